From an optimization exercise on the open Yosys and OpenROAD flow, aimed at small area, a short achievable clock period and few clock cycles per item; shortcuts taken in it are not production practice.
Only simulation tests tie the RTL to the original design; equivalence was not proved.
Runs are listed by start time; runs that overlapped did not see each other's results, and the first one shown may already differ from the original design.
The series may have gaps, and a smaller design here may also do less where the tests do not look.

==> flow/design.v <==
module blade_fmul (
    input  wire [31:0] a,
    input  wire [31:0] b,
    output reg  [31:0] y
);
    wire        sa = a[31];
    wire        sb = b[31];
    wire [7:0]  ea = a[30:23];
    wire [7:0]  eb = b[30:23];
    wire [22:0] fa = a[22:0];
    wire [22:0] fb = b[22:0];
    wire a_nan  = (ea == 8'hFF) && (fa != 0);
    wire b_nan  = (eb == 8'hFF) && (fb != 0);
    wire a_inf  = (ea == 8'hFF) && (fa == 0);
    wire b_inf  = (eb == 8'hFF) && (fb == 0);
    wire a_zero = (ea == 8'h00) && (fa == 0);
    wire b_zero = (eb == 8'h00) && (fb == 0);
    wire sy     = sa ^ sb;
    wire [23:0] ma = {ea != 0, fa};
    wire [23:0] mb = {eb != 0, fb};
    wire [9:0]  xa = (ea == 0) ? 10'd1 : {2'b00, ea};
    wire [9:0]  xb = (eb == 0) ? 10'd1 : {2'b00, eb};
    wire [47:0] prod = ma * mb;
    function [5:0] lzc48(input [47:0] v);
        integer i;
        reg found;
        begin
            lzc48 = 6'd48;
            found = 1'b0;
            for (i = 47; i >= 0; i = i - 1) begin
                if (!found && v[i]) begin
                    lzc48 = 6'd47 - i[5:0];
                    found = 1'b1;
                end
            end
        end
    endfunction
    reg [5:0]         lz;
    reg [47:0]        pn;
    reg signed [11:0] e;
    reg [5:0]         sh;
    reg signed [11:0] nsh;
    reg [72:0]        wide;
    reg [23:0]        m;
    reg               g, st, rnd;
    reg [7:0]         ef;
    always @* begin
        lz   = lzc48(prod);
        pn   = prod << lz;
        e    = $signed({2'b00, xa}) + $signed({2'b00, xb}) - 12'sd126 - $signed({6'd0, lz});
        nsh  = 12'sd1 - e;
        if (e < 12'sd1) begin
            sh = (nsh > 12'sd26) ? 6'd26 : nsh[5:0];
            ef = 8'd0;
        end else begin
            sh = 6'd0;
            ef = e[7:0];
        end
        wide = {pn, 25'd0} >> sh;
        m    = wide[72:49];
        g    = wide[48];
        st   = |wide[47:0];
        rnd  = g & (st | m[0]);
        if (a_nan || b_nan || (a_inf && b_zero) || (b_inf && a_zero))
            y = 32'h7FC00000;
        else if (a_inf || b_inf)
            y = {sy, 8'hFF, 23'd0};
        else if (a_zero || b_zero)
            y = {sy, 31'd0};
        else if (e > 12'sd254)
            y = {sy, 8'hFF, 23'd0};
        else
            y = {sy, ef, m[22:0]} + {31'd0, rnd};
    end
endmodule
module blade_fadd (
    input  wire [31:0] a,
    input  wire [31:0] b,
    input  wire        sub,
    output reg  [31:0] y
);
    wire [31:0] bb = {b[31] ^ sub, b[30:0]};
    wire a_nan = (a[30:23] == 8'hFF) && (a[22:0] != 0);
    wire b_nan = (bb[30:23] == 8'hFF) && (bb[22:0] != 0);
    wire a_inf = (a[30:23] == 8'hFF) && (a[22:0] == 0);
    wire b_inf = (bb[30:23] == 8'hFF) && (bb[22:0] == 0);
    wire        swap = bb[30:0] > a[30:0];
    wire [31:0] p = swap ? bb : a;
    wire [31:0] q = swap ? a : bb;
    wire [23:0] mp = {p[30:23] != 0, p[22:0]};
    wire [23:0] mq = {q[30:23] != 0, q[22:0]};
    wire [7:0]  xp = (p[30:23] == 0) ? 8'd1 : p[30:23];
    wire [7:0]  xq = (q[30:23] == 0) ? 8'd1 : q[30:23];
    wire [7:0]  d  = xp - xq;
    wire        eff_sub = p[31] ^ q[31];
    function [4:0] lzc27(input [26:0] v);
        integer i;
        reg found;
        begin
            lzc27 = 5'd27;
            found = 1'b0;
            for (i = 26; i >= 0; i = i - 1) begin
                if (!found && v[i]) begin
                    lzc27 = 5'd26 - i[4:0];
                    found = 1'b1;
                end
            end
        end
    endfunction
    reg [4:0]  ds;
    reg [50:0] qw;
    reg [26:0] al, bl;
    reg [27:0] S;
    reg [26:0] N;
    reg [9:0]  e;
    reg [4:0]  lz, ls;
    reg [7:0]  xm1;
    reg [23:0] m;
    reg        rnd;
    reg [7:0]  ef;
    always @* begin
        ds = (d > 8'd26) ? 5'd26 : d[4:0];
        qw = {mq, 27'd0} >> ds;
        al = {mp, 3'b000};
        bl = {qw[50:27], qw[26], qw[25], |qw[24:0]};
        S  = eff_sub ? ({1'b0, al} - {1'b0, bl}) : ({1'b0, al} + {1'b0, bl});
        if (S[27]) begin
            N  = S[27:1] | {26'd0, S[0]};
            e  = {2'b00, xp} + 10'd1;
            lz = 5'd0;
            ls = 5'd0;
            xm1 = 8'd0;
        end else begin
            lz = lzc27(S[26:0]);
            xm1 = xp - 8'd1;
            ls = ({3'd0, lz} < xp) ? lz : xm1[4:0];
            N  = S[26:0] << ls;
            e  = {2'b00, xp} - {5'd0, ls};
        end
        m   = N[26:3];
        rnd = N[2] & (N[1] | N[0] | m[0]);
        ef  = m[23] ? e[7:0] : 8'd0;
        if (a_nan || b_nan || (a_inf && b_inf && (a[31] != bb[31])))
            y = 32'h7FC00000;
        else if (a_inf)
            y = a;
        else if (b_inf)
            y = bb;
        else if (S == 0)
            y = {a[31] & bb[31], 31'd0};
        else if (e > 10'd254)
            y = {p[31], 8'hFF, 23'd0};
        else
            y = {p[31], ef, m[22:0]} + {31'd0, rnd};
    end
endmodule
module blade_biquad (
    input  wire        clk,
    input  wire        rst,
    input  wire        cmd_valid,
    output wire        cmd_ready,
    input  wire        cmd_clear,
    input  wire [31:0] cmd_x0,
    input  wire [31:0] cmd_x1,
    input  wire [31:0] cmd_b0,
    input  wire [31:0] cmd_b1,
    input  wire [31:0] cmd_b2,
    input  wire [31:0] cmd_a1,
    input  wire [31:0] cmd_a2,
    output reg         rsp_valid,
    output reg  [31:0] rsp_y0,
    output reg  [31:0] rsp_y1
);
    localparam [3:0] K_B0X  = 4'd0,    
                     K_Y    = 4'd1,    
                     K_B1X  = 4'd2,    
                     K_A1Y  = 4'd3,    
                     K_T1   = 4'd4,    
                     K_S1   = 4'd5,    
                     K_B2X  = 4'd6,    
                     K_A2Y  = 4'd7,    
                     K_S2   = 4'd8;    
    reg        busy;
    reg        lane;
    reg [3:0]  step;
    reg [31:0] x0, x1, b0, b1, b2, a1, a2;
    reg [31:0] s1_0, s1_1, s2_0, s2_1;
    reg [31:0] p, t;
    assign cmd_ready = !busy;
    wire accept = cmd_valid && cmd_ready;
    wire [31:0] x  = lane ? x1   : x0;
    wire [31:0] s1 = lane ? s1_1 : s1_0;
    wire [31:0] s2 = lane ? s2_1 : s2_0;
    wire [31:0] y  = lane ? rsp_y1 : rsp_y0;
    reg  [31:0] mul_a, mul_b;
    reg  [31:0] add_a, add_b;
    reg         add_sub;
    wire [31:0] mul_y, add_y;
    blade_fmul u_mul (.a(mul_a), .b(mul_b), .y(mul_y));
    blade_fadd u_add (.a(add_a), .b(add_b), .sub(add_sub), .y(add_y));
    always @* begin
        mul_a   = x;
        mul_b   = b0;
        add_a   = p;
        add_b   = s1;
        add_sub = 1'b0;
        case (step)
            K_B0X: begin mul_a = x; mul_b = b0; end
            K_Y:   begin add_a = p; add_b = s1; add_sub = 1'b0; end
            K_B1X: begin mul_a = x; mul_b = b1; end
            K_A1Y: begin mul_a = y; mul_b = a1; end
            K_T1:  begin add_a = t; add_b = p;  add_sub = 1'b1; end
            K_S1:  begin add_a = t; add_b = s2; add_sub = 1'b0; end
            K_B2X: begin mul_a = x; mul_b = b2; end
            K_A2Y: begin mul_a = y; mul_b = a2; end
            K_S2:  begin add_a = t; add_b = p;  add_sub = 1'b1; end
            default: ;
        endcase
    end
    always @(posedge clk) begin
        if (rst) begin
            busy      <= 1'b0;
            lane      <= 1'b0;
            step      <= K_B0X;
            rsp_valid <= 1'b0;
            s1_0      <= 32'd0;
            s1_1      <= 32'd0;
            s2_0      <= 32'd0;
            s2_1      <= 32'd0;
        end else begin
            rsp_valid <= 1'b0;
            if (!busy) begin
                if (accept) begin
                    if (cmd_clear) begin
                        s1_0 <= 32'd0;
                        s1_1 <= 32'd0;
                        s2_0 <= 32'd0;
                        s2_1 <= 32'd0;
                    end else begin
                        x0   <= cmd_x0;
                        x1   <= cmd_x1;
                        b0   <= cmd_b0;
                        b1   <= cmd_b1;
                        b2   <= cmd_b2;
                        a1   <= cmd_a1;
                        a2   <= cmd_a2;
                        busy <= 1'b1;
                        lane <= 1'b0;
                        step <= K_B0X;
                    end
                end
            end else begin
                case (step)
                    K_B0X: p <= mul_y;
                    K_Y: begin
                        if (lane) rsp_y1 <= add_y;
                        else      rsp_y0 <= add_y;
                    end
                    K_B1X: t <= mul_y;
                    K_A1Y: p <= mul_y;
                    K_T1:  t <= add_y;
                    K_S1: begin
                        if (lane) s1_1 <= add_y;
                        else      s1_0 <= add_y;
                    end
                    K_B2X: t <= mul_y;
                    K_A2Y: p <= mul_y;
                    K_S2: begin
                        if (lane) s2_1 <= add_y;
                        else      s2_0 <= add_y;
                    end
                    default: ;
                endcase
                if (step == K_S2) begin
                    step <= K_B0X;
                    lane <= !lane;
                    if (lane) begin
                        busy      <= 1'b0;
                        rsp_valid <= 1'b1;
                    end
                end else begin
                    step <= step + 4'd1;
                end
            end
        end
    end
endmodule
==> flow/run.sh <==
#!/bin/bash
# synth_recipe.tcl (not shown) runs the flow's synth.tcl, then flattens the netlist and writes it again
# the make line also repeats each setting of config.mk as NAME=value (left out here)
make -C /OpenROAD-flow-scripts/flow DESIGN_CONFIG=/design/flow/config.mk WORK_HOME=/design/flow/orfs CLKGATE_MAP_FILE= SYNTH_SCRIPT=/design/flow/synth_recipe.tcl finish
==> flow/config.mk <==
export PLATFORM = sky130hd
export DESIGN_NAME = blade_biquad
export DESIGN_NICKNAME = blade_biquad
export VERILOG_FILES = /design/flow/design.v
export SDC_FILE = /design/flow/constraint.sdc
export NUM_CORES = 4
export LEC_CHECK = 0
export CAP_MARGIN = 20
export CORE_MARGIN = 2
export CORE_UTILIZATION = 40
export PLACE_DENSITY = 0.6
export SLEW_MARGIN = 20
==> flow/constraint.sdc <==
create_clock -name core_clock -period 24.0 [get_ports {clk}]
set_input_delay 4.8000 -clock core_clock [delete_from_list [all_inputs] [get_ports {clk}]]
set_output_delay 4.8000 -clock core_clock [all_outputs]
set_load 0.01 [all_outputs]
==> results of run 1 <==
-- cell type report --
type	count	area, um^2	share of cell area (%)
Timing Repair Buffer	494	4450	6.83
Multi-Input combinational cell	5207	40400	61.9
Clock buffer	74	1650	2.53
Antenna cell	6	15.0	0.0231
Inverter	692	2600	3.99
Sequential cell	487	13300	20.4
Tap cell	1903	2380	3.66
Clock inverter	36	415	0.638
-- worst register-to-register path, delay by kind of cell (launching register included) --
family | cells | cell delay, ps
mux | 2 | 900
xor+xnor | 2 | 390
compound gates | 29 | 9340
fa+ha+maj | 7 | 2400
buf+inv | 10 | 1950
flops | 1 | 850
simple gates | 28 | 6660
-- registers in the layout, indices dropped and copies added (netlist names), 32 cells and up --
name,cells
rsp_y0,32
s2_0,32
x1,32
x0,32
a2,32
t,32
b0,32
s1_1,32
p,32
b2,32
a1,32
rsp_y1,32
b1,32
s1_0,32
s2_1,32
-- per-stage QoR --
step	utilization, %	cell area [um^2]	instances	worst slack [ps]	hold WS [ps]
after floorplan	-	57500	6773	4530	420
after global placement	44.0	63000	8781	1950	428
after global routing	45.5	65100	8895	13.9	466
final	45.5	65100	8899	1230	448
after detailed placement	44.0	63000	8781	1910	437
after CTS	45.5	65100	8891	1750	450
-- logic make-up (layout without fill, tap and decap cells) --
kind of cell | count (synthesis) | after routing | share of synthesized area [%]
XOR/XNOR | 140 | 140 | 2.18
AO/OA/AOI/OAI | 1578 | 1578 | 18.7
flip-flops | 487 | 487 | 23.1
buffers and inverters | 1079 | 1296 | 7.25
adder cells (fa/ha/maj) | 789 | 789 | 23.5
multiplexers | 330 | 330 | 6.31
other | 0 | 6 | 0
AND/OR/NAND/NOR | 2370 | 2370 | 18.9
-- worst max path at each step --
| stage | slack [ps] | endpoint | depth (start not counted) | startpoint |
|---|---|---|---|---|
| 6_report | 1230 | rsp_y1[26] | 78 | step[2] |
| 5_1_grt | 10 | t[5] | 82 | step[2] |
| 4_1_cts | 1750 | t[5] | 74 | step[3] |
| 3_5_place_dp | 1910 | t[5] | 74 | step[3] |
| 3_3_place_gp | 1950 | rsp_y0[25] | 77 | step[3] |
| 2_1_floorplan | 4530 | t[28] | 68 | lane |
-- what timing repair did --
action / in CTS / in global routing
endpoints found under the setup margin: 0 / 7
setup buffers: 0 / 1
gates resized for setup: 0 / 1
hold endpoints to repair: 0 / 0
-- layout by cell type (no fill, tap or decap), types with 58 or more instances in the layout --
| cell | count |
|---|---|
| nand3_1 | 220 |
| mux2_2 | 89 |
| edfxtp_1 | 352 |
| a21o_1 | 67 |
| a21oi_1 | 323 |
| a211oi_1 | 62 |
| fa_1 | 487 |
| and2_1 | 60 |
| nand4_1 | 65 |
| ha_1 | 302 |
| buf_4 | 201 |
| clkdlybuf4s50_1 | 292 |
| o22ai_1 | 58 |
| nor2_1 | 635 |
| a22oi_1 | 146 |
| o21ai_0 | 251 |
| dfxtp_1 | 133 |
| nor3_1 | 149 |
| nor4_1 | 67 |
| nand2_1 | 853 |
| xnor2_1 | 96 |
| clkbuf_16 | 62 |
| o211ai_1 | 62 |
| mux2i_1 | 223 |
| inv_1 | 685 |
-- per-layer routing --
metal	GRT usage [%]	share of wire [%]	wire length (um)
met1	48.2	42	108000
met5	0	0.012	32
met2	50.7	42	109000
met3	8.83	11	29300
met4	13.3	4.5	11500
==> run summary, run 1 <==
total gr overflow 0; MaxCap Viol Count 0; Max stage delay on crit path 850 ps; Distinct cells, synth 117; skew final 45.4 ps; drt total wl 259,000 um; Final Slew Violations 0; I/O Buffers 293; Post-Syn Area 0.0575 mm^2; gp weighted congestion 1.01; Post-synth EDFFs 352; hold endpoint s1_1[27]; Tmin final 22,770 ps; vias in the first global route 54,400; post-synthesis net count 7,790; most used cell, CP a21oi_1; DRT antenna net count 0; pin count of the biggest net entering global routing 168; nature of the critical path startpoint register; effective utilization at floorplan 40.2%; CP Class register to register; CP required 24,390 ps; cell with the most instances after synthesis nand2_1; CTS tree built; RSZ-0062 raised after global routing no; router iterations before antenna repair 8; synthesized flop and latch total 487; area grow syn2layout 13.3%; Row Count 139; chip width 383 um; ys flop type edfxtp_1; share of post-route cells with drive strength above 1 7.42%; Crit. End Element register; CP delay by family, top compound AO/OA/AOI/OAI gates; Hold Path Depth 2; r2r endpoint rsp_y1[26]; r2r startpoint step[2]; io pins 294; All-Layer GR Usage 34.4%; Routed wire per std cell 29.0 um; Die ar. 0.147 mm^2; worst reg-to-reg path cell count 78; FFs w/ async S/R, synth 0%; final hold vios 0; hold_buf cts 0; fill count 14,000; Slew @ Worst Pin 1270 ps; ranking of synthesized cells by area edfxtp_1, fa_1, ha_1, nand2_1, dfxtp_1; clk latency of the worst-skew pair 720 ps; DP Wirelength 202,000 um; H-tree levels 2; vias 56,100; core footprint 0.143 mm^2; # clock sinks 487; Root Driver clkbuf_16; drt via density 6.31; first-pass GRT wire length 375,000 um; arrival time worst endpoint 23,160 ps; Final Setup Violations 0; DRC 0; Fmax achieved 0.0439 GHz; nets@finish 7,958; setup TNS 0 ps; initial drt markers 7,547; run status complete, no violations; r2r setup slk 1230 ps; clock-pin slew on the worst setup and hold paths 60 ps; syn avg cell area 8.49 um^2; Synth top area share 18.4%; Die Y-Extent 383 um; min-delay worst type register to register; top cells by count, synth nand2_1, inv_1, nor2_1, fa_1, edfxtp_1; Worst path slowest cell dfxtp_1; CTS Buffer Depth 3; Syn Inst Count 6,773; period utilisation layout 94.9%; crit path max fanout 20; hold path start s1_1[27]; CTS buffer count 59; area leader, netlist edfxtp_1; initial antenna violation count 8; WP buf/inv 10; Synth Warn # 3; Seq/Total Area, Yosys 23.1%; worst rel slew slack 14.2%
Testbench counts, summed over its fixed seeds: cycles 91,208, items 4,800.
Power of run 1 is not shown: default switching activity piles up to over one toggle a cycle in this logic, so the estimate is an artifact.
==> run 2: changes to the inputs <==
==> flow/design.v (replaced) <==
module blade_fmul_s1 (
    input  wire [31:0] a,
    input  wire [31:0] b,
    output wire [47:0] prod,    
    output wire [9:0]  e,       
    output wire        sy,
    output wire [1:0]  spec     
);
    wire [7:0]  ea = a[30:23];
    wire [7:0]  eb = b[30:23];
    wire        a_zero = (a[30:0] == 0);
    wire        b_zero = (b[30:0] == 0);
    wire        a_inf  = (ea == 8'hFF) && (a[22:0] == 0);
    wire        b_inf  = (eb == 8'hFF) && (b[22:0] == 0);
    wire        a_nan  = (ea == 8'hFF) && (a[22:0] != 0);
    wire        b_nan  = (eb == 8'hFF) && (b[22:0] != 0);
    wire        a_sub  = (ea == 0);
    wire        b_sub  = (eb == 0);
    assign sy = a[31] ^ b[31];
    assign spec = (a_nan || b_nan || (a_inf && b_zero) || (b_inf && a_zero)) ? 2'd1 :
                  (a_inf || b_inf)                                          ? 2'd2 :
                  (a_zero || b_zero || (a_sub && b_sub))                    ? 2'd3 : 2'd0;
    wire [31:0] n = a_sub ? a : b;
    wire [31:0] o = a_sub ? b : a;
    wire [23:0] mn = {n[30:23] != 0, n[22:0]};
    function [4:0] lzc24(input [23:0] v);
        integer i;
        reg found;
        begin
            lzc24 = 5'd0;
            found = 1'b0;
            for (i = 23; i >= 0; i = i - 1) begin
                if (!found && v[i]) begin
                    lzc24 = 5'd23 - i[4:0];
                    found = 1'b1;
                end
            end
        end
    endfunction
    wire [4:0]  lz  = lzc24(mn);
    wire [23:0] mnn = mn << lz;
    wire [9:0]  xn  = (n[30:23] == 0) ? (10'd1 - {5'd0, lz}) : {2'd0, n[30:23]};
    assign prod = mnn * {1'b1, o[22:0]};
    assign e    = xn + {2'd0, o[30:23]} - 10'd127;
endmodule
module blade_fmul_s2 (
    input  wire [47:0] prod,
    input  wire [9:0]  e,
    input  wire        sy,
    input  wire [1:0]  spec,
    output reg  [31:0] y
);
    wire        hi = prod[47];
    wire [47:0] nrm = hi ? prod : {prod[46:0], 1'b0};    
    wire [9:0]  ex  = e + {9'd0, hi};
    wire        tiny = ex[9] || (ex == 0);              
    wire [9:0]  r   = 10'd1 - ex;                        
    wire [4:0]  rs  = (r > 10'd26) ? 5'd26 : r[4:0];
    wire [51:0] wide = {nrm[47:22], 26'd0} >> rs;
    wire        st_lo = |nrm[21:0];
    reg [23:0] m;
    reg        g, st, rnd;
    reg [7:0]  ef;
    always @* begin
        if (tiny) begin
            m  = wide[51:28];
            g  = wide[27];
            st = (|wide[26:0]) | st_lo;
            ef = 8'd0;
        end else begin
            m  = nrm[47:24];
            g  = nrm[23];
            st = (|nrm[22:0]);
            ef = ex[7:0];
        end
        rnd = g & (st | m[0]);
        case (spec)
            2'd1: y = 32'h7FC00000;
            2'd2: y = {sy, 8'hFF, 23'd0};
            2'd3: y = {sy, 31'd0};
            default:
                if (!ex[9] && ex > 10'd254) y = {sy, 8'hFF, 23'd0};
                else                        y = {sy, ef, m[22:0]} + {31'd0, rnd};
        endcase
    end
endmodule
module blade_fmul (
    input  wire [31:0] a,
    input  wire [31:0] b,
    output wire [31:0] y
);
    wire [47:0] prod;
    wire [9:0]  e;
    wire        sy;
    wire [1:0]  spec;
    blade_fmul_s1 u1 (.a(a), .b(b), .prod(prod), .e(e), .sy(sy), .spec(spec));
    blade_fmul_s2 u2 (.prod(prod), .e(e), .sy(sy), .spec(spec), .y(y));
endmodule
module blade_fadd_s1 (
    input  wire [31:0] a,
    input  wire [31:0] b,
    input  wire        sub,
    output reg  [27:0] S,       
    output wire [7:0]  xp,      
    output wire        sp,      
    output wire        zs,      
    output wire        nan,
    output wire        inf,
    output wire        is       
);
    wire [31:0] bb = {b[31] ^ sub, b[30:0]};
    wire a_max = (a[30:23] == 8'hFF);
    wire b_max = (bb[30:23] == 8'hFF);
    wire a_nan = a_max && (a[22:0] != 0);
    wire b_nan = b_max && (bb[22:0] != 0);
    wire a_inf = a_max && (a[22:0] == 0);
    wire b_inf = b_max && (bb[22:0] == 0);
    assign nan = a_nan || b_nan || (a_inf && b_inf && (a[31] != bb[31]));
    assign inf = a_inf || b_inf;
    assign is  = a_inf ? a[31] : bb[31];
    assign zs  = a[31] & bb[31];
    wire        swap = bb[30:0] > a[30:0];
    wire [31:0] p = swap ? bb : a;
    wire [31:0] q = swap ? a : bb;
    wire        p_n = p[30:23] != 0;
    wire        q_n = q[30:23] != 0;
    wire [23:0] mp = {p_n, p[22:0]};
    wire [23:0] mq = {q_n, q[22:0]};
    wire [7:0]  d  = p[30:23] - q[30:23] - {7'd0, q_n ^ p_n};
    wire        eff_sub = p[31] ^ q[31];
    assign xp = p_n ? p[30:23] : 8'd1;
    assign sp = p[31];
    reg [4:0]  ds;
    reg [50:0] qw;
    reg [26:0] al, bl;
    always @* begin
        ds = (d > 8'd26) ? 5'd26 : d[4:0];
        qw = {mq, 27'd0} >> ds;
        al = {mp, 3'b000};
        bl = {qw[50:27], qw[26], qw[25], |qw[24:0]};
        S  = eff_sub ? ({1'b0, al} - {1'b0, bl}) : ({1'b0, al} + {1'b0, bl});
    end
endmodule
module blade_fadd_s2 (
    input  wire [27:0] S,
    input  wire [7:0]  xp,
    input  wire        sp,
    input  wire        zs,
    input  wire        nan,
    input  wire        inf,
    input  wire        is,
    output reg  [31:0] y
);
    function [4:0] lzc27(input [26:0] v);
        integer i;
        reg found;
        begin
            lzc27 = 5'd27;
            found = 1'b0;
            for (i = 26; i >= 0; i = i - 1) begin
                if (!found && v[i]) begin
                    lzc27 = 5'd26 - i[4:0];
                    found = 1'b1;
                end
            end
        end
    endfunction
    reg [26:0] N;
    reg [8:0]  e;
    reg [4:0]  lz, ls;
    reg [7:0]  xm1;
    reg [23:0] m;
    reg        rnd;
    reg [7:0]  ef;
    always @* begin
        lz  = lzc27(S[26:0]);
        xm1 = xp - 8'd1;
        ls  = ({3'd0, lz} < xp) ? lz : xm1[4:0];
        if (S[27]) begin
            N = S[27:1] | {26'd0, S[0]};
            e = {1'b0, xp} + 9'd1;
        end else begin
            N = S[26:0] << ls;
            e = {1'b0, xp} - {4'd0, ls};
        end
        m   = N[26:3];
        rnd = N[2] & (N[1] | N[0] | m[0]);
        ef  = m[23] ? e[7:0] : 8'd0;
        if (nan)
            y = 32'h7FC00000;
        else if (inf)
            y = {is, 8'hFF, 23'd0};
        else if (S == 0)
            y = {zs, 31'd0};
        else if (e[8] || e[7:0] == 8'hFF)
            y = {sp, 8'hFF, 23'd0};
        else
            y = {sp, ef, m[22:0]} + {31'd0, rnd};
    end
endmodule
module blade_fadd (
    input  wire [31:0] a,
    input  wire [31:0] b,
    input  wire        sub,
    output wire [31:0] y
);
    wire [27:0] S;
    wire [7:0]  xp;
    wire        sp, zs, nan, inf, is;
    blade_fadd_s1 u1 (.a(a), .b(b), .sub(sub), .S(S), .xp(xp), .sp(sp), .zs(zs),
                      .nan(nan), .inf(inf), .is(is));
    blade_fadd_s2 u2 (.S(S), .xp(xp), .sp(sp), .zs(zs), .nan(nan), .inf(inf), .is(is), .y(y));
endmodule
module blade_biquad (
    input  wire        clk,
    input  wire        rst,
    input  wire        cmd_valid,
    output wire        cmd_ready,
    input  wire        cmd_clear,
    input  wire [31:0] cmd_x0,
    input  wire [31:0] cmd_x1,
    input  wire [31:0] cmd_b0,
    input  wire [31:0] cmd_b1,
    input  wire [31:0] cmd_b2,
    input  wire [31:0] cmd_a1,
    input  wire [31:0] cmd_a2,
    output reg         rsp_valid,
    output reg  [31:0] rsp_y0,
    output reg  [31:0] rsp_y1
);
    reg [12:1] f;
    reg        gbusy;
    reg [4:0]  gc;
    reg        clr_ok;
    wire fast_cond = (cmd_b1[30:0] == 31'd0) &&
                     (cmd_b2 == {~cmd_b0[31], cmd_b0[30:0]}) &&
                     (cmd_x0[30:23] != 8'hFF) && (cmd_x1[30:23] != 8'hFF);
    wire fast_busy = |f;
    wire fast_slot = !(|f[5:1]) && !f[7] && !f[8] && !gbusy;
    wire start_f   = cmd_valid && !cmd_clear && fast_cond && fast_slot;
    wire start_g   = cmd_valid && !cmd_clear && !fast_cond && !fast_busy && !gbusy;
    wire g1  = gbusy && gc == 5'd1;
    wire g15 = gbusy && gc == 5'd15;
    assign cmd_ready = f[3] || g15 || clr_ok;
    wire clear_acc = clr_ok && cmd_valid;    
    reg [31:0] areg, breg;           
    reg [31:0] a1r, a2r;             
    reg [31:0] pm;                   
    reg [31:0] tb0, tb1;             
    reg [31:0] s1_0, s1_1, s2_0, s2_1;
    reg        zA0, zA1, zB1;        
    wire       gl1 = gbusy && gc >= 5'd9;
    wire [4:0] gs  = gl1 ? gc - 5'd9 : gc;      
    wire ld_x1 = f[3] || (gbusy && (gc == 5'd9 || gc == 5'd12 || gc == 5'd15));
    wire ld_b1 = gbusy && (gc == 5'd3 || gc == 5'd12);
    wire ld_b2 = gbusy && (gc == 5'd6 || gc == 5'd15);
    wire m_y0 = f[5] || f[6] || (gbusy && (gc == 5'd5 || gc == 5'd8));
    wire m_y1 = f[8] || f[9] || (gbusy && (gc == 5'd14 || gc == 5'd17));
    wire m_a1 = f[5] || f[8] || (gbusy && gs == 5'd5);
    wire m_a2 = f[6] || f[9] || (gbusy && gs == 5'd8);
    wire [31:0] mul_a = m_y0 ? rsp_y0 : m_y1 ? rsp_y1 : areg;
    wire [31:0] mul_b = m_a1 ? a1r : m_a2 ? a2r : breg;
    wire [47:0] m_prod;
    wire [9:0]  m_e;
    wire        m_sy;
    wire [1:0]  m_spec;
    blade_fmul_s1 u_m1 (.a(mul_a), .b(mul_b), .prod(m_prod), .e(m_e), .sy(m_sy), .spec(m_spec));
    reg  [47:0] mr_prod;
    reg  [9:0]  mr_e;
    reg         mr_sy;
    reg  [1:0]  mr_spec;
    wire [31:0] m_y;
    blade_fmul_s2 u_m2 (.prod(mr_prod), .e(mr_e), .sy(mr_sy), .spec(mr_spec), .y(m_y));
    wire a_s1_0 = f[3] || (gbusy && gc == 5'd3);
    wire a_s1_1 = f[6] || (gbusy && gc == 5'd12);
    wire a_s2_0 = f[7] || (gbusy && gc == 5'd9);
    wire a_s2_1 = f[10] || (gbusy && gc == 5'd18);
    wire a_tb0  = f[8] || (gbusy && (gc == 5'd7 || gc == 5'd10));
    wire a_tb1  = f[11] || (gbusy && (gc == 5'd16 || gc == 5'd19));
    wire b_tn   = f[7] || f[10];
    wire b_tz   = f[7] ? zA0 : zB1;
    wire b_tb0  = gbusy && gc == 5'd9;
    wire b_tb1  = gbusy && gc == 5'd18;
    wire a_sub  = f[8] || f[11] ||
                  (gbusy && (gc == 5'd7 || gc == 5'd10 || gc == 5'd16 || gc == 5'd19));
    localparam [2:0] D_NONE = 3'd0, D_Y0 = 3'd1, D_Y1 = 3'd2, D_S1_0 = 3'd3,
                     D_S1_1 = 3'd4, D_S2_0 = 3'd5, D_S2_1 = 3'd6, D_TB = 3'd7;
    reg [2:0] a_dst;
    always @* begin
        a_dst = D_NONE;
        if (f[3])  a_dst = D_Y0;
        if (f[6])  a_dst = D_Y1;
        if (f[7])  a_dst = D_S1_0;
        if (f[8])  a_dst = D_S2_0;
        if (f[10]) a_dst = D_S1_1;
        if (f[11]) a_dst = D_S2_1;
        if (gbusy) begin
            case (gc)
                5'd3:  a_dst = D_Y0;
                5'd7:  a_dst = D_TB;
                5'd9:  a_dst = D_S1_0;
                5'd10: a_dst = D_S2_0;
                5'd12: a_dst = D_Y1;
                5'd16: a_dst = D_TB;
                5'd18: a_dst = D_S1_1;
                5'd19: a_dst = D_S2_1;
                default: ;
            endcase
        end
    end
    wire        pm_zero = (pm[30:0] == 31'd0);
    wire        tn_sign = pm_zero ? (~pm[31] & b_tz) : ~pm[31];
    wire [31:0] add_a = a_s1_0 ? s1_0 : a_s1_1 ? s1_1 : a_s2_0 ? s2_0 :
                        a_s2_1 ? s2_1 : a_tb0 ? tb0 : tb1;
    wire [31:0] add_b = b_tn  ? {tn_sign, pm[30:0]} :
                        b_tb0 ? tb0 : b_tb1 ? tb1 : pm;
    wire [27:0] a_S;
    wire [7:0]  a_xp;
    wire        a_sp, a_zs, a_nan, a_inf, a_is;
    blade_fadd_s1 u_a1 (.a(add_a), .b(add_b), .sub(a_sub), .S(a_S), .xp(a_xp), .sp(a_sp),
                        .zs(a_zs), .nan(a_nan), .inf(a_inf), .is(a_is));
    reg  [27:0] ar_S;
    reg  [7:0]  ar_xp;
    reg         ar_sp, ar_zs, ar_nan, ar_inf, ar_is;
    reg  [2:0]  ar_dst;
    reg         ar_lane;             
    wire [31:0] a_y;
    blade_fadd_s2 u_a2 (.S(ar_S), .xp(ar_xp), .sp(ar_sp), .zs(ar_zs), .nan(ar_nan),
                        .inf(ar_inf), .is(ar_is), .y(a_y));
    wire tb0_pm  = f[3] || (gbusy && (gc == 5'd6 || gc == 5'd9));
    wire tb1_pm  = f[6] || (gbusy && (gc == 5'd15 || gc == 5'd18));
    wire tb_neg  = f[3] || f[6];
    always @(posedge clk) begin
        mr_prod <= m_prod;
        mr_e    <= m_e;
        mr_sy   <= m_sy;
        mr_spec <= m_spec;
        pm      <= m_y;
        ar_S    <= a_S;
        ar_xp   <= a_xp;
        ar_sp   <= a_sp;
        ar_zs   <= a_zs;
        ar_nan  <= a_nan;
        ar_inf  <= a_inf;
        ar_is   <= a_is;
        ar_lane <= gl1;
        areg <= ld_x1 ? cmd_x1 : cmd_x0;
        breg <= ld_b1 ? cmd_b1 : ld_b2 ? cmd_b2 : cmd_b0;
        if (f[3] || g1) begin
            a1r <= cmd_a1;
            a2r <= cmd_a2;
        end
        if (f[3]) begin
            zA0 <= cmd_b1[31] ^ cmd_x0[31];
            zA1 <= cmd_b1[31] ^ cmd_x1[31];
        end
        if (f[9])
            zB1 <= zA1;
        if (tb0_pm)
            tb0 <= {pm[31] ^ tb_neg, pm[30:0]};
        else if (ar_dst == D_TB && !ar_lane)
            tb0 <= a_y;
        if (tb1_pm)
            tb1 <= {pm[31] ^ tb_neg, pm[30:0]};
        else if (ar_dst == D_TB && ar_lane)
            tb1 <= a_y;
        if (ar_dst == D_Y0) rsp_y0 <= a_y;
        if (ar_dst == D_Y1) rsp_y1 <= a_y;
        if (rst) begin
            f         <= 12'd0;
            gbusy     <= 1'b0;
            gc        <= 5'd0;
            clr_ok    <= 1'b0;
            rsp_valid <= 1'b0;
            ar_dst    <= D_NONE;
            s1_0      <= 32'd0;
            s1_1      <= 32'd0;
            s2_0      <= 32'd0;
            s2_1      <= 32'd0;
        end else begin
            f      <= {f[11:1], start_f};
            ar_dst <= a_dst;
            if (start_g) begin
                gbusy <= 1'b1;
                gc    <= 5'd1;
            end else if (gbusy) begin
                if (gc == 5'd20) gbusy <= 1'b0;
                gc <= gc + 5'd1;
            end
            clr_ok <= cmd_valid && cmd_clear && !clear_acc && !gbusy && !start_g &&
                      !(|f[11:1]) && !start_f;
            rsp_valid <= f[7] || g15;
            if (clear_acc) begin
                s1_0 <= 32'd0;
                s1_1 <= 32'd0;
                s2_0 <= 32'd0;
                s2_1 <= 32'd0;
            end else begin
                if (ar_dst == D_S1_0) s1_0 <= a_y;
                if (ar_dst == D_S1_1) s1_1 <= a_y;
                if (ar_dst == D_S2_0) s2_0 <= a_y;
                if (ar_dst == D_S2_1) s2_1 <= a_y;
            end
        end
    end
endmodule
==> run 2 against run 1 <==
  * Still clean
  * Setup slack gained 6800 ps
  * Hold slack got worse by 21 ps
  * Synthesized area shrank 2.4%
  * Count of clock-buffer cells in the layout increased by 12
  * Cell count shrank 0.87%
  * Synthesized cell count fell by 0.34%
  * Critical path depth is 22 lower
  * Final area shrank 2.4%
  * First-iteration DRC count is 39% lower
  * Die area down 2.4%
  * Non-clock buffer count decreased by 55
  * Via count is 8.8% lower
  * Highest routed layer unchanged
==> run summary, run 2 <==
run status complete, no violations; worst rel slew slack 18.7% (+4.5 points); io pins 294 (unchanged); syn avg cell area 8.31 um^2 (-2.1%); r2r setup slk 8060 ps (+6820 ps); CTS tree built; synthesized flop and latch total 545 (+12%); most used cell, CP a21oi_1; r2r endpoint ar_S[27]; worst reg-to-reg path cell count 56 (-28%); Root Driver clkbuf_16; clock-pin slew on the worst setup and hold paths 60 ps (about the same); nets@finish 7,909 (-0.62%); vias 51,200 (-8.8%); fill count 13,800 (-1.7%); skew final 30.1 ps (-15.3 ps); CTS buffer count 67 (+14%); ys flop type dfxtp_1; total gr overflow 0 (unchanged); PostCTS Resize Cnt 0 (unchanged); FFs w/ async S/R, synth 0% (unchanged); most frequent cells in the layout nand2_1, inv_1, nor2_1, fa_1, a21oi_1; pin count of the biggest net entering global routing 75 (-55%); CTS Buffer Depth 3 (unchanged); first-pass GRT wire length 328,000 um (-13%); dpl cells 8,692 (-1.0%); area leader, netlist fa_1; Max stage delay on crit path 860 ps (about the same); DRT antenna net count 0 (unchanged); arrival time worst endpoint 16,510 ps (-6650 ps); top cells by count, synth nand2_1, inv_1, nor2_1, fa_1, a21oi_1; chip width 379 um (-1.2%); Most flops, register mr_prod; nature of the critical path startpoint register; post-synthesis net count 7,774 (-0.21%); wl on met1 86,600 um (-20%); initial antenna violation count 8 (unchanged); fin cells 8,822 (-0.87%); Synth top area share 17.4% (-1.0 points); ranking of synthesized cells by area fa_1, dfxtp_1, edfxtp_1, ha_1, nand2_1; cell with the most instances after synthesis nand2_1; Crit. End Element register; max reg flops 48; min-delay worst type register to register; CP Class register to register; Syn Inst Count 6,750 (-0.34%); Final Slew Violations 0 (unchanged); clk latency of the worst-skew pair 650 ps (-70 ps); Slew @ Worst Pin 1210 ps (-60.0 ps); drt via density 5.80 (-8.0%); final hold vios 0 (unchanged); r2r startpoint gc[3]; I/O Buffers 293 (unchanged); Seq/Total Area, Yosys 22.9% (-0.15 points); core footprint 0.139 mm^2 (-2.6%); WP buf/inv 6 (-4); hold path start zA1; Synth Warn # 5 (+2); share of post-route cells with drive strength above 1 6.83% (-0.59 points); crit path max fanout 65 (+230%); CP delay by family, top compound AO/OA/AOI/OAI gates; WL met3 15,100 um (-48%); Final Setup Violations 0 (unchanged); router iterations before antenna repair 8 (unchanged); initial drt markers 4,575 (-39%); All-Layer GR Usage 30.5% (-4.0 points); vias in the first global route 50,900 (-6.4%); MaxCap Viol Count 0 (unchanged); DRC 0 (unchanged); period utilisation layout 66.4% (-28 points); met2 WL 106,000 um (-2.8%); Hold Path Depth 0 (-2); DP Wirelength 174,000 um (-14%); pre-CTS WS 8150 ps (+6240 ps); Tmin final 15,940 ps (-6820 ps); hold_ws 428 ps (-20.5 ps); Die ar. 0.143 mm^2 (-2.4%); Post-synth EDFFs 195 (-45%); Routed wire per std cell 25.0 um (-14%); effective utilization at floorplan 40.3% (+0.080 points); final worst slack 8060 ps (+6820 ps); Fmax achieved 0.0627 GHz (+43%); # clock sinks 545 (+12%); Row Count 137 (-1.4%); hold endpoint zB1; H-tree levels 3 (+1); Distinct cells, synth 114 (-2.6%); drt total wl 220,000 um (-15%); Worst path slowest cell dfxtp_1; DR top layer met5; Post-Syn Area 0.0561 mm^2 (-2.4%); hold_buf cts 0 (unchanged); gp weighted congestion 0.991 (-2.1%); setup TNS 0 ps (unchanged); Post-CTS Setup Repair Bufs 0 (unchanged); most common cell after layout, fill and taps aside nand2_1; RSZ-0062 raised after global routing no; area grow syn2layout 13.3% (about the same); Die Y-Extent 379 um (-1.2%); CP required 24,570 ps (+180 ps)
## run 2: cell count changes after synthesis, sizes merged, moves of 47 or more
cell	delta
a22oi	-99
a21oi	+64
dfxtp	+215
edfxtp	-157
nor2	+47
mux2i	+115
nor3	-58
nand3	-92
nand2	+92
## run 2: cell families after synthesis
family	count (synthesis)	synth area share (%)
buffers and inverters	1109	7.58
AO/OA/AOI/OAI	1379	15.9
adder cells (fa/ha/maj)	796	24.3
multiplexers	429	7.96
AND/OR/NAND/NOR	2299	18.3
XOR/XNOR	193	3.04
flip-flops	545	22.9
## run 2: final cells by class
type | instances | area [um^2] | share of cell area [%]
Multi-Input combinational cell | 5096 | 39300 | 61.8
Sequential cell | 545 | 12900 | 20.2
Timing Repair Buffer | 439 | 4020 | 6.33
Inverter | 736 | 2760 | 4.35
Tap cell | 1876 | 2350 | 3.69
Clock buffer | 86 | 1860 | 2.92
Clock inverter | 36 | 437 | 0.687
Antenna cell | 8 | 20.0 | 0.0315
## run 2: how the worst max path moves through the flow
stage / start / endpoint / slack, ps / cells after the start
global route: gc[3] / ar_S[27] / 6900 / 56
CTS: gc[0] / ar_S[27] / 8080 / 61
global placement: gc[3] / ar_S[27] / 8120 / 58
detailed placement: gc[0] / ar_S[27] / 8150 / 61
floorplan: gc[1] / mr_prod[47] / 11930 / 54
finish: gc[3] / ar_S[27] / 8060 / 56
## run 2: metal layers
layer | vias up | track usage, %
met5 | - | 0
met4 | 6 | 15.0
met3 | 518 | 4.56
met2 | 2290 | 52.1
met1 | 25100 | 37.3
li1 | 23300 | -
## run 2: metrics by stage
step	area (um^2)	utilization, %
2_1_floorplan	56100	-
6_report	63600	45.6
3_3_place_gp	61200	43.9
3_5_place_dp	61300	44.0
5_1_grt	63600	45.6
4_1_cts	63600	45.6
## run 2: worst register-to-register path, delay by kind of cell (launching register included)
| family | cells | cell delay (ps) |
|---|---|---|
| flops | 1 | 860 |
| xor+xnor | 1 | 250 |
| compound gates | 30 | 6780 |
| buf+inv | 6 | 2050 |
| fa+ha+maj | 5 | 1710 |
| simple gates | 14 | 4260 |
Testbench counts for the RTL of run 2, summed over its fixed seeds: cycles 28,824, items 4,800.
Power of run 2 is not shown: the default activity estimate is doubtful for this run.
==> run 3: changes to the inputs <==
==> flow/design.v (replaced) <==
module blade_fmul_s1 (
    input  wire [31:0] a,
    input  wire [31:0] b,
    output wire [47:0] prod,    
    output wire [9:0]  e,       
    output wire [4:0]  lz,      
    output wire        sy,
    output wire [1:0]  spec     
);
    wire [7:0]  ea = a[30:23];
    wire [7:0]  eb = b[30:23];
    wire        a_zero = (a[30:0] == 0);
    wire        b_zero = (b[30:0] == 0);
    wire        a_inf  = (ea == 8'hFF) && (a[22:0] == 0);
    wire        b_inf  = (eb == 8'hFF) && (b[22:0] == 0);
    wire        a_nan  = (ea == 8'hFF) && (a[22:0] != 0);
    wire        b_nan  = (eb == 8'hFF) && (b[22:0] != 0);
    wire        a_sub  = (ea == 0);
    wire        b_sub  = (eb == 0);
    assign sy = a[31] ^ b[31];
    assign spec = (a_nan || b_nan || (a_inf && b_zero) || (b_inf && a_zero)) ? 2'd1 :
                  (a_inf || b_inf)                                          ? 2'd2 :
                  (a_zero || b_zero || (a_sub && b_sub))                    ? 2'd3 : 2'd0;
    function [4:0] lzc23(input [22:0] v);
        integer i;
        reg found;
        begin
            lzc23 = 5'd23;
            found = 1'b0;
            for (i = 22; i >= 0; i = i - 1) begin
                if (!found && v[i]) begin
                    lzc23 = 5'd23 - i[4:0];
                    found = 1'b1;
                end
            end
        end
    endfunction
    wire [22:0] fs = a_sub ? a[22:0] : b[22:0];
    assign lz = (a_sub || b_sub) ? lzc23(fs) : 5'd0;
    assign prod = {!a_sub, a[22:0]} * {!b_sub, b[22:0]};
    assign e    = {2'd0, ea} + {2'd0, eb} + {9'd0, a_sub} + {9'd0, b_sub}
                  - 10'd127 - {5'd0, lz};
endmodule
module blade_fmul_s2 (
    input  wire [47:0] prod,
    input  wire [9:0]  e,
    input  wire [4:0]  lz,
    input  wire        sy,
    input  wire [1:0]  spec,
    output reg  [31:0] y
);
    wire [47:0] pl  = prod << lz;
    wire        hi  = pl[47];
    wire [47:0] nrm = hi ? pl : {pl[46:0], 1'b0};       
    wire [9:0]  ex  = e + {9'd0, hi};
    wire        tiny = ex[9] || (ex == 0);              
    wire [9:0]  r   = 10'd1 - ex;                        
    wire [4:0]  rs  = (r > 10'd26) ? 5'd26 : r[4:0];
    wire [51:0] wide = {nrm[47:22], 26'd0} >> rs;
    wire        st_lo = |nrm[21:0];
    reg [23:0] m;
    reg        g, st, rnd;
    reg [7:0]  ef;
    always @* begin
        if (tiny) begin
            m  = wide[51:28];
            g  = wide[27];
            st = (|wide[26:0]) | st_lo;
            ef = 8'd0;
        end else begin
            m  = nrm[47:24];
            g  = nrm[23];
            st = (|nrm[22:0]);
            ef = ex[7:0];
        end
        rnd = g & (st | m[0]);
        case (spec)
            2'd1: y = 32'h7FC00000;
            2'd2: y = {sy, 8'hFF, 23'd0};
            2'd3: y = {sy, 31'd0};
            default:
                if (!ex[9] && ex > 10'd254) y = {sy, 8'hFF, 23'd0};
                else                        y = {sy, ef, m[22:0]} + {31'd0, rnd};
        endcase
    end
endmodule
module blade_fmul (
    input  wire [31:0] a,
    input  wire [31:0] b,
    output wire [31:0] y
);
    wire [47:0] prod;
    wire [9:0]  e;
    wire [4:0]  lz;
    wire        sy;
    wire [1:0]  spec;
    blade_fmul_s1 u1 (.a(a), .b(b), .prod(prod), .e(e), .lz(lz), .sy(sy), .spec(spec));
    blade_fmul_s2 u2 (.prod(prod), .e(e), .lz(lz), .sy(sy), .spec(spec), .y(y));
endmodule
module blade_fadd_s1 (
    input  wire [31:0] a,
    input  wire [31:0] b,
    input  wire        sub,
    output wire [23:0] mp,      
    output reg  [26:0] bl,      
    output wire        eff_sub,
    output wire [7:0]  xp,      
    output wire        sp,      
    output wire        zs,      
    output wire        nan,
    output wire        inf,
    output wire        is       
);
    wire [31:0] bb = {b[31] ^ sub, b[30:0]};
    wire a_max = (a[30:23] == 8'hFF);
    wire b_max = (bb[30:23] == 8'hFF);
    wire a_nan = a_max && (a[22:0] != 0);
    wire b_nan = b_max && (bb[22:0] != 0);
    wire a_inf = a_max && (a[22:0] == 0);
    wire b_inf = b_max && (bb[22:0] == 0);
    assign nan = a_nan || b_nan || (a_inf && b_inf && (a[31] != bb[31]));
    assign inf = a_inf || b_inf;
    assign is  = a_inf ? a[31] : bb[31];
    assign zs  = a[31] & bb[31];
    wire        swap = bb[30:0] > a[30:0];
    wire [31:0] p = swap ? bb : a;
    wire [31:0] q = swap ? a : bb;
    wire        p_n = p[30:23] != 0;
    wire        q_n = q[30:23] != 0;
    assign      mp = {p_n, p[22:0]};
    wire [23:0] mq = {q_n, q[22:0]};
    wire [7:0]  d  = p[30:23] - q[30:23] - {7'd0, q_n ^ p_n};
    assign      eff_sub = p[31] ^ q[31];
    assign xp = p_n ? p[30:23] : 8'd1;
    assign sp = p[31];
    reg [4:0]  ds;
    reg [50:0] qw;
    always @* begin
        ds = (d > 8'd26) ? 5'd26 : d[4:0];
        qw = {mq, 27'd0} >> ds;
        bl = {qw[50:27], qw[26], qw[25], |qw[24:0]};
    end
endmodule
module blade_fadd_s2 (
    input  wire [23:0] mp,
    input  wire [26:0] bl,
    input  wire        eff_sub,
    input  wire [7:0]  xp,
    input  wire        sp,
    input  wire        zs,
    input  wire        nan,
    input  wire        inf,
    input  wire        is,
    output reg  [31:0] y
);
    function [4:0] lzc27(input [26:0] v);
        integer i;
        reg found;
        begin
            lzc27 = 5'd27;
            found = 1'b0;
            for (i = 26; i >= 0; i = i - 1) begin
                if (!found && v[i]) begin
                    lzc27 = 5'd26 - i[4:0];
                    found = 1'b1;
                end
            end
        end
    endfunction
    wire [27:0] S = eff_sub ? ({1'b0, mp, 3'b000} - {1'b0, bl}) : ({1'b0, mp, 3'b000} + {1'b0, bl});
    reg [26:0] N;
    reg [8:0]  e;
    reg [4:0]  lz, ls;
    reg [7:0]  xm1;
    reg [23:0] m;
    reg        rnd;
    reg [7:0]  ef;
    always @* begin
        lz  = lzc27(S[26:0]);
        xm1 = xp - 8'd1;
        ls  = ({3'd0, lz} < xp) ? lz : xm1[4:0];
        if (S[27]) begin
            N = S[27:1] | {26'd0, S[0]};
            e = {1'b0, xp} + 9'd1;
        end else begin
            N = S[26:0] << ls;
            e = {1'b0, xp} - {4'd0, ls};
        end
        m   = N[26:3];
        rnd = N[2] & (N[1] | N[0] | m[0]);
        ef  = m[23] ? e[7:0] : 8'd0;
        if (nan)
            y = 32'h7FC00000;
        else if (inf)
            y = {is, 8'hFF, 23'd0};
        else if (S == 0)
            y = {zs, 31'd0};
        else if (e[8] || e[7:0] == 8'hFF)
            y = {sp, 8'hFF, 23'd0};
        else
            y = {sp, ef, m[22:0]} + {31'd0, rnd};
    end
endmodule
module blade_fadd (
    input  wire [31:0] a,
    input  wire [31:0] b,
    input  wire        sub,
    output wire [31:0] y
);
    wire [23:0] mp;
    wire [26:0] bl;
    wire        eff_sub;
    wire [7:0]  xp;
    wire        sp, zs, nan, inf, is;
    blade_fadd_s1 u1 (.a(a), .b(b), .sub(sub), .mp(mp), .bl(bl), .eff_sub(eff_sub), .xp(xp),
                      .sp(sp), .zs(zs), .nan(nan), .inf(inf), .is(is));
    blade_fadd_s2 u2 (.mp(mp), .bl(bl), .eff_sub(eff_sub), .xp(xp), .sp(sp), .zs(zs), .nan(nan), .inf(inf), .is(is), .y(y));
endmodule
module blade_biquad (
    input  wire        clk,
    input  wire        rst,
    input  wire        cmd_valid,
    output wire        cmd_ready,
    input  wire        cmd_clear,
    input  wire [31:0] cmd_x0,
    input  wire [31:0] cmd_x1,
    input  wire [31:0] cmd_b0,
    input  wire [31:0] cmd_b1,
    input  wire [31:0] cmd_b2,
    input  wire [31:0] cmd_a1,
    input  wire [31:0] cmd_a2,
    output reg         rsp_valid,
    output reg  [31:0] rsp_y0,
    output reg  [31:0] rsp_y1
);
    reg [12:1] f;
    reg [20:1] g;
    reg        clr_ok;
    wire fast_cond = (cmd_b1[30:0] == 31'd0) &&
                     (cmd_b2 == {~cmd_b0[31], cmd_b0[30:0]}) &&
                     (cmd_x0[30:23] != 8'hFF) && (cmd_x1[30:23] != 8'hFF);
    wire fast_busy = |f;
    wire gbusy     = |g;
    wire fast_slot = !(|f[5:1]) && !f[7] && !f[8] && !gbusy;
    wire start_f   = cmd_valid && !cmd_clear && fast_cond && fast_slot;
    wire start_g   = cmd_valid && !cmd_clear && !fast_cond && !fast_busy && !gbusy;
    assign cmd_ready = f[3] || g[15] || clr_ok;
    wire clear_acc = clr_ok && cmd_valid;    
    wire [12:0] fN = rst ? 13'd0 : {f[12:1], start_f};    
    wire [20:0] gN = rst ? 21'd0 : {g[20:1], start_g};
    reg ld_x1, ld_b1, ld_b2;                        
    reg m_y0, m_y1, m_a1, m_a2;                     
    reg a_s1_0, a_s1_1, a_s2_0, a_s2_1, a_tb0;      
    reg b_tn, b_tz_0, b_tb0, b_tb1, a_sub;          
    reg lat_a, lat_z, lat_zb;                       
    reg tb0_pm, tb1_pm, tb_neg;                     
    reg [2:0] a_dst;                                
    reg       a_lane;                               
    localparam [2:0] D_NONE = 3'd0, D_Y0 = 3'd1, D_Y1 = 3'd2, D_S1_0 = 3'd3,
                     D_S1_1 = 3'd4, D_S2_0 = 3'd5, D_S2_1 = 3'd6, D_TB = 3'd7;
    always @(posedge clk) begin
        ld_x1  <= fN[2] || gN[8] || gN[11] || gN[14];
        ld_b1  <= gN[2] || gN[11];
        ld_b2  <= gN[5] || gN[14];
        m_y0   <= fN[4] || fN[5] || gN[4] || gN[7];
        m_y1   <= fN[7] || fN[8] || gN[13] || gN[16];
        m_a1   <= fN[4] || fN[7] || gN[4] || gN[13];
        m_a2   <= fN[5] || fN[8] || gN[7] || gN[16];
        a_s1_0 <= fN[2] || gN[2];
        a_s1_1 <= fN[5] || gN[11];
        a_s2_0 <= fN[6] || gN[8];
        a_s2_1 <= fN[9] || gN[17];
        a_tb0  <= fN[7] || gN[6] || gN[9];
        b_tn   <= fN[6] || fN[9];
        b_tz_0 <= fN[6];
        b_tb0  <= gN[8];
        b_tb1  <= gN[17];
        a_sub  <= fN[7] || fN[10] || gN[6] || gN[9] || gN[15] || gN[18];
        lat_a  <= fN[2] || gN[0];
        lat_z  <= fN[2];
        lat_zb <= fN[8];
        tb0_pm <= fN[2] || gN[5] || gN[8];
        tb1_pm <= fN[5] || gN[14] || gN[17];
        tb_neg <= fN[2] || fN[5];
        a_dst  <= (fN[2] || gN[2])   ? D_Y0   :
                  (fN[5] || gN[11])  ? D_Y1   :
                  (fN[6] || gN[8])   ? D_S1_0 :
                  (fN[7] || gN[9])  ? D_S2_0 :
                  (fN[9] || gN[17]) ? D_S1_1 :
                  (fN[10] || gN[18]) ? D_S2_1 :
                  (gN[6] || gN[15])  ? D_TB   : D_NONE;
        a_lane <= gN[15];
    end
    reg [31:0] areg, breg;           
    reg [31:0] a1r, a2r;             
    reg [31:0] pm;                   
    reg [31:0] tb0, tb1;             
    reg [31:0] s1_0, s1_1, s2_0, s2_1;
    reg        zA0, zA1, zB1;        
    wire [31:0] mul_a = m_y0 ? rsp_y0 : m_y1 ? rsp_y1 : areg;
    wire [31:0] mul_b = m_a1 ? a1r : m_a2 ? a2r : breg;
    wire [47:0] m_prod;
    wire [9:0]  m_e;
    wire [4:0]  m_lz;
    wire        m_sy;
    wire [1:0]  m_spec;
    blade_fmul_s1 u_m1 (.a(mul_a), .b(mul_b), .prod(m_prod), .e(m_e), .lz(m_lz),
                        .sy(m_sy), .spec(m_spec));
    reg  [47:0] mr_prod;
    reg  [9:0]  mr_e;
    reg  [4:0]  mr_lz;
    reg         mr_sy;
    reg  [1:0]  mr_spec;
    wire [31:0] m_y;
    blade_fmul_s2 u_m2 (.prod(mr_prod), .e(mr_e), .lz(mr_lz), .sy(mr_sy), .spec(mr_spec),
                        .y(m_y));
    wire        b_tz    = b_tz_0 ? zA0 : zB1;
    wire        pm_zero = (pm[30:0] == 31'd0);
    wire        tn_sign = pm_zero ? (~pm[31] & b_tz) : ~pm[31];
    wire [31:0] add_a = a_s1_0 ? s1_0 : a_s1_1 ? s1_1 : a_s2_0 ? s2_0 :
                        a_s2_1 ? s2_1 : a_tb0 ? tb0 : tb1;
    wire [31:0] add_b = b_tn  ? {tn_sign, pm[30:0]} :
                        b_tb0 ? tb0 : b_tb1 ? tb1 : pm;
    wire [23:0] a_mp;
    wire [26:0] a_bl;
    wire        a_es;
    wire [7:0]  a_xp;
    wire        a_sp, a_zs, a_nan, a_inf, a_is;
    blade_fadd_s1 u_a1 (.a(add_a), .b(add_b), .sub(a_sub), .mp(a_mp), .bl(a_bl),
                        .eff_sub(a_es), .xp(a_xp), .sp(a_sp), .zs(a_zs), .nan(a_nan),
                        .inf(a_inf), .is(a_is));
    reg  [23:0] ar_mp;
    reg  [26:0] ar_bl;
    reg         ar_es;
    reg  [7:0]  ar_xp;
    reg         ar_sp, ar_zs, ar_nan, ar_inf, ar_is;
    reg  [2:0]  ar_dst;
    reg         ar_lane;
    wire [31:0] a_y;
    blade_fadd_s2 u_a2 (.mp(ar_mp), .bl(ar_bl), .eff_sub(ar_es), .xp(ar_xp), .sp(ar_sp),
                        .zs(ar_zs), .nan(ar_nan), .inf(ar_inf), .is(ar_is), .y(a_y));
    always @(posedge clk) begin
        mr_prod <= m_prod;
        mr_e    <= m_e;
        mr_lz   <= m_lz;
        mr_sy   <= m_sy;
        mr_spec <= m_spec;
        pm      <= m_y;
        ar_mp   <= a_mp;
        ar_bl   <= a_bl;
        ar_es   <= a_es;
        ar_xp   <= a_xp;
        ar_sp   <= a_sp;
        ar_zs   <= a_zs;
        ar_nan  <= a_nan;
        ar_inf  <= a_inf;
        ar_is   <= a_is;
        ar_lane <= a_lane;
        areg <= ld_x1 ? cmd_x1 : cmd_x0;
        breg <= ld_b1 ? cmd_b1 : ld_b2 ? cmd_b2 : cmd_b0;
        if (lat_a) begin
            a1r <= cmd_a1;
            a2r <= cmd_a2;
        end
        if (lat_z) begin
            zA0 <= cmd_b1[31] ^ cmd_x0[31];
            zA1 <= cmd_b1[31] ^ cmd_x1[31];
        end
        if (lat_zb)
            zB1 <= zA1;
        if (tb0_pm)
            tb0 <= {pm[31] ^ tb_neg, pm[30:0]};
        else if (ar_dst == D_TB && !ar_lane)
            tb0 <= a_y;
        if (tb1_pm)
            tb1 <= {pm[31] ^ tb_neg, pm[30:0]};
        else if (ar_dst == D_TB && ar_lane)
            tb1 <= a_y;
        if (ar_dst == D_Y0) rsp_y0 <= a_y;
        if (ar_dst == D_Y1) rsp_y1 <= a_y;
        f <= fN[11:0];
        g <= gN[19:0];
        if (rst) begin
            clr_ok    <= 1'b0;
            rsp_valid <= 1'b0;
            ar_dst    <= D_NONE;
            s1_0      <= 32'd0;
            s1_1      <= 32'd0;
            s2_0      <= 32'd0;
            s2_1      <= 32'd0;
        end else begin
            ar_dst <= a_dst;
            clr_ok <= cmd_valid && cmd_clear && !clear_acc && !gbusy &&
                      !(|f[11:1]);
            rsp_valid <= f[7] || g[15];
            if (clear_acc) begin
                s1_0 <= 32'd0;
                s1_1 <= 32'd0;
                s2_0 <= 32'd0;
                s2_1 <= 32'd0;
            end else begin
                if (ar_dst == D_S1_0) s1_0 <= a_y;
                if (ar_dst == D_S1_1) s1_1 <= a_y;
                if (ar_dst == D_S2_0) s2_0 <= a_y;
                if (ar_dst == D_S2_1) s2_1 <= a_y;
            end
        end
    end
endmodule
==> run 3 against run 2 <==
  * Still clean on timing, DRC and antenna
  * Sequential cell count rose by 64
  * Cell count rose by 2.8%
  * Hold slack got worse by 41 ps
  * Final area rose by 3.9%
  * Wire length rose by 3.6%
  * Critical path type unchanged
==> run summary, run 3 <==
CP Launch Point mr_lz[0]; PostCTS Resize Cnt 0 (unchanged); Final Setup Violations 0 (unchanged); Syn Inst Count 6,981 (+3.4%); hold_buf cts 0 (unchanged); Die Y-Extent 387 um (+2.2%); Crit. End Element register; run status complete, no violations; max reg flops 48 (unchanged); CTS tree built; Post-CTS Setup Repair Bufs 0 (unchanged); syn avg cell area 8.39 um^2 (+0.97%); Synth Warn # 5 (unchanged); critical path endpoint pm[23]; Seq/Total Area, Yosys 24.1% (+1.2 points); DP Area 0.0636 mm^2 (+3.9%); skew final 52.8 ps (+22.7 ps); io pins 294 (unchanged); pre-CTS WS 12,760 ps (+4610 ps); Slew @ Worst Pin 1200 ps (-13.3 ps); setup TNS 0 ps (unchanged); area grow syn2layout 12.7%; post-route design area 0.0660 mm^2 (+3.9%); top cells by count, synth nand2_1, nor2_1, inv_1, a21oi_1, fa_1; Most flops, register mr_prod; drt total wl 228,000 um (+3.6%); Max stage delay on crit path 710 ps (-150 ps); Post-Syn Area 0.0586 mm^2 (+4.4%); cell with the most instances after synthesis nand2_1; period utilisation layout 47.6% (-19 points); # clock sinks 609 (+12%); met2 GRT Util 44.2% (-7.9 points); arrival time worst endpoint 11,950 ps (-4560 ps); met1 Usage GRT 40.5% (+3.2 points); gp weighted congestion 1.00 (+0.90%); total gr overflow 0 (unchanged); r2r startpoint mr_lz[0]; pin count of the biggest net entering global routing 82 (+9.3%); All-Layer GR Usage 29.8% (-0.71 points); CTS Buffer Depth 3 (unchanged); CP Class register to register; Root Driver clkbuf_16; nature of the critical path startpoint register; area leader, netlist fa_1; drt via density 5.90 (+1.6%); post-synthesis net count 8,005 (+3.0%); Post-synth EDFFs 195 (unchanged); DRC 0 (unchanged); Worst path depth 30 (-46%); clk latency of the worst-skew pair 700 ps (+50 ps); min-delay worst type register to register; gr busiest metal met2; final worst slack 12,580 ps (+4520 ps); ranking of synthesized cells by area fa_1, dfxtp_1, edfxtp_1, nand2_1, ha_1; Fmax achieved 0.0876 GHz (+40%); initial drt markers 6,057 (+32%); vias 53,400 (+4.4%); I/O Buffers 293 (unchanged); clock-pin slew on the worst setup and hold paths 60 ps (about the same); share of post-route cells with drive strength above 1 7.32% (+0.49 points); vias in the first global route 51,400 (+0.97%); nets@finish 8,112 (+2.6%); synthesized flop and latch total 609 (+12%); M3 GR Usage 7.07% (+2.5 points); Row Count 140 (+2.2%); CP delay by family, top simple AND/OR/NAND/NOR gates; H-tree levels 3 (unchanged); FFs w/ async S/R, synth 0% (unchanged); Tmin final 11,420 ps (-4520 ps); Final Slew Violations 0 (unchanged); chip width 387 um (+2.2%); initial antenna violation count 16 (+8); r2r setup slk 12,580 ps (+4520 ps); first-pass GRT wire length 337,000 um (+2.6%); r2r endpoint pm[23]; most frequent cells in the layout nand2_1, nor2_1, inv_1, fa_1, a21oi_1; Distinct cells, synth 121 (+6.1%); WP buf/inv 3 (-3); worst reg-to-reg path cell count 30 (-46%); crit path max fanout 52 (-20%); RSZ-0062 raised after global routing no; Worst path slowest cell or4b_2; DRT antenna net count 0 (unchanged); core footprint 0.146 mm^2 (+4.5%); ys flop type dfxtp_1; router iterations before antenna repair 8 (unchanged); worst rel slew slack 19.9% (+1.2 points); final hold vios 0 (unchanged); CP required 24,530 ps (-40 ps); most common cell after layout, fill and taps aside nand2_1; Routed wire per std cell 25.2 um (+0.78%); Synth top area share 16.7% (-0.67 points); CTS buffer count 71 (+6.0%); MaxCap Viol Count 0 (unchanged); effective utilization at floorplan 40.2% (about the same); Die ar. 0.150 mm^2 (+4.4%); DP Wirelength 175,000 um (+0.91%)
[run 3: worst min path at each step]
stage | slack [ps] | start | cells after the start | endpoint
after floorplan | 340 | g[16] | 0 | ar_lane
final | 390 | g[16] | 0 | ar_lane
after detailed placement | 380 | g[16] | 0 | ar_lane
after global routing | 390 | g[16] | 0 | ar_lane
after global placement | 390 | g[16] | 0 | ar_lane
after CTS | 390 | g[16] | 0 | ar_lane
[run 3: cell type report]
cell class	count	area, um^2
timing repair buffer	425	3930
tap	1917	2400
fill	14400	79500
antenna	2	5.00
multi-input combinational	5301	40600
inverter	680	2550
sequential	609	14200
clock buffer	96	1970
clock inverter	35	437
[run 3: metal layers]
metal,vias up,wire (um)
met5,-,40
met4,6,12200
met3,489,24400
met2,2946,96800
met1,25900,94800
li1,24100,-
[run 3: kinds of logic after synthesis]
| kind of cell | share of synthesized area, % |
|---|---|
| AOI/OAI and AO/OA | 16.3 |
| buffers and inverters | 7.00 |
| and+or+nand+nor | 18.4 |
| muxes | 8.03 |
| DFF | 24.1 |
| adders and majority gates | 23.3 |
| xor gates and xnor gates | 2.87 |
[run 3: stage by stage]
step	util [%]	std cells	hold WS (ps)
3_5_place_dp	43.7	8932	385
4_1_cts	45.4	9063	392
6_report	45.4	9065	387
2_1_floorplan	-	6981	344
5_1_grt	45.4	9064	392
3_3_place_gp	43.7	8931	391
Testbench counts for the RTL of run 3, summed over its fixed seeds: cycles 28,824, items 4,800.
Power of run 3 is not shown: the default activity estimate is doubtful for this run.
==> run 4: changes to the inputs <==
--- a/flow/design.v
+++ b/flow/design.v
@@ -130,5 +130,9 @@
     assign      mp = {p_n, p[22:0]};
     wire [23:0] mq = {q_n, q[22:0]};
-    wire [7:0]  d  = p[30:23] - q[30:23] - {7'd0, q_n ^ p_n};
+    wire [7:0]  xa = (a[30:23] == 0) ? 8'd1 : a[30:23];
+    wire [7:0]  xb = (bb[30:23] == 0) ? 8'd1 : bb[30:23];
+    wire [7:0]  dab = xa - xb;
+    wire [7:0]  dba = xb - xa;
+    wire [7:0]  d  = swap ? dba : dab;
     assign      eff_sub = p[31] ^ q[31];
     assign xp = p_n ? p[30:23] : 8'd1;
@@ -154,35 +158,61 @@
     output reg  [31:0] y
 );
-    function [4:0] lzc27(input [26:0] v);
-        integer i;
-        reg found;
+    wire [27:0] S = eff_sub ? ({1'b0, mp, 3'b000} - {1'b0, bl}) : ({1'b0, mp, 3'b000} + {1'b0, bl});
+    wire [7:0]  xm1 = xp - 8'd1;
+    wire [26:0] lim = (xm1 <= 8'd26) ? (27'h4000000 >> xm1[4:0]) : 27'd0;
+    wire [31:0] v   = {S[26:0] | lim, 5'b11111};
+    function [1:0] lzc2(input [1:0] x);
+        lzc2 = {x == 2'b00, x == 2'b01};
+    endfunction
+    function [2:0] lzc4(input [3:0] x);
+        reg [1:0] h, l;
         begin
-            lzc27 = 5'd27;
-            found = 1'b0;
-            for (i = 26; i >= 0; i = i - 1) begin
-                if (!found && v[i]) begin
-                    lzc27 = 5'd26 - i[4:0];
-                    found = 1'b1;
-                end
-            end
+            h = lzc2(x[3:2]);
+            l = lzc2(x[1:0]);
+            lzc4 = h[1] ? {l[1], 1'b1, l[0]} : {1'b0, h};
         end
     endfunction
-    wire [27:0] S = eff_sub ? ({1'b0, mp, 3'b000} - {1'b0, bl}) : ({1'b0, mp, 3'b000} + {1'b0, bl});
+    function [3:0] lzc8(input [7:0] x);
+        reg [2:0] h, l;
+        begin
+            h = lzc4(x[7:4]);
+            l = lzc4(x[3:0]);
+            lzc8 = h[2] ? {l[2], 1'b1, l[1:0]} : {1'b0, h};
+        end
+    endfunction
+    function [4:0] lzc16(input [15:0] x);
+        reg [3:0] h, l;
+        begin
+            h = lzc8(x[15:8]);
+            l = lzc8(x[7:0]);
+            lzc16 = h[3] ? {l[3], 1'b1, l[2:0]} : {1'b0, h};
+        end
+    endfunction
+    function [5:0] lzc32(input [31:0] x);
+        reg [4:0] h, l;
+        begin
+            h = lzc16(x[31:16]);
+            l = lzc16(x[15:0]);
+            lzc32 = h[4] ? {l[4], 1'b1, l[3:0]} : {1'b0, h};
+        end
+    endfunction
+    wire [5:0]  lzv = lzc32(v);         
+    wire [4:0]  ls  = lzv[4:0];
+    wire [26:0] n16 = ls[4] ? {S[10:0], 16'd0} : S[26:0];
+    wire [26:0] n8  = ls[3] ? {n16[18:0], 8'd0} : n16;
+    wire [26:0] n4  = ls[2] ? {n8[22:0], 4'd0} : n8;
+    wire [26:0] n2  = ls[1] ? {n4[24:0], 2'd0} : n4;
+    wire [26:0] n1  = ls[0] ? {n2[25:0], 1'd0} : n2;
     reg [26:0] N;
     reg [8:0]  e;
-    reg [4:0]  lz, ls;
-    reg [7:0]  xm1;
     reg [23:0] m;
     reg        rnd;
     reg [7:0]  ef;
     always @* begin
-        lz  = lzc27(S[26:0]);
-        xm1 = xp - 8'd1;
-        ls  = ({3'd0, lz} < xp) ? lz : xm1[4:0];
         if (S[27]) begin
             N = S[27:1] | {26'd0, S[0]};
             e = {1'b0, xp} + 9'd1;
         end else begin
-            N = S[26:0] << ls;
+            N = n1;
             e = {1'b0, xp} - {4'd0, ls};
         end
@@ -235,5 +265,5 @@
 );
     reg [12:1] f;
-    reg [20:1] g;
+    reg [17:1] g;
     reg        clr_ok;
     wire fast_cond = (cmd_b1[30:0] == 31'd0) &&
@@ -245,10 +275,9 @@
     wire start_f   = cmd_valid && !cmd_clear && fast_cond && fast_slot;
     wire start_g   = cmd_valid && !cmd_clear && !fast_cond && !fast_busy && !gbusy;
-    assign cmd_ready = f[3] || g[15] || clr_ok;
+    assign cmd_ready = f[3] || g[9] || clr_ok;
     wire clear_acc = clr_ok && cmd_valid;    
-    wire [12:0] fN = rst ? 13'd0 : {f[12:1], start_f};    
-    wire [20:0] gN = rst ? 21'd0 : {g[20:1], start_g};
-    reg ld_x1, ld_b1, ld_b2;                        
-    reg m_y0, m_y1, m_a1, m_a2;                     
+    wire [11:0] fN = rst ? 12'd0 : {f[11:1], start_f};
+    wire [16:0] gN = rst ? 17'd0 : {g[16:1], start_g};
+    reg ld_x1, ld_b1, ld_b2, ld_y, hold_a, ld_a1, ld_a2;  
     reg a_s1_0, a_s1_1, a_s2_0, a_s2_1, a_tb0;      
     reg b_tn, b_tz_0, b_tb0, b_tb1, a_sub;          
@@ -260,35 +289,35 @@
                      D_S1_1 = 3'd4, D_S2_0 = 3'd5, D_S2_1 = 3'd6, D_TB = 3'd7;
     always @(posedge clk) begin
-        ld_x1  <= fN[2] || gN[8] || gN[11] || gN[14];
-        ld_b1  <= gN[2] || gN[11];
-        ld_b2  <= gN[5] || gN[14];
-        m_y0   <= fN[4] || fN[5] || gN[4] || gN[7];
-        m_y1   <= fN[7] || fN[8] || gN[13] || gN[16];
-        m_a1   <= fN[4] || fN[7] || gN[4] || gN[13];
-        m_a2   <= fN[5] || fN[8] || gN[7] || gN[16];
+        ld_x1  <= fN[2] || gN[6] || gN[7] || gN[8];
+        ld_b1  <= gN[0] || gN[7];
+        ld_b2  <= gN[1] || gN[8];
+        ld_y   <= fN[3] || fN[6] || gN[3] || gN[10];
+        hold_a <= fN[4] || fN[7] || gN[4] || gN[11];
+        ld_a1  <= fN[3] || fN[6] || gN[3] || gN[10];
+        ld_a2  <= fN[4] || fN[7] || gN[4] || gN[11];
         a_s1_0 <= fN[2] || gN[2];
-        a_s1_1 <= fN[5] || gN[11];
+        a_s1_1 <= fN[5] || gN[9];
         a_s2_0 <= fN[6] || gN[8];
-        a_s2_1 <= fN[9] || gN[17];
-        a_tb0  <= fN[7] || gN[6] || gN[9];
+        a_s2_1 <= fN[9] || gN[15];
+        a_tb0  <= fN[7] || gN[6] || gN[14];
         b_tn   <= fN[6] || fN[9];
         b_tz_0 <= fN[6];
         b_tb0  <= gN[8];
-        b_tb1  <= gN[17];
-        a_sub  <= fN[7] || fN[10] || gN[6] || gN[9] || gN[15] || gN[18];
+        b_tb1  <= gN[15];
+        a_sub  <= fN[7] || fN[10] || gN[6] || gN[7] || gN[13] || gN[14];
         lat_a  <= fN[2] || gN[0];
         lat_z  <= fN[2];
         lat_zb <= fN[8];
-        tb0_pm <= fN[2] || gN[5] || gN[8];
-        tb1_pm <= fN[5] || gN[14] || gN[17];
+        tb0_pm <= fN[2] || gN[3] || gN[11];
+        tb1_pm <= fN[5] || gN[4] || gN[10];
         tb_neg <= fN[2] || fN[5];
         a_dst  <= (fN[2] || gN[2])   ? D_Y0   :
-                  (fN[5] || gN[11])  ? D_Y1   :
+                  (fN[5] || gN[9])   ? D_Y1   :
                   (fN[6] || gN[8])   ? D_S1_0 :
-                  (fN[7] || gN[9])  ? D_S2_0 :
-                  (fN[9] || gN[17]) ? D_S1_1 :
-                  (fN[10] || gN[18]) ? D_S2_1 :
-                  (gN[6] || gN[15])  ? D_TB   : D_NONE;
-        a_lane <= gN[15];
+                  (fN[7] || gN[7])   ? D_S2_0 :
+                  (fN[9] || gN[15])  ? D_S1_1 :
+                  (fN[10] || gN[14]) ? D_S2_1 :
+                  (gN[6] || gN[13])  ? D_TB   : D_NONE;
+        a_lane <= gN[13];
     end
     reg [31:0] areg, breg;           
@@ -298,6 +327,4 @@
     reg [31:0] s1_0, s1_1, s2_0, s2_1;
     reg        zA0, zA1, zB1;        
-    wire [31:0] mul_a = m_y0 ? rsp_y0 : m_y1 ? rsp_y1 : areg;
-    wire [31:0] mul_b = m_a1 ? a1r : m_a2 ? a2r : breg;
     wire [47:0] m_prod;
     wire [9:0]  m_e;
@@ -305,5 +332,5 @@
     wire        m_sy;
     wire [1:0]  m_spec;
-    blade_fmul_s1 u_m1 (.a(mul_a), .b(mul_b), .prod(m_prod), .e(m_e), .lz(m_lz),
+    blade_fmul_s1 u_m1 (.a(areg), .b(breg), .prod(m_prod), .e(m_e), .lz(m_lz),
                         .sy(m_sy), .spec(m_spec));
     reg  [47:0] mr_prod;
@@ -357,6 +384,7 @@
         ar_is   <= a_is;
         ar_lane <= a_lane;
-        areg <= ld_x1 ? cmd_x1 : cmd_x0;
-        breg <= ld_b1 ? cmd_b1 : ld_b2 ? cmd_b2 : cmd_b0;
+        if (!hold_a)
+            areg <= ld_y ? a_y : ld_x1 ? cmd_x1 : cmd_x0;
+        breg <= ld_a1 ? a1r : ld_a2 ? a2r : ld_b1 ? cmd_b1 : ld_b2 ? cmd_b2 : cmd_b0;
         if (lat_a) begin
             a1r <= cmd_a1;
@@ -380,5 +408,5 @@
         if (ar_dst == D_Y1) rsp_y1 <= a_y;
         f <= fN[11:0];
-        g <= gN[19:0];
+        g <= gN[16:0];
         if (rst) begin
             clr_ok    <= 1'b0;
@@ -393,5 +421,5 @@
             clr_ok <= cmd_valid && cmd_clear && !clear_acc && !gbusy &&
                       !(|f[11:1]);
-            rsp_valid <= f[7] || g[15];
+            rsp_valid <= f[7] || g[11];
             if (clear_acc) begin
                 s1_0 <= 32'd0;
--- a/flow/config.mk
+++ b/flow/config.mk
@@ -6,4 +6,5 @@
 export NUM_CORES = 4
 export LEC_CHECK = 0
+export ABC_AREA = 1
 export CAP_MARGIN = 20
 export CORE_MARGIN = 2
==> run 4 against run 3 <==
  * Cell count up 20%
  * Synthesized area grew 3.7%
  * Clock skew shrank 4.0 ps
  * Synthesized cell count is 25% higher
  * Critical endpoint is now ar_bl[0]
  * Sequential cell count shrank 5
  * Non-clock buffer count decreased by 20
  * Count of clock-buffer cells in the layout increased by 5
  * First-iteration DRC count fell by 6.5%
  * Sequential share of layout area shrank 0.21 points
  * Register-to-register slack gained 2400 ps
  * Critical path depth down 3
  * Still clean on timing, DRC and antenna
  * Final area is 2.4% higher
==> run summary, run 4 <==
run status complete, no violations; H-tree levels 3 (unchanged); All-Layer GR Usage 29.5% (-0.29 points); Post-CTS Setup Repair Bufs 0 (unchanged); DRC 0 (unchanged); max reg flops 48 (unchanged); drt via density 5.42 (-8.0%); Max stage delay on crit path 1030 ps (+320 ps); setup TNS 0 ps (unchanged); I/O Buffers 293 (unchanged); crit path max fanout 36 (-31%); CTS tree built; # clock sinks 604 (-0.82%); gp weighted congestion 1.02 (+2.0%); worst reg-to-reg path cell count 27 (-10%); FFs w/ async S/R, synth 0% (unchanged); register area 0.0144 mm^2 (+1.4%); Tmin final 9020 ps (-2390 ps); share of post-route cells with drive strength above 1 4.75% (-2.6 points); syn avg cell area 6.97 um^2 (-17%); Final Slew Violations 0 (unchanged); most frequent cells in the layout nand2_1, inv_1, nand3_1, nor2_1, o21ai_0; synthesized flop and latch total 604 (-0.82%); ranking of synthesized cells by area fa_1, nand2_1, dfxtp_1, edfxtp_1, inv_1; Worst path depth 27 (-10%); Row Count 142 (+1.4%); area grow syn2layout 11.4%; top cells by count, synth nand2_1, inv_1, nand3_1, nor2_1, o21ai_0; nets@finish 9,792 (+21%); RSZ-0062 raised after global routing no; vias in the first global route 57,600 (+12%); Crit. End Element register; pin count of the biggest net entering global routing 93 (+13%); router iterations before antenna repair 6 (-2); DP Wirelength 182,000 um (+3.8%); Slew @ Worst Pin 1190 ps (-12.3 ps); period utilisation layout 37.6% (-10 points); Die ar. 0.155 mm^2 (+3.6%); Synth top area share 16.1% (-0.59 points); drt total wl 233,000 um (+2.0%); WP buf/inv 4 (+1); most used cell, CP nand2_1; final hold vios 0 (unchanged); total gr overflow 0 (unchanged); nature of the critical path startpoint register; clock-pin slew on the worst setup and hold paths 60 ps (about the same); CP Class register to register; initial antenna violation count 13 (-3); effective utilization at floorplan 40.4% (+0.16 points); core footprint 0.150 mm^2 (+3.3%); ys flop type dfxtp_1; hold_buf cts 0 (unchanged); worst rel slew slack 19.9% (about the same); arrival time worst endpoint 9610 ps (-2340 ps); Multi-input gate area 0.0392 mm^2 (-3.4%); Syn Inst Count 8,710 (+25%); Fmax achieved 0.111 GHz (+27%); CP delay by family, top simple AND/OR/NAND/NOR gates; cell with the most instances after synthesis nand2_1; io pins 294 (unchanged); Post-synth EDFFs 227 (+16%); CTS Buffer Depth 3 (unchanged); area leader, netlist fa_1; clk latency of the worst-skew pair 690 ps (about the same); first-pass GRT wire length 352,000 um (+4.5%); Synth Warn # 5 (unchanged); fill count 15,600 (+8.2%); Hold Path Depth 0 (unchanged); initial drt markers 5,661 (-6.5%); Final Setup Violations 0 (unchanged); chip width 394 um (+1.8%); Seq/Total Area, Yosys 23.7% (-0.49 points); vias 58,800 (+10%); skew final 48.8 ps (-4.00 ps); DRT antenna net count 0 (unchanged); CP required 24,580 ps (+50 ps); Root Driver clkbuf_16; Routed wire per std cell 21.5 um (-15%); most common cell after layout, fill and taps aside nand2_1; Worst path slowest cell dfxtp_1; min-delay worst type register to register; MaxCap Viol Count 0 (unchanged); PostCTS Resize Cnt 0 (unchanged); Post-Syn Area 0.0607 mm^2 (+3.7%); post-synthesis net count 9,744 (+22%); Distinct cells, synth 77 (-36%); Die Y-Extent 394 um (+1.8%); CTS buffer count 71 (unchanged); Most flops, register mr_prod
## run 4: cell count changes in the layout (fill, tap and decap cells not counted), sizes merged, moves of 53 or more
cell    previous run  this run
inv              682      1436
a211oi            56         3
nand4             63       120
xnor2            115        35
o21ai            333       601
and2              60         3
nor2b             53         0
nand3            104       664
mux2              93         0
nand2           1056      2366
mux2i            268        25
## run 4: cells by family (layout without fill, tap and decap cells)
kind of cell / after synthesis / in the layout / share of synthesized area [%]
AOI/OAI and AO/OA: 1282 / 1282 / 11.5
xor gates and xnor gates: 128 / 128 / 1.86
adders and majority gates: 806 / 806 / 22.7
buffers and inverters: 1879 / 1983 / 11.9
DFF: 604 / 604 / 23.7
muxes: 25 / 25 / 0.412
other: 0 / 3 / 0
and+or+nand+nor: 3986 / 3986 / 28.0
## run 4: area by class of cell
cell class,instances,share of cell area [%]
clock inverter,28,0.507
antenna,3,0.0111
clock buffer,101,2.92
tap,2016,3.73
multi-input combinational,6227,58.0
inverter,1449,8.04
sequential,604,21.2
timing repair buffer,405,5.58
## run 4: per-layer routing
layer / share of wire (%) / track usage (%) / vias to the layer above
li1: - / - / 27700
met1: 42 / 38.9 / 28100
met2: 46 / 48.3 / 2539
met4: 4.1 / 10.7 / 8
met5: 0.018 / 0 / -
met3: 8.0 / 5.03 / 461
## run 4: final timing paths
kind          from       end  slack (ps)
max           g[9]  ar_bl[0]       14980
min          g[14]   ar_lane         370
max reg2reg   g[9]  ar_bl[0]       14980
min reg2reg  g[14]   ar_lane         370
## run 4: stage by stage
stage | hold WS [ps] | cell area [um^2] | std cells | worst slack, ps | util (%)
final | 365 | 67700 | 10800 | 14980 | 45.0
after global routing | 369 | 67600 | 10800 | 14330 | 45.0
after CTS | 362 | 67600 | 10800 | 15020 | 45.0
after detailed placement | 349 | 65300 | 10700 | 15010 | 43.5
after global placement | 345 | 65300 | 10700 | 15080 | 43.5
after floorplan | 331 | 60700 | 8710 | 16710 | -
Testbench counts for the RTL of run 4, summed over its fixed seeds: cycles 28,824, items 4,800.
Power of run 4 is not shown: default switching activity piles up to over one toggle a cycle in this logic, so the estimate is an artifact.
==> run 5: changes to the inputs <==
--- a/flow/design.v
+++ b/flow/design.v
@@ -2,4 +2,6 @@
     input  wire [31:0] a,
     input  wire [31:0] b,
+    input  wire        ha,      
+    input  wire        hb,      
     output wire [47:0] prod,    
     output wire [9:0]  e,       
@@ -16,6 +18,6 @@
     wire        a_nan  = (ea == 8'hFF) && (a[22:0] != 0);
     wire        b_nan  = (eb == 8'hFF) && (b[22:0] != 0);
-    wire        a_sub  = (ea == 0);
-    wire        b_sub  = (eb == 0);
+    wire        a_sub  = !ha;
+    wire        b_sub  = !hb;
     assign sy = a[31] ^ b[31];
     assign spec = (a_nan || b_nan || (a_inf && b_zero) || (b_inf && a_zero)) ? 2'd1 :
@@ -38,5 +40,5 @@
     wire [22:0] fs = a_sub ? a[22:0] : b[22:0];
     assign lz = (a_sub || b_sub) ? lzc23(fs) : 5'd0;
-    assign prod = {!a_sub, a[22:0]} * {!b_sub, b[22:0]};
+    blade_mul24 u_mul (.a({ha, a[22:0]}), .b({hb, b[22:0]}), .p(prod));
     assign e    = {2'd0, ea} + {2'd0, eb} + {9'd0, a_sub} + {9'd0, b_sub}
                   - 10'd127 - {5'd0, lz};
@@ -51,12 +53,18 @@
 );
     wire [47:0] pl  = prod << lz;
-    wire        hi  = pl[47];
-    wire [47:0] nrm = hi ? pl : {pl[46:0], 1'b0};       
+    wire [26:0] pt  = pl[47:21];
+    wire [5:0]  kl  = 6'd21 - {1'b0, lz};                 
+    wire [20:0] mlo = kl[5] ? 21'd0 : ~(21'h1FFFFF << kl[4:0]);
+    wire        st20 = |(prod[20:0] & mlo);              
+    wire        hi  = pt[26];
+    wire [25:0] nt  = hi ? pt[26:1] : pt[25:0];           
+    wire        nst = hi ? (pt[0] | st20) : st20;         
     wire [9:0]  ex  = e + {9'd0, hi};
     wire        tiny = ex[9] || (ex == 0);              
     wire [9:0]  r   = 10'd1 - ex;                        
     wire [4:0]  rs  = (r > 10'd26) ? 5'd26 : r[4:0];
-    wire [51:0] wide = {nrm[47:22], 26'd0} >> rs;
-    wire        st_lo = |nrm[21:0];
+    wire [25:0] wsh = nt >> rs;
+    wire [25:0] msk = ~(26'h3FFFFFF << rs);
+    wire        wst = |(nt & msk);
     reg [23:0] m;
     reg        g, st, rnd;
@@ -64,12 +72,12 @@
     always @* begin
         if (tiny) begin
-            m  = wide[51:28];
-            g  = wide[27];
-            st = (|wide[26:0]) | st_lo;
+            m  = wsh[25:2];
+            g  = wsh[1];
+            st = wsh[0] | wst | nst;
             ef = 8'd0;
         end else begin
-            m  = nrm[47:24];
-            g  = nrm[23];
-            st = (|nrm[22:0]);
+            m  = nt[25:2];
+            g  = nt[1];
+            st = nt[0] | nst;
             ef = ex[7:0];
         end
@@ -95,7 +103,1028 @@
     wire        sy;
     wire [1:0]  spec;
-    blade_fmul_s1 u1 (.a(a), .b(b), .prod(prod), .e(e), .lz(lz), .sy(sy), .spec(spec));
+    blade_fmul_s1 u1 (.a(a), .b(b), .ha(a[30:23] != 0), .hb(b[30:23] != 0), .prod(prod), .e(e), .lz(lz), .sy(sy), .spec(spec));
     blade_fmul_s2 u2 (.prod(prod), .e(e), .lz(lz), .sy(sy), .spec(spec), .y(y));
 endmodule
+module blade_mul24 (
+    input  wire [23:0] a,
+    input  wire [23:0] b,
+    output wire [47:0] p
+);
+    wire t1 = (a[19] & b[0]) ^ (a[18] & b[1]);
+    wire t2 = (a[19] & b[0]) & (a[18] & b[1]);
+    wire t3 = (a[20] & b[0]) ^ (a[19] & b[1]) ^ (a[18] & b[2]);
+    wire t4 = ((a[20] & b[0]) & (a[19] & b[1])) | ((a[20] & b[0]) & (a[18] & b[2])) | ((a[19] & b[1]) & (a[18] & b[2]));
+    wire t5 = (a[17] & b[3]) ^ (a[16] & b[4]);
+    wire t6 = (a[17] & b[3]) & (a[16] & b[4]);
+    wire t7 = (a[21] & b[0]) ^ (a[20] & b[1]) ^ (a[19] & b[2]);
+    wire t8 = ((a[21] & b[0]) & (a[20] & b[1])) | ((a[21] & b[0]) & (a[19] & b[2])) | ((a[20] & b[1]) & (a[19] & b[2]));
+    wire t9 = (a[18] & b[3]) ^ (a[17] & b[4]) ^ (a[16] & b[5]);
+    wire t10 = ((a[18] & b[3]) & (a[17] & b[4])) | ((a[18] & b[3]) & (a[16] & b[5])) | ((a[17] & b[4]) & (a[16] & b[5]));
+    wire t11 = (a[15] & b[6]) ^ (a[14] & b[7]);
+    wire t12 = (a[15] & b[6]) & (a[14] & b[7]);
+    wire t13 = (a[22] & b[0]) ^ (a[21] & b[1]) ^ (a[20] & b[2]);
+    wire t14 = ((a[22] & b[0]) & (a[21] & b[1])) | ((a[22] & b[0]) & (a[20] & b[2])) | ((a[21] & b[1]) & (a[20] & b[2]));
+    wire t15 = (a[19] & b[3]) ^ (a[18] & b[4]) ^ (a[17] & b[5]);
+    wire t16 = ((a[19] & b[3]) & (a[18] & b[4])) | ((a[19] & b[3]) & (a[17] & b[5])) | ((a[18] & b[4]) & (a[17] & b[5]));
+    wire t17 = (a[16] & b[6]) ^ (a[15] & b[7]) ^ (a[14] & b[8]);
+    wire t18 = ((a[16] & b[6]) & (a[15] & b[7])) | ((a[16] & b[6]) & (a[14] & b[8])) | ((a[15] & b[7]) & (a[14] & b[8]));
+    wire t19 = (a[13] & b[9]) ^ (a[12] & b[10]);
+    wire t20 = (a[13] & b[9]) & (a[12] & b[10]);
+    wire t21 = (a[22] & b[1]) ^ (a[21] & b[2]) ^ (a[20] & b[3]);
+    wire t22 = ((a[22] & b[1]) & (a[21] & b[2])) | ((a[22] & b[1]) & (a[20] & b[3])) | ((a[21] & b[2]) & (a[20] & b[3]));
+    wire t23 = (a[19] & b[4]) ^ (a[18] & b[5]) ^ (a[17] & b[6]);
+    wire t24 = ((a[19] & b[4]) & (a[18] & b[5])) | ((a[19] & b[4]) & (a[17] & b[6])) | ((a[18] & b[5]) & (a[17] & b[6]));
+    wire t25 = (a[16] & b[7]) ^ (a[15] & b[8]) ^ (a[14] & b[9]);
+    wire t26 = ((a[16] & b[7]) & (a[15] & b[8])) | ((a[16] & b[7]) & (a[14] & b[9])) | ((a[15] & b[8]) & (a[14] & b[9]));
+    wire t27 = (a[13] & b[10]) ^ (a[12] & b[11]) ^ (a[11] & b[12]);
+    wire t28 = ((a[13] & b[10]) & (a[12] & b[11])) | ((a[13] & b[10]) & (a[11] & b[12])) | ((a[12] & b[11]) & (a[11] & b[12]));
+    wire t29 = (a[10] & b[13]) ^ (a[9] & b[14]);
+    wire t30 = (a[10] & b[13]) & (a[9] & b[14]);
+    wire t31 = (a[22] & b[2]) ^ (a[21] & b[3]) ^ (a[20] & b[4]);
+    wire t32 = ((a[22] & b[2]) & (a[21] & b[3])) | ((a[22] & b[2]) & (a[20] & b[4])) | ((a[21] & b[3]) & (a[20] & b[4]));
+    wire t33 = (a[19] & b[5]) ^ (a[18] & b[6]) ^ (a[17] & b[7]);
+    wire t34 = ((a[19] & b[5]) & (a[18] & b[6])) | ((a[19] & b[5]) & (a[17] & b[7])) | ((a[18] & b[6]) & (a[17] & b[7]));
+    wire t35 = (a[16] & b[8]) ^ (a[15] & b[9]) ^ (a[14] & b[10]);
+    wire t36 = ((a[16] & b[8]) & (a[15] & b[9])) | ((a[16] & b[8]) & (a[14] & b[10])) | ((a[15] & b[9]) & (a[14] & b[10]));
+    wire t37 = (a[13] & b[11]) ^ (a[12] & b[12]) ^ (a[11] & b[13]);
+    wire t38 = ((a[13] & b[11]) & (a[12] & b[12])) | ((a[13] & b[11]) & (a[11] & b[13])) | ((a[12] & b[12]) & (a[11] & b[13]));
+    wire t39 = (a[10] & b[14]) ^ (a[9] & b[15]);
+    wire t40 = (a[10] & b[14]) & (a[9] & b[15]);
+    wire t41 = (a[22] & b[3]) ^ (a[21] & b[4]) ^ (a[20] & b[5]);
+    wire t42 = ((a[22] & b[3]) & (a[21] & b[4])) | ((a[22] & b[3]) & (a[20] & b[5])) | ((a[21] & b[4]) & (a[20] & b[5]));
+    wire t43 = (a[19] & b[6]) ^ (a[18] & b[7]) ^ (a[17] & b[8]);
+    wire t44 = ((a[19] & b[6]) & (a[18] & b[7])) | ((a[19] & b[6]) & (a[17] & b[8])) | ((a[18] & b[7]) & (a[17] & b[8]));
+    wire t45 = (a[16] & b[9]) ^ (a[15] & b[10]) ^ (a[14] & b[11]);
+    wire t46 = ((a[16] & b[9]) & (a[15] & b[10])) | ((a[16] & b[9]) & (a[14] & b[11])) | ((a[15] & b[10]) & (a[14] & b[11]));
+    wire t47 = (a[13] & b[12]) ^ (a[12] & b[13]) ^ (a[11] & b[14]);
+    wire t48 = ((a[13] & b[12]) & (a[12] & b[13])) | ((a[13] & b[12]) & (a[11] & b[14])) | ((a[12] & b[13]) & (a[11] & b[14]));
+    wire t49 = (a[22] & b[4]) ^ (a[21] & b[5]) ^ (a[20] & b[6]);
+    wire t50 = ((a[22] & b[4]) & (a[21] & b[5])) | ((a[22] & b[4]) & (a[20] & b[6])) | ((a[21] & b[5]) & (a[20] & b[6]));
+    wire t51 = (a[19] & b[7]) ^ (a[18] & b[8]) ^ (a[17] & b[9]);
+    wire t52 = ((a[19] & b[7]) & (a[18] & b[8])) | ((a[19] & b[7]) & (a[17] & b[9])) | ((a[18] & b[8]) & (a[17] & b[9]));
+    wire t53 = (a[16] & b[10]) ^ (a[15] & b[11]) ^ (a[14] & b[12]);
+    wire t54 = ((a[16] & b[10]) & (a[15] & b[11])) | ((a[16] & b[10]) & (a[14] & b[12])) | ((a[15] & b[11]) & (a[14] & b[12]));
+    wire t55 = (a[22] & b[5]) ^ (a[21] & b[6]) ^ (a[20] & b[7]);
+    wire t56 = ((a[22] & b[5]) & (a[21] & b[6])) | ((a[22] & b[5]) & (a[20] & b[7])) | ((a[21] & b[6]) & (a[20] & b[7]));
+    wire t57 = (a[19] & b[8]) ^ (a[18] & b[9]) ^ (a[17] & b[10]);
+    wire t58 = ((a[19] & b[8]) & (a[18] & b[9])) | ((a[19] & b[8]) & (a[17] & b[10])) | ((a[18] & b[9]) & (a[17] & b[10]));
+    wire t59 = (a[22] & b[6]) ^ (a[21] & b[7]) ^ (a[20] & b[8]);
+    wire t60 = ((a[22] & b[6]) & (a[21] & b[7])) | ((a[22] & b[6]) & (a[20] & b[8])) | ((a[21] & b[7]) & (a[20] & b[8]));
+    wire t61 = (a[13] & b[0]) ^ (a[12] & b[1]);
+    wire t62 = (a[13] & b[0]) & (a[12] & b[1]);
+    wire t63 = (a[14] & b[0]) ^ (a[13] & b[1]) ^ (a[12] & b[2]);
+    wire t64 = ((a[14] & b[0]) & (a[13] & b[1])) | ((a[14] & b[0]) & (a[12] & b[2])) | ((a[13] & b[1]) & (a[12] & b[2]));
+    wire t65 = (a[11] & b[3]) ^ (a[10] & b[4]);
+    wire t66 = (a[11] & b[3]) & (a[10] & b[4]);
+    wire t67 = (a[15] & b[0]) ^ (a[14] & b[1]) ^ (a[13] & b[2]);
+    wire t68 = ((a[15] & b[0]) & (a[14] & b[1])) | ((a[15] & b[0]) & (a[13] & b[2])) | ((a[14] & b[1]) & (a[13] & b[2]));
+    wire t69 = (a[12] & b[3]) ^ (a[11] & b[4]) ^ (a[10] & b[5]);
+    wire t70 = ((a[12] & b[3]) & (a[11] & b[4])) | ((a[12] & b[3]) & (a[10] & b[5])) | ((a[11] & b[4]) & (a[10] & b[5]));
+    wire t71 = (a[9] & b[6]) ^ (a[8] & b[7]);
+    wire t72 = (a[9] & b[6]) & (a[8] & b[7]);
+    wire t73 = (a[16] & b[0]) ^ (a[15] & b[1]) ^ (a[14] & b[2]);
+    wire t74 = ((a[16] & b[0]) & (a[15] & b[1])) | ((a[16] & b[0]) & (a[14] & b[2])) | ((a[15] & b[1]) & (a[14] & b[2]));
+    wire t75 = (a[13] & b[3]) ^ (a[12] & b[4]) ^ (a[11] & b[5]);
+    wire t76 = ((a[13] & b[3]) & (a[12] & b[4])) | ((a[13] & b[3]) & (a[11] & b[5])) | ((a[12] & b[4]) & (a[11] & b[5]));
+    wire t77 = (a[10] & b[6]) ^ (a[9] & b[7]) ^ (a[8] & b[8]);
+    wire t78 = ((a[10] & b[6]) & (a[9] & b[7])) | ((a[10] & b[6]) & (a[8] & b[8])) | ((a[9] & b[7]) & (a[8] & b[8]));
+    wire t79 = (a[7] & b[9]) ^ (a[6] & b[10]);
+    wire t80 = (a[7] & b[9]) & (a[6] & b[10]);
+    wire t81 = (a[17] & b[0]) ^ (a[16] & b[1]) ^ (a[15] & b[2]);
+    wire t82 = ((a[17] & b[0]) & (a[16] & b[1])) | ((a[17] & b[0]) & (a[15] & b[2])) | ((a[16] & b[1]) & (a[15] & b[2]));
+    wire t83 = (a[14] & b[3]) ^ (a[13] & b[4]) ^ (a[12] & b[5]);
+    wire t84 = ((a[14] & b[3]) & (a[13] & b[4])) | ((a[14] & b[3]) & (a[12] & b[5])) | ((a[13] & b[4]) & (a[12] & b[5]));
+    wire t85 = (a[11] & b[6]) ^ (a[10] & b[7]) ^ (a[9] & b[8]);
+    wire t86 = ((a[11] & b[6]) & (a[10] & b[7])) | ((a[11] & b[6]) & (a[9] & b[8])) | ((a[10] & b[7]) & (a[9] & b[8]));
+    wire t87 = (a[8] & b[9]) ^ (a[7] & b[10]) ^ (a[6] & b[11]);
+    wire t88 = ((a[8] & b[9]) & (a[7] & b[10])) | ((a[8] & b[9]) & (a[6] & b[11])) | ((a[7] & b[10]) & (a[6] & b[11]));
+    wire t89 = (a[5] & b[12]) ^ (a[4] & b[13]);
+    wire t90 = (a[5] & b[12]) & (a[4] & b[13]);
+    wire t91 = (a[18] & b[0]) ^ (a[17] & b[1]) ^ (a[16] & b[2]);
+    wire t92 = ((a[18] & b[0]) & (a[17] & b[1])) | ((a[18] & b[0]) & (a[16] & b[2])) | ((a[17] & b[1]) & (a[16] & b[2]));
+    wire t93 = (a[15] & b[3]) ^ (a[14] & b[4]) ^ (a[13] & b[5]);
+    wire t94 = ((a[15] & b[3]) & (a[14] & b[4])) | ((a[15] & b[3]) & (a[13] & b[5])) | ((a[14] & b[4]) & (a[13] & b[5]));
+    wire t95 = (a[12] & b[6]) ^ (a[11] & b[7]) ^ (a[10] & b[8]);
+    wire t96 = ((a[12] & b[6]) & (a[11] & b[7])) | ((a[12] & b[6]) & (a[10] & b[8])) | ((a[11] & b[7]) & (a[10] & b[8]));
+    wire t97 = (a[9] & b[9]) ^ (a[8] & b[10]) ^ (a[7] & b[11]);
+    wire t98 = ((a[9] & b[9]) & (a[8] & b[10])) | ((a[9] & b[9]) & (a[7] & b[11])) | ((a[8] & b[10]) & (a[7] & b[11]));
+    wire t99 = (a[6] & b[12]) ^ (a[5] & b[13]) ^ (a[4] & b[14]);
+    wire t100 = ((a[6] & b[12]) & (a[5] & b[13])) | ((a[6] & b[12]) & (a[4] & b[14])) | ((a[5] & b[13]) & (a[4] & b[14]));
+    wire t101 = (a[3] & b[15]) ^ (a[2] & b[16]);
+    wire t102 = (a[3] & b[15]) & (a[2] & b[16]);
+    wire t103 = t1 ^ (a[17] & b[2]) ^ (a[16] & b[3]);
+    wire t104 = (t1 & (a[17] & b[2])) | (t1 & (a[16] & b[3])) | ((a[17] & b[2]) & (a[16] & b[3]));
+    wire t105 = (a[15] & b[4]) ^ (a[14] & b[5]) ^ (a[13] & b[6]);
+    wire t106 = ((a[15] & b[4]) & (a[14] & b[5])) | ((a[15] & b[4]) & (a[13] & b[6])) | ((a[14] & b[5]) & (a[13] & b[6]));
+    wire t107 = (a[12] & b[7]) ^ (a[11] & b[8]) ^ (a[10] & b[9]);
+    wire t108 = ((a[12] & b[7]) & (a[11] & b[8])) | ((a[12] & b[7]) & (a[10] & b[9])) | ((a[11] & b[8]) & (a[10] & b[9]));
+    wire t109 = (a[9] & b[10]) ^ (a[8] & b[11]) ^ (a[7] & b[12]);
+    wire t110 = ((a[9] & b[10]) & (a[8] & b[11])) | ((a[9] & b[10]) & (a[7] & b[12])) | ((a[8] & b[11]) & (a[7] & b[12]));
+    wire t111 = (a[6] & b[13]) ^ (a[5] & b[14]) ^ (a[4] & b[15]);
+    wire t112 = ((a[6] & b[13]) & (a[5] & b[14])) | ((a[6] & b[13]) & (a[4] & b[15])) | ((a[5] & b[14]) & (a[4] & b[15]));
+    wire t113 = (a[3] & b[16]) ^ (a[2] & b[17]) ^ (a[1] & b[18]);
+    wire t114 = ((a[3] & b[16]) & (a[2] & b[17])) | ((a[3] & b[16]) & (a[1] & b[18])) | ((a[2] & b[17]) & (a[1] & b[18]));
+    wire t115 = t3 ^ t5 ^ (a[15] & b[5]);
+    wire t116 = (t3 & t5) | (t3 & (a[15] & b[5])) | (t5 & (a[15] & b[5]));
+    wire t117 = (a[14] & b[6]) ^ (a[13] & b[7]) ^ (a[12] & b[8]);
+    wire t118 = ((a[14] & b[6]) & (a[13] & b[7])) | ((a[14] & b[6]) & (a[12] & b[8])) | ((a[13] & b[7]) & (a[12] & b[8]));
+    wire t119 = (a[11] & b[9]) ^ (a[10] & b[10]) ^ (a[9] & b[11]);
+    wire t120 = ((a[11] & b[9]) & (a[10] & b[10])) | ((a[11] & b[9]) & (a[9] & b[11])) | ((a[10] & b[10]) & (a[9] & b[11]));
+    wire t121 = (a[8] & b[12]) ^ (a[7] & b[13]) ^ (a[6] & b[14]);
+    wire t122 = ((a[8] & b[12]) & (a[7] & b[13])) | ((a[8] & b[12]) & (a[6] & b[14])) | ((a[7] & b[13]) & (a[6] & b[14]));
+    wire t123 = (a[5] & b[15]) ^ (a[4] & b[16]) ^ (a[3] & b[17]);
+    wire t124 = ((a[5] & b[15]) & (a[4] & b[16])) | ((a[5] & b[15]) & (a[3] & b[17])) | ((a[4] & b[16]) & (a[3] & b[17]));
+    wire t125 = (a[2] & b[18]) ^ (a[1] & b[19]) ^ (a[0] & b[20]);
+    wire t126 = ((a[2] & b[18]) & (a[1] & b[19])) | ((a[2] & b[18]) & (a[0] & b[20])) | ((a[1] & b[19]) & (a[0] & b[20]));
+    wire t127 = t7 ^ t9 ^ t11;
+    wire t128 = (t7 & t9) | (t7 & t11) | (t9 & t11);
+    wire t129 = (a[13] & b[8]) ^ (a[12] & b[9]) ^ (a[11] & b[10]);
+    wire t130 = ((a[13] & b[8]) & (a[12] & b[9])) | ((a[13] & b[8]) & (a[11] & b[10])) | ((a[12] & b[9]) & (a[11] & b[10]));
+    wire t131 = (a[10] & b[11]) ^ (a[9] & b[12]) ^ (a[8] & b[13]);
+    wire t132 = ((a[10] & b[11]) & (a[9] & b[12])) | ((a[10] & b[11]) & (a[8] & b[13])) | ((a[9] & b[12]) & (a[8] & b[13]));
+    wire t133 = (a[7] & b[14]) ^ (a[6] & b[15]) ^ (a[5] & b[16]);
+    wire t134 = ((a[7] & b[14]) & (a[6] & b[15])) | ((a[7] & b[14]) & (a[5] & b[16])) | ((a[6] & b[15]) & (a[5] & b[16]));
+    wire t135 = (a[4] & b[17]) ^ (a[3] & b[18]) ^ (a[2] & b[19]);
+    wire t136 = ((a[4] & b[17]) & (a[3] & b[18])) | ((a[4] & b[17]) & (a[2] & b[19])) | ((a[3] & b[18]) & (a[2] & b[19]));
+    wire t137 = (a[1] & b[20]) ^ (a[0] & b[21]) ^ t4;
+    wire t138 = ((a[1] & b[20]) & (a[0] & b[21])) | ((a[1] & b[20]) & t4) | ((a[0] & b[21]) & t4);
+    wire t139 = t13 ^ t15 ^ t17;
+    wire t140 = (t13 & t15) | (t13 & t17) | (t15 & t17);
+    wire t141 = t19 ^ (a[11] & b[11]) ^ (a[10] & b[12]);
+    wire t142 = (t19 & (a[11] & b[11])) | (t19 & (a[10] & b[12])) | ((a[11] & b[11]) & (a[10] & b[12]));
+    wire t143 = (a[9] & b[13]) ^ (a[8] & b[14]) ^ (a[7] & b[15]);
+    wire t144 = ((a[9] & b[13]) & (a[8] & b[14])) | ((a[9] & b[13]) & (a[7] & b[15])) | ((a[8] & b[14]) & (a[7] & b[15]));
+    wire t145 = (a[6] & b[16]) ^ (a[5] & b[17]) ^ (a[4] & b[18]);
+    wire t146 = ((a[6] & b[16]) & (a[5] & b[17])) | ((a[6] & b[16]) & (a[4] & b[18])) | ((a[5] & b[17]) & (a[4] & b[18]));
+    wire t147 = (a[3] & b[19]) ^ (a[2] & b[20]) ^ (a[1] & b[21]);
+    wire t148 = ((a[3] & b[19]) & (a[2] & b[20])) | ((a[3] & b[19]) & (a[1] & b[21])) | ((a[2] & b[20]) & (a[1] & b[21]));
+    wire t149 = (a[0] & b[22]) ^ t8 ^ t10;
+    wire t150 = ((a[0] & b[22]) & t8) | ((a[0] & b[22]) & t10) | (t8 & t10);
+    wire t151 = t21 ^ t23 ^ t25;
+    wire t152 = (t21 & t23) | (t21 & t25) | (t23 & t25);
+    wire t153 = t27 ^ t29 ^ (a[8] & b[15]);
+    wire t154 = (t27 & t29) | (t27 & (a[8] & b[15])) | (t29 & (a[8] & b[15]));
+    wire t155 = (a[7] & b[16]) ^ (a[6] & b[17]) ^ (a[5] & b[18]);
+    wire t156 = ((a[7] & b[16]) & (a[6] & b[17])) | ((a[7] & b[16]) & (a[5] & b[18])) | ((a[6] & b[17]) & (a[5] & b[18]));
+    wire t157 = (a[4] & b[19]) ^ (a[3] & b[20]) ^ (a[2] & b[21]);
+    wire t158 = ((a[4] & b[19]) & (a[3] & b[20])) | ((a[4] & b[19]) & (a[2] & b[21])) | ((a[3] & b[20]) & (a[2] & b[21]));
+    wire t159 = (a[1] & b[22]) ^ (a[23] & b[0]) ^ (a[0] & b[23]);
+    wire t160 = ((a[1] & b[22]) & (a[23] & b[0])) | ((a[1] & b[22]) & (a[0] & b[23])) | ((a[23] & b[0]) & (a[0] & b[23]));
+    wire t161 = t14 ^ t16 ^ t18;
+    wire t162 = (t14 & t16) | (t14 & t18) | (t16 & t18);
+    wire t163 = t31 ^ t33 ^ t35;
+    wire t164 = (t31 & t33) | (t31 & t35) | (t33 & t35);
+    wire t165 = t37 ^ t39 ^ (a[8] & b[16]);
+    wire t166 = (t37 & t39) | (t37 & (a[8] & b[16])) | (t39 & (a[8] & b[16]));
+    wire t167 = (a[7] & b[17]) ^ (a[6] & b[18]) ^ (a[5] & b[19]);
+    wire t168 = ((a[7] & b[17]) & (a[6] & b[18])) | ((a[7] & b[17]) & (a[5] & b[19])) | ((a[6] & b[18]) & (a[5] & b[19]));
+    wire t169 = (a[4] & b[20]) ^ (a[3] & b[21]) ^ (a[2] & b[22]);
+    wire t170 = ((a[4] & b[20]) & (a[3] & b[21])) | ((a[4] & b[20]) & (a[2] & b[22])) | ((a[3] & b[21]) & (a[2] & b[22]));
+    wire t171 = (a[23] & b[1]) ^ (a[1] & b[23]) ^ t22;
+    wire t172 = ((a[23] & b[1]) & (a[1] & b[23])) | ((a[23] & b[1]) & t22) | ((a[1] & b[23]) & t22);
+    wire t173 = t24 ^ t26 ^ t28;
+    wire t174 = (t24 & t26) | (t24 & t28) | (t26 & t28);
+    wire t175 = t41 ^ t43 ^ t45;
+    wire t176 = (t41 & t43) | (t41 & t45) | (t43 & t45);
+    wire t177 = t47 ^ (a[10] & b[15]) ^ (a[9] & b[16]);
+    wire t178 = (t47 & (a[10] & b[15])) | (t47 & (a[9] & b[16])) | ((a[10] & b[15]) & (a[9] & b[16]));
+    wire t179 = (a[8] & b[17]) ^ (a[7] & b[18]) ^ (a[6] & b[19]);
+    wire t180 = ((a[8] & b[17]) & (a[7] & b[18])) | ((a[8] & b[17]) & (a[6] & b[19])) | ((a[7] & b[18]) & (a[6] & b[19]));
+    wire t181 = (a[5] & b[20]) ^ (a[4] & b[21]) ^ (a[3] & b[22]);
+    wire t182 = ((a[5] & b[20]) & (a[4] & b[21])) | ((a[5] & b[20]) & (a[3] & b[22])) | ((a[4] & b[21]) & (a[3] & b[22]));
+    wire t183 = (a[23] & b[2]) ^ (a[2] & b[23]) ^ t32;
+    wire t184 = ((a[23] & b[2]) & (a[2] & b[23])) | ((a[23] & b[2]) & t32) | ((a[2] & b[23]) & t32);
+    wire t185 = t34 ^ t36 ^ t38;
+    wire t186 = (t34 & t36) | (t34 & t38) | (t36 & t38);
+    wire t187 = t49 ^ t51 ^ t53;
+    wire t188 = (t49 & t51) | (t49 & t53) | (t51 & t53);
+    wire t189 = (a[13] & b[13]) ^ (a[12] & b[14]) ^ (a[11] & b[15]);
+    wire t190 = ((a[13] & b[13]) & (a[12] & b[14])) | ((a[13] & b[13]) & (a[11] & b[15])) | ((a[12] & b[14]) & (a[11] & b[15]));
+    wire t191 = (a[10] & b[16]) ^ (a[9] & b[17]) ^ (a[8] & b[18]);
+    wire t192 = ((a[10] & b[16]) & (a[9] & b[17])) | ((a[10] & b[16]) & (a[8] & b[18])) | ((a[9] & b[17]) & (a[8] & b[18]));
+    wire t193 = (a[7] & b[19]) ^ (a[6] & b[20]) ^ (a[5] & b[21]);
+    wire t194 = ((a[7] & b[19]) & (a[6] & b[20])) | ((a[7] & b[19]) & (a[5] & b[21])) | ((a[6] & b[20]) & (a[5] & b[21]));
+    wire t195 = (a[4] & b[22]) ^ (a[23] & b[3]) ^ (a[3] & b[23]);
+    wire t196 = ((a[4] & b[22]) & (a[23] & b[3])) | ((a[4] & b[22]) & (a[3] & b[23])) | ((a[23] & b[3]) & (a[3] & b[23]));
+    wire t197 = t42 ^ t44 ^ t46;
+    wire t198 = (t42 & t44) | (t42 & t46) | (t44 & t46);
+    wire t199 = t55 ^ t57 ^ (a[16] & b[11]);
+    wire t200 = (t55 & t57) | (t55 & (a[16] & b[11])) | (t57 & (a[16] & b[11]));
+    wire t201 = (a[15] & b[12]) ^ (a[14] & b[13]) ^ (a[13] & b[14]);
+    wire t202 = ((a[15] & b[12]) & (a[14] & b[13])) | ((a[15] & b[12]) & (a[13] & b[14])) | ((a[14] & b[13]) & (a[13] & b[14]));
+    wire t203 = (a[12] & b[15]) ^ (a[11] & b[16]) ^ (a[10] & b[17]);
+    wire t204 = ((a[12] & b[15]) & (a[11] & b[16])) | ((a[12] & b[15]) & (a[10] & b[17])) | ((a[11] & b[16]) & (a[10] & b[17]));
+    wire t205 = (a[9] & b[18]) ^ (a[8] & b[19]) ^ (a[7] & b[20]);
+    wire t206 = ((a[9] & b[18]) & (a[8] & b[19])) | ((a[9] & b[18]) & (a[7] & b[20])) | ((a[8] & b[19]) & (a[7] & b[20]));
+    wire t207 = (a[6] & b[21]) ^ (a[5] & b[22]) ^ (a[23] & b[4]);
+    wire t208 = ((a[6] & b[21]) & (a[5] & b[22])) | ((a[6] & b[21]) & (a[23] & b[4])) | ((a[5] & b[22]) & (a[23] & b[4]));
+    wire t209 = (a[4] & b[23]) ^ t50 ^ t52;
+    wire t210 = ((a[4] & b[23]) & t50) | ((a[4] & b[23]) & t52) | (t50 & t52);
+    wire t211 = t59 ^ (a[19] & b[9]) ^ (a[18] & b[10]);
+    wire t212 = (t59 & (a[19] & b[9])) | (t59 & (a[18] & b[10])) | ((a[19] & b[9]) & (a[18] & b[10]));
+    wire t213 = (a[17] & b[11]) ^ (a[16] & b[12]) ^ (a[15] & b[13]);
+    wire t214 = ((a[17] & b[11]) & (a[16] & b[12])) | ((a[17] & b[11]) & (a[15] & b[13])) | ((a[16] & b[12]) & (a[15] & b[13]));
+    wire t215 = (a[14] & b[14]) ^ (a[13] & b[15]) ^ (a[12] & b[16]);
+    wire t216 = ((a[14] & b[14]) & (a[13] & b[15])) | ((a[14] & b[14]) & (a[12] & b[16])) | ((a[13] & b[15]) & (a[12] & b[16]));
+    wire t217 = (a[11] & b[17]) ^ (a[10] & b[18]) ^ (a[9] & b[19]);
+    wire t218 = ((a[11] & b[17]) & (a[10] & b[18])) | ((a[11] & b[17]) & (a[9] & b[19])) | ((a[10] & b[18]) & (a[9] & b[19]));
+    wire t219 = (a[8] & b[20]) ^ (a[7] & b[21]) ^ (a[6] & b[22]);
+    wire t220 = ((a[8] & b[20]) & (a[7] & b[21])) | ((a[8] & b[20]) & (a[6] & b[22])) | ((a[7] & b[21]) & (a[6] & b[22]));
+    wire t221 = (a[23] & b[5]) ^ (a[5] & b[23]) ^ t56;
+    wire t222 = ((a[23] & b[5]) & (a[5] & b[23])) | ((a[23] & b[5]) & t56) | ((a[5] & b[23]) & t56);
+    wire t223 = (a[22] & b[7]) ^ (a[21] & b[8]) ^ (a[20] & b[9]);
+    wire t224 = ((a[22] & b[7]) & (a[21] & b[8])) | ((a[22] & b[7]) & (a[20] & b[9])) | ((a[21] & b[8]) & (a[20] & b[9]));
+    wire t225 = (a[19] & b[10]) ^ (a[18] & b[11]) ^ (a[17] & b[12]);
+    wire t226 = ((a[19] & b[10]) & (a[18] & b[11])) | ((a[19] & b[10]) & (a[17] & b[12])) | ((a[18] & b[11]) & (a[17] & b[12]));
+    wire t227 = (a[16] & b[13]) ^ (a[15] & b[14]) ^ (a[14] & b[15]);
+    wire t228 = ((a[16] & b[13]) & (a[15] & b[14])) | ((a[16] & b[13]) & (a[14] & b[15])) | ((a[15] & b[14]) & (a[14] & b[15]));
+    wire t229 = (a[13] & b[16]) ^ (a[12] & b[17]) ^ (a[11] & b[18]);
+    wire t230 = ((a[13] & b[16]) & (a[12] & b[17])) | ((a[13] & b[16]) & (a[11] & b[18])) | ((a[12] & b[17]) & (a[11] & b[18]));
+    wire t231 = (a[10] & b[19]) ^ (a[9] & b[20]) ^ (a[8] & b[21]);
+    wire t232 = ((a[10] & b[19]) & (a[9] & b[20])) | ((a[10] & b[19]) & (a[8] & b[21])) | ((a[9] & b[20]) & (a[8] & b[21]));
+    wire t233 = (a[7] & b[22]) ^ (a[23] & b[6]) ^ (a[6] & b[23]);
+    wire t234 = ((a[7] & b[22]) & (a[23] & b[6])) | ((a[7] & b[22]) & (a[6] & b[23])) | ((a[23] & b[6]) & (a[6] & b[23]));
+    wire t235 = (a[22] & b[8]) ^ (a[21] & b[9]) ^ (a[20] & b[10]);
+    wire t236 = ((a[22] & b[8]) & (a[21] & b[9])) | ((a[22] & b[8]) & (a[20] & b[10])) | ((a[21] & b[9]) & (a[20] & b[10]));
+    wire t237 = (a[19] & b[11]) ^ (a[18] & b[12]) ^ (a[17] & b[13]);
+    wire t238 = ((a[19] & b[11]) & (a[18] & b[12])) | ((a[19] & b[11]) & (a[17] & b[13])) | ((a[18] & b[12]) & (a[17] & b[13]));
+    wire t239 = (a[16] & b[14]) ^ (a[15] & b[15]) ^ (a[14] & b[16]);
+    wire t240 = ((a[16] & b[14]) & (a[15] & b[15])) | ((a[16] & b[14]) & (a[14] & b[16])) | ((a[15] & b[15]) & (a[14] & b[16]));
+    wire t241 = (a[13] & b[17]) ^ (a[12] & b[18]) ^ (a[11] & b[19]);
+    wire t242 = ((a[13] & b[17]) & (a[12] & b[18])) | ((a[13] & b[17]) & (a[11] & b[19])) | ((a[12] & b[18]) & (a[11] & b[19]));
+    wire t243 = (a[10] & b[20]) ^ (a[9] & b[21]) ^ (a[8] & b[22]);
+    wire t244 = ((a[10] & b[20]) & (a[9] & b[21])) | ((a[10] & b[20]) & (a[8] & b[22])) | ((a[9] & b[21]) & (a[8] & b[22]));
+    wire t245 = (a[22] & b[9]) ^ (a[21] & b[10]) ^ (a[20] & b[11]);
+    wire t246 = ((a[22] & b[9]) & (a[21] & b[10])) | ((a[22] & b[9]) & (a[20] & b[11])) | ((a[21] & b[10]) & (a[20] & b[11]));
+    wire t247 = (a[19] & b[12]) ^ (a[18] & b[13]) ^ (a[17] & b[14]);
+    wire t248 = ((a[19] & b[12]) & (a[18] & b[13])) | ((a[19] & b[12]) & (a[17] & b[14])) | ((a[18] & b[13]) & (a[17] & b[14]));
+    wire t249 = (a[16] & b[15]) ^ (a[15] & b[16]) ^ (a[14] & b[17]);
+    wire t250 = ((a[16] & b[15]) & (a[15] & b[16])) | ((a[16] & b[15]) & (a[14] & b[17])) | ((a[15] & b[16]) & (a[14] & b[17]));
+    wire t251 = (a[13] & b[18]) ^ (a[12] & b[19]) ^ (a[11] & b[20]);
+    wire t252 = ((a[13] & b[18]) & (a[12] & b[19])) | ((a[13] & b[18]) & (a[11] & b[20])) | ((a[12] & b[19]) & (a[11] & b[20]));
+    wire t253 = (a[22] & b[10]) ^ (a[21] & b[11]) ^ (a[20] & b[12]);
+    wire t254 = ((a[22] & b[10]) & (a[21] & b[11])) | ((a[22] & b[10]) & (a[20] & b[12])) | ((a[21] & b[11]) & (a[20] & b[12]));
+    wire t255 = (a[19] & b[13]) ^ (a[18] & b[14]) ^ (a[17] & b[15]);
+    wire t256 = ((a[19] & b[13]) & (a[18] & b[14])) | ((a[19] & b[13]) & (a[17] & b[15])) | ((a[18] & b[14]) & (a[17] & b[15]));
+    wire t257 = (a[16] & b[16]) ^ (a[15] & b[17]) ^ (a[14] & b[18]);
+    wire t258 = ((a[16] & b[16]) & (a[15] & b[17])) | ((a[16] & b[16]) & (a[14] & b[18])) | ((a[15] & b[17]) & (a[14] & b[18]));
+    wire t259 = (a[22] & b[11]) ^ (a[21] & b[12]) ^ (a[20] & b[13]);
+    wire t260 = ((a[22] & b[11]) & (a[21] & b[12])) | ((a[22] & b[11]) & (a[20] & b[13])) | ((a[21] & b[12]) & (a[20] & b[13]));
+    wire t261 = (a[19] & b[14]) ^ (a[18] & b[15]) ^ (a[17] & b[16]);
+    wire t262 = ((a[19] & b[14]) & (a[18] & b[15])) | ((a[19] & b[14]) & (a[17] & b[16])) | ((a[18] & b[15]) & (a[17] & b[16]));
+    wire t263 = (a[22] & b[12]) ^ (a[21] & b[13]) ^ (a[20] & b[14]);
+    wire t264 = ((a[22] & b[12]) & (a[21] & b[13])) | ((a[22] & b[12]) & (a[20] & b[14])) | ((a[21] & b[13]) & (a[20] & b[14]));
+    wire t265 = (a[9] & b[0]) ^ (a[8] & b[1]);
+    wire t266 = (a[9] & b[0]) & (a[8] & b[1]);
+    wire t267 = (a[10] & b[0]) ^ (a[9] & b[1]) ^ (a[8] & b[2]);
+    wire t268 = ((a[10] & b[0]) & (a[9] & b[1])) | ((a[10] & b[0]) & (a[8] & b[2])) | ((a[9] & b[1]) & (a[8] & b[2]));
+    wire t269 = (a[7] & b[3]) ^ (a[6] & b[4]);
+    wire t270 = (a[7] & b[3]) & (a[6] & b[4]);
+    wire t271 = (a[11] & b[0]) ^ (a[10] & b[1]) ^ (a[9] & b[2]);
+    wire t272 = ((a[11] & b[0]) & (a[10] & b[1])) | ((a[11] & b[0]) & (a[9] & b[2])) | ((a[10] & b[1]) & (a[9] & b[2]));
+    wire t273 = (a[8] & b[3]) ^ (a[7] & b[4]) ^ (a[6] & b[5]);
+    wire t274 = ((a[8] & b[3]) & (a[7] & b[4])) | ((a[8] & b[3]) & (a[6] & b[5])) | ((a[7] & b[4]) & (a[6] & b[5]));
+    wire t275 = (a[5] & b[6]) ^ (a[4] & b[7]);
+    wire t276 = (a[5] & b[6]) & (a[4] & b[7]);
+    wire t277 = (a[12] & b[0]) ^ (a[11] & b[1]) ^ (a[10] & b[2]);
+    wire t278 = ((a[12] & b[0]) & (a[11] & b[1])) | ((a[12] & b[0]) & (a[10] & b[2])) | ((a[11] & b[1]) & (a[10] & b[2]));
+    wire t279 = (a[9] & b[3]) ^ (a[8] & b[4]) ^ (a[7] & b[5]);
+    wire t280 = ((a[9] & b[3]) & (a[8] & b[4])) | ((a[9] & b[3]) & (a[7] & b[5])) | ((a[8] & b[4]) & (a[7] & b[5]));
+    wire t281 = (a[6] & b[6]) ^ (a[5] & b[7]) ^ (a[4] & b[8]);
+    wire t282 = ((a[6] & b[6]) & (a[5] & b[7])) | ((a[6] & b[6]) & (a[4] & b[8])) | ((a[5] & b[7]) & (a[4] & b[8]));
+    wire t283 = (a[3] & b[9]) ^ (a[2] & b[10]);
+    wire t284 = (a[3] & b[9]) & (a[2] & b[10]);
+    wire t285 = t61 ^ (a[11] & b[2]) ^ (a[10] & b[3]);
+    wire t286 = (t61 & (a[11] & b[2])) | (t61 & (a[10] & b[3])) | ((a[11] & b[2]) & (a[10] & b[3]));
+    wire t287 = (a[9] & b[4]) ^ (a[8] & b[5]) ^ (a[7] & b[6]);
+    wire t288 = ((a[9] & b[4]) & (a[8] & b[5])) | ((a[9] & b[4]) & (a[7] & b[6])) | ((a[8] & b[5]) & (a[7] & b[6]));
+    wire t289 = (a[6] & b[7]) ^ (a[5] & b[8]) ^ (a[4] & b[9]);
+    wire t290 = ((a[6] & b[7]) & (a[5] & b[8])) | ((a[6] & b[7]) & (a[4] & b[9])) | ((a[5] & b[8]) & (a[4] & b[9]));
+    wire t291 = (a[3] & b[10]) ^ (a[2] & b[11]) ^ (a[1] & b[12]);
+    wire t292 = ((a[3] & b[10]) & (a[2] & b[11])) | ((a[3] & b[10]) & (a[1] & b[12])) | ((a[2] & b[11]) & (a[1] & b[12]));
+    wire t293 = t63 ^ t65 ^ (a[9] & b[5]);
+    wire t294 = (t63 & t65) | (t63 & (a[9] & b[5])) | (t65 & (a[9] & b[5]));
+    wire t295 = (a[8] & b[6]) ^ (a[7] & b[7]) ^ (a[6] & b[8]);
+    wire t296 = ((a[8] & b[6]) & (a[7] & b[7])) | ((a[8] & b[6]) & (a[6] & b[8])) | ((a[7] & b[7]) & (a[6] & b[8]));
+    wire t297 = (a[5] & b[9]) ^ (a[4] & b[10]) ^ (a[3] & b[11]);
+    wire t298 = ((a[5] & b[9]) & (a[4] & b[10])) | ((a[5] & b[9]) & (a[3] & b[11])) | ((a[4] & b[10]) & (a[3] & b[11]));
+    wire t299 = (a[2] & b[12]) ^ (a[1] & b[13]) ^ (a[0] & b[14]);
+    wire t300 = ((a[2] & b[12]) & (a[1] & b[13])) | ((a[2] & b[12]) & (a[0] & b[14])) | ((a[1] & b[13]) & (a[0] & b[14]));
+    wire t301 = t67 ^ t69 ^ t71;
+    wire t302 = (t67 & t69) | (t67 & t71) | (t69 & t71);
+    wire t303 = (a[7] & b[8]) ^ (a[6] & b[9]) ^ (a[5] & b[10]);
+    wire t304 = ((a[7] & b[8]) & (a[6] & b[9])) | ((a[7] & b[8]) & (a[5] & b[10])) | ((a[6] & b[9]) & (a[5] & b[10]));
+    wire t305 = (a[4] & b[11]) ^ (a[3] & b[12]) ^ (a[2] & b[13]);
+    wire t306 = ((a[4] & b[11]) & (a[3] & b[12])) | ((a[4] & b[11]) & (a[2] & b[13])) | ((a[3] & b[12]) & (a[2] & b[13]));
+    wire t307 = (a[1] & b[14]) ^ (a[0] & b[15]) ^ t64;
+    wire t308 = ((a[1] & b[14]) & (a[0] & b[15])) | ((a[1] & b[14]) & t64) | ((a[0] & b[15]) & t64);
+    wire t309 = t73 ^ t75 ^ t77;
+    wire t310 = (t73 & t75) | (t73 & t77) | (t75 & t77);
+    wire t311 = t79 ^ (a[5] & b[11]) ^ (a[4] & b[12]);
+    wire t312 = (t79 & (a[5] & b[11])) | (t79 & (a[4] & b[12])) | ((a[5] & b[11]) & (a[4] & b[12]));
+    wire t313 = (a[3] & b[13]) ^ (a[2] & b[14]) ^ (a[1] & b[15]);
+    wire t314 = ((a[3] & b[13]) & (a[2] & b[14])) | ((a[3] & b[13]) & (a[1] & b[15])) | ((a[2] & b[14]) & (a[1] & b[15]));
+    wire t315 = (a[0] & b[16]) ^ t68 ^ t70;
+    wire t316 = ((a[0] & b[16]) & t68) | ((a[0] & b[16]) & t70) | (t68 & t70);
+    wire t317 = t81 ^ t83 ^ t85;
+    wire t318 = (t81 & t83) | (t81 & t85) | (t83 & t85);
+    wire t319 = t87 ^ t89 ^ (a[3] & b[14]);
+    wire t320 = (t87 & t89) | (t87 & (a[3] & b[14])) | (t89 & (a[3] & b[14]));
+    wire t321 = (a[2] & b[15]) ^ (a[1] & b[16]) ^ (a[0] & b[17]);
+    wire t322 = ((a[2] & b[15]) & (a[1] & b[16])) | ((a[2] & b[15]) & (a[0] & b[17])) | ((a[1] & b[16]) & (a[0] & b[17]));
+    wire t323 = t74 ^ t76 ^ t78;
+    wire t324 = (t74 & t76) | (t74 & t78) | (t76 & t78);
+    wire t325 = t91 ^ t93 ^ t95;
+    wire t326 = (t91 & t93) | (t91 & t95) | (t93 & t95);
+    wire t327 = t97 ^ t99 ^ t101;
+    wire t328 = (t97 & t99) | (t97 & t101) | (t99 & t101);
+    wire t329 = (a[1] & b[17]) ^ (a[0] & b[18]) ^ t82;
+    wire t330 = ((a[1] & b[17]) & (a[0] & b[18])) | ((a[1] & b[17]) & t82) | ((a[0] & b[18]) & t82);
+    wire t331 = t84 ^ t86 ^ t88;
+    wire t332 = (t84 & t86) | (t84 & t88) | (t86 & t88);
+    wire t333 = t103 ^ t105 ^ t107;
+    wire t334 = (t103 & t105) | (t103 & t107) | (t105 & t107);
+    wire t335 = t109 ^ t111 ^ t113;
+    wire t336 = (t109 & t111) | (t109 & t113) | (t111 & t113);
+    wire t337 = (a[0] & b[19]) ^ t92 ^ t94;
+    wire t338 = ((a[0] & b[19]) & t92) | ((a[0] & b[19]) & t94) | (t92 & t94);
+    wire t339 = t96 ^ t98 ^ t100;
+    wire t340 = (t96 & t98) | (t96 & t100) | (t98 & t100);
+    wire t341 = t115 ^ t117 ^ t119;
+    wire t342 = (t115 & t117) | (t115 & t119) | (t117 & t119);
+    wire t343 = t121 ^ t123 ^ t125;
+    wire t344 = (t121 & t123) | (t121 & t125) | (t123 & t125);
+    wire t345 = t2 ^ t104 ^ t106;
+    wire t346 = (t2 & t104) | (t2 & t106) | (t104 & t106);
+    wire t347 = t108 ^ t110 ^ t112;
+    wire t348 = (t108 & t110) | (t108 & t112) | (t110 & t112);
+    wire t349 = t127 ^ t129 ^ t131;
+    wire t350 = (t127 & t129) | (t127 & t131) | (t129 & t131);
+    wire t351 = t133 ^ t135 ^ t137;
+    wire t352 = (t133 & t135) | (t133 & t137) | (t135 & t137);
+    wire t353 = t6 ^ t116 ^ t118;
+    wire t354 = (t6 & t116) | (t6 & t118) | (t116 & t118);
+    wire t355 = t120 ^ t122 ^ t124;
+    wire t356 = (t120 & t122) | (t120 & t124) | (t122 & t124);
+    wire t357 = t139 ^ t141 ^ t143;
+    wire t358 = (t139 & t141) | (t139 & t143) | (t141 & t143);
+    wire t359 = t145 ^ t147 ^ t149;
+    wire t360 = (t145 & t147) | (t145 & t149) | (t147 & t149);
+    wire t361 = t12 ^ t128 ^ t130;
+    wire t362 = (t12 & t128) | (t12 & t130) | (t128 & t130);
+    wire t363 = t132 ^ t134 ^ t136;
+    wire t364 = (t132 & t134) | (t132 & t136) | (t134 & t136);
+    wire t365 = t151 ^ t153 ^ t155;
+    wire t366 = (t151 & t153) | (t151 & t155) | (t153 & t155);
+    wire t367 = t157 ^ t159 ^ t161;
+    wire t368 = (t157 & t159) | (t157 & t161) | (t159 & t161);
+    wire t369 = t20 ^ t140 ^ t142;
+    wire t370 = (t20 & t140) | (t20 & t142) | (t140 & t142);
+    wire t371 = t144 ^ t146 ^ t148;
+    wire t372 = (t144 & t146) | (t144 & t148) | (t146 & t148);
+    wire t373 = t163 ^ t165 ^ t167;
+    wire t374 = (t163 & t165) | (t163 & t167) | (t165 & t167);
+    wire t375 = t169 ^ t171 ^ t173;
+    wire t376 = (t169 & t171) | (t169 & t173) | (t171 & t173);
+    wire t377 = t30 ^ t152 ^ t154;
+    wire t378 = (t30 & t152) | (t30 & t154) | (t152 & t154);
+    wire t379 = t156 ^ t158 ^ t160;
+    wire t380 = (t156 & t158) | (t156 & t160) | (t158 & t160);
+    wire t381 = t175 ^ t177 ^ t179;
+    wire t382 = (t175 & t177) | (t175 & t179) | (t177 & t179);
+    wire t383 = t181 ^ t183 ^ t185;
+    wire t384 = (t181 & t183) | (t181 & t185) | (t183 & t185);
+    wire t385 = t40 ^ t164 ^ t166;
+    wire t386 = (t40 & t164) | (t40 & t166) | (t164 & t166);
+    wire t387 = t168 ^ t170 ^ t172;
+    wire t388 = (t168 & t170) | (t168 & t172) | (t170 & t172);
+    wire t389 = t187 ^ t189 ^ t191;
+    wire t390 = (t187 & t189) | (t187 & t191) | (t189 & t191);
+    wire t391 = t193 ^ t195 ^ t197;
+    wire t392 = (t193 & t195) | (t193 & t197) | (t195 & t197);
+    wire t393 = t48 ^ t176 ^ t178;
+    wire t394 = (t48 & t176) | (t48 & t178) | (t176 & t178);
+    wire t395 = t180 ^ t182 ^ t184;
+    wire t396 = (t180 & t182) | (t180 & t184) | (t182 & t184);
+    wire t397 = t199 ^ t201 ^ t203;
+    wire t398 = (t199 & t201) | (t199 & t203) | (t201 & t203);
+    wire t399 = t205 ^ t207 ^ t209;
+    wire t400 = (t205 & t207) | (t205 & t209) | (t207 & t209);
+    wire t401 = t54 ^ t188 ^ t190;
+    wire t402 = (t54 & t188) | (t54 & t190) | (t188 & t190);
+    wire t403 = t192 ^ t194 ^ t196;
+    wire t404 = (t192 & t194) | (t192 & t196) | (t194 & t196);
+    wire t405 = t211 ^ t213 ^ t215;
+    wire t406 = (t211 & t213) | (t211 & t215) | (t213 & t215);
+    wire t407 = t217 ^ t219 ^ t221;
+    wire t408 = (t217 & t219) | (t217 & t221) | (t219 & t221);
+    wire t409 = t58 ^ t200 ^ t202;
+    wire t410 = (t58 & t200) | (t58 & t202) | (t200 & t202);
+    wire t411 = t204 ^ t206 ^ t208;
+    wire t412 = (t204 & t206) | (t204 & t208) | (t206 & t208);
+    wire t413 = t223 ^ t225 ^ t227;
+    wire t414 = (t223 & t225) | (t223 & t227) | (t225 & t227);
+    wire t415 = t229 ^ t231 ^ t233;
+    wire t416 = (t229 & t231) | (t229 & t233) | (t231 & t233);
+    wire t417 = t60 ^ t212 ^ t214;
+    wire t418 = (t60 & t212) | (t60 & t214) | (t212 & t214);
+    wire t419 = t216 ^ t218 ^ t220;
+    wire t420 = (t216 & t218) | (t216 & t220) | (t218 & t220);
+    wire t421 = t235 ^ t237 ^ t239;
+    wire t422 = (t235 & t237) | (t235 & t239) | (t237 & t239);
+    wire t423 = t241 ^ t243 ^ (a[23] & b[7]);
+    wire t424 = (t241 & t243) | (t241 & (a[23] & b[7])) | (t243 & (a[23] & b[7]));
+    wire t425 = (a[7] & b[23]) ^ t224 ^ t226;
+    wire t426 = ((a[7] & b[23]) & t224) | ((a[7] & b[23]) & t226) | (t224 & t226);
+    wire t427 = t228 ^ t230 ^ t232;
+    wire t428 = (t228 & t230) | (t228 & t232) | (t230 & t232);
+    wire t429 = t245 ^ t247 ^ t249;
+    wire t430 = (t245 & t247) | (t245 & t249) | (t247 & t249);
+    wire t431 = t251 ^ (a[10] & b[21]) ^ (a[9] & b[22]);
+    wire t432 = (t251 & (a[10] & b[21])) | (t251 & (a[9] & b[22])) | ((a[10] & b[21]) & (a[9] & b[22]));
+    wire t433 = (a[23] & b[8]) ^ (a[8] & b[23]) ^ t236;
+    wire t434 = ((a[23] & b[8]) & (a[8] & b[23])) | ((a[23] & b[8]) & t236) | ((a[8] & b[23]) & t236);
+    wire t435 = t238 ^ t240 ^ t242;
+    wire t436 = (t238 & t240) | (t238 & t242) | (t240 & t242);
+    wire t437 = t253 ^ t255 ^ t257;
+    wire t438 = (t253 & t255) | (t253 & t257) | (t255 & t257);
+    wire t439 = (a[13] & b[19]) ^ (a[12] & b[20]) ^ (a[11] & b[21]);
+    wire t440 = ((a[13] & b[19]) & (a[12] & b[20])) | ((a[13] & b[19]) & (a[11] & b[21])) | ((a[12] & b[20]) & (a[11] & b[21]));
+    wire t441 = (a[10] & b[22]) ^ (a[23] & b[9]) ^ (a[9] & b[23]);
+    wire t442 = ((a[10] & b[22]) & (a[23] & b[9])) | ((a[10] & b[22]) & (a[9] & b[23])) | ((a[23] & b[9]) & (a[9] & b[23]));
+    wire t443 = t246 ^ t248 ^ t250;
+    wire t444 = (t246 & t248) | (t246 & t250) | (t248 & t250);
+    wire t445 = t259 ^ t261 ^ (a[16] & b[17]);
+    wire t446 = (t259 & t261) | (t259 & (a[16] & b[17])) | (t261 & (a[16] & b[17]));
+    wire t447 = (a[15] & b[18]) ^ (a[14] & b[19]) ^ (a[13] & b[20]);
+    wire t448 = ((a[15] & b[18]) & (a[14] & b[19])) | ((a[15] & b[18]) & (a[13] & b[20])) | ((a[14] & b[19]) & (a[13] & b[20]));
+    wire t449 = (a[12] & b[21]) ^ (a[11] & b[22]) ^ (a[23] & b[10]);
+    wire t450 = ((a[12] & b[21]) & (a[11] & b[22])) | ((a[12] & b[21]) & (a[23] & b[10])) | ((a[11] & b[22]) & (a[23] & b[10]));
+    wire t451 = (a[10] & b[23]) ^ t254 ^ t256;
+    wire t452 = ((a[10] & b[23]) & t254) | ((a[10] & b[23]) & t256) | (t254 & t256);
+    wire t453 = t263 ^ (a[19] & b[15]) ^ (a[18] & b[16]);
+    wire t454 = (t263 & (a[19] & b[15])) | (t263 & (a[18] & b[16])) | ((a[19] & b[15]) & (a[18] & b[16]));
+    wire t455 = (a[17] & b[17]) ^ (a[16] & b[18]) ^ (a[15] & b[19]);
+    wire t456 = ((a[17] & b[17]) & (a[16] & b[18])) | ((a[17] & b[17]) & (a[15] & b[19])) | ((a[16] & b[18]) & (a[15] & b[19]));
+    wire t457 = (a[14] & b[20]) ^ (a[13] & b[21]) ^ (a[12] & b[22]);
+    wire t458 = ((a[14] & b[20]) & (a[13] & b[21])) | ((a[14] & b[20]) & (a[12] & b[22])) | ((a[13] & b[21]) & (a[12] & b[22]));
+    wire t459 = (a[23] & b[11]) ^ (a[11] & b[23]) ^ t260;
+    wire t460 = ((a[23] & b[11]) & (a[11] & b[23])) | ((a[23] & b[11]) & t260) | ((a[11] & b[23]) & t260);
+    wire t461 = (a[22] & b[13]) ^ (a[21] & b[14]) ^ (a[20] & b[15]);
+    wire t462 = ((a[22] & b[13]) & (a[21] & b[14])) | ((a[22] & b[13]) & (a[20] & b[15])) | ((a[21] & b[14]) & (a[20] & b[15]));
+    wire t463 = (a[19] & b[16]) ^ (a[18] & b[17]) ^ (a[17] & b[18]);
+    wire t464 = ((a[19] & b[16]) & (a[18] & b[17])) | ((a[19] & b[16]) & (a[17] & b[18])) | ((a[18] & b[17]) & (a[17] & b[18]));
+    wire t465 = (a[16] & b[19]) ^ (a[15] & b[20]) ^ (a[14] & b[21]);
+    wire t466 = ((a[16] & b[19]) & (a[15] & b[20])) | ((a[16] & b[19]) & (a[14] & b[21])) | ((a[15] & b[20]) & (a[14] & b[21]));
+    wire t467 = (a[13] & b[22]) ^ (a[23] & b[12]) ^ (a[12] & b[23]);
+    wire t468 = ((a[13] & b[22]) & (a[23] & b[12])) | ((a[13] & b[22]) & (a[12] & b[23])) | ((a[23] & b[12]) & (a[12] & b[23]));
+    wire t469 = (a[22] & b[14]) ^ (a[21] & b[15]) ^ (a[20] & b[16]);
+    wire t470 = ((a[22] & b[14]) & (a[21] & b[15])) | ((a[22] & b[14]) & (a[20] & b[16])) | ((a[21] & b[15]) & (a[20] & b[16]));
+    wire t471 = (a[19] & b[17]) ^ (a[18] & b[18]) ^ (a[17] & b[19]);
+    wire t472 = ((a[19] & b[17]) & (a[18] & b[18])) | ((a[19] & b[17]) & (a[17] & b[19])) | ((a[18] & b[18]) & (a[17] & b[19]));
+    wire t473 = (a[16] & b[20]) ^ (a[15] & b[21]) ^ (a[14] & b[22]);
+    wire t474 = ((a[16] & b[20]) & (a[15] & b[21])) | ((a[16] & b[20]) & (a[14] & b[22])) | ((a[15] & b[21]) & (a[14] & b[22]));
+    wire t475 = (a[22] & b[15]) ^ (a[21] & b[16]) ^ (a[20] & b[17]);
+    wire t476 = ((a[22] & b[15]) & (a[21] & b[16])) | ((a[22] & b[15]) & (a[20] & b[17])) | ((a[21] & b[16]) & (a[20] & b[17]));
+    wire t477 = (a[19] & b[18]) ^ (a[18] & b[19]) ^ (a[17] & b[20]);
+    wire t478 = ((a[19] & b[18]) & (a[18] & b[19])) | ((a[19] & b[18]) & (a[17] & b[20])) | ((a[18] & b[19]) & (a[17] & b[20]));
+    wire t479 = (a[22] & b[16]) ^ (a[21] & b[17]) ^ (a[20] & b[18]);
+    wire t480 = ((a[22] & b[16]) & (a[21] & b[17])) | ((a[22] & b[16]) & (a[20] & b[18])) | ((a[21] & b[17]) & (a[20] & b[18]));
+    wire t481 = (a[6] & b[0]) ^ (a[5] & b[1]);
+    wire t482 = (a[6] & b[0]) & (a[5] & b[1]);
+    wire t483 = (a[7] & b[0]) ^ (a[6] & b[1]) ^ (a[5] & b[2]);
+    wire t484 = ((a[7] & b[0]) & (a[6] & b[1])) | ((a[7] & b[0]) & (a[5] & b[2])) | ((a[6] & b[1]) & (a[5] & b[2]));
+    wire t485 = (a[4] & b[3]) ^ (a[3] & b[4]);
+    wire t486 = (a[4] & b[3]) & (a[3] & b[4]);
+    wire t487 = (a[8] & b[0]) ^ (a[7] & b[1]) ^ (a[6] & b[2]);
+    wire t488 = ((a[8] & b[0]) & (a[7] & b[1])) | ((a[8] & b[0]) & (a[6] & b[2])) | ((a[7] & b[1]) & (a[6] & b[2]));
+    wire t489 = (a[5] & b[3]) ^ (a[4] & b[4]) ^ (a[3] & b[5]);
+    wire t490 = ((a[5] & b[3]) & (a[4] & b[4])) | ((a[5] & b[3]) & (a[3] & b[5])) | ((a[4] & b[4]) & (a[3] & b[5]));
+    wire t491 = (a[2] & b[6]) ^ (a[1] & b[7]);
+    wire t492 = (a[2] & b[6]) & (a[1] & b[7]);
+    wire t493 = t265 ^ (a[7] & b[2]) ^ (a[6] & b[3]);
+    wire t494 = (t265 & (a[7] & b[2])) | (t265 & (a[6] & b[3])) | ((a[7] & b[2]) & (a[6] & b[3]));
+    wire t495 = (a[5] & b[4]) ^ (a[4] & b[5]) ^ (a[3] & b[6]);
+    wire t496 = ((a[5] & b[4]) & (a[4] & b[5])) | ((a[5] & b[4]) & (a[3] & b[6])) | ((a[4] & b[5]) & (a[3] & b[6]));
+    wire t497 = (a[2] & b[7]) ^ (a[1] & b[8]) ^ (a[0] & b[9]);
+    wire t498 = ((a[2] & b[7]) & (a[1] & b[8])) | ((a[2] & b[7]) & (a[0] & b[9])) | ((a[1] & b[8]) & (a[0] & b[9]));
+    wire t499 = t267 ^ t269 ^ (a[5] & b[5]);
+    wire t500 = (t267 & t269) | (t267 & (a[5] & b[5])) | (t269 & (a[5] & b[5]));
+    wire t501 = (a[4] & b[6]) ^ (a[3] & b[7]) ^ (a[2] & b[8]);
+    wire t502 = ((a[4] & b[6]) & (a[3] & b[7])) | ((a[4] & b[6]) & (a[2] & b[8])) | ((a[3] & b[7]) & (a[2] & b[8]));
+    wire t503 = (a[1] & b[9]) ^ (a[0] & b[10]) ^ t266;
+    wire t504 = ((a[1] & b[9]) & (a[0] & b[10])) | ((a[1] & b[9]) & t266) | ((a[0] & b[10]) & t266);
+    wire t505 = t271 ^ t273 ^ t275;
+    wire t506 = (t271 & t273) | (t271 & t275) | (t273 & t275);
+    wire t507 = (a[3] & b[8]) ^ (a[2] & b[9]) ^ (a[1] & b[10]);
+    wire t508 = ((a[3] & b[8]) & (a[2] & b[9])) | ((a[3] & b[8]) & (a[1] & b[10])) | ((a[2] & b[9]) & (a[1] & b[10]));
+    wire t509 = (a[0] & b[11]) ^ t268 ^ t270;
+    wire t510 = ((a[0] & b[11]) & t268) | ((a[0] & b[11]) & t270) | (t268 & t270);
+    wire t511 = t277 ^ t279 ^ t281;
+    wire t512 = (t277 & t279) | (t277 & t281) | (t279 & t281);
+    wire t513 = t283 ^ (a[1] & b[11]) ^ (a[0] & b[12]);
+    wire t514 = (t283 & (a[1] & b[11])) | (t283 & (a[0] & b[12])) | ((a[1] & b[11]) & (a[0] & b[12]));
+    wire t515 = t272 ^ t274 ^ t276;
+    wire t516 = (t272 & t274) | (t272 & t276) | (t274 & t276);
+    wire t517 = t285 ^ t287 ^ t289;
+    wire t518 = (t285 & t287) | (t285 & t289) | (t287 & t289);
+    wire t519 = t291 ^ (a[0] & b[13]) ^ t278;
+    wire t520 = (t291 & (a[0] & b[13])) | (t291 & t278) | ((a[0] & b[13]) & t278);
+    wire t521 = t280 ^ t282 ^ t284;
+    wire t522 = (t280 & t282) | (t280 & t284) | (t282 & t284);
+    wire t523 = t293 ^ t295 ^ t297;
+    wire t524 = (t293 & t295) | (t293 & t297) | (t295 & t297);
+    wire t525 = t299 ^ t62 ^ t286;
+    wire t526 = (t299 & t62) | (t299 & t286) | (t62 & t286);
+    wire t527 = t288 ^ t290 ^ t292;
+    wire t528 = (t288 & t290) | (t288 & t292) | (t290 & t292);
+    wire t529 = t301 ^ t303 ^ t305;
+    wire t530 = (t301 & t303) | (t301 & t305) | (t303 & t305);
+    wire t531 = t307 ^ t66 ^ t294;
+    wire t532 = (t307 & t66) | (t307 & t294) | (t66 & t294);
+    wire t533 = t296 ^ t298 ^ t300;
+    wire t534 = (t296 & t298) | (t296 & t300) | (t298 & t300);
+    wire t535 = t309 ^ t311 ^ t313;
+    wire t536 = (t309 & t311) | (t309 & t313) | (t311 & t313);
+    wire t537 = t315 ^ t72 ^ t302;
+    wire t538 = (t315 & t72) | (t315 & t302) | (t72 & t302);
+    wire t539 = t304 ^ t306 ^ t308;
+    wire t540 = (t304 & t306) | (t304 & t308) | (t306 & t308);
+    wire t541 = t317 ^ t319 ^ t321;
+    wire t542 = (t317 & t319) | (t317 & t321) | (t319 & t321);
+    wire t543 = t323 ^ t80 ^ t310;
+    wire t544 = (t323 & t80) | (t323 & t310) | (t80 & t310);
+    wire t545 = t312 ^ t314 ^ t316;
+    wire t546 = (t312 & t314) | (t312 & t316) | (t314 & t316);
+    wire t547 = t325 ^ t327 ^ t329;
+    wire t548 = (t325 & t327) | (t325 & t329) | (t327 & t329);
+    wire t549 = t331 ^ t90 ^ t318;
+    wire t550 = (t331 & t90) | (t331 & t318) | (t90 & t318);
+    wire t551 = t320 ^ t322 ^ t324;
+    wire t552 = (t320 & t322) | (t320 & t324) | (t322 & t324);
+    wire t553 = t333 ^ t335 ^ t337;
+    wire t554 = (t333 & t335) | (t333 & t337) | (t335 & t337);
+    wire t555 = t339 ^ t102 ^ t326;
+    wire t556 = (t339 & t102) | (t339 & t326) | (t102 & t326);
+    wire t557 = t328 ^ t330 ^ t332;
+    wire t558 = (t328 & t330) | (t328 & t332) | (t330 & t332);
+    wire t559 = t341 ^ t343 ^ t345;
+    wire t560 = (t341 & t343) | (t341 & t345) | (t343 & t345);
+    wire t561 = t347 ^ t114 ^ t334;
+    wire t562 = (t347 & t114) | (t347 & t334) | (t114 & t334);
+    wire t563 = t336 ^ t338 ^ t340;
+    wire t564 = (t336 & t338) | (t336 & t340) | (t338 & t340);
+    wire t565 = t349 ^ t351 ^ t353;
+    wire t566 = (t349 & t351) | (t349 & t353) | (t351 & t353);
+    wire t567 = t355 ^ t126 ^ t342;
+    wire t568 = (t355 & t126) | (t355 & t342) | (t126 & t342);
+    wire t569 = t344 ^ t346 ^ t348;
+    wire t570 = (t344 & t346) | (t344 & t348) | (t346 & t348);
+    wire t571 = t357 ^ t359 ^ t361;
+    wire t572 = (t357 & t359) | (t357 & t361) | (t359 & t361);
+    wire t573 = t363 ^ t138 ^ t350;
+    wire t574 = (t363 & t138) | (t363 & t350) | (t138 & t350);
+    wire t575 = t352 ^ t354 ^ t356;
+    wire t576 = (t352 & t354) | (t352 & t356) | (t354 & t356);
+    wire t577 = t365 ^ t367 ^ t369;
+    wire t578 = (t365 & t367) | (t365 & t369) | (t367 & t369);
+    wire t579 = t371 ^ t150 ^ t358;
+    wire t580 = (t371 & t150) | (t371 & t358) | (t150 & t358);
+    wire t581 = t360 ^ t362 ^ t364;
+    wire t582 = (t360 & t362) | (t360 & t364) | (t362 & t364);
+    wire t583 = t373 ^ t375 ^ t377;
+    wire t584 = (t373 & t375) | (t373 & t377) | (t375 & t377);
+    wire t585 = t379 ^ t162 ^ t366;
+    wire t586 = (t379 & t162) | (t379 & t366) | (t162 & t366);
+    wire t587 = t368 ^ t370 ^ t372;
+    wire t588 = (t368 & t370) | (t368 & t372) | (t370 & t372);
+    wire t589 = t381 ^ t383 ^ t385;
+    wire t590 = (t381 & t383) | (t381 & t385) | (t383 & t385);
+    wire t591 = t387 ^ t174 ^ t374;
+    wire t592 = (t387 & t174) | (t387 & t374) | (t174 & t374);
+    wire t593 = t376 ^ t378 ^ t380;
+    wire t594 = (t376 & t378) | (t376 & t380) | (t378 & t380);
+    wire t595 = t389 ^ t391 ^ t393;
+    wire t596 = (t389 & t391) | (t389 & t393) | (t391 & t393);
+    wire t597 = t395 ^ t186 ^ t382;
+    wire t598 = (t395 & t186) | (t395 & t382) | (t186 & t382);
+    wire t599 = t384 ^ t386 ^ t388;
+    wire t600 = (t384 & t386) | (t384 & t388) | (t386 & t388);
+    wire t601 = t397 ^ t399 ^ t401;
+    wire t602 = (t397 & t399) | (t397 & t401) | (t399 & t401);
+    wire t603 = t403 ^ t198 ^ t390;
+    wire t604 = (t403 & t198) | (t403 & t390) | (t198 & t390);
+    wire t605 = t392 ^ t394 ^ t396;
+    wire t606 = (t392 & t394) | (t392 & t396) | (t394 & t396);
+    wire t607 = t405 ^ t407 ^ t409;
+    wire t608 = (t405 & t407) | (t405 & t409) | (t407 & t409);
+    wire t609 = t411 ^ t210 ^ t398;
+    wire t610 = (t411 & t210) | (t411 & t398) | (t210 & t398);
+    wire t611 = t400 ^ t402 ^ t404;
+    wire t612 = (t400 & t402) | (t400 & t404) | (t402 & t404);
+    wire t613 = t413 ^ t415 ^ t417;
+    wire t614 = (t413 & t415) | (t413 & t417) | (t415 & t417);
+    wire t615 = t419 ^ t222 ^ t406;
+    wire t616 = (t419 & t222) | (t419 & t406) | (t222 & t406);
+    wire t617 = t408 ^ t410 ^ t412;
+    wire t618 = (t408 & t410) | (t408 & t412) | (t410 & t412);
+    wire t619 = t421 ^ t423 ^ t425;
+    wire t620 = (t421 & t423) | (t421 & t425) | (t423 & t425);
+    wire t621 = t427 ^ t234 ^ t414;
+    wire t622 = (t427 & t234) | (t427 & t414) | (t234 & t414);
+    wire t623 = t416 ^ t418 ^ t420;
+    wire t624 = (t416 & t418) | (t416 & t420) | (t418 & t420);
+    wire t625 = t429 ^ t431 ^ t433;
+    wire t626 = (t429 & t431) | (t429 & t433) | (t431 & t433);
+    wire t627 = t435 ^ t244 ^ t422;
+    wire t628 = (t435 & t244) | (t435 & t422) | (t244 & t422);
+    wire t629 = t424 ^ t426 ^ t428;
+    wire t630 = (t424 & t426) | (t424 & t428) | (t426 & t428);
+    wire t631 = t437 ^ t439 ^ t441;
+    wire t632 = (t437 & t439) | (t437 & t441) | (t439 & t441);
+    wire t633 = t443 ^ t252 ^ t430;
+    wire t634 = (t443 & t252) | (t443 & t430) | (t252 & t430);
+    wire t635 = t432 ^ t434 ^ t436;
+    wire t636 = (t432 & t434) | (t432 & t436) | (t434 & t436);
+    wire t637 = t445 ^ t447 ^ t449;
+    wire t638 = (t445 & t447) | (t445 & t449) | (t447 & t449);
+    wire t639 = t451 ^ t258 ^ t438;
+    wire t640 = (t451 & t258) | (t451 & t438) | (t258 & t438);
+    wire t641 = t440 ^ t442 ^ t444;
+    wire t642 = (t440 & t442) | (t440 & t444) | (t442 & t444);
+    wire t643 = t453 ^ t455 ^ t457;
+    wire t644 = (t453 & t455) | (t453 & t457) | (t455 & t457);
+    wire t645 = t459 ^ t262 ^ t446;
+    wire t646 = (t459 & t262) | (t459 & t446) | (t262 & t446);
+    wire t647 = t448 ^ t450 ^ t452;
+    wire t648 = (t448 & t450) | (t448 & t452) | (t450 & t452);
+    wire t649 = t461 ^ t463 ^ t465;
+    wire t650 = (t461 & t463) | (t461 & t465) | (t463 & t465);
+    wire t651 = t467 ^ t264 ^ t454;
+    wire t652 = (t467 & t264) | (t467 & t454) | (t264 & t454);
+    wire t653 = t456 ^ t458 ^ t460;
+    wire t654 = (t456 & t458) | (t456 & t460) | (t458 & t460);
+    wire t655 = t469 ^ t471 ^ t473;
+    wire t656 = (t469 & t471) | (t469 & t473) | (t471 & t473);
+    wire t657 = (a[23] & b[13]) ^ (a[13] & b[23]) ^ t462;
+    wire t658 = ((a[23] & b[13]) & (a[13] & b[23])) | ((a[23] & b[13]) & t462) | ((a[13] & b[23]) & t462);
+    wire t659 = t464 ^ t466 ^ t468;
+    wire t660 = (t464 & t466) | (t464 & t468) | (t466 & t468);
+    wire t661 = t475 ^ t477 ^ (a[16] & b[21]);
+    wire t662 = (t475 & t477) | (t475 & (a[16] & b[21])) | (t477 & (a[16] & b[21]));
+    wire t663 = (a[15] & b[22]) ^ (a[23] & b[14]) ^ (a[14] & b[23]);
+    wire t664 = ((a[15] & b[22]) & (a[23] & b[14])) | ((a[15] & b[22]) & (a[14] & b[23])) | ((a[23] & b[14]) & (a[14] & b[23]));
+    wire t665 = t470 ^ t472 ^ t474;
+    wire t666 = (t470 & t472) | (t470 & t474) | (t472 & t474);
+    wire t667 = t479 ^ (a[19] & b[19]) ^ (a[18] & b[20]);
+    wire t668 = (t479 & (a[19] & b[19])) | (t479 & (a[18] & b[20])) | ((a[19] & b[19]) & (a[18] & b[20]));
+    wire t669 = (a[17] & b[21]) ^ (a[16] & b[22]) ^ (a[23] & b[15]);
+    wire t670 = ((a[17] & b[21]) & (a[16] & b[22])) | ((a[17] & b[21]) & (a[23] & b[15])) | ((a[16] & b[22]) & (a[23] & b[15]));
+    wire t671 = (a[15] & b[23]) ^ t476 ^ t478;
+    wire t672 = ((a[15] & b[23]) & t476) | ((a[15] & b[23]) & t478) | (t476 & t478);
+    wire t673 = (a[22] & b[17]) ^ (a[21] & b[18]) ^ (a[20] & b[19]);
+    wire t674 = ((a[22] & b[17]) & (a[21] & b[18])) | ((a[22] & b[17]) & (a[20] & b[19])) | ((a[21] & b[18]) & (a[20] & b[19]));
+    wire t675 = (a[19] & b[20]) ^ (a[18] & b[21]) ^ (a[17] & b[22]);
+    wire t676 = ((a[19] & b[20]) & (a[18] & b[21])) | ((a[19] & b[20]) & (a[17] & b[22])) | ((a[18] & b[21]) & (a[17] & b[22]));
+    wire t677 = (a[23] & b[16]) ^ (a[16] & b[23]) ^ t480;
+    wire t678 = ((a[23] & b[16]) & (a[16] & b[23])) | ((a[23] & b[16]) & t480) | ((a[16] & b[23]) & t480);
+    wire t679 = (a[22] & b[18]) ^ (a[21] & b[19]) ^ (a[20] & b[20]);
+    wire t680 = ((a[22] & b[18]) & (a[21] & b[19])) | ((a[22] & b[18]) & (a[20] & b[20])) | ((a[21] & b[19]) & (a[20] & b[20]));
+    wire t681 = (a[19] & b[21]) ^ (a[18] & b[22]) ^ (a[23] & b[17]);
+    wire t682 = ((a[19] & b[21]) & (a[18] & b[22])) | ((a[19] & b[21]) & (a[23] & b[17])) | ((a[18] & b[22]) & (a[23] & b[17]));
+    wire t683 = (a[22] & b[19]) ^ (a[21] & b[20]) ^ (a[20] & b[21]);
+    wire t684 = ((a[22] & b[19]) & (a[21] & b[20])) | ((a[22] & b[19]) & (a[20] & b[21])) | ((a[21] & b[20]) & (a[20] & b[21]));
+    wire t685 = (a[4] & b[0]) ^ (a[3] & b[1]);
+    wire t686 = (a[4] & b[0]) & (a[3] & b[1]);
+    wire t687 = (a[5] & b[0]) ^ (a[4] & b[1]) ^ (a[3] & b[2]);
+    wire t688 = ((a[5] & b[0]) & (a[4] & b[1])) | ((a[5] & b[0]) & (a[3] & b[2])) | ((a[4] & b[1]) & (a[3] & b[2]));
+    wire t689 = (a[2] & b[3]) ^ (a[1] & b[4]);
+    wire t690 = (a[2] & b[3]) & (a[1] & b[4]);
+    wire t691 = t481 ^ (a[4] & b[2]) ^ (a[3] & b[3]);
+    wire t692 = (t481 & (a[4] & b[2])) | (t481 & (a[3] & b[3])) | ((a[4] & b[2]) & (a[3] & b[3]));
+    wire t693 = (a[2] & b[4]) ^ (a[1] & b[5]) ^ (a[0] & b[6]);
+    wire t694 = ((a[2] & b[4]) & (a[1] & b[5])) | ((a[2] & b[4]) & (a[0] & b[6])) | ((a[1] & b[5]) & (a[0] & b[6]));
+    wire t695 = t483 ^ t485 ^ (a[2] & b[5]);
+    wire t696 = (t483 & t485) | (t483 & (a[2] & b[5])) | (t485 & (a[2] & b[5]));
+    wire t697 = (a[1] & b[6]) ^ (a[0] & b[7]) ^ t482;
+    wire t698 = ((a[1] & b[6]) & (a[0] & b[7])) | ((a[1] & b[6]) & t482) | ((a[0] & b[7]) & t482);
+    wire t699 = t487 ^ t489 ^ t491;
+    wire t700 = (t487 & t489) | (t487 & t491) | (t489 & t491);
+    wire t701 = (a[0] & b[8]) ^ t484 ^ t486;
+    wire t702 = ((a[0] & b[8]) & t484) | ((a[0] & b[8]) & t486) | (t484 & t486);
+    wire t703 = t493 ^ t495 ^ t497;
+    wire t704 = (t493 & t495) | (t493 & t497) | (t495 & t497);
+    wire t705 = t488 ^ t490 ^ t492;
+    wire t706 = (t488 & t490) | (t488 & t492) | (t490 & t492);
+    wire t707 = t499 ^ t501 ^ t503;
+    wire t708 = (t499 & t501) | (t499 & t503) | (t501 & t503);
+    wire t709 = t494 ^ t496 ^ t498;
+    wire t710 = (t494 & t496) | (t494 & t498) | (t496 & t498);
+    wire t711 = t505 ^ t507 ^ t509;
+    wire t712 = (t505 & t507) | (t505 & t509) | (t507 & t509);
+    wire t713 = t500 ^ t502 ^ t504;
+    wire t714 = (t500 & t502) | (t500 & t504) | (t502 & t504);
+    wire t715 = t511 ^ t513 ^ t515;
+    wire t716 = (t511 & t513) | (t511 & t515) | (t513 & t515);
+    wire t717 = t506 ^ t508 ^ t510;
+    wire t718 = (t506 & t508) | (t506 & t510) | (t508 & t510);
+    wire t719 = t517 ^ t519 ^ t521;
+    wire t720 = (t517 & t519) | (t517 & t521) | (t519 & t521);
+    wire t721 = t512 ^ t514 ^ t516;
+    wire t722 = (t512 & t514) | (t512 & t516) | (t514 & t516);
+    wire t723 = t523 ^ t525 ^ t527;
+    wire t724 = (t523 & t525) | (t523 & t527) | (t525 & t527);
+    wire t725 = t518 ^ t520 ^ t522;
+    wire t726 = (t518 & t520) | (t518 & t522) | (t520 & t522);
+    wire t727 = t529 ^ t531 ^ t533;
+    wire t728 = (t529 & t531) | (t529 & t533) | (t531 & t533);
+    wire t729 = t524 ^ t526 ^ t528;
+    wire t730 = (t524 & t526) | (t524 & t528) | (t526 & t528);
+    wire t731 = t535 ^ t537 ^ t539;
+    wire t732 = (t535 & t537) | (t535 & t539) | (t537 & t539);
+    wire t733 = t530 ^ t532 ^ t534;
+    wire t734 = (t530 & t532) | (t530 & t534) | (t532 & t534);
+    wire t735 = t541 ^ t543 ^ t545;
+    wire t736 = (t541 & t543) | (t541 & t545) | (t543 & t545);
+    wire t737 = t536 ^ t538 ^ t540;
+    wire t738 = (t536 & t538) | (t536 & t540) | (t538 & t540);
+    wire t739 = t547 ^ t549 ^ t551;
+    wire t740 = (t547 & t549) | (t547 & t551) | (t549 & t551);
+    wire t741 = t542 ^ t544 ^ t546;
+    wire t742 = (t542 & t544) | (t542 & t546) | (t544 & t546);
+    wire t743 = t553 ^ t555 ^ t557;
+    wire t744 = (t553 & t555) | (t553 & t557) | (t555 & t557);
+    wire t745 = t548 ^ t550 ^ t552;
+    wire t746 = (t548 & t550) | (t548 & t552) | (t550 & t552);
+    wire t747 = t559 ^ t561 ^ t563;
+    wire t748 = (t559 & t561) | (t559 & t563) | (t561 & t563);
+    wire t749 = t554 ^ t556 ^ t558;
+    wire t750 = (t554 & t556) | (t554 & t558) | (t556 & t558);
+    wire t751 = t565 ^ t567 ^ t569;
+    wire t752 = (t565 & t567) | (t565 & t569) | (t567 & t569);
+    wire t753 = t560 ^ t562 ^ t564;
+    wire t754 = (t560 & t562) | (t560 & t564) | (t562 & t564);
+    wire t755 = t571 ^ t573 ^ t575;
+    wire t756 = (t571 & t573) | (t571 & t575) | (t573 & t575);
+    wire t757 = t566 ^ t568 ^ t570;
+    wire t758 = (t566 & t568) | (t566 & t570) | (t568 & t570);
+    wire t759 = t577 ^ t579 ^ t581;
+    wire t760 = (t577 & t579) | (t577 & t581) | (t579 & t581);
+    wire t761 = t572 ^ t574 ^ t576;
+    wire t762 = (t572 & t574) | (t572 & t576) | (t574 & t576);
+    wire t763 = t583 ^ t585 ^ t587;
+    wire t764 = (t583 & t585) | (t583 & t587) | (t585 & t587);
+    wire t765 = t578 ^ t580 ^ t582;
+    wire t766 = (t578 & t580) | (t578 & t582) | (t580 & t582);
+    wire t767 = t589 ^ t591 ^ t593;
+    wire t768 = (t589 & t591) | (t589 & t593) | (t591 & t593);
+    wire t769 = t584 ^ t586 ^ t588;
+    wire t770 = (t584 & t586) | (t584 & t588) | (t586 & t588);
+    wire t771 = t595 ^ t597 ^ t599;
+    wire t772 = (t595 & t597) | (t595 & t599) | (t597 & t599);
+    wire t773 = t590 ^ t592 ^ t594;
+    wire t774 = (t590 & t592) | (t590 & t594) | (t592 & t594);
+    wire t775 = t601 ^ t603 ^ t605;
+    wire t776 = (t601 & t603) | (t601 & t605) | (t603 & t605);
+    wire t777 = t596 ^ t598 ^ t600;
+    wire t778 = (t596 & t598) | (t596 & t600) | (t598 & t600);
+    wire t779 = t607 ^ t609 ^ t611;
+    wire t780 = (t607 & t609) | (t607 & t611) | (t609 & t611);
+    wire t781 = t602 ^ t604 ^ t606;
+    wire t782 = (t602 & t604) | (t602 & t606) | (t604 & t606);
+    wire t783 = t613 ^ t615 ^ t617;
+    wire t784 = (t613 & t615) | (t613 & t617) | (t615 & t617);
+    wire t785 = t608 ^ t610 ^ t612;
+    wire t786 = (t608 & t610) | (t608 & t612) | (t610 & t612);
+    wire t787 = t619 ^ t621 ^ t623;
+    wire t788 = (t619 & t621) | (t619 & t623) | (t621 & t623);
+    wire t789 = t614 ^ t616 ^ t618;
+    wire t790 = (t614 & t616) | (t614 & t618) | (t616 & t618);
+    wire t791 = t625 ^ t627 ^ t629;
+    wire t792 = (t625 & t627) | (t625 & t629) | (t627 & t629);
+    wire t793 = t620 ^ t622 ^ t624;
+    wire t794 = (t620 & t622) | (t620 & t624) | (t622 & t624);
+    wire t795 = t631 ^ t633 ^ t635;
+    wire t796 = (t631 & t633) | (t631 & t635) | (t633 & t635);
+    wire t797 = t626 ^ t628 ^ t630;
+    wire t798 = (t626 & t628) | (t626 & t630) | (t628 & t630);
+    wire t799 = t637 ^ t639 ^ t641;
+    wire t800 = (t637 & t639) | (t637 & t641) | (t639 & t641);
+    wire t801 = t632 ^ t634 ^ t636;
+    wire t802 = (t632 & t634) | (t632 & t636) | (t634 & t636);
+    wire t803 = t643 ^ t645 ^ t647;
+    wire t804 = (t643 & t645) | (t643 & t647) | (t645 & t647);
+    wire t805 = t638 ^ t640 ^ t642;
+    wire t806 = (t638 & t640) | (t638 & t642) | (t640 & t642);
+    wire t807 = t649 ^ t651 ^ t653;
+    wire t808 = (t649 & t651) | (t649 & t653) | (t651 & t653);
+    wire t809 = t644 ^ t646 ^ t648;
+    wire t810 = (t644 & t646) | (t644 & t648) | (t646 & t648);
+    wire t811 = t655 ^ t657 ^ t659;
+    wire t812 = (t655 & t657) | (t655 & t659) | (t657 & t659);
+    wire t813 = t650 ^ t652 ^ t654;
+    wire t814 = (t650 & t652) | (t650 & t654) | (t652 & t654);
+    wire t815 = t661 ^ t663 ^ t665;
+    wire t816 = (t661 & t663) | (t661 & t665) | (t663 & t665);
+    wire t817 = t656 ^ t658 ^ t660;
+    wire t818 = (t656 & t658) | (t656 & t660) | (t658 & t660);
+    wire t819 = t667 ^ t669 ^ t671;
+    wire t820 = (t667 & t669) | (t667 & t671) | (t669 & t671);
+    wire t821 = t662 ^ t664 ^ t666;
+    wire t822 = (t662 & t664) | (t662 & t666) | (t664 & t666);
+    wire t823 = t673 ^ t675 ^ t677;
+    wire t824 = (t673 & t675) | (t673 & t677) | (t675 & t677);
+    wire t825 = t668 ^ t670 ^ t672;
+    wire t826 = (t668 & t670) | (t668 & t672) | (t670 & t672);
+    wire t827 = t679 ^ t681 ^ (a[17] & b[23]);
+    wire t828 = (t679 & t681) | (t679 & (a[17] & b[23])) | (t681 & (a[17] & b[23]));
+    wire t829 = t674 ^ t676 ^ t678;
+    wire t830 = (t674 & t676) | (t674 & t678) | (t676 & t678);
+    wire t831 = t683 ^ (a[19] & b[22]) ^ (a[23] & b[18]);
+    wire t832 = (t683 & (a[19] & b[22])) | (t683 & (a[23] & b[18])) | ((a[19] & b[22]) & (a[23] & b[18]));
+    wire t833 = (a[18] & b[23]) ^ t680 ^ t682;
+    wire t834 = ((a[18] & b[23]) & t680) | ((a[18] & b[23]) & t682) | (t680 & t682);
+    wire t835 = (a[22] & b[20]) ^ (a[21] & b[21]) ^ (a[20] & b[22]);
+    wire t836 = ((a[22] & b[20]) & (a[21] & b[21])) | ((a[22] & b[20]) & (a[20] & b[22])) | ((a[21] & b[21]) & (a[20] & b[22]));
+    wire t837 = (a[23] & b[19]) ^ (a[19] & b[23]) ^ t684;
+    wire t838 = ((a[23] & b[19]) & (a[19] & b[23])) | ((a[23] & b[19]) & t684) | ((a[19] & b[23]) & t684);
+    wire t839 = (a[22] & b[21]) ^ (a[21] & b[22]) ^ (a[23] & b[20]);
+    wire t840 = ((a[22] & b[21]) & (a[21] & b[22])) | ((a[22] & b[21]) & (a[23] & b[20])) | ((a[21] & b[22]) & (a[23] & b[20]));
+    wire t841 = (a[3] & b[0]) ^ (a[2] & b[1]);
+    wire t842 = (a[3] & b[0]) & (a[2] & b[1]);
+    wire t843 = t685 ^ (a[2] & b[2]) ^ (a[1] & b[3]);
+    wire t844 = (t685 & (a[2] & b[2])) | (t685 & (a[1] & b[3])) | ((a[2] & b[2]) & (a[1] & b[3]));
+    wire t845 = t687 ^ t689 ^ (a[0] & b[5]);
+    wire t846 = (t687 & t689) | (t687 & (a[0] & b[5])) | (t689 & (a[0] & b[5]));
+    wire t847 = t691 ^ t693 ^ t688;
+    wire t848 = (t691 & t693) | (t691 & t688) | (t693 & t688);
+    wire t849 = t695 ^ t697 ^ t692;
+    wire t850 = (t695 & t697) | (t695 & t692) | (t697 & t692);
+    wire t851 = t699 ^ t701 ^ t696;
+    wire t852 = (t699 & t701) | (t699 & t696) | (t701 & t696);
+    wire t853 = t703 ^ t705 ^ t700;
+    wire t854 = (t703 & t705) | (t703 & t700) | (t705 & t700);
+    wire t855 = t707 ^ t709 ^ t704;
+    wire t856 = (t707 & t709) | (t707 & t704) | (t709 & t704);
+    wire t857 = t711 ^ t713 ^ t708;
+    wire t858 = (t711 & t713) | (t711 & t708) | (t713 & t708);
+    wire t859 = t715 ^ t717 ^ t712;
+    wire t860 = (t715 & t717) | (t715 & t712) | (t717 & t712);
+    wire t861 = t719 ^ t721 ^ t716;
+    wire t862 = (t719 & t721) | (t719 & t716) | (t721 & t716);
+    wire t863 = t723 ^ t725 ^ t720;
+    wire t864 = (t723 & t725) | (t723 & t720) | (t725 & t720);
+    wire t865 = t727 ^ t729 ^ t724;
+    wire t866 = (t727 & t729) | (t727 & t724) | (t729 & t724);
+    wire t867 = t731 ^ t733 ^ t728;
+    wire t868 = (t731 & t733) | (t731 & t728) | (t733 & t728);
+    wire t869 = t735 ^ t737 ^ t732;
+    wire t870 = (t735 & t737) | (t735 & t732) | (t737 & t732);
+    wire t871 = t739 ^ t741 ^ t736;
+    wire t872 = (t739 & t741) | (t739 & t736) | (t741 & t736);
+    wire t873 = t743 ^ t745 ^ t740;
+    wire t874 = (t743 & t745) | (t743 & t740) | (t745 & t740);
+    wire t875 = t747 ^ t749 ^ t744;
+    wire t876 = (t747 & t749) | (t747 & t744) | (t749 & t744);
+    wire t877 = t751 ^ t753 ^ t748;
+    wire t878 = (t751 & t753) | (t751 & t748) | (t753 & t748);
+    wire t879 = t755 ^ t757 ^ t752;
+    wire t880 = (t755 & t757) | (t755 & t752) | (t757 & t752);
+    wire t881 = t759 ^ t761 ^ t756;
+    wire t882 = (t759 & t761) | (t759 & t756) | (t761 & t756);
+    wire t883 = t763 ^ t765 ^ t760;
+    wire t884 = (t763 & t765) | (t763 & t760) | (t765 & t760);
+    wire t885 = t767 ^ t769 ^ t764;
+    wire t886 = (t767 & t769) | (t767 & t764) | (t769 & t764);
+    wire t887 = t771 ^ t773 ^ t768;
+    wire t888 = (t771 & t773) | (t771 & t768) | (t773 & t768);
+    wire t889 = t775 ^ t777 ^ t772;
+    wire t890 = (t775 & t777) | (t775 & t772) | (t777 & t772);
+    wire t891 = t779 ^ t781 ^ t776;
+    wire t892 = (t779 & t781) | (t779 & t776) | (t781 & t776);
+    wire t893 = t783 ^ t785 ^ t780;
+    wire t894 = (t783 & t785) | (t783 & t780) | (t785 & t780);
+    wire t895 = t787 ^ t789 ^ t784;
+    wire t896 = (t787 & t789) | (t787 & t784) | (t789 & t784);
+    wire t897 = t791 ^ t793 ^ t788;
+    wire t898 = (t791 & t793) | (t791 & t788) | (t793 & t788);
+    wire t899 = t795 ^ t797 ^ t792;
+    wire t900 = (t795 & t797) | (t795 & t792) | (t797 & t792);
+    wire t901 = t799 ^ t801 ^ t796;
+    wire t902 = (t799 & t801) | (t799 & t796) | (t801 & t796);
+    wire t903 = t803 ^ t805 ^ t800;
+    wire t904 = (t803 & t805) | (t803 & t800) | (t805 & t800);
+    wire t905 = t807 ^ t809 ^ t804;
+    wire t906 = (t807 & t809) | (t807 & t804) | (t809 & t804);
+    wire t907 = t811 ^ t813 ^ t808;
+    wire t908 = (t811 & t813) | (t811 & t808) | (t813 & t808);
+    wire t909 = t815 ^ t817 ^ t812;
+    wire t910 = (t815 & t817) | (t815 & t812) | (t817 & t812);
+    wire t911 = t819 ^ t821 ^ t816;
+    wire t912 = (t819 & t821) | (t819 & t816) | (t821 & t816);
+    wire t913 = t823 ^ t825 ^ t820;
+    wire t914 = (t823 & t825) | (t823 & t820) | (t825 & t820);
+    wire t915 = t827 ^ t829 ^ t824;
+    wire t916 = (t827 & t829) | (t827 & t824) | (t829 & t824);
+    wire t917 = t831 ^ t833 ^ t828;
+    wire t918 = (t831 & t833) | (t831 & t828) | (t833 & t828);
+    wire t919 = t835 ^ t837 ^ t832;
+    wire t920 = (t835 & t837) | (t835 & t832) | (t837 & t832);
+    wire t921 = t839 ^ (a[20] & b[23]) ^ t836;
+    wire t922 = (t839 & (a[20] & b[23])) | (t839 & t836) | ((a[20] & b[23]) & t836);
+    wire t923 = (a[22] & b[22]) ^ (a[23] & b[21]) ^ (a[21] & b[23]);
+    wire t924 = ((a[22] & b[22]) & (a[23] & b[21])) | ((a[22] & b[22]) & (a[21] & b[23])) | ((a[23] & b[21]) & (a[21] & b[23]));
+    wire t925 = (a[2] & b[0]) ^ (a[1] & b[1]);
+    wire t926 = (a[2] & b[0]) & (a[1] & b[1]);
+    wire t927 = t841 ^ (a[1] & b[2]) ^ (a[0] & b[3]);
+    wire t928 = (t841 & (a[1] & b[2])) | (t841 & (a[0] & b[3])) | ((a[1] & b[2]) & (a[0] & b[3]));
+    wire t929 = t843 ^ (a[0] & b[4]) ^ t842;
+    wire t930 = (t843 & (a[0] & b[4])) | (t843 & t842) | ((a[0] & b[4]) & t842);
+    wire t931 = t845 ^ t686 ^ t844;
+    wire t932 = (t845 & t686) | (t845 & t844) | (t686 & t844);
+    wire t933 = t847 ^ t690 ^ t846;
+    wire t934 = (t847 & t690) | (t847 & t846) | (t690 & t846);
+    wire t935 = t849 ^ t694 ^ t848;
+    wire t936 = (t849 & t694) | (t849 & t848) | (t694 & t848);
+    wire t937 = t851 ^ t698 ^ t850;
+    wire t938 = (t851 & t698) | (t851 & t850) | (t698 & t850);
+    wire t939 = t853 ^ t702 ^ t852;
+    wire t940 = (t853 & t702) | (t853 & t852) | (t702 & t852);
+    wire t941 = t855 ^ t706 ^ t854;
+    wire t942 = (t855 & t706) | (t855 & t854) | (t706 & t854);
+    wire t943 = t857 ^ t710 ^ t856;
+    wire t944 = (t857 & t710) | (t857 & t856) | (t710 & t856);
+    wire t945 = t859 ^ t714 ^ t858;
+    wire t946 = (t859 & t714) | (t859 & t858) | (t714 & t858);
+    wire t947 = t861 ^ t718 ^ t860;
+    wire t948 = (t861 & t718) | (t861 & t860) | (t718 & t860);
+    wire t949 = t863 ^ t722 ^ t862;
+    wire t950 = (t863 & t722) | (t863 & t862) | (t722 & t862);
+    wire t951 = t865 ^ t726 ^ t864;
+    wire t952 = (t865 & t726) | (t865 & t864) | (t726 & t864);
+    wire t953 = t867 ^ t730 ^ t866;
+    wire t954 = (t867 & t730) | (t867 & t866) | (t730 & t866);
+    wire t955 = t869 ^ t734 ^ t868;
+    wire t956 = (t869 & t734) | (t869 & t868) | (t734 & t868);
+    wire t957 = t871 ^ t738 ^ t870;
+    wire t958 = (t871 & t738) | (t871 & t870) | (t738 & t870);
+    wire t959 = t873 ^ t742 ^ t872;
+    wire t960 = (t873 & t742) | (t873 & t872) | (t742 & t872);
+    wire t961 = t875 ^ t746 ^ t874;
+    wire t962 = (t875 & t746) | (t875 & t874) | (t746 & t874);
+    wire t963 = t877 ^ t750 ^ t876;
+    wire t964 = (t877 & t750) | (t877 & t876) | (t750 & t876);
+    wire t965 = t879 ^ t754 ^ t878;
+    wire t966 = (t879 & t754) | (t879 & t878) | (t754 & t878);
+    wire t967 = t881 ^ t758 ^ t880;
+    wire t968 = (t881 & t758) | (t881 & t880) | (t758 & t880);
+    wire t969 = t883 ^ t762 ^ t882;
+    wire t970 = (t883 & t762) | (t883 & t882) | (t762 & t882);
+    wire t971 = t885 ^ t766 ^ t884;
+    wire t972 = (t885 & t766) | (t885 & t884) | (t766 & t884);
+    wire t973 = t887 ^ t770 ^ t886;
+    wire t974 = (t887 & t770) | (t887 & t886) | (t770 & t886);
+    wire t975 = t889 ^ t774 ^ t888;
+    wire t976 = (t889 & t774) | (t889 & t888) | (t774 & t888);
+    wire t977 = t891 ^ t778 ^ t890;
+    wire t978 = (t891 & t778) | (t891 & t890) | (t778 & t890);
+    wire t979 = t893 ^ t782 ^ t892;
+    wire t980 = (t893 & t782) | (t893 & t892) | (t782 & t892);
+    wire t981 = t895 ^ t786 ^ t894;
+    wire t982 = (t895 & t786) | (t895 & t894) | (t786 & t894);
+    wire t983 = t897 ^ t790 ^ t896;
+    wire t984 = (t897 & t790) | (t897 & t896) | (t790 & t896);
+    wire t985 = t899 ^ t794 ^ t898;
+    wire t986 = (t899 & t794) | (t899 & t898) | (t794 & t898);
+    wire t987 = t901 ^ t798 ^ t900;
+    wire t988 = (t901 & t798) | (t901 & t900) | (t798 & t900);
+    wire t989 = t903 ^ t802 ^ t902;
+    wire t990 = (t903 & t802) | (t903 & t902) | (t802 & t902);
+    wire t991 = t905 ^ t806 ^ t904;
+    wire t992 = (t905 & t806) | (t905 & t904) | (t806 & t904);
+    wire t993 = t907 ^ t810 ^ t906;
+    wire t994 = (t907 & t810) | (t907 & t906) | (t810 & t906);
+    wire t995 = t909 ^ t814 ^ t908;
+    wire t996 = (t909 & t814) | (t909 & t908) | (t814 & t908);
+    wire t997 = t911 ^ t818 ^ t910;
+    wire t998 = (t911 & t818) | (t911 & t910) | (t818 & t910);
+    wire t999 = t913 ^ t822 ^ t912;
+    wire t1000 = (t913 & t822) | (t913 & t912) | (t822 & t912);
+    wire t1001 = t915 ^ t826 ^ t914;
+    wire t1002 = (t915 & t826) | (t915 & t914) | (t826 & t914);
+    wire t1003 = t917 ^ t830 ^ t916;
+    wire t1004 = (t917 & t830) | (t917 & t916) | (t830 & t916);
+    wire t1005 = t919 ^ t834 ^ t918;
+    wire t1006 = (t919 & t834) | (t919 & t918) | (t834 & t918);
+    wire t1007 = t921 ^ t838 ^ t920;
+    wire t1008 = (t921 & t838) | (t921 & t920) | (t838 & t920);
+    wire t1009 = t923 ^ t840 ^ t922;
+    wire t1010 = (t923 & t840) | (t923 & t922) | (t840 & t922);
+    wire t1011 = (a[23] & b[22]) ^ (a[22] & b[23]) ^ t924;
+    wire t1012 = ((a[23] & b[22]) & (a[22] & b[23])) | ((a[23] & b[22]) & t924) | ((a[22] & b[23]) & t924);
+    wire [47:0] r0 = {1'b0, (a[23] & b[23]), t1011, t1009, t1007, t1005, t1003, t1001, t999, t997, t995, t993, t991, t989, t987, t985, t983, t981, t979, t977, t975, t973, t971, t969, t967, t965, t963, t961, t959, t957, t955, t953, t951, t949, t947, t945, t943, t941, t939, t937, t935, t933, t931, t929, t927, t925, (a[1] & b[0]), (a[0] & b[0])};
+    wire [47:0] r1 = {1'b0, t1012, t1010, t1008, t1006, t1004, t1002, t1000, t998, t996, t994, t992, t990, t988, t986, t984, t982, t980, t978, t976, t974, t972, t970, t968, t966, t964, t962, t960, t958, t956, t954, t952, t950, t948, t946, t944, t942, t940, t938, t936, t934, t932, t930, t928, t926, (a[0] & b[2]), (a[0] & b[1]), 1'b0};
+    assign p = r0 + r1;
+endmodule
 module blade_fadd_s1 (
     input  wire [31:0] a,
@@ -322,4 +1351,5 @@
     end
     reg [31:0] areg, breg;           
+    reg        areg_h, breg_h;       
     reg [31:0] a1r, a2r;             
     reg [31:0] pm;                   
@@ -332,5 +1362,5 @@
     wire        m_sy;
     wire [1:0]  m_spec;
-    blade_fmul_s1 u_m1 (.a(areg), .b(breg), .prod(m_prod), .e(m_e), .lz(m_lz),
+    blade_fmul_s1 u_m1 (.a(areg), .b(breg), .ha(areg_h), .hb(breg_h), .prod(m_prod), .e(m_e), .lz(m_lz),
                         .sy(m_sy), .spec(m_spec));
     reg  [47:0] mr_prod;
@@ -367,4 +1397,6 @@
     blade_fadd_s2 u_a2 (.mp(ar_mp), .bl(ar_bl), .eff_sub(ar_es), .xp(ar_xp), .sp(ar_sp),
                         .zs(ar_zs), .nan(ar_nan), .inf(ar_inf), .is(ar_is), .y(a_y));
+    wire [31:0] areg_d = ld_y ? a_y : ld_x1 ? cmd_x1 : cmd_x0;
+    wire [31:0] breg_d = ld_a1 ? a1r : ld_a2 ? a2r : ld_b1 ? cmd_b1 : ld_b2 ? cmd_b2 : cmd_b0;
     always @(posedge clk) begin
         mr_prod <= m_prod;
@@ -384,7 +1416,10 @@
         ar_is   <= a_is;
         ar_lane <= a_lane;
-        if (!hold_a)
-            areg <= ld_y ? a_y : ld_x1 ? cmd_x1 : cmd_x0;
-        breg <= ld_a1 ? a1r : ld_a2 ? a2r : ld_b1 ? cmd_b1 : ld_b2 ? cmd_b2 : cmd_b0;
+        if (!hold_a) begin
+            areg   <= areg_d;
+            areg_h <= areg_d[30:23] != 8'd0;
+        end
+        breg   <= breg_d;
+        breg_h <= breg_d[30:23] != 8'd0;
         if (lat_a) begin
             a1r <= cmd_a1;
==> run 5 against run 4 <==
  * Still clean on timing, DRC and antenna
  * Die area down 1.4%
  * Via count is 0.23% lower
  * Clock skew grew 13 ps
  * Critical path depth grew 11
  * Sequential share of layout area up 0.28 points
  * Non-clock buffer count down 1
  * Fmax fell by 5.6%
  * Count of clock-buffer cells in the layout shrank 1
  * Wire length rose by 3.9%
  * Setup slack worse by 540 ps
  * Cell count fell by 0.80%
  * Critical endpoint is now tb0[2]
==> run summary, run 5 <==
router iterations before antenna repair 6 (unchanged); gp weighted congestion 1.01 (-1.4%); clk latency of the worst-skew pair 700 ps (about the same); CTS buffer count 74 (+4.2%); CP Class register to register; Fmax achieved 0.105 GHz (-5.6%); clock-pin slew on the worst setup and hold paths 60 ps (about the same); area leader, netlist fa_1; CP required 24,470 ps (-110 ps); skew final 61.3 ps (+12.5 ps); FFs w/ async S/R, synth 0% (unchanged); arrival time worst endpoint 10,040 ps (+430 ps); Final Slew Violations 0 (unchanged); drt via density 5.46 (+0.57%); top cells by count, synth nand2_1, inv_1, o21ai_0, nor2_1, nand3_1; Max stage delay on crit path 920 ps (-110 ps); Syn Inst Count 8,688 (-0.25%); Layout Utilization 45.2% (+0.21 points); DP Area 0.0644 mm^2 (-1.4%); final hold vios 0 (unchanged); DP Wirelength 187,000 um (+2.6%); DRT antenna net count 0 (unchanged); run status complete, no violations; first-pass GRT wire length 361,000 um (+2.6%); Post-CTS Setup Repair Bufs 0 (unchanged); worst rel slew slack 19.4% (-0.48 points); Distinct cells, synth 68 (-12%); drt total wl 242,000 um (+3.9%); CTS Buffer Depth 3 (unchanged); post-route design area 0.0670 mm^2 (-0.96%); H-tree levels 3 (unchanged); initial drt markers 6,323 (+12%); MaxCap Viol Count 0 (unchanged); nets@finish 9,686 (-1.1%); Most flops, register mr_prod; chip width 391 um (-0.70%); Seq/Total Area, Yosys 24.1% (+0.42 points); pre-CTS WS 14,800 ps (-211 ps); Slew @ Worst Pin 1200 ps (+7.17 ps); post-synthesis net count 9,623 (-1.2%); DRC 0 (unchanged); hold_buf cts 0 (unchanged); final worst slack 14,440 ps (-540 ps); vias in the first global route 56,600 (-1.7%); total gr overflow 0 (unchanged); share of post-route cells with drive strength above 1 4.73% (-0.022 points); Final Setup Violations 0 (unchanged); cell with the most instances after synthesis nand2_1; crit path max fanout 32 (-11%); most frequent cells in the layout nand2_1, inv_1, o21ai_0, nor2_1, nand3_1; period utilisation layout 39.9% (+2.3 points); Synth Warn # 5 (unchanged); PostCTS Resize Cnt 0 (unchanged); io pins 294 (unchanged); Die ar. 0.153 mm^2 (-1.4%); CTS tree built; pin count of the biggest net entering global routing 86 (-7.5%); initial antenna violation count 19 (+6); Die Y-Extent 391 um (-0.70%); most common cell after layout, fill and taps aside nand2_1; syn avg cell area 6.89 um^2 (-1.2%); Root Driver clkbuf_16; All-Layer GR Usage 31.3% (+1.8 points); Row Count 141 (-0.70%); synthesized flop and latch total 606 (+0.33%); Post-Syn Area 0.0599 mm^2 (-1.4%); Crit. End Element register; effective utilization at floorplan 40.4% (about the same); ranking of synthesized cells by area fa_1, nand2_1, dfxtp_1, edfxtp_1, inv_1; most used cell, CP nand2_1; setup TNS 0 ps (unchanged); Post-synth EDFFs 228 (+0.44%); I/O Buffers 293 (unchanged); min-delay worst type register to register; core footprint 0.148 mm^2 (-1.4%); RSZ-0062 raised after global routing no; nature of the critical path startpoint register; Tmin final 9560 ps (+540 ps); area grow syn2layout 11.9%; vias 58,600 (-0.23%); # clock sinks 606 (+0.33%); Worst path slowest cell nor3_1; Synth top area share 16.4% (+0.30 points); max reg flops 48 (unchanged); Routed wire per std cell 22.5 um (+4.8%); ys flop type dfxtp_1
-- run 5: cell types whose count changed after synthesis, moves of 12 or more --
cell / previous run / this run
a22o_1: 10 / 23
a22oi_1: 25 / 37
ha_1: 317 / 216
inv_1: 1403 / 1602
nand2_1: 2320 / 2200
nand3_1: 642 / 555
nand4_1: 120 / 97
nor2_1: 623 / 605
nor3_1: 58 / 76
o21ai_0: 557 / 644
-- run 5: worst max-delay path, delay by kind of cell (launching register included) --
kind	cells	cell delay, ps
adder cells (fa/ha/maj)	3	930
buffers and inverters	7	1430
flip-flops	1	350
AND/OR/NAND/NOR	18	4850
AO/OA/AOI/OAI	9	1540
XOR/XNOR	1	220
-- run 5: cell families (layout without fill, tap and decap cells) --
| logic type | Yosys count | after routing | share of synthesized area (%) |
|---|---|---|---|
| other cells | 0 | 4 | 0 |
| simple gates | 3745 | 3745 | 26.5 |
| flops | 606 | 606 | 24.1 |
| buf+inv | 2061 | 2185 | 13.2 |
| mux | 23 | 23 | 0.385 |
| fa+ha+maj | 707 | 707 | 20.9 |
| compound gates | 1425 | 1425 | 13.1 |
| xor+xnor | 121 | 121 | 1.77 |
-- run 5: per-stage QoR --
step | std cells | hold slack [ps]
after floorplan | 8688 | 331
after global placement | 10600 | 348
after detailed placement | 10600 | 347
after CTS | 10700 | 358
after global routing | 10700 | 370
final | 10700 | 358
-- run 5: per-layer routing --
| layer | global-route usage, % | wire length [um] | up-vias |
|---|---|---|---|
| met5 | 0 | 115 | - |
| met4 | 11.4 | 9750 | 18 |
| met3 | 5.56 | 21100 | 466 |
| met2 | 49.0 | 107000 | 2723 |
| met1 | 43.1 | 104000 | 28000 |
| li1 | - | - | 27500 |
-- run 5: area by class of cell --
| cell class | instances | area, um^2 |
|---|---|---|
| Clock buffer | 100 | 2080 |
| Clock inverter | 37 | 515 |
| Multi-Input combinational cell | 6021 | 37600 |
| Timing Repair Buffer | 404 | 3790 |
| Tap cell | 1930 | 2410 |
| Inverter | 1644 | 6170 |
| Antenna cell | 4 | 10.0 |
| Fill cell | 15400 | 81200 |
| Sequential cell | 606 | 14400 |
-- run 5: worst paths after layout --
kind | start | end | slack [ps] | cells after the start
max | ar_mp[0] | tb0[2] | 14440 | 38
min | g[14] | ar_lane | 360 | 0
max reg2reg | ar_mp[0] | tb0[2] | 14440 | 38
min reg2reg | g[14] | ar_lane | 360 | 0
Testbench counts for the RTL of run 5, summed over its fixed seeds: cycles 28,824, items 4,800.
Power of run 5 is left out for the same reason.
==> run 6: changes to the inputs <==
--- a/flow/design.v
+++ b/flow/design.v
@@ -5,6 +5,12 @@
     input  wire        hb,      
     output wire [47:0] prod,    
-    output wire [9:0]  e,       
+    output wire [7:0]  e8,      
     output wire [4:0]  lz,      
+    output wire        tiny0,
+    output wire        tiny1,
+    output wire        ovf0,
+    output wire        ovf1,
+    output wire [4:0]  rs0,
+    output wire [4:0]  rs1,
     output wire        sy,
     output wire [1:0]  spec     
@@ -41,11 +47,26 @@
     assign lz = (a_sub || b_sub) ? lzc23(fs) : 5'd0;
     blade_mul24 u_mul (.a({ha, a[22:0]}), .b({hb, b[22:0]}), .p(prod));
-    assign e    = {2'd0, ea} + {2'd0, eb} + {9'd0, a_sub} + {9'd0, b_sub}
-                  - 10'd127 - {5'd0, lz};
+    wire [9:0]  e = {2'd0, ea} + {2'd0, eb} + {9'd0, a_sub} + {9'd0, b_sub}
+                    - 10'd127 - {5'd0, lz};
+    wire [9:0]  r0 = 10'd1 - e;                           
+    wire [9:0]  r1 = 10'd0 - e;
+    assign e8    = e[7:0];
+    assign tiny0 = e[9] || (e == 10'd0);                  
+    assign tiny1 = e[9];                                  
+    assign ovf0  = !e[9] && (e > 10'd254);
+    assign ovf1  = !e[9] && (e > 10'd253);
+    assign rs0   = (r0 > 10'd26) ? 5'd26 : r0[4:0];
+    assign rs1   = (r1 > 10'd26) ? 5'd26 : r1[4:0];
 endmodule
 module blade_fmul_s2 (
     input  wire [47:0] prod,
-    input  wire [9:0]  e,
+    input  wire [7:0]  e8,
     input  wire [4:0]  lz,
+    input  wire        tiny0,
+    input  wire        tiny1,
+    input  wire        ovf0,
+    input  wire        ovf1,
+    input  wire [4:0]  rs0,
+    input  wire [4:0]  rs1,
     input  wire        sy,
     input  wire [1:0]  spec,
@@ -60,8 +81,8 @@
     wire [25:0] nt  = hi ? pt[26:1] : pt[25:0];           
     wire        nst = hi ? (pt[0] | st20) : st20;         
-    wire [9:0]  ex  = e + {9'd0, hi};
-    wire        tiny = ex[9] || (ex == 0);              
-    wire [9:0]  r   = 10'd1 - ex;                        
-    wire [4:0]  rs  = (r > 10'd26) ? 5'd26 : r[4:0];
+    wire [7:0]  ex8  = e8 + {7'd0, hi};
+    wire        tiny = hi ? tiny1 : tiny0;
+    wire        ovf  = hi ? ovf1 : ovf0;
+    wire [4:0]  rs   = hi ? rs1 : rs0;
     wire [25:0] wsh = nt >> rs;
     wire [25:0] msk = ~(26'h3FFFFFF << rs);
@@ -80,5 +101,5 @@
             g  = nt[1];
             st = nt[0] | nst;
-            ef = ex[7:0];
+            ef = ex8;
         end
         rnd = g & (st | m[0]);
@@ -88,5 +109,5 @@
             2'd3: y = {sy, 31'd0};
             default:
-                if (!ex[9] && ex > 10'd254) y = {sy, 8'hFF, 23'd0};
+                if (ovf) y = {sy, 8'hFF, 23'd0};
                 else                        y = {sy, ef, m[22:0]} + {31'd0, rnd};
         endcase
@@ -99,10 +120,14 @@
 );
     wire [47:0] prod;
-    wire [9:0]  e;
-    wire [4:0]  lz;
+    wire [7:0]  e8;
+    wire [4:0]  lz, rs0, rs1;
+    wire        tiny0, tiny1, ovf0, ovf1;
     wire        sy;
     wire [1:0]  spec;
-    blade_fmul_s1 u1 (.a(a), .b(b), .ha(a[30:23] != 0), .hb(b[30:23] != 0), .prod(prod), .e(e), .lz(lz), .sy(sy), .spec(spec));
-    blade_fmul_s2 u2 (.prod(prod), .e(e), .lz(lz), .sy(sy), .spec(spec), .y(y));
+    blade_fmul_s1 u1 (.a(a), .b(b), .ha(a[30:23] != 0), .hb(b[30:23] != 0), .prod(prod),
+                      .e8(e8), .lz(lz), .tiny0(tiny0), .tiny1(tiny1), .ovf0(ovf0), .ovf1(ovf1),
+                      .rs0(rs0), .rs1(rs1), .sy(sy), .spec(spec));
+    blade_fmul_s2 u2 (.prod(prod), .e8(e8), .lz(lz), .tiny0(tiny0), .tiny1(tiny1), .ovf0(ovf0),
+                      .ovf1(ovf1), .rs0(rs0), .rs1(rs1), .sy(sy), .spec(spec), .y(y));
 endmodule
 module blade_mul24 (
@@ -1294,5 +1319,5 @@
 );
     reg [12:1] f;
-    reg [17:1] g;
+    reg [22:1] g;
     reg        clr_ok;
     wire fast_cond = (cmd_b1[30:0] == 31'd0) &&
@@ -1304,49 +1329,47 @@
     wire start_f   = cmd_valid && !cmd_clear && fast_cond && fast_slot;
     wire start_g   = cmd_valid && !cmd_clear && !fast_cond && !fast_busy && !gbusy;
-    assign cmd_ready = f[3] || g[9] || clr_ok;
+    assign cmd_ready = f[3] || g[12] || clr_ok;
     wire clear_acc = clr_ok && cmd_valid;    
     wire [11:0] fN = rst ? 12'd0 : {f[11:1], start_f};
-    wire [16:0] gN = rst ? 17'd0 : {g[16:1], start_g};
-    reg ld_x1, ld_b1, ld_b2, ld_y, hold_a, ld_a1, ld_a2;  
-    reg a_s1_0, a_s1_1, a_s2_0, a_s2_1, a_tb0;      
-    reg b_tn, b_tz_0, b_tb0, b_tb1, a_sub;          
+    wire [21:0] gN = rst ? 22'd0 : {g[21:1], start_g};
+    localparam [2:0] D_NONE = 3'd0, D_Y0 = 3'd1, D_Y1 = 3'd2, D_S1_0 = 3'd3,
+                     D_S1_1 = 3'd4, D_S2_0 = 3'd5, D_S2_1 = 3'd6;
+    localparam [2:0] A_S1_0 = 3'd3, A_S1_1 = 3'd4, A_S2_0 = 3'd5, A_S2_1 = 3'd6,
+                     A_TB0 = 3'd1, A_TB1 = 3'd2;
+    reg ld_x1, ld_b1, ld_b2, ld_one, ld_y, hold_a, ld_a1, ld_a2;  
+    reg [2:0] a_src;                                
+    reg b_tn, b_tz_0, a_sub;                        
     reg lat_a, lat_z, lat_zb;                       
     reg tb0_pm, tb1_pm, tb_neg;                     
     reg [2:0] a_dst;                                
-    reg       a_lane;                               
-    localparam [2:0] D_NONE = 3'd0, D_Y0 = 3'd1, D_Y1 = 3'd2, D_S1_0 = 3'd3,
-                     D_S1_1 = 3'd4, D_S2_0 = 3'd5, D_S2_1 = 3'd6, D_TB = 3'd7;
     always @(posedge clk) begin
-        ld_x1  <= fN[2] || gN[6] || gN[7] || gN[8];
-        ld_b1  <= gN[0] || gN[7];
-        ld_b2  <= gN[1] || gN[8];
-        ld_y   <= fN[3] || fN[6] || gN[3] || gN[10];
-        hold_a <= fN[4] || fN[7] || gN[4] || gN[11];
-        ld_a1  <= fN[3] || fN[6] || gN[3] || gN[10];
-        ld_a2  <= fN[4] || fN[7] || gN[4] || gN[11];
-        a_s1_0 <= fN[2] || gN[2];
-        a_s1_1 <= fN[5] || gN[9];
-        a_s2_0 <= fN[6] || gN[8];
-        a_s2_1 <= fN[9] || gN[15];
-        a_tb0  <= fN[7] || gN[6] || gN[14];
+        ld_x1  <= fN[2] || gN[9] || gN[10] || gN[11];
+        ld_b1  <= gN[0] || gN[10];
+        ld_b2  <= gN[1] || gN[11];
+        ld_one <= gN[7] || gN[17];
+        ld_y   <= fN[3] || fN[6] || gN[3] || gN[7] || gN[13] || gN[17];
+        hold_a <= fN[4] || fN[7] || gN[4] || gN[5] || gN[6] || gN[14] || gN[15] || gN[16];
+        ld_a1  <= fN[3] || fN[6] || gN[3] || gN[13];
+        ld_a2  <= fN[4] || fN[7] || gN[6] || gN[16];
+        a_src  <= (fN[1] || gN[1])   ? A_S1_0 :
+                  (fN[4] || gN[11])  ? A_S1_1 :
+                  (fN[5] || gN[9])   ? A_S2_0 :
+                  (fN[8] || gN[19])  ? A_S2_1 :
+                  (fN[6] || gN[5] || gN[18]) ? A_TB0 : A_TB1;
         b_tn   <= fN[6] || fN[9];
         b_tz_0 <= fN[6];
-        b_tb0  <= gN[8];
-        b_tb1  <= gN[15];
-        a_sub  <= fN[7] || fN[10] || gN[6] || gN[7] || gN[13] || gN[14];
+        a_sub  <= fN[7] || fN[10] || gN[6] || gN[9] || gN[16] || gN[19];
         lat_a  <= fN[2] || gN[0];
         lat_z  <= fN[2];
         lat_zb <= fN[8];
-        tb0_pm <= fN[2] || gN[3] || gN[11];
-        tb1_pm <= fN[5] || gN[4] || gN[10];
+        tb0_pm <= fN[2] || gN[3] || gN[14];
+        tb1_pm <= fN[5] || gN[4] || gN[13];
         tb_neg <= fN[2] || fN[5];
         a_dst  <= (fN[2] || gN[2])   ? D_Y0   :
-                  (fN[5] || gN[9])   ? D_Y1   :
-                  (fN[6] || gN[8])   ? D_S1_0 :
-                  (fN[7] || gN[7])   ? D_S2_0 :
-                  (fN[9] || gN[15])  ? D_S1_1 :
-                  (fN[10] || gN[14]) ? D_S2_1 :
-                  (gN[6] || gN[13])  ? D_TB   : D_NONE;
-        a_lane <= gN[13];
+                  (fN[5] || gN[12])  ? D_Y1   :
+                  (fN[6] || gN[10])  ? D_S1_0 :
+                  (fN[7] || gN[9])   ? D_S2_0 :
+                  (fN[9] || gN[20])  ? D_S1_1 :
+                  (fN[10] || gN[19]) ? D_S2_1 : D_NONE;
     end
     reg [31:0] areg, breg;           
@@ -1354,29 +1377,32 @@
     reg [31:0] a1r, a2r;             
     reg [31:0] pm;                   
+    reg [31:0] aop;                  
     reg [31:0] tb0, tb1;             
     reg [31:0] s1_0, s1_1, s2_0, s2_1;
     reg        zA0, zA1, zB1;        
     wire [47:0] m_prod;
-    wire [9:0]  m_e;
-    wire [4:0]  m_lz;
+    wire [7:0]  m_e8;
+    wire [4:0]  m_lz, m_rs0, m_rs1;
+    wire        m_tiny0, m_tiny1, m_ovf0, m_ovf1;
     wire        m_sy;
     wire [1:0]  m_spec;
-    blade_fmul_s1 u_m1 (.a(areg), .b(breg), .ha(areg_h), .hb(breg_h), .prod(m_prod), .e(m_e), .lz(m_lz),
+    blade_fmul_s1 u_m1 (.a(areg), .b(breg), .ha(areg_h), .hb(breg_h), .prod(m_prod),
+                        .e8(m_e8), .lz(m_lz), .tiny0(m_tiny0), .tiny1(m_tiny1),
+                        .ovf0(m_ovf0), .ovf1(m_ovf1), .rs0(m_rs0), .rs1(m_rs1),
                         .sy(m_sy), .spec(m_spec));
     reg  [47:0] mr_prod;
-    reg  [9:0]  mr_e;
-    reg  [4:0]  mr_lz;
+    reg  [7:0]  mr_e8;
+    reg  [4:0]  mr_lz, mr_rs0, mr_rs1;
+    reg         mr_tiny0, mr_tiny1, mr_ovf0, mr_ovf1;
     reg         mr_sy;
     reg  [1:0]  mr_spec;
     wire [31:0] m_y;
-    blade_fmul_s2 u_m2 (.prod(mr_prod), .e(mr_e), .lz(mr_lz), .sy(mr_sy), .spec(mr_spec),
-                        .y(m_y));
+    blade_fmul_s2 u_m2 (.prod(mr_prod), .e8(mr_e8), .lz(mr_lz), .tiny0(mr_tiny0),
+                        .tiny1(mr_tiny1), .ovf0(mr_ovf0), .ovf1(mr_ovf1), .rs0(mr_rs0),
+                        .rs1(mr_rs1), .sy(mr_sy), .spec(mr_spec), .y(m_y));
     wire        b_tz    = b_tz_0 ? zA0 : zB1;
     wire        pm_zero = (pm[30:0] == 31'd0);
     wire        tn_sign = pm_zero ? (~pm[31] & b_tz) : ~pm[31];
-    wire [31:0] add_a = a_s1_0 ? s1_0 : a_s1_1 ? s1_1 : a_s2_0 ? s2_0 :
-                        a_s2_1 ? s2_1 : a_tb0 ? tb0 : tb1;
-    wire [31:0] add_b = b_tn  ? {tn_sign, pm[30:0]} :
-                        b_tb0 ? tb0 : b_tb1 ? tb1 : pm;
+    wire [31:0] add_b = {b_tn ? tn_sign : pm[31], pm[30:0]};
     wire [23:0] a_mp;
     wire [26:0] a_bl;
@@ -1384,5 +1410,5 @@
     wire [7:0]  a_xp;
     wire        a_sp, a_zs, a_nan, a_inf, a_is;
-    blade_fadd_s1 u_a1 (.a(add_a), .b(add_b), .sub(a_sub), .mp(a_mp), .bl(a_bl),
+    blade_fadd_s1 u_a1 (.a(aop), .b(add_b), .sub(a_sub), .mp(a_mp), .bl(a_bl),
                         .eff_sub(a_es), .xp(a_xp), .sp(a_sp), .zs(a_zs), .nan(a_nan),
                         .inf(a_inf), .is(a_is));
@@ -1393,17 +1419,35 @@
     reg         ar_sp, ar_zs, ar_nan, ar_inf, ar_is;
     reg  [2:0]  ar_dst;
-    reg         ar_lane;
     wire [31:0] a_y;
     blade_fadd_s2 u_a2 (.mp(ar_mp), .bl(ar_bl), .eff_sub(ar_es), .xp(ar_xp), .sp(ar_sp),
                         .zs(ar_zs), .nan(ar_nan), .inf(ar_inf), .is(ar_is), .y(a_y));
     wire [31:0] areg_d = ld_y ? a_y : ld_x1 ? cmd_x1 : cmd_x0;
-    wire [31:0] breg_d = ld_a1 ? a1r : ld_a2 ? a2r : ld_b1 ? cmd_b1 : ld_b2 ? cmd_b2 : cmd_b0;
+    wire [31:0] breg_d = ld_a1 ? a1r : ld_a2 ? a2r : ld_one ? 32'h3F800000 :
+                         ld_b1 ? cmd_b1 : ld_b2 ? cmd_b2 : cmd_b0;
+    reg  [31:0] aop_r;
+    always @* begin
+        case (a_src)
+            A_S1_0:  aop_r = s1_0;
+            A_S1_1:  aop_r = s1_1;
+            A_S2_0:  aop_r = s2_0;
+            A_S2_1:  aop_r = s2_1;
+            A_TB0:   aop_r = tb0;
+            default: aop_r = tb1;
+        endcase
+    end
+    wire [31:0] aop_d = (ar_dst == a_src) ? a_y : aop_r;
     always @(posedge clk) begin
-        mr_prod <= m_prod;
-        mr_e    <= m_e;
-        mr_lz   <= m_lz;
-        mr_sy   <= m_sy;
-        mr_spec <= m_spec;
-        pm      <= m_y;
+        mr_prod  <= m_prod;
+        mr_e8    <= m_e8;
+        mr_lz    <= m_lz;
+        mr_rs0   <= m_rs0;
+        mr_rs1   <= m_rs1;
+        mr_tiny0 <= m_tiny0;
+        mr_tiny1 <= m_tiny1;
+        mr_ovf0  <= m_ovf0;
+        mr_ovf1  <= m_ovf1;
+        mr_sy    <= m_sy;
+        mr_spec  <= m_spec;
+        pm       <= m_y;
         ar_mp   <= a_mp;
         ar_bl   <= a_bl;
@@ -1415,5 +1459,5 @@
         ar_inf  <= a_inf;
         ar_is   <= a_is;
-        ar_lane <= a_lane;
+        aop <= aop_d;
         if (!hold_a) begin
             areg   <= areg_d;
@@ -1434,14 +1478,10 @@
         if (tb0_pm)
             tb0 <= {pm[31] ^ tb_neg, pm[30:0]};
-        else if (ar_dst == D_TB && !ar_lane)
-            tb0 <= a_y;
         if (tb1_pm)
             tb1 <= {pm[31] ^ tb_neg, pm[30:0]};
-        else if (ar_dst == D_TB && ar_lane)
-            tb1 <= a_y;
         if (ar_dst == D_Y0) rsp_y0 <= a_y;
         if (ar_dst == D_Y1) rsp_y1 <= a_y;
         f <= fN[11:0];
-        g <= gN[16:0];
+        g <= gN[21:0];
         if (rst) begin
             clr_ok    <= 1'b0;
@@ -1456,5 +1496,5 @@
             clr_ok <= cmd_valid && cmd_clear && !clear_acc && !gbusy &&
                       !(|f[11:1]);
-            rsp_valid <= f[7] || g[11];
+            rsp_valid <= f[7] || g[14];
             if (clear_acc) begin
                 s1_0 <= 32'd0;
==> run 6 against run 5 <==
  * Final area decreased by 0.58%
  * Hold slack improved by 45 ps
  * First-iteration DRC count decreased by 25%
  * Setup slack improved by 1600 ps
  * Count of clock-buffer cells in the layout increased by 4
  * Still clean on timing, DRC and antenna
  * Sequential cell count increased by 49
  * Global-route usage decreased by 3.1 points
  * Sequential share of layout area increased by 1.6 points
  * Synthesized area decreased by 0.23%
  * Critical path depth increased by 5
  * Highest routed layer unchanged
  * Cell count decreased by 2.6%
  * Register-to-register slack improved by 1600 ps
==> run summary, run 6 <==
CTS buffer count 74 (unchanged); run status complete, no violations; first-pass GRT wire length 330,000 um (-8.7%); CTS Buffer Depth 3 (unchanged); Max stage delay on crit path 720 ps (-200 ps); register area 0.0154 mm^2 (+6.8%); period utilisation layout 33.1% (-6.8 points); share of post-route cells with drive strength above 1 5.22% (+0.48 points); gp weighted congestion 1.03 (+2.0%); MaxCap Viol Count 0 (unchanged); DRT antenna net count 0 (unchanged); DP Wirelength 166,000 um (-11%); total gr overflow 0 (unchanged); skew final 43.1 ps (-18.2 ps); nature of the critical path startpoint register; syn avg cell area 7.10 um^2 (+3.0%); CP Class register to register; Post-CTS Setup Repair Bufs 0 (unchanged); core footprint 0.148 mm^2 (-0.12%); Most flops, register mr_prod; Final Slew Violations 0 (unchanged); Syn Inst Count 8,418 (-3.1%); crit path max fanout 30 (-6.3%); post-route design area 0.0666 mm^2 (-0.58%); post-synthesis net count 9,355 (-2.8%); io pins 294 (unchanged); ranking of synthesized cells by area fa_1, dfxtp_1, nand2_1, edfxtp_1, inv_1; FFs w/ async S/R, synth 0% (unchanged); Crit. End Element register; Seq/Total Area, Yosys 25.8% (+1.7 points); arrival time worst endpoint 8470 ps (-1570 ps); initial drt markers 4,756 (-25%); vias in the first global route 55,000 (-2.8%); Final Setup Violations 0 (unchanged); most frequent cells in the layout nand2_1, inv_1, o21ai_0, nand3_1, nor2_1; Root Driver clkbuf_16; # clock sinks 655 (+8.1%); Die Y-Extent 390 um (-0.12%); ys flop type dfxtp_1; fill count 15,100 (-1.9%); Slew @ Worst Pin 1120 ps (-80.5 ps); hold_buf cts 0 (unchanged); PostCTS Resize Cnt 0 (unchanged); CTS tree built; RSZ-0062 raised after global routing no; Row Count 141 (unchanged); effective utilization at floorplan 40.4% (-0.047 points); top cells by count, synth nand2_1, inv_1, o21ai_0, nand3_1, nor2_1; I/O Buffers 293 (unchanged); final worst slack 16,060 ps (+1630 ps); cell with the most instances after synthesis nand2_1; nets@finish 9,410 (-2.8%); DP Area 0.0642 mm^2 (-0.33%); Worst path slowest cell nor2_1; worst reg-to-reg path cell count 43 (+13%); Hold Path Depth 2 (+2); Post-synth EDFFs 228 (unchanged); Multi-input gate area 0.0364 mm^2 (-3.1%); clk latency of the worst-skew pair 690 ps (about the same); setup TNS 0 ps (unchanged); pin count of the biggest net entering global routing 121 (+41%); most used cell, CP nand2_1; CP required 24,530 ps (+60 ps); min-delay worst type register to register; router iterations before antenna repair 8 (+2); H-tree levels 3 (unchanged); vias 56,000 (-4.4%); Fmax achieved 0.126 GHz (+21%); Post-Syn Area 0.0597 mm^2 (-0.23%); Synth Warn # 5 (unchanged); final hold vios 0 (unchanged); Routed wire per std cell 20.9 um (-7.2%); initial antenna violation count 19 (unchanged); DRC 0 (unchanged); Synth top area share 16.5% (+0.039 points); CP delay by family, top simple AND/OR/NAND/NOR gates; Distinct cells, synth 75 (+10%); hold_ws 403 ps (+45.1 ps); synthesized flop and latch total 655 (+8.1%); All-Layer GR Usage 28.2% (-3.1 points); area leader, netlist fa_1; area grow syn2layout 11.5%; Die ar. 0.152 mm^2 (-0.23%); chip width 390 um (-0.12%); most common cell after layout, fill and taps aside nand2_1; pre-CTS WS 16,120 ps (+1320 ps); clock-pin slew on the worst setup and hold paths 60 ps (about the same); drt via density 5.35 (-1.9%); drt total wl 219,000 um (-9.6%); max reg flops 48 (unchanged); Worst path depth 43 (+13%); WP buf/inv 8 (+1); Tmin final 7940 ps (-1630 ps); worst rel slew slack 24.9% (+5.5 points)
==> run 6: cell types whose count changed after synthesis, sizes merged, moves of 20 or more <==
cell / change
o21ai: -88
nor2: -87
inv: +27
a22o: -21
nand3: -20
a221oi: +23
a21oi: -48
a22oi: -26
dfxtp: +49
nand2: -117
==> run 6: cells by family (layout without fill, tap and decap cells) <==
family	count (synthesis)	in the layout	share of synthesized area (%)
compound gates	1290	1290	12.1
xor+xnor	123	123	1.80
fa+ha+maj	709	709	21.0
buf+inv	2081	2196	13.4
flops	655	655	25.8
mux	44	44	0.773
other cells	0	5	0
simple gates	3516	3516	25.2
==> run 6: worst register-to-register path, delay by kind of cell, from the launching register on <==
family | cells | cell delay (ps)
buffers and inverters | 8 | 1280
XOR/XNOR | 1 | 230
AND/OR/NAND/NOR | 25 | 3750
adder cells (fa/ha/maj) | 5 | 1480
AO/OA/AOI/OAI | 4 | 730
flip-flops | 1 | 340
==> run 6: final timing paths <==
check        slack (ps)   endpoint      from
min                 400  ar_dst[2]  a_dst[2]
min reg2reg         400  ar_dst[2]  a_dst[2]
max reg2reg       16060   areg[18]  ar_mp[0]
max               16060   areg[18]  ar_mp[0]
==> run 6: cell type report <==
type | count | share of cell area, %
clock buffers | 104 | 3.12
diodes | 5 | 0.0188
inverters | 1673 | 9.43
well taps | 1930 | 3.62
multi-input cells | 5682 | 54.7
flip-flops and latches | 655 | 23.1
repair buffers | 387 | 5.46
clock inverters | 32 | 0.539
==> run 6: stage by stage <==
stage	util [%]	instances
6_report	45.0	10500
5_1_grt	45.0	10500
4_1_cts	45.0	10500
3_5_place_dp	43.4	10300
3_3_place_gp	43.3	10300
2_1_floorplan	-	8418
==> run 6: per-layer routing <==
metal  track usage [%]  part of all wire, %
met1              36.3                   41
met2              45.8                   45
met3              6.38                  9.3
met4              11.2                  4.5
met5                 0                0.055
Testbench counts for the RTL of run 6, summed over its fixed seeds: cycles 28,824, items 4,800.
Power of run 6 is left out for the same reason.
==> run 7: changes to the inputs <==
==> flow/flow/run.sh (new file) <==
#!/bin/bash
# Layout flow: the standard ORFS flow (standard.sh, unchanged synthesis,
# floorplan, placement, CTS and routing at the design's clock and
# constraints), with a larger setup-slack margin for OpenROAD's repair_timing
# so that the resizer also shortens paths that already meet the 24 ns clock.
# standard.sh's full output goes to standard.log in this folder; the ORFS
# logs of each step stay under orfs/logs.
set -eo pipefail
export SETUP_SLACK_MARGIN=16.5
bash standard.sh > standard.log 2>&1
test -s out/final.def
==> flow/standard.sh (new file) <==
#!/bin/bash
# synth_recipe.tcl (not shown) runs the flow's synth.tcl, then flattens the netlist and writes it again
# the make line also repeats each setting of config.mk as NAME=value (left out here)
make -C /OpenROAD-flow-scripts/flow DESIGN_CONFIG=/design/flow/config.mk WORK_HOME=/design/flow/orfs CLKGATE_MAP_FILE= SYNTH_SCRIPT=/design/flow/synth_recipe.tcl "${@:-finish}"
removed: flow/run.sh
==> run 7 against run 6 <==
  * Still clean
  * Wire length up 0.46%
  * Clock skew about the same
  * Global-route usage about the same
  * Sequential share of layout area shrank 0.14 points
  * Critical path depth fell by 16
  * Count of clock-buffer cells in the layout unchanged
  * Synthesized cell count unchanged
  * Final area rose by 0.66%
  * Synthesized area is the same
==> run summary, run 7 <==
Most flops, register mr_prod; DRC 0 (unchanged); initial drt markers 4,878 (+2.6%); fraction of synthesized area in multiplexers 0.773% (unchanged); Seq/Total Area, Yosys 25.8% (unchanged); chip width 390 um (unchanged); post-synthesis net count 9,355 (unchanged); most frequent cells in the layout nand2_1, inv_1, o21ai_0, nand3_1, nor2_1; dpl cells 10,300 (unchanged); pin count of the biggest net entering global routing 121 (unchanged); area grow syn2layout 12.3%; crit path max fanout 26 (-13%); drt via density 5.36 (+0.17%); nets@finish 9,434 (+0.26%); gp weighted congestion 1.03 (unchanged); Die ar. 0.152 mm^2 (unchanged); Final Setup Violations 0 (unchanged); Fmax achieved 0.140 GHz (+11%); clk latency of the worst-skew pair 690 ps (about the same); hold path start a_dst[2]; Syn Inst Count 8,418 (unchanged); adder-cell share of the synthesized area 21.0% (unchanged); Die Y-Extent 390 um (unchanged); fin cells 10,500 (+0.21%); effective utilization at floorplan 40.4% (unchanged); Hold Path Depth 2 (unchanged); fraction of the mapped netlist area in simple logic gates 25.2% (unchanged); vias 56,300 (+0.38%); ranking of synthesized cells by area fa_1, dfxtp_1, nand2_1, edfxtp_1, inv_1; Row Count 141 (unchanged); Root Driver clkbuf_16; r2r endpoint mr_prod[43]; post-route design area 0.0671 mm^2 (+0.66%); Distinct cells, synth 75 (unchanged); max reg flops 48 (unchanged); Tmin final 7120 ps (-817 ps); Routed wire per std cell 20.9 um (+0.25%); first-pass GRT wire length 330,000 um (about the same); period utilisation layout 29.7% (-3.4 points); All-Layer GR Usage 28.2% (about the same); core footprint 0.148 mm^2 (unchanged); H-tree levels 3 (unchanged); hold endpoint ar_dst[2]; Post-Syn Area 0.0597 mm^2 (unchanged); run status complete, no violations; CTS tree built; FFs w/ async S/R, synth 0% (unchanged); worst rel slew slack 16.8% (-8.1 points); most common cell after layout, fill and taps aside nand2_1; MaxCap Viol Count 0 (unchanged); XOR/XNOR Fraction of Synth Area 1.80% (unchanged); clock-pin slew on the worst setup and hold paths 60 ps (about the same); Final Slew Violations 0 (unchanged); Synth top area share 16.5% (unchanged); area leader, netlist fa_1; nature of the critical path startpoint register; I/O Buffers 293 (unchanged); CTS Buffer Depth 3 (unchanged); Synth Warn # 5 (unchanged); io pins 294 (unchanged); router iterations before antenna repair 6 (-2); setup TNS 0 ps (unchanged); top cells by count, synth nand2_1, inv_1, o21ai_0, nand3_1, nor2_1; CP Class register to register; Slew @ Worst Pin 1240 ps (+120 ps); fill count 15,000 (-0.21%); Post-synth EDFFs 228 (unchanged); hold_buf cts 0 (unchanged); CTS buffer count 74 (unchanged); final hold vios 0 (unchanged); r2r startpoint areg[12]; drt total wl 220,000 um (+0.46%); CP required 24,580 ps (+50 ps); total gr overflow 0 (unchanged); DP Area 0.0642 mm^2 (unchanged); skew final 43.4 ps (+0.284 ps); ys flop type dfxtp_1; RSZ-0062 raised after global routing yes; r2r setup slk 16,880 ps (+820 ps); # clock sinks 655 (unchanged); synthesized flop and latch total 655 (unchanged); cell with the most instances after synthesis nand2_1; syn avg cell area 7.10 um^2 (unchanged); vias in the first global route 55,100 (+0.11%); Crit. End Element register; share of post-route cells with drive strength above 1 5.92% (+0.71 points); Layout Utilization 45.3% (+0.30 points); worst reg-to-reg path cell count 27 (-37%); DRT antenna net count 0 (unchanged); DP Wirelength 166,000 um (unchanged); post-synthesis compound-gate area fraction 12.1% (unchanged); largest family of logic cells by synthesized area simple AND/OR/NAND/NOR gates; arrival time worst endpoint 7700 ps (-770 ps); min-delay worst type register to register; initial antenna violation count 17 (-2)
==> run 7: cell counts after synthesis <==
Identical to the previous run, type by type.
==> run 7: what timing repair did <==
action	CTS	global route
setup buffers	4	15
endpoints found under the setup margin	46	237
gates cloned	1	4
resized for setup	15	52
pin swaps	2	5
==> run 7: cell type report <==
type | instances | area [um^2] | share of cell area, %
repair buffers | 407 | 3850 | 5.74
inverters | 1673 | 6310 | 9.41
clock inverters | 32 | 359 | 0.536
repair inverters | 1 | 5.00 | 0.00746
clock buffers | 104 | 2080 | 3.10
flip-flops and latches | 655 | 15400 | 23.0
multi-input cells | 5685 | 36600 | 54.6
well taps | 1930 | 2410 | 3.60
diodes | 3 | 7.51 | 0.0112
==> run 7: through the flow <==
stage	hold WS, ps	worst slack [ps]
2_1_floorplan	388	17340
3_3_place_gp	395	15910
3_5_place_dp	397	16120
4_1_cts	405	16500
5_1_grt	427	16470
6_report	403	16880
==> run 7: per-layer routing <==
metal  up-vias  part of all wire (%)  GRT usage (%)
li1      26600                     -              -
met1     26600                    41           36.4
met2      2530                    45           45.8
met3       514                   9.3           6.32
met4        18                   4.6           11.4
met5         -                 0.052              0
==> run 7: how the worst max path moves through the flow <==
stage / end / slack (ps) / from / depth (start not counted)
2_1_floorplan: mr_prod[43] / 17340 / areg[13] / 29
3_3_place_gp: aop[3] / 15910 / ar_mp[0] / 43
3_5_place_dp: s2_0[28] / 16120 / rst / 8
4_1_cts: areg[2] / 16500 / ar_mp[0] / 41
5_1_grt: areg[15] / 16470 / ar_mp[0] / 43
6_report: mr_prod[43] / 16880 / areg[12] / 27
==> run 7: cell families (layout without fill, tap and decap cells) <==
logic type | count (synthesis) | count (layout)
XOR/XNOR | 123 | 123
AO/OA/AOI/OAI | 1290 | 1290
flip-flops | 655 | 655
AND/OR/NAND/NOR | 3516 | 3519
other | 0 | 3
adder cells (fa/ha/maj) | 709 | 709
buffers and inverters | 2081 | 2217
multiplexers | 44 | 44
==> run 7: worst max-delay path, cell delays in order, from the launching register on <==
cell and delay (ps):
edfxtp_1 510, buf_8 310, nand2_1 90, inv_1 80, fa_1 440, fa_1 540, inv_1 50, fa_1 500
fa_1 540, inv_1 50, fa_1 510, fa_1 510, ha_1 360, a21oi_1 150, o21ai_0 90, o21bai_1 220
a21boi_1 260, o21ai_1 130, a21boi_0 330, o21ai_2 120, a21oi_2 240, o21ai_1 170, nand3_1 110, nand3_1 120
nand2_1 90, nand2_1 100, a21oi_1 190, xnor2_1 140
Power of run 7 is left out for the same reason.
==> run 8: changes to the inputs <==
--- a/flow/design.v
+++ b/flow/design.v
@@ -4,5 +4,7 @@
     input  wire        ha,      
     input  wire        hb,      
-    output wire [47:0] prod,    
+    output wire [21:0] plo,     
+    output wire [26:0] ph0,
+    output wire [26:0] ph1,
     output wire [7:0]  e8,      
     output wire [4:0]  lz,      
@@ -30,21 +32,43 @@
                   (a_inf || b_inf)                                          ? 2'd2 :
                   (a_zero || b_zero || (a_sub && b_sub))                    ? 2'd3 : 2'd0;
-    function [4:0] lzc23(input [22:0] v);
-        integer i;
-        reg found;
+    function [1:0] lzc2(input [1:0] x);
+        lzc2 = {x == 2'b00, x == 2'b01};
+    endfunction
+    function [2:0] lzc4(input [3:0] x);
+        reg [1:0] h, l;
+        begin
+            h = lzc2(x[3:2]);
+            l = lzc2(x[1:0]);
+            lzc4 = h[1] ? {l[1], 1'b1, l[0]} : {1'b0, h};
+        end
+    endfunction
+    function [3:0] lzc8(input [7:0] x);
+        reg [2:0] h, l;
+        begin
+            h = lzc4(x[7:4]);
+            l = lzc4(x[3:0]);
+            lzc8 = h[2] ? {l[2], 1'b1, l[1:0]} : {1'b0, h};
+        end
+    endfunction
+    function [4:0] lzc16(input [15:0] x);
+        reg [3:0] h, l;
+        begin
+            h = lzc8(x[15:8]);
+            l = lzc8(x[7:0]);
+            lzc16 = h[3] ? {l[3], 1'b1, l[2:0]} : {1'b0, h};
+        end
+    endfunction
+    function [5:0] lzc32(input [31:0] x);
+        reg [4:0] h, l;
         begin
-            lzc23 = 5'd23;
-            found = 1'b0;
-            for (i = 22; i >= 0; i = i - 1) begin
-                if (!found && v[i]) begin
-                    lzc23 = 5'd23 - i[4:0];
-                    found = 1'b1;
-                end
-            end
+            h = lzc16(x[31:16]);
+            l = lzc16(x[15:0]);
+            lzc32 = h[4] ? {l[4], 1'b1, l[3:0]} : {1'b0, h};
         end
     endfunction
     wire [22:0] fs = a_sub ? a[22:0] : b[22:0];
-    assign lz = (a_sub || b_sub) ? lzc23(fs) : 5'd0;
-    blade_mul24 u_mul (.a({ha, a[22:0]}), .b({hb, b[22:0]}), .p(prod));
+    wire [5:0]  lzs = lzc32({1'b0, fs, 8'hFF});          
+    assign lz = (a_sub || b_sub) ? lzs[4:0] : 5'd0;
+    blade_mul24 u_mul (.a({ha, a[22:0]}), .b({hb, b[22:0]}), .lo(plo), .h0(ph0), .h1(ph1));
     wire [9:0]  e = {2'd0, ea} + {2'd0, eb} + {9'd0, a_sub} + {9'd0, b_sub}
                     - 10'd127 - {5'd0, lz};
@@ -60,5 +84,7 @@
 endmodule
 module blade_fmul_s2 (
-    input  wire [47:0] prod,
+    input  wire [21:0] plo,
+    input  wire [26:0] ph0,
+    input  wire [26:0] ph1,
     input  wire [7:0]  e8,
     input  wire [4:0]  lz,
@@ -73,4 +99,5 @@
     output reg  [31:0] y
 );
+    wire [47:0] prod = {ph0 + ph1 + {26'd0, plo[21]}, plo[20:0]};
     wire [47:0] pl  = prod << lz;
     wire [26:0] pt  = pl[47:21];
@@ -119,5 +146,6 @@
     output wire [31:0] y
 );
-    wire [47:0] prod;
+    wire [21:0] plo;
+    wire [26:0] ph0, ph1;
     wire [7:0]  e8;
     wire [4:0]  lz, rs0, rs1;
@@ -125,8 +153,9 @@
     wire        sy;
     wire [1:0]  spec;
-    blade_fmul_s1 u1 (.a(a), .b(b), .ha(a[30:23] != 0), .hb(b[30:23] != 0), .prod(prod),
+    blade_fmul_s1 u1 (.a(a), .b(b), .ha(a[30:23] != 0), .hb(b[30:23] != 0),
+                      .plo(plo), .ph0(ph0), .ph1(ph1),
                       .e8(e8), .lz(lz), .tiny0(tiny0), .tiny1(tiny1), .ovf0(ovf0), .ovf1(ovf1),
                       .rs0(rs0), .rs1(rs1), .sy(sy), .spec(spec));
-    blade_fmul_s2 u2 (.prod(prod), .e8(e8), .lz(lz), .tiny0(tiny0), .tiny1(tiny1), .ovf0(ovf0),
+    blade_fmul_s2 u2 (.plo(plo), .ph0(ph0), .ph1(ph1), .e8(e8), .lz(lz), .tiny0(tiny0), .tiny1(tiny1), .ovf0(ovf0),
                       .ovf1(ovf1), .rs0(rs0), .rs1(rs1), .sy(sy), .spec(spec), .y(y));
 endmodule
@@ -134,5 +163,7 @@
     input  wire [23:0] a,
     input  wire [23:0] b,
-    output wire [47:0] p
+    output wire [21:0] lo,
+    output wire [26:0] h0,
+    output wire [26:0] h1
 );
     wire t1 = (a[19] & b[0]) ^ (a[18] & b[1]);
@@ -1150,5 +1181,7 @@
     wire [47:0] r0 = {1'b0, (a[23] & b[23]), t1011, t1009, t1007, t1005, t1003, t1001, t999, t997, t995, t993, t991, t989, t987, t985, t983, t981, t979, t977, t975, t973, t971, t969, t967, t965, t963, t961, t959, t957, t955, t953, t951, t949, t947, t945, t943, t941, t939, t937, t935, t933, t931, t929, t927, t925, (a[1] & b[0]), (a[0] & b[0])};
     wire [47:0] r1 = {1'b0, t1012, t1010, t1008, t1006, t1004, t1002, t1000, t998, t996, t994, t992, t990, t988, t986, t984, t982, t980, t978, t976, t974, t972, t970, t968, t966, t964, t962, t960, t958, t956, t954, t952, t950, t948, t946, t944, t942, t940, t938, t936, t934, t932, t930, t928, t926, (a[0] & b[2]), (a[0] & b[1]), 1'b0};
-    assign p = r0 + r1;
+    assign lo = {1'b0, r0[20:0]} + {1'b0, r1[20:0]};
+    assign h0 = r0[47:21];
+    assign h1 = r1[47:21];
 endmodule
 module blade_fadd_s1 (
@@ -1280,5 +1313,5 @@
         else if (S == 0)
             y = {zs, 31'd0};
-        else if (e[8] || e[7:0] == 8'hFF)
+        else if (S[27] && xp == 8'd254)      
             y = {sp, 8'hFF, 23'd0};
         else
@@ -1381,5 +1414,6 @@
     reg [31:0] s1_0, s1_1, s2_0, s2_1;
     reg        zA0, zA1, zB1;        
-    wire [47:0] m_prod;
+    wire [21:0] m_plo;
+    wire [26:0] m_ph0, m_ph1;
     wire [7:0]  m_e8;
     wire [4:0]  m_lz, m_rs0, m_rs1;
@@ -1387,9 +1421,10 @@
     wire        m_sy;
     wire [1:0]  m_spec;
-    blade_fmul_s1 u_m1 (.a(areg), .b(breg), .ha(areg_h), .hb(breg_h), .prod(m_prod),
+    blade_fmul_s1 u_m1 (.a(areg), .b(breg), .ha(areg_h), .hb(breg_h), .plo(m_plo), .ph0(m_ph0), .ph1(m_ph1),
                         .e8(m_e8), .lz(m_lz), .tiny0(m_tiny0), .tiny1(m_tiny1),
                         .ovf0(m_ovf0), .ovf1(m_ovf1), .rs0(m_rs0), .rs1(m_rs1),
                         .sy(m_sy), .spec(m_spec));
-    reg  [47:0] mr_prod;
+    reg  [21:0] mr_plo;
+    reg  [26:0] mr_ph0, mr_ph1;
     reg  [7:0]  mr_e8;
     reg  [4:0]  mr_lz, mr_rs0, mr_rs1;
@@ -1398,5 +1433,5 @@
     reg  [1:0]  mr_spec;
     wire [31:0] m_y;
-    blade_fmul_s2 u_m2 (.prod(mr_prod), .e8(mr_e8), .lz(mr_lz), .tiny0(mr_tiny0),
+    blade_fmul_s2 u_m2 (.plo(mr_plo), .ph0(mr_ph0), .ph1(mr_ph1), .e8(mr_e8), .lz(mr_lz), .tiny0(mr_tiny0),
                         .tiny1(mr_tiny1), .ovf0(mr_ovf0), .ovf1(mr_ovf1), .rs0(mr_rs0),
                         .rs1(mr_rs1), .sy(mr_sy), .spec(mr_spec), .y(m_y));
@@ -1438,5 +1473,7 @@
     wire [31:0] aop_d = (ar_dst == a_src) ? a_y : aop_r;
     always @(posedge clk) begin
-        mr_prod  <= m_prod;
+        mr_plo   <= m_plo;
+        mr_ph0   <= m_ph0;
+        mr_ph1   <= m_ph1;
         mr_e8    <= m_e8;
         mr_lz    <= m_lz;
==> run 8 against run 7 <==
  * Sequential share of layout area is 0.077 points higher
  * Hold slack better by 17 ps
  * Clock skew is 1.4 ps higher
  * Setup slack better by 210 ps
  * Critical path type is now primary input to register
==> run summary, run 8 <==
run status complete, no violations; Routed wire per std cell 21.0 um (+0.50%); Final Setup Violations 0 (unchanged); ys flop type dfxtp_1; router iterations before antenna repair 9 (+3); DRT antenna net count 0 (unchanged); Syn Inst Count 8,934 (+6.1%); min-delay worst type register to register; r2r setup slk 17,100 ps (+210 ps); crit path max fanout 90 (+250%); critical path endpoint s1_1[25]; drt total wl 234,000 um (+6.5%); first-pass GRT wire length 353,000 um (+7.0%); worst reg-to-reg path cell count 40 (+48%); I/O Buffers 293 (unchanged); effective utilization at floorplan 40.2% (-0.15 points); Slew @ Worst Pin 1120 ps (-114 ps); Max stage delay on crit path 720 ps (+180 ps); clk latency of the worst-skew pair 700 ps (about the same); CP Launch Point cmd_valid; CP Class primary input to register; area leader, netlist fa_1; Tmin final 6900 ps (-214 ps); MaxCap Viol Count 0 (unchanged); ranking of synthesized cells by area fa_1, dfxtp_1, nand2_1, edfxtp_1, inv_1; Die Y-Extent 397 um (+1.7%); clock-pin slew on the worst setup and hold paths 60 ps (about the same); Synth Warn # 5 (unchanged); cell with the most instances after synthesis nand2_1; post-route design area 0.0691 mm^2 (+3.0%); initial drt markers 6,428 (+32%); most frequent cells in the layout nand2_1, inv_1, nand3_1, nor2_1, o21ai_0; chip width 397 um (+1.7%); most common cell after layout, fill and taps aside nand2_1; DP Wirelength 176,000 um (+5.9%); total gr overflow 0 (unchanged); RSZ-0062 raised after global routing no; Multi-input gate area 0.0375 mm^2 (+2.3%); vias in the first global route 57,900 (+5.1%); arrival time worst endpoint 7530 ps (-170 ps); nature of the critical path startpoint primary input; Fmax achieved 0.145 GHz (+3.1%); All-Layer GR Usage 29.3% (+1.1 points); Final Slew Violations 0 (unchanged); FFs w/ async S/R, synth 0% (unchanged); core footprint 0.154 mm^2 (+3.8%); Die ar. 0.158 mm^2 (+3.4%); top cells by count, synth nand2_1, inv_1, nand3_1, nor2_1, o21ai_0; r2r startpoint ar_mp[11]; WP buf/inv 4 (unchanged); pin count of the biggest net entering global routing 121 (unchanged); Seq/Total Area, Yosys 25.8% (about the same); drt via density 5.34 (-0.37%); Crit. End Element register; Post-Syn Area 0.0618 mm^2 (+3.5%); initial antenna violation count 20 (+3); Worst path slowest cell buf_4; vias 59,400 (+5.6%); setup TNS 0 ps (unchanged); Synth top area share 16.0% (-0.49 points); register area 0.0159 mm^2 (+3.3%); CP delay by family, top buffers and inverters; worst rel slew slack 24.9% (+8.1 points); syn avg cell area 6.92 um^2 (-2.5%); crit path cell chain clkdlybuf4s50_1, a21oi_4, buf_4, inv_1, a21oi_1, o21ai_0, inv_1; DRC 0 (unchanged); Worst path depth 7 (-74%); post-synthesis net count 9,870 (+5.5%); period utilisation layout 28.8% (-0.89 points); CP required 24,630 ps (+50 ps); hold_buf cts 0 (unchanged); nets@finish 9,940 (+5.4%); fill count 15,700 (+4.7%); io pins 294 (unchanged); final hold vios 0 (unchanged); Row Count 144 (+2.1%); # clock sinks 681 (+4.0%); Root Driver clkbuf_16; skew final 44.8 ps (+1.41 ps); H-tree levels 3 (unchanged); synthesized flop and latch total 681 (+4.0%); CTS tree built; most used cell, CP inv_1; Distinct cells, synth 68 (-9.3%); gp weighted congestion 0.983 (-4.2%); share of post-route cells with drive strength above 1 4.76% (-1.2 points); Post-synth EDFFs 228 (unchanged); r2r endpoint rsp_y0[31]; area grow syn2layout 11.8%; CTS buffer count 80 (+8.1%); CTS Buffer Depth 3 (unchanged); DP Area 0.0664 mm^2 (+3.5%)
[run 8: cell count changes after synthesis, moves of 23 or more]
cell	delta
dfxtp_1	+26
inv_1	+177
o21ai_0	-60
nand3_1	+253
nor2_1	+76
nand2_1	+219
a21oi_1	-23
[run 8: cell type report]
| class | count | area share, % |
|---|---|---|
| Antenna cell | 3 | 0.0109 |
| Clock buffer | 100 | 3.16 |
| Clock inverter | 48 | 0.549 |
| Inverter | 1829 | 9.95 |
| Multi-Input combinational cell | 6018 | 54.2 |
| Sequential cell | 681 | 23.1 |
| Tap cell | 2044 | 3.70 |
| Timing Repair Buffer | 394 | 5.34 |
[run 8: repair_timing]
item / in CTS / in global routing
hold endpoints to repair: 0 / 0
resized for setup: 0 / 7
setup buffers: 0 / 3
endpoints found under the setup margin: 0 / 20
[run 8: how the worst min path moves through the flow]
stage                         from         to  slack (ps)  depth (start not counted)
after global routing           zA1        zB1         430                          0
after global placement         zA1        zB1         410                          0
after CTS                      zA1        zB1         420                          0
final                          zA1        zB1         420                          0
after floorplan           a_dst[0]  ar_dst[0]         390                          2
after detailed placement       zA1        zB1         410                          0
[run 8: cells by family (layout without fill, tap and decap cells)]
| family | Yosys count | count (layout) | share of synthesized area, % |
|---|---|---|---|
| fa+ha+maj | 708 | 708 | 20.3 |
| other cells | 0 | 3 | 0 |
| compound gates | 1112 | 1112 | 9.92 |
| simple gates | 4058 | 4059 | 28.0 |
| mux | 43 | 43 | 0.743 |
| xor+xnor | 96 | 96 | 1.39 |
| flops | 681 | 681 | 25.8 |
| buf+inv | 2236 | 2371 | 13.8 |
[run 8: per-stage QoR]
step | std cells | utilization [%] | setup WS (ps) | hold slack, ps
finish | 11100 | 44.9 | 17100 | 420
global route | 11100 | 44.9 | 16550 | 428
CTS | 11100 | 44.9 | 17040 | 423
detailed placement | 11000 | 43.2 | 16510 | 408
global placement | 11000 | 43.2 | 16480 | 408
floorplan | 8934 | - | 17880 | 388
[run 8: routing by layer]
| layer | wire [um] | GRT usage (%) | vias up |
|---|---|---|---|
| met5 | 27 | 0 | - |
| met4 | 6380 | 7.88 | 4 |
| met3 | 23200 | 5.52 | 416 |
| met2 | 102000 | 45.6 | 2756 |
| met1 | 102000 | 41.5 | 28300 |
| li1 | - | - | 27900 |
Testbench counts for the RTL of run 8, summed over its fixed seeds: cycles 28,824, items 4,800.
Power of run 8 is not shown: the default activity estimate is doubtful for this run.
==> run 9: changes to the inputs <==
--- a/flow/design.v
+++ b/flow/design.v
@@ -9,10 +9,8 @@
     output wire [7:0]  e8,      
     output wire [4:0]  lz,      
-    output wire        tiny0,
-    output wire        tiny1,
+    output wire        tz,
     output wire        ovf0,
     output wire        ovf1,
-    output wire [4:0]  rs0,
-    output wire [4:0]  rs1,
+    output wire [5:0]  t,
     output wire        sy,
     output wire [1:0]  spec     
@@ -71,15 +69,14 @@
     assign lz = (a_sub || b_sub) ? lzs[4:0] : 5'd0;
     blade_mul24 u_mul (.a({ha, a[22:0]}), .b({hb, b[22:0]}), .lo(plo), .h0(ph0), .h1(ph1));
-    wire [9:0]  e = {2'd0, ea} + {2'd0, eb} + {9'd0, a_sub} + {9'd0, b_sub}
-                    - 10'd127 - {5'd0, lz};
-    wire [9:0]  r0 = 10'd1 - e;                           
-    wire [9:0]  r1 = 10'd0 - e;
+    wire [9:0]  E0  = {2'd0, ea} + {2'd0, eb} + {9'd0, a_sub} + {9'd0, b_sub};
+    wire [9:0]  e   = E0 - 10'd127 - {5'd0, lz};
     assign e8    = e[7:0];
-    assign tiny0 = e[9] || (e == 10'd0);                  
-    assign tiny1 = e[9];                                  
-    assign ovf0  = !e[9] && (e > 10'd254);
-    assign ovf1  = !e[9] && (e > 10'd253);
-    assign rs0   = (r0 > 10'd26) ? 5'd26 : r0[4:0];
-    assign rs1   = (r1 > 10'd26) ? 5'd26 : r1[4:0];
+    assign tz    = e[9] || (e == 10'd0);                  
+    assign ovf0  = E0 > 10'd381;                          
+    assign ovf1  = E0 > 10'd380;                          
+    wire [9:0]  tt  = 10'd150 - E0;
+    wire [5:0]  tl  = 6'd50 - {1'b0, lz};
+    wire [5:0]  ttc = (tt > {4'd0, tl}) ? tl : tt[5:0];
+    assign t     = tz ? ttc : 6'd23 - {1'b0, lz};
 endmodule
 module blade_fmul_s2 (
@@ -88,11 +85,8 @@
     input  wire [26:0] ph1,
     input  wire [7:0]  e8,
-    input  wire [4:0]  lz,
-    input  wire        tiny0,
-    input  wire        tiny1,
+    input  wire        tz,
     input  wire        ovf0,
     input  wire        ovf1,
-    input  wire [4:0]  rs0,
-    input  wire [4:0]  rs1,
+    input  wire [5:0]  t,
     input  wire        sy,
     input  wire [1:0]  spec,
@@ -100,28 +94,23 @@
 );
     wire [47:0] prod = {ph0 + ph1 + {26'd0, plo[21]}, plo[20:0]};
-    wire [47:0] pl  = prod << lz;
-    wire [26:0] pt  = pl[47:21];
-    wire [5:0]  kl  = 6'd21 - {1'b0, lz};                 
-    wire [20:0] mlo = kl[5] ? 21'd0 : ~(21'h1FFFFF << kl[4:0]);
-    wire        st20 = |(prod[20:0] & mlo);              
-    wire        hi  = pt[26];
-    wire [25:0] nt  = hi ? pt[26:1] : pt[25:0];           
-    wire        nst = hi ? (pt[0] | st20) : st20;         
-    wire [7:0]  ex8  = e8 + {7'd0, hi};
-    wire        tiny = hi ? tiny1 : tiny0;
-    wire        ovf  = hi ? ovf1 : ovf0;
-    wire [4:0]  rs   = hi ? rs1 : rs0;
-    wire [25:0] wsh = nt >> rs;
-    wire [25:0] msk = ~(26'h3FFFFFF << rs);
-    wire        wst = |(nt & msk);
+    wire [70:0] xs  = {prod, 23'd0} >> t;
+    wire [26:0] yt  = xs[47:21];
+    wire [5:0]  t2  = t - 6'd2;
+    wire [47:0] mlo = (t < 6'd2) ? 48'd0 : ~(48'hFFFFFFFFFFFF << t2);
+    wire        stl = |(prod & mlo);
+    wire        hi  = yt[26];
+    wire [25:0] nt  = hi ? yt[26:1] : yt[25:0];
+    wire        nst = hi ? (yt[0] | stl) : stl;
+    wire [7:0]  ex8 = e8 + {7'd0, hi};
+    wire        ovf = !tz && (hi ? ovf1 : ovf0);
     reg [23:0] m;
     reg        g, st, rnd;
     reg [7:0]  ef;
     always @* begin
-        if (tiny) begin
-            m  = wsh[25:2];
-            g  = wsh[1];
-            st = wsh[0] | wst | nst;
-            ef = 8'd0;
+        if (tz) begin
+            m  = yt[26:3];
+            g  = yt[2];
+            st = yt[1] | yt[0] | stl;
+            ef = {7'd0, m[23]};
         end else begin
             m  = nt[25:2];
@@ -137,5 +126,5 @@
             default:
                 if (ovf) y = {sy, 8'hFF, 23'd0};
-                else                        y = {sy, ef, m[22:0]} + {31'd0, rnd};
+                else     y = {sy, ef, m[22:0]} + {31'd0, rnd};
         endcase
     end
@@ -149,14 +138,15 @@
     wire [26:0] ph0, ph1;
     wire [7:0]  e8;
-    wire [4:0]  lz, rs0, rs1;
-    wire        tiny0, tiny1, ovf0, ovf1;
+    wire [4:0]  lz;
+    wire [5:0]  t;
+    wire        tz, ovf0, ovf1;
     wire        sy;
     wire [1:0]  spec;
     blade_fmul_s1 u1 (.a(a), .b(b), .ha(a[30:23] != 0), .hb(b[30:23] != 0),
                       .plo(plo), .ph0(ph0), .ph1(ph1),
-                      .e8(e8), .lz(lz), .tiny0(tiny0), .tiny1(tiny1), .ovf0(ovf0), .ovf1(ovf1),
-                      .rs0(rs0), .rs1(rs1), .sy(sy), .spec(spec));
-    blade_fmul_s2 u2 (.plo(plo), .ph0(ph0), .ph1(ph1), .e8(e8), .lz(lz), .tiny0(tiny0), .tiny1(tiny1), .ovf0(ovf0),
-                      .ovf1(ovf1), .rs0(rs0), .rs1(rs1), .sy(sy), .spec(spec), .y(y));
+                      .e8(e8), .lz(lz), .tz(tz), .ovf0(ovf0), .ovf1(ovf1), .t(t),
+                      .sy(sy), .spec(spec));
+    blade_fmul_s2 u2 (.plo(plo), .ph0(ph0), .ph1(ph1), .e8(e8), .tz(tz), .ovf0(ovf0), .ovf1(ovf1), .t(t),
+                      .sy(sy), .spec(spec), .y(y));
 endmodule
 module blade_mul24 (
@@ -1417,23 +1407,23 @@
     wire [26:0] m_ph0, m_ph1;
     wire [7:0]  m_e8;
-    wire [4:0]  m_lz, m_rs0, m_rs1;
-    wire        m_tiny0, m_tiny1, m_ovf0, m_ovf1;
+    wire [4:0]  m_lz;
+    wire [5:0]  m_t;
+    wire        m_tz, m_ovf0, m_ovf1;
     wire        m_sy;
     wire [1:0]  m_spec;
     blade_fmul_s1 u_m1 (.a(areg), .b(breg), .ha(areg_h), .hb(breg_h), .plo(m_plo), .ph0(m_ph0), .ph1(m_ph1),
-                        .e8(m_e8), .lz(m_lz), .tiny0(m_tiny0), .tiny1(m_tiny1),
-                        .ovf0(m_ovf0), .ovf1(m_ovf1), .rs0(m_rs0), .rs1(m_rs1),
-                        .sy(m_sy), .spec(m_spec));
+                        .e8(m_e8), .lz(m_lz), .tz(m_tz), .ovf0(m_ovf0), .ovf1(m_ovf1),
+                        .t(m_t), .sy(m_sy), .spec(m_spec));
     reg  [21:0] mr_plo;
     reg  [26:0] mr_ph0, mr_ph1;
     reg  [7:0]  mr_e8;
-    reg  [4:0]  mr_lz, mr_rs0, mr_rs1;
-    reg         mr_tiny0, mr_tiny1, mr_ovf0, mr_ovf1;
+    reg  [5:0]  mr_t;
+    reg         mr_tz, mr_ovf0, mr_ovf1;
     reg         mr_sy;
     reg  [1:0]  mr_spec;
     wire [31:0] m_y;
-    blade_fmul_s2 u_m2 (.plo(mr_plo), .ph0(mr_ph0), .ph1(mr_ph1), .e8(mr_e8), .lz(mr_lz), .tiny0(mr_tiny0),
-                        .tiny1(mr_tiny1), .ovf0(mr_ovf0), .ovf1(mr_ovf1), .rs0(mr_rs0),
-                        .rs1(mr_rs1), .sy(mr_sy), .spec(mr_spec), .y(m_y));
+    blade_fmul_s2 u_m2 (.plo(mr_plo), .ph0(mr_ph0), .ph1(mr_ph1), .e8(mr_e8), .tz(mr_tz),
+                        .ovf0(mr_ovf0), .ovf1(mr_ovf1), .t(mr_t), .sy(mr_sy), .spec(mr_spec),
+                        .y(m_y));
     wire        b_tz    = b_tz_0 ? zA0 : zB1;
     wire        pm_zero = (pm[30:0] == 31'd0);
@@ -1477,9 +1467,6 @@
         mr_ph1   <= m_ph1;
         mr_e8    <= m_e8;
-        mr_lz    <= m_lz;
-        mr_rs0   <= m_rs0;
-        mr_rs1   <= m_rs1;
-        mr_tiny0 <= m_tiny0;
-        mr_tiny1 <= m_tiny1;
+        mr_t     <= m_t;
+        mr_tz    <= m_tz;
         mr_ovf0  <= m_ovf0;
         mr_ovf1  <= m_ovf1;
==> run 9 against run 8 <==
  * Die area decreased by 2.8%
  * Still clean on timing, DRC and antenna
  * Via count decreased by 5.8%
  * Sequential share of layout area increased by 0.22 points
  * Global-route usage decreased by 0.74 points
  * Hold slack got worse by 11 ps
  * Critical endpoint unchanged
  * Largest cell class unchanged
  * Synthesized cell count decreased by 4.8%
  * Wire length decreased by 5.5%
  * Register-to-register slack improved by 40 ps
  * Critical path depth increased by 1
==> run summary, run 9 <==
run status complete, no violations; Die Y-Extent 391 um (-1.4%); worst reg-to-reg path cell count 42 (+5.0%); Tmin final 7010 ps (+109 ps); Fmax achieved 0.143 GHz (-1.6%); period utilisation layout 29.2% (+0.45 points); Post-Syn Area 0.0600 mm^2 (-2.8%); first-pass GRT wire length 334,000 um (-5.6%); Routed wire per std cell 20.7 um (-1.6%); skew final 59.1 ps (+14.3 ps); ranking of synthesized cells by area fa_1, dfxtp_1, nand2_1, edfxtp_1, inv_1; hold_ws 409 ps (-11.5 ps); Final Slew Violations 0 (unchanged); largest family of logic cells by synthesized area simple AND/OR/NAND/NOR gates; PostCTS Resize Cnt 0 (unchanged); Row Count 142 (-1.4%); arrival time worst endpoint 7630 ps (+100 ps); hold_buf cts 0 (unchanged); CP Class primary input to register; Worst path depth 8 (+1); CTS buffer count 78 (-2.5%); FFs w/ async S/R, synth 0% (unchanged); clk latency of the worst-skew pair 700 ps (about the same); crit path cell chain clkdlybuf4s50_1, buf_4, a21oi_4, buf_4, inv_1, a21oi_1, o21ai_0, inv_1; router iterations before antenna repair 9 (unchanged); Seq/Total Area, Yosys 26.2% (+0.42 points); DP Area 0.0648 mm^2 (-2.5%); Distinct cells, synth 67 (-1.5%); ys flop type dfxtp_1; nature of the critical path startpoint primary input; fill count 15,300 (-2.8%); post-route design area 0.0675 mm^2 (-2.2%); XOR/XNOR Fraction of Synth Area 1.69% (+0.30 points); synthesized flop and latch total 671 (-1.5%); most common cell after layout, fill and taps aside nand2_1; worst rel slew slack 25.5% (+0.61 points); adder-cell share of the synthesized area 21.2% (+0.85 points); top cells by count, synth nand2_1, inv_1, nor2_1, nand3_1, o21ai_0; Final Setup Violations 0 (unchanged); Slew @ Worst Pin 1110 ps (-7.62 ps); fraction of the mapped netlist area in simple logic gates 25.9% (-2.2 points); r2r setup slk 17,140 ps (+40 ps); Syn Inst Count 8,509 (-4.8%); syn avg cell area 7.06 um^2 (+2.0%); Worst path slowest cell buf_4; min-delay worst type register to register; DRT antenna net count 0 (unchanged); initial antenna violation count 10 (-50%); pin count of the biggest net entering global routing 121 (unchanged); total gr overflow 0 (unchanged); final hold vios 0 (unchanged); drt via density 5.24 (-2.0%); fraction of synthesized area in multiplexers 0.836% (+0.093 points); H-tree levels 3 (unchanged); share of post-route cells with drive strength above 1 5.23% (+0.46 points); # clock sinks 671 (-1.5%); CP required 24,620 ps (about the same); nets@finish 9,548 (-3.9%); effective utilization at floorplan 40.2% (about the same); vias 55,900 (-5.8%); crit path max fanout 100 (+11%); setup TNS 0 ps (unchanged); area leader, netlist fa_1; DP Wirelength 169,000 um (-3.9%); core footprint 0.149 mm^2 (-2.8%); Synth Warn # 5 (unchanged); Die ar. 0.153 mm^2 (-2.8%); All-Layer GR Usage 28.6% (-0.74 points); Post-CTS Setup Repair Bufs 0 (unchanged); CTS tree built; CP Launch Point rst; clock-pin slew on the worst setup and hold paths 60 ps (about the same); r2r endpoint areg[31]; WP buf/inv 5 (+1); initial drt markers 5,002 (-22%); post-synthesis net count 9,457 (-4.2%); DRC 0 (unchanged); CTS Buffer Depth 3 (unchanged); Synth top area share 16.4% (+0.47 points); I/O Buffers 293 (unchanged); Crit. End Element register; critical path endpoint s1_1[25]; Max stage delay on crit path 700 ps (-20 ps); chip width 391 um (-1.4%); io pins 294 (unchanged); r2r startpoint ar_bl[20]; post-synthesis compound-gate area fraction 10.4% (+0.52 points); most frequent cells in the layout nand2_1, inv_1, nor2_1, nand3_1, o21ai_0; area grow syn2layout 12.5%; CP delay by family, top buffers and inverters; vias in the first global route 55,700 (-3.9%); Post-synth EDFFs 228 (unchanged); RSZ-0062 raised after global routing no; gp weighted congestion 0.958 (-2.5%); Root Driver clkbuf_16; drt total wl 221,000 um (-5.5%); MaxCap Viol Count 0 (unchanged); cell with the most instances after synthesis nand2_1
==> run 9: changes by cell type after synthesis, moves of 12 or more <==
| cell | delta |
|---|---|
| nand3_1 | -258 |
| nor2_1 | -64 |
| clkbuf_1 | +15 |
| inv_1 | -48 |
| buf_1 | -17 |
| nand2_1 | -127 |
| buf_2 | -15 |
| a21oi_1 | +16 |
| ha_1 | +12 |
| o21ai_1 | +15 |
| xor2_1 | +12 |
==> run 9: logic make-up (layout without fill, tap and decap cells) <==
family,Yosys count,after routing
xor+xnor,116,116
mux,47,47
fa+ha+maj,720,720
other cells,0,1
flops,671,671
buf+inv,2174,2331
compound gates,1139,1139
simple gates,3642,3642
==> run 9: worst min path at each step <==
stage	startpoint	endpoint	cells past startpoint	slack [ps]
final	a_dst[0]	ar_dst[0]	2	410
after global routing	a_dst[0]	ar_dst[0]	2	430
after CTS	a_dst[1]	ar_dst[1]	2	410
after detailed placement	a_dst[1]	ar_dst[1]	2	400
after global placement	a_dst[0]	ar_dst[0]	2	400
after floorplan	a_dst[0]	ar_dst[0]	2	390
==> run 9: area by class of cell <==
cell class	instances	area [um^2]	share of cell area, %
flip-flops and latches	671	15700	23.3
clock buffers	107	2260	3.34
repair buffers	398	3760	5.56
diodes	1	2.50	0.00370
multi-input cells	5664	36100	53.4
inverters	1787	6710	9.93
well taps	2016	2520	3.73
clock inverters	39	477	0.706
==> run 9: tightest hold or removal path, delay by kind of cell, from the launching register on <==
kind                   cells  cell delay (ps)
buffers and inverters      1               40
and+or+nand+nor            1               30
DFF                        1              300
==> run 9: per-stage QoR <==
step / setup WS [ps] / utilization (%) / std cells
5_1_grt: 16510 / 45.2 / 10700
4_1_cts: 17130 / 45.2 / 10700
3_3_place_gp: 16450 / 43.3 / 10500
6_report: 16990 / 45.2 / 10700
3_5_place_dp: 16400 / 43.4 / 10500
2_1_floorplan: 17820 / - / 8509
==> run 9: per-layer routing <==
layer / wire length [um] / up-vias / GRT usage [%] / share of wire [%]
met4: 10700 / 8 / 12.1 / 4.8
met1: 88900 / 26600 / 35.6 / 40
li1: - / 26600 / - / -
met2: 105000 / 2229 / 48.9 / 47
met5: 59 / - / 0 / 0.027
met3: 16500 / 516 / 4.57 / 7.4
Testbench counts for the RTL of run 9, summed over its fixed seeds: cycles 28,824, items 4,800.
Power of run 9 is not shown: the default activity estimate is doubtful for this run.
==> run 10: changes to the inputs <==
--- a/flow/design.v
+++ b/flow/design.v
@@ -102,9 +102,12 @@
     wire [25:0] nt  = hi ? yt[26:1] : yt[25:0];
     wire        nst = hi ? (yt[0] | stl) : stl;
-    wire [7:0]  ex8 = e8 + {7'd0, hi};
+    wire [7:0]  e81 = e8 + 8'd1;
+    wire [7:0]  e82 = e8 + 8'd2;
     wire        ovf = !tz && (hi ? ovf1 : ovf0);
     reg [23:0] m;
     reg        g, st, rnd;
     reg [7:0]  ef;
+    wire [23:0] mi  = {1'b0, m[22:0]} + {23'd0, rnd};
+    reg  [7:0]  ef1;
     always @* begin
         if (tz) begin
@@ -112,12 +115,16 @@
             g  = yt[2];
             st = yt[1] | yt[0] | stl;
-            ef = {7'd0, m[23]};
+            ef  = {7'd0, m[23]};
+            ef1 = m[23] ? 8'd2 : 8'd1;
         end else begin
-            m  = nt[25:2];
-            g  = nt[1];
-            st = nt[0] | nst;
-            ef = ex8;
+            m   = nt[25:2];
+            g   = nt[1];
+            st  = nt[0] | nst;
+            ef  = hi ? e81 : e8;
+            ef1 = hi ? e82 : e81;
         end
         rnd = g & (st | m[0]);
+    end
+    always @* begin
         case (spec)
             2'd1: y = 32'h7FC00000;
@@ -126,5 +133,5 @@
             default:
                 if (ovf) y = {sy, 8'hFF, 23'd0};
-                else     y = {sy, ef, m[22:0]} + {31'd0, rnd};
+                else     y = {sy, mi[23] ? ef1 : ef, mi[22:0]};
         endcase
     end
@@ -1282,19 +1289,28 @@
     wire [26:0] n1  = ls[0] ? {n2[25:0], 1'd0} : n2;
     reg [26:0] N;
-    reg [8:0]  e;
     reg [23:0] m;
     reg        rnd;
     reg [7:0]  ef;
+    wire [23:0] mi  = {1'b0, m[22:0]} + {23'd0, rnd};
+    wire [7:0]  xp1 = xp + 8'd1;
+    wire [7:0]  xp2 = xp + 8'd2;
+    wire [7:0]  el0 = xp - {3'd0, ls};
+    wire [7:0]  el1 = xp1 - {3'd0, ls};
+    reg  [7:0]  ef1;
     always @* begin
         if (S[27]) begin
-            N = S[27:1] | {26'd0, S[0]};
-            e = {1'b0, xp} + 9'd1;
+            N   = S[27:1] | {26'd0, S[0]};
+            m   = N[26:3];
+            ef  = xp1;
+            ef1 = xp2;
         end else begin
-            N = n1;
-            e = {1'b0, xp} - {4'd0, ls};
+            N   = n1;
+            m   = N[26:3];
+            ef  = m[23] ? el0 : 8'd0;
+            ef1 = m[23] ? el1 : 8'd1;
         end
-        m   = N[26:3];
         rnd = N[2] & (N[1] | N[0] | m[0]);
-        ef  = m[23] ? e[7:0] : 8'd0;
+    end
+    always @* begin
         if (nan)
             y = 32'h7FC00000;
@@ -1306,5 +1322,5 @@
             y = {sp, 8'hFF, 23'd0};
         else
-            y = {sp, ef, m[22:0]} + {31'd0, rnd};
+            y = {sp, mi[23] ? ef1 : ef, mi[22:0]};
     end
 endmodule
@@ -1353,16 +1369,17 @@
     wire start_g   = cmd_valid && !cmd_clear && !fast_cond && !fast_busy && !gbusy;
     assign cmd_ready = f[3] || g[12] || clr_ok;
-    wire clear_acc = clr_ok && cmd_valid;    
+    wire clear_acc = clr_ok;
     wire [11:0] fN = rst ? 12'd0 : {f[11:1], start_f};
     wire [21:0] gN = rst ? 22'd0 : {g[21:1], start_g};
-    localparam [2:0] D_NONE = 3'd0, D_Y0 = 3'd1, D_Y1 = 3'd2, D_S1_0 = 3'd3,
-                     D_S1_1 = 3'd4, D_S2_0 = 3'd5, D_S2_1 = 3'd6;
+    localparam [2:0] D_NONE = 3'd0, D_S1_0 = 3'd3, D_S1_1 = 3'd4, D_S2_0 = 3'd5,
+                     D_S2_1 = 3'd6;
     localparam [2:0] A_S1_0 = 3'd3, A_S1_1 = 3'd4, A_S2_0 = 3'd5, A_S2_1 = 3'd6,
                      A_TB0 = 3'd1, A_TB1 = 3'd2;
-    reg ld_x1, ld_b1, ld_b2, ld_one, ld_y, hold_a, ld_a1, ld_a2;  
+    reg ld_x1, ld_b1, ld_b2, ld_y, hold_a, ld_a1, ld_a2, ld_r;  
     reg [2:0] a_src;                                
     reg b_tn, b_tz_0, a_sub;                        
     reg lat_a, lat_z, lat_zb;                       
     reg tb0_pm, tb1_pm, tb_neg;                     
+    reg ld_r0, ld_r1;                               
     reg [2:0] a_dst;                                
     always @(posedge clk) begin
@@ -1370,5 +1387,6 @@
         ld_b1  <= gN[0] || gN[10];
         ld_b2  <= gN[1] || gN[11];
-        ld_one <= gN[7] || gN[17];
+        ld_r   <= fN[3] || fN[6] || fN[4] || fN[7] ||              
+                  gN[3] || gN[13] || gN[6] || gN[16] || gN[7] || gN[17];   
         ld_y   <= fN[3] || fN[6] || gN[3] || gN[7] || gN[13] || gN[17];
         hold_a <= fN[4] || fN[7] || gN[4] || gN[5] || gN[6] || gN[14] || gN[15] || gN[16];
@@ -1389,7 +1407,7 @@
         tb1_pm <= fN[5] || gN[4] || gN[13];
         tb_neg <= fN[2] || fN[5];
-        a_dst  <= (fN[2] || gN[2])   ? D_Y0   :
-                  (fN[5] || gN[12])  ? D_Y1   :
-                  (fN[6] || gN[10])  ? D_S1_0 :
+        ld_r0  <= fN[4] || gN[4];
+        ld_r1  <= fN[7] || gN[14];
+        a_dst  <= (fN[6] || gN[10])  ? D_S1_0 :
                   (fN[7] || gN[9])   ? D_S2_0 :
                   (fN[9] || gN[20])  ? D_S1_1 :
@@ -1448,6 +1466,7 @@
                         .zs(ar_zs), .nan(ar_nan), .inf(ar_inf), .is(ar_is), .y(a_y));
     wire [31:0] areg_d = ld_y ? a_y : ld_x1 ? cmd_x1 : cmd_x0;
-    wire [31:0] breg_d = ld_a1 ? a1r : ld_a2 ? a2r : ld_one ? 32'h3F800000 :
-                         ld_b1 ? cmd_b1 : ld_b2 ? cmd_b2 : cmd_b0;
+    wire [31:0] breg_p = ld_b1 ? cmd_b1 : ld_b2 ? cmd_b2 : cmd_b0;
+    wire [31:0] breg_r = ld_a1 ? a1r : ld_a2 ? a2r : 32'h3F800000;
+    wire [31:0] breg_d = ld_r ? breg_r : breg_p;
     reg  [31:0] aop_r;
     always @* begin
@@ -1504,6 +1523,6 @@
         if (tb1_pm)
             tb1 <= {pm[31] ^ tb_neg, pm[30:0]};
-        if (ar_dst == D_Y0) rsp_y0 <= a_y;
-        if (ar_dst == D_Y1) rsp_y1 <= a_y;
+        if (ld_r0) rsp_y0 <= areg;
+        if (ld_r1) rsp_y1 <= areg;
         f <= fN[11:0];
         g <= gN[21:0];
@@ -1520,5 +1539,5 @@
             clr_ok <= cmd_valid && cmd_clear && !clear_acc && !gbusy &&
                       !(|f[11:1]);
-            rsp_valid <= f[7] || g[14];
+            rsp_valid <= f[8] || g[15];
             if (clear_acc) begin
                 s1_0 <= 32'd0;
==> run 10 against run 9 <==
  * Cell count decreased by 2.0%
  * Sequential cell count grew 2
  * Count of clock-buffer cells in the layout grew 3
  * Register-to-register slack better by 40 ps
  * First-iteration DRC count increased by 9.8%
  * Fmax increased by 2.9%
  * Die area fell by 0.34%
  * Synthesized cell count shrank 1.4%
  * Utilization rose by 0.14 points
  * Critical path type is now register to register
  * Largest cell class unchanged
==> run summary, run 10 <==
run status complete, no violations; min-delay worst type register to register; effective utilization at floorplan 40.4% (+0.19 points); CTS Buffer Depth 3 (unchanged); CP Class register to register; CTS buffer count 81 (+3.8%); DRT antenna net count 0 (unchanged); All-Layer GR Usage 29.2% (+0.61 points); most frequent cells in the layout nand2_1, inv_1, o21ai_0, nand3_1, fa_1; cell with the most instances after synthesis nand2_1; final worst slack 17,180 ps (+195 ps); final hold vios 0 (unchanged); MaxCap Viol Count 0 (unchanged); area grow syn2layout 12.3%; core footprint 0.148 mm^2 (-0.82%); n_diodes 0 (-1); RSZ-0062 raised after global routing no; Slew @ Worst Pin 1160 ps (+41.9 ps); period utilisation layout 28.4% (-0.81 points); Die ar. 0.153 mm^2 (-0.34%); Max stage delay on crit path 540 ps (-160 ps); Synth top area share 16.5% (+0.090 points); nets@finish 9,433 (-1.2%); post-synthesis net count 9,345 (-1.2%); I/O Buffers 293 (unchanged); synthesized flop and latch total 673 (+0.30%); ys flop type dfxtp_1; CTS tree built; crit path max fanout 32 (-68%); Post-synth EDFFs 228 (unchanged); drt total wl 225,000 um (+1.9%); chip width 391 um (-0.17%); Post-CTS Setup Repair Bufs 0 (unchanged); Final Slew Violations 0 (unchanged); Root Driver clkbuf_16; Row Count 141 (-0.70%); pre-CTS WS 16,590 ps (+192 ps); arrival time worst endpoint 7370 ps (-260 ps); initial drt markers 5,494 (+9.8%); worst rel slew slack 22.1% (-3.4 points); Syn Inst Count 8,389 (-1.4%); pin count of the biggest net entering global routing 119 (-1.7%); H-tree levels 3 (unchanged); vias in the first global route 54,500 (-2.1%); Seq/Total Area, Yosys 26.3% (+0.16 points); top cells by count, synth nand2_1, inv_1, o21ai_0, nand3_1, fa_1; Fmax achieved 0.147 GHz (+2.9%); most used cell, CP nand2_1; hold_ws 369 ps (-39.8 ps); first-pass GRT wire length 336,000 um (+0.76%); Distinct cells, synth 79 (+18%); setup TNS 0 ps (unchanged); # clock sinks 673 (+0.30%); Die Y-Extent 391 um (-0.17%); syn avg cell area 7.13 um^2 (+1.1%); Final Setup Violations 0 (unchanged); initial antenna violation count 8 (-2); DP Wirelength 170,000 um (+0.69%); Synth Warn # 5 (unchanged); Routed wire per std cell 21.5 um (+3.9%); drt via density 5.33 (+1.8%); skew final 69.1 ps (+9.99 ps); Worst path slowest cell inv_2; clk latency of the worst-skew pair 710 ps (about the same); ranking of synthesized cells by area fa_1, dfxtp_1, nand2_1, edfxtp_1, inv_1; io pins 294 (unchanged); nature of the critical path startpoint register; Tmin final 6820 ps (-195 ps); area leader, netlist fa_1; total gr overflow 0 (unchanged); most common cell after layout, fill and taps aside nand2_1; share of post-route cells with drive strength above 1 5.03% (-0.19 points); clock-pin slew on the worst setup and hold paths 60 ps (about the same); DRC 0 (unchanged); vias 55,900 (-0.14%); router iterations before antenna repair 7 (-2); FFs w/ async S/R, synth 0% (unchanged); CP required 24,550 ps (-70 ps); Crit. End Element register; Post-Syn Area 0.0598 mm^2 (-0.34%); gp weighted congestion 0.998 (+4.1%)
## run 10: changes by cell type after synthesis, sizes merged, moves of 17 or more
| cell | before | now |
|---|---|---|
| o211ai | 35 | 52 |
| nand3 | 554 | 530 |
| a22oi | 8 | 53 |
| inv | 1778 | 1748 |
| mux2 | 25 | 0 |
| a21oi | 390 | 351 |
| o22ai | 30 | 51 |
| nor2 | 593 | 491 |
| or2 | 19 | 36 |
| nand2 | 2211 | 2166 |
## run 10: cells by family (layout without fill, tap and decap cells)
group	after synthesis	in the layout	synth area share, %
AND/OR/NAND/NOR	3466	3466	24.7
XOR/XNOR	130	130	1.95
flip-flops	673	673	26.3
adder cells (fa/ha/maj)	728	728	21.4
AO/OA/AOI/OAI	1224	1224	11.7
buffers and inverters	2161	2316	13.8
multiplexers	7	7	0.117
## run 10: final timing paths
path / startpoint / endpoint / slack (ps) / depth (start not counted)
max: mr_ph0[0] / pm[20] / 17180 / 34
min: a_dst[2] / ar_dst[2] / 370 / 2
max reg2reg: mr_ph0[0] / pm[20] / 17180 / 34
min reg2reg: a_dst[2] / ar_dst[2] / 370 / 2
## run 10: layout make-up
type	count	area (um^2)
clock buffers	110	2280
clock inverters	40	463
fillers	15000	81000
inverters	1762	6620
multi-input cells	5555	35900
flip-flops and latches	673	15800
well taps	1930	2410
repair buffers	404	3760
## run 10: critical path: cells and delay by family (launching register included)
kind / cells / cell delay (ps)
AO/OA/AOI/OAI: 6 / 970
XOR/XNOR: 1 / 380
adder cells (fa/ha/maj): 3 / 910
buffers and inverters: 3 / 690
flip-flops: 1 / 380
AND/OR/NAND/NOR: 21 / 3310
## run 10: timing repair
action | CTS | global route
hold buffers | 0 | 0
setup endpoints to repair | 0 | 71
gates resized for setup | 0 | 4
## run 10: per-layer routing
layer  track usage [%]  wire length (um)
met1              38.3             93000
met2              46.7            101000
met3              6.02             21200
met4              12.0              9990
met5            0.0957                34
## run 10: metrics by stage
| step | cells | util (%) | instance area, um^2 |
|---|---|---|---|
| final | 10500 | 45.3 | 67200 |
| after global routing | 10500 | 45.3 | 67200 |
| after CTS | 10500 | 45.3 | 67200 |
| after detailed placement | 10300 | 43.5 | 64400 |
| after global placement | 10300 | 43.5 | 64400 |
| after floorplan | 8389 | - | 59800 |
Testbench counts for the RTL of run 10, summed over its fixed seeds: cycles 28,832, items 4,800.
Power of run 10 is not shown: the default activity estimate is doubtful for this run.
==> run 11: changes to the inputs <==
--- a/flow/design.v
+++ b/flow/design.v
@@ -1421,4 +1421,5 @@
     reg [31:0] tb0, tb1;             
     reg [31:0] s1_0, s1_1, s2_0, s2_1;
+    reg [3:0]  sv;
     reg        zA0, zA1, zB1;        
     wire [21:0] m_plo;
@@ -1472,8 +1473,8 @@
     always @* begin
         case (a_src)
-            A_S1_0:  aop_r = s1_0;
-            A_S1_1:  aop_r = s1_1;
-            A_S2_0:  aop_r = s2_0;
-            A_S2_1:  aop_r = s2_1;
+            A_S1_0:  aop_r = sv[0] ? s1_0 : 32'd0;
+            A_S1_1:  aop_r = sv[1] ? s1_1 : 32'd0;
+            A_S2_0:  aop_r = sv[2] ? s2_0 : 32'd0;
+            A_S2_1:  aop_r = sv[3] ? s2_1 : 32'd0;
             A_TB0:   aop_r = tb0;
             default: aop_r = tb1;
@@ -1531,8 +1532,5 @@
             rsp_valid <= 1'b0;
             ar_dst    <= D_NONE;
-            s1_0      <= 32'd0;
-            s1_1      <= 32'd0;
-            s2_0      <= 32'd0;
-            s2_1      <= 32'd0;
+            sv        <= 4'd0;
         end else begin
             ar_dst <= a_dst;
@@ -1540,16 +1538,19 @@
                       !(|f[11:1]);
             rsp_valid <= f[8] || g[15];
-            if (clear_acc) begin
-                s1_0 <= 32'd0;
-                s1_1 <= 32'd0;
-                s2_0 <= 32'd0;
-                s2_1 <= 32'd0;
-            end else begin
-                if (ar_dst == D_S1_0) s1_0 <= a_y;
-                if (ar_dst == D_S1_1) s1_1 <= a_y;
-                if (ar_dst == D_S2_0) s2_0 <= a_y;
-                if (ar_dst == D_S2_1) s2_1 <= a_y;
+            if (clear_acc)
+                sv <= 4'd0;
+            else begin
+                if (ar_dst == D_S1_0) sv[0] <= 1'b1;
+                if (ar_dst == D_S1_1) sv[1] <= 1'b1;
+                if (ar_dst == D_S2_0) sv[2] <= 1'b1;
+                if (ar_dst == D_S2_1) sv[3] <= 1'b1;
             end
         end
     end
+    always @(posedge clk) begin
+        if (ar_dst == D_S1_0) s1_0 <= a_y;
+        if (ar_dst == D_S1_1) s1_1 <= a_y;
+        if (ar_dst == D_S2_0) s2_0 <= a_y;
+        if (ar_dst == D_S2_1) s2_1 <= a_y;
+    end
 endmodule
==> run 11 against run 10 <==
  * Wire length grew 1.8%
  * Clock skew grew 7.0 ps
  * Final area shrank 0.21%
  * Critical path depth shrank 1
  * Die area shrank 0.11%
  * Synthesized area shrank 0.11%
  * Synthesized cell count shrank 3.3%
  * First-iteration DRC count shrank 4.1%
  * Via count shrank 2.6%
  * Largest cell class unchanged
==> run summary, run 11 <==
I/O Buffers 293 (unchanged); drt via density 5.32 (-0.18%); io pins 294 (unchanged); Fmax achieved 0.147 GHz (+0.29%); first-pass GRT wire length 338,000 um (+0.61%); r2r endpoint areg_h; min-delay worst type register to register; Syn Inst Count 8,114 (-3.3%); Die Y-Extent 391 um (about the same); DRC 0 (unchanged); arrival time worst endpoint 7260 ps (-110 ps); All-Layer GR Usage 29.7% (+0.57 points); initial drt markers 5,268 (-4.1%); ys flop type edfxtp_1; Post-Syn Area 0.0598 mm^2 (-0.11%); Slew @ Worst Pin 1130 ps (-26.9 ps); router iterations before antenna repair 8 (+1); nets@finish 9,174 (-2.7%); Post-synth EDFFs 356 (+56%); WP buf/inv 4 (+1); area leader, netlist edfxtp_1; vias 54,400 (-2.6%); hold endpoint ar_dst[0]; post-route design area 0.0671 mm^2 (-0.21%); hold_ws 403 ps (+34.5 ps); Worst path slowest cell dfxtp_1; DP Area 0.0644 mm^2 (about the same); FFs w/ async S/R, synth 0% (unchanged); Seq/Total Area, Yosys 28.6% (+2.3 points); RSZ-0062 raised after global routing no; crit path max fanout 29 (-9.4%); PostCTS Resize Cnt 0 (unchanged); CP Class register to register; Final Slew Violations 0 (unchanged); clock-pin slew on the worst setup and hold paths 60 ps (about the same); # clock sinks 677 (+0.59%); clk latency of the worst-skew pair 740 ps (+30 ps); cell with the most instances after synthesis nand2_1; syn avg cell area 7.37 um^2 (+3.3%); Die ar. 0.153 mm^2 (-0.11%); DP Wirelength 172,000 um (+1.1%); Final Setup Violations 0 (unchanged); most used cell, CP nand2_1; pin count of the biggest net entering global routing 119 (unchanged); CTS buffer count 79 (-2.5%); run status complete, no violations; r2r startpoint ar_xp[1]; Routed wire per std cell 22.4 um (+4.4%); DRT antenna net count 0 (unchanged); Max stage delay on crit path 600 ps (+60 ps); gp weighted congestion 0.976 (-2.2%); CP delay by family, top simple AND/OR/NAND/NOR gates; MaxCap Viol Count 0 (unchanged); setup TNS 0 ps (unchanged); most common cell after layout, fill and taps aside nand2_1; Hold Path Depth 2 (unchanged); share of post-route cells with drive strength above 1 4.68% (-0.35 points); total gr overflow 0 (unchanged); Root Driver clkbuf_16; initial antenna violation count 4 (-4); Crit. End Element register; Distinct cells, synth 70 (-11%); CP required 24,470 ps (-80 ps); ranking of synthesized cells by area edfxtp_1, fa_1, nand2_1, dfxtp_1, inv_1; synthesized flop and latch total 677 (+0.59%); most frequent cells in the layout nand2_1, inv_1, nand3_1, fa_1, nor2_1; skew final 76.1 ps (+7.01 ps); Tmin final 6800 ps (-19.5 ps); r2r setup slk 17,200 ps (+20 ps); area grow syn2layout 12.2% (about the same); Row Count 141 (unchanged); top cells by count, synth nand2_1, inv_1, nand3_1, fa_1, nor2_1; CTS Buffer Depth 3 (unchanged); Post-CTS Setup Repair Bufs 0 (unchanged); core footprint 0.148 mm^2 (-0.12%); H-tree levels 3 (unchanged); final hold vios 0 (unchanged); post-synthesis net count 9,070 (-2.9%); nature of the critical path startpoint register; hold_buf cts 0 (unchanged); Synth top area share 17.9% (+1.4 points); worst rel slew slack 24.5% (+2.4 points); period utilisation layout 28.3% (-0.081 points); Synth Warn # 5 (unchanged); hold path start a_dst[0]; vias in the first global route 53,800 (-1.3%); drt total wl 229,000 um (+1.8%); CTS tree built; worst reg-to-reg path cell count 33 (-2.9%); effective utilization at floorplan 40.4% (about the same); chip width 391 um (about the same)
[run 11: cell count changes in the layout (fill, tap and decap cells not counted), sizes merged, moves of 40 or more]
| cell | delta |
|---|---|
| a22oi | +40 |
| edfxtp | +128 |
| inv | -58 |
| a21oi | -98 |
| o21ai | -154 |
| dfxtp | -124 |
| nand3 | +61 |
[run 11: how the worst max path moves through the flow]
| stage | slack [ps] | from | depth (start not counted) | end |
|---|---|---|---|---|
| detailed placement | 16810 | cmd_b1[10] | 8 | ld_b1 |
| global route | 16600 | ar_xp[1] | 33 | areg_h |
| global placement | 16840 | cmd_b1[10] | 8 | ld_b1 |
| finish | 17200 | ar_xp[1] | 33 | areg_h |
| floorplan | 18080 | rst | 5 | a_src[0] |
| CTS | 17260 | f[3] | 3 | cmd_ready |
[run 11: layer usage]
metal  track usage [%]  part of all wire [%]  vias up
li1                  -                     -    25500
met2              48.1                    45     2414
met5                 0                 0.013        -
met4              14.2                   5.4        4
met3              6.01                   9.1      481
met1              38.0                    40    26000
[run 11: stage by stage]
stage,util (%),worst slack (ps),cells
after CTS,45.3,17260,10200
after global placement,43.5,16840,10100
after floorplan,-,18080,8114
after global routing,45.3,16600,10200
final,45.3,17200,10200
after detailed placement,43.5,16810,10100
[run 11: kinds of logic after synthesis]
logic type	after synthesis	share of synthesized area, %
flops	677	28.6
buf+inv	2083	13.3
simple gates	3495	24.8
xor+xnor	140	2.05
mux	12	0.201
compound gates	979	9.56
fa+ha+maj	728	21.4
[run 11: cell type report]
cell class	instances	area (um^2)
Sequential cell	677	17100
Fill cell	15000	81000
Clock buffer	115	2260
Inverter	1714	6440
Antenna cell	2	5.00
Tap cell	1930	2410
Multi-Input combinational cell	5354	34700
Clock inverter	33	394
Timing Repair Buffer	392	3680
[run 11: worst register-to-register path: cells and delay by family (launching register included)]
kind            cells  cell delay (ps)
buf+inv             4             1160
fa+ha+maj           2              550
flops               1              600
simple gates       22             3270
compound gates      5             1030
Testbench counts for the RTL of run 11, summed over its fixed seeds: cycles 28,832, items 4,800.
Power of run 11 is not shown: the default activity estimate is doubtful for this run.
==> run 12: changes to the inputs <==
--- a/flow/design.v
+++ b/flow/design.v
@@ -1360,16 +1360,24 @@
     reg [22:1] g;
     reg        clr_ok;
-    wire fast_cond = (cmd_b1[30:0] == 31'd0) &&
-                     (cmd_b2 == {~cmd_b0[31], cmd_b0[30:0]}) &&
-                     (cmd_x0[30:23] != 8'hFF) && (cmd_x1[30:23] != 8'hFF);
+    reg [4:0] fc;
+    reg       cv;
+    always @(posedge clk) begin
+        fc[0] <= cmd_b1[30:0] == 31'd0;
+        fc[1] <= cmd_b2[15:0] == cmd_b0[15:0];
+        fc[2] <= cmd_b2[31:16] == {~cmd_b0[31], cmd_b0[30:16]};
+        fc[3] <= cmd_x0[30:23] != 8'hFF;
+        fc[4] <= cmd_x1[30:23] != 8'hFF;
+        cv    <= !rst && cmd_valid && !cmd_clear && !cmd_ready;
+    end
+    wire fast_cond = &fc;
     wire fast_busy = |f;
     wire gbusy     = |g;
     wire fast_slot = !(|f[5:1]) && !f[7] && !f[8] && !gbusy;
-    wire start_f   = cmd_valid && !cmd_clear && fast_cond && fast_slot;
-    wire start_g   = cmd_valid && !cmd_clear && !fast_cond && !fast_busy && !gbusy;
+    wire start_f   = cv && fast_cond && fast_slot;
+    wire start_g   = cv && !fast_cond && !fast_busy && !gbusy;
     assign cmd_ready = f[3] || g[12] || clr_ok;
     wire clear_acc = clr_ok;
-    wire [11:0] fN = rst ? 12'd0 : {f[11:1], start_f};
-    wire [21:0] gN = rst ? 22'd0 : {g[21:1], start_g};
+    wire [11:0] fN = {f[11:1], start_f};
+    wire [21:0] gN = {g[21:1], start_g};
     localparam [2:0] D_NONE = 3'd0, D_S1_0 = 3'd3, D_S1_1 = 3'd4, D_S2_0 = 3'd5,
                      D_S2_1 = 3'd6;
@@ -1409,5 +1417,6 @@
         ld_r0  <= fN[4] || gN[4];
         ld_r1  <= fN[7] || gN[14];
-        a_dst  <= (fN[6] || gN[10])  ? D_S1_0 :
+        a_dst  <= rst                ? D_NONE :
+                  (fN[6] || gN[10])  ? D_S1_0 :
                   (fN[7] || gN[9])   ? D_S2_0 :
                   (fN[9] || gN[20])  ? D_S1_1 :
@@ -1526,6 +1535,6 @@
         if (ld_r0) rsp_y0 <= areg;
         if (ld_r1) rsp_y1 <= areg;
-        f <= fN[11:0];
-        g <= gN[21:0];
+        f <= rst ? 12'd0 : fN;
+        g <= rst ? 22'd0 : gN;
         if (rst) begin
             clr_ok    <= 1'b0;
==> run 12 against run 11 <==
  * Synthesized area rose by 0.48%
  * Wire length decreased by 1.3%
  * Hold slack got worse by 24 ps
  * Via count grew 1.3%
  * Largest cell class unchanged
  * Clock skew down 23 ps
==> run summary, run 12 <==
run status complete, no violations; clk latency of the worst-skew pair 710 ps (-30 ps); gr busiest metal met2; clock-pin slew on the worst setup and hold paths 70 ps (about the same); initial drt markers 5,873 (+11%); vias in the first global route 54,300 (+0.89%); syn avg cell area 7.37 um^2 (about the same); top cells by count, synth nand2_1, inv_1, nand3_1, fa_1, nor2_1; first-pass GRT wire length 336,000 um (-0.70%); most common cell after layout, fill and taps aside nand2_1; Max stage delay on crit path 600 ps (about the same); vias 55,100 (+1.3%); Synth Warn # 5 (unchanged); CTS buffer count 80 (+1.3%); DP Wirelength 170,000 um (-1.4%); router iterations before antenna repair 6 (-2); r2r endpoint areg[22]; worst rel slew slack 18.8% (-5.7 points); total gr overflow 0 (unchanged); hold_ws 379 ps (-24.1 ps); io pins 294 (unchanged); synthesized flop and latch total 686 (+1.3%); Final Setup Violations 0 (unchanged); Row Count 142 (+0.71%); H-tree levels 3 (unchanged); Post-CTS Setup Repair Bufs 0 (unchanged); Post-Syn Area 0.0601 mm^2 (+0.48%); CTS tree built; drt total wl 226,000 um (-1.3%); Synth top area share 17.8% (-0.086 points); Die ar. 0.153 mm^2 (+0.48%); Layout Utilization 45.2% (-0.088 points); worst reg-to-reg path cell count 34 (+3.0%); arrival time worst endpoint 7360 ps (+100 ps); effective utilization at floorplan 40.2% (-0.19 points); FFs w/ async S/R, synth 0% (unchanged); Final Slew Violations 0 (unchanged); r2r startpoint ar_xp[1]; ys flop type edfxtp_1; fill count 15,100 (+0.41%); drt via density 5.33 (+0.17%); M3 GR Usage 5.28% (-0.72 points); DRT antenna net count 0 (unchanged); met1 Usage GRT 37.3% (-0.69 points); gp weighted congestion 0.981 (+0.50%); Post-synth EDFFs 356 (unchanged); most frequent cells in the layout nand2_1, inv_1, nand3_1, fa_1, nor2_1; Slew @ Worst Pin 1210 ps (+75.5 ps); CP Class register to register; Routed wire per std cell 21.9 um (-2.4%); nets@finish 9,203 (+0.32%); I/O Buffers 293 (unchanged); period utilisation layout 28.3% (-0.059 points); core footprint 0.149 mm^2 (+0.95%); Fmax achieved 0.147 GHz (+0.21%); RSZ-0062 raised after global routing no; cell with the most instances after synthesis nand2_1; critical path endpoint areg[22]; ranking of synthesized cells by area edfxtp_1, fa_1, nand2_1, dfxtp_1, inv_1; Seq/Total Area, Yosys 28.8% (+0.16 points); Distinct cells, synth 76 (+8.6%); Tmin final 6790 ps (-14.1 ps); CP required 24,570 ps (+100 ps); final hold vios 0 (unchanged); CTS Buffer Depth 3 (unchanged); Syn Inst Count 8,150 (+0.44%); Die Y-Extent 391 um (+0.24%); post-synthesis net count 9,106 (+0.40%); MaxCap Viol Count 0 (unchanged); area leader, netlist edfxtp_1; initial antenna violation count 16 (+12); Crit. End Element register; PostCTS Resize Cnt 0 (unchanged); nature of the critical path startpoint register; pin count of the biggest net entering global routing 101 (-15%); share of post-route cells with drive strength above 1 4.86% (+0.18 points); setup TNS 0 ps (unchanged); All-Layer GR Usage 29.3% (-0.45 points); crit path max fanout 31 (+6.9%); Root Driver clkbuf_16; area grow syn2layout 12.5%; chip width 391 um (+0.24%); hold_buf cts 0 (unchanged); DRC 0 (unchanged); min-delay worst type register to register; Worst path slowest cell dfxtp_1; CP Launch Point ar_xp[1]; # clock sinks 686 (+1.3%); skew final 52.8 ps (-23.3 ps); met2 GRT Util 47.2% (-0.96 points); r2r setup slk 17,210 ps (about the same)
[run 12: changes by cell type in the layout (fill, tap and decap cells not counted), sizes merged, moves of 11 or more]
cell	previous run	this run
a21o	21	8
a21oi	253	287
a22oi	93	61
a31o	13	2
a31oi	28	16
clkbuf	115	103
nand2	2167	2144
nand3	591	642
nand4	98	125
o211ai	31	42
o21ai	404	390
[run 12: cell families after synthesis]
group                      synth area share [%]
xor gates and xnor gates                   1.90
muxes                                     0.185
buffers and inverters                      13.3
adders and majority gates                  21.3
and+or+nand+nor                            25.3
DFF                                        28.8
AOI/OAI and AO/OA                          9.16
[run 12: how the worst min path moves through the flow]
stage	slack, ps	to	cells past startpoint	from
CTS	380	lat_z	0	f[2]
global placement	360	lat_z	0	f[2]
floorplan	350	lat_z	0	f[2]
detailed placement	360	lat_z	0	f[2]
global route	380	lat_z	0	f[2]
finish	380	lat_z	0	f[2]
[run 12: final cells by class]
cell class              instances  area (um^2)  share of cell area, %
multi-input cells            5382        34800                   51.6
repair buffers                397         3710                   5.50
well taps                    2016         2520                   3.73
inverters                    1700         6390                   9.46
diodes                          1         2.50                0.00370
clock buffers                 103         2150                   3.18
clock inverters                47          649                  0.961
flip-flops and latches        686        17300                   25.6
[run 12: worst max-delay path, delay by kind of cell, from the launching register on]
family / cells / cell delay (ps)
adder cells (fa/ha/maj): 3 / 840
buffers and inverters: 7 / 1090
flip-flops: 1 / 600
AND/OR/NAND/NOR: 22 / 3710
AO/OA/AOI/OAI: 2 / 390
[run 12: metrics by stage]
| stage | setup slack, ps | instances | instance area (um^2) |
|---|---|---|---|
| 2_1_floorplan | 18250 | 8150 | 60100 |
| 3_3_place_gp | 17460 | 10200 | 64800 |
| 3_5_place_dp | 17390 | 10200 | 64800 |
| 4_1_cts | 17340 | 10300 | 67600 |
| 5_1_grt | 16580 | 10300 | 67600 |
| 6_report | 17210 | 10300 | 67600 |
[run 12: layer usage]
layer / wire length, um / up-vias / part of all wire, %
li1: - / 25600 / -
met1: 89500 / 26300 / 40
met2: 102000 / 2655 / 45
met3: 20600 / 531 / 9.1
met4: 13900 / 8 / 6.1
met5: 56 / - / 0.025
Testbench counts for the RTL of run 12, summed over its fixed seeds: cycles 28,840, items 4,800.
Power of run 12 is not shown: the default activity estimate is doubtful for this run.
==> run 13: changes to the inputs <==
--- a/flow/flow/run.sh
+++ b/flow/flow/run.sh
@@ -7,5 +7,5 @@
 # logs of each step stay under orfs/logs.
 set -eo pipefail
-export SETUP_SLACK_MARGIN=16.5
+export SETUP_SLACK_MARGIN=17.5
 bash standard.sh > standard.log 2>&1
 test -s out/final.def
--- a/flow/config.mk
+++ b/flow/config.mk
@@ -9,5 +9,5 @@
 export CAP_MARGIN = 20
 export CORE_MARGIN = 2
-export CORE_UTILIZATION = 40
-export PLACE_DENSITY = 0.6
+export CORE_UTILIZATION = 55
+export PLACE_DENSITY = 0.72
 export SLEW_MARGIN = 20
==> run 13 against run 12 <==
  * Non-clock buffer count up 15
  * First-iteration DRC count up 21%
  * Global-route usage up 9.6 points
  * Critical path depth is 33 lower
  * Fmax up 5.0%
  * Wire length shrank 1.9%
  * Clock skew up 2.4 ps
  * Sequential share of layout area grew 0.16 points
  * Via count up 2.6%
  * Synthesized cell count is the same
  * Cell count is 5.7% lower
  * Critical endpoint is now rsp_y0[10]
==> run summary, run 13 <==
Final Setup Violations 0 (unchanged); crit path cell chain clkdlybuf4s50_1; Post-Syn Area 0.0601 mm^2 (unchanged); ys flop type edfxtp_1; r2r endpoint areg_h; core footprint 0.109 mm^2 (-27%); CTS Buffer Depth 3 (unchanged); MaxCap Viol Count 0 (unchanged); worst rel slew slack 21.2% (+2.4 points); area leader, netlist edfxtp_1; pin count of the biggest net entering global routing 118 (+17%); chip width 334 um (-15%); synthesized flop and latch total 686 (unchanged); Root Driver clkbuf_16; post-synthesis net count 9,106 (unchanged); FFs w/ async S/R, synth 0% (unchanged); effective utilization at floorplan 55.3% (+15 points); crit path max fanout 1 (-97%); r2r startpoint ar_bl[20]; DRT antenna net count 0 (unchanged); WP buf/inv 1 (-6); r2r setup slk 17,680 ps (+470 ps); setup TNS 0 ps (unchanged); vias 56,500 (+2.6%); syn avg cell area 7.37 um^2 (unchanged); Worst path slowest cell clkdlybuf4s50_1; nature of the critical path startpoint register; Synth top area share 17.8% (unchanged); Die Y-Extent 334 um (-15%); CP Launch Point rsp_y0[10]; ranking of synthesized cells by area edfxtp_1, fa_1, nand2_1, dfxtp_1, inv_1; share of post-route cells with drive strength above 1 5.49% (+0.63 points); H-tree levels 3 (unchanged); most frequent cells in the layout nand2_1, inv_1, nand3_1, fa_1, nor2_1; gr busiest metal met2; skew final 55.2 ps (+2.44 ps); arrival time worst endpoint 1660 ps (-5700 ps); initial antenna violation count 7 (-9); CTS tree built; RSZ-0062 raised after global routing no; most common cell after layout, fill and taps aside nand2_1; Tmin final 6460 ps (-322 ps); nets@finish 9,221 (+0.20%); CP delay by family, top buffers and inverters; Max stage delay on crit path 630 ps (+30 ps); Synth Warn # 5 (unchanged); drt total wl 222,000 um (-1.9%); met1 Usage GRT 53.9% (+17 points); Worst path depth 1 (-97%); Fmax achieved 0.155 GHz (+5.0%); # clock sinks 686 (unchanged); met2 GRT Util 55.9% (+8.7 points); critical path endpoint rsp_y0[10]; Distinct cells, synth 76 (unchanged); cell with the most instances after synthesis nand2_1; I/O Buffers 293 (unchanged); All-Layer GR Usage 38.9% (+9.6 points); area grow syn2layout 11.8%; Crit. End Element output port; DP Wirelength 166,000 um (-2.2%); fill count 9,819 (-35%); register area 0.0173 mm^2 (about the same); clock-pin slew on the worst setup and hold paths 60 ps (about the same); CP required 19,200 ps (-5370 ps); Die ar. 0.112 mm^2 (-27%); Routed wire per std cell 22.8 um (+4.0%); io pins 294 (unchanged); Row Count 121 (-15%); Final Slew Violations 0 (unchanged); worst reg-to-reg path cell count 37 (+8.8%); total gr overflow 0 (unchanged); CTS buffer count 78 (-2.5%); clk latency of the worst-skew pair 690 ps (-20 ps); top cells by count, synth nand2_1, inv_1, nand3_1, fa_1, nor2_1; Post-synth EDFFs 356 (unchanged); drt via density 5.80 (+8.8%); Multi-input gate area 0.0351 mm^2 (+0.73%); Slew @ Worst Pin 1180 ps (-23.5 ps); router iterations before antenna repair 9 (+3); period utilisation layout 26.9% (-1.3 points); run status complete, no violations; Seq/Total Area, Yosys 28.8% (unchanged); DRC 0 (unchanged); gp weighted congestion 1.04 (+6.1%); min-delay worst type register to register; initial drt markers 7,094 (+21%); M3 GR Usage 12.0% (+6.7 points); Syn Inst Count 8,150 (unchanged); final hold vios 0 (unchanged); first-pass GRT wire length 328,000 um (-2.4%); vias in the first global route 53,800 (-0.84%); CP Class register to output port
==> run 13: cell counts after synthesis <==
Identical to the previous run, type by type.
==> run 13: through the flow <==
stage / instances / util (%) / cell area, um^2 / setup WS, ps / hold slack (ps)
floorplan: 8150 / - / 60100 / 18250 / 351
global placement: 9578 / 59.0 / 64000 / 17130 / 398
detailed placement: 9578 / 59.0 / 64000 / 17170 / 398
CTS: 9720 / 61.5 / 66700 / 17510 / 409
global route: 9741 / 61.9 / 67100 / 17490 / 418
finish: 9745 / 61.9 / 67200 / 17540 / 410
==> run 13: metal layers <==
| layer | up-vias | share of wire [%] |
|---|---|---|
| met3 | 534 | 14 |
| met5 | - | 0.025 |
| met2 | 3528 | 41 |
| li1 | 25700 | - |
| met4 | 8 | 4.9 |
| met1 | 26800 | 40 |
==> run 13: layout make-up <==
type | instances | share of cell area (%)
antenna | 4 | 0.0149
timing repair buffer | 412 | 5.76
clock buffer | 109 | 3.29
clock inverter | 33 | 0.734
tap | 1414 | 2.63
sequential | 686 | 25.8
inverter | 1700 | 9.54
multi-input combinational | 5387 | 52.2
==> run 13: repair_timing <==
| action | CTS | global route |
|---|---|---|
| hold endpoints to repair | 0 | 0 |
| setup buffers | 0 | 15 |
| pin swaps | 1 | 8 |
| cloned | 0 | 5 |
| gates resized for setup | 13 | 67 |
| hold buffers | 0 | 0 |
| setup endpoints to repair | 44 | 163 |
==> run 13: how the worst min path moves through the flow <==
stage | startpoint | endpoint | slack [ps] | depth (start not counted)
2_1_floorplan | f[2] | lat_z | 350 | 0
3_3_place_gp | a_dst[2] | ar_dst[2] | 400 | 2
3_5_place_dp | a_dst[2] | ar_dst[2] | 400 | 2
4_1_cts | a_dst[2] | ar_dst[2] | 410 | 2
5_1_grt | a_dst[1] | ar_dst[1] | 420 | 2
6_report | a_dst[2] | ar_dst[2] | 410 | 2
==> run 13: cell families (layout without fill, tap and decap cells) <==
family	count (synthesis)	in the layout	share of synthesized area, %
AOI/OAI and AO/OA	957	957	9.16
xor gates and xnor gates	130	130	1.90
muxes	11	11	0.185
other	0	4	0
and+or+nand+nor	3556	3561	25.3
adders and majority gates	728	728	21.3
buffers and inverters	2082	2254	13.3
DFF	686	686	28.8
Power of run 13 is not shown: the default activity estimate is doubtful for this run.
==> run 14: changes to the inputs <==
--- a/flow/design.v
+++ b/flow/design.v
@@ -1190,4 +1190,5 @@
     output wire        eff_sub,
     output wire [7:0]  xp,      
+    output wire [7:0]  xm1,     
     output wire        sp,      
     output wire        zs,      
@@ -1220,5 +1221,6 @@
     wire [7:0]  d  = swap ? dba : dab;
     assign      eff_sub = p[31] ^ q[31];
-    assign xp = p_n ? p[30:23] : 8'd1;
+    assign xp  = p_n ? p[30:23] : 8'd1;
+    assign xm1 = p_n ? p[30:23] - 8'd1 : 8'd0;
     assign sp = p[31];
     reg [4:0]  ds;
@@ -1235,4 +1237,5 @@
     input  wire        eff_sub,
     input  wire [7:0]  xp,
+    input  wire [7:0]  xm1,     
     input  wire        sp,
     input  wire        zs,
@@ -1240,8 +1243,8 @@
     input  wire        inf,
     input  wire        is,
-    output reg  [31:0] y
+    output reg  [31:0] y,
+    output reg         yh       
 );
     wire [27:0] S = eff_sub ? ({1'b0, mp, 3'b000} - {1'b0, bl}) : ({1'b0, mp, 3'b000} + {1'b0, bl});
-    wire [7:0]  xm1 = xp - 8'd1;
     wire [26:0] lim = (xm1 <= 8'd26) ? (27'h4000000 >> xm1[4:0]) : 27'd0;
     wire [31:0] v   = {S[26:0] | lim, 5'b11111};
@@ -1324,4 +1327,12 @@
             y = {sp, mi[23] ? ef1 : ef, mi[22:0]};
     end
+    always @* begin
+        if (nan || inf)
+            yh = 1'b1;
+        else if (S == 0)
+            yh = 1'b0;
+        else
+            yh = m[23] | mi[23] | S[27];
+    end
 endmodule
 module blade_fadd (
@@ -1334,9 +1345,9 @@
     wire [26:0] bl;
     wire        eff_sub;
-    wire [7:0]  xp;
+    wire [7:0]  xp, xm1;
     wire        sp, zs, nan, inf, is;
     blade_fadd_s1 u1 (.a(a), .b(b), .sub(sub), .mp(mp), .bl(bl), .eff_sub(eff_sub), .xp(xp),
-                      .sp(sp), .zs(zs), .nan(nan), .inf(inf), .is(is));
-    blade_fadd_s2 u2 (.mp(mp), .bl(bl), .eff_sub(eff_sub), .xp(xp), .sp(sp), .zs(zs), .nan(nan), .inf(inf), .is(is), .y(y));
+                      .xm1(xm1), .sp(sp), .zs(zs), .nan(nan), .inf(inf), .is(is));
+    blade_fadd_s2 u2 (.mp(mp), .bl(bl), .eff_sub(eff_sub), .xp(xp), .xm1(xm1), .sp(sp), .zs(zs), .nan(nan), .inf(inf), .is(is), .y(y), .yh());
 endmodule
 module blade_biquad (
@@ -1461,18 +1472,20 @@
     wire [26:0] a_bl;
     wire        a_es;
-    wire [7:0]  a_xp;
+    wire [7:0]  a_xp, a_xm1;
     wire        a_sp, a_zs, a_nan, a_inf, a_is;
     blade_fadd_s1 u_a1 (.a(aop), .b(add_b), .sub(a_sub), .mp(a_mp), .bl(a_bl),
-                        .eff_sub(a_es), .xp(a_xp), .sp(a_sp), .zs(a_zs), .nan(a_nan),
+                        .eff_sub(a_es), .xp(a_xp), .xm1(a_xm1), .sp(a_sp), .zs(a_zs), .nan(a_nan),
                         .inf(a_inf), .is(a_is));
     reg  [23:0] ar_mp;
     reg  [26:0] ar_bl;
     reg         ar_es;
-    reg  [7:0]  ar_xp;
+    reg  [7:0]  ar_xp, ar_xm1;
     reg         ar_sp, ar_zs, ar_nan, ar_inf, ar_is;
     reg  [2:0]  ar_dst;
     wire [31:0] a_y;
-    blade_fadd_s2 u_a2 (.mp(ar_mp), .bl(ar_bl), .eff_sub(ar_es), .xp(ar_xp), .sp(ar_sp),
-                        .zs(ar_zs), .nan(ar_nan), .inf(ar_inf), .is(ar_is), .y(a_y));
+    wire        a_yh;
+    blade_fadd_s2 u_a2 (.mp(ar_mp), .bl(ar_bl), .eff_sub(ar_es), .xp(ar_xp), .xm1(ar_xm1), .sp(ar_sp),
+                        .zs(ar_zs), .nan(ar_nan), .inf(ar_inf), .is(ar_is), .y(a_y),
+                        .yh(a_yh));
     wire [31:0] areg_d = ld_y ? a_y : ld_x1 ? cmd_x1 : cmd_x0;
     wire [31:0] breg_p = ld_b1 ? cmd_b1 : ld_b2 ? cmd_b2 : cmd_b0;
@@ -1507,4 +1520,5 @@
         ar_es   <= a_es;
         ar_xp   <= a_xp;
+        ar_xm1  <= a_xm1;
         ar_sp   <= a_sp;
         ar_zs   <= a_zs;
@@ -1515,5 +1529,5 @@
         if (!hold_a) begin
             areg   <= areg_d;
-            areg_h <= areg_d[30:23] != 8'd0;
+            areg_h <= ld_y ? a_yh : ld_x1 ? (cmd_x1[30:23] != 8'd0) : (cmd_x0[30:23] != 8'd0);
         end
         breg   <= breg_d;
==> run 14 against run 13 <==
  * Still clean
  * Setup slack got worse by 2.8 ps
  * Final area decreased by 0.56%
  * Critical path depth stayed put
  * Sequential share of layout area grew 0.38 points
  * Critical path type unchanged
  * Critical endpoint is now rsp_y1[31]
  * Largest cell class unchanged
==> run summary, run 14 <==
worst rel slew slack 26.7% (+5.5 points); H-tree levels 3 (unchanged); Distinct cells, synth 81 (+6.6%); Post-Syn Area 0.0602 mm^2 (+0.18%); CTS buffer count 75 (-3.8%); ranking of synthesized cells by area edfxtp_1, fa_1, nand2_1, dfxtp_1, inv_1; cell with the most instances after synthesis nand2_1; I/O Buffers 293 (unchanged); gp weighted congestion 1.02 (-1.8%); top cells by count, synth nand2_1, inv_1, nand3_1, fa_1, nor2_1; r2r setup slk 17,950 ps (+270 ps); area grow syn2layout 11.0%; area leader, netlist edfxtp_1; dpl cells 9,545 (-0.34%); Hold Path Depth 0 (-2); skew final 44.6 ps (-10.6 ps); min-delay worst type register to register; CP delay by family, top buffers and inverters; final hold vios 0 (unchanged); clk latency of the worst-skew pair 670 ps (-20 ps); drt total wl 203,000 um (-8.5%); chip width 335 um (about the same); crit path max fanout 1 (unchanged); io pins 294 (unchanged); Seq/Total Area, Yosys 29.0% (+0.21 points); r2r startpoint areg[7]; syn avg cell area 7.42 um^2 (+0.71%); share of post-route cells with drive strength above 1 5.17% (-0.31 points); ys flop type edfxtp_1; initial drt markers 5,406 (-24%); core footprint 0.109 mm^2 (+0.14%); Slew @ Worst Pin 1090 ps (-93.7 ps); RSZ-0062 raised after global routing yes; CTS Buffer Depth 3 (unchanged); nets@finish 9,159 (-0.67%); CP Class register to output port; worst reg-to-reg path cell count 22 (-41%); fin cells 9,691 (-0.55%); Synth top area share 17.8% (-0.032 points); Routed wire per std cell 21.0 um (-8.0%); Die ar. 0.112 mm^2 (+0.18%); Row Count 121 (unchanged); run status complete, no violations; # clock sinks 694 (+1.2%); clock-pin slew on the worst setup and hold paths 60 ps (about the same); pin count of the biggest net entering global routing 123 (+4.2%); DP Wirelength 151,000 um (-8.9%); router iterations before antenna repair 8 (-1); Tmin final 6470 ps (+2.80 ps); DRT antenna net count 0 (unchanged); Post-synth EDFFs 356 (unchanged); Worst path slowest cell clkdlybuf4s50_1; hold path start f[2]; crit path cell chain clkdlybuf4s50_1; Fmax achieved 0.155 GHz (about the same); first-pass GRT wire length 309,000 um (-5.7%); most common cell after layout, fill and taps aside nand2_1; initial antenna violation count 7 (unchanged); total gr overflow 0 (unchanged); nature of the critical path startpoint register; CP required 19,200 ps (about the same); FFs w/ async S/R, synth 0% (unchanged); post-synthesis net count 9,057 (-0.54%); vias in the first global route 53,700 (-0.17%); r2r endpoint mr_plo[18]; hold_buf cts 0 (unchanged); Syn Inst Count 8,107 (-0.53%); Final Slew Violations 0 (unchanged); Final Setup Violations 0 (unchanged); effective utilization at floorplan 55.3% (about the same); drt via density 5.61 (-3.3%); synthesized flop and latch total 694 (+1.2%); MaxCap Viol Count 0 (unchanged); All-Layer GR Usage 35.9% (-3.0 points); most frequent cells in the layout nand2_1, inv_1, nand3_1, fa_1, nor2_1; CTS tree built; setup TNS 0 ps (unchanged); WP buf/inv 1 (unchanged); vias 54,300 (-3.9%); Root Driver clkbuf_16; Crit. End Element output port; DRC 0 (unchanged); Synth Warn # 5 (unchanged); Max stage delay on crit path 660 ps (+30 ps); arrival time worst endpoint 1670 ps (about the same); fill count 9,777 (-0.43%); period utilisation layout 26.9% (about the same); hold endpoint lat_z; Die Y-Extent 335 um (about the same)
-- run 14: cell count changes after synthesis, sizes merged, moves of 15 or more --
cell / previous run / this run
nand2: 2144 / 2127
nor2: 482 / 509
nand3: 642 / 524
nand4: 125 / 109
o2111ai: 4 / 28
o211ai: 42 / 58
inv: 1687 / 1719
clkbuf: 306 / 291
o21ai: 390 / 431
-- run 14: final cells by class --
cell class / instances / area, um^2 / area share (%)
Inverter: 1729 / 6500 / 9.73
Timing Repair Buffer: 387 / 3640 / 5.45
Clock buffer: 109 / 2150 / 3.21
Clock inverter: 31 / 444 / 0.665
Tap cell: 1414 / 1770 / 2.65
Sequential cell: 694 / 17500 / 26.2
Antenna cell: 5 / 12.5 / 0.0187
Multi-Input combinational cell: 5322 / 34800 / 52.1
-- run 14: what timing repair did --
| item | 4_1_cts | 5_1_grt |
|---|---|---|
| setup buffers | 0 | 0 |
| pin swaps | 0 | 1 |
| gates resized for setup | 1 | 5 |
| cloned | 0 | 1 |
| endpoints found under the setup margin | 1 | 33 |
-- run 14: how the worst max path moves through the flow --
stage / slack [ps] / cells after the start / end / from
finish: 17530 / 1 / rsp_y1[31] / rsp_y1[31]
global route: 17500 / 37 / areg[30] / ar_bl[3]
CTS: 17540 / 1 / rsp_y1[31] / rsp_y1[31]
detailed placement: 17650 / 5 / fc[2] / cmd_b0[18]
global placement: 17730 / 5 / fc[2] / cmd_b0[18]
floorplan: 18250 / 4 / fc[2] / cmd_b0[18]
-- run 14: stage by stage --
step                utilization, %  hold WS (ps)  area (um^2)  setup slack (ps)
floorplan                        -           351        60200             18250
global placement              59.0           379        64100             17730
detailed placement            59.0           378        64100             17650
CTS                           61.4           386        66700             17540
global route                  61.4           395        66800             17500
finish                        61.4           389        66800             17530
-- run 14: per-layer routing --
layer	vias up	GRT usage (%)	routed length, um
met4	8	18.0	11400
met1	25600	43.5	76100
met2	2640	60.9	97600
met3	626	7.10	17900
met5	-	0	56
li1	25500	-	-
-- run 14: cells by family (layout without fill, tap and decap cells) --
group / after synthesis / after routing / synth area share, %
adders and majority gates: 722 / 722 / 21.2
AOI/OAI and AO/OA: 1025 / 1025 / 9.99
xor gates and xnor gates: 125 / 125 / 1.82
muxes: 16 / 16 / 0.268
buffers and inverters: 2092 / 2256 / 13.3
DFF: 694 / 694 / 29.0
other: 0 / 5 / 0
and+or+nand+nor: 3433 / 3434 / 24.4
Testbench counts for the RTL of run 14, summed over its fixed seeds: cycles 28,840, items 4,800.
Power of run 14 is not shown: the default activity estimate is doubtful for this run.
==> run 15: changes to the inputs <==
--- a/flow/flow/run.sh
+++ b/flow/flow/run.sh
@@ -7,5 +7,5 @@
 # logs of each step stay under orfs/logs.
 set -eo pipefail
-export SETUP_SLACK_MARGIN=17.5
+export SETUP_SLACK_MARGIN=18.5
 bash standard.sh > standard.log 2>&1
 test -s out/final.def
--- a/flow/config.mk
+++ b/flow/config.mk
@@ -9,5 +9,5 @@
 export CAP_MARGIN = 20
 export CORE_MARGIN = 2
-export CORE_UTILIZATION = 55
-export PLACE_DENSITY = 0.72
+export CORE_UTILIZATION = 62
+export PLACE_DENSITY = 0.78
 export SLEW_MARGIN = 20
==> run 15 against run 14 <==
  * Still clean
  * Non-clock buffer count rose by 90
  * Register-to-register slack improved by 520 ps
  * Critical path depth increased by 2
  * Sequential share of layout area is 0.62 points lower
  * Setup slack better by 350 ps
  * Global-route usage rose by 4.9 points
  * Via count up 3.5%
  * Highest routed layer unchanged
==> run summary, run 15 <==
Final Slew Violations 0 (unchanged); io pins 294 (unchanged); FFs w/ async S/R, synth 0% (unchanged); DP Wirelength 151,000 um (-0.34%); hold_buf cts 0 (unchanged); CTS tree built; core footprint 0.0964 mm^2 (-11%); final hold vios 0 (unchanged); syn avg cell area 7.42 um^2 (unchanged); r2r endpoint mr_plo[21]; most frequent cells in the layout nand2_1, inv_1, nand3_1, fa_1, nor2_1; Post-synth EDFFs 356 (unchanged); hold path start f[2]; DRC 0 (unchanged); WL met3 20,400 um (+14%); Root Driver clkbuf_16; most common cell after layout, fill and taps aside nand2_1; CTS buffer count 73 (-2.7%); post-synthesis net count 9,057 (unchanged); vias 56,200 (+3.5%); router iterations before antenna repair 9 (+1); RSZ-0062 raised after global routing yes; CTS Buffer Depth 3 (unchanged); Seq/Total Area, Yosys 29.0% (unchanged); nature of the critical path startpoint register; arrival time worst endpoint 1320 ps (-350 ps); gp weighted congestion 1.00 (-2.2%); clock-pin slew on the worst setup and hold paths 70 ps (about the same); setup TNS 0 ps (unchanged); synthesized flop and latch total 694 (unchanged); drt via density 5.83 (+4.0%); Crit. End Element output port; vias in the first global route 54,900 (+2.2%); Layout Utilization 71.0% (+9.5 points); r2r setup slk 18,470 ps (+520 ps); met2 WL 99,700 um (+2.2%); area leader, netlist edfxtp_1; chip width 316 um (-5.7%); share of post-route cells with drive strength above 1 9.07% (+3.9 points); Fmax achieved 0.163 GHz (+5.7%); effective utilization at floorplan 62.4% (+7.0 points); Synth Warn # 5 (unchanged); Die ar. 0.0995 mm^2 (-11%); nets@finish 9,255 (+1.0%); I/O Buffers 293 (unchanged); H-tree levels 3 (unchanged); Routed wire per std cell 21.8 um (+4.0%); pin count of the biggest net entering global routing 118 (-4.1%); clk latency of the worst-skew pair 670 ps (about the same); run status complete, no violations; min-delay worst type register to register; worst reg-to-reg path cell count 17 (-23%); Slew @ Worst Pin 1100 ps (+9.20 ps); initial drt markers 5,711 (+5.6%); hold endpoint lat_z; period utilisation layout 25.5% (-1.4 points); initial antenna violation count 8 (+1); DR top layer met5; wl on met1 72,600 um (-4.6%); Syn Inst Count 8,107 (unchanged); top cells by count, synth nand2_1, inv_1, nand3_1, fa_1, nor2_1; cell with the most instances after synthesis nand2_1; worst rel slew slack 26.7% (about the same); crit path max fanout 2 (+1); Synth top area share 17.8% (unchanged); Row Count 114 (-5.8%); DRT antenna net count 0 (unchanged); # clock sinks 694 (unchanged); r2r startpoint areg[10]; first-pass GRT wire length 310,000 um (+0.53%); ranking of synthesized cells by area edfxtp_1, fa_1, nand2_1, dfxtp_1, inv_1; Post-Syn Area 0.0602 mm^2 (unchanged); Die Y-Extent 316 um (-5.7%); Tmin final 6120 ps (-348 ps); Distinct cells, synth 81 (unchanged); CP Class register to output port; drt total wl 210,000 um (+3.5%); Final Setup Violations 0 (unchanged); ys flop type edfxtp_1; MaxCap Viol Count 0 (unchanged); area grow syn2layout 13.8%; CP required 19,200 ps (about the same); total gr overflow 0 (unchanged); Hold Path Depth 0 (unchanged); All-Layer GR Usage 40.8% (+4.9 points); skew final 56.4 ps (+11.8 ps)
run 15: worst max-delay path by stage:
stage                end  startpoint  depth (start not counted)
2_1_floorplan      fc[2]  cmd_b0[18]                          4
3_3_place_gp      breg_h  cmd_b0[23]                          7
3_5_place_dp      breg_h  cmd_b0[23]                          7
4_1_cts        cmd_ready      clr_ok                          3
5_1_grt        cmd_ready        f[3]                          3
6_report       cmd_ready        f[3]                          3
run 15: kinds of logic after synthesis:
group                    count (synthesis)  share of synthesized area, %
XOR/XNOR                               125                          1.82
AO/OA/AOI/OAI                         1025                          9.99
buffers and inverters                 2092                          13.3
adder cells (fa/ha/maj)                722                          21.2
multiplexers                            16                         0.268
flip-flops                             694                          29.0
AND/OR/NAND/NOR                       3433                          24.4
run 15: timing repair:
item | CTS | global route
pin swaps | 18 | 56
gates resized for setup | 345 | 251
cloned | 5 | 11
setup endpoints to repair | 160 | 291
setup buffers | 22 | 61
hold endpoints to repair | 0 | 0
run 15: final cells by class:
| type | instances | area [um^2] |
|---|---|---|
| clock buffers | 104 | 2190 |
| inverters | 1729 | 6550 |
| repair buffers | 477 | 4430 |
| well taps | 1276 | 1600 |
| diodes | 5 | 12.5 |
| fillers | 7753 | 28000 |
| clock inverters | 31 | 397 |
| flip-flops and latches | 694 | 17500 |
| multi-input cells | 5328 | 35800 |
| repair inverters | 2 | 15.0 |
run 15: worst max-delay path, cell delays in order, from the launching register on:
cell and delay (ps):
dfxtp_2 330, inv_2 80, nand3_4 90, buf_6 140
run 15: metrics by stage:
step / worst slack (ps) / hold WS (ps) / std cells / area (um^2)
2_1_floorplan: 18300 / 351 / 8107 / 60200
3_3_place_gp: 17670 / 363 / 9407 / 64000
3_5_place_dp: 17620 / 363 / 9407 / 64000
4_1_cts: 17900 / 372 / 9569 / 66800
5_1_grt: 17870 / 382 / 9645 / 68400
6_report: 17880 / 379 / 9646 / 68400
run 15: layer usage:
layer  vias up  track usage [%]
li1      25700                -
met1     26300             47.2
met2      3247             68.6
met3       900             7.92
met4         2             28.2
met5         -                0
Power of run 15 is not shown: the default activity estimate is doubtful for this run.

==> static timing again, ports no longer ideal <==
How much do the figures lean on ideal ports? The routed layouts below were timed once more, with nothing changed but the port constraints.
Step 1, drivers: a clkbuf_16 drives clk and a buf_2 each remaining input, both assumed.
Step 2, shift: input delay + t, output delay - t, t = (earliest + latest rising clock arrival at the registers) / 2. This alone moves slack from input paths to output paths.
Three values: ideal ports, drivers, drivers and shift; two values: the first two.
run | t (ns) | slack for setup (ns) | slew at the worst register clock pin (ns) | worst slew at a driven data input, ns
run 1 | 0.774 | 1.233 / 1.233 / 1.233 | 0.08 / 0.08 | 0.08
run 2 | 0.715 | 8.057 / 8.057 / 8.057 | 0.07 / 0.07 | 0.09
run 3 | 0.749 | 12.582 / 12.582 / 12.582 | 0.07 / 0.07 | 0.13
run 4 | 0.748 | 14.976 / 14.976 / 14.976 | 0.07 / 0.07 | 0.18
run 5 | 0.750 | 14.436 / 14.436 / 14.436 | 0.07 / 0.07 | 0.10
run 6 | 0.755 | 16.064 / 16.064 / 16.028 | 0.06 / 0.06 | 0.09
run 7 | 0.752 | 16.881 / 16.881 / 16.277 | 0.07 / 0.07 | 0.09
run 8 | 0.764 | 17.095 / 17.096 / 16.341 | 0.07 / 0.07 | 0.12
run 9 | 0.748 | 16.986 / 17.029 / 16.281 | 0.08 / 0.08 | 0.11
run 10 | 0.766 | 17.181 / 17.181 / 16.525 | 0.08 / 0.08 | 0.07
run 11 | 0.789 | 17.201 / 17.201 / 16.805 | 0.08 / 0.08 | 0.10
run 12 | 0.775 | 17.215 / 17.215 / 17.215 | 0.07 / 0.07 | 0.14
run 13 | 0.737 | 17.536 / 17.459 / 17.120 | 0.07 / 0.07 | 0.12
run 14 | 0.722 | 17.533 / 17.457 / 17.596 | 0.07 / 0.07 | 0.12
run 15 | 0.721 | 17.881 / 17.804 / 17.816 | 0.07 / 0.07 | 0.15
After both steps every run listed still meets setup and hold. For run 8, which loses most, drivers alone change the setup slack by +0.001 ns; drivers and shift together by -0.754 ns.
